Background: an optimization exercise with open tools, aiming at small area and a short achievable clock period. Do not read the settings as production practice. At most, simulation tests tie the RTL to the original design; equivalence was not proved. Order is by start time. A run may have started before the one above it ended, and the first run may already hold edits. Some runs may be left out. An edit can pass the tests and still lose a function that they never use. No functional check of the RTL was part of run 13. Power and IR drop assume default switching activity.

$ cat design/flow/design.v
module ooo_engine (
    input  logic         clk,
    input  logic         rst,
    input  logic [1:0]   tr_cnt,      
    input  logic [3:0]   tr_op,       
    input  logic [13:0]  tr_dst,      
    input  logic [13:0]  tr_src1,
    input  logic [13:0]  tr_src2,
    output logic [1:0]   tr_pop,      
    output logic [1:0]   rt_valid,
    output logic [31:0]  rt_seq,      
    output logic [3:0]   rt_op,
    output logic [13:0]  rt_dst,
    output logic [13:0]  rt_src1,
    output logic [13:0]  rt_src2,
    output logic [287:0] rt_cyc,      
    output logic [287:0] rt_dur,
    output logic         done,
    output logic [15:0]  cycles,
    output logic [15:0]  count
);
  localparam int W    = 2;
  localparam int RB   = 16;      
  localparam int IQN  = 8;       
  localparam int EXN  = 5 * W;   
  localparam int NARF = 67;
  localparam int CW   = 16;
  localparam int RW   = 7;
  localparam int TW   = 4;
  localparam int FE = 0, DE = 1, RN = 2, RR = 3, DI = 4, IS = 5, EX = 6, WB = 7, RT = 8;
  logic [CW-1:0] cycle, seq_next;
  logic          trace_done;
  logic [1:0]             de_cnt;
  logic [W-1:0][1:0]      de_op;
  logic [W-1:0][RW-1:0]   de_dst, de_s1, de_s2;
  logic [W-1:0][CW-1:0]   de_seq, de_cfe, de_cde;
  logic [1:0]             rn_cnt;
  logic [W-1:0][1:0]      rn_op;
  logic [W-1:0][RW-1:0]   rn_dst, rn_s1, rn_s2;
  logic [W-1:0][CW-1:0]   rn_seq, rn_cfe, rn_cde, rn_crn;
  logic [1:0]             rr_cnt;
  logic [W-1:0][1:0]      rr_op;
  logic [W-1:0]           rr_t1v, rr_t2v;
  logic [W-1:0][TW-1:0]   rr_t1, rr_t2, rr_dt;
  logic [W-1:0][CW-1:0]   rr_cfe;
  logic [1:0]             di_cnt;
  logic [W-1:0][1:0]      di_op;
  logic [W-1:0]           di_t1v, di_t2v;
  logic [W-1:0][TW-1:0]   di_t1, di_t2, di_dt;
  logic [W-1:0][CW-1:0]   di_cfe;
  logic [IQN-1:0]           iq_v;
  logic [IQN-1:0][1:0]      iq_op;
  logic [IQN-1:0]           iq_t1v, iq_t2v;
  logic [IQN-1:0][TW-1:0]   iq_t1, iq_t2, iq_dt;
  logic [IQN-1:0][CW-1:0]   iq_cfe;
  logic [EXN-1:0]           ex_v;
  logic [EXN-1:0][2:0]      ex_rem;
  logic [EXN-1:0][TW-1:0]   ex_dt;
  logic [EXN-1:0]           wb_v;
  logic [EXN-1:0][TW-1:0]   wb_dt;
  logic [TW-1:0]            head, tail;
  logic [RB-1:0]            rob_v, rob_rdy;
  logic [RB-1:0][1:0]       rob_op;
  logic [RB-1:0][RW-1:0]    rob_dst, rob_s1, rob_s2;
  logic [RB-1:0][CW-1:0]    rob_seq;
  logic [RB-1:0][CW-1:0]    rob_cfe, rob_cde, rob_crn, rob_crr, rob_cdi,
                            rob_cis, rob_cex, rob_cwb, rob_crt;
  logic [NARF-1:0]          rmt_v;
  logic [NARF-1:0][TW-1:0]  rmt_tag;
  logic [W-1:0]             o_v;
  logic [W-1:0][CW-1:0]     o_seq;
  logic [W-1:0][1:0]        o_op;
  logic [W-1:0][RW-1:0]     o_dst, o_s1, o_s2;
  logic [W-1:0][8:0][CW-1:0] o_cyc;
  logic [W-1:0][CW-1:0]     o_drt;    
  logic [CW-1:0] n_cycle, n_seq_next;
  logic          n_trace_done, n_done;
  logic [1:0]             n_de_cnt;
  logic [W-1:0][1:0]      n_de_op;
  logic [W-1:0][RW-1:0]   n_de_dst, n_de_s1, n_de_s2;
  logic [W-1:0][CW-1:0]   n_de_seq, n_de_cfe, n_de_cde;
  logic [1:0]             n_rn_cnt;
  logic [W-1:0][1:0]      n_rn_op;
  logic [W-1:0][RW-1:0]   n_rn_dst, n_rn_s1, n_rn_s2;
  logic [W-1:0][CW-1:0]   n_rn_seq, n_rn_cfe, n_rn_cde, n_rn_crn;
  logic [1:0]             n_rr_cnt;
  logic [W-1:0][1:0]      n_rr_op;
  logic [W-1:0]           n_rr_t1v, n_rr_t2v;
  logic [W-1:0][TW-1:0]   n_rr_t1, n_rr_t2, n_rr_dt;
  logic [W-1:0][CW-1:0]   n_rr_cfe;
  logic [1:0]             n_di_cnt;
  logic [W-1:0][1:0]      n_di_op;
  logic [W-1:0]           n_di_t1v, n_di_t2v;
  logic [W-1:0][TW-1:0]   n_di_t1, n_di_t2, n_di_dt;
  logic [W-1:0][CW-1:0]   n_di_cfe;
  logic [IQN-1:0]           n_iq_v;
  logic [IQN-1:0][1:0]      n_iq_op;
  logic [IQN-1:0]           n_iq_t1v, n_iq_t2v;
  logic [IQN-1:0][TW-1:0]   n_iq_t1, n_iq_t2, n_iq_dt;
  logic [IQN-1:0][CW-1:0]   n_iq_cfe;
  logic [EXN-1:0]           n_ex_v;
  logic [EXN-1:0][2:0]      n_ex_rem;
  logic [EXN-1:0][TW-1:0]   n_ex_dt;
  logic [EXN-1:0]           n_wb_v;
  logic [EXN-1:0][TW-1:0]   n_wb_dt;
  logic [TW-1:0]            n_head, n_tail;
  logic [RB-1:0]            n_rob_v, n_rob_rdy;
  logic [RB-1:0][1:0]       n_rob_op;
  logic [RB-1:0][RW-1:0]    n_rob_dst, n_rob_s1, n_rob_s2;
  logic [RB-1:0][CW-1:0]    n_rob_seq;
  logic [RB-1:0][CW-1:0]    n_rob_cfe, n_rob_cde, n_rob_crn, n_rob_crr, n_rob_cdi,
                            n_rob_cis, n_rob_cex, n_rob_cwb, n_rob_crt;
  logic [NARF-1:0]          n_rmt_v;
  logic [NARF-1:0][TW-1:0]  n_rmt_tag;
  logic [W-1:0]             n_o_v;
  logic [W-1:0][CW-1:0]     n_o_seq;
  logic [W-1:0][1:0]        n_o_op;
  logic [W-1:0][RW-1:0]     n_o_dst, n_o_s1, n_o_s2;
  logic [W-1:0][8:0][CW-1:0] n_o_cyc;
  logic [W-1:0][CW-1:0]     n_o_drt;
  logic [1:0]               n_pop;
  logic          stop, found, hit;
  logic [TW-1:0] h, t;
  logic [2:0]    best;
  logic [CW-1:0] best_cfe;
  logic [RW-1:0] d;
  logic [2:0]    rem;
  logic [4:0]    ncnt;
  logic [1:0]    p_op;
  logic          p_t1v, p_t2v;
  logic [TW-1:0] p_t1, p_t2, p_dt;
  logic [CW-1:0] p_cfe;
  logic [RW-1:0] p_dst, p_s1, p_s2;
  logic [CW-1:0] p_seq, p_cde, p_crn;
  function automatic logic [2:0] latency(input logic [1:0] op);
    case (op)
      2'd0:    latency = 3'd1;
      2'd1:    latency = 3'd2;
      default: latency = 3'd5;
    endcase
  endfunction
  always_comb begin
    n_cycle = cycle; n_seq_next = seq_next; n_trace_done = trace_done;
    n_de_cnt = de_cnt; n_de_op = de_op; n_de_dst = de_dst; n_de_s1 = de_s1; n_de_s2 = de_s2;
    n_de_seq = de_seq; n_de_cfe = de_cfe; n_de_cde = de_cde;
    n_rn_cnt = rn_cnt; n_rn_op = rn_op; n_rn_dst = rn_dst; n_rn_s1 = rn_s1; n_rn_s2 = rn_s2;
    n_rn_seq = rn_seq; n_rn_cfe = rn_cfe; n_rn_cde = rn_cde; n_rn_crn = rn_crn;
    n_rr_cnt = rr_cnt; n_rr_op = rr_op; n_rr_t1v = rr_t1v; n_rr_t2v = rr_t2v;
    n_rr_t1 = rr_t1; n_rr_t2 = rr_t2; n_rr_dt = rr_dt; n_rr_cfe = rr_cfe;
    n_di_cnt = di_cnt; n_di_op = di_op; n_di_t1v = di_t1v; n_di_t2v = di_t2v;
    n_di_t1 = di_t1; n_di_t2 = di_t2; n_di_dt = di_dt; n_di_cfe = di_cfe;
    n_iq_v = iq_v; n_iq_op = iq_op; n_iq_t1v = iq_t1v; n_iq_t2v = iq_t2v;
    n_iq_t1 = iq_t1; n_iq_t2 = iq_t2; n_iq_dt = iq_dt; n_iq_cfe = iq_cfe;
    n_ex_v = ex_v; n_ex_rem = ex_rem; n_ex_dt = ex_dt;
    n_wb_v = wb_v; n_wb_dt = wb_dt;
    n_head = head; n_tail = tail;
    n_rob_v = rob_v; n_rob_rdy = rob_rdy; n_rob_op = rob_op; n_rob_dst = rob_dst;
    n_rob_s1 = rob_s1; n_rob_s2 = rob_s2; n_rob_seq = rob_seq;
    n_rob_cfe = rob_cfe; n_rob_cde = rob_cde; n_rob_crn = rob_crn; n_rob_crr = rob_crr;
    n_rob_cdi = rob_cdi; n_rob_cis = rob_cis; n_rob_cex = rob_cex; n_rob_cwb = rob_cwb;
    n_rob_crt = rob_crt;
    n_rmt_v = rmt_v; n_rmt_tag = rmt_tag;
    n_o_v = '0; n_o_seq = o_seq; n_o_op = o_op; n_o_dst = o_dst; n_o_s1 = o_s1; n_o_s2 = o_s2;
    n_o_cyc = o_cyc; n_o_drt = o_drt;
    n_pop = 2'd0;
    stop = 1'b0; found = 1'b0; hit = 1'b0; h = '0; t = '0; best = '0; best_cfe = '0; d = '0; rem = '0;
    ncnt = '0;
    p_op = '0; p_t1v = 1'b0; p_t2v = 1'b0; p_t1 = '0; p_t2 = '0; p_dt = '0; p_cfe = '0;
    p_dst = '0; p_s1 = '0; p_s2 = '0; p_seq = '0; p_cde = '0; p_crn = '0;
    stop = 1'b0;
    for (int r = 0; r < W; r++) begin
      if (!stop) begin
        h = n_head;
        hit = 1'b0;
        for (int k = 0; k < RB; k++) begin
          if (h == TW'(k) && n_rob_v[k] && n_rob_rdy[k]) begin
            hit            = 1'b1;
            n_o_seq[r]     = n_rob_seq[k];
            n_o_op[r]      = n_rob_op[k];
            n_o_dst[r]     = n_rob_dst[k];
            n_o_s1[r]      = n_rob_s1[k];
            n_o_s2[r]      = n_rob_s2[k];
            n_o_cyc[r][FE] = n_rob_cfe[k];
            n_o_cyc[r][DE] = n_rob_cde[k];
            n_o_cyc[r][RN] = n_rob_crn[k];
            n_o_cyc[r][RR] = n_rob_crr[k];
            n_o_cyc[r][DI] = n_rob_cdi[k];
            n_o_cyc[r][IS] = n_rob_cis[k];
            n_o_cyc[r][EX] = n_rob_cex[k];
            n_o_cyc[r][WB] = n_rob_cwb[k];
            n_o_cyc[r][RT] = n_rob_crt[k];
            n_o_drt[r]     = cycle - n_rob_crt[k] + 1'b1;
            d              = n_rob_dst[k];
            n_rob_v[k]     = 1'b0;
          end
        end
        if (hit) begin
          n_o_v[r] = 1'b1;
          for (int a = 0; a < NARF; a++)
            if (d == RW'(a) && n_rmt_v[a] && n_rmt_tag[a] == h) n_rmt_v[a] = 1'b0;
          n_head = h + 1'b1;
        end else begin
          stop = 1'b1;
        end
      end
    end
    for (int j = 0; j < EXN; j++) begin
      for (int k = 0; k < RB; k++) begin
        if (n_wb_v[j] && n_wb_dt[j] == TW'(k)) begin
          n_rob_rdy[k] = 1'b1;
          n_rob_crt[k] = cycle + 1'b1;
        end
      end
    end
    n_wb_v = '0;
    for (int j = 0; j < EXN; j++) begin
      if (n_ex_v[j]) begin
        rem = n_ex_rem[j];
        if (rem != 3'd0) rem = rem - 3'd1;
        n_ex_rem[j] = rem;
        if (rem == 3'd0) begin
          t = n_ex_dt[j];
          for (int k = 0; k < IQN; k++) begin
            if (n_iq_v[k] && n_iq_t1v[k] && n_iq_t1[k] == t) n_iq_t1v[k] = 1'b0;
            if (n_iq_v[k] && n_iq_t2v[k] && n_iq_t2[k] == t) n_iq_t2v[k] = 1'b0;
          end
          for (int k = 0; k < W; k++) begin
            if (2'(k) < n_di_cnt && n_di_t1v[k] && n_di_t1[k] == t) n_di_t1v[k] = 1'b0;
            if (2'(k) < n_di_cnt && n_di_t2v[k] && n_di_t2[k] == t) n_di_t2v[k] = 1'b0;
            if (2'(k) < n_rr_cnt && n_rr_t1v[k] && n_rr_t1[k] == t) n_rr_t1v[k] = 1'b0;
            if (2'(k) < n_rr_cnt && n_rr_t2v[k] && n_rr_t2[k] == t) n_rr_t2v[k] = 1'b0;
          end
          for (int k = 0; k < RB; k++)
            if (t == TW'(k)) n_rob_cwb[k] = cycle + 1'b1;
          n_wb_v[j]  = 1'b1;
          n_wb_dt[j] = t;
          n_ex_v[j]  = 1'b0;
        end
      end
    end
    ncnt = '0;
    for (int j = 0; j < EXN; j++) if (n_ex_v[j]) ncnt = ncnt + 1'b1;
    if (ncnt < 5'(EXN)) begin
      for (int r = 0; r < W; r++) begin
        found = 1'b0; best = '0; best_cfe = '0; p_op = '0; p_dt = '0;
        for (int k = 0; k < IQN; k++) begin
          if (n_iq_v[k] && !n_iq_t1v[k] && !n_iq_t2v[k]) begin
            if (!found || n_iq_cfe[k] < best_cfe) begin
              found = 1'b1; best = 3'(k); best_cfe = n_iq_cfe[k];
              p_op = n_iq_op[k]; p_dt = n_iq_dt[k];
            end
          end
        end
        if (found) begin
          for (int k = 0; k < IQN; k++)
            if (best == 3'(k)) n_iq_v[k] = 1'b0;
          for (int k = 0; k < RB; k++)
            if (p_dt == TW'(k)) n_rob_cex[k] = cycle + 1'b1;
          stop = 1'b0;
          for (int j = 0; j < EXN; j++) begin
            if (!stop && !n_ex_v[j]) begin
              n_ex_v[j]   = 1'b1;
              n_ex_rem[j] = latency(p_op);
              n_ex_dt[j]  = p_dt;
              stop = 1'b1;
            end
          end
        end
      end
    end
    ncnt = '0;
    for (int k = 0; k < IQN; k++) if (!n_iq_v[k]) ncnt = ncnt + 1'b1;
    if (ncnt >= 5'(W)) begin
      for (int i = 0; i < W; i++) begin
        if (2'(i) < n_di_cnt) begin
          p_op = n_di_op[i]; p_t1v = n_di_t1v[i]; p_t1 = n_di_t1[i];
          p_t2v = n_di_t2v[i]; p_t2 = n_di_t2[i]; p_dt = n_di_dt[i]; p_cfe = n_di_cfe[i];
          for (int k = 0; k < RB; k++) begin
            if (p_t1 == TW'(k) && n_rob_rdy[k]) p_t1v = 1'b0;
            if (p_t2 == TW'(k) && n_rob_rdy[k]) p_t2v = 1'b0;
            if (p_dt == TW'(k)) n_rob_cis[k] = cycle + 1'b1;
          end
          stop = 1'b0;
          for (int k = 0; k < IQN; k++) begin
            if (!stop && !n_iq_v[k]) begin
              n_iq_v[k] = 1'b1; n_iq_op[k] = p_op;
              n_iq_t1v[k] = p_t1v; n_iq_t1[k] = p_t1;
              n_iq_t2v[k] = p_t2v; n_iq_t2[k] = p_t2;
              n_iq_dt[k] = p_dt; n_iq_cfe[k] = p_cfe;
              stop = 1'b1;
            end
          end
        end
      end
      n_di_cnt = '0;
    end
    for (int i = 0; i < W; i++) begin
      if (n_di_cnt < 2'(W) && n_rr_cnt != 2'd0) begin
        p_op = n_rr_op[0]; p_t1v = n_rr_t1v[0]; p_t1 = n_rr_t1[0];
        p_t2v = n_rr_t2v[0]; p_t2 = n_rr_t2[0]; p_dt = n_rr_dt[0]; p_cfe = n_rr_cfe[0];
        for (int k = 0; k < W - 1; k++) begin
          n_rr_op[k] = n_rr_op[k+1]; n_rr_t1v[k] = n_rr_t1v[k+1]; n_rr_t1[k] = n_rr_t1[k+1];
          n_rr_t2v[k] = n_rr_t2v[k+1]; n_rr_t2[k] = n_rr_t2[k+1]; n_rr_dt[k] = n_rr_dt[k+1];
          n_rr_cfe[k] = n_rr_cfe[k+1];
        end
        n_rr_cnt = n_rr_cnt - 1'b1;
        for (int k = 0; k < RB; k++) begin
          if (p_t1 == TW'(k) && n_rob_rdy[k]) p_t1v = 1'b0;
          if (p_t2 == TW'(k) && n_rob_rdy[k]) p_t2v = 1'b0;
          if (p_dt == TW'(k)) n_rob_cdi[k] = cycle + 1'b1;
        end
        for (int k = 0; k < W; k++) begin
          if (n_di_cnt == 2'(k)) begin
            n_di_op[k] = p_op; n_di_t1v[k] = p_t1v; n_di_t1[k] = p_t1;
            n_di_t2v[k] = p_t2v; n_di_t2[k] = p_t2; n_di_dt[k] = p_dt; n_di_cfe[k] = p_cfe;
          end
        end
        n_di_cnt = n_di_cnt + 1'b1;
      end
    end
    ncnt = '0;
    for (int k = 0; k < RB; k++) if (!n_rob_v[k]) ncnt = ncnt + 1'b1;
    if (ncnt >= 5'(W)) begin
      for (int i = 0; i < W; i++) begin
        if (n_rn_cnt != 2'd0 && n_rr_cnt < 2'(W)) begin
          p_op = n_rn_op[0]; p_dst = n_rn_dst[0]; p_s1 = n_rn_s1[0]; p_s2 = n_rn_s2[0];
          p_seq = n_rn_seq[0]; p_cfe = n_rn_cfe[0]; p_cde = n_rn_cde[0]; p_crn = n_rn_crn[0];
          for (int k = 0; k < W - 1; k++) begin
            n_rn_op[k] = n_rn_op[k+1]; n_rn_dst[k] = n_rn_dst[k+1];
            n_rn_s1[k] = n_rn_s1[k+1]; n_rn_s2[k] = n_rn_s2[k+1];
            n_rn_seq[k] = n_rn_seq[k+1]; n_rn_cfe[k] = n_rn_cfe[k+1];
            n_rn_cde[k] = n_rn_cde[k+1]; n_rn_crn[k] = n_rn_crn[k+1];
          end
          n_rn_cnt = n_rn_cnt - 1'b1;
          t = n_tail;
          for (int k = 0; k < RB; k++) begin
            if (t == TW'(k)) begin
              n_rob_v[k] = 1'b1; n_rob_rdy[k] = 1'b0;
              n_rob_op[k] = p_op; n_rob_dst[k] = p_dst; n_rob_s1[k] = p_s1; n_rob_s2[k] = p_s2;
              n_rob_seq[k] = p_seq; n_rob_cfe[k] = p_cfe; n_rob_cde[k] = p_cde;
              n_rob_crn[k] = p_crn; n_rob_crr[k] = cycle + 1'b1;
            end
          end
          p_t1v = 1'b0; p_t1 = '0; p_t2v = 1'b0; p_t2 = '0;
          for (int a = 0; a < NARF; a++) begin
            if (p_s1 == RW'(a) && n_rmt_v[a]) begin p_t1v = 1'b1; p_t1 = n_rmt_tag[a]; end
            if (p_s2 == RW'(a) && n_rmt_v[a]) begin p_t2v = 1'b1; p_t2 = n_rmt_tag[a]; end
          end
          for (int a = 0; a < NARF; a++)
            if (p_dst == RW'(a)) begin n_rmt_v[a] = 1'b1; n_rmt_tag[a] = t; end
          for (int k = 0; k < W; k++) begin
            if (n_rr_cnt == 2'(k)) begin
              n_rr_op[k] = p_op; n_rr_t1v[k] = p_t1v; n_rr_t1[k] = p_t1;
              n_rr_t2v[k] = p_t2v; n_rr_t2[k] = p_t2; n_rr_dt[k] = t; n_rr_cfe[k] = p_cfe;
            end
          end
          n_rr_cnt = n_rr_cnt + 1'b1;
          n_tail = t + 1'b1;
        end
      end
    end
    for (int i = 0; i < W; i++) begin
      if (n_rn_cnt < 2'(W) && n_de_cnt != 2'd0) begin
        for (int k = 0; k < W; k++) begin
          if (n_rn_cnt == 2'(k)) begin
            n_rn_op[k] = n_de_op[0]; n_rn_dst[k] = n_de_dst[0];
            n_rn_s1[k] = n_de_s1[0]; n_rn_s2[k] = n_de_s2[0];
            n_rn_seq[k] = n_de_seq[0]; n_rn_cfe[k] = n_de_cfe[0];
            n_rn_cde[k] = n_de_cde[0]; n_rn_crn[k] = cycle + 1'b1;
          end
        end
        n_rn_cnt = n_rn_cnt + 1'b1;
        for (int k = 0; k < W - 1; k++) begin
          n_de_op[k] = n_de_op[k+1]; n_de_dst[k] = n_de_dst[k+1];
          n_de_s1[k] = n_de_s1[k+1]; n_de_s2[k] = n_de_s2[k+1];
          n_de_seq[k] = n_de_seq[k+1]; n_de_cfe[k] = n_de_cfe[k+1]; n_de_cde[k] = n_de_cde[k+1];
        end
        n_de_cnt = n_de_cnt - 1'b1;
      end
    end
    stop = 1'b0;
    if (!n_trace_done) begin
      for (int i = 0; i < W; i++) begin
        if (!stop && n_de_cnt < 2'(W)) begin
          if (2'(i) >= tr_cnt) begin
            n_trace_done = 1'b1;
            stop = 1'b1;
          end else begin
            for (int k = 0; k < W; k++) begin
              if (n_de_cnt == 2'(k)) begin
                n_de_op[k]  = tr_op[2*i +: 2];
                n_de_dst[k] = tr_dst[7*i +: 7];
                n_de_s1[k]  = tr_src1[7*i +: 7];
                n_de_s2[k]  = tr_src2[7*i +: 7];
                n_de_seq[k] = n_seq_next;
                n_de_cfe[k] = cycle;
                n_de_cde[k] = cycle + 1'b1;
              end
            end
            n_de_cnt   = n_de_cnt + 1'b1;
            n_seq_next = n_seq_next + 1'b1;
            n_pop      = n_pop + 1'b1;
          end
        end
      end
    end
    n_cycle = cycle + 1'b1;
    n_done = n_trace_done && n_de_cnt == 0 && n_rn_cnt == 0 && n_rr_cnt == 0 &&
             n_di_cnt == 0 && n_wb_v == '0 && n_ex_v == '0 && n_iq_v == '0 && n_rob_v == '0;
  end
  always_ff @(posedge clk) begin
    if (rst) begin
      cycle <= '0; seq_next <= '0; trace_done <= 1'b0; done <= 1'b0;
      de_cnt <= '0; rn_cnt <= '0; rr_cnt <= '0; di_cnt <= '0;
      iq_v <= '0; ex_v <= '0; wb_v <= '0;
      head <= '0; tail <= '0;
      rob_v <= '0; rob_rdy <= '0;
      rmt_v <= '0;
      o_v <= '0;
    end else if (!done) begin
      cycle <= n_cycle; seq_next <= n_seq_next; trace_done <= n_trace_done; done <= n_done;
      de_cnt <= n_de_cnt; rn_cnt <= n_rn_cnt; rr_cnt <= n_rr_cnt; di_cnt <= n_di_cnt;
      iq_v <= n_iq_v; ex_v <= n_ex_v; wb_v <= n_wb_v;
      head <= n_head; tail <= n_tail;
      rob_v <= n_rob_v; rob_rdy <= n_rob_rdy;
      rmt_v <= n_rmt_v;
      o_v <= n_o_v;
    end else begin
      o_v <= '0;
    end
  end
  always_ff @(posedge clk) begin
    if (!rst && !done) begin
      de_op <= n_de_op; de_dst <= n_de_dst; de_s1 <= n_de_s1; de_s2 <= n_de_s2;
      de_seq <= n_de_seq; de_cfe <= n_de_cfe; de_cde <= n_de_cde;
      rn_op <= n_rn_op; rn_dst <= n_rn_dst; rn_s1 <= n_rn_s1; rn_s2 <= n_rn_s2;
      rn_seq <= n_rn_seq; rn_cfe <= n_rn_cfe; rn_cde <= n_rn_cde; rn_crn <= n_rn_crn;
      rr_op <= n_rr_op; rr_t1v <= n_rr_t1v; rr_t2v <= n_rr_t2v;
      rr_t1 <= n_rr_t1; rr_t2 <= n_rr_t2; rr_dt <= n_rr_dt; rr_cfe <= n_rr_cfe;
      di_op <= n_di_op; di_t1v <= n_di_t1v; di_t2v <= n_di_t2v;
      di_t1 <= n_di_t1; di_t2 <= n_di_t2; di_dt <= n_di_dt; di_cfe <= n_di_cfe;
      iq_op <= n_iq_op; iq_t1v <= n_iq_t1v; iq_t2v <= n_iq_t2v;
      iq_t1 <= n_iq_t1; iq_t2 <= n_iq_t2; iq_dt <= n_iq_dt; iq_cfe <= n_iq_cfe;
      ex_rem <= n_ex_rem; ex_dt <= n_ex_dt;
      wb_dt <= n_wb_dt;
      rob_op <= n_rob_op; rob_dst <= n_rob_dst; rob_s1 <= n_rob_s1; rob_s2 <= n_rob_s2;
      rob_seq <= n_rob_seq;
      rob_cfe <= n_rob_cfe; rob_cde <= n_rob_cde; rob_crn <= n_rob_crn; rob_crr <= n_rob_crr;
      rob_cdi <= n_rob_cdi; rob_cis <= n_rob_cis; rob_cex <= n_rob_cex; rob_cwb <= n_rob_cwb;
      rob_crt <= n_rob_crt;
      rmt_tag <= n_rmt_tag;
      o_seq <= n_o_seq; o_op <= n_o_op; o_dst <= n_o_dst; o_s1 <= n_o_s1; o_s2 <= n_o_s2;
      o_cyc <= n_o_cyc; o_drt <= n_o_drt;
    end
  end
  assign tr_pop = (rst || done) ? 2'd0 : n_pop;
  assign cycles = cycle;
  assign count  = seq_next;
  assign rt_valid = o_v;
  always_comb begin
    for (int r = 0; r < W; r++) begin
      rt_seq[16*r +: 16] = o_seq[r];
      rt_op[2*r +: 2]    = o_op[r];
      rt_dst[7*r +: 7]   = o_dst[r];
      rt_src1[7*r +: 7]  = o_s1[r];
      rt_src2[7*r +: 7]  = o_s2[r];
      for (int s = 0; s < 9; s++) begin
        rt_cyc[144*r + 16*s +: 16] = o_cyc[r][s];
        if (s < 8) rt_dur[144*r + 16*s +: 16] = o_cyc[r][s+1] - o_cyc[r][s];
        else       rt_dur[144*r + 16*s +: 16] = o_drt[r];
      end
    end
  end
endmodule
$ cat design/flow/run.sh
#!/bin/bash
# synth_recipe.tcl (not shown) runs the flow's synth.tcl, then flattens the netlist and writes it again
# the make line also repeats each setting of config.mk as NAME=value (left out here)
make -C /OpenROAD-flow-scripts/flow DESIGN_CONFIG=/design/flow/config.mk WORK_HOME=/design/flow/orfs CLKGATE_MAP_FILE= SYNTH_SCRIPT=/design/flow/synth_recipe.tcl finish
$ cat design/flow/config.mk
export PLATFORM = sky130hd
export DESIGN_NAME = ooo_engine
export DESIGN_NICKNAME = ooo_engine
export VERILOG_FILES = /design/flow/design.v
export SDC_FILE = /design/flow/constraint.sdc
export NUM_CORES = 8
export LEC_CHECK = 0
export CAP_MARGIN = 20
export CORE_MARGIN = 2
export CORE_UTILIZATION = 35
export SLEW_MARGIN = 20
$ cat design/flow/constraint.sdc
create_clock -name core_clock -period 80.0 [get_ports {clk}]
set_input_delay 16.0000 -clock core_clock [delete_from_list [all_inputs] [get_ports {clk}]]
set_output_delay 16.0000 -clock core_clock [all_outputs]
set_load 0.01 [all_outputs]
==> metrics list, run 1 <==
- Once the floorplan was initialized, standard cells occupied 35.1% of the core.
- The congestion estimate from routability-driven global placement came to 1.04.
- Max-slew headroom: 6.90%
* Global-route wire length before repair: 2540000 um
* Maximum number of pins on one net before global-route repair: 180
- Chip Height: 974 um
- Counting distinct cell types in the post-synthesis netlist gives 139.
- The via count of the first global-routing pass is 298272.
- The tool flagged a number of max-cap violations equal to 0.
* Synthesis-to-layout area growth: 12.9%
- Fraction of the cycle the final worst path needs: 93.4%
- The critical path in this run is classified as flip-flop to primary output.
* Cell type of the slowest stage on the worst timing path: nor4b_1
* Syn Std Cell Area: 0.329 mm2
* Share of the yosys chip area belonging to registers: 41.3%
* Max Clk Rate: 0.0134 GHz
* Max incr delay on CP: 880 ps
- Clock root buffer master: clkbuf_16
- Mean area per synthesized cell: 9.09 um2
- DRC: 0
- Clock sink count: 4583
* EDFF count, synth: 4404
- For this run, the leading register cell type out of synthesis is edfxtp_1.
- In this run, post-CTS repair resized a total of 0 instances.
- Post-detailed-route via-to-cell ratio: 6.67
- Pin placement for this block handled 741 I/O pins.
- Max clock buf depth: 5
* Detailed Route WL: 1890000 um
- After the first detailed-routing iteration, the DRC count stood at 57190.
- Measured along the x axis, the die boundary spans 974 um.
- CTS built an H-tree with a depth of 6.
- Buffer count from post-CTS setup fixing: 0
* TritonCTS clock tree: built
* Unrepaired setup endpoints after global routing: false
- At the pin with the least slew margin, the transition time is 1400 ps.
- During placement, the flow inserted port buffers numbering 740.
* Gate count of the mapped netlist: 36229
- Total Neg Setup Slack: 0 ps
* Number of synthesized register bits: 4583
* Clock slew at reported path FFs: 60 ps
- The hold violation total from the final report is 0.
- Before antenna repair, the detailed router went through 11 iterations.
- The most numerous cell type found on the critical path is a21o_1.
- STA classifies the critical path startpoint as a flip-flop.
- Once detailed placement completed, the half-perimeter wirelength came to 1310000 um.
- Tmin final: 74740 ps
* Core region area: 0.939 mm2
- Die area: 0.949 mm2
* Crit path DAT: 58740 ps
- Antenna violations before repair: 282
- After detailed routing, the average wire length per cell comes to 38.8 um.
* Total vias in the final route: 325214
* Number of nets in the layout: 36661
- In the synthesized netlist the async set-or-reset flop fraction comes to 0%.
- Global routing used 37.8% of the available tracks.
- Clock Skews: 144 ps
- The tightest min-delay check is of the flip-flop to flip-flop type.
* Count of hold-fix buffers inserted at cts: 0
- Yosys warning count: 1
- Of all nets on the critical path, the largest fanout is 41.
- WP data required: 64000 ps
- Fraction of layout cells with a size suffix above 1: 9.05%
- Antenna-violating nets left: 0
- Fin. max-slew vios: 0
- Number of standard-cell rows in the floorplan: 356
* Run status: no timing/DRC/antenna violations
- In this run, CTS created clock tree buffers numbering 593.
* Number of failing setup endpoints in the final timing report: 0
* Total gr overflow: 0
* Clk Latency, worst-skew pair: 1130 ps
- The worst setup path is captured at a primary output.
[critical path: cells and delay by family (launching register included)]
| family | cells | cell delay (ps) |
|---|---|---|
| flip-flops | 1 | 420 |
| adder cells (fa/ha/maj) | 26 | 7300 |
| buffers and inverters | 36 | 7560 |
| AND/OR/NAND/NOR | 71 | 14090 |
| XOR/XNOR | 3 | 820 |
| multiplexers | 4 | 1490 |
| AO/OA/AOI/OAI | 124 | 25720 |
[final timing paths]
check / from / endpoint / slack (ps) / depth (start not counted)
max: ex_rem[0] / tr_pop[0] / 5260 / 264
min: rmt_v[24] / rmt_v[24] / 470 / 2
max reg2reg: ex_rem[0] / rr_t1[2] / 19060 / 253
min reg2reg: rmt_v[24] / rmt_v[24] / 470 / 2
[cell usage in the layout, fill, tap and decap left out, drive strengths merged, types with 447 or more instances in the layout]
cell / Yosys / final
edfxtp: 4404 / 4404
o22ai: 903 / 903
a211oi: 458 / 458
clkbuf: 2663 / 773
xor2: 510 / 510
nor2: 4180 / 4180
a221oi: 624 / 624
ha: 1021 / 1021
buf: 658 / 1314
nand2: 2733 / 2733
o211ai: 586 / 586
nor3: 674 / 674
inv: 1077 / 1099
o21ai: 2119 / 2119
clkdlybuf4s50: 0 / 737
a21oi: 4387 / 4387
mux2i: 2287 / 2287
xnor2: 1566 / 1566
mux2: 459 / 459
o221ai: 489 / 489
a21o: 447 / 447
[stage by stage]
step	std cells	instance area (um2)	hold WS, ps	utilization, %	setup WS, ps
finish	48763	372000	466	39.6	5260
global route	48584	371000	490	39.5	1100
CTS	48526	371000	466	39.5	5120
detailed placement	47480	352000	459	37.5	6400
global placement	47467	352000	454	37.5	5710
floorplan	36229	329000	421	-	10040
[state kept, by name, summed over array words and instances, names as in the netlist, 67 cells and up, named ones only]
signal	flops
rob_cdi	256
rob_seq	256
rob_cex	256
rob_s1	112
rob_cde	256
rob_cwb	256
rob_s2	112
rmt_v	67
rob_cis	256
rob_crn	256
iq_cfe	128
o_cyc	288
rob_crt	256
rob_crr	256
rmt_tag	268
rob_dst	112
rob_cfe	256
[synthesized netlist by cell type (65+ instances only)]
cell type  count  area, um2
o21ai_0     2082      10400
xor2_1       509       4460
and2_1        93        582
a22o_1        65        569
o311ai_0      68        596
a31oi_1      241       1510
buf_1        424       1590
nor2_1      4177      15700
nor2b_1      231       1450
mux2i_1     2287      22900
o21bai_1     136       1020
a21oi_1     4379      21900
nand4_1      441       2760
or3_1        121        757
nand2_1     2733      10300
or2_2         82        513
a21o_1       447       3360
and3_1       134        838
ha_1        1021      12800
xnor2_1     1566      13700
clkbuf_1    2645       9930
buf_2        189        946
a221oi_1     622       5450
nor4_1       171       1070
o211ai_1     584       4380
dfxtp_1      179       3580
nand3_1      362       1810
mux2_2       454       5110
a221o_1      235       2350
inv_1       1072       4020
edfxtp_1    4404     132000
o221ai_1     488       4270
a211oi_1     450       3380
a22oi_1      292       2190
nor3_1       669       3350
nand2b_1     185       1160
a222oi_1     111       1110
o22ai_1      903       5650
[cell families (layout without fill, tap and decap cells)]
family,Yosys count,after routing,share of synthesized area [%]
buffers and inverters,4410,4190,5.17
muxes,2770,2770,8.69
xor gates and xnor gates,2078,2078,5.54
and+or+nand+nor,9651,9651,12.8
DFF,4583,4583,41.3
AOI/OAI and AO/OA,11681,11681,22.4
adders and majority gates,1056,1056,4.08
other,0,224,0
[cell type report]
type,instances,area [um2]
Clock inverter,277,2380
Timing Repair Buffer,2055,18000
Sequential cell,4583,136000
Antenna cell,224,561
Multi-Input combinational cell,27236,179000
Inverter,1089,4100
Clock buffer,769,16000
Fill cell,92633,567000
Tap cell,12530,15700
[per-layer routing]
layer  part of all wire, %  track usage, %
met3                    13            12.5
met5                 0.076         0.00500
met1                    38            48.2
met2                    42            55.1
met4                   7.6            23.8
Power of run 1 is not shown: default switching activity piles up to over one toggle a cycle in this logic, so the estimate is an artifact.
==> inputs of run 2 (changes only) <==
==> design/flow/design.v (replaced) <==
module ooo_engine (
    input  logic         clk,
    input  logic         rst,
    input  logic [1:0]   tr_cnt,
    input  logic [3:0]   tr_op,
    input  logic [13:0]  tr_dst,
    input  logic [13:0]  tr_src1,
    input  logic [13:0]  tr_src2,
    output logic [1:0]   tr_pop,
    output logic [1:0]   rt_valid,
    output logic [31:0]  rt_seq,
    output logic [3:0]   rt_op,
    output logic [13:0]  rt_dst,
    output logic [13:0]  rt_src1,
    output logic [13:0]  rt_src2,
    output logic [287:0] rt_cyc,
    output logic [287:0] rt_dur,
    output logic         done,
    output logic [15:0]  cycles,
    output logic [15:0]  count
);
  localparam int RECW = 23;
  localparam int UW = 17;
  localparam int SFE = 0, SRN = 1, SRR = 2, SDI = 3, SIS = 4, SEX = 5;
  function automatic logic [2:0] latency(input logic [1:0] op);
    case (op)
      2'd0:    latency = 3'd1;
      2'd1:    latency = 3'd2;
      default: latency = 3'd5;
    endcase
  endfunction
  function automatic logic [3:0] hi32(input logic [31:0] v);
    hi32 = 4'd0;
    for (int i = 0; i < 32; i++) if (v[i]) hi32 = 4'(i);
  endfunction
  logic [15:0] cycle, seq_next;
  logic        trace_done;
  logic [1:0]             de_cnt;
  logic [1:0][RECW-1:0]   de_rec;
  logic [1:0][7:0]        de_cfe;
  logic [1:0]             de_pr;
  logic [1:0]             rn_cnt;
  logic [1:0][RECW-1:0]   rn_rec;
  logic [1:0][7:0]        rn_cfe, rn_crn;
  logic [1:0]             rn_pr;
  logic [1:0]             rr_cnt;
  logic [1:0][UW-1:0]     rr_u;
  logic [1:0]             di_cnt;
  logic [1:0][UW-1:0]     di_u;
  logic [7:0]             iq_v;
  logic [7:0][UW-1:0]     iq_u;
  logic [3:0]             head, tail;
  logic [4:0]             rob_cnt;
  logic [15:0]            rob_v, rob_rdy, rob_iss, rob_wb;
  logic [15:0][RECW-1:0]  rob_rec;
  logic [15:0][5:0][7:0]  rob_st;
  logic [1:0]             o_v;
  logic [1:0][RECW-1:0]   o_rec;
  logic [1:0][5:0][7:0]   o_st;
  logic [7:0] cyc0, cyc1;
  assign cyc0 = cycle[7:0];
  assign cyc1 = cycle[7:0] + 8'd1;
  logic [3:0]  head1;
  logic        r0, r1;
  logic [1:0]  nret;
  logic [15:0] ret_mask, v_ar;
  logic [7:0][RECW-1:0]   ev_rec, od_rec;
  logic [7:0][5:0][7:0]   ev_st, od_st;
  logic [2:0]  ev_idx, od_idx;
  logic [RECW-1:0] ev_rrec, od_rrec;
  logic [5:0][7:0] ev_rst, od_rst;
  logic [1:0][RECW-1:0] l_rec;
  logic [1:0][5:0][7:0] l_st;
  assign head1 = head + 4'd1;
  assign r0 = rob_v[head] & rob_rdy[head];
  assign r1 = r0 & rob_v[head1] & rob_rdy[head1];
  assign nret = {r1, r0 & ~r1};
  always_comb begin
    ret_mask = '0;
    if (r0) ret_mask[head] = 1'b1;
    if (r1) ret_mask[head1] = 1'b1;
  end
  assign v_ar = rob_v & ~ret_mask;
  always_comb begin
    for (int k = 0; k < 8; k++) begin
      ev_rec[k] = rob_rec[2*k];   od_rec[k] = rob_rec[2*k+1];
      ev_st[k]  = rob_st[2*k];    od_st[k]  = rob_st[2*k+1];
    end
  end
  assign ev_idx = head[0] ? head1[3:1] : head[3:1];
  assign od_idx = head[3:1];
  assign ev_rrec = ev_rec[ev_idx];
  assign od_rrec = od_rec[od_idx];
  assign ev_rst  = ev_st[ev_idx];
  assign od_rst  = od_st[od_idx];
  assign l_rec[0] = head[0] ? od_rrec : ev_rrec;
  assign l_rec[1] = head[0] ? ev_rrec : od_rrec;
  assign l_st[0]  = head[0] ? od_rst : ev_rst;
  assign l_st[1]  = head[0] ? ev_rst : od_rst;
  logic [15:0] rdy1, comp, xclr;
  logic [2:0]  g1, g2, g5;
  assign g1 = cycle[2:0];
  assign g2 = cycle[2:0] - 3'd1;
  assign g5 = cycle[2:0] - 3'd4;
  logic [15:0][2:0] ctg;
  always_comb begin
    for (int k = 0; k < 16; k++) begin
      if (rob_rec[k][22:21] == 2'd0)      ctg[k] = g1;
      else if (rob_rec[k][22:21] == 2'd1) ctg[k] = g2;
      else                                ctg[k] = g5;
      comp[k] = rob_iss[k] && rob_st[k][SEX][2:0] == ctg[k];
    end
  end
  assign rdy1 = rob_rdy | rob_wb;
  assign xclr = rdy1 | comp;
  function automatic logic [UW-1:0] wake(input logic [UW-1:0] u, input logic [15:0] x);
    wake = u;
    if (x[u[12:9]]) wake[13] = 1'b0;
    if (x[u[7:4]])  wake[8]  = 1'b0;
  endfunction
  logic [1:0][UW-1:0] rr_w, di_w;
  logic [7:0][UW-1:0] iq_w;
  always_comb begin
    for (int k = 0; k < 2; k++) begin
      rr_w[k] = wake(rr_u[k], xclr);
      di_w[k] = wake(di_u[k], xclr);
    end
    for (int k = 0; k < 8; k++) iq_w[k] = wake(iq_u[k], xclr);
  end
  logic [7:0] rdyq, win1, win2;
  logic [7:0][4:0] key;
  logic [7:0][7:0] beats;
  logic       any1, any2;
  logic [3:0] gt1, gt2;
  logic [1:0] gop1, gop2;
  logic [7:0] iq_v_ai;
  always_comb begin
    for (int i = 0; i < 8; i++) begin
      rdyq[i] = iq_v[i] & ~iq_w[i][13] & ~iq_w[i][8];
      key[i]  = {1'b0, iq_u[i][3:0] - head} + 5'd1 - {4'd0, iq_u[i][16]};
    end
    for (int i = 0; i < 8; i++)
      for (int j = 0; j < 8; j++)
        beats[i][j] = (i < j) ? (key[i] <= key[j]) : (key[i] < key[j]);
    for (int i = 0; i < 8; i++) begin
      win1[i] = rdyq[i];
      for (int j = 0; j < 8; j++)
        if (j != i && rdyq[j] && !beats[i][j]) win1[i] = 1'b0;
    end
    for (int i = 0; i < 8; i++) begin
      win2[i] = rdyq[i] & ~win1[i];
      for (int j = 0; j < 8; j++)
        if (j != i && rdyq[j] && !win1[j] && !beats[i][j]) win2[i] = 1'b0;
    end
    any1 = |win1; any2 = |win2;
    gt1 = '0; gt2 = '0; gop1 = '0; gop2 = '0;
    for (int i = 0; i < 8; i++) begin
      if (win1[i]) begin gt1 = gt1 | iq_u[i][3:0]; gop1 = gop1 | iq_u[i][15:14]; end
      if (win2[i]) begin gt2 = gt2 | iq_u[i][3:0]; gop2 = gop2 | iq_u[i][15:14]; end
    end
    iq_v_ai = iq_v & ~win1 & ~win2;
  end
  logic       disp;
  logic [3:0] nfree;
  logic [7:0] wq0, wq1;    
  logic seen0, seen1;
  always_comb begin
    nfree = '0;
    for (int k = 0; k < 8; k++) nfree = nfree + {3'd0, ~iq_v_ai[k]};
    disp = nfree >= 4'd2;
    wq0 = '0; wq1 = '0; seen0 = 1'b0; seen1 = 1'b0;
    for (int k = 0; k < 8; k++) begin
      if (!iq_v_ai[k]) begin
        if (!seen0) begin wq0[k] = 1'b1; seen0 = 1'b1; end
        else if (!seen1) begin wq1[k] = 1'b1; seen1 = 1'b1; end
      end
    end
    if (!(disp && di_cnt != 2'd0)) wq0 = '0;
    if (!(disp && di_cnt == 2'd2)) wq1 = '0;
  end
  logic [1:0] d_left, mv, rr_left;
  assign d_left = disp ? 2'd0 : di_cnt;
  always_comb begin
    if (d_left == 2'd2 || rr_cnt == 2'd0) mv = 2'd0;
    else if (d_left == 2'd1 || rr_cnt == 2'd1) mv = 2'd1;
    else mv = 2'd2;
  end
  assign rr_left = rr_cnt - mv;
  logic [4:0]  cnt_ar;
  logic        freeok;
  logic [1:0]  nr;
  logic [3:0]  tail1;
  logic [15:0] lt_tail;
  logic [1:0][UW-1:0] ren_u;
  assign cnt_ar = rob_cnt - {3'd0, nret};
  assign freeok = cnt_ar <= 5'd14;
  assign tail1 = tail + 4'd1;
  always_comb begin
    if (!freeok || rn_cnt == 2'd0 || rr_left == 2'd2) nr = 2'd0;
    else if (rn_cnt == 2'd1 || rr_left == 2'd1) nr = 2'd1;
    else nr = 2'd2;
    for (int k = 0; k < 16; k++) lt_tail[k] = 4'(k) < tail;
  end
  logic [1:0][1:0][6:0]  ls;
  logic [1:0][1:0][15:0] lm;
  logic [1:0][1:0]       ltv;
  logic [1:0][1:0][3:0]  ltg;
  always_comb begin
    for (int i = 0; i < 2; i++) begin
      for (int q = 0; q < 2; q++) begin
        ls[i][q] = q == 0 ? rn_rec[i][13:7] : rn_rec[i][6:0];
        for (int k = 0; k < 16; k++) lm[i][q][k] = v_ar[k] && rob_rec[k][20:14] == ls[i][q];
        ltv[i][q] = (ls[i][q] != 7'd127) && (lm[i][q] != '0);
        ltg[i][q] = hi32({lm[i][q] & lt_tail, lm[i][q]});
        if (i == 1 && ls[i][q] != 7'd127 && rn_rec[0][20:14] == ls[i][q]) begin
          ltv[i][q] = 1'b1; ltg[i][q] = tail;
        end
      end
      ren_u[i] = {rn_pr[i], rn_rec[i][22:21], ltv[i][0], ltg[i][0], ltv[i][1], ltg[i][1],
                  i == 0 ? tail : tail1};
    end
  end
  logic [1:0] rn_left, nd, de_left;
  assign rn_left = rn_cnt - nr;
  always_comb begin
    if (rn_left == 2'd2 || de_cnt == 2'd0) nd = 2'd0;
    else if (rn_left == 2'd1 || de_cnt == 2'd1) nd = 2'd1;
    else nd = 2'd2;
  end
  assign de_left = de_cnt - nd;
  logic take0, take1, td_set;
  logic [1:0] n_pop;
  always_comb begin
    take0 = 1'b0; take1 = 1'b0; td_set = 1'b0;
    if (!trace_done) begin
      if (de_left != 2'd2) begin
        if (tr_cnt == 2'd0) td_set = 1'b1;
        else begin
          take0 = 1'b1;
          if (de_left == 2'd0) begin
            if (tr_cnt == 2'd1) td_set = 1'b1;
            else take1 = 1'b1;
          end
        end
      end
    end
    n_pop = {take1, take0 & ~take1};
  end
  logic [1:0] n_de_cnt, n_rn_cnt, n_rr_cnt;
  logic       n_trace_done, n_done;
  logic [4:0] n_rob_cnt;
  assign n_de_cnt = de_left + {1'b0, take0} + {1'b0, take1};
  assign n_rn_cnt = rn_left + nd;
  assign n_rr_cnt = rr_left + nr;
  assign n_rob_cnt = cnt_ar + {3'd0, nr};
  assign n_trace_done = trace_done | td_set;
  assign n_done = n_trace_done && n_de_cnt == 2'd0 && n_rn_cnt == 2'd0 && n_rob_cnt == 5'd0;
  always_ff @(posedge clk) begin
    if (rst) begin
      cycle <= '0; seq_next <= '0; trace_done <= 1'b0; done <= 1'b0;
      de_cnt <= '0; rn_cnt <= '0; rr_cnt <= '0; di_cnt <= '0;
      iq_v <= '0; head <= '0; tail <= '0; rob_cnt <= '0; rob_v <= '0;
      o_v <= '0;
    end else if (!done) begin
      cycle <= cycle + 16'd1;
      seq_next <= seq_next + {14'd0, n_pop};
      trace_done <= n_trace_done;
      done <= n_done;
      de_cnt <= n_de_cnt; rn_cnt <= n_rn_cnt; rr_cnt <= n_rr_cnt;
      di_cnt <= d_left + mv;
      iq_v <= iq_v_ai | wq0 | wq1;
      head <= head + {2'd0, nret};
      tail <= tail + {2'd0, nr};
      rob_cnt <= n_rob_cnt;
      for (int k = 0; k < 16; k++) begin
        if (ret_mask[k]) rob_v[k] <= 1'b0;
        if ((nr != 2'd0 && tail == 4'(k)) || (nr == 2'd2 && tail1 == 4'(k))) rob_v[k] <= 1'b1;
      end
      o_v <= {r1, r0};
    end else begin
      o_v <= '0;
    end
  end
  always_ff @(posedge clk) begin
    o_rec <= l_rec;
    o_st  <= l_st;
  end
  always_ff @(posedge clk) begin
    if (nr == 2'd1) begin
      rn_rec[0] <= rn_rec[1]; rn_cfe[0] <= rn_cfe[1]; rn_crn[0] <= rn_crn[1]; rn_pr[0] <= rn_pr[1];
    end
    if (nd != 2'd0) begin
      if (rn_left == 2'd0) begin
        rn_rec[0] <= de_rec[0]; rn_cfe[0] <= de_cfe[0]; rn_crn[0] <= cyc1; rn_pr[0] <= de_pr[0];
        if (nd == 2'd2) begin
          rn_rec[1] <= de_rec[1]; rn_cfe[1] <= de_cfe[1]; rn_crn[1] <= cyc1; rn_pr[1] <= de_pr[1];
        end
      end else begin
        rn_rec[1] <= de_rec[0]; rn_cfe[1] <= de_cfe[0]; rn_crn[1] <= cyc1; rn_pr[1] <= de_pr[0];
      end
    end
    if (nd == 2'd1) begin
      de_rec[0] <= de_rec[1]; de_cfe[0] <= de_cfe[1]; de_pr[0] <= de_pr[1];
    end
    if (take0) begin
      if (de_left == 2'd0) begin
        de_rec[0] <= {tr_op[1:0], tr_dst[6:0], tr_src1[6:0], tr_src2[6:0]};
        de_cfe[0] <= cyc0; de_pr[0] <= 1'b0;
        de_rec[1] <= {tr_op[3:2], tr_dst[13:7], tr_src1[13:7], tr_src2[13:7]};
        de_cfe[1] <= cyc0; de_pr[1] <= 1'b1;
      end else begin
        de_rec[1] <= {tr_op[1:0], tr_dst[6:0], tr_src1[6:0], tr_src2[6:0]};
        de_cfe[1] <= cyc0; de_pr[1] <= 1'b0;
      end
    end
  end
  always_ff @(posedge clk) begin
    if (d_left == 2'd0) begin
      di_u[0] <= rr_w[0]; di_u[1] <= rr_w[1];
    end else begin
      di_u[0] <= di_w[0];
      di_u[1] <= (d_left == 2'd1) ? rr_w[0] : di_w[1];
    end
    if (rr_left == 2'd0) begin
      rr_u[0] <= ren_u[0]; rr_u[1] <= ren_u[1];
    end else if (rr_left == 2'd2) begin
      rr_u[0] <= rr_w[0]; rr_u[1] <= rr_w[1];
    end else begin
      rr_u[0] <= (mv == 2'd1) ? rr_w[1] : rr_w[0];
      rr_u[1] <= ren_u[0];
    end
  end
  always_ff @(posedge clk) begin
    for (int k = 0; k < 8; k++) begin
      if (wq0[k]) iq_u[k] <= di_w[0];
      else if (wq1[k]) iq_u[k] <= di_w[1];
      else iq_u[k] <= iq_w[k];
    end
  end
  logic [1:0][RECW-1:0] a_rec;      
  logic [1:0][7:0]      a_cfe, a_crn;
  logic [15:0]          alloc, we_di, we_is, we_ex;
  always_comb begin
    a_rec[0] = tail[0] ? rn_rec[1] : rn_rec[0];
    a_rec[1] = tail[0] ? rn_rec[0] : rn_rec[1];
    a_cfe[0] = tail[0] ? rn_cfe[1] : rn_cfe[0];
    a_cfe[1] = tail[0] ? rn_cfe[0] : rn_cfe[1];
    a_crn[0] = tail[0] ? rn_crn[1] : rn_crn[0];
    a_crn[1] = tail[0] ? rn_crn[0] : rn_crn[1];
    for (int k = 0; k < 16; k++) begin
      alloc[k] = (nr != 2'd0 && tail == 4'(k)) || (nr == 2'd2 && tail1 == 4'(k));
      we_di[k] = (mv != 2'd0 && rr_u[0][3:0] == 4'(k)) || (mv == 2'd2 && rr_u[1][3:0] == 4'(k));
      we_is[k] = (wq0 != '0 && di_u[0][3:0] == 4'(k)) || (wq1 != '0 && di_u[1][3:0] == 4'(k));
      we_ex[k] = (any1 && gt1 == 4'(k)) || (any2 && gt2 == 4'(k));
    end
  end
  always_ff @(posedge clk) begin
    for (int k = 0; k < 16; k++) begin
      if (alloc[k]) begin
        rob_rec[k] <= a_rec[k % 2];
        rob_st[k][SFE] <= a_cfe[k % 2];
        rob_st[k][SRN] <= a_crn[k % 2];
        rob_st[k][SRR] <= cyc1;
      end
      if (we_di[k]) rob_st[k][SDI] <= cyc1;
      if (we_is[k]) rob_st[k][SIS] <= cyc1;
      if (we_ex[k]) rob_st[k][SEX] <= cyc1;
      rob_rdy[k] <= rdy1[k] & ~alloc[k];
      rob_wb[k]  <= comp[k] & ~alloc[k];
      rob_iss[k] <= ((rob_iss[k] & ~comp[k]) | we_ex[k]) & ~alloc[k];
    end
  end
  assign tr_pop   = (rst || done) ? 2'd0 : n_pop;
  assign cycles   = cycle;
  assign count    = seq_next;
  assign rt_valid = o_v;
  logic [4:0]  infl;
  logic [15:0] seq0;
  assign infl = {3'd0, de_cnt} + {3'd0, rn_cnt} + rob_cnt + {4'd0, o_v[0]} + {4'd0, o_v[1]};
  assign seq0 = seq_next - {11'd0, infl};
  logic [7:0] chi, chm;
  assign chi = cycle[15:8];
  assign chm = cycle[15:8] - 8'd1;
  logic [1:0][8:0][7:0] olo;
  logic [1:0][2:0] olat;
  always_comb begin
    for (int r = 0; r < 2; r++) begin
      olat[r] = latency(o_rec[r][22:21]);
      olo[r][0] = o_st[r][SFE];
      olo[r][1] = o_st[r][SFE] + 8'd1;
      olo[r][2] = o_st[r][SRN];
      olo[r][3] = o_st[r][SRR];
      olo[r][4] = o_st[r][SDI];
      olo[r][5] = o_st[r][SIS];
      olo[r][6] = o_st[r][SEX];
      olo[r][7] = o_st[r][SEX] + {5'd0, olat[r]};
      olo[r][8] = o_st[r][SEX] + {5'd0, olat[r]} + 8'd1;
      rt_seq[16*r +: 16] = (r == 0) ? seq0 : seq0 + 16'd1;
      rt_op[2*r +: 2]    = o_rec[r][22:21];
      rt_dst[7*r +: 7]   = o_rec[r][20:14];
      rt_src1[7*r +: 7]  = o_rec[r][13:7];
      rt_src2[7*r +: 7]  = o_rec[r][6:0];
      for (int s = 0; s < 9; s++) begin
        rt_cyc[144*r + 16*s +: 16] = {(olo[r][s] > cycle[7:0]) ? chm : chi, olo[r][s]};
        if (s < 8) rt_dur[144*r + 16*s +: 16] = {8'd0, olo[r][s+1] - olo[r][s]};
        else       rt_dur[144*r + 16*s +: 16] = {8'd0, cycle[7:0] - olo[r][8]};
      end
    end
  end
endmodule
==> run 2 against run 1 <==
First-iteration DRC count decreased by 85%. Global-route usage decreased by 13 points. Cell count decreased by 73%. Die area decreased by 69%. Critical path type unchanged. Critical endpoint is now tr_pop[1]. Largest cell class unchanged.
==> metrics list, run 2 <==
- Cell occurring most often along the worst timing path: inv_1
* Cell accounting for the most synthesized area: edfxtp_1
- Routed length per placed instance: 29.0 um (-25%)
- Clock tree synthesis selected as its root buffer the cell clkbuf_16.
* Die area: 0.294 mm2 (-69%)
* Routability cong.: 0.980 (-6.2%)
* Sort of element at the end of the critical path: primary output
- Cell depth of the worst min-delay path: 2 (unchanged)
- Total Neg Setup Slack: 0 ps (unchanged)
- Antenna violations before repair: 20 (-93%)
* Number of nets in the layout: 9718 (-73%)
- The via density per instance was 5.78 (-13%).
- The worst path required time was 64000 ps (about the same).
- EDFF count, synth: 1364 (-69%)
- Flip-flop cell with the highest count after synthesis: edfxtp_1
- Max clock buf depth: 4 (-1)
* Fin. max-slew vios: 0 (unchanged)
* Tmin final: 35200 ps (-39530 ps)
- DRC: 0 (unchanged)
- Share of the yosys chip area belonging to registers: 47.7% (+6.4 points)
- The summed instance area of the synthesized netlist came to 0.101 mm2 (-69%).
- The worst path buffer plus inverter count is 12 (-67%).
- The number of cells on the critical path is 46 (-83%).
- By area the synthesized netlist is led by edfxtp_1 40%, mux4_2 7.6%, dfxtp_1 7.3%.
* Worst-margin pin slew: 1280 ps (-113 ps)
- Total CTS buffers: 190 (-68%)
- Yosys warning count: 1 (unchanged)
* H-tree levels: 4 (-2)
- Commonest cells after routing, fill and taps aside: 1364 x edfxtp_1, 601 x nand2_1, 589 x clkdlybuf4s50_1
- The row count was 197 (-45%).
- Drt first pass iters: 8 (-3)
* Final setup margin: 44800 ps (+39530 ps)
- The largest stage delay on the critical path was 900 ps (+20 ps).
- STA classifies the critical path startpoint as a flip-flop.
* Detailed Route WL: 380000 um (-80%)
- Die X: 542 um (-44%)
* Critical-path maximum fanout: 99 (+140%)
- Count of hold-fix buffers inserted at cts: 0 (unchanged)
- The via count of the first global-routing pass came to 73380 (-75%).
- Clock slew at reported path FFs: 60 ps (about the same)
- The largest registers in the layout are rob_st x768, rob_rec x368, iq_u x120.
* Fill cell instance count of the final layout: 26938 (-71%)
- Setup repair after global routing left no endpoint under its margin.
* Fraction of layout cells with a size suffix above 1: 12.5% (+3.5 points)
- The placeable core region was 0.288 mm2 (-69%).
- Dominant cell by count in the synthesized netlist: edfxtp_1
- Buffer count from post-CTS setup fixing: 0 (unchanged)
- The I/O pin count is 741 (unchanged).
- The library cell used most frequently in the layout, excluding fill and tap cells, is edfxtp_1.
- The clock net sink count came to 1731 (-62%).
- Number of distinct standard cells referenced by the synthesized netlist: 126 (-9.4%)
* Antenna-violating nets left: 0 (unchanged)
* Share of Yosys cell area claimed by the top area cell type: 40.4% (+0.27 points)
- Total of cells resized after clock tree synthesis: 0 (unchanged)
- The total number of vias was 75666 (-77%).
* Post-DP Area: 0.111 mm2 (-69%)
- The sum of net half-perimeters after detailed placement is 272000 um (-79%).
- The initial standard-cell utilization of the core is 35.2% (+0.10 points).
* Max-slew headroom: 14.5% (+7.6 points)
* All-layer global routing usage: 25.0% (-13 points)
- The final core utilization came to 40.8% (+1.2 points).
* Max-Cap Viols: 0 (unchanged)
- The final period utilization was 44.0% (-49 points).
- The quantity of I/O buffers inserted on ports came to 590 (-20%).
- The final number of setup-violating endpoints is 0 (unchanged).
* Chip Height: 542 um (-44%)
- The post-synthesis sequential element count came to 1731 (-62%).
- The hold violation total from the final report was 0 (unchanged).
- Gate count of the mapped netlist: 8747 (-76%)
- Post-route standard cell area excluding fillers: 0.117 mm2 (-68%)
* Global-route wire length before repair: 537000 um (-79%)
- Logic depth of the worst register-to-register path: 51 (-80%)
- Max Clk Rate: 0.0284 GHz (+110%)
- Crit path DAT: 19200 ps (-39540 ps)
- Critical path start-end classification: flip-flop to primary output
- Most flops, register: rob_st
* Clk Latency, worst-skew pair: 890 ps (-240 ps)
* Synthesis-to-layout area growth: 15.9%
- Type of the most critical hold path: flip-flop to flip-flop
- DP Worst Slack: 45180 ps (+38780 ps)
- The remaining global-route overflow came to 0 (unchanged).
* Clock Skews: 80.0 ps (-64.3 ps)
- Share of synthesized flip-flops with an asynchronous set or reset: 0% (unchanged)
- On the critical path, the stage with the largest delay is an instance of nor3_2.
* Maximum number of pins on one net before global-route repair: 143 (-21%)
- The flow ran to the end and the layout has no timing, DRC or antenna violations.
* Family with the most delay on the worst path: simple AND/OR/NAND/NOR gates
* Max FFs per register: 768 (+170%)
- The average cell area after synthesis is 11.6 um2 (+27%).
- After synthesis, the most frequently instantiated cells are 1364 x edfxtp_1, 603 x nand2_1, 527 x xnor2_1.
- TritonCTS clock tree: built
- The count of routing violations after the opening detailed-route iteration is 8418 (-85%).
run 2: final cells by class:
class	instances	area, um2	share of cell area (%)
Antenna cell	11	27.5	0.0234
Clock buffer	227	5040	4.29
Clock inverter	114	1280	1.09
Inverter	404	1520	1.30
Multi-Input combinational cell	6048	49100	41.8
Sequential cell	1731	48300	41.2
Tap cell	3781	4730	4.03
Timing Repair Buffer	769	7340	6.25
run 2: worst paths after layout:
check                end  slack (ps)  startpoint
max            tr_pop[1]       44800    cycle[0]
min           rn_rec[12]         470  de_rec[12]
max reg2reg  seq_next[6]       60530    cycle[0]
min reg2reg   rn_rec[12]         470  de_rec[12]
run 2: stage by stage:
| step | hold WS [ps] | cells |
|---|---|---|
| global placement | 442 | 12726 |
| finish | 468 | 13085 |
| global route | 503 | 13074 |
| CTS | 477 | 13072 |
| floorplan | 427 | 8895 |
| detailed placement | 464 | 12731 |
run 2: kinds of logic (layout without fill, tap and decap cells):
family / Yosys count / count (layout) / share of synthesized area [%]
flip-flops: 1731 / 1731 / 47.7
multiplexers: 656 / 656 / 10.8
other: 2 / 161 / 0.00741
AND/OR/NAND/NOR: 2250 / 2250 / 11.5
AO/OA/AOI/OAI: 1542 / 1542 / 10.4
adder cells (fa/ha/maj): 525 / 525 / 6.77
XOR/XNOR: 925 / 925 / 8.01
buffers and inverters: 1116 / 1514 / 4.84
run 2: worst min-delay path, stage by stage (launching register included):
cell and delay (ps):
dfxtp_1 320, nand2_1 50, o21ai_0 60
run 2: per-layer routing:
metal	up-vias	part of all wire [%]	wire [um]	GRT usage, %
li1	32729	-	-	-
met1	38313	41	157000	33.7
met2	3891	46	174000	40.3
met3	729	8.5	32200	4.24
met4	4	4.2	15900	9.31
met5	-	0.0084	32	0
Power of run 2 is not shown: the default activity estimate is doubtful for this run.
==> inputs of run 3 (changes only) <==
==> design/flow/design.v (replaced) <==
module ooo_engine (
    input  logic         clk,
    input  logic         rst,
    input  logic [1:0]   tr_cnt,
    input  logic [3:0]   tr_op,
    input  logic [13:0]  tr_dst,
    input  logic [13:0]  tr_src1,
    input  logic [13:0]  tr_src2,
    output logic [1:0]   tr_pop,
    output logic [1:0]   rt_valid,
    output logic [31:0]  rt_seq,
    output logic [3:0]   rt_op,
    output logic [13:0]  rt_dst,
    output logic [13:0]  rt_src1,
    output logic [13:0]  rt_src2,
    output logic [287:0] rt_cyc,
    output logic [287:0] rt_dur,
    output logic         done,
    output logic [15:0]  cycles,
    output logic [15:0]  count
);
  localparam int RECW = 23;
  localparam int UW = 15;
  localparam int STW = 31;
  function automatic logic [2:0] latency(input logic [1:0] op);
    case (op)
      2'd0:    latency = 3'd1;
      2'd1:    latency = 3'd2;
      default: latency = 3'd5;
    endcase
  endfunction
  function automatic logic [16:0] radd(input logic [15:0] a, input logic [15:0] b, input logic ci);
    logic c;
    c = ci;
    for (int i = 0; i < 16; i++) begin
      radd[i] = a[i] ^ b[i] ^ c;
      c = (a[i] & b[i]) | (c & (a[i] ^ b[i]));
    end
    radd[16] = c;
  endfunction
  function automatic logic [7:0] add8(input logic [7:0] a, input logic [7:0] b);
    logic [16:0] t;
    t = radd({8'd0, a}, {8'd0, b}, 1'b0);
    add8 = t[7:0];
  endfunction
  function automatic logic [8:0] sub8(input logic [7:0] a, input logic [7:0] b);
    logic [16:0] t;
    t = radd({8'd0, a}, {8'd0, ~b}, 1'b1);
    sub8 = t[8:0];
  endfunction
  function automatic logic [1:0] take2(input logic [1:0] have, input logic [1:0] used);
    if (used[1] || have == 2'd0) take2 = 2'd0;
    else if (used[0] || have == 2'd1) take2 = 2'd1;
    else take2 = 2'd2;
  endfunction
  function automatic logic [1:0] sub2(input logic [1:0] a, input logic [1:0] b);
    case ({a, b})
      4'b01_01, 4'b10_10: sub2 = 2'd0;
      4'b10_01:           sub2 = 2'd1;
      default:            sub2 = a;
    endcase
  endfunction
  function automatic logic [1:0] add2(input logic [1:0] a, input logic [1:0] b);
    add2 = {a[1] | b[1] | (a[0] & b[0]), a[0] ^ b[0]};
  endfunction
  function automatic logic [3:0] hi16(input logic [15:0] v);
    logic [15:0] above, oh;
    above[15] = 1'b0;
    for (int i = 14; i >= 0; i--) above[i] = above[i+1] | v[i+1];
    oh = v & ~above;
    hi16 = 4'd0;
    for (int i = 0; i < 16; i++) if (oh[i]) hi16 = hi16 | 4'(i);
  endfunction
  logic [15:0] cycle, seq_next;
  logic        trace_done;
  logic [1:0]             de_cnt;
  logic [1:0][RECW-1:0]   de_rec;
  logic [1:0][4:0]        de_cfe;
  logic [1:0]             de_pr;
  logic [1:0]             rn_cnt;
  logic [1:0][RECW-1:0]   rn_rec;
  logic [1:0][4:0]        rn_cfe, rn_crn;
  logic [1:0]             rn_pr;
  logic [1:0]             rr_cnt;
  logic [1:0][UW-1:0]     rr_u;
  logic [1:0]             di_cnt;
  logic [1:0][UW-1:0]     di_u;
  logic [7:0]             iq_v;
  logic [7:0]             iq_t1v, iq_t2v;
  logic [7:0][3:0]        iq_t1, iq_t2, iq_dt;
  logic [7:0][7:0]        am;
  logic [2:0]             prev_slot;    
  logic [3:0]             head, tail;
  logic [4:0]             rob_cnt;
  logic [15:0]            rob_v, rob_rdy, rob_iss, rob_wb, rob_cmp;
  logic [15:0][RECW-1:0]  rob_rec;
  logic [15:0][STW-1:0]   rob_st;
  logic [1:0]             o_v;
  logic [1:0][RECW-1:0]   o_rec;
  logic [1:0][STW-1:0]    o_st;
  logic [7:0]  cyc0, cyc1;
  logic [16:0] cyc_inc;
  assign cyc_inc = radd(cycle, 16'd0, 1'b1);
  assign cyc0 = cycle[7:0];
  assign cyc1 = cyc_inc[7:0];
  logic [3:0]  head1;
  logic [15:0] hsel, h1sel;
  logic        r0, r1;
  logic [1:0]  nret;
  logic [15:0] ret_mask, v_ar;
  logic [7:0][RECW-1:0]   ev_rec, od_rec;
  logic [7:0][STW-1:0]    ev_st, od_st;
  logic [2:0]  ev_idx, od_idx;
  logic [7:0]  esel, osel;
  logic [RECW-1:0] ev_rrec, od_rrec;
  logic [STW-1:0]  ev_rst, od_rst;
  logic [1:0][RECW-1:0] l_rec;
  logic [1:0][STW-1:0]  l_st;
  assign head1 = head + 4'd1;
  always_comb begin
    for (int k = 0; k < 16; k++) hsel[k] = head == 4'(k);
    h1sel = {hsel[14:0], hsel[15]};
  end
  assign r0 = |(hsel & rob_v & rob_rdy);
  assign r1 = r0 & |(h1sel & rob_v & rob_rdy);
  assign nret = {r1, r0 & ~r1};
  assign ret_mask = ({16{r0}} & hsel) | ({16{r1}} & h1sel);
  assign v_ar = rob_v & ~ret_mask;
  assign ev_idx = head[0] ? head1[3:1] : head[3:1];
  assign od_idx = head[3:1];
  always_comb begin
    for (int k = 0; k < 8; k++) begin
      ev_rec[k] = rob_rec[2*k];   od_rec[k] = rob_rec[2*k+1];
      ev_st[k]  = rob_st[2*k];    od_st[k]  = rob_st[2*k+1];
      esel[k] = ev_idx == 3'(k);
      osel[k] = od_idx == 3'(k);
    end
    ev_rrec = '0; od_rrec = '0; ev_rst = '0; od_rst = '0;
    for (int j = 0; j < 8; j++) begin
      ev_rrec = ev_rrec | ({RECW{esel[j]}} & ev_rec[j]);
      od_rrec = od_rrec | ({RECW{osel[j]}} & od_rec[j]);
      ev_rst  = ev_rst  | ({STW{esel[j]}} & ev_st[j]);
      od_rst  = od_rst  | ({STW{osel[j]}} & od_st[j]);
    end
  end
  assign l_rec[0] = head[0] ? od_rrec : ev_rrec;
  assign l_rec[1] = head[0] ? ev_rrec : od_rrec;
  assign l_st[0]  = head[0] ? od_rst : ev_rst;
  assign l_st[1]  = head[0] ? ev_rst : od_rst;
  logic [15:0] rdy1, xclr;
  assign rdy1 = rob_rdy | rob_wb;
  assign xclr = rdy1 | rob_cmp;
  function automatic logic [UW-1:0] wake(input logic [UW-1:0] u, input logic [15:0] x);
    wake = u;
    if (x[u[12:9]]) wake[13] = 1'b0;
    if (x[u[7:4]])  wake[8]  = 1'b0;
  endfunction
  logic [1:0][UW-1:0] rr_w, di_w;
  always_comb begin
    for (int k = 0; k < 2; k++) begin
      rr_w[k] = wake(rr_u[k], xclr);
      di_w[k] = wake(di_u[k], xclr);
    end
  end
  logic [7:0] rdyq, win1, win2;
  logic [7:0][7:0] beats;
  logic       any1, any2;
  logic [3:0] gt1, gt2;
  logic [7:0] iq_v_ai;
  always_comb begin
    rdyq = iq_v & ~iq_t1v & ~iq_t2v;
    beats = '0;
    for (int i = 0; i < 8; i++)
      for (int j = i + 1; j < 8; j++) begin
        beats[i][j] = am[i][j];
        beats[j][i] = !am[i][j];
      end
    for (int i = 0; i < 8; i++) begin
      win1[i] = rdyq[i];
      for (int j = 0; j < 8; j++)
        if (j != i && rdyq[j] && !beats[i][j]) win1[i] = 1'b0;
    end
    for (int i = 0; i < 8; i++) begin
      win2[i] = rdyq[i] & ~win1[i];
      for (int j = 0; j < 8; j++)
        if (j != i && rdyq[j] && !win1[j] && !beats[i][j]) win2[i] = 1'b0;
    end
    any1 = |win1; any2 = |win2;
    gt1 = '0; gt2 = '0;
    for (int i = 0; i < 8; i++) begin
      if (win1[i]) gt1 = gt1 | iq_dt[i];
      if (win2[i]) gt2 = gt2 | iq_dt[i];
    end
    iq_v_ai = iq_v & ~win1 & ~win2;
  end
  logic       disp;
  logic [7:0] wq0, wq1;    
  logic [2:0] f0_idx, f1_idx;
  logic       fr1, fr2, rq1, rq2;
  logic seen0, seen1;
  always_comb begin
    fr1 = 1'b0; fr2 = 1'b0; rq1 = 1'b0; rq2 = 1'b0;
    for (int k = 0; k < 8; k++) begin
      fr2 = fr2 | (fr1 & ~iq_v[k]);
      fr1 = fr1 | ~iq_v[k];
      rq2 = rq2 | (rq1 & rdyq[k]);
      rq1 = rq1 | rdyq[k];
    end
    disp = fr2 | (fr1 & rq1) | rq2;
    wq0 = '0; wq1 = '0; seen0 = 1'b0; seen1 = 1'b0;
    for (int k = 0; k < 8; k++) begin
      if (!iq_v_ai[k]) begin
        if (!seen0) begin wq0[k] = 1'b1; seen0 = 1'b1; end
        else if (!seen1) begin wq1[k] = 1'b1; seen1 = 1'b1; end
      end
    end
    f0_idx = '0; f1_idx = '0;
    for (int k = 0; k < 8; k++) begin
      if (wq0[k]) f0_idx = f0_idx | 3'(k);
      if (wq1[k]) f1_idx = f1_idx | 3'(k);
    end
    if (!(disp && di_cnt != 2'd0)) wq0 = '0;
    if (!(disp && di_cnt == 2'd2)) wq1 = '0;
  end
  logic [1:0] d_left, mv, rr_left;
  assign d_left  = disp ? 2'd0 : di_cnt;
  assign mv      = take2(rr_cnt, d_left);
  assign rr_left = sub2(rr_cnt, mv);
  logic        freeok;
  logic [1:0]  nr;
  logic [3:0]  tail1;
  logic [15:0] lt_tail;
  logic [1:0][UW-1:0] ren_u;
  assign freeok = ~rob_cnt[4] & ~(rob_cnt[3:0] == 4'd15) | (rob_cnt[3:0] == 4'd15 & r0) |
                  (rob_cnt[4] & r1);
  assign nr = freeok ? take2(rn_cnt, rr_left) : 2'd0;
  assign tail1 = tail + 4'd1;
  always_comb for (int k = 0; k < 16; k++) lt_tail[k] = 4'(k) < tail;
  logic [1:0][1:0][6:0]  ls;
  logic [1:0][1:0][15:0] lm, lml;
  logic [1:0][1:0]       ltv;
  logic [1:0][1:0][3:0]  ltg;
  always_comb begin
    for (int i = 0; i < 2; i++) begin
      for (int q = 0; q < 2; q++) begin
        ls[i][q] = q == 0 ? rn_rec[i][13:7] : rn_rec[i][6:0];
        for (int k = 0; k < 16; k++) lm[i][q][k] = v_ar[k] && rob_rec[k][20:14] == ls[i][q];
        lml[i][q] = lm[i][q] & lt_tail;
        ltv[i][q] = (ls[i][q] != 7'd127) && (lm[i][q] != '0);
        ltg[i][q] = hi16((lml[i][q] != '0) ? lml[i][q] : lm[i][q]);
        if (i == 1 && ls[i][q] != 7'd127 && rn_rec[0][20:14] == ls[i][q]) begin
          ltv[i][q] = 1'b1; ltg[i][q] = tail;
        end
      end
      ren_u[i] = {rn_pr[i], ltv[i][0], ltg[i][0], ltv[i][1], ltg[i][1],
                  i == 0 ? tail : tail1};
    end
  end
  logic [1:0] rn_left, nd, de_left;
  assign rn_left = sub2(rn_cnt, nr);
  assign nd      = take2(de_cnt, rn_left);
  assign de_left = sub2(de_cnt, nd);
  logic take0, take1, td_set;
  logic [1:0] n_pop;
  always_comb begin
    take0 = 1'b0; take1 = 1'b0; td_set = 1'b0;
    if (!trace_done) begin
      if (de_left != 2'd2) begin
        if (tr_cnt == 2'd0) td_set = 1'b1;
        else begin
          take0 = 1'b1;
          if (de_left == 2'd0) begin
            if (tr_cnt == 2'd1) td_set = 1'b1;
            else take1 = 1'b1;
          end
        end
      end
    end
    n_pop = {take1, take0 & ~take1};
  end
  logic [1:0]  n_de_cnt, n_rn_cnt, n_rr_cnt;
  logic        n_trace_done, n_done;
  logic [4:0]  n_rob_cnt;
  logic [16:0] seq_inc;
  logic [15:0] alloc;
  assign n_de_cnt = add2(de_left, n_pop);
  assign n_rn_cnt = add2(rn_left, nd);
  assign n_rr_cnt = add2(rr_left, nr);
  assign n_rob_cnt = rob_cnt + {3'd0, nr} - {3'd0, nret};
  assign n_trace_done = trace_done | td_set;
  assign n_done = n_trace_done && n_de_cnt == 2'd0 && n_rn_cnt == 2'd0 && n_rob_cnt == 5'd0;
  assign seq_inc = radd(seq_next, {14'd0, n_pop}, 1'b0);
  always_comb
    for (int k = 0; k < 16; k++)
      alloc[k] = (nr != 2'd0 && tail == 4'(k)) || (nr == 2'd2 && tail1 == 4'(k));
  always_ff @(posedge clk) begin
    if (rst) begin
      cycle <= '0; seq_next <= '0; trace_done <= 1'b0; done <= 1'b0;
      de_cnt <= '0; rn_cnt <= '0; rr_cnt <= '0; di_cnt <= '0;
      iq_v <= '0; head <= '0; tail <= '0; rob_cnt <= '0; rob_v <= '0;
      o_v <= '0;
    end else if (!done) begin
      cycle <= cyc_inc[15:0];
      seq_next <= seq_inc[15:0];
      trace_done <= n_trace_done;
      done <= n_done;
      de_cnt <= n_de_cnt; rn_cnt <= n_rn_cnt; rr_cnt <= n_rr_cnt;
      di_cnt <= add2(d_left, mv);
      iq_v <= iq_v_ai | wq0 | wq1;
      head <= head + {2'd0, nret};
      tail <= tail + {2'd0, nr};
      rob_cnt <= n_rob_cnt;
      rob_v <= v_ar | alloc;
      o_v <= {r1, r0};
    end else begin
      o_v <= '0;
    end
  end
  always_ff @(posedge clk) begin
    o_rec <= l_rec;
    o_st  <= l_st;
  end
  always_ff @(posedge clk) begin
    if (nr == 2'd1) begin
      rn_rec[0] <= rn_rec[1]; rn_cfe[0] <= rn_cfe[1]; rn_crn[0] <= rn_crn[1]; rn_pr[0] <= rn_pr[1];
    end
    if (nd != 2'd0) begin
      if (rn_left == 2'd0) begin
        rn_rec[0] <= de_rec[0]; rn_cfe[0] <= de_cfe[0]; rn_crn[0] <= cyc1[4:0]; rn_pr[0] <= de_pr[0];
        if (nd == 2'd2) begin
          rn_rec[1] <= de_rec[1]; rn_cfe[1] <= de_cfe[1]; rn_crn[1] <= cyc1[4:0]; rn_pr[1] <= de_pr[1];
        end
      end else begin
        rn_rec[1] <= de_rec[0]; rn_cfe[1] <= de_cfe[0]; rn_crn[1] <= cyc1[4:0]; rn_pr[1] <= de_pr[0];
      end
    end
    if (nd == 2'd1) begin
      de_rec[0] <= de_rec[1]; de_cfe[0] <= de_cfe[1]; de_pr[0] <= de_pr[1];
    end
    if (take0) begin
      if (de_left == 2'd0) begin
        de_rec[0] <= {tr_op[1:0], tr_dst[6:0], tr_src1[6:0], tr_src2[6:0]};
        de_cfe[0] <= cyc0[4:0]; de_pr[0] <= 1'b0;
        de_rec[1] <= {tr_op[3:2], tr_dst[13:7], tr_src1[13:7], tr_src2[13:7]};
        de_cfe[1] <= cyc0[4:0]; de_pr[1] <= 1'b1;
      end else begin
        de_rec[1] <= {tr_op[1:0], tr_dst[6:0], tr_src1[6:0], tr_src2[6:0]};
        de_cfe[1] <= cyc0[4:0]; de_pr[1] <= 1'b0;
      end
    end
  end
  always_ff @(posedge clk) begin
    if (d_left == 2'd0) begin
      di_u[0] <= rr_w[0]; di_u[1] <= rr_w[1];
    end else begin
      di_u[0] <= di_w[0];
      di_u[1] <= (d_left == 2'd1) ? rr_w[0] : di_w[1];
    end
    if (rr_left == 2'd0) begin
      rr_u[0] <= ren_u[0]; rr_u[1] <= ren_u[1];
    end else if (rr_left == 2'd2) begin
      rr_u[0] <= rr_w[0]; rr_u[1] <= rr_w[1];
    end else begin
      rr_u[0] <= (mv == 2'd1) ? rr_w[1] : rr_w[0];
      rr_u[1] <= ren_u[0];
    end
  end
  logic [15:0] cmp_next, xnext;
  logic [7:0]  n_t1v, n_t2v;
  logic [7:0][3:0] n_t1, n_t2;
  assign xnext = xclr | cmp_next;
  always_comb begin
    for (int k = 0; k < 8; k++) begin
      if (wq0[k]) begin
        n_t1v[k] = di_w[0][13]; n_t1[k] = di_w[0][12:9]; n_t2v[k] = di_w[0][8]; n_t2[k] = di_w[0][7:4];
      end else if (wq1[k]) begin
        n_t1v[k] = di_w[1][13]; n_t1[k] = di_w[1][12:9]; n_t2v[k] = di_w[1][8]; n_t2[k] = di_w[1][7:4];
      end else begin
        n_t1v[k] = iq_t1v[k]; n_t1[k] = iq_t1[k]; n_t2v[k] = iq_t2v[k]; n_t2[k] = iq_t2[k];
      end
    end
  end
  always_ff @(posedge clk) begin
    for (int k = 0; k < 8; k++) begin
      iq_t1v[k] <= n_t1v[k] & ~xnext[n_t1[k]];
      iq_t2v[k] <= n_t2v[k] & ~xnext[n_t2[k]];
      iq_t1[k] <= n_t1[k];
      iq_t2[k] <= n_t2[k];
      if (wq0[k]) iq_dt[k] <= di_u[0][3:0];
      else if (wq1[k]) iq_dt[k] <= di_u[1][3:0];
    end
    for (int i = 0; i < 8; i++)
      for (int j = i + 1; j < 8; j++) begin
        if (wq0[j] || wq1[j]) am[i][j] <= 1'b1;
        else if (wq1[i]) am[i][j] <= 1'b0;
        else if (wq0[i]) am[i][j] <= di_u[0][14] && prev_slot == 3'(j);
      end
    if (wq1 != '0) prev_slot <= f1_idx;
    else if (wq0 != '0) prev_slot <= f0_idx;
  end
  logic [1:0][RECW-1:0] a_rec;      
  logic [1:0][4:0]      a_cfe, a_crn;
  logic [15:0]          we_di, we_is, we_ex;
  logic [2:0]           n1, n2, n5;
  logic [15:0][2:0]     ntg;
  assign n1 = cyc1[2:0];
  assign n2 = cycle[2:0];
  assign n5 = cycle[2:0] - 3'd3;
  always_comb begin
    a_rec[0] = tail[0] ? rn_rec[1] : rn_rec[0];
    a_rec[1] = tail[0] ? rn_rec[0] : rn_rec[1];
    a_cfe[0] = tail[0] ? rn_cfe[1] : rn_cfe[0];
    a_cfe[1] = tail[0] ? rn_cfe[0] : rn_cfe[1];
    a_crn[0] = tail[0] ? rn_crn[1] : rn_crn[0];
    a_crn[1] = tail[0] ? rn_crn[0] : rn_crn[1];
    for (int k = 0; k < 16; k++) begin
      we_di[k] = (mv != 2'd0 && rr_u[0][3:0] == 4'(k)) || (mv == 2'd2 && rr_u[1][3:0] == 4'(k));
      we_is[k] = (wq0 != '0 && di_u[0][3:0] == 4'(k)) || (wq1 != '0 && di_u[1][3:0] == 4'(k));
      we_ex[k] = (any1 && gt1 == 4'(k)) || (any2 && gt2 == 4'(k));
      if (rob_rec[k][22:21] == 2'd0)      ntg[k] = n1;
      else if (rob_rec[k][22:21] == 2'd1) ntg[k] = n2;
      else                                ntg[k] = n5;
      cmp_next[k] = ((rob_iss[k] & ~rob_cmp[k] & rob_st[k][27:25] == ntg[k]) |
                     (we_ex[k] & rob_rec[k][22:21] == 2'd0)) & ~alloc[k];
    end
  end
  always_ff @(posedge clk) begin
    for (int k = 0; k < 16; k++) begin
      if (alloc[k]) begin
        rob_rec[k] <= a_rec[k % 2];
        rob_st[k][4:0]   <= a_cfe[k % 2];
        rob_st[k][9:5]   <= a_crn[k % 2];
        rob_st[k][14:10] <= cyc1[4:0];
      end
      if (we_di[k]) rob_st[k][18:15] <= cyc1[3:0];
      if (we_is[k]) rob_st[k][24:19] <= cyc1[5:0];
      if (we_ex[k]) rob_st[k][30:25] <= cyc1[5:0];
      rob_rdy[k] <= rdy1[k] & ~alloc[k];
      rob_wb[k]  <= rob_cmp[k] & ~alloc[k];
      rob_iss[k] <= ((rob_iss[k] & ~rob_cmp[k]) | we_ex[k]) & ~alloc[k];
      rob_cmp[k] <= cmp_next[k];
    end
  end
  assign tr_pop   = (rst || done) ? 2'd0 : n_pop;
  assign cycles   = cycle;
  assign count    = seq_next;
  assign rt_valid = o_v;
  logic [4:0]  infl;
  logic [15:0] seq0;
  logic [16:0] seq0t, seq1t;
  assign infl = {3'd0, de_cnt} + {3'd0, rn_cnt} + rob_cnt + {4'd0, o_v[0]} + {4'd0, o_v[1]};
  assign seq0t = radd(seq_next, ~{11'd0, infl}, 1'b1);
  assign seq0 = seq0t[15:0];
  assign seq1t = radd(seq0, 16'd0, 1'b1);
  logic [7:0] chi, chm;
  assign chi = cycle[15:8];
  assign chm = 8'(sub8(cycle[15:8], 8'd1));
  logic [1:0][2:0] olat;
  logic [1:0][5:0] d_is;
  logic [1:0][3:0] d_di, d_rr;
  logic [1:0][4:0] d_rn, d_de1;
  logic [1:0][8:0][7:0] age;
  logic [1:0][8:0][8:0] sub;
  always_comb begin
    for (int r = 0; r < 2; r++) begin
      olat[r]   = latency(o_rec[r][22:21]);
      d_is[r]   = 6'(sub8({2'd0, o_st[r][30:25]}, {2'd0, o_st[r][24:19]}));
      d_di[r]   = 4'(sub8({4'd0, o_st[r][22:19]}, {4'd0, o_st[r][18:15]}));
      d_rr[r]   = 4'(sub8({4'd0, o_st[r][18:15]}, {4'd0, o_st[r][13:10]}));
      d_rn[r]   = 5'(sub8({3'd0, o_st[r][14:10]}, {3'd0, o_st[r][9:5]}));
      d_de1[r]  = 5'(sub8({3'd0, o_st[r][9:5]}, {3'd0, o_st[r][4:0]}));
      age[r][6] = {2'd0, 6'(sub8({2'd0, cycle[5:0]}, {2'd0, o_st[r][30:25]}))};
      age[r][7] = 8'(sub8(age[r][6], {5'd0, olat[r]}));
      age[r][8] = 8'(sub8(age[r][7], 8'd1));
      age[r][5] = add8(age[r][6], {2'd0, d_is[r]});
      age[r][4] = add8(age[r][5], {4'd0, d_di[r]});
      age[r][3] = add8(age[r][4], {4'd0, d_rr[r]});
      age[r][2] = add8(age[r][3], {3'd0, d_rn[r]});
      age[r][0] = add8(age[r][2], {3'd0, d_de1[r]});
      age[r][1] = 8'(sub8(age[r][0], 8'd1));
      for (int s = 0; s < 9; s++) begin
        sub[r][s] = sub8(cycle[7:0], age[r][s]);
        sub[r][s][8] = ~sub[r][s][8];
      end
    end
  end
  always_comb begin
    for (int r = 0; r < 2; r++) begin
      rt_seq[16*r +: 16] = (r == 0) ? seq0 : seq1t[15:0];
      rt_op[2*r +: 2]    = o_rec[r][22:21];
      rt_dst[7*r +: 7]   = o_rec[r][20:14];
      rt_src1[7*r +: 7]  = o_rec[r][13:7];
      rt_src2[7*r +: 7]  = o_rec[r][6:0];
      for (int s = 0; s < 9; s++)
        rt_cyc[144*r + 16*s +: 16] = {sub[r][s][8] ? chm : chi, sub[r][s][7:0]};
      rt_dur[144*r +   0 +: 16] = 16'd1;
      rt_dur[144*r +  16 +: 16] = {11'd0, 5'(sub8({3'd0, d_de1[r]}, 8'd1))};
      rt_dur[144*r +  32 +: 16] = {11'd0, d_rn[r]};
      rt_dur[144*r +  48 +: 16] = {12'd0, d_rr[r]};
      rt_dur[144*r +  64 +: 16] = {12'd0, d_di[r]};
      rt_dur[144*r +  80 +: 16] = {10'd0, d_is[r]};
      rt_dur[144*r +  96 +: 16] = {13'd0, olat[r]};
      rt_dur[144*r + 112 +: 16] = 16'd1;
      rt_dur[144*r + 128 +: 16] = {8'd0, age[r][8]};
    end
  end
endmodule
==> run 3 against run 2 <==
Still clean on timing, DRC and antenna. Via count shrank 13%. Routed wire length shrank 11%. Clock skew shrank 23 ps. Sequential share of layout area shrank 0.77 points. Highest routed layer unchanged.
==> metrics list, run 3 <==
- Run status: no timing/DRC/antenna violations
- The number of synthesized flops with an enable pin came to 1013 (-26%).
- Die X: 492 um (-9.2%)
- Total of cells resized after clock tree synthesis: 0 (unchanged)
- Number of buffer cells added on primary ports: 522 (-12%)
- Number of standard-cell rows in the floorplan: 179 (-9.1%)
* Max-Cap Viols: 0 (unchanged)
- The sequential cell area fraction in the yosys report was 46.8% (-0.86 points).
* Total Neg Setup Slack: 0 ps (unchanged)
* Clk Latency, worst-skew pair: 830 ps (-60 ps)
- Among all flip-flop cells after synthesis, the most frequent one is edfxtp_1.
- Count of hold-fix buffers inserted at cts: 0 (unchanged)
- Number of distinct standard cells referenced by the synthesized netlist: 132 (+4.8%)
- The fraction of synthesis flops using an asynchronous set or reset pin was 0% (unchanged).
- Total gr overflow: 0 (unchanged)
- Leaving out fill and tap cells, the most frequent cell in the layout is edfxtp_1.
* Maximum number of pins on one net before global-route repair: 84 (-41%)
* Cell occurring most often along the worst timing path: clkdlybuf4s50_1
- Max FFs per register: 496 (-35%)
- The worst path buffer plus inverter count came to 3 (-9).
- Share of Yosys cell area claimed by the top area cell type: 36.5% (-4.0 points)
- Initial Util: 35.1% (-0.044 points)
* Detailed placement HPWL: 241000 um (-11%)
- Detailed Route WL: 340000 um (-11%)
- Total CTS buffers: 154 (-19%)
- The last weighted congestion value of the routability-driven placer was 1.01 (+2.6%).
* TritonCTS clock tree: built
- I/O pin count: 741 (unchanged)
- Antenna-violating nets left: 0 (unchanged)
- Commonest cells after routing, fill and taps aside: 1013 x edfxtp_1, 588 x nand2_1, 530 x nor2_1
- Clock Skews: 56.5 ps (-23.5 ps)
- Total vias in the final route: 66087 (-13%)
* Top cells by area in the synthesized netlist: edfxtp_1 36%, dfxtp_1 10%, fa_1 5.2%
- The CTS clock-pin slew for the worst setup and hold paths is 60 ps (about the same).
* Synthesis-to-layout area growth: 16.0%
- Max incr delay on CP: 640 ps (-260 ps)
* Dominant cell by count in the synthesized netlist: edfxtp_1
- The via count of the first global-routing pass came to 63096 (-14%).
- The transition at the pin with the smallest max-transition slack was 1220 ps (-60.3 ps).
- The average cell area after synthesis came to 10.9 um2 (-6.3%).
* Cell type of the slowest stage on the worst timing path: clkdlybuf4s50_1
* Critical-path maximum fanout: 32 (-68%)
* Unrepaired setup endpoints after global routing: false
* Number of nets in the layout: 8420 (-13%)
* Yosys warning count: 1 (unchanged)
* Gate count of the mapped netlist: 7686 (-12%)
* Type of the most critical hold path: flip-flop to flip-flop
- Fin. max-slew vios: 0 (unchanged)
- Fraction of the cycle the final worst path needs: 43.2% (-0.84 points)
- Crit path DAT: 18530 ps (-670 ps)
- The global-route total usage across every layer was 27.0% (+2.0 points).
- Antenna violations before repair: 20 (unchanged)
- The placeable core region was 0.237 mm2 (-18%).
- The via density per instance was 5.85 (+1.2%).
- Max clock buf depth: 3 (-1)
* Number of synthesized register bits: 1445 (-17%)
- Cell accounting for the most synthesized area: edfxtp_1
* Critical path start-end classification: input pin to primary output
- The number of iterations in the first detailed-routing pass came to 9 (+1).
- Tmin final: 34530 ps (-670 ps)
- The H-tree depth is 4 (unchanged).
* WP data required: 64000 ps (about the same)
* Most used standard cells in the synthesized netlist: 1013 x edfxtp_1, 590 x nand2_1, 547 x nor2_1
- Most flops, register: rob_st
- Max-slew headroom: 17.7% (+3.3 points)
- Initial DRC Count: 8606 (+2.2%)
- The worst setup path is launched from an input pin.
- Max Clk Rate: 0.0290 GHz (+1.9%)
- Sort of element at the end of the critical path: primary output
* Die area: 0.242 mm2 (-18%)
- Chip Height: 492 um (-9.2%)
* List of cells traversed by the critical path: clkdlybuf4s50_1, nor2_1, nor3_2, buf_4, and2_1, nor3b_1, clkdlybuf4s50_1
* Fraction of layout cells with a size suffix above 1: 10.4% (-2.1 points)
- Clock root buffer master: clkbuf_16
- Fill cell instance count of the final layout: 22440 (-17%)
- The hold violation total from the final report is 0 (unchanged).
* Buffer count from post-CTS setup fixing: 0 (unchanged)
* DRC: 0 (unchanged)
- The summed instance area of the synthesized netlist came to 0.0834 mm2 (-18%).
- The final number of setup-violating endpoints is 0 (unchanged).
- The average routed wire per standard cell was 30.1 um (+3.7%).
- The clock net sink count came to 1445 (-17%).
- Global-route wire length before repair: 475000 um (-11%)
* Registers with the most flip-flops: rob_st x496, rob_rec x368, o_st x62
- The cell family contributing the most delay on the critical path is buffers and inverters.
## run 3: per-stage QoR
stage | hold slack (ps) | util [%] | instance area, um2 | cells | setup WS (ps)
after detailed placement | 467 | 38.5 | 91300 | 10975 | 45560
final | 471 | 40.8 | 96800 | 11288 | 45470
after floorplan | 400 | - | 84200 | 7902 | 45130
after global routing | 498 | 40.8 | 96800 | 11287 | 45420
after global placement | 456 | 38.5 | 91300 | 10975 | 45520
after CTS | 461 | 40.7 | 96700 | 11264 | 45540
## run 3: cell type report
class                           count  area [um2]  share of cell area [%]
Antenna cell                       20        50.0                  0.0517
Sequential cell                  1445       39100                    40.4
Clock buffer                      198        4170                    4.31
Clock inverter                     91        1200                    1.24
Timing Repair Buffer              700        6580                    6.80
Inverter                          404        1520                    1.57
Tap cell                         3167        3960                    4.09
Multi-Input combinational cell   5263       40200                    41.5
## run 3: logic make-up (layout without fill, tap and decap cells)
logic type	after synthesis	count (layout)	share of synthesized area [%]
AOI/OAI and AO/OA	1394	1394	11.9
xor gates and xnor gates	617	617	6.48
adders and majority gates	407	407	8.02
buffers and inverters	1194	1393	6.52
DFF	1445	1445	46.8
muxes	622	622	8.36
other	2	238	0.00900
and+or+nand+nor	2005	2005	11.8
## run 3: worst paths after layout
kind	depth (start not counted)	start	to	slack, ps
worst min-delay path	2	rob_wb[13]	rob_rdy[13]	470
worst min register to register	2	rob_wb[13]	rob_rdy[13]	470
worst max register to register	35	iq_t1v[0]	seq_next[15]	70590
worst max-delay path	7	tr_cnt[1]	tr_pop[0]	45470
## run 3: worst min-delay path: stages (launching register included)
cell and delay (ps):
dfxtp_1 310, nor2_1 80, nor2_1 50
## run 3: routing by layer
layer | wire, um | GRT usage [%]
met1 | 136000 | 35.3
met2 | 152000 | 41.6
met3 | 32000 | 5.68
met4 | 20300 | 15.1
met5 | 80 | 0
Power of run 3 is not shown: default switching activity piles up to over one toggle a cycle in this logic, so the estimate is an artifact.
==> inputs of run 4 (changes only) <==
--- a/design/flow/config.mk
+++ b/design/flow/config.mk
@@ -7,5 +7,6 @@
 export LEC_CHECK = 0
 export CAP_MARGIN = 20
 export CORE_MARGIN = 2
-export CORE_UTILIZATION = 35
+export CORE_UTILIZATION = 50
+export CTS_BUF_LIST = sky130_fd_sc_hd__clkbuf_4 sky130_fd_sc_hd__clkbuf_8
 export SLEW_MARGIN = 20
==> run 4 against run 3 <==
Clock skew up 7.9 ps. Hold slack worse by 1.8 ps. Non-clock buffer count up 1. Sequential share of layout area up 0.55 points. Via count about the same.
==> metrics list, run 4 <==
- Fill cell instance count of the final layout: 14066 (-37%)
* List of cells traversed by the critical path: clkdlybuf4s50_1, nor2_1, nor3_2, buf_4, and2_1, nor3b_1, clkdlybuf4s50_1
* All-layer global routing usage: 39.1% (+12 points)
- The number of flip-flops under the largest register name came to 496 (unchanged).
- TritonCTS clock tree: built
- Tmin final: 34170 ps (-360 ps)
* Share of Yosys cell area claimed by the top area cell type: 36.5% (unchanged)
- The worst clock skew is 64.4 ps (+7.93 ps).
- Run status: no timing/DRC/antenna violations
- The top achievable clock speed came to 0.0293 GHz (+1.1%).
- Number of hold-slack violations in the final timing report: 0 (unchanged)
- The count of pins over their slew limit is 0 (unchanged).
- The transition at the pin with the smallest max-transition slack came to 1230 ps (+9.57 ps).
- Gate count of the mapped netlist: 7686 (unchanged)
- The area growth from synthesis to layout is 14.5%.
- Detailed placement HPWL: 242000 um (+0.37%)
- The later-pin clock latency in the skew report is 1010 ps (+180 ps).
- Max clock buf depth: 3 (unchanged)
- Crit path DAT: 18170 ps (-360 ps)
- The worst path required time was 64000 ps (about the same).
- Most common cell after layout, fill and taps aside: edfxtp_1
- The number of synthesized flops with an enable pin is 1013 (unchanged).
- The post-cts gate resize count came to 0 (unchanged).
* Maximum number of pins on one net before global-route repair: 86 (+2.4%)
* Number of distinct standard cells referenced by the synthesized netlist: 132 (unchanged)
- Type of the most critical hold path: flip-flop to flip-flop
- Clock root buffer master: clkbuf_8
- The worst setup path is captured at a primary output.
- The sequential cell area fraction in the yosys report was 46.8% (unchanged).
- The clock net sink count was 1445 (unchanged).
- The worst setup path is launched from an input pin.
* Unrepaired setup endpoints after global routing: false
* Buffer count from post-CTS setup fixing: 0 (unchanged)
* Number of buffer cells added on primary ports: 522 (unchanged)
* Commonest cells after routing, fill and taps aside: 1013 x edfxtp_1, 588 x nand2_1, 531 x nor2_1
- Via count of the first global-routing pass: 62534 (-0.89%)
- Broken down by cell family, the worst path's largest delay share belongs to buffers and inverters.
- The average cell area after synthesis came to 10.9 um2 (unchanged).
* Number of nets in the layout: 8505 (+1.0%)
- Cell occurring most often along the worst timing path: clkdlybuf4s50_1
- Fraction of layout cells with a size suffix above 1: 12.3% (+1.9 points)
- The initial standard-cell utilization of the core was 50.5% (+15 points).
* Total CTS buffers: 238 (+55%)
- Routed length per placed instance: 32.5 um (+8.1%)
- The worst slew slack as a fraction of its limit is 17.1% (-0.64 points).
- Chip Height: 412 um (-16%)
* DRC: 0 (unchanged)
* Total gr overflow: 0 (unchanged)
- The overall routed net length came to 340000 um (+0.18%).
- In the final layout, the registers with the most flip-flops are rob_st x496, rob_rec x368, o_st x62.
- The number of maximum-capacitance violations was 0 (unchanged).
* Max incr delay on CP: 580 ps (-60 ps)
* Global-route wire length before repair: 474000 um (-0.34%)
- The floorplan die area came to 0.170 mm2 (-30%).
* Dominant cell by count in the synthesized netlist: edfxtp_1
- H-tree levels: 4 (unchanged)
- The last weighted congestion value of the routability-driven placer was 1.04 (+3.7%).
- Antenna-violating nets left: 0 (unchanged)
* Total Neg Setup Slack: 0 ps (unchanged)
* Flip-flop cell with the highest count after synthesis: edfxtp_1
- Critical path start-end classification: input pin to primary output
- Cell accounting for the most synthesized area: edfxtp_1
- Final setup margin: 45830 ps (+360 ps)
* Syn Std Cell Area: 0.0834 mm2 (unchanged)
- Yosys warning count: 1 (unchanged)
- The post-synthesis sequential element count came to 1445 (unchanged).
* Most used standard cells in the synthesized netlist: 1013 x edfxtp_1, 590 x nand2_1, 547 x nor2_1
- I/O pin count: 741 (unchanged)
- The final number of setup-violating endpoints was 0 (unchanged).
- Drt first pass iters: 8 (-1)
- The row count came to 149 (-17%).
- The CTS clock-pin slew for the worst setup and hold paths is 60 ps (about the same).
* DP Worst Slack: 45840 ps (+276 ps)
- The via density per instance is 6.31 (+7.9%).
- The number of antenna violations at the first check in global routing came to 25 (+25%).
- For this design, the slowest cell found on the critical path is clkdlybuf4s50_1.
- Critical-path maximum fanout: 32 (unchanged)
- The worst path buffer plus inverter count is 3 (unchanged).
- The placeable core region was 0.165 mm2 (-30%).
- rob_st holds more flip-flops than any other register.
- Share of synthesized flip-flops with an asynchronous set or reset: 0% (unchanged)
- Total vias in the final route: 66082 (-0.0076%)
- Initial DRC Count: 7871 (-8.5%)
- By area the synthesized netlist is led by edfxtp_1 36%, dfxtp_1 10%, fa_1 5.2%.
- Count of hold-fix buffers inserted at cts: 0 (unchanged)
- Fraction of the cycle the final worst path needs: 42.7% (-0.45 points)
- Die X: 412 um (-16%)
- Min Hold Slack: 469 ps (-1.79 ps)
## run 4: cell counts after synthesis
Identical to the previous run, type by type.
## run 4: metrics by stage
step	cell area (um2)	util, %	std cells
2_1_floorplan	84200	-	7902
3_3_place_gp	90100	54.5	10000
3_5_place_dp	90100	54.5	10001
4_1_cts	95400	57.7	10457
5_1_grt	95500	57.8	10461
6_report	95500	57.8	10465
## run 4: final timing paths
check	startpoint	cells after the start	end	slack, ps
setup / recovery	tr_cnt[1]	7	tr_pop[0]	45830
hold / removal	rob_wb[1]	2	rob_rdy[1]	470
setup reg to reg	head[0]	36	seq_next[15]	70380
hold reg to reg	rob_wb[1]	2	rob_rdy[1]	470
## run 4: tightest hold or removal path, delay by kind of cell, from the launching register on
| family | cells | cell delay (ps) |
|---|---|---|
| DFF | 1 | 310 |
| and+or+nand+nor | 2 | 130 |
## run 4: layout make-up
class / count / area [um2] / share of cell area, %
tap: 2189 / 2740 / 2.87
multi-input combinational: 5263 / 40200 / 42.1
clock inverter: 94 / 808 / 0.846
clock buffer: 362 / 4520 / 4.73
timing repair buffer: 701 / 6580 / 6.89
inverter: 404 / 1520 / 1.60
antenna: 7 / 17.5 / 0.0183
sequential: 1445 / 39100 / 41.0
## run 4: cell families after synthesis
kind of cell	after synthesis	synth area share, %
adder cells (fa/ha/maj)	407	8.02
AND/OR/NAND/NOR	2005	11.8
XOR/XNOR	617	6.48
AO/OA/AOI/OAI	1394	11.9
other	2	0.00900
multiplexers	622	8.36
flip-flops	1445	46.8
buffers and inverters	1194	6.52
## run 4: per-layer routing
layer	vias to the layer above	wire length (um)	track usage (%)
li1	28243	-	-
met1	32871	130000	49.7
met2	3957	152000	60.1
met3	983	31900	8.38
met4	28	26100	26.2
met5	-	189	0
Power of run 4 is left out for the same reason.
==> inputs of run 5 (changes only) <==
==> design/flow/flow/run.sh (new file) <==
#!/bin/bash
# Standard ORFS layout (standard.sh), with smaller, faster port
# buffers and a setup margin that makes repair_timing work on the
# input-to-output paths. make's full output goes to flow_make.log; each
# ORFS step also keeps its own log under orfs/logs.
set -euo pipefail
bash standard.sh finish \
  "BUFFER_PORTS_ARGS=-buffer_cell sky130_fd_sc_hd__buf_2" \
  SETUP_SLACK_MARGIN=47 > flow_make.log 2>&1
==> design/flow/standard.sh (new file) <==
#!/bin/bash
# synth_recipe.tcl (not shown) runs the flow's synth.tcl, then flattens the netlist and writes it again
# the make line also repeats each setting of config.mk as NAME=value (left out here)
make -C /OpenROAD-flow-scripts/flow DESIGN_CONFIG=/design/flow/config.mk WORK_HOME=/design/flow/orfs CLKGATE_MAP_FILE= SYNTH_SCRIPT=/design/flow/synth_recipe.tcl "${@:-finish}"
--- a/design/flow/config.mk
+++ b/design/flow/config.mk
@@ -8,5 +8,4 @@
 export CAP_MARGIN = 20
 export CORE_MARGIN = 2
 export CORE_UTILIZATION = 50
-export CTS_BUF_LIST = sky130_fd_sc_hd__clkbuf_4 sky130_fd_sc_hd__clkbuf_8
 export SLEW_MARGIN = 20
removed: design/flow/run.sh
==> run 5 against run 4 <==
Non-clock buffer count up 1. Clock-buffer cell count down 136. Critical path depth is 1 lower. Global-route usage is 0.46 points lower. Flip-flop and latch count stayed put. Worst setup slack better by 1300 ps.
==> metrics list, run 5 <==
- The run finished with no timing, DRC or antenna violations.
- The arrival time of the worst setup path came to 16830 ps (-1340 ps).
* Antenna-violating nets left: 0 (unchanged)
* Number of hold-slack violations in the final timing report: 0 (unchanged)
- The I/O pin count is 741 (unchanged).
- The number of remaining DRC errors came to 0 (unchanged).
- The cell that appears most often on the critical path is buf_2.
- The horizontal extent of the die is 412 um (unchanged).
- The sequential cell area fraction in the yosys report was 46.8% (unchanged).
* Most flops, register: rob_st
- The number of clock buffers inserted by TritonCTS is 159 (-33%).
- Fraction of layout cells with a size suffix above 1: 16.8% (+4.6 points)
- The last weighted congestion value of the routability-driven placer came to 1.02 (-2.2%).
- In the layout the commonest cells are 1013 x edfxtp_1, 588 x nand2_1, 530 x nor2_1.
- The top cell type's share of synthesized area is 36.5% (unchanged).
* Number of distinct standard cells referenced by the synthesized netlist: 132 (unchanged)
- The total negative slack for setup checks is 0 ps (unchanged).
- Max incr delay on CP: 180 ps (-400 ps)
- Syn Std Cell Area: 0.0834 mm2 (unchanged)
* Post-route standard cell area excluding fillers: 0.0930 mm2 (-2.6%)
- Post-DP Area: 0.0876 mm2 (-2.8%)
- Share of synthesized flip-flops with an asynchronous set or reset: 0% (unchanged)
* Max-Cap Viols: 0 (unchanged)
- The pin count of the biggest net entering global routing came to 85 (-1.2%).
* Clock root buffer master: clkbuf_16
- The post-synthesis sequential element count came to 1445 (unchanged).
* Initial Util: 50.5% (unchanged)
* Unrepaired setup endpoints after global routing: false
- Buffer count from post-CTS setup fixing: 0 (unchanged)
- STA classifies the critical path startpoint as an input pin.
- For this run, the leading register cell type out of synthesis is edfxtp_1.
- Fin. max-slew vios: 0 (unchanged)
- Total vias in the final route: 65945 (-0.21%)
- The number of buffers on the longest clock path is 3 (unchanged).
- The quantity of I/O buffers inserted on ports was 522 (unchanged).
- The worst path required time is 64000 ps (about the same).
- The number of iterations in the first detailed-routing pass is 9 (+1).
- The total of warnings raised by yosys was 1 (unchanged).
* Worst-margin pin slew: 1220 ps (-10.2 ps)
- Post-detailed-route via-to-cell ratio: 6.39 (+1.3%)
* Number of nets in the layout: 8427 (-0.92%)
- The via count of the first global-routing pass came to 62256 (-0.44%).
* Number of failing setup endpoints in the final timing report: 0 (unchanged)
- Critical path start-end classification: input pin to primary output
- The die span in y is 412 um (unchanged).
* Tmin final: 32830 ps (-1340 ps)
- Yosys instantiated no cell more often than edfxtp_1.
- The CTS clock-pin slew for the worst setup and hold paths was 60 ps (about the same).
- Relative to the synthesized area, the layout overhead comes to 11.5%.
- Cell accounting for the most synthesized area: edfxtp_1
- Clock Skews: 47.0 ps (-17.4 ps)
- All-layer global routing usage: 38.6% (-0.46 points)
* Core region area: 0.165 mm2 (unchanged)
* Gate count of the mapped netlist: 7686 (unchanged)
- The count of routing violations after the opening detailed-route iteration was 8004 (+1.7%).
- The sum of net half-perimeters after detailed placement is 240000 um (-0.95%).
- Number of standard-cell rows in the floorplan: 149 (unchanged)
- Type of the most critical hold path: flip-flop to flip-flop
- The post-cts gate resize count is 0 (unchanged).
- The worst setup path is captured at a primary output.
* EDFF count, synth: 1013 (unchanged)
- By count the netlist is led by 1013 x edfxtp_1, 590 x nand2_1, 547 x nor2_1.
- The worst slew slack as a fraction of its limit came to 18.1% (+1.0 points).
- The later-pin clock latency in the skew report is 860 ps (-150 ps).
- Max FFs per register: 496 (unchanged)
* Critical-path maximum fanout: 3 (-91%)
- Mean area per synthesized cell: 10.9 um2 (unchanged)
- The top achievable clock speed is 0.0305 GHz (+4.1%).
* Top cells by area in the synthesized netlist: edfxtp_1 36%, dfxtp_1 10%, fa_1 5.2%
- Cell type of the slowest stage on the worst timing path: and2_4
- Count of hold-fix buffers inserted at cts: 0 (unchanged)
* Registers with the most flip-flops: rob_st x496, rob_rec x368, o_st x62
* Total gr overflow: 0 (unchanged)
* H-tree levels: 4 (unchanged)
- Global-route wire length before repair: 467000 um (-1.3%)
* Most common cell after layout, fill and taps aside: edfxtp_1
- The floorplan die area was 0.170 mm2 (unchanged).
- Routed length per placed instance: 32.6 um (+0.33%)
* List of cells traversed by the critical path: buf_2, nor2_4, nor3_4, and2_4, nor3b_4, buf_2
- The overall routed net length came to 337000 um (-1.1%).
- Antenna violations before repair: 21 (-16%)
* TritonCTS clock tree: built
- Clock sink count: 1445 (unchanged)
- Fraction of the cycle the final worst path needs: 41.0% (-1.7 points)
run 5: cell type report:
cell class / count / area [um2]
Fill cell: 14104 / 72400
Multi-Input combinational cell: 5263 / 40200
Sequential cell: 1445 / 39100
Clock buffer: 226 / 4540
Timing Repair Buffer: 702 / 3980
Tap cell: 2189 / 2740
Inverter: 404 / 1520
Clock inverter: 73 / 851
Antenna cell: 12 / 30.0
run 5: metrics by stage:
step	hold slack, ps	instances	setup WS [ps]	util (%)
after floorplan	400	7902	46660	-
after CTS	428	10301	47150	56.2
after global placement	430	10002	47160	52.9
final	436	10314	47170	56.2
after global routing	458	10306	47110	56.2
after detailed placement	430	10002	47170	52.9
run 5: critical path, delay by kind of cell:
| family | cells | cell delay, ps |
|---|---|---|
| simple gates | 4 | 550 |
| buf+inv | 2 | 280 |
run 5: worst paths after layout:
| path | to | startpoint | depth (start not counted) | slack (ps) |
|---|---|---|---|---|
| worst max-delay path | tr_pop[0] | tr_cnt[1] | 6 | 47170 |
| worst min-delay path | rob_rdy[0] | rob_wb[0] | 2 | 440 |
| worst max register to register | seq_next[15] | head[0] | 36 | 70390 |
| worst min register to register | rob_rdy[0] | rob_wb[0] | 2 | 440 |
run 5: cells by family after synthesis:
kind of cell,synth area share (%)
muxes,8.36
DFF,46.8
adders and majority gates,8.02
xor gates and xnor gates,6.48
buffers and inverters,6.52
other,0.00900
AOI/OAI and AO/OA,11.9
and+or+nand+nor,11.8
run 5: layer usage:
metal  global-route usage (%)  routed length, um  up-vias
met3                     8.24              31200      957
li1                         -                  -    28041
met4                     25.8              25200       20
met5                        0                127        -
met1                     49.0             129000    33027
met2                     59.5             151000     3900
Power of run 5 is left out for the same reason.
==> inputs of run 6 (changes only) <==
--- a/design/flow/design.v
+++ b/design/flow/design.v
@@ -441,7 +441,11 @@
       rob_cmp[k] <= cmp_next[k];
     end
   end
-  assign tr_pop   = (rst || done) ? 2'd0 : n_pop;
+  logic pop_ok1, pop_ok2;
+  assign pop_ok1 = ~done & ~trace_done & (de_left != 2'd2);
+  assign pop_ok2 = ~done & ~trace_done & (de_left == 2'd0);
+  assign tr_pop[1] = ~rst & pop_ok2 & tr_cnt[1];
+  assign tr_pop[0] = ~rst & pop_ok1 & (pop_ok2 ? (tr_cnt[0] & ~tr_cnt[1]) : (tr_cnt[0] | tr_cnt[1]));
   assign cycles   = cycle;
   assign count    = seq_next;
   assign rt_valid = o_v;
@@ -456,32 +460,48 @@
   assign chi = cycle[15:8];
   assign chm = 8'(sub8(cycle[15:8], 8'd1));
   logic [1:0][2:0] olat;
-  logic [1:0][5:0] d_is;
+  logic [1:0][5:0] d_is, a_ex, a_rt;
   logic [1:0][3:0] d_di, d_rr;
-  logic [1:0][4:0] d_rn, d_de1;
-  logic [1:0][8:0][7:0] age;
-  logic [1:0][8:0][8:0] sub;
+  logic [1:0][4:0] d_rn, d_de;
+  logic [1:0][8:0][7:0] lo;
+  logic [1:0][8:0]      bw;
+  logic [1:0][8:0]      t_ex, t_is, t_di, t_rr, t_rn, t_de, t_fe, t_wb, t_rt;
+  logic [1:0][16:0]     t_rtd, t_ded;
+  for (genvar r = 0; r < 2; r++) begin : g_lane
+    ooo_engine_rsub8 u_ex (.a(cycle[7:0]),   .b({2'd0, a_ex[r]}), .d(t_ex[r][7:0]), .nb(t_ex[r][8]));
+    ooo_engine_rsub8 u_is (.a(t_ex[r][7:0]), .b({2'd0, d_is[r]}), .d(t_is[r][7:0]), .nb(t_is[r][8]));
+    ooo_engine_rsub8 u_di (.a(t_is[r][7:0]), .b({4'd0, d_di[r]}), .d(t_di[r][7:0]), .nb(t_di[r][8]));
+    ooo_engine_rsub8 u_rr (.a(t_di[r][7:0]), .b({4'd0, d_rr[r]}), .d(t_rr[r][7:0]), .nb(t_rr[r][8]));
+    ooo_engine_rsub8 u_rn (.a(t_rr[r][7:0]), .b({3'd0, d_rn[r]}), .d(t_rn[r][7:0]), .nb(t_rn[r][8]));
+    ooo_engine_rsub8 u_de (.a(t_rn[r][7:0]), .b({3'd0, d_de[r]}), .d(t_de[r][7:0]), .nb(t_de[r][8]));
+    ooo_engine_rsub8 u_fe (.a(t_de[r][7:0]), .b(8'd1),            .d(t_fe[r][7:0]), .nb(t_fe[r][8]));
+    ooo_engine_rsub8 u_rt (.a(cycle[7:0]),   .b({2'd0, a_rt[r]}), .d(t_rt[r][7:0]), .nb(t_rt[r][8]));
+    ooo_engine_rsub8 u_wb (.a(t_rt[r][7:0]), .b(8'd1),            .d(t_wb[r][7:0]), .nb(t_wb[r][8]));
+  end
   always_comb begin
     for (int r = 0; r < 2; r++) begin
-      olat[r]   = latency(o_rec[r][22:21]);
-      d_is[r]   = 6'(sub8({2'd0, o_st[r][30:25]}, {2'd0, o_st[r][24:19]}));
-      d_di[r]   = 4'(sub8({4'd0, o_st[r][22:19]}, {4'd0, o_st[r][18:15]}));
-      d_rr[r]   = 4'(sub8({4'd0, o_st[r][18:15]}, {4'd0, o_st[r][13:10]}));
-      d_rn[r]   = 5'(sub8({3'd0, o_st[r][14:10]}, {3'd0, o_st[r][9:5]}));
-      d_de1[r]  = 5'(sub8({3'd0, o_st[r][9:5]}, {3'd0, o_st[r][4:0]}));
-      age[r][6] = {2'd0, 6'(sub8({2'd0, cycle[5:0]}, {2'd0, o_st[r][30:25]}))};
-      age[r][7] = 8'(sub8(age[r][6], {5'd0, olat[r]}));
-      age[r][8] = 8'(sub8(age[r][7], 8'd1));
-      age[r][5] = add8(age[r][6], {2'd0, d_is[r]});
-      age[r][4] = add8(age[r][5], {4'd0, d_di[r]});
-      age[r][3] = add8(age[r][4], {4'd0, d_rr[r]});
-      age[r][2] = add8(age[r][3], {3'd0, d_rn[r]});
-      age[r][0] = add8(age[r][2], {3'd0, d_de1[r]});
-      age[r][1] = 8'(sub8(age[r][0], 8'd1));
-      for (int s = 0; s < 9; s++) begin
-        sub[r][s] = sub8(cycle[7:0], age[r][s]);
-        sub[r][s][8] = ~sub[r][s][8];
-      end
+      olat[r]  = latency(o_rec[r][22:21]);
+      d_is[r]  = 6'(sub8({2'd0, o_st[r][30:25]}, {2'd0, o_st[r][24:19]}));
+      d_di[r]  = 4'(sub8({4'd0, o_st[r][22:19]}, {4'd0, o_st[r][18:15]}));
+      d_rr[r]  = 4'(sub8({4'd0, o_st[r][18:15]}, {4'd0, o_st[r][13:10]}));
+      d_rn[r]  = 5'(sub8({3'd0, o_st[r][14:10]}, {3'd0, o_st[r][9:5]}));
+      t_ded[r] = radd({11'd0, o_st[r][9:5]}, {11'd0, ~o_st[r][4:0]}, 1'b0);    
+      d_de[r]  = t_ded[r][4:0];
+      a_ex[r]  = 6'(sub8({2'd0, cycle[5:0]}, {2'd0, o_st[r][30:25]}));
+      t_rtd[r] = radd({10'd0, a_ex[r]}, {10'd0, ~{3'd0, olat[r]}}, 1'b0);       
+      a_rt[r]  = t_rtd[r][5:0];
+      lo[r][0] = t_fe[r][7:0]; lo[r][1] = t_de[r][7:0]; lo[r][2] = t_rn[r][7:0];
+      lo[r][3] = t_rr[r][7:0]; lo[r][4] = t_di[r][7:0]; lo[r][5] = t_is[r][7:0];
+      lo[r][6] = t_ex[r][7:0]; lo[r][7] = t_wb[r][7:0]; lo[r][8] = t_rt[r][7:0];
+      bw[r][8] = ~t_rt[r][8];
+      bw[r][7] = bw[r][8] | ~t_wb[r][8];
+      bw[r][6] = ~t_ex[r][8];
+      bw[r][5] = bw[r][6] | ~t_is[r][8];
+      bw[r][4] = bw[r][5] | ~t_di[r][8];
+      bw[r][3] = bw[r][4] | ~t_rr[r][8];
+      bw[r][2] = bw[r][3] | ~t_rn[r][8];
+      bw[r][1] = bw[r][2] | ~t_de[r][8];
+      bw[r][0] = bw[r][1] | ~t_fe[r][8];
     end
   end
   always_comb begin
@@ -492,16 +512,30 @@
       rt_src1[7*r +: 7]  = o_rec[r][13:7];
       rt_src2[7*r +: 7]  = o_rec[r][6:0];
       for (int s = 0; s < 9; s++)
-        rt_cyc[144*r + 16*s +: 16] = {sub[r][s][8] ? chm : chi, sub[r][s][7:0]};
+        rt_cyc[144*r + 16*s +: 16] = {bw[r][s] ? chm : chi, lo[r][s]};
       rt_dur[144*r +   0 +: 16] = 16'd1;
-      rt_dur[144*r +  16 +: 16] = {11'd0, 5'(sub8({3'd0, d_de1[r]}, 8'd1))};
+      rt_dur[144*r +  16 +: 16] = {11'd0, d_de[r]};
       rt_dur[144*r +  32 +: 16] = {11'd0, d_rn[r]};
       rt_dur[144*r +  48 +: 16] = {12'd0, d_rr[r]};
       rt_dur[144*r +  64 +: 16] = {12'd0, d_di[r]};
       rt_dur[144*r +  80 +: 16] = {10'd0, d_is[r]};
       rt_dur[144*r +  96 +: 16] = {13'd0, olat[r]};
       rt_dur[144*r + 112 +: 16] = 16'd1;
-      rt_dur[144*r + 128 +: 16] = {8'd0, age[r][8]};
+      rt_dur[144*r + 128 +: 16] = {10'd0, a_rt[r]};
     end
   end
 endmodule
+module ooo_engine_rsub8 (
+    input  logic [7:0] a,
+    input  logic [7:0] b,
+    output logic [7:0] d,
+    output logic       nb
+);
+  logic [8:0] c;
+  assign c[0] = 1'b1;
+  for (genvar i = 0; i < 8; i++) begin : g_bit
+    assign d[i]   = a[i] ^ ~b[i] ^ c[i];
+    assign c[i+1] = (a[i] & ~b[i]) | (c[i] & (a[i] ^ ~b[i]));
+  end
+  assign nb = c[8];
+endmodule
==> design/flow/flow/run.sh (replaced) <==
#!/bin/bash
# Standard ORFS layout (standard.sh) with two changes: the port
# buffers are the smallest buffer, and repair_timing is asked for a setup
# margin that makes it work on the input-to-output paths. make's full output
# goes to flow_make.log here; each ORFS step also keeps its own log under
# orfs/logs.
set -euo pipefail
bash standard.sh finish \
  "BUFFER_PORTS_ARGS=-buffer_cell sky130_fd_sc_hd__buf_1" \
  SETUP_SLACK_MARGIN=48 > flow_make.log 2>&1
==> run 6 against run 5 <==
Largest cell class is now registers. Register-to-register slack got worse by 420 ps. Die area is 3.6% lower. Synthesized cell count shrank 2.0%. Non-clock buffer count up 4.
==> metrics list, run 6 <==
* Run status: no timing/DRC/antenna violations
- DP Worst Slack: 46270 ps (-891 ps)
- Number of distinct standard cells referenced by the synthesized netlist: 114 (-14%)
* Most used standard cells in the synthesized netlist: 1013 x edfxtp_1, 569 x nand2_1, 545 x nor2_1
* Family with the most delay on the worst path: simple AND/OR/NAND/NOR gates
- Gr busiest metal: met2
* Routed length per placed instance: 29.9 um (-8.4%)
* Max-Cap Viols: 0 (unchanged)
- TritonCTS clock tree: built
* Logic depth of the worst register-to-register path: 38 (+5.6%)
* Number of synthesized register bits: 1445 (unchanged)
- The worst setup path is launched from an input pin.
- Global-route wire length before repair: 426000 um (-8.8%)
* Max incr delay on CP: 170 ps (about the same)
- From synthesis to final layout, the design area changed by 11.3%.
- The signal on the critical path passes through buf_8, nor2_4, nor3_4, buf_12, and2_4, and3_4, buf_6.
- Met1 track demand over resource: 47.2% (-1.8 points)
- Fraction of the cycle the final worst path needs: 41.0% (about the same)
- The placeable core region came to 0.160 mm2 (-3.1%).
* Initial DRC Count: 7435 (-7.1%)
- The horizontal extent of the die was 405 um (-1.8%).
- The number of iterations in the first detailed-routing pass came to 6 (-3).
* Clock Skews: 80.8 ps (+33.8 ps)
- The arrival time of the worst setup path is 16810 ps (-20 ps).
* Top cells by area in the synthesized netlist: edfxtp_1 38%, dfxtp_1 11%, xnor2_1 3.9%
- Total CTS buffers: 157 (-1.3%)
* Initial Util: 50.2% (-0.26 points)
* Gate count of the mapped netlist: 7533 (-2.0%)
- The total negative slack for setup checks came to 0 ps (unchanged).
* Type of the most critical hold path: flip-flop to flip-flop
* WP data required: 64000 ps (about the same)
- The number of fillers in the final layout was 13866 (-1.7%).
- The net total in the final layout came to 8157 (-3.2%).
- Yosys warning count: 1 (unchanged)
* Max clock buf depth: 3 (unchanged)
- The highest fanout seen on the critical path was 2 (-1).
* Detailed Route WL: 302000 um (-10%)
- The final worst-path setup slack was 47190 ps (+19.3 ps).
- The most used flip-flop cell after synthesis is edfxtp_1.
- Post-route standard cell area excluding fillers: 0.0895 mm2 (-3.8%)
- The top achievable clock speed came to 0.0305 GHz (about the same).
* Worst Hold Path EP: di_u[14]
- I/O pin count: 741 (unchanged)
- Count of hold-fix buffers inserted at cts: 0 (unchanged)
* Critical path buffers and inverters: 3 (+1)
- Fin. max-slew vios: 0 (unchanged)
- The largest total area in the synthesized netlist belongs to edfxtp_1.
- Syn Std Cell Area: 0.0804 mm2 (-3.6%)
* Cell type of the slowest stage on the worst timing path: and3_4
- The clock net sink count is 1445 (unchanged).
- Met2 usage: 56.9% (-2.7 points)
* Maximum number of pins on one net before global-route repair: 97 (+14%)
- Share of synthesized flip-flops with an asynchronous set or reset: 0% (unchanged)
* Via count of the first global-routing pass: 59381 (-4.6%)
- The worst slew slack as a fraction of its limit came to 15.1% (-3.0 points).
* All-layer global routing usage: 35.9% (-2.7 points)
- The number of instances on the worst hold path is 0 (-2).
- The share of layout cells above drive strength 1 came to 10.1% (-6.8 points).
* Clock root buffer master: clkbuf_16
- Share of the yosys chip area belonging to registers: 48.6% (+1.8 points)
* Registers with the most flip-flops: rob_st x496, rob_rec x368, o_st x62
- The transition at the pin with the smallest max-transition slack is 1260 ps (+40.0 ps).
- Post-DP Area: 0.0837 mm2 (-4.4%)
* Clock slew at reported path FFs: 60 ps (about the same)
- EDFF count, synth: 1013 (unchanged)
* Post-detailed-route via-to-cell ratio: 6.24 (-2.4%)
- DRC: 0 (unchanged)
* Worst R2R End: seq_next[15]
- The sum of net half-perimeters after detailed placement was 209000 um (-13%).
* Total gr overflow: 0 (unchanged)
- Max FFs per register: 496 (unchanged)
- Antenna violations before repair: 10 (-52%)
- The total number of vias came to 63058 (-4.4%).
- In the post-synthesis netlist, the cell with the most instances is edfxtp_1.
- Met3 Track Usage GR: 6.60% (-1.6 points)
- Commonest cells after routing, fill and taps aside: 1013 x edfxtp_1, 567 x nand2_1, 523 x nor2_1
* Most flops, register: rob_st
- The hold violation total from the final report was 0 (unchanged).
* Unrepaired setup endpoints after global routing: true
- The top cell type's share of synthesized area is 37.8% (+1.4 points).
* Worst setup slack for register-to-register paths: 69970 ps (-420 ps)
* Number of buffer cells added on primary ports: 518 (-0.77%)
* Core occupancy in the finished layout: 55.9% (-0.36 points)
- Start of the worst register-to-register path: head[1]
- Routability cong.: 1.02 (about the same)
* Die area: 0.164 mm2 (-3.6%)
* Number of stages on the worst setup path: 7 (+1)
* Mean area per synthesized cell: 10.7 um2 (-1.7%)
- Tmin final: 32810 ps (-19.3 ps)
- By startpoint and endpoint, the worst setup path is classified as input pin to primary output.
- The worst hold path begins at rr_u[14].
* Number of failing setup endpoints in the final timing report: 0 (unchanged)
- The later-pin clock latency in the skew report was 860 ps (about the same).
- The library cell used most frequently in the layout, excluding fill and tap cells, is edfxtp_1.
- The row count came to 147 (-1.3%).
* Chip Height: 405 um (-1.8%)
- The H-tree depth came to 4 (unchanged).
* Antenna-violating nets left: 0 (unchanged)
- The worst setup path is captured at a primary output.
-- run 6: changes by cell type after synthesis, sizes merged, moves of 36 or more --
cell	delta
a22oi	+128
a21oi	+103
fa	-100
mux2i	-100
a222oi	-43
mux2	-43
nand3	-40
o21ai	-36
-- run 6: cell families after synthesis --
logic type | Yosys count | synth area share (%)
AO/OA/AOI/OAI | 1485 | 12.8
XOR/XNOR | 613 | 6.68
adder cells (fa/ha/maj) | 301 | 5.75
buffers and inverters | 1238 | 6.91
flip-flops | 1445 | 48.6
multiplexers | 500 | 7.40
other | 2 | 0.00934
AND/OR/NAND/NOR | 1949 | 11.8
-- run 6: repair_timing --
action / in CTS / in global routing
gates resized for setup: 24 / 1
setup buffers: 4 / 1
setup endpoints to repair: 2 / 2
cloned: 4 / 1
pin swaps: 3 / 3
-- run 6: worst max-delay path by stage --
| stage | from | endpoint | slack (ps) |
|---|---|---|---|
| 2_1_floorplan | tr_cnt[0] | tr_pop[0] | 46690 |
| 3_3_place_gp | rst | tr_pop[0] | 46320 |
| 3_5_place_dp | rst | tr_pop[0] | 46270 |
| 4_1_cts | tr_cnt[1] | tr_pop[0] | 47130 |
| 5_1_grt | tr_cnt[1] | tr_pop[0] | 47160 |
| 6_report | tr_cnt[0] | tr_pop[0] | 47190 |
-- run 6: stage by stage --
step                      instances  hold slack [ps]
after floorplan                7753              400
after global placement         9798              430
after detailed placement       9799              431
after CTS                     10102              405
after global routing          10105              411
final                         10108              415
-- run 6: final cells by class --
| cell class | count | area (um2) | area share, % |
|---|---|---|---|
| Tap cell | 2160 | 2700 | 3.02 |
| Timing Repair Buffer | 706 | 3530 | 3.95 |
| Antenna cell | 3 | 7.51 | 0.00839 |
| Clock buffer | 214 | 4380 | 4.89 |
| Sequential cell | 1445 | 39100 | 43.7 |
| Inverter | 429 | 1610 | 1.80 |
| Clock inverter | 81 | 1130 | 1.26 |
| Multi-Input combinational cell | 5070 | 37100 | 41.4 |
-- run 6: per-layer routing --
layer / up-vias / routed length, um
li1: 27386 / -
met3: 790 / 27400
met5: - / 21
met4: 4 / 17500
met1: 31322 / 119000
met2: 3556 / 138000
Power of run 6 is left out for the same reason.
==> inputs of run 7 (changes only) <==
--- a/design/flow/config.mk
+++ b/design/flow/config.mk
@@ -8,4 +8,5 @@
 export CAP_MARGIN = 20
 export CORE_MARGIN = 2
 export CORE_UTILIZATION = 50
+export CTS_CLUSTER_SIZE = 25
 export SLEW_MARGIN = 20
==> run 7 against run 6 <==
Still clean. Die area stayed put. Hold slack unchanged. Clock-buffer cell count is the same. Global-route usage unchanged. Cell area unchanged. Flip-flop and latch count unchanged. Critical path type unchanged. Largest cell class unchanged. Highest routed layer unchanged.
==> metrics list, run 7 <==
- The flow ran to the end and the layout has no timing, DRC or antenna violations.
- The transition at the pin with the smallest max-transition slack was 1260 ps (unchanged).
- Commonest cells after routing, fill and taps aside: 1013 x edfxtp_1, 567 x nand2_1, 523 x nor2_1
- Routed length per placed instance: 29.9 um (unchanged)
- Core occupancy in the finished layout: 55.9% (unchanged)
* Yosys warning count: 1 (unchanged)
- The worst hold path belongs to the class flip-flop to flip-flop.
- The share of layout cells above drive strength 1 was 10.1% (unchanged).
* Initial DRC Count: 7435 (unchanged)
- The remaining global-route overflow was 0 (unchanged).
* Clk Latency, worst-skew pair: 860 ps (about the same)
- Worst setup slack for register-to-register paths: 69970 ps (about the same)
- Worst R2R End: seq_next[15]
* List of cells traversed by the critical path: buf_8, nor2_4, nor3_4, buf_12, and2_4, and3_4, buf_6
* Gate count of the mapped netlist: 7533 (unchanged)
* Fraction of the cycle the final worst path needs: 41.0% (unchanged)
- Cell type of the slowest stage on the worst timing path: and3_4
- The worst path required time is 64000 ps (about the same).
* Chip Height: 405 um (unchanged)
* Maximum number of pins on one net before global-route repair: 97 (unchanged)
* Max-slew headroom: 15.1% (unchanged)
- The hold violation total from the final report came to 0 (unchanged).
* Antenna-violating nets left: 0 (unchanged)
* Dominant cell by count in the synthesized netlist: edfxtp_1
- Registers with the most flip-flops: rob_st x496, rob_rec x368, o_st x62
* Routability cong.: 1.02 (unchanged)
- The minimum period implied by the final worst setup slack is 32810 ps (unchanged).
* Clock root buffer master: clkbuf_16
- The clock net sink count was 1445 (unchanged).
- The post-synthesis sequential element count is 1445 (unchanged).
- The top cell type's share of synthesized area is 37.8% (unchanged).
- The CTS clock-pin slew for the worst setup and hold paths was 60 ps (about the same).
- Critical path buffers and inverters: 3 (unchanged)
- The sum of net half-perimeters after detailed placement was 209000 um (unchanged).
- The top achievable clock speed was 0.0305 GHz (unchanged).
- Total CTS buffers: 157 (unchanged)
- Worst Hold Path EP: di_u[14]
* Post-detailed-route via-to-cell ratio: 6.24 (unchanged)
- Total vias in the final route: 63058 (unchanged)
- Max incr delay on CP: 170 ps (about the same)
- Top cells by area in the synthesized netlist: edfxtp_1 38%, dfxtp_1 11%, xnor2_1 3.9%
* Start of the worst register-to-register path: head[1]
- Number of buffer cells added on primary ports: 518 (unchanged)
- Fill cell instance count of the final layout: 13866 (unchanged)
- Antenna violations before repair: 10 (unchanged)
- Fin. max-slew vios: 0 (unchanged)
* EDFF count, synth: 1013 (unchanged)
* Family with the most delay on the worst path: simple AND/OR/NAND/NOR gates
- Die X: 405 um (unchanged)
- Clock Skews: 80.8 ps (unchanged)
- The global-route total usage across every layer was 35.9% (unchanged).
- DRC: 0 (unchanged)
- Max-Cap Viols: 0 (unchanged)
- Post-DP Area: 0.0837 mm2 (unchanged)
- The floorplan die area is 0.164 mm2 (unchanged).
- Total Neg Setup Slack: 0 ps (unchanged)
- The number of instances on the worst hold path came to 0 (unchanged).
- Core region area: 0.160 mm2 (unchanged)
* Sort of element at the end of the critical path: primary output
* Syn Std Cell Area: 0.0804 mm2 (unchanged)
- The average cell area after synthesis is 10.7 um2 (unchanged).
- Max clock buf depth: 3 (unchanged)
- Via count of the first global-routing pass: 59381 (unchanged)
- Post-route standard cell area excluding fillers: 0.0895 mm2 (unchanged)
* Flip-flop cell with the highest count after synthesis: edfxtp_1
* Max FFs per register: 496 (unchanged)
- Initial Util: 50.2% (unchanged)
- Most used standard cells in the synthesized netlist: 1013 x edfxtp_1, 569 x nand2_1, 545 x nor2_1
- The overall routed net length is 302000 um (unchanged).
- The H-tree depth came to 4 (unchanged).
- Synthesis-to-layout area growth: 11.3% (unchanged)
- Number of distinct standard cells referenced by the synthesized netlist: 114 (unchanged)
- The arrival time of the worst setup path is 16810 ps (about the same).
* Type of origin of the critical path: input pin
- The row count is 147 (unchanged).
* I/O pin count: 741 (unchanged)
- The sequential cell area fraction in the yosys report came to 48.6% (unchanged).
- Number of failing setup endpoints in the final timing report: 0 (unchanged)
- TritonCTS built the clock tree.
- The largest total area in the synthesized netlist belongs to edfxtp_1.
- Number of nets in the layout: 8157 (unchanged)
- Ranked by flip-flop count, first place goes to rob_st.
* Drt first pass iters: 6 (unchanged)
- The first-pass GRT wire length was 426000 um (unchanged).
- Most common cell after layout, fill and taps aside: edfxtp_1
* Critical-path maximum fanout: 2 (unchanged)
* Critical path start-end classification: input pin to primary output
- The fraction of synthesis flops using an asynchronous set or reset pin is 0% (unchanged).
- The worst hold path begins at rr_u[14].
- Setup repair after global routing could not meet its margin everywhere.
* Logic depth of the worst register-to-register path: 38 (unchanged)
==> run 7: cell counts in the layout (fill, tap and decap cells not counted) <==
Identical to the previous run, type by type.
==> run 7: kinds of logic (layout without fill, tap and decap cells) <==
group | after synthesis | after routing | share of synthesized area, %
AOI/OAI and AO/OA | 1485 | 1485 | 12.8
muxes | 500 | 500 | 7.40
xor gates and xnor gates | 613 | 613 | 6.68
DFF | 1445 | 1445 | 48.6
and+or+nand+nor | 1949 | 1949 | 11.8
other | 2 | 225 | 0.00934
buffers and inverters | 1238 | 1430 | 6.91
adders and majority gates | 301 | 301 | 5.75
==> run 7: final cells by class <==
class / count / area [um2] / share of cell area [%]
Clock buffer: 214 / 4380 / 4.89
Antenna cell: 3 / 7.51 / 0.00839
Clock inverter: 81 / 1130 / 1.26
Timing Repair Buffer: 706 / 3530 / 3.95
Multi-Input combinational cell: 5070 / 37100 / 41.4
Tap cell: 2160 / 2700 / 3.02
Sequential cell: 1445 / 39100 / 43.7
Inverter: 429 / 1610 / 1.80
==> run 7: timing repair <==
item	CTS	global route
endpoints found under the hold margin	0	0
setup endpoints to repair	2	2
setup buffers	4	1
cloned	4	1
hold buffers	0	0
gates resized for setup	24	1
pin swaps	3	3
==> run 7: worst max-delay path by stage <==
stage                     startpoint   endpoint  slack, ps  cells past startpoint
after global placement           rst  tr_pop[0]      46320                      5
after CTS                  tr_cnt[1]  tr_pop[0]      47130                      7
final                      tr_cnt[0]  tr_pop[0]      47190                      7
after detailed placement         rst  tr_pop[0]      46270                      5
after global routing       tr_cnt[1]  tr_pop[0]      47160                      7
after floorplan            tr_cnt[0]  tr_pop[0]      46690                      4
==> run 7: per-stage QoR <==
step,worst slack (ps),cells,hold WS (ps)
5_1_grt,47160,10105,411
3_3_place_gp,46320,9798,430
6_report,47190,10108,415
2_1_floorplan,46690,7753,400
4_1_cts,47130,10102,405
3_5_place_dp,46270,9799,431
==> run 7: routing by layer <==
layer  wire length, um  global-route usage, %  up-vias
met4             17500                   18.3        4
met1            119000                   47.2    31322
met3             27400                   6.60      790
met5                21                      0        -
met2            138000                   56.9     3556
li1                  -                      -    27386
Power of run 7 is left out for the same reason.
==> inputs of run 8 (changes only) <==
--- a/design/flow/design.v
+++ b/design/flow/design.v
@@ -260,24 +260,11 @@
   assign rn_left = sub2(rn_cnt, nr);
   assign nd      = take2(de_cnt, rn_left);
   assign de_left = sub2(de_cnt, nd);
-  logic take0, take1, td_set;
+  logic td_set;
   logic [1:0] n_pop;
-  always_comb begin
-    take0 = 1'b0; take1 = 1'b0; td_set = 1'b0;
-    if (!trace_done) begin
-      if (de_left != 2'd2) begin
-        if (tr_cnt == 2'd0) td_set = 1'b1;
-        else begin
-          take0 = 1'b1;
-          if (de_left == 2'd0) begin
-            if (tr_cnt == 2'd1) td_set = 1'b1;
-            else take1 = 1'b1;
-          end
-        end
-      end
-    end
-    n_pop = {take1, take0 & ~take1};
-  end
+  assign td_set = ~trace_done & (((de_left != 2'd2) & (tr_cnt == 2'd0)) |
+                                 ((de_left == 2'd0) & (tr_cnt == 2'd1)));
+  assign n_pop = tr_pop;
   logic [1:0]  n_de_cnt, n_rn_cnt, n_rr_cnt;
   logic        n_trace_done, n_done;
   logic [4:0]  n_rob_cnt;
@@ -337,7 +324,7 @@
     if (nd == 2'd1) begin
       de_rec[0] <= de_rec[1]; de_cfe[0] <= de_cfe[1]; de_pr[0] <= de_pr[1];
     end
-    if (take0) begin
+    if (n_pop != 2'd0) begin
       if (de_left == 2'd0) begin
         de_rec[0] <= {tr_op[1:0], tr_dst[6:0], tr_src1[6:0], tr_src2[6:0]};
         de_cfe[0] <= cyc0[4:0]; de_pr[0] <= 1'b0;
--- a/design/flow/flow/run.sh
+++ b/design/flow/flow/run.sh
@@ -7,4 +7,4 @@
 set -euo pipefail
 bash standard.sh finish \
   "BUFFER_PORTS_ARGS=-buffer_cell sky130_fd_sc_hd__buf_1" \
-  SETUP_SLACK_MARGIN=48 > flow_make.log 2>&1
+  SETUP_SLACK_MARGIN=50 > flow_make.log 2>&1
--- a/design/flow/config.mk
+++ b/design/flow/config.mk
@@ -8,5 +8,6 @@
 export CAP_MARGIN = 20
 export CORE_MARGIN = 2
 export CORE_UTILIZATION = 50
+export CTS_CLUSTER_DIAMETER = 100
 export CTS_CLUSTER_SIZE = 25
 export SLEW_MARGIN = 20
==> run 8 against run 7 <==
Critical endpoint unchanged. Non-clock buffer count decreased by 9. Still clean on timing, DRC and antenna. Largest cell class unchanged. Hold slack improved by 15 ps. Synthesized cell count rose by 0.76%. First-iteration DRC count down 8.4%.
==> metrics list, run 8 <==
* Run status: no timing/DRC/antenna violations
- The final standard cell count with taps included and fillers excluded was 10007 (-1.0%).
* Startpoint of the most critical hold path: rr_u[14]
- Cell type of the slowest stage on the worst timing path: nor3_4
- The row count came to 148 (+0.68%).
- Total gr overflow: 0 (unchanged)
- Max-slew headroom: 16.7% (+1.6 points)
- After synthesis, the most frequently instantiated cells are 1013 x edfxtp_1, 547 x nand2_1, 505 x nor2_1.
* Most common cell after layout, fill and taps aside: edfxtp_1
- The later-pin clock latency in the skew report was 730 ps (-130 ps).
* Worst setup slack for register-to-register paths: 70370 ps (+400 ps)
- The floorplan die area came to 0.166 mm2 (+1.2%).
* DRC: 0 (unchanged)
- In the post-synthesis netlist, the cell with the most instances is edfxtp_1.
- Clock Skews: 33.2 ps (-47.6 ps)
* Worst-margin pin slew: 1250 ps (-16.4 ps)
* Share of Yosys cell area claimed by the top area cell type: 37.4% (-0.45 points)
- Crit path DAT: 16750 ps (-60 ps)
- The minimum period implied by the final worst setup slack came to 32750 ps (-61.1 ps).
- Max-Cap Viols: 0 (unchanged)
- TritonCTS clock tree: built
* Syn Std Cell Area: 0.0814 mm2 (+1.2%)
- Critical path buffers and inverters: 3 (unchanged)
- The count of cell types in the netlist came to 130 (+14%).
- CTS placed an instance of clkbuf_16 at the clock tree root.
- The average cell area after synthesis was 10.7 um2 (+0.43%).
- In this run the worst hold path is classified as flip-flop to flip-flop.
- The share of layout cells above drive strength 1 is 8.71% (-1.4 points).
- Family with the most delay on the worst path: buffers and inverters
- The I/O pin count was 741 (unchanged).
- The count of routing violations after the opening detailed-route iteration was 6812 (-8.4%).
* Worst Hold Path EP: di_u[14]
- Die X: 407 um (+0.59%)
- Global-route wire length before repair: 418000 um (-2.0%)
- The count of pins over their slew limit came to 0 (unchanged).
- The number of antenna repair diodes is 0 (-3).
* Cell depth of the worst min-delay path: 0 (unchanged)
- The fraction of synthesis flops using an asynchronous set or reset pin is 0% (unchanged).
* Top cells by area in the synthesized netlist: edfxtp_1 37%, dfxtp_1 11%, mux2i_1 4.9%
* Max incr delay on CP: 230 ps (+60 ps)
* Antenna violations before repair: 2 (-8)
* Clock sink count: 1445 (unchanged)
* Maximum number of pins on one net before global-route repair: 103 (+6.2%)
- Core region area: 0.162 mm2 (+1.3%)
- Start of the worst register-to-register path: head[0]
* Fraction of the cycle the final worst path needs: 40.9% (-0.076 points)
- The cell count of the worst reg-to-reg path was 36 (-5.3%).
- The average routed wire per standard cell is 29.5 um (-1.4%).
* Routability cong.: 0.981 (-3.7%)
* Number of failing setup endpoints in the final timing report: 0 (unchanged)
- Yosys warning count: 1 (unchanged)
- Worst R2R End: seq_next[15]
- Cell accounting for the most synthesized area: edfxtp_1
- Unrepaired setup endpoints after global routing: true
- All-layer global routing usage: 34.2% (-1.7 points)
- Synthesis-to-layout area growth: 7.01%
- Post-DP Area: 0.0846 mm2 (+1.1%)
- Number of hold-slack violations in the final timing report: 0 (unchanged)
* Type of origin of the critical path: input pin
* Registers with the most flip-flops: rob_st x496, rob_rec x368, o_st x62
- EDFF count, synth: 1013 (unchanged)
- The sequential cell area fraction in the yosys report came to 48.0% (-0.57 points).
* Number of nets in the layout: 8122 (-0.43%)
- The post-synthesis sequential element count is 1445 (unchanged).
- The initial standard-cell utilization of the core came to 50.2% (about the same).
- The signal on the critical path passes through clkbuf_16, nor3_4, buf_12, o21a_1, buf_2.
- The highest fanout seen on the critical path is 3 (+1).
- Chip Height: 407 um (+0.59%)
- Max clock buf depth: 3 (unchanged)
- The total number of vias was 61917 (-1.8%).
- The sum of net half-perimeters after detailed placement came to 208000 um (-0.46%).
- Antenna-violating nets left: 0 (unchanged)
- The quantity of I/O buffers inserted on ports is 518 (unchanged).
- The hold buffer count at cts is 0 (unchanged).
- Most flops, register: rob_st
- Total CTS buffers: 71 (-55%)
- The number of iterations in the first detailed-routing pass came to 9 (+3).
- Detailed Route WL: 295000 um (-2.4%)
- The gate count of the mapped netlist is 7590 (+0.76%).
- The final core utilization came to 53.7% (-2.2 points).
- Total Neg Setup Slack: 0 ps (unchanged)
- Flip-flop cell with the highest count after synthesis: edfxtp_1
- STA classifies the critical path endpoint as a primary output.
- DP Cell Count: 9864 (+0.66%)
- The top cell types in the final layout, fill and taps aside, are 1013 x edfxtp_1, 546 x nand2_1, 513 x buf_1.
* Post-detailed-route via-to-cell ratio: 6.19 (-0.82%)
* Max FFs per register: 496 (unchanged)
- The CTS clock-pin slew for the worst setup and hold paths was 100 ps (+40 ps).
* Via count of the first global-routing pass: 58561 (-1.4%)
* WP data required: 64000 ps (about the same)
- The worst setup path is of the input pin to primary output kind.
* H-tree levels: 3 (-1)
* Post-route standard cell area excluding fillers: 0.0871 mm2 (-2.7%)
* Max Clk Rate: 0.0305 GHz (+0.19%)
run 8: worst max path at each step:
stage,startpoint,end,depth (start not counted)
2_1_floorplan,rst,tr_pop[0],3
3_3_place_gp,rst,tr_pop[0],5
5_1_grt,rst,tr_pop[0],5
3_5_place_dp,rst,tr_pop[0],5
6_report,rst,tr_pop[0],5
4_1_cts,tr_cnt[1],tr_pop[0],6
run 8: metal layers:
metal  global-route usage, %  wire length (um)
met1                    45.5            119000
met2                    54.9            136000
met3                    4.50             22300
met4                    17.9             17800
met5                       0                14
run 8: cell families after synthesis:
| kind of cell | after synthesis | share of synthesized area (%) |
|---|---|---|
| other | 2 | 0.00923 |
| multiplexers | 606 | 8.65 |
| AND/OR/NAND/NOR | 1926 | 11.9 |
| adder cells (fa/ha/maj) | 301 | 5.68 |
| XOR/XNOR | 613 | 6.60 |
| AO/OA/AOI/OAI | 1447 | 12.3 |
| buffers and inverters | 1250 | 6.91 |
| flip-flops | 1445 | 48.0 |
run 8: area by class of cell:
cell class | instances | area [um2]
fill | 14486 | 75100
sequential | 1445 | 39100
multi-input combinational | 5115 | 37900
timing repair buffer | 697 | 3390
tap | 2175 | 2720
clock buffer | 116 | 1990
inverter | 444 | 1670
clock inverter | 15 | 260
run 8: repair_timing:
item	4_1_cts	5_1_grt
hold endpoints to repair	0	0
gates resized for setup	16	0
pin swaps	2	2
setup buffers	5	4
gates cloned	2	0
endpoints found under the setup margin	2	2
run 8: stage by stage:
stage / setup slack, ps / hold slack, ps
after detailed placement: 46520 / 408
after global placement: 46540 / 411
after CTS: 47230 / 433
after floorplan: 46730 / 400
final: 47250 / 430
after global routing: 47220 / 445
Power of run 8 is left out for the same reason.
==> inputs of run 9 (changes only) <==
--- a/design/flow/config.mk
+++ b/design/flow/config.mk
@@ -7,7 +7,7 @@
 export LEC_CHECK = 0
 export CAP_MARGIN = 20
 export CORE_MARGIN = 2
-export CORE_UTILIZATION = 50
+export CORE_UTILIZATION = 65
 export CTS_CLUSTER_DIAMETER = 100
 export CTS_CLUSTER_SIZE = 25
 export SLEW_MARGIN = 20
==> run 9 against run 8 <==
Cell area is 1.0% lower. Worst setup slack lost 25 ps. Global-route usage rose by 9.2 points. Synthesized area unchanged. Clock skew up 15 ps. Routed wire length is 3.2% lower. Die area fell by 23%. Critical path depth is the same. Cell count down 5.5%. Non-clock buffer count fell by 12. Hold slack improved by 18 ps. Flip-flop and latch count did not move.
==> metrics list, run 9 <==
- Type of origin of the critical path: input pin
- The sum of net half-perimeters after detailed placement is 199000 um (-4.2%).
- Fraction of layout cells with a size suffix above 1: 8.48% (-0.23 points)
* Clock slew at reported path FFs: 110 ps (about the same)
* Die X: 358 um (-12%)
* Total Neg Setup Slack: 0 ps (unchanged)
- Total gr overflow: 0 (unchanged)
* Die area: 0.128 mm2 (-23%)
- The count of pins over their slew limit came to 0 (unchanged).
- The final number of setup-violating endpoints is 0 (unchanged).
* Routed length per placed instance: 30.2 um (+2.4%)
- Share of Yosys cell area claimed by the top area cell type: 37.4% (unchanged)
- The arrival time of the worst setup path came to 16780 ps (+30 ps).
- Type of the most critical hold path: flip-flop to flip-flop
* Most used standard cells in the synthesized netlist: 1013 x edfxtp_1, 547 x nand2_1, 505 x nor2_1
- Total CTS buffers: 70 (-1.4%)
- The post-route cell area is 0.0862 mm2 (-1.0%).
- Worst setup slack for register-to-register paths: 71030 ps (+660 ps)
- Most flops, register: rob_st
* Number of synthesized register bits: 1445 (unchanged)
- The pin count of the biggest net entering global routing was 84 (-18%).
- The count of routing violations after the opening detailed-route iteration came to 9896 (+45%).
* WP data required: 64000 ps (about the same)
* Clk Latency, worst-skew pair: 730 ps (about the same)
- Registers with the most flip-flops: rob_st x496, rob_rec x368, o_st x62
- The gate count of the mapped netlist came to 7590 (unchanged).
- Top cells by area in the synthesized netlist: edfxtp_1 37%, dfxtp_1 11%, mux2i_1 4.9%
- The top achievable clock speed was 0.0305 GHz (about the same).
- The tree is rooted in a clkbuf_16.
- The row count is 129 (-13%).
- The worst slew slack as a fraction of its limit came to 11.7% (-5.0 points).
* Yosys warning count: 1 (unchanged)
- Family with the most delay on the worst path: buffers and inverters
- Mean area per synthesized cell: 10.7 um2 (unchanged)
- The summed instance area of the synthesized netlist is 0.0814 mm2 (unchanged).
* Clock Skews: 48.3 ps (+15.1 ps)
* EDFF count, synth: 1013 (unchanged)
* Routability cong.: 1.04 (+6.4%)
* Share of synthesized flip-flops with an asynchronous set or reset: 0% (unchanged)
- The number of iterations in the first detailed-routing pass came to 8 (-1).
- Multi-input gate area: 0.0379 mm2 (-0.14%)
- In the layout the commonest cells are 1013 x edfxtp_1, 544 x nand2_1, 513 x buf_1.
- The I/O pin count was 741 (unchanged).
- The placeable core region is 0.124 mm2 (-24%).
- Critical path buffers and inverters: 3 (unchanged)
- TritonCTS clock tree: built
- The first-pass GRT wire length is 406000 um (-2.7%).
* Total vias in the final route: 64542 (+4.2%)
- Fraction of the cycle the final worst path needs: 41.0% (about the same)
* Run status: no timing/DRC/antenna violations
- Cell type of the slowest stage on the worst timing path: nor3_4
* Share of the yosys chip area belonging to registers: 48.0% (unchanged)
- The highest fanout seen on the critical path is 4 (+1).
- Walking the worst path, the cells encountered are clkbuf_16, nor3_4, buf_12, o21a_1, buf_2.
- The number of flip-flops under the largest register name came to 496 (unchanged).
- The setup path with the least slack is of type input pin to primary output.
* Cell depth of the worst min-delay path: 0 (unchanged)
* Fill cell instance count of the final layout: 9018 (-38%)
- The global-route total usage across every layer came to 43.4% (+9.2 points).
- The number of antenna violations at the first check in global routing came to 8 (+6).
- The via density per instance was 6.82 (+10%).
- In this run the most critical hold path is launched from rr_u[14].
- Tmin final: 32780 ps (+25.4 ps)
* Sequential cell area in the final layout: 0.0391 mm2 (about the same)
- The die span in y was 358 um (-12%).
* Cell accounting for the most synthesized area: edfxtp_1
- Antenna-violating nets left: 0 (unchanged)
* Start of the worst register-to-register path: head[1]
* Max clock buf depth: 3 (unchanged)
- Among all flip-flop cells after synthesis, the most frequent one is edfxtp_1.
- Clock sink count: 1445 (unchanged)
* Worst-margin pin slew: 1310 ps (+66.8 ps)
- The largest stage delay on the critical path was 220 ps (about the same).
* Unrepaired setup endpoints after global routing: true
- Logic depth of the worst register-to-register path: 33 (-8.3%)
- Worst Hold Path EP: di_u[14]
- Number of buffer cells added on primary ports: 518 (unchanged)
- The via count of the first global-routing pass is 60508 (+3.3%).
* DP Worst Slack: 46500 ps (-17.7 ps)
- The count of cell types in the netlist was 130 (unchanged).
- DRC: 0 (unchanged)
- Number of hold-slack violations in the final timing report: 0 (unchanged)
* Synthesis-to-layout area growth: 5.92%
- Dominant cell by count in the synthesized netlist: edfxtp_1
- Number of nets in the layout: 8109 (-0.16%)
* Min Hold Slack: 448 ps (+17.8 ps)
* Most common cell after layout, fill and taps aside: edfxtp_1
- The worst register-to-register path ends at seq_next[15].
* Initial Util: 65.6% (+15 points)
- The number of maximum-capacitance violations came to 0 (unchanged).
- Sort of element at the end of the critical path: primary output
- The hold buffer count at cts is 0 (unchanged).
* Final setup margin: 47220 ps (-25.4 ps)
* Post-DP Area: 0.0838 mm2 (-1.0%)
* Detailed Route WL: 285000 um (-3.2%)
- The H-tree depth came to 3 (unchanged).
==> run 9: worst register-to-register path: cells and delay by family, from the launching register on <==
family / cells / cell delay (ps)
fa+ha+maj: 16 / 3350
simple gates: 7 / 2260
compound gates: 6 / 1540
buf+inv: 3 / 800
flops: 1 / 700
xor+xnor: 1 / 150
==> run 9: stage by stage <==
stage / util [%] / std cells
after global routing: 69.5 / 9455
after floorplan: - / 7810
after global placement: 67.6 / 9314
after detailed placement: 67.6 / 9314
final: 69.5 / 9459
after CTS: 69.5 / 9450
==> run 9: how the worst max path moves through the flow <==
stage	startpoint	end	slack, ps	cells past startpoint
floorplan	rst	tr_pop[0]	46730	3
global placement	rst	tr_pop[0]	46530	5
detailed placement	rst	tr_pop[0]	46500	5
CTS	tr_cnt[1]	tr_pop[0]	47260	6
global route	rst	tr_pop[0]	47210	5
finish	rst	tr_pop[0]	47220	5
==> run 9: cells by family (layout without fill, tap and decap cells) <==
family          Yosys count  in the layout  synth area share, %
buf+inv                1250           1258                 6.91
mux                     606            606                 8.65
other cells               2            226              0.00923
fa+ha+maj               301            301                 5.68
simple gates           1926           1926                 11.9
xor+xnor                613            613                 6.60
flops                  1445           1445                 48.0
compound gates         1447           1447                 12.3
==> run 9: repair_timing <==
| action | 4_1_cts | 5_1_grt |
|---|---|---|
| pin swaps | 3 | 2 |
| gates cloned | 2 | 0 |
| setup endpoints to repair | 2 | 2 |
| resized for setup | 17 | 1 |
| setup buffers | 5 | 4 |
==> run 9: layer usage <==
layer	track usage, %	part of all wire [%]	up-vias
li1	-	-	27256
met5	0	0.020	-
met2	66.6	45	4834
met1	55.8	35	31300
met3	8.50	12	1142
met4	30.2	8.2	10
==> run 9: cell type report <==
cell class | instances | area share, %
Sequential cell | 1445 | 45.4
Multi-Input combinational cell | 5115 | 44.0
Inverter | 444 | 1.94
Timing Repair Buffer | 685 | 3.81
Antenna cell | 4 | 0.0116
Clock buffer | 115 | 2.25
Clock inverter | 14 | 0.295
Tap cell | 1637 | 2.38
Power of run 9 is left out for the same reason.
==> inputs of run 10 (changes only) <==
==> design/flow/flow/run.sh (replaced) <==
#!/bin/bash
# Standard ORFS layout (standard.sh) with three changes: the port
# buffers are the smallest buffer; repair_timing is asked for a setup
# margin that makes it work on the input-to-output paths; and after global
# routing, cells off the critical paths are downsized (RECOVER_POWER).
# make's full output goes to flow_make.log here; each ORFS step also keeps
# its own log under orfs/logs.
set -euo pipefail
bash standard.sh finish \
  "BUFFER_PORTS_ARGS=-buffer_cell sky130_fd_sc_hd__buf_1" \
  SETUP_SLACK_MARGIN=50 RECOVER_POWER=100 > flow_make.log 2>&1
==> run 10 against run 9 <==
The layout now fails its checks (max-capacitance violations, max-slew violations). Cell area fell by 0.77%. Non-clock buffer count did not move. Die area did not move. Utilization fell by 0.53 points. Clock skew rose by 3.3 ps.
==> metrics list, run 10 <==
* Commonest cells after routing, fill and taps aside: 1013 x edfxtp_1, 545 x nand2_1, 501 x buf_1
* Die area: 0.128 mm2 (unchanged)
- EDFF count, synth: 1013 (unchanged)
* Fraction of the cycle the final worst path needs: 41.8% (+0.81 points)
* Number of standard-cell rows in the floorplan: 129 (unchanged)
- Setup repair after global routing could not meet its margin everywhere.
- Top cells by area in the synthesized netlist: edfxtp_1 37%, dfxtp_1 11%, mux2i_1 4.9%
- The via density per instance came to 6.80 (-0.37%).
- The slowest stage of the critical path belongs to the cell dlygate4sd3_1.
* DRC: 0 (unchanged)
* Initial Util: 65.6% (unchanged)
- Mean area per synthesized cell: 10.7 um2 (unchanged)
- The placeable core region is 0.124 mm2 (unchanged).
- Initial DRC Count: 9548 (-3.5%)
- Critical path start-end classification: input pin to primary output
- Chip Height: 358 um (unchanged)
* Max incr delay on CP: 630 ps (+410 ps)
* Post-DP Area: 0.0838 mm2 (unchanged)
- The mux contribution to synthesized area came to 8.65% (unchanged).
* Share of the yosys chip area belonging to registers: 48.0% (unchanged)
- The total negative slack for setup checks is 0 ps (unchanged).
- I/O pin count: 741 (unchanged)
- The worst clock skew is 51.6 ps (+3.28 ps).
- The number of iterations in the first detailed-routing pass came to 9 (+1).
- WP data required: 64000 ps (about the same)
- Registers with the most flip-flops: rob_st x496, rob_rec x368, o_st x62
- Number of distinct standard cells referenced by the synthesized netlist: 130 (unchanged)
* Share of Yosys cell area claimed by the top area cell type: 37.4% (unchanged)
- Critical-path maximum fanout: 4 (unchanged)
- Synthesis-to-layout area growth: 5.11%
- The number of antenna violations at the first check in global routing was 7 (-1).
- Dominant cell by count in the synthesized netlist: edfxtp_1
- Max FFs per register: 496 (unchanged)
- Largest family of logic cells by synthesized area: compound AO/OA/AOI/OAI gates
- The run finished, with violations left.
- Clock root buffer master: clkbuf_16
* Startpoint of the most critical hold path: rr_u[14]
- Number of buffer cells added on primary ports: 518 (unchanged)
- The arrival time of the worst setup path was 17420 ps (+640 ps).
* Worst-margin pin slew: 4420 ps (+3110 ps)
- Maximum number of pins on one net before global-route repair: 84 (unchanged)
* Cell occurring most often along the worst timing path: clkbuf_1
- H-tree levels: 3 (unchanged)
- STA classifies the critical path endpoint as a primary output.
- The fraction of synthesis flops using an asynchronous set or reset pin is 0% (unchanged).
- The checks that failed were max-capacitance violations, max-slew violations.
- Clk Latency, worst-skew pair: 730 ps (about the same)
- Tmin final: 33420 ps (+647 ps)
- The number of nets with antenna violations after detailed routing is 0 (unchanged).
- Worst setup path start: rst
- Gate count of the mapped netlist: 7590 (unchanged)
* Max clock buf depth: 3 (unchanged)
- Via count of the first global-routing pass: 60508 (unchanged)
- The worst slew slack as a fraction of its limit is -195% (-210 points).
- The average routed wire per standard cell came to 30.2 um (about the same).
- Walking the worst path, the cells encountered are clkbuf_1, nor3_1, dlygate4sd3_1, o21a_1, clkbuf_1.
- Type of origin of the critical path: input pin
* Cell accounting for the most synthesized area: edfxtp_1
- The top achievable clock speed came to 0.0299 GHz (-1.9%).
* Number of synthesized register bits: 1445 (unchanged)
- The hold violation total from the final report is 0 (unchanged).
- The summed instance area of the synthesized netlist was 0.0814 mm2 (unchanged).
- Adder-cell share of the synthesized area: 5.68% (unchanged)
* Detailed Route WL: 286000 um (about the same)
* Type of the most critical hold path: flip-flop to flip-flop
* Detailed placement HPWL: 199000 um (unchanged)
- Most flops, register: rob_st
* Post-route standard cell area excluding fillers: 0.0855 mm2 (-0.77%)
- The simple logic cell fraction of the synthesized area was 11.9% (unchanged).
- The number of fillers in the final layout is 9174 (+1.7%).
- Routability cong.: 1.04 (unchanged)
- Most used standard cells in the synthesized netlist: 1013 x edfxtp_1, 547 x nand2_1, 505 x nor2_1
* Total CTS buffers: 70 (unchanged)
- Yosys warning count: 1 (unchanged)
- Total vias in the final route: 64298 (-0.38%)
- The count of pins over their slew limit was 1718 (+1718).
- TritonCTS clock tree: built
* Start of the worst register-to-register path: head[0]
- Fraction of layout cells with a size suffix above 1: 5.78% (-2.7 points)
* Flip-flop cell with the highest count after synthesis: edfxtp_1
- The number of maximum-capacitance violations came to 49 (+49).
- All-layer global routing usage: 43.4% (unchanged)
- Clock sink count: 1445 (unchanged)
- The final core utilization came to 69.0% (-0.53 points).
- The first-pass GRT wire length came to 406000 um (unchanged).
- Synthesized-area fraction occupied by ao, oa, aoi and oai cells: 12.3% (unchanged)
- Number of nets in the layout: 8109 (unchanged)
- The CTS clock-pin slew for the worst setup and hold paths came to 120 ps (about the same).
- The horizontal extent of the die was 358 um (unchanged).
* Total gr overflow: 0 (unchanged)
- The xor and xnor fraction of the mapped netlist area is 6.60% (unchanged).
- The final number of setup-violating endpoints is 0 (unchanged).
* Most common cell after layout, fill and taps aside: edfxtp_1
run 10: cell counts after synthesis:
Identical to the previous run, type by type.
run 10: cell type report:
type                            instances  area [um2]  area share (%)
Multi-Input combinational cell       5115       37600            43.9
Tap cell                             1637        2050            2.39
Inverter                              444        1670            1.95
Clock inverter                         14         254           0.297
Clock buffer                          115        1940            2.27
Sequential cell                      1445       39100            45.7
Antenna cell                            3        7.51         0.00878
Timing Repair Buffer                  685        2960            3.46
run 10: metrics by stage:
| step | instances | setup slack, ps | hold WS, ps |
|---|---|---|---|
| 2_1_floorplan | 7810 | 46730 | 400 |
| 3_3_place_gp | 9314 | 46530 | 403 |
| 3_5_place_dp | 9314 | 46500 | 415 |
| 4_1_cts | 9450 | 47260 | 442 |
| 5_1_grt | 9455 | 46510 | 467 |
| 6_report | 9458 | 46580 | 446 |
run 10: layer usage:
| layer | track usage [%] | part of all wire, % | vias to the layer above |
|---|---|---|---|
| met1 | 55.8 | 35 | 31142 |
| met5 | 0 | 0.016 | - |
| met4 | 30.2 | 8.4 | 8 |
| met2 | 66.6 | 44 | 4785 |
| met3 | 8.50 | 12 | 1130 |
| li1 | - | - | 27233 |
run 10: worst paths after layout:
| kind | to | slack [ps] | cells after the start |
|---|---|---|---|
| setup / recovery | tr_pop[0] | 46580 | 5 |
| hold / removal | di_u[14] | 450 | 0 |
| setup reg to reg | iq_t2v[3] | 67200 | 18 |
| hold reg to reg | di_u[14] | 450 | 0 |
run 10: cell families (layout without fill, tap and decap cells):
kind of cell	count (synthesis)	in the layout
adders and majority gates	301	301
buffers and inverters	1250	1258
and+or+nand+nor	1926	1926
xor gates and xnor gates	613	613
DFF	1445	1445
muxes	606	606
other	2	225
AOI/OAI and AO/OA	1447	1447
run 10: timing repair:
action / 4_1_cts / 5_1_grt
resized for setup: 17 / 1
pin swaps: 3 / 2
endpoints found under the setup margin: 2 / 2
hold buffers: 0 / 0
gates cloned: 2 / 0
setup buffers: 5 / 4
run 10: worst max-delay path: cells and delay by family:
family	cells	cell delay, ps
compound gates	1	160
buf+inv	3	980
simple gates	1	270
Power of run 10 is left out for the same reason.
==> inputs of run 11 (changes only) <==
--- a/design/flow/config.mk
+++ b/design/flow/config.mk
@@ -7,7 +7,7 @@
 export LEC_CHECK = 0
 export CAP_MARGIN = 20
 export CORE_MARGIN = 2
-export CORE_UTILIZATION = 65
+export CORE_UTILIZATION = 50
 export CTS_CLUSTER_DIAMETER = 100
 export CTS_CLUSTER_SIZE = 25
 export SLEW_MARGIN = 20
==> run 11 against run 10 <==
Still fails the layout checks on max-capacitance violations, max-slew violations. Die area increased by 30%. Critical path depth unchanged. Synthesized cell count unchanged. Via count down 4.1%.
==> metrics list, run 11 <==
- The hold violation total from the final report was 0 (unchanged).
- Initial Util: 50.2% (-15 points)
- The floorplan die area was 0.166 mm2 (+30%).
* Commonest cells after routing, fill and taps aside: 1013 x edfxtp_1, 547 x nand2_1, 509 x buf_1
* Routability cong.: 0.981 (-6.0%)
- The summed instance area of the synthesized netlist was 0.0814 mm2 (unchanged).
- The average routed wire per standard cell came to 29.4 um (-2.5%).
- Tmin final: 33360 ps (-60.2 ps)
- The CTS clock-pin slew for the worst setup and hold paths came to 100 ps (-20 ps).
- The flow ran to the end, but the layout failed its checks.
- Crit path DAT: 17360 ps (-60 ps)
- The routing usage on met3 is 4.50% (-4.0 points).
- List of cells traversed by the critical path: clkbuf_1, nor3_1, dlygate4sd3_1, o21a_1, clkbuf_1
- The transition at the pin with the smallest max-transition slack came to 4140 ps (-283 ps).
- The global-route total usage across every layer is 34.2% (-9.2 points).
- TritonCTS built the clock tree.
- The number of antenna repair diodes was 0 (-3).
- The total number of vias was 61633 (-4.1%).
- Dominant cell by count in the synthesized netlist: edfxtp_1
- Among all flip-flop cells after synthesis, the most frequent one is edfxtp_1.
* Drt first pass iters: 8 (-1)
- The worst slew slack as a fraction of its limit is -179% (+16 points).
* Gr busiest metal: met2
* Total CTS buffers: 71 (+1.4%)
* Worst Hold Path EP: di_u[14]
- Synthesis-to-layout area growth: 6.16%
* Checks failing in the layout checks: max-capacitance violations, max-slew violations
- Yosys warning count: 1 (unchanged)
- The first-pass GRT wire length came to 418000 um (+2.8%).
* Share of the yosys chip area belonging to registers: 48.0% (unchanged)
- The net total in the final layout was 8122 (+0.16%).
- The worst path buffer plus inverter count is 3 (unchanged).
- The number of synthesized flops with an enable pin is 1013 (unchanged).
- H-tree levels: 3 (unchanged)
* Met2 usage: 54.9% (-12 points)
- Most common cell after layout, fill and taps aside: edfxtp_1
- Worst R2R End: seq_next[15]
- The share of layout cells above drive strength 1 was 5.91% (+0.13 points).
* Total Neg Setup Slack: 0 ps (unchanged)
- Clk Latency, worst-skew pair: 740 ps (about the same)
- Number of failing setup endpoints in the final timing report: 0 (unchanged)
* Total gr overflow: 0 (unchanged)
- The startpoint identified for the worst hold timing path is rr_u[14].
- Maximum number of pins on one net before global-route repair: 103 (+23%)
- The register-to-register setup slack came to 68760 ps (+1560 ps).
* Detailed placement HPWL: 208000 um (+4.4%)
- The top achievable clock speed is 0.0300 GHz (+0.18%).
- Most flops, register: rob_st
- Cell depth of the worst min-delay path: 0 (unchanged)
- In this design, the largest share of critical-path delay is due to buffers and inverters.
* Max-Cap Viols: 49 (unchanged)
- Cell type of the slowest stage on the worst timing path: dlygate4sd3_1
- Chip Height: 407 um (+14%)
- The count of cell types in the netlist came to 130 (unchanged).
- The gate count of the mapped netlist is 7590 (unchanged).
* Clock root buffer master: clkbuf_16
- Share of synthesized flip-flops with an asynchronous set or reset: 0% (unchanged)
- Fill cell instance count of the final layout: 14629 (+59%)
* Logic depth of the worst register-to-register path: 35 (+17)
* Max incr delay on CP: 630 ps (about the same)
* Critical-path maximum fanout: 3 (-1)
- Number of synthesized register bits: 1445 (unchanged)
- Share of Yosys cell area claimed by the top area cell type: 37.4% (unchanged)
* Initial DRC Count: 6833 (-28%)
* Fraction of the cycle the final worst path needs: 41.7% (-0.075 points)
* Max FFs per register: 496 (unchanged)
* Top cells by area in the synthesized netlist: edfxtp_1 37%, dfxtp_1 11%, mux2i_1 4.9%
- Registers with the most flip-flops: rob_st x496, rob_rec x368, o_st x62
- Max clock buf depth: 3 (unchanged)
- The via count of the first global-routing pass came to 58561 (-3.2%).
- The global routing met1 resource utilization is 45.5% (-10 points).
- Most used standard cells in the synthesized netlist: 1013 x edfxtp_1, 547 x nand2_1, 505 x nor2_1
* Number of buffer cells added on primary ports: 518 (unchanged)
* Antenna violations before repair: 3 (-4)
- The overall routed net length is 295000 um (+3.2%).
* DRC: 0 (unchanged)
- Type of origin of the critical path: input pin
- The count of pins over their slew limit was 1752 (+2.0%).
* Mean area per synthesized cell: 10.7 um2 (unchanged)
* Sort of element at the end of the critical path: primary output
- Antenna-violating nets left: 0 (unchanged)
* Critical path start-end classification: input pin to primary output
- Unrepaired setup endpoints after global routing: true
- I/O pin count: 741 (unchanged)
- The min-delay analysis places its worst path in the category flip-flop to flip-flop.
- Number of standard-cell rows in the floorplan: 148 (+15%)
- Die X: 407 um (+14%)
- Cell accounting for the most synthesized area: edfxtp_1
- Core region area: 0.162 mm2 (+31%)
- The worst clock skew came to 38.5 ps (-13.1 ps).
- By instance count, the cell type seen most on the critical path is clkbuf_1.
- Clock sink count: 1445 (unchanged)
* Post-detailed-route via-to-cell ratio: 6.16 (-9.4%)
- The worst path required time is 64000 ps (about the same).
- Start of the worst register-to-register path: head[1]
## run 11: cell count changes in the layout (fill, tap and decap cells not counted), moves of 3 or more
cell,change
buf_4,+7
diode_2,-3
buf_1,+8
clkbuf_1,-8
## run 11: through the flow
stage	setup slack (ps)	hold slack (ps)	cell area [um2]	std cells	utilization (%)
after floorplan	46730	400	82200	7810	-
after global placement	46540	411	84600	9863	52.1
after detailed placement	46520	408	84600	9864	52.2
after CTS	47230	433	87000	10002	53.6
after global routing	46530	445	86400	10007	53.3
final	46640	430	86400	10007	53.3
## run 11: what timing repair did
action                                  4_1_cts  5_1_grt
hold buffers                                  0        0
gates cloned                                  2        0
pin swaps                                     2        2
setup buffers                                 5        4
resized for setup                            16        0
endpoints found under the setup margin        2        2
## run 11: per-layer routing
| layer | share of wire (%) | vias to the layer above |
|---|---|---|
| met5 | 0 | - |
| met4 | 6.1 | 0 |
| met3 | 7.5 | 671 |
| met2 | 46 | 3018 |
| met1 | 40 | 30688 |
| li1 | - | 27256 |
## run 11: cell type report
type	instances	area [um2]	area share [%]
multi-input combinational	5115	37600	43.5
sequential	1445	39100	45.2
timing repair buffer	697	3060	3.54
clock inverter	15	260	0.301
clock buffer	116	1990	2.31
inverter	444	1670	1.93
tap	2175	2720	3.15
## run 11: worst reg2reg max path, delay by kind of cell, from the launching register on
family / cells / cell delay [ps]
compound gates: 8 / 2360
xor+xnor: 1 / 230
fa+ha+maj: 16 / 3730
buf+inv: 6 / 2700
flops: 1 / 1080
simple gates: 4 / 870
## run 11: worst max-delay path by stage
stage	endpoint	start	slack, ps	cells after the start
after global placement	tr_pop[0]	rst	46540	5
after detailed placement	tr_pop[0]	rst	46520	5
after CTS	tr_pop[0]	tr_cnt[1]	47230	6
final	tr_pop[0]	rst	46640	5
after floorplan	tr_pop[0]	rst	46730	3
after global routing	tr_pop[0]	rst	46530	5
## run 11: cells by family after synthesis
kind of cell               Yosys count  synth area share, %
AOI/OAI and AO/OA                 1447                 12.3
xor gates and xnor gates           613                 6.60
adders and majority gates          301                 5.68
buffers and inverters             1250                 6.91
DFF                               1445                 48.0
muxes                              606                 8.65
other                                2              0.00923
and+or+nand+nor                   1926                 11.9
Power of run 11 is left out for the same reason.
==> inputs of run 12 (changes only) <==
--- a/design/flow/design.v
+++ b/design/flow/design.v
@@ -155,13 +155,21 @@
     if (x[u[12:9]]) wake[13] = 1'b0;
     if (x[u[7:4]])  wake[8]  = 1'b0;
   endfunction
+  logic [15:0] cmp_next, xnext;
+  assign xnext = xclr | cmp_next;
   logic [1:0][UW-1:0] rr_w, di_w;
   always_comb begin
     for (int k = 0; k < 2; k++) begin
-      rr_w[k] = wake(rr_u[k], xclr);
-      di_w[k] = wake(di_u[k], xclr);
+      rr_w[k] = wake(rr_u[k], xnext);
+      di_w[k] = wake(di_u[k], xnext);
     end
   end
+  logic de_h, rn_h, rr_h, di_h, sq0;
+  assign rn_h = tail[0];
+  assign de_h = tail[0] ^ rn_cnt[0];
+  assign rr_h = tail[0] ^ rr_cnt[0];
+  assign di_h = tail[0] ^ rr_cnt[0] ^ di_cnt[0];
+  assign sq0  = seq_next[0];
   logic [7:0] rdyq, win1, win2;
   logic [7:0][7:0] beats;
   logic       any1, any2;
@@ -231,6 +239,9 @@
   logic [3:0]  tail1;
   logic [15:0] lt_tail;
   logic [1:0][UW-1:0] ren_u;
+  logic [1:0][3:0]    rn_dt;    
+  assign rn_dt[0] = tail[0] ? tail1 : tail;
+  assign rn_dt[1] = tail[0] ? tail : tail1;
   assign freeok = ~rob_cnt[4] & ~(rob_cnt[3:0] == 4'd15) | (rob_cnt[3:0] == 4'd15 & r0) |
                   (rob_cnt[4] & r1);
   assign nr = freeok ? take2(rn_cnt, rr_left) : 2'd0;
@@ -248,12 +259,11 @@
         lml[i][q] = lm[i][q] & lt_tail;
         ltv[i][q] = (ls[i][q] != 7'd127) && (lm[i][q] != '0);
         ltg[i][q] = hi16((lml[i][q] != '0) ? lml[i][q] : lm[i][q]);
-        if (i == 1 && ls[i][q] != 7'd127 && rn_rec[0][20:14] == ls[i][q]) begin
+        if (1'(i) != rn_h && ls[i][q] != 7'd127 && rn_rec[1-i][20:14] == ls[i][q]) begin
           ltv[i][q] = 1'b1; ltg[i][q] = tail;
         end
       end
-      ren_u[i] = {rn_pr[i], ltv[i][0], ltg[i][0], ltv[i][1], ltg[i][1],
-                  i == 0 ? tail : tail1};
+      ren_u[i] = {rn_pr[i], ltv[i][0], ltg[i][0], ltv[i][1], ltg[i][1], rn_dt[i]};
     end
   end
   logic [1:0] rn_left, nd, de_left;
@@ -265,6 +275,16 @@
   assign td_set = ~trace_done & (((de_left != 2'd2) & (tr_cnt == 2'd0)) |
                                  ((de_left == 2'd0) & (tr_cnt == 2'd1)));
   assign n_pop = tr_pop;
+  logic [1:0] dmv, rmv, ren, dec, fet;
+  always_comb begin
+    for (int p = 0; p < 2; p++) begin
+      dmv[p] = disp & ((di_cnt == 2'd2) | (di_cnt == 2'd1 & 1'(p) == di_h));
+      rmv[p] = (mv == 2'd2) | (mv == 2'd1 & 1'(p) == rr_h);
+      ren[p] = (nr == 2'd2) | (nr == 2'd1 & 1'(p) == rn_h);
+      dec[p] = (nd == 2'd2) | (nd == 2'd1 & 1'(p) == de_h);
+      fet[p] = (n_pop != 2'd0 & 1'(p) == sq0) | (n_pop == 2'd2 & 1'(p) != sq0);
+    end
+  end
   logic [1:0]  n_de_cnt, n_rn_cnt, n_rr_cnt;
   logic        n_trace_done, n_done;
   logic [4:0]  n_rob_cnt;
@@ -279,7 +299,7 @@
   assign seq_inc = radd(seq_next, {14'd0, n_pop}, 1'b0);
   always_comb
     for (int k = 0; k < 16; k++)
-      alloc[k] = (nr != 2'd0 && tail == 4'(k)) || (nr == 2'd2 && tail1 == 4'(k));
+      alloc[k] = ren[k % 2] && rn_dt[k % 2] == 4'(k);
   always_ff @(posedge clk) begin
     if (rst) begin
       cycle <= '0; seq_next <= '0; trace_done <= 1'b0; done <= 1'b0;
@@ -308,85 +328,47 @@
     o_st  <= l_st;
   end
   always_ff @(posedge clk) begin
-    if (nr == 2'd1) begin
-      rn_rec[0] <= rn_rec[1]; rn_cfe[0] <= rn_cfe[1]; rn_crn[0] <= rn_crn[1]; rn_pr[0] <= rn_pr[1];
-    end
-    if (nd != 2'd0) begin
-      if (rn_left == 2'd0) begin
-        rn_rec[0] <= de_rec[0]; rn_cfe[0] <= de_cfe[0]; rn_crn[0] <= cyc1[4:0]; rn_pr[0] <= de_pr[0];
-        if (nd == 2'd2) begin
-          rn_rec[1] <= de_rec[1]; rn_cfe[1] <= de_cfe[1]; rn_crn[1] <= cyc1[4:0]; rn_pr[1] <= de_pr[1];
-        end
-      end else begin
-        rn_rec[1] <= de_rec[0]; rn_cfe[1] <= de_cfe[0]; rn_crn[1] <= cyc1[4:0]; rn_pr[1] <= de_pr[0];
-      end
-    end
-    if (nd == 2'd1) begin
-      de_rec[0] <= de_rec[1]; de_cfe[0] <= de_cfe[1]; de_pr[0] <= de_pr[1];
-    end
-    if (n_pop != 2'd0) begin
-      if (de_left == 2'd0) begin
-        de_rec[0] <= {tr_op[1:0], tr_dst[6:0], tr_src1[6:0], tr_src2[6:0]};
-        de_cfe[0] <= cyc0[4:0]; de_pr[0] <= 1'b0;
-        de_rec[1] <= {tr_op[3:2], tr_dst[13:7], tr_src1[13:7], tr_src2[13:7]};
-        de_cfe[1] <= cyc0[4:0]; de_pr[1] <= 1'b1;
-      end else begin
-        de_rec[1] <= {tr_op[1:0], tr_dst[6:0], tr_src1[6:0], tr_src2[6:0]};
-        de_cfe[1] <= cyc0[4:0]; de_pr[1] <= 1'b0;
-      end
-    end
-  end
+    for (int p = 0; p < 2; p++) begin
+      if (fet[p]) begin
+        if (1'(p) == sq0) de_rec[p] <= {tr_op[1:0], tr_dst[6:0], tr_src1[6:0], tr_src2[6:0]};
+        else              de_rec[p] <= {tr_op[3:2], tr_dst[13:7], tr_src1[13:7], tr_src2[13:7]};
+        de_cfe[p] <= cyc0[4:0];
+        de_pr[p]  <= 1'(p) != sq0;
+      end
+      if (dec[p]) begin
+        rn_rec[p] <= de_rec[p]; rn_cfe[p] <= de_cfe[p]; rn_crn[p] <= cyc1[4:0]; rn_pr[p] <= de_pr[p];
+      end
+      rr_u[p] <= ren[p] ? ren_u[p] : rr_w[p];
+      di_u[p] <= rmv[p] ? rr_w[p] : di_w[p];
+    end
+  end
+  logic [7:0] wd0, wd1;
+  assign wd0 = di_h ? wq1 : wq0;
+  assign wd1 = di_h ? wq0 : wq1;
   always_ff @(posedge clk) begin
-    if (d_left == 2'd0) begin
-      di_u[0] <= rr_w[0]; di_u[1] <= rr_w[1];
-    end else begin
-      di_u[0] <= di_w[0];
-      di_u[1] <= (d_left == 2'd1) ? rr_w[0] : di_w[1];
-    end
-    if (rr_left == 2'd0) begin
-      rr_u[0] <= ren_u[0]; rr_u[1] <= ren_u[1];
-    end else if (rr_left == 2'd2) begin
-      rr_u[0] <= rr_w[0]; rr_u[1] <= rr_w[1];
-    end else begin
-      rr_u[0] <= (mv == 2'd1) ? rr_w[1] : rr_w[0];
-      rr_u[1] <= ren_u[0];
-    end
-  end
-  logic [15:0] cmp_next, xnext;
-  logic [7:0]  n_t1v, n_t2v;
-  logic [7:0][3:0] n_t1, n_t2;
-  assign xnext = xclr | cmp_next;
-  always_comb begin
     for (int k = 0; k < 8; k++) begin
-      if (wq0[k]) begin
-        n_t1v[k] = di_w[0][13]; n_t1[k] = di_w[0][12:9]; n_t2v[k] = di_w[0][8]; n_t2[k] = di_w[0][7:4];
-      end else if (wq1[k]) begin
-        n_t1v[k] = di_w[1][13]; n_t1[k] = di_w[1][12:9]; n_t2v[k] = di_w[1][8]; n_t2[k] = di_w[1][7:4];
+      if (wd0[k]) begin
+        iq_t1v[k] <= di_w[0][13]; iq_t1[k] <= di_w[0][12:9];
+        iq_t2v[k] <= di_w[0][8];  iq_t2[k] <= di_w[0][7:4];
+        iq_dt[k]  <= di_u[0][3:0];
+      end else if (wd1[k]) begin
+        iq_t1v[k] <= di_w[1][13]; iq_t1[k] <= di_w[1][12:9];
+        iq_t2v[k] <= di_w[1][8];  iq_t2[k] <= di_w[1][7:4];
+        iq_dt[k]  <= di_u[1][3:0];
       end else begin
-        n_t1v[k] = iq_t1v[k]; n_t1[k] = iq_t1[k]; n_t2v[k] = iq_t2v[k]; n_t2[k] = iq_t2[k];
+        iq_t1v[k] <= iq_t1v[k] & ~xnext[iq_t1[k]];
+        iq_t2v[k] <= iq_t2v[k] & ~xnext[iq_t2[k]];
       end
     end
-  end
-  always_ff @(posedge clk) begin
-    for (int k = 0; k < 8; k++) begin
-      iq_t1v[k] <= n_t1v[k] & ~xnext[n_t1[k]];
-      iq_t2v[k] <= n_t2v[k] & ~xnext[n_t2[k]];
-      iq_t1[k] <= n_t1[k];
-      iq_t2[k] <= n_t2[k];
-      if (wq0[k]) iq_dt[k] <= di_u[0][3:0];
-      else if (wq1[k]) iq_dt[k] <= di_u[1][3:0];
-    end
     for (int i = 0; i < 8; i++)
       for (int j = i + 1; j < 8; j++) begin
         if (wq0[j] || wq1[j]) am[i][j] <= 1'b1;
         else if (wq1[i]) am[i][j] <= 1'b0;
-        else if (wq0[i]) am[i][j] <= di_u[0][14] && prev_slot == 3'(j);
+        else if (wq0[i]) am[i][j] <= di_u[di_h][14] && prev_slot == 3'(j);
       end
     if (wq1 != '0) prev_slot <= f1_idx;
     else if (wq0 != '0) prev_slot <= f0_idx;
   end
-  logic [1:0][RECW-1:0] a_rec;      
-  logic [1:0][4:0]      a_cfe, a_crn;
   logic [15:0]          we_di, we_is, we_ex;
   logic [2:0]           n1, n2, n5;
   logic [15:0][2:0]     ntg;
@@ -394,15 +376,9 @@
   assign n2 = cycle[2:0];
   assign n5 = cycle[2:0] - 3'd3;
   always_comb begin
-    a_rec[0] = tail[0] ? rn_rec[1] : rn_rec[0];
-    a_rec[1] = tail[0] ? rn_rec[0] : rn_rec[1];
-    a_cfe[0] = tail[0] ? rn_cfe[1] : rn_cfe[0];
-    a_cfe[1] = tail[0] ? rn_cfe[0] : rn_cfe[1];
-    a_crn[0] = tail[0] ? rn_crn[1] : rn_crn[0];
-    a_crn[1] = tail[0] ? rn_crn[0] : rn_crn[1];
     for (int k = 0; k < 16; k++) begin
-      we_di[k] = (mv != 2'd0 && rr_u[0][3:0] == 4'(k)) || (mv == 2'd2 && rr_u[1][3:0] == 4'(k));
-      we_is[k] = (wq0 != '0 && di_u[0][3:0] == 4'(k)) || (wq1 != '0 && di_u[1][3:0] == 4'(k));
+      we_di[k] = rmv[k % 2] && rr_u[k % 2][3:1] == 3'(k / 2);
+      we_is[k] = dmv[k % 2] && di_u[k % 2][3:1] == 3'(k / 2);
       we_ex[k] = (any1 && gt1 == 4'(k)) || (any2 && gt2 == 4'(k));
       if (rob_rec[k][22:21] == 2'd0)      ntg[k] = n1;
       else if (rob_rec[k][22:21] == 2'd1) ntg[k] = n2;
@@ -414,9 +390,9 @@
   always_ff @(posedge clk) begin
     for (int k = 0; k < 16; k++) begin
       if (alloc[k]) begin
-        rob_rec[k] <= a_rec[k % 2];
-        rob_st[k][4:0]   <= a_cfe[k % 2];
-        rob_st[k][9:5]   <= a_crn[k % 2];
+        rob_rec[k] <= rn_rec[k % 2];
+        rob_st[k][4:0]   <= rn_cfe[k % 2];
+        rob_st[k][9:5]   <= rn_crn[k % 2];
         rob_st[k][14:10] <= cyc1[4:0];
       end
       if (we_di[k]) rob_st[k][18:15] <= cyc1[3:0];
==> design/flow/flow/run.sh (replaced) <==
#!/bin/bash
# Standard ORFS layout (standard.sh) with two changes: the port
# buffers are the smallest buffer, and repair_timing is asked for a setup
# margin that makes it work on the input-to-output paths. make's full output
# goes to flow_make.log here; each ORFS step also keeps its own log under
# orfs/logs.
set -euo pipefail
bash standard.sh finish \
  "BUFFER_PORTS_ARGS=-buffer_cell sky130_fd_sc_hd__buf_1" \
  SETUP_SLACK_MARGIN=50 > flow_make.log 2>&1
--- a/design/flow/config.mk
+++ b/design/flow/config.mk
@@ -7,7 +7,7 @@
 export LEC_CHECK = 0
 export CAP_MARGIN = 20
 export CORE_MARGIN = 2
-export CORE_UTILIZATION = 50
+export CORE_UTILIZATION = 60
 export CTS_CLUSTER_DIAMETER = 100
 export CTS_CLUSTER_SIZE = 25
 export SLEW_MARGIN = 20
==> run 12 against run 11 <==
Now clean on timing, DRC and antenna. Non-clock buffer count shrank 19. Global-route usage is 5.8 points higher. Via count fell by 3.4%. Cell area shrank 2.6%. Register-to-register slack better by 2500 ps.
==> metrics list, run 12 <==
- The worst clock skew was 78.8 ps (+40.3 ps).
- Total CTS buffers: 72 (+1.4%)
- The number of maximum-capacitance violations is 0 (-100%).
- The share of layout cells above drive strength 1 is 8.16% (+2.3 points).
* Most common cell after layout, fill and taps aside: edfxtp_1
* WP data required: 64000 ps (about the same)
- The remaining global-route overflow is 0 (unchanged).
* Max incr delay on CP: 160 ps (-470 ps)
- Setup repair after global routing could not meet its margin everywhere.
- Clock root buffer master: clkbuf_16
* Mean area per synthesized cell: 11.3 um2 (+5.6%)
* Global-route wire length before repair: 394000 um (-5.8%)
- The worst setup path is captured at a primary output.
* Number of nets in the layout: 7538 (-7.2%)
- The initial standard-cell utilization of the core came to 60.3% (+10 points).
- The worst hold path belongs to the class flip-flop to flip-flop.
- The global-route total usage across every layer came to 40.0% (+5.8 points).
- The final worst-path setup slack is 47340 ps (+705 ps).
- The pin count of the biggest net entering global routing came to 76 (-26%).
* Critical-path maximum fanout: 3 (unchanged)
* Share of the yosys chip area belonging to registers: 50.9% (+2.9 points)
- Clock sink count: 1442 (-0.21%)
- On the critical path, the stage with the largest delay is an instance of buf_2.
* Antenna violations before repair: 6 (+3)
- The placeable core region was 0.131 mm2 (-19%).
* Die area: 0.135 mm2 (-19%)
* Critical path buffers and inverters: 2 (-1)
* Non-filler cells, final: 9009 (-10%)
- After synthesis, the largest family of logic cells by area is compound AO/OA/AOI/OAI gates.
* EDFF count, synth: 1137 (+12%)
- Number of distinct standard cells referenced by the synthesized netlist: 123 (-5.4%)
- In the synthesized netlist the dominant register cell turns out to be edfxtp_1.
- DP Cell Count: 8867 (-10%)
- Grouping stages by cell kind, the critical path spends the most delay in buffers and inverters.
- The minimum period implied by the final worst setup slack came to 32660 ps (-705 ps).
* Logic depth of the worst register-to-register path: 32 (-8.6%)
- The number of remaining DRC errors came to 0 (unchanged).
- Antenna-violating nets left: 0 (unchanged)
- In this run the critical register-to-register path is captured at seq_next[15].
- The total negative slack for setup checks came to 0 ps (unchanged).
- Simple-gate share of the synthesized area: 11.2% (-0.67 points)
- The count of routing violations after the opening detailed-route iteration was 7774 (+14%).
- The flow ran to the end and the layout has no timing, DRC or antenna violations.
- The via density per instance was 6.61 (+7.3%).
* List of cells traversed by the critical path: clkbuf_16, nor3_4, o211ai_1, nor2_2, buf_2
- edfxtp_1 takes more of the synthesized area than any other cell.
* Clock slew at reported path FFs: 90 ps (about the same)
* Crit path DAT: 16660 ps (-700 ps)
* I/O pin count: 741 (unchanged)
- The post-synthesis share of cell area spent on full adders, half adders and majority gates was 5.83% (+0.15 points).
- The hold buffer count at cts is 0 (unchanged).
- The number of instances on the worst hold path came to 0 (unchanged).
- Max Clk Rate: 0.0306 GHz (+2.2%)
- Number of failing setup endpoints in the final timing report: 0 (unchanged)
- Type of origin of the critical path: input pin
* Most used standard cells in the synthesized netlist: 1137 x edfxtp_1, 459 x nor2_1, 436 x inv_1
- The post-synthesis sequential element count was 1442 (-0.21%).
- Clk Latency, worst-skew pair: 750 ps (about the same)
* Number of buffer cells added on primary ports: 518 (unchanged)
* Xor and xnor area share after synthesis: 6.97% (+0.37 points)
- Detailed Route WL: 276000 um (-6.2%)
- The row count came to 133 (-10%).
- Gate count of the mapped netlist: 6987 (-7.9%)
- The worst-case setup slack after placement was 47000 ps (+482 ps).
- The critical path is of the input pin to primary output type.
* Routability cong.: 1.01 (+3.2%)
- Worst setup path start: rst
- Via count of the first global-routing pass: 56634 (-3.3%)
* Max FFs per register: 496 (unchanged)
- Drt first pass iters: 8 (unchanged)
* Fraction of the cycle the final worst path needs: 40.8% (-0.88 points)
- Number of hold-slack violations in the final timing report: 0 (unchanged)
- The H-tree depth came to 3 (unchanged).
- Commonest cells after routing, fill and taps aside: 1137 x edfxtp_1, 514 x buf_1, 451 x nor2_1
- The average routed wire per standard cell came to 30.7 um (+4.2%).
- Worst-margin pin slew: 1170 ps (-2970 ps)
- Syn Std Cell Area: 0.0791 mm2 (-2.8%)
- TritonCTS built the clock tree.
- From synthesis to final layout, the design area changed by 6.34%.
* Die X: 367 um (-9.9%)
- The synthesized-area fraction occupied by ao, oa, aoi and oai cells was 11.6% (-0.68 points).
- The fraction of synthesis flops using an asynchronous set or reset pin is 0% (unchanged).
- The total number of vias came to 59562 (-3.4%).
- In the post-synthesis netlist, the cell with the most instances is edfxtp_1.
- Ranked by flip-flop count, first place goes to rob_st.
* Fin. max-slew vios: 0 (-100%)
* Worst setup slack for register-to-register paths: 71270 ps (+2510 ps)
* Top cells by area in the synthesized netlist: edfxtp_1 43%, dfxtp_1 7.7%, xnor2_1 3.7%
- The worst slew slack as a fraction of its limit came to 21.9% (+200 points).
- Chip Height: 367 um (-9.9%)
* Share of Yosys cell area claimed by the top area cell type: 43.2% (+5.8 points)
* Detailed placement HPWL: 192000 um (-7.5%)
* Yosys warning count: 1 (unchanged)
- The mux contribution to synthesized area came to 6.59% (-2.1 points).
- In the final layout, the registers with the most flip-flops are rob_st x496, rob_rec x368, o_st x62.
- The number of buffers on the longest clock path was 3 (unchanged).
- For hold timing, the worst endpoint is rn_rec[15].
- Start of the worst register-to-register path: head[0]
- In this run the most critical hold path is launched from de_rec[15].
run 12: cell count changes after synthesis, sizes merged, moves of 71 or more:
| cell | previous run | this run |
|---|---|---|
| mux2i | 401 | 227 |
| nand2 | 551 | 421 |
| dfxtp | 432 | 305 |
| edfxtp | 1013 | 1137 |
| a22oi | 248 | 128 |
| a21oi | 367 | 296 |
run 12: kinds of logic after synthesis:
| logic type | Yosys count |
|---|---|
| AND/OR/NAND/NOR | 1711 |
| other | 2 |
| adder cells (fa/ha/maj) | 301 |
| multiplexers | 401 |
| AO/OA/AOI/OAI | 1290 |
| XOR/XNOR | 629 |
| buffers and inverters | 1211 |
| flip-flops | 1442 |
run 12: per-stage QoR:
stage                     instance area (um2)  hold slack, ps  util, %
after CTS                               84100             424     64.1
after floorplan                         79900             400        -
after global placement                  81700             401     62.3
after global routing                    84100             422     64.1
after detailed placement                81700             405     62.3
final                                   84100             412     64.1
run 12: metal layers:
metal	vias to the layer above	track usage, %	share of wire [%]	wire, um
met1	29302	51.8	37	102000
met3	851	8.85	11	30300
li1	25367	-	-	-
met2	4036	62.8	46	126000
met5	-	0	0.014	39
met4	6	22.5	6.6	18200
run 12: area by class of cell:
type	instances	area (um2)
diodes	2	5.00
clock buffers	113	2000
clock inverters	20	284
fillers	10276	47000
inverters	445	1670
multi-input cells	4554	34500
flip-flops and latches	1442	40300
well taps	1755	2200
repair buffers	678	3180
run 12: how the worst max path moves through the flow:
stage / endpoint / slack, ps / cells after the start
after detailed placement: tr_pop[0] / 47000 / 5
after CTS: tr_pop[0] / 47320 / 5
after floorplan: tr_pop[0] / 47590 / 3
after global placement: tr_pop[0] / 46960 / 5
after global routing: tr_pop[0] / 47310 / 5
final: tr_pop[0] / 47340 / 5
run 12: worst reg2reg max path: cells and delay by family, from the launching register on:
kind / cells / cell delay (ps)
adders and majority gates: 16 / 3510
and+or+nand+nor: 7 / 1930
buffers and inverters: 4 / 1040
AOI/OAI and AO/OA: 4 / 1560
xor gates and xnor gates: 1 / 160
DFF: 1 / 440
run 12: repair_timing:
item,in CTS,in global routing
setup buffers,5,0
gates cloned,1,0
pin swaps,4,2
resized for setup,7,1
setup endpoints to repair,2,2
Power of run 12 is left out for the same reason.
==> inputs of run 13 (changes only) <==
--- a/design/flow/design.v
+++ b/design/flow/design.v
@@ -92,7 +92,10 @@
   logic [2:0]             prev_slot;    
   logic [3:0]             head, tail;
   logic [4:0]             rob_cnt;
-  logic [15:0]            rob_v, rob_rdy, rob_iss, rob_wb, rob_cmp;
+  logic [15:0]            rob_v, rob_s1, rob_s0, rob_cmp;
+  logic [15:0]            rob_rdy, rob_iss;
+  assign rob_rdy = rob_s1 & rob_s0;
+  assign rob_iss = rob_s0 & ~rob_s1;
   logic [15:0][RECW-1:0]  rob_rec;
   logic [15:0][STW-1:0]   rob_st;
   logic [1:0]             o_v;
@@ -148,7 +151,7 @@
   assign l_st[0]  = head[0] ? od_rst : ev_rst;
   assign l_st[1]  = head[0] ? ev_rst : od_rst;
   logic [15:0] rdy1, xclr;
-  assign rdy1 = rob_rdy | rob_wb;
+  assign rdy1 = rob_s1;
   assign xclr = rdy1 | rob_cmp;
   function automatic logic [UW-1:0] wake(input logic [UW-1:0] u, input logic [15:0] x);
     wake = u;
@@ -272,9 +275,11 @@
   assign de_left = sub2(de_cnt, nd);
   logic td_set;
   logic [1:0] n_pop;
+  logic pop_ok1, pop_ok2;
   assign td_set = ~trace_done & (((de_left != 2'd2) & (tr_cnt == 2'd0)) |
                                  ((de_left == 2'd0) & (tr_cnt == 2'd1)));
-  assign n_pop = tr_pop;
+  assign n_pop = {pop_ok2 & tr_cnt[1],
+                  pop_ok1 & ((tr_cnt[0] & ~tr_cnt[1]) | (~pop_ok2 & tr_cnt[1]))};
   logic [1:0] dmv, rmv, ren, dec, fet;
   always_comb begin
     for (int p = 0; p < 2; p++) begin
@@ -398,17 +403,15 @@
       if (we_di[k]) rob_st[k][18:15] <= cyc1[3:0];
       if (we_is[k]) rob_st[k][24:19] <= cyc1[5:0];
       if (we_ex[k]) rob_st[k][30:25] <= cyc1[5:0];
-      rob_rdy[k] <= rdy1[k] & ~alloc[k];
-      rob_wb[k]  <= rob_cmp[k] & ~alloc[k];
-      rob_iss[k] <= ((rob_iss[k] & ~rob_cmp[k]) | we_ex[k]) & ~alloc[k];
+      rob_s1[k] <= (rob_s1[k] | (rob_s0[k] & rob_cmp[k])) & ~alloc[k];
+      rob_s0[k] <= (rob_s1[k] | (rob_s0[k] & ~rob_cmp[k]) | we_ex[k]) & ~alloc[k];
       rob_cmp[k] <= cmp_next[k];
     end
   end
-  logic pop_ok1, pop_ok2;
   assign pop_ok1 = ~done & ~trace_done & (de_left != 2'd2);
   assign pop_ok2 = ~done & ~trace_done & (de_left == 2'd0);
   assign tr_pop[1] = ~rst & pop_ok2 & tr_cnt[1];
-  assign tr_pop[0] = ~rst & pop_ok1 & (pop_ok2 ? (tr_cnt[0] & ~tr_cnt[1]) : (tr_cnt[0] | tr_cnt[1]));
+  assign tr_pop[0] = ~rst & pop_ok1 & ((tr_cnt[0] & ~tr_cnt[1]) | (~pop_ok2 & tr_cnt[1]));
   assign cycles   = cycle;
   assign count    = seq_next;
   assign rt_valid = o_v;
==> run 13 against run 12 <==
Critical path type unchanged. Flip-flop and latch count is 16 lower. Sequential share of layout area decreased by 0.072 points. Still clean. Register-to-register slack worse by 480 ps. Die area decreased by 0.80%. Maximum frequency down 0.44%. Clock-buffer cell count is 2 lower. Largest cell class unchanged.
==> metrics list, run 13 <==
- The remaining global-route overflow was 0 (unchanged).
* Core occupancy in the finished layout: 64.5% (+0.32 points)
* Number of standard-cell rows in the floorplan: 132 (-0.75%)
- Worst setup path start: tr_cnt[0]
* Clock slew at reported path FFs: 100 ps (about the same)
- Drt first pass iters: 10 (+2)
- The overall routed net length came to 288000 um (+4.4%).
* Run status: no timing/DRC/antenna violations
- Top cells by area in the synthesized netlist: edfxtp_1 44%, dfxtp_1 7.4%, xnor2_1 3.7%
- Flip-flop cell with the highest count after synthesis: edfxtp_1
- Min Hold Slack: 409 ps (-3.02 ps)
- Fill cell instance count of the final layout: 10247 (-0.28%)
- Critical path start-end classification: input pin to primary output
* Logic depth of the worst register-to-register path: 33 (+3.1%)
- The worst register-to-register path begins at head[2].
* Core region area: 0.130 mm2 (-1.1%)
* WP data required: 64000 ps (about the same)
- Tmin final: 32800 ps (+144 ps)
- The worst slew slack as a fraction of its limit came to 14.7% (-7.2 points).
- The later-pin clock latency in the skew report came to 760 ps (about the same).
* Maximum number of pins on one net before global-route repair: 70 (-7.9%)
* H-tree levels: 3 (unchanged)
- Worst-margin pin slew: 1280 ps (+109 ps)
- The number of maximum-capacitance violations was 0 (unchanged).
* Sort of element at the end of the critical path: primary output
- The highest fanout seen on the critical path came to 2 (-1).
* Total vias in the final route: 59859 (+0.50%)
- Gate count of the mapped netlist: 6887 (-1.4%)
* Worst setup slack for register-to-register paths: 70790 ps (-480 ps)
* Clock sink count: 1426 (-1.1%)
- The number of synthesized flops with an enable pin is 1137 (unchanged).
- The tree is rooted in a clkbuf_16.
* Number of synthesized register bits: 1426 (-1.1%)
* Via count of the first global-routing pass: 55044 (-2.8%)
- Worst R2R End: seq_next[15]
* Dominant cell by count in the synthesized netlist: edfxtp_1
- Registers with the most flip-flops: rob_st x496, rob_rec x368, o_st x62
- Routed length per placed instance: 32.4 um (+5.6%)
* TritonCTS clock tree: built
- I/O pin count: 741 (unchanged)
- Fraction of layout cells with a size suffix above 1: 8.13% (-0.033 points)
- Setup repair after global routing could not meet its margin everywhere.
- The global-route total usage across every layer came to 42.2% (+2.2 points).
- Chip Height: 366 um (-0.40%)
- Syn Std Cell Area: 0.0784 mm2 (-0.81%)
- Cell depth of the worst min-delay path: 0 (unchanged)
* Most flops, register: rob_st
- Post-DP Area: 0.0811 mm2 (-0.74%)
- STA classifies the critical path startpoint as an input pin.
* Share of synthesized flip-flops with an asynchronous set or reset: 0% (unchanged)
- Antenna violations before repair: 2 (-4)
- Yosys warning count: 1 (unchanged)
- Initial DRC Count: 9237 (+19%)
- The tightest min-delay check is of the flip-flop to flip-flop type.
- Die area: 0.134 mm2 (-0.80%)
* Max FFs per register: 496 (unchanged)
- The worst clock skew came to 62.0 ps (-16.9 ps).
* Crit path DAT: 16800 ps (+140 ps)
- Number of buffer cells added on primary ports: 518 (unchanged)
* Post-route standard cell area excluding fillers: 0.0836 mm2 (-0.64%)
- From synthesis to final layout, the design area changed by 6.52%.
- Mean area per synthesized cell: 11.4 um2 (+0.63%)
- Number of nets in the layout: 7446 (-1.2%)
* Fraction of the cycle the final worst path needs: 41.0% (+0.18 points)
- The sum of net half-perimeters after detailed placement was 204000 um (+6.1%).
- The number of remaining DRC errors is 0 (unchanged).
* Count of hold-fix buffers inserted at cts: 0 (unchanged)
- The horizontal extent of the die came to 366 um (-0.40%).
- Setup crit end: tr_pop[0]
- Post-detailed-route via-to-cell ratio: 6.72 (+1.7%)
- Max Clk Rate: 0.0305 GHz (-0.44%)
- The biggest area contributor in the post-synthesis netlist is edfxtp_1.
* Share of the yosys chip area belonging to registers: 50.9% (about the same)
- In the layout the commonest cells are 1137 x edfxtp_1, 514 x buf_1, 432 x inv_1.
- Number of distinct standard cells referenced by the synthesized netlist: 128 (+4.1%)
* Antenna-violating nets left: 0 (unchanged)
- In the synthesized netlist, the cells that appear most often are 1137 x edfxtp_1, 440 x inv_1, 424 x nor2_1.
- The total negative slack for setup checks came to 0 ps (unchanged).
* Most common cell after layout, fill and taps aside: edfxtp_1
- The number of clock buffers inserted by TritonCTS is 71 (-1.4%).
- The initial standard-cell utilization of the core is 60.5% (+0.20 points).
* Global-route wire length before repair: 402000 um (+2.1%)
- The hold violation total from the final report is 0 (unchanged).
- Number of failing setup endpoints in the final timing report: 0 (unchanged)
- The count of pins over their slew limit is 0 (unchanged).
* Share of Yosys cell area claimed by the top area cell type: 43.5% (+0.35 points)
* Max clock buf depth: 3 (unchanged)
- The last weighted congestion value of the routability-driven placer is 1.05 (+3.2%).
[run 13: changes by cell type after synthesis, moves of 29 or more]
cell,before,now
a21oi_1,292,322
a31oi_1,81,39
a22oi_1,128,178
o21ai_0,195,150
nor2_1,459,424
nand2_1,420,391
[run 13: worst min path at each step]
stage / slack [ps] / from / endpoint
2_1_floorplan: 400 / rr_u[14] / di_u[14]
3_3_place_gp: 400 / de_rec[1] / rn_rec[1]
3_5_place_dp: 400 / rr_u[14] / di_u[14]
4_1_cts: 410 / de_rec[7] / rn_rec[7]
5_1_grt: 410 / de_rec[7] / rn_rec[7]
6_report: 410 / de_pr[0] / rn_pr[0]
[run 13: layout make-up]
class | count | area, um2 | area share (%)
Clock inverter | 19 | 374 | 0.448
Multi-Input combinational cell | 4484 | 34300 | 41.1
Clock buffer | 111 | 1930 | 2.31
Timing Repair Buffer | 669 | 3110 | 3.72
Tap cell | 1742 | 2180 | 2.61
Sequential cell | 1426 | 39900 | 47.8
Inverter | 449 | 1690 | 2.02
Antenna cell | 2 | 5.00 | 0.00599
[run 13: routing by layer]
layer | wire [um] | part of all wire [%] | GRT usage (%) | vias to the layer above
met3 | 34100 | 12 | 9.43 | 795
li1 | - | - | - | 25149
met1 | 106000 | 37 | 55.2 | 29593
met5 | 0 | 0 | 0 | -
met4 | 19900 | 6.9 | 25.3 | 0
met2 | 129000 | 45 | 64.6 | 4322
[run 13: timing repair]
item,CTS,global route
resized for setup,8,5
setup endpoints to repair,2,2
pin swaps,2,3
setup buffers,3,1
hold endpoints to repair,0,0
[run 13: cells by family (layout without fill, tap and decap cells)]
group | Yosys count | in the layout | share of synthesized area [%]
simple gates | 1646 | 1646 | 10.8
flops | 1426 | 1426 | 50.9
compound gates | 1273 | 1273 | 11.7
buf+inv | 1197 | 1248 | 6.93
xor+xnor | 630 | 630 | 7.03
mux | 415 | 415 | 6.78
fa+ha+maj | 298 | 298 | 5.84
other cells | 2 | 224 | 0.00957
[run 13: metrics by stage]
step / setup WS (ps) / std cells
CTS: 47200 / 8899
detailed placement: 46940 / 8766
global placement: 46940 / 8766
finish: 47200 / 8902
floorplan: 47360 / 7107
global route: 47090 / 8900
[run 13: critical path: stages]
cell,delay (ps)
buf_1,100
nor2_1,70
nor4_2,180
and2_1,190
nor2b_4,150
buf_6,110
Power of run 13 is left out for the same reason.
==> inputs of run 14 (changes only) <==
--- a/design/flow/design.v
+++ b/design/flow/design.v
@@ -20,7 +20,7 @@
     output logic [15:0]  count
 );
   localparam int RECW = 23;
-  localparam int UW = 15;
+  localparam int UW = 11;
   localparam int STW = 31;
   function automatic logic [2:0] latency(input logic [1:0] op);
     case (op)
@@ -100,7 +100,7 @@
   logic [15:0][STW-1:0]   rob_st;
   logic [1:0]             o_v;
   logic [1:0][RECW-1:0]   o_rec;
-  logic [1:0][STW-1:0]    o_st;
+  logic [1:0][14:0]       o_st;    
   logic [7:0]  cyc0, cyc1;
   logic [16:0] cyc_inc;
   assign cyc_inc = radd(cycle, 16'd0, 1'b1);
@@ -112,13 +112,13 @@
   logic [1:0]  nret;
   logic [15:0] ret_mask, v_ar;
   logic [7:0][RECW-1:0]   ev_rec, od_rec;
-  logic [7:0][STW-1:0]    ev_st, od_st;
+  logic [7:0][14:0]       ev_st, od_st;
   logic [2:0]  ev_idx, od_idx;
   logic [7:0]  esel, osel;
   logic [RECW-1:0] ev_rrec, od_rrec;
-  logic [STW-1:0]  ev_rst, od_rst;
+  logic [14:0]     ev_rst, od_rst;
   logic [1:0][RECW-1:0] l_rec;
-  logic [1:0][STW-1:0]  l_st;
+  logic [1:0][14:0]     l_st;
   assign head1 = head + 4'd1;
   always_comb begin
     for (int k = 0; k < 16; k++) hsel[k] = head == 4'(k);
@@ -134,7 +134,7 @@
   always_comb begin
     for (int k = 0; k < 8; k++) begin
       ev_rec[k] = rob_rec[2*k];   od_rec[k] = rob_rec[2*k+1];
-      ev_st[k]  = rob_st[2*k];    od_st[k]  = rob_st[2*k+1];
+      ev_st[k]  = rob_st[2*k][14:0];    od_st[k]  = rob_st[2*k+1][14:0];
       esel[k] = ev_idx == 3'(k);
       osel[k] = od_idx == 3'(k);
     end
@@ -142,8 +142,8 @@
     for (int j = 0; j < 8; j++) begin
       ev_rrec = ev_rrec | ({RECW{esel[j]}} & ev_rec[j]);
       od_rrec = od_rrec | ({RECW{osel[j]}} & od_rec[j]);
-      ev_rst  = ev_rst  | ({STW{esel[j]}} & ev_st[j]);
-      od_rst  = od_rst  | ({STW{osel[j]}} & od_st[j]);
+      ev_rst  = ev_rst  | ({15{esel[j]}} & ev_st[j]);
+      od_rst  = od_rst  | ({15{osel[j]}} & od_st[j]);
     end
   end
   assign l_rec[0] = head[0] ? od_rrec : ev_rrec;
@@ -155,8 +155,8 @@
   assign xclr = rdy1 | rob_cmp;
   function automatic logic [UW-1:0] wake(input logic [UW-1:0] u, input logic [15:0] x);
     wake = u;
-    if (x[u[12:9]]) wake[13] = 1'b0;
-    if (x[u[7:4]])  wake[8]  = 1'b0;
+    if (x[u[8:5]]) wake[9] = 1'b0;
+    if (x[u[3:0]]) wake[4] = 1'b0;
   endfunction
   logic [15:0] cmp_next, xnext;
   assign xnext = xclr | cmp_next;
@@ -167,12 +167,21 @@
       di_w[k] = wake(di_u[k], xnext);
     end
   end
+  logic [3:0] rrb, dib;    
   logic de_h, rn_h, rr_h, di_h, sq0;
   assign rn_h = tail[0];
   assign de_h = tail[0] ^ rn_cnt[0];
-  assign rr_h = tail[0] ^ rr_cnt[0];
-  assign di_h = tail[0] ^ rr_cnt[0] ^ di_cnt[0];
+  assign rr_h = rrb[0];
+  assign di_h = dib[0];
   assign sq0  = seq_next[0];
+  logic [1:0][3:0] rr_dt, di_dt;
+  assign rrb = tail - {2'd0, rr_cnt};
+  assign dib = rrb - {2'd0, di_cnt};
+  always_comb
+    for (int p = 0; p < 2; p++) begin
+      rr_dt[p] = rrb + {3'd0, 1'(p) != rrb[0]};
+      di_dt[p] = dib + {3'd0, 1'(p) != dib[0]};
+    end
   logic [7:0] rdyq, win1, win2;
   logic [7:0][7:0] beats;
   logic       any1, any2;
@@ -252,21 +261,22 @@
   always_comb for (int k = 0; k < 16; k++) lt_tail[k] = 4'(k) < tail;
   logic [1:0][1:0][6:0]  ls;
   logic [1:0][1:0][15:0] lm, lml;
-  logic [1:0][1:0]       ltv;
+  logic [1:0][1:0]       ltv, lreal;
   logic [1:0][1:0][3:0]  ltg;
   always_comb begin
     for (int i = 0; i < 2; i++) begin
       for (int q = 0; q < 2; q++) begin
         ls[i][q] = q == 0 ? rn_rec[i][13:7] : rn_rec[i][6:0];
+        lreal[i][q] = ls[i][q] < 7'd67;    
         for (int k = 0; k < 16; k++) lm[i][q][k] = v_ar[k] && rob_rec[k][20:14] == ls[i][q];
         lml[i][q] = lm[i][q] & lt_tail;
-        ltv[i][q] = (ls[i][q] != 7'd127) && (lm[i][q] != '0);
+        ltv[i][q] = lreal[i][q] && (lm[i][q] != '0);
         ltg[i][q] = hi16((lml[i][q] != '0) ? lml[i][q] : lm[i][q]);
-        if (1'(i) != rn_h && ls[i][q] != 7'd127 && rn_rec[1-i][20:14] == ls[i][q]) begin
+        if (1'(i) != rn_h && lreal[i][q] && rn_rec[1-i][20:14] == ls[i][q]) begin
           ltv[i][q] = 1'b1; ltg[i][q] = tail;
         end
       end
-      ren_u[i] = {rn_pr[i], ltv[i][0], ltg[i][0], ltv[i][1], ltg[i][1], rn_dt[i]};
+      ren_u[i] = {rn_pr[i], ltv[i][0], ltg[i][0], ltv[i][1], ltg[i][1]};
     end
   end
   logic [1:0] rn_left, nd, de_left;
@@ -353,13 +363,13 @@
   always_ff @(posedge clk) begin
     for (int k = 0; k < 8; k++) begin
       if (wd0[k]) begin
-        iq_t1v[k] <= di_w[0][13]; iq_t1[k] <= di_w[0][12:9];
-        iq_t2v[k] <= di_w[0][8];  iq_t2[k] <= di_w[0][7:4];
-        iq_dt[k]  <= di_u[0][3:0];
+        iq_t1v[k] <= di_w[0][9]; iq_t1[k] <= di_w[0][8:5];
+        iq_t2v[k] <= di_w[0][4]; iq_t2[k] <= di_w[0][3:0];
+        iq_dt[k]  <= di_dt[0];
       end else if (wd1[k]) begin
-        iq_t1v[k] <= di_w[1][13]; iq_t1[k] <= di_w[1][12:9];
-        iq_t2v[k] <= di_w[1][8];  iq_t2[k] <= di_w[1][7:4];
-        iq_dt[k]  <= di_u[1][3:0];
+        iq_t1v[k] <= di_w[1][9]; iq_t1[k] <= di_w[1][8:5];
+        iq_t2v[k] <= di_w[1][4]; iq_t2[k] <= di_w[1][3:0];
+        iq_dt[k]  <= di_dt[1];
       end else begin
         iq_t1v[k] <= iq_t1v[k] & ~xnext[iq_t1[k]];
         iq_t2v[k] <= iq_t2v[k] & ~xnext[iq_t2[k]];
@@ -369,7 +379,7 @@
       for (int j = i + 1; j < 8; j++) begin
         if (wq0[j] || wq1[j]) am[i][j] <= 1'b1;
         else if (wq1[i]) am[i][j] <= 1'b0;
-        else if (wq0[i]) am[i][j] <= di_u[di_h][14] && prev_slot == 3'(j);
+        else if (wq0[i]) am[i][j] <= di_u[di_h][10] && prev_slot == 3'(j);
       end
     if (wq1 != '0) prev_slot <= f1_idx;
     else if (wq0 != '0) prev_slot <= f0_idx;
@@ -382,8 +392,8 @@
   assign n5 = cycle[2:0] - 3'd3;
   always_comb begin
     for (int k = 0; k < 16; k++) begin
-      we_di[k] = rmv[k % 2] && rr_u[k % 2][3:1] == 3'(k / 2);
-      we_is[k] = dmv[k % 2] && di_u[k % 2][3:1] == 3'(k / 2);
+      we_di[k] = rmv[k % 2] && rr_dt[k % 2][3:1] == 3'(k / 2);
+      we_is[k] = dmv[k % 2] && di_dt[k % 2][3:1] == 3'(k / 2);
       we_ex[k] = (any1 && gt1 == 4'(k)) || (any2 && gt2 == 4'(k));
       if (rob_rec[k][22:21] == 2'd0)      ntg[k] = n1;
       else if (rob_rec[k][22:21] == 2'd1) ntg[k] = n2;
@@ -425,6 +435,28 @@
   logic [7:0] chi, chm;
   assign chi = cycle[15:8];
   assign chm = 8'(sub8(cycle[15:8], 8'd1));
+  logic [3:0]  rs, rs1;
+  logic [2:0]  rev_idx, rod_idx;
+  logic [7:0]  rsel_e, rsel_o;
+  logic [15:0] rev_st, rod_st;
+  logic [1:0][STW-1:0] ost;
+  assign rs  = head - 4'd1 - {3'd0, o_v[1]};
+  assign rs1 = rs + 4'd1;
+  assign rev_idx = rs[0] ? rs1[3:1] : rs[3:1];
+  assign rod_idx = rs[3:1];
+  always_comb begin
+    for (int k = 0; k < 8; k++) begin
+      rsel_e[k] = rev_idx == 3'(k);
+      rsel_o[k] = rod_idx == 3'(k);
+    end
+    rev_st = '0; rod_st = '0;
+    for (int j = 0; j < 8; j++) begin
+      rev_st = rev_st | ({16{rsel_e[j]}} & rob_st[2*j][30:15]);
+      rod_st = rod_st | ({16{rsel_o[j]}} & rob_st[2*j+1][30:15]);
+    end
+    ost[0] = {rs[0] ? rod_st : rev_st, o_st[0]};
+    ost[1] = {rs[0] ? rev_st : rod_st, o_st[1]};
+  end
   logic [1:0][2:0] olat;
   logic [1:0][5:0] d_is, a_ex, a_rt;
   logic [1:0][3:0] d_di, d_rr;
@@ -447,13 +479,13 @@
   always_comb begin
     for (int r = 0; r < 2; r++) begin
       olat[r]  = latency(o_rec[r][22:21]);
-      d_is[r]  = 6'(sub8({2'd0, o_st[r][30:25]}, {2'd0, o_st[r][24:19]}));
-      d_di[r]  = 4'(sub8({4'd0, o_st[r][22:19]}, {4'd0, o_st[r][18:15]}));
-      d_rr[r]  = 4'(sub8({4'd0, o_st[r][18:15]}, {4'd0, o_st[r][13:10]}));
-      d_rn[r]  = 5'(sub8({3'd0, o_st[r][14:10]}, {3'd0, o_st[r][9:5]}));
-      t_ded[r] = radd({11'd0, o_st[r][9:5]}, {11'd0, ~o_st[r][4:0]}, 1'b0);    
+      d_is[r]  = 6'(sub8({2'd0, ost[r][30:25]}, {2'd0, ost[r][24:19]}));
+      d_di[r]  = 4'(sub8({4'd0, ost[r][22:19]}, {4'd0, ost[r][18:15]}));
+      d_rr[r]  = 4'(sub8({4'd0, ost[r][18:15]}, {4'd0, ost[r][13:10]}));
+      d_rn[r]  = 5'(sub8({3'd0, ost[r][14:10]}, {3'd0, ost[r][9:5]}));
+      t_ded[r] = radd({11'd0, ost[r][9:5]}, {11'd0, ~ost[r][4:0]}, 1'b0);    
       d_de[r]  = t_ded[r][4:0];
-      a_ex[r]  = 6'(sub8({2'd0, cycle[5:0]}, {2'd0, o_st[r][30:25]}));
+      a_ex[r]  = 6'(sub8({2'd0, cycle[5:0]}, {2'd0, ost[r][30:25]}));
       t_rtd[r] = radd({10'd0, a_ex[r]}, {10'd0, ~{3'd0, olat[r]}}, 1'b0);       
       a_rt[r]  = t_rtd[r][5:0];
       lo[r][0] = t_fe[r][7:0]; lo[r][1] = t_de[r][7:0]; lo[r][2] = t_rn[r][7:0];
==> run 14 against run 13 <==
Maximum frequency down 0.37%. Utilization down 0.15 points. Synthesized cell count up 1.6%. Still clean on timing, DRC and antenna. Largest cell class unchanged. Sequential share of layout area down 0.92 points.
==> metrics list, run 14 <==
- Leaving out fill and tap cells, the most frequent cells in the layout are 1125 x edfxtp_1, 513 x buf_1, 454 x nor2_1.
* Clock sink count: 1382 (-3.1%)
* Flip-flop cell with the highest count after synthesis: edfxtp_1
- Max clock buf depth: 3 (unchanged)
* Dominant cell by count in the synthesized netlist: edfxtp_1
- STA classifies the critical path startpoint as an input pin.
- Xor and xnor area share after synthesis: 7.38% (+0.34 points)
- The horizontal extent of the die is 364 um (-0.36%).
* Clock Skews: 72.0 ps (+10.0 ps)
- Synthesized-area fraction occupied by ao, oa, aoi and oai cells: 12.0% (+0.33 points)
* Fraction of layout cells with a size suffix above 1: 8.52% (+0.38 points)
- DRC: 0 (unchanged)
* Worst setup path start: tr_cnt[1]
- WP data required: 64000 ps (about the same)
- The H-tree depth was 3 (unchanged).
- The overall routed net length came to 270000 um (-6.5%).
- Broken down by cell family, the worst path's largest delay share belongs to compound AO/OA/AOI/OAI gates.
* Synthesis-to-layout area growth: 6.64%
* Initial DRC Count: 8903 (-3.6%)
* Multiplexer fraction of the synthesized cell area: 6.18% (-0.60 points)
- Number of stages on the worst setup path: 6 (unchanged)
- Worst setup slack for register-to-register paths: 71800 ps (+1010 ps)
* Most common cell after layout, fill and taps aside: edfxtp_1
- Setup repair after global routing could not meet its margin everywhere.
- Antenna-violating nets left: 0 (unchanged)
- The number of fillers in the final layout came to 10198 (-0.48%).
- Top cells by area in the synthesized netlist: edfxtp_1 43%, dfxtp_1 6.6%, xor2_1 3.8%
- Worst-margin pin slew: 1190 ps (-92.5 ps)
- Antenna Cells: 0 (-2)
- Logic depth of the worst register-to-register path: 31 (-6.1%)
- Share of synthesized flip-flops with an asynchronous set or reset: 0% (unchanged)
- Post-detailed-route via-to-cell ratio: 6.62 (-1.5%)
* Critical path start-end classification: input pin to primary output
- Detailed placement HPWL: 188000 um (-7.7%)
- The summed instance area of the synthesized netlist was 0.0779 mm2 (-0.72%).
* Clock root buffer master: clkbuf_16
- Core region area: 0.129 mm2 (-0.38%)
- Max-Cap Viols: 0 (unchanged)
- The row count came to 132 (unchanged).
- The post-synthesis share of cell area spent on full adders, half adders and majority gates is 6.06% (+0.21 points).
* Clk Latency, worst-skew pair: 760 ps (about the same)
- The largest total area in the synthesized netlist belongs to edfxtp_1.
- Via count of the first global-routing pass: 55509 (+0.84%)
- Simple-gate share of the synthesized area: 11.4% (+0.63 points)
- The total number of vias is 59758 (-0.17%).
- Number of buffer cells added on primary ports: 518 (unchanged)
- The floorplan die area came to 0.133 mm2 (-0.71%).
* Number of nets in the layout: 7579 (+1.8%)
- The total negative slack for setup checks was 0 ps (unchanged).
- The hold buffer count at cts is 0 (unchanged).
* Setup crit end: tr_pop[0]
- The last weighted congestion value of the routability-driven placer is 0.998 (-4.5%).
- The number of flip-flops under the largest register name came to 496 (unchanged).
- For this design, the slowest cell found on the critical path is a2111o_1.
- Number of hold-slack violations in the final timing report: 0 (unchanged)
* All-layer global routing usage: 39.7% (-2.5 points)
* Crit path DAT: 16920 ps (+120 ps)
* Clock slew at reported path FFs: 110 ps (about the same)
- Registers with the most flip-flops: rob_st x496, rob_rec x368
- In this run the critical register-to-register path is captured at seq_next[15].
- The minimum period implied by the final worst setup slack was 32920 ps (+122 ps).
- The post-synthesis sequential element count came to 1382 (-3.1%).
- The count of cell types in the netlist was 119 (-7.0%).
- Global-route wire length before repair: 384000 um (-4.5%)
- The initial standard-cell utilization of the core came to 60.3% (-0.20 points).
- The worst register-to-register path begins at head[3].
* I/O pin count: 741 (unchanged)
- Most used standard cells in the synthesized netlist: 1125 x edfxtp_1, 468 x nor2_1, 428 x inv_1
- Max-slew headroom: 20.4% (+5.7 points)
- Mean area per synthesized cell: 11.1 um2 (-2.3%)
* Share of Yosys cell area claimed by the top area cell type: 43.4% (-0.15 points)
* Yosys warning count: 1 (unchanged)
* Max incr delay on CP: 390 ps (+200 ps)
- The number of synthesized flops with an enable pin is 1125 (-1.1%).
- Total CTS buffers: 70 (-1.4%)
- The register with the most flip-flops in the final layout is rob_st.
- Fin. max-slew vios: 0 (unchanged)
* Cell occurring most often along the worst timing path: nor2b_4
- Max Clk Rate: 0.0304 GHz (-0.37%)
- The sequential cell area fraction in the yosys report is 50.0% (-0.92 points).
* Antenna violations before repair: 7 (+5)
- The die span in y is 364 um (-0.36%).
* Gate count of the mapped netlist: 6998 (+1.6%)
* Fraction of the cycle the final worst path needs: 41.2% (+0.15 points)
* Number of failing setup endpoints in the final timing report: 0 (unchanged)
- The worst setup path is captured at a primary output.
- Critical-path maximum fanout: 2 (unchanged)
* Drt first pass iters: 7 (-3)
- Run status: no timing/DRC/antenna violations
* List of cells traversed by the critical path: buf_8, nor2_4, a2111o_1, nor2b_4, nor2b_4, buf_6
* Routed length per placed instance: 29.9 um (-7.7%)
- The pin count of the biggest net entering global routing came to 73 (+4.3%).
- TritonCTS built the clock tree.
- The tightest min-delay check is of the flip-flop to flip-flop type.
- Largest family of logic cells by synthesized area: compound AO/OA/AOI/OAI gates
- The remaining global-route overflow was 0 (unchanged).
- Critical path buffers and inverters: 2 (unchanged)
## run 14: cell type report
| class | count | area, um2 | area share (%) |
|---|---|---|---|
| Inverter | 434 | 1630 | 1.96 |
| Timing Repair Buffer | 692 | 3300 | 3.98 |
| Clock inverter | 19 | 342 | 0.411 |
| Sequential cell | 1382 | 38900 | 46.9 |
| Multi-Input combinational cell | 4643 | 34700 | 41.8 |
| Clock buffer | 111 | 1920 | 2.31 |
| Tap cell | 1742 | 2180 | 2.62 |
## run 14: logic make-up (layout without fill, tap and decap cells)
| kind of cell | count (synthesis) | after routing |
|---|---|---|
| DFF | 1382 | 1382 |
| other | 2 | 222 |
| and+or+nand+nor | 1719 | 1719 |
| xor gates and xnor gates | 656 | 656 |
| adders and majority gates | 307 | 307 |
| buffers and inverters | 1193 | 1256 |
| AOI/OAI and AO/OA | 1357 | 1357 |
| muxes | 382 | 382 |
## run 14: timing repair
item / in CTS / in global routing
setup buffers: 4 / 2
pin swaps: 3 / 2
setup endpoints to repair: 2 / 2
resized for setup: 15 / 0
## run 14: how the worst min path moves through the flow
stage,slack [ps],depth (start not counted),end,start
after floorplan,400,0,di_u[10],rr_u[10]
after global placement,400,0,rn_cfe[7],de_cfe[7]
after detailed placement,400,0,rn_pr[0],de_pr[0]
after CTS,420,0,rn_pr[0],de_pr[0]
after global routing,410,0,rn_pr[0],de_pr[0]
final,420,0,rn_rec[44],de_rec[44]
## run 14: metrics by stage
step,setup slack [ps],instance area [um2],instances,hold slack (ps),utilization [%]
floorplan,47300,78700,7218,400,-
global placement,46740,80600,8886,401,62.4
detailed placement,46730,80700,8887,405,62.5
CTS,47050,83000,9021,416,64.3
global route,47040,83100,9023,414,64.3
finish,47080,83100,9023,416,64.3
## run 14: worst reg2reg max path: cells and delay by family (launching register included)
| kind | cells | cell delay, ps |
|---|---|---|
| xor gates and xnor gates | 1 | 160 |
| DFF | 1 | 420 |
| and+or+nand+nor | 5 | 1180 |
| buffers and inverters | 2 | 770 |
| adders and majority gates | 15 | 3020 |
| AOI/OAI and AO/OA | 8 | 2470 |
## run 14: layer usage
metal / vias up / GRT usage (%) / wire length (um)
met2: 4124 / 60.6 / 120000
met5: - / 0 / 34
met1: 29363 / 53.9 / 103000
met3: 802 / 8.85 / 31800
met4: 6 / 19.1 / 14700
li1: 25463 / - / -
Power of run 14 is left out for the same reason.
==> inputs of run 15 (changes only) <==
--- a/design/flow/design.v
+++ b/design/flow/design.v
@@ -63,6 +63,29 @@
   function automatic logic [1:0] add2(input logic [1:0] a, input logic [1:0] b);
     add2 = {a[1] | b[1] | (a[0] & b[0]), a[0] ^ b[0]};
   endfunction
+  function automatic logic [1:0] de_after(input logic [1:0] di_c, input logic [1:0] rr_c,
+                                          input logic [1:0] rn_c, input logic [1:0] de_c,
+                                          input logic [4:0] rob_c, input logic h0, input logic h1,
+                                          input logic [7:0] iqv, input logic [7:0] rq);
+    logic f1, f2, q1, q2, dsp, fok;
+    logic [1:0] dl, m, rl, n, nl, d;
+    f1 = 1'b0; f2 = 1'b0; q1 = 1'b0; q2 = 1'b0;
+    for (int k = 0; k < 8; k++) begin
+      f2 = f2 | (f1 & ~iqv[k]);
+      f1 = f1 | ~iqv[k];
+      q2 = q2 | (q1 & rq[k]);
+      q1 = q1 | rq[k];
+    end
+    dsp = f2 | (f1 & q1) | q2;
+    dl  = dsp ? 2'd0 : di_c;
+    m   = take2(rr_c, dl);
+    rl  = sub2(rr_c, m);
+    fok = ~rob_c[4] & ~(rob_c[3:0] == 4'd15) | (rob_c[3:0] == 4'd15 & h0) | (rob_c[4] & h0 & h1);
+    n   = fok ? take2(rn_c, rl) : 2'd0;
+    nl  = sub2(rn_c, n);
+    d   = take2(de_c, nl);
+    de_after = sub2(de_c, d);
+  endfunction
   function automatic logic [3:0] hi16(input logic [15:0] v);
     logic [15:0] above, oh;
     above[15] = 1'b0;
@@ -99,6 +122,9 @@
   logic [15:0][RECW-1:0]  rob_rec;
   logic [15:0][STW-1:0]   rob_st;
   logic [1:0]             o_v;
+  logic                   pok1, pok2;    
+  logic [15:0]            n_s1, n_s0;
+  logic [7:0]             n_t1v, n_t2v;
   logic [1:0][RECW-1:0]   o_rec;
   logic [1:0][14:0]       o_st;    
   logic [7:0]  cyc0, cyc1;
@@ -315,6 +341,28 @@
   always_comb
     for (int k = 0; k < 16; k++)
       alloc[k] = ren[k % 2] && rn_dt[k % 2] == 4'(k);
+  logic [7:0]  n_iq_v;
+  logic [15:0] n_rob_v, n_rdy, n_hsel;
+  logic [3:0]  n_head;
+  logic        n_r0, n_r1;
+  logic [1:0]  n_de_left;
+  assign n_iq_v  = iq_v_ai | wq0 | wq1;
+  assign n_rob_v = v_ar | alloc;
+  assign n_rdy   = n_s1 & n_s0;
+  assign n_head  = head + {2'd0, nret};
+  always_comb for (int k = 0; k < 16; k++) n_hsel[k] = n_head == 4'(k);
+  assign n_r0 = |(n_hsel & n_rob_v & n_rdy);
+  assign n_r1 = |({n_hsel[14:0], n_hsel[15]} & n_rob_v & n_rdy);
+  assign n_de_left = de_after(add2(d_left, mv), n_rr_cnt, n_rn_cnt, n_de_cnt, n_rob_cnt,
+                              n_r0, n_r1, n_iq_v, n_iq_v & ~n_t1v & ~n_t2v);
+  always_ff @(posedge clk) begin
+    if (rst) begin
+      pok1 <= 1'b1; pok2 <= 1'b1;
+    end else if (!done) begin
+      pok1 <= ~n_done & ~n_trace_done & (n_de_left != 2'd2);
+      pok2 <= ~n_done & ~n_trace_done & (n_de_left == 2'd0);
+    end
+  end
   always_ff @(posedge clk) begin
     if (rst) begin
       cycle <= '0; seq_next <= '0; trace_done <= 1'b0; done <= 1'b0;
@@ -328,11 +376,11 @@
       done <= n_done;
       de_cnt <= n_de_cnt; rn_cnt <= n_rn_cnt; rr_cnt <= n_rr_cnt;
       di_cnt <= add2(d_left, mv);
-      iq_v <= iq_v_ai | wq0 | wq1;
+      iq_v <= n_iq_v;
       head <= head + {2'd0, nret};
       tail <= tail + {2'd0, nr};
       rob_cnt <= n_rob_cnt;
-      rob_v <= v_ar | alloc;
+      rob_v <= n_rob_v;
       o_v <= {r1, r0};
     end else begin
       o_v <= '0;
@@ -360,19 +408,25 @@
   logic [7:0] wd0, wd1;
   assign wd0 = di_h ? wq1 : wq0;
   assign wd1 = di_h ? wq0 : wq1;
-  always_ff @(posedge clk) begin
+  always_comb
     for (int k = 0; k < 8; k++) begin
       if (wd0[k]) begin
-        iq_t1v[k] <= di_w[0][9]; iq_t1[k] <= di_w[0][8:5];
-        iq_t2v[k] <= di_w[0][4]; iq_t2[k] <= di_w[0][3:0];
-        iq_dt[k]  <= di_dt[0];
+        n_t1v[k] = di_w[0][9]; n_t2v[k] = di_w[0][4];
       end else if (wd1[k]) begin
-        iq_t1v[k] <= di_w[1][9]; iq_t1[k] <= di_w[1][8:5];
-        iq_t2v[k] <= di_w[1][4]; iq_t2[k] <= di_w[1][3:0];
-        iq_dt[k]  <= di_dt[1];
+        n_t1v[k] = di_w[1][9]; n_t2v[k] = di_w[1][4];
       end else begin
-        iq_t1v[k] <= iq_t1v[k] & ~xnext[iq_t1[k]];
-        iq_t2v[k] <= iq_t2v[k] & ~xnext[iq_t2[k]];
+        n_t1v[k] = iq_t1v[k] & ~xnext[iq_t1[k]];
+        n_t2v[k] = iq_t2v[k] & ~xnext[iq_t2[k]];
+      end
+    end
+  always_ff @(posedge clk) begin
+    for (int k = 0; k < 8; k++) begin
+      iq_t1v[k] <= n_t1v[k];
+      iq_t2v[k] <= n_t2v[k];
+      if (wd0[k]) begin
+        iq_t1[k] <= di_w[0][8:5]; iq_t2[k] <= di_w[0][3:0]; iq_dt[k] <= di_dt[0];
+      end else if (wd1[k]) begin
+        iq_t1[k] <= di_w[1][8:5]; iq_t2[k] <= di_w[1][3:0]; iq_dt[k] <= di_dt[1];
       end
     end
     for (int i = 0; i < 8; i++)
@@ -402,6 +456,8 @@
                      (we_ex[k] & rob_rec[k][22:21] == 2'd0)) & ~alloc[k];
     end
   end
+  assign n_s1 = (rob_s1 | (rob_s0 & rob_cmp)) & ~alloc;
+  assign n_s0 = (rob_s1 | (rob_s0 & ~rob_cmp) | we_ex) & ~alloc;
   always_ff @(posedge clk) begin
     for (int k = 0; k < 16; k++) begin
       if (alloc[k]) begin
@@ -413,15 +469,15 @@
       if (we_di[k]) rob_st[k][18:15] <= cyc1[3:0];
       if (we_is[k]) rob_st[k][24:19] <= cyc1[5:0];
       if (we_ex[k]) rob_st[k][30:25] <= cyc1[5:0];
-      rob_s1[k] <= (rob_s1[k] | (rob_s0[k] & rob_cmp[k])) & ~alloc[k];
-      rob_s0[k] <= (rob_s1[k] | (rob_s0[k] & ~rob_cmp[k]) | we_ex[k]) & ~alloc[k];
+      rob_s1[k] <= n_s1[k];
+      rob_s0[k] <= n_s0[k];
       rob_cmp[k] <= cmp_next[k];
     end
   end
   assign pop_ok1 = ~done & ~trace_done & (de_left != 2'd2);
   assign pop_ok2 = ~done & ~trace_done & (de_left == 2'd0);
-  assign tr_pop[1] = ~rst & pop_ok2 & tr_cnt[1];
-  assign tr_pop[0] = ~rst & pop_ok1 & ((tr_cnt[0] & ~tr_cnt[1]) | (~pop_ok2 & tr_cnt[1]));
+  assign tr_pop[1] = ~rst & pok2 & tr_cnt[1];
+  assign tr_pop[0] = ~rst & pok1 & ((tr_cnt[0] & ~tr_cnt[1]) | (~pok2 & tr_cnt[1]));
   assign cycles   = cycle;
   assign count    = seq_next;
   assign rt_valid = o_v;
==> run 15 against run 14 <==
Worst setup slack improved by 450 ps. Clock-buffer cell count fell by 3. Register-to-register slack worse by 1100 ps. Sequential share of layout area shrank 0.41 points. Routed wire length grew 3.5%. Cell area rose by 0.99%. Synthesized area up 1.1%. Still clean. Flip-flop and latch count is 2 higher. Hold slack lost 12 ps. Critical path type unchanged. Non-clock buffer count up 5. Highest routed layer unchanged. Cell count up 2.5%. Largest cell class unchanged.
==> metrics list, run 15 <==
- Run status: no timing/DRC/antenna violations
* Top cells by area in the synthesized netlist: edfxtp_1 43%, dfxtp_1 6.6%, xnor2_1 6.6%
- The count of routing violations after the opening detailed-route iteration came to 9042 (+1.6%).
- The total of warnings raised by yosys came to 1 (unchanged).
- The transition at the pin with the smallest max-transition slack is 1220 ps (+29.0 ps).
- Unrepaired setup endpoints after global routing: true
- I/O pin count: 741 (unchanged)
* Adder-cell share of the synthesized area: 6.02% (-0.038 points)
- Synthesized-area fraction occupied by ao, oa, aoi and oai cells: 12.4% (+0.38 points)
- The sequential cell area fraction in the yosys report is 49.5% (-0.48 points).
- The horizontal extent of the die is 366 um (+0.52%).
- Length of routed wiring on met1: 106000 um (+2.8%)
- Registers with the most flip-flops: rob_st x496, rob_rec x368
- Total CTS buffers: 68 (-2.9%)
- Largest family of logic cells by synthesized area: compound AO/OA/AOI/OAI gates
- The number of flip-flops under the largest register name was 496 (unchanged).
- Chip Height: 366 um (+0.52%)
- Fin. max-slew vios: 0 (unchanged)
- The number of maximum-capacitance violations is 0 (unchanged).
* Number of failing setup endpoints in the final timing report: 0 (unchanged)
* Syn Std Cell Area: 0.0787 mm2 (+1.1%)
- Most used standard cells in the synthesized netlist: 1125 x edfxtp_1, 591 x xnor2_1, 504 x nor2_1
- The critical path in this run is classified as input pin to primary output.
* Most common cell after layout, fill and taps aside: edfxtp_1
* All-layer global routing usage: 40.4% (+0.70 points)
- The placeable core region is 0.130 mm2 (+0.51%).
- The last weighted congestion value of the routability-driven placer is 1.07 (+6.9%).
- The via count of the first global-routing pass was 56946 (+2.6%).
- The H-tree depth is 3 (unchanged).
* Number of nets in the layout: 7803 (+3.0%)
- Number of buffer cells added on primary ports: 518 (unchanged)
- Amount of wire on met2 after detailed routing: 126000 um (+5.0%)
- The average cell area after synthesis is 10.9 um2 (-1.9%).
- In the layout the commonest cells are 1125 x edfxtp_1, 586 x xnor2_1, 514 x buf_1.
* Most flops, register: rob_st
- Simple-gate share of the synthesized area: 12.2% (+0.72 points)
- Antenna-violating nets left: 0 (unchanged)
* Number of synthesized register bits: 1384 (+0.14%)
* TritonCTS clock tree: built
- EDFF count, synth: 1125 (unchanged)
- The number of antenna violations at the first check in global routing is 10 (+3).
- Type of origin of the critical path: input pin
* Max Clk Rate: 0.0308 GHz (+1.4%)
- Global-route wire length before repair: 398000 um (+3.8%)
* Gate count of the mapped netlist: 7212 (+3.1%)
- Wire length on met3: 31400 um (-1.4%)
- Die area: 0.134 mm2 (+1.1%)
* Synthesis-to-layout area growth: 6.56% (about the same)
- The arrival time of the worst setup path came to 16470 ps (-450 ps).
* WP data required: 64000 ps (about the same)
- The fraction of synthesis flops using an asynchronous set or reset pin came to 0% (unchanged).
- The xor and xnor fraction of the mapped netlist area was 7.39% (+0.011 points).
- The CTS clock-pin slew for the worst setup and hold paths came to 90 ps (-20 ps).
- CTS placed an instance of clkbuf_16 at the clock tree root.
- The initial standard-cell utilization of the core came to 60.6% (+0.33 points).
- Fraction of layout cells with a size suffix above 1: 7.60% (-0.92 points)
- DRC: 0 (unchanged)
* Number of standard-cell rows in the floorplan: 132 (unchanged)
- Cell accounting for the most synthesized area: edfxtp_1
- Dominant cell by count in the synthesized netlist: edfxtp_1
- Flip-flop cell with the highest count after synthesis: edfxtp_1
- The via density per instance came to 6.65 (+0.43%).
* Maximum number of pins on one net before global-route repair: 80 (+9.6%)
- Critical-path maximum fanout: 4 (+2)
- Total Neg Setup Slack: 0 ps (unchanged)
- Type of the most critical hold path: flip-flop to flip-flop
* Clock sink count: 1384 (+0.14%)
* Total vias in the final route: 61500 (+2.9%)
* Tmin final: 32470 ps (-447 ps)
- The count of cell types in the netlist is 116 (-2.5%).
* Total gr overflow: 0 (unchanged)
* Detailed placement HPWL: 198000 um (+4.9%)
* Sort of element at the end of the critical path: primary output
- The overall routed net length was 279000 um (+3.5%).
- The later-pin clock latency in the skew report was 750 ps (about the same).
- Fraction of the cycle the final worst path needs: 40.6% (-0.56 points)
- The worst slew slack as a fraction of its limit was 18.3% (-2.1 points).
- Share of Yosys cell area claimed by the top area cell type: 42.9% (-0.46 points)
- Routed length per placed instance: 30.2 um (+1.0%)
- Drt first pass iters: 9 (+2)
* Number of hold-slack violations in the final timing report: 0 (unchanged)
- Clock Skews: 63.0 ps (-9.04 ps)
- The number of buffers on the longest clock path came to 3 (unchanged).
- The mux contribution to synthesized area came to 5.63% (-0.55 points).
- Max layer used: met5
[run 15: final timing paths]
kind             start   endpoint  slack [ps]  cells after the start
max          tr_cnt[1]  tr_pop[0]       47530                      3
min          de_cfe[4]  rn_cfe[4]         400                      0
max reg2reg    iq_v[5]       pok2       70690                     22
min reg2reg  de_cfe[4]  rn_cfe[4]         400                      0
[run 15: layer usage]
layer	vias up	GRT usage (%)
li1	26167	-
met1	30085	54.4
met2	4385	63.3
met3	857	7.76
met4	6	19.2
met5	-	0
[run 15: cells by family (layout without fill, tap and decap cells)]
| kind of cell | after synthesis | count (layout) |
|---|---|---|
| buffers and inverters | 1200 | 1270 |
| and+or+nand+nor | 1892 | 1892 |
| muxes | 368 | 368 |
| AOI/OAI and AO/OA | 1393 | 1393 |
| other | 2 | 224 |
| xor gates and xnor gates | 664 | 664 |
| adders and majority gates | 309 | 309 |
| DFF | 1384 | 1384 |
[run 15: what timing repair did]
item,in CTS,in global routing
pin swaps,2,0
resized for setup,11,0
setup buffers,2,0
setup endpoints to repair,2,2
hold buffers,0,0
[run 15: area by class of cell]
class	count	area, um2
fill	10247	45900
sequential	1384	39000
multi-input combinational	4848	35500
timing repair buffer	697	3330
tap	1742	2180
clock buffer	108	1880
inverter	448	1690
clock inverter	17	288
antenna	2	5.00
[run 15: metrics by stage]
step                area [um2]  utilization [%]  setup slack [ps]  hold WS (ps)  instances
floorplan                79600                -             47610           400       7432
global placement         81600             62.8             47360           400       9114
detailed placement       81600             62.9             47370           405       9115
CTS                      83800             64.6             47530           404       9242
global route             83900             64.6             47500           416       9244
finish                   83900             64.6             47530           404       9246
[run 15: critical path, cell delays in order]
cell      delay, ps
buf_8           100
o2111a_1        230
buf_2           140
Power of run 15 is left out for the same reason.
==> inputs of run 16 (changes only) <==
--- a/design/flow/config.mk
+++ b/design/flow/config.mk
@@ -7,7 +7,7 @@
 export LEC_CHECK = 0
 export CAP_MARGIN = 20
 export CORE_MARGIN = 2
-export CORE_UTILIZATION = 60
+export CORE_UTILIZATION = 70
 export CTS_CLUSTER_DIAMETER = 100
 export CTS_CLUSTER_SIZE = 25
 export SLEW_MARGIN = 20
==> run 16 against run 15 <==
Still clean. Cell area is 0.23% lower. Routed wire length is 0.48% higher. Hold slack better by 13 ps. Highest routed layer unchanged.
==> metrics list, run 16 <==
- Flip-flop cell with the highest count after synthesis: edfxtp_1
- The sum of net half-perimeters after detailed placement was 196000 um (-1.0%).
* Logic depth of the worst register-to-register path: 26 (+18%)
- EDFF count, synth: 1125 (unchanged)
- Tmin final: 32580 ps (+104 ps)
- Drt first pass iters: 14 (+5)
- The count of pins over their slew limit was 0 (unchanged).
- More flip-flops sit in one register than any other, and that register is rob_st.
- In this run the most critical hold path is launched from de_rec[29].
* All-layer global routing usage: 47.4% (+7.0 points)
- Total vias in the final route: 63427 (+3.1%)
- Type of the most critical hold path: flip-flop to flip-flop
- The clock net sink count came to 1384 (unchanged).
* Cell type of the slowest stage on the worst timing path: clkbuf_16
- edfxtp_1 takes more of the synthesized area than any other cell.
- The number of remaining DRC errors is 0 (unchanged).
* Critical path start-end classification: input pin to primary output
- For hold timing, the worst endpoint is rn_rec[29].
- Worst-margin pin slew: 1230 ps (+16.7 ps)
* Chip Height: 339 um (-7.3%)
* Multiplexer fraction of the synthesized cell area: 5.63% (unchanged)
- The top achievable clock speed is 0.0307 GHz (-0.32%).
- Antenna violations before repair: 15 (+5)
- Adder-cell share of the synthesized area: 6.02% (unchanged)
* Synthesized-area fraction occupied by ao, oa, aoi and oai cells: 12.4% (unchanged)
- The simple logic cell fraction of the synthesized area was 12.2% (unchanged).
- The I/O pin count is 741 (unchanged).
* TritonCTS clock tree: built
- The pin count of the biggest net entering global routing came to 84 (+5.0%).
- Fraction of the cycle the final worst path needs: 40.7% (+0.13 points)
- The number of flip-flops under the largest register name came to 496 (unchanged).
* Routability cong.: 1.12 (+4.6%)
- Number of standard-cell rows in the floorplan: 123 (-6.8%)
- The net total in the final layout was 7813 (+0.13%).
- The number of buffers on the longest clock path was 3 (unchanged).
- Initial DRC Count: 10484 (+16%)
* Number of distinct standard cells referenced by the synthesized netlist: 116 (unchanged)
* Commonest cells after routing, fill and taps aside: 1125 x edfxtp_1, 589 x xnor2_1, 514 x buf_1
- Share of the yosys chip area belonging to registers: 49.5% (unchanged)
* Global-route wire length before repair: 401000 um (+0.54%)
- The worst setup path is launched from an input pin.
- The share of layout cells above drive strength 1 came to 7.63% (+0.030 points).
- Routed length per placed instance: 31.1 um (+3.1%)
- The highest fanout seen on the critical path was 3 (-1).
- The largest stage delay on the critical path was 130 ps (-100 ps).
- The critical path goes through clkbuf_16, buf_16, buf_4, nor2_4, buf_6.
- The worst slew slack as a fraction of its limit is 17.3% (-1.0 points).
* Xor and xnor area share after synthesis: 7.39% (unchanged)
* Detailed Route WL: 281000 um (+0.48%)
* H-tree levels: 3 (unchanged)
- The fraction of synthesis flops using an asynchronous set or reset pin was 0% (unchanged).
* Core region area: 0.112 mm2 (-14%)
- The final number of setup-violating endpoints was 0 (unchanged).
- The later-pin clock latency in the skew report was 750 ps (about the same).
* Die area: 0.115 mm2 (-14%)
- Run status: no timing/DRC/antenna violations
- Total gr overflow: 0 (unchanged)
- Clock slew at reported path FFs: 100 ps (about the same)
* Synthesis-to-layout area growth: 6.31%
- Total CTS buffers: 67 (-1.5%)
- Start of the worst register-to-register path: head[0]
- Yosys warning count: 1 (unchanged)
- The arrival time of the worst setup path was 16580 ps (+110 ps).
- The summed instance area of the synthesized netlist was 0.0787 mm2 (unchanged).
* Total Neg Setup Slack: 0 ps (unchanged)
- By area the synthesized netlist is led by edfxtp_1 43%, dfxtp_1 6.6%, xnor2_1 6.6%.
* Cell depth of the worst min-delay path: 0 (unchanged)
* Clock Skews: 60.3 ps (-2.64 ps)
- Gate count of the mapped netlist: 7212 (unchanged)
* Post-detailed-route via-to-cell ratio: 7.04 (+5.8%)
- Share of Yosys cell area claimed by the top area cell type: 42.9% (unchanged)
- The worst setup path is captured at a primary output.
* Largest family of logic cells by synthesized area: compound AO/OA/AOI/OAI gates
- The tree is rooted in a clkbuf_16.
- The number of nets with antenna violations after detailed routing came to 0 (unchanged).
* Number of synthesized register bits: 1384 (unchanged)
- The average cell area after synthesis was 10.9 um2 (unchanged).
- Unrepaired setup endpoints after global routing: true
* Worst R2R End: pok2
- Registers with the most flip-flops: rob_st x496, rob_rec x368
- Number of buffer cells added on primary ports: 518 (unchanged)
- Dominant cell by count in the synthesized netlist: edfxtp_1
- Most common cell after layout, fill and taps aside: edfxtp_1
- The final core utilization is 74.7% (+10 points).
* Number of hold-slack violations in the final timing report: 0 (unchanged)
- Worst setup slack for register-to-register paths: 70270 ps (-420 ps)
- WP data required: 64000 ps (about the same)
- The number of maximum-capacitance violations was 0 (unchanged).
- The horizontal extent of the die was 339 um (-7.3%).
- Most used standard cells in the synthesized netlist: 1125 x edfxtp_1, 591 x xnor2_1, 504 x nor2_1
- Via count of the first global-routing pass: 59563 (+4.6%)
* Initial Util: 70.3% (+9.6 points)
## run 16: changes by cell type in the layout (fill, tap and decap cells not counted), moves of 3 or more
cell | previous run | this run
buf_4 | 178 | 183
xnor2_2 | 5 | 2
inv_6 | 5 | 1
clkbuf_1 | 38 | 42
bufbuf_16 | 0 | 3
xnor2_1 | 586 | 589
## run 16: worst max path at each step
| stage | from | endpoint | slack, ps | cells past startpoint |
|---|---|---|---|---|
| 2_1_floorplan | rst | tr_pop[0] | 47610 | 3 |
| 3_3_place_gp | rst | tr_pop[0] | 46710 | 5 |
| 3_5_place_dp | rst | tr_pop[0] | 46710 | 5 |
| 4_1_cts | rst | tr_pop[0] | 47430 | 5 |
| 5_1_grt | rst | tr_pop[1] | 47400 | 5 |
| 6_report | rst | tr_pop[1] | 47420 | 5 |
## run 16: stage by stage
| stage | hold slack, ps | instance area, um2 | worst slack [ps] | std cells |
|---|---|---|---|---|
| finish | 417 | 83700 | 47420 | 9015 |
| global route | 431 | 83700 | 47400 | 9013 |
| CTS | 421 | 83600 | 47430 | 9010 |
| detailed placement | 405 | 81300 | 46710 | 8879 |
| global placement | 400 | 81300 | 46710 | 8878 |
| floorplan | 400 | 79600 | 47610 | 7432 |
## run 16: repair_timing
| item | CTS | global route |
|---|---|---|
| hold buffers | 0 | 0 |
| pin swaps | 0 | 0 |
| gates cloned | 3 | 0 |
| resized for setup | 12 | 1 |
| setup buffers | 4 | 0 |
| endpoints found under the setup margin | 2 | 2 |
## run 16: logic make-up (layout without fill, tap and decap cells)
group | after synthesis | in the layout
AOI/OAI and AO/OA | 1393 | 1393
adders and majority gates | 309 | 309
other | 2 | 225
muxes | 368 | 368
DFF | 1384 | 1384
and+or+nand+nor | 1892 | 1892
buffers and inverters | 1200 | 1280
xor gates and xnor gates | 664 | 664
## run 16: area by class of cell
cell class	instances	area [um2]
antenna	3	7.51
fill	7480	28400
tap	1500	1880
inverter	448	1690
multi-input combinational	4848	35500
clock buffer	110	1850
sequential	1384	39000
clock inverter	14	259
timing repair buffer	708	3520
## run 16: critical path, delay by kind of cell
| family | cells | cell delay (ps) |
|---|---|---|
| AND/OR/NAND/NOR | 1 | 80 |
| buffers and inverters | 4 | 500 |
## run 16: per-layer routing
metal  routed length (um)  GRT usage [%]  vias up
met4                21000           27.6       18
li1                     -              -    26180
met2               123000           72.2     5644
met3                41600           13.4     1317
met1                94700           61.0    30268
met5                  119              0        -
Power of run 16 is left out for the same reason.
==> inputs of run 17 (changes only) <==
==> design/flow/design.v: back to that of run 14 <==
==> design/flow/flow/run.sh (replaced) <==
#!/bin/bash
# The standard layout (standard.sh) with these changes:
# - synthesis: the standard synthesis with ABC_AREA=1 and flow/area.abc as
#   ABC's area script (ORFS's scripts are copied to myscripts/ with only
#   abc_area.script replaced); the steps before ABC, and so the registers,
#   are unchanged;
# - the port buffers are the smallest buffer;
# - repair_timing is asked for a setup margin that makes it work on the
#   input-to-output paths.
# Each step's full output goes to a log here (flow_synth.log, flow_make.log);
# each ORFS step also keeps its own log under orfs/logs.
set -euo pipefail
rm -rf myscripts
cp -r "$FLOW_HOME/scripts" myscripts
cp flow/area.abc myscripts/abc_area.script
KNOBS=("BUFFER_PORTS_ARGS=-buffer_cell sky130_fd_sc_hd__buf_1" "SETUP_SLACK_MARGIN=50")
bash standard.sh synth "SCRIPTS_DIR=$PWD/myscripts" ABC_AREA=1 "${KNOBS[@]}" > flow_synth.log 2>&1
bash standard.sh finish "${KNOBS[@]}" > flow_make.log 2>&1
==> design/flow/flow/area.abc (new file) <==
strash
dc2
dch -f
map -a
strash
dc2
dch -f
map -a
strash
dch -f
map -a
topo
--- a/design/flow/config.mk
+++ b/design/flow/config.mk
@@ -5,9 +5,9 @@
 export SDC_FILE = /design/flow/constraint.sdc
 export NUM_CORES = 8
 export LEC_CHECK = 0
-export CAP_MARGIN = 20
+export CAP_MARGIN = 50
 export CORE_MARGIN = 2
-export CORE_UTILIZATION = 70
+export CORE_UTILIZATION = 60
 export CTS_CLUSTER_DIAMETER = 100
 export CTS_CLUSTER_SIZE = 25
 export SLEW_MARGIN = 20
==> run 17 against run 16 <==
Still clean. Synthesized cell count fell by 1.1%. Worst setup slack worse by 290 ps. Hold slack got worse by 16 ps. Routed wire length rose by 3.2%. Cell area down 3.5%. Clock skew is 2.6 ps lower. Via count grew 2.8%. Highest routed layer unchanged.
==> metrics list, run 17 <==
- Type of origin of the critical path: input pin
- Detailed Route WL: 290000 um (+3.2%)
* Gate count of the mapped netlist: 7136 (-1.1%)
- The top cell type's share of synthesized area is 46.7% (+3.8 points).
* Total gr overflow: 0 (unchanged)
- Cell occurring most often along the worst timing path: nor2_4
- The arrival time of the worst setup path is 16870 ps (+290 ps).
- Number of standard-cell rows in the floorplan: 127 (+3.3%)
- The routing usage on met3 came to 13.3% (-0.065 points).
- Most flops, register: rob_st
* Antenna-violating nets left: 0 (unchanged)
- The number of buffers on the longest clock path is 3 (unchanged).
- Fraction of layout cells with a size suffix above 1: 5.98% (-1.6 points)
- DRC: 0 (unchanged)
- Die X: 351 um (+3.5%)
- Met2 usage: 68.6% (-3.6 points)
* Total vias in the final route: 65234 (+2.8%)
* Synthesized-area fraction occupied by ao, oa, aoi and oai cells: 19.1% (+6.7 points)
- Yosys warning count: 1 (unchanged)
- Total CTS buffers: 69 (+3.0%)
- The last weighted congestion value of the routability-driven placer is 1.06 (-4.7%).
- Max Clk Rate: 0.0304 GHz (-0.90%)
- The H-tree depth was 3 (unchanged).
- Registers with the most flip-flops: rob_st x496, rob_rec x368
* Clock slew at reported path FFs: 100 ps (about the same)
* Fin. max-slew vios: 0 (unchanged)
- The number of antenna violations at the first check in global routing came to 8 (-7).
- Maximum number of pins on one net before global-route repair: 86 (+2.4%)
- Tmin final: 32870 ps (+294 ps)
- The run finished with no timing, DRC or antenna violations.
- The final period utilization is 41.1% (+0.37 points).
* Xor and xnor area share after synthesis: 2.46% (-4.9 points)
* Worst-margin pin slew: 870 ps (-362 ps)
* I/O pin count: 741 (unchanged)
- The worst path required time is 64000 ps (about the same).
- The worst clock skew is 57.7 ps (-2.58 ps).
* Clock sink count: 1382 (-0.14%)
- The die span in y came to 351 um (+3.5%).
- Largest family of logic cells by synthesized area: compound AO/OA/AOI/OAI gates
- EDFF count, synth: 1125 (unchanged)
- The post-synthesis share of cell area spent on full adders, half adders and majority gates was 6.51% (+0.49 points).
- The highest fanout seen on the critical path was 2 (-1).
- Type of the most critical hold path: flip-flop to flip-flop
* Share of the yosys chip area belonging to registers: 53.8% (+4.3 points)
- Number of distinct standard cells referenced by the synthesized netlist: 51 (-56%)
- Cell accounting for the most synthesized area: edfxtp_1
- The net total in the final layout came to 8364 (+7.1%).
* Number of buffer cells added on primary ports: 518 (unchanged)
* Drt first pass iters: 10 (-4)
- Most common cell after layout, fill and taps aside: edfxtp_1
- Max-Cap Viols: 0 (unchanged)
- Syn Std Cell Area: 0.0723 mm2 (-8.1%)
* Total Neg Setup Slack: 0 ps (unchanged)
* Multiplexer fraction of the synthesized cell area: 0% (-5.6 points)
* Dominant cell by count in the synthesized netlist: edfxtp_1
* Critical path start-end classification: input pin to primary output
* Met1 track demand over resource: 58.7% (-2.3 points)
- Number of hold-slack violations in the final timing report: 0 (unchanged)
- By count the netlist is led by 1125 x edfxtp_1, 1003 x clkinv_1, 765 x nand2_1.
- Core region area: 0.120 mm2 (+6.9%)
* Cell type of the slowest stage on the worst timing path: a311oi_2
- Simple-gate share of the synthesized area: 10.5% (-1.7 points)
- The first-pass GRT wire length is 410000 um (+2.3%).
- The critical path goes through buf_6, nor2_4, a311oi_2, clkinv_2, nor2_4, clkinv_4, nor2_4, buf_6.
- Top cells by area in the synthesized netlist: edfxtp_1 47%, dfxtp_1 7.1%, clkinv_1 5.2%
* Flip-flop cell with the highest count after synthesis: edfxtp_1
- Sort of element at the end of the critical path: primary output
- TritonCTS clock tree: built
- Initial Util: 60.4% (-9.9 points)
- Synthesis-to-layout area growth: 11.7%
- Mean area per synthesized cell: 10.1 um2 (-7.1%)
- Setup repair after global routing could not meet its margin everywhere.
- In the layout the commonest cells are 1125 x edfxtp_1, 992 x clkinv_1, 765 x nand2_1.
- The worst path buffer plus inverter count was 4 (unchanged).
- The sum of net half-perimeters after detailed placement came to 202000 um (+3.2%).
- The via count of the first global-routing pass is 59549 (-0.024%).
- The final number of setup-violating endpoints came to 0 (unchanged).
- Clk Latency, worst-skew pair: 730 ps (-20 ps)
* Count of hold-fix buffers inserted at cts: 0 (unchanged)
* Share of synthesized flip-flops with an asynchronous set or reset: 0% (unchanged)
* Routed length per placed instance: 29.9 um (-3.8%)
- The global-route total usage across every layer was 46.0% (-1.4 points).
* Die area: 0.123 mm2 (+7.1%)
- The via density per instance was 6.74 (-4.2%).
* Family with the most delay on the worst path: buffers and inverters
- The layer flagged by global routing as most heavily used is met2.
- Min Hold Slack: 401 ps (-16.5 ps)
* Max FFs per register: 496 (unchanged)
* Initial DRC Count: 10911 (+4.1%)
- The tree is rooted in a clkbuf_16.
- Max incr delay on CP: 220 ps (+90 ps)
- Number of synthesized register bits: 1382 (-0.14%)
- The worst slew slack as a fraction of its limit is 42.0% (+25 points).
## run 17: timing repair
| item | CTS | global route |
|---|---|---|
| setup buffers | 5 | 2 |
| hold endpoints to repair | 0 | 0 |
| pin swaps | 4 | 2 |
| endpoints found under the setup margin | 2 | 2 |
| gates cloned | 0 | 0 |
| resized for setup | 16 | 0 |
## run 17: kinds of logic after synthesis
family                   count (synthesis)
buffers and inverters                 1230
flip-flops                            1382
AO/OA/AOI/OAI                         2241
AND/OR/NAND/NOR                       1772
XOR/XNOR                               203
other                                    2
adder cells (fa/ha/maj)                306
## run 17: layout make-up
cell class	instances	area (um2)
antenna	4	10.0
clock buffer	109	1900
clock inverter	17	314
fill	9198	39100
inverter	1003	3770
multi-input combinational	4744	29100
sequential	1382	38900
tap	1612	2020
timing repair buffer	808	4700
## run 17: path summary, 6_finish.rpt
path	cells after the start	startpoint	endpoint	slack, ps
min	0	de_pr[1]	rn_pr[1]	400
max reg2reg	44	head[1]	seq_next[15]	70830
max	8	tr_cnt[0]	tr_pop[0]	47130
min reg2reg	0	de_pr[1]	rn_pr[1]	400
## run 17: metal layers
layer,share of wire [%],up-vias
met4,8.4,10
met2,43,5542
li1,-,27612
met5,0.031,-
met3,14,1369
met1,35,30701
## run 17: metrics by stage
stage | std cells | area, um2 | setup slack [ps] | utilization, %
5_1_grt | 9676 | 80800 | 47090 | 67.4
6_report | 9679 | 80800 | 47130 | 67.4
2_1_floorplan | 7356 | 73200 | 47300 | -
3_3_place_gp | 9437 | 77100 | 46730 | 64.3
3_5_place_dp | 9528 | 78300 | 46790 | 65.4
4_1_cts | 9659 | 80600 | 47080 | 67.3
Power of run 17 is left out for the same reason.
==> inputs of run 18 (changes only) <==
--- a/design/flow/config.mk
+++ b/design/flow/config.mk
@@ -5,7 +5,7 @@
 export SDC_FILE = /design/flow/constraint.sdc
 export NUM_CORES = 8
 export LEC_CHECK = 0
-export CAP_MARGIN = 50
+export CAP_MARGIN = 35
 export CORE_MARGIN = 2
 export CORE_UTILIZATION = 60
 export CTS_CLUSTER_DIAMETER = 100
==> run 18 against run 17 <==
Non-clock buffer count decreased by 78. Largest cell class unchanged. Critical endpoint unchanged. Critical path type unchanged. Hold slack improved by 12 ps. Still clean on timing, DRC and antenna. Via count decreased by 0.22%.
==> metrics list, run 18 <==
* Max-Cap Viols: 0 (unchanged)
- The startpoint identified for the worst register-to-register timing path is head[1].
* Most used standard cells in the synthesized netlist: 1125 x edfxtp_1, 1003 x clkinv_1, 765 x nand2_1
* Number of hold-slack violations in the final timing report: 0 (unchanged)
* Initial Util: 60.4% (unchanged)
* Number of standard-cell rows in the floorplan: 127 (unchanged)
- Fraction of the cycle the final worst path needs: 41.1% (about the same)
- Post-detailed-route via-to-cell ratio: 6.78 (+0.57%)
- In the final layout, the registers with the most flip-flops are rob_st x496, rob_rec x368.
- The global-route total usage across every layer came to 45.7% (-0.28 points).
- Share of the yosys chip area belonging to registers: 53.8% (unchanged)
* Clock root buffer master: clkbuf_16
- Cell occurring most often along the worst timing path: nor2_4
- The net total in the final layout is 8286 (-0.93%).
* Type of the most critical hold path: flip-flop to flip-flop
- In this run the critical register-to-register path is captured at seq_next[15].
- Commonest cells after routing, fill and taps aside: 1125 x edfxtp_1, 990 x clkinv_1, 765 x nand2_1
- The number of remaining DRC errors is 0 (unchanged).
- Antenna violations before repair: 6 (-2)
- Most flops, register: rob_st
- The worst setup path is launched from an input pin.
- Routed length per placed instance: 30.1 um (+0.41%)
* TritonCTS clock tree: built
- Clock sink count: 1382 (unchanged)
- Max Clk Rate: 0.0304 GHz (about the same)
* Worst setup path start: tr_cnt[1]
* Routability cong.: 1.06 (unchanged)
- Total Neg Setup Slack: 0 ps (unchanged)
* Fin. max-slew vios: 0 (unchanged)
- Yosys warning count: 1 (unchanged)
- The top cell type's share of synthesized area was 46.7% (unchanged).
* Dominant cell by count in the synthesized netlist: edfxtp_1
- The cell count of the worst reg-to-reg path is 44 (unchanged).
- Worst setup slack for register-to-register paths: 71020 ps (+190 ps)
- For hold timing, the worst endpoint is rn_pr[1].
- Via count of the first global-routing pass: 59212 (-0.57%)
- Total gr overflow: 0 (unchanged)
* Most common cell after layout, fill and taps aside: edfxtp_1
- Die X: 351 um (unchanged)
- Drt first pass iters: 10 (unchanged)
* Crit path DAT: 16890 ps (+20 ps)
- The number of clock buffers inserted by TritonCTS came to 69 (unchanged).
* Top cells by area in the synthesized netlist: edfxtp_1 47%, dfxtp_1 7.1%, clkinv_1 5.2%
- The number of instances on the worst hold path was 0 (unchanged).
* Critical path start-end classification: input pin to primary output
* Clock Skews: 46.1 ps (-11.6 ps)
* Cell accounting for the most synthesized area: edfxtp_1
- Chip Height: 351 um (unchanged)
- Synthesis-to-layout area growth: 10.3%
- The number of flip-flops under the largest register name was 496 (unchanged).
* Cell type of the slowest stage on the worst timing path: a311oi_2
- Detailed placement HPWL: 197000 um (-2.3%)
- The post-synthesis sequential element count was 1382 (unchanged).
- Startpoint of the most critical hold path: de_pr[1]
- Syn Std Cell Area: 0.0723 mm2 (unchanged)
- Total vias in the final route: 65093 (-0.22%)
- Setup repair after global routing could not meet its margin everywhere.
* EDFF count, synth: 1125 (unchanged)
- I/O pin count: 741 (unchanged)
* Share of synthesized flip-flops with an asynchronous set or reset: 0% (unchanged)
- Run status: no timing/DRC/antenna violations
* List of cells traversed by the critical path: buf_8, nor2_4, a311oi_2, clkinv_2, nor2_4, clkinv_4, nor2_4, buf_6
- Sort of element at the end of the critical path: primary output
* Detailed Route WL: 289000 um (-0.38%)
- Number of buffer cells added on primary ports: 518 (unchanged)
* Clk Latency, worst-skew pair: 730 ps (about the same)
- The number of nets with antenna violations after detailed routing was 0 (unchanged).
- The average cell area after synthesis came to 10.1 um2 (unchanged).
- Number of distinct standard cells referenced by the synthesized netlist: 51 (unchanged)
- The floorplan die area is 0.123 mm2 (unchanged).
* Flip-flop cell with the highest count after synthesis: edfxtp_1
- WP data required: 64000 ps (about the same)
- The highest fanout seen on the critical path came to 2 (unchanged).
* Worst-margin pin slew: 1100 ps (+234 ps)
- The share of layout cells above drive strength 1 is 5.21% (-0.77 points).
- The count of routing violations after the opening detailed-route iteration was 10599 (-2.9%).
- Tmin final: 32890 ps (+13.7 ps)
- The gate count of the mapped netlist came to 7136 (unchanged).
- Number of failing setup endpoints in the final timing report: 0 (unchanged)
- The CTS clock-pin slew for the worst setup and hold paths came to 100 ps (about the same).
- Maximum number of pins on one net before global-route repair: 86 (unchanged)
- Max incr delay on CP: 230 ps (about the same)
- The placeable core region is 0.120 mm2 (unchanged).
- The hold buffer count at cts came to 0 (unchanged).
- Max clock buf depth: 3 (unchanged)
- Global-route wire length before repair: 407000 um (-0.57%)
- Max-slew headroom: 25.3% (-17 points)
- H-tree levels: 3 (unchanged)
-- run 18: cell counts after synthesis --
Identical to the previous run, type by type.
-- run 18: timing repair --
item,in CTS,in global routing
pin swaps,4,2
resized for setup,19,2
endpoints found under the setup margin,2,20
cloned,0,0
setup buffers,6,2
-- run 18: critical path: cells and delay by family --
kind | cells | cell delay (ps)
simple gates | 3 | 260
compound gates | 1 | 230
buf+inv | 4 | 380
-- run 18: metal layers --
layer	GRT usage, %	wire length [um]	up-vias
li1	-	-	27473
met1	58.0	100000	30846
met2	68.0	123000	5419
met3	14.1	42200	1345
met4	29.6	23200	10
met5	0.432	99	-
-- run 18: cell families (layout without fill, tap and decap cells) --
| group | after synthesis | after routing | synth area share (%) |
|---|---|---|---|
| xor+xnor | 203 | 203 | 2.46 |
| other cells | 2 | 227 | 0.0104 |
| buf+inv | 1230 | 1860 | 7.54 |
| flops | 1382 | 1382 | 53.8 |
| fa+ha+maj | 306 | 306 | 6.51 |
| simple gates | 1772 | 1772 | 10.5 |
| compound gates | 2241 | 2241 | 19.1 |
-- run 18: area by class of cell --
type / count / area [um2]
inverter: 1003 / 3780
clock inverter: 18 / 308
fill: 9496 / 40000
clock buffer: 109 / 1940
multi-input combinational: 4744 / 29100
sequential: 1382 / 38900
timing repair buffer: 730 / 3660
tap: 1612 / 2020
antenna: 5 / 12.5
-- run 18: worst max path at each step --
stage,end,slack (ps),cells past startpoint
after floorplan,tr_pop[0],47300,6
after global placement,tr_pop[0],46730,8
after detailed placement,tr_pop[0],46780,8
after CTS,tr_pop[0],47100,8
after global routing,tr_pop[0],47100,8
final,tr_pop[0],47110,8
-- run 18: stage by stage --
| stage | cell area, um2 | worst slack [ps] | hold slack, ps | std cells | util (%) |
|---|---|---|---|---|---|
| after detailed placement | 77200 | 46780 | 405 | 9447 | 64.4 |
| final | 79800 | 47110 | 412 | 9603 | 66.6 |
| after floorplan | 73200 | 47300 | 400 | 7356 | - |
| after global routing | 79800 | 47100 | 426 | 9599 | 66.6 |
| after CTS | 79500 | 47100 | 422 | 9580 | 66.4 |
| after global placement | 77100 | 46730 | 400 | 9437 | 64.3 |
Power of run 18 is left out for the same reason.
==> inputs of run 19 (changes only) <==
==> design/flow/design.v: back to that of run 15 <==
--- a/design/flow/config.mk
+++ b/design/flow/config.mk
@@ -5,7 +5,7 @@
 export SDC_FILE = /design/flow/constraint.sdc
 export NUM_CORES = 8
 export LEC_CHECK = 0
-export CAP_MARGIN = 35
+export CAP_MARGIN = 20
 export CORE_MARGIN = 2
 export CORE_UTILIZATION = 60
 export CTS_CLUSTER_DIAMETER = 100
==> run 19 against run 18 <==
First-iteration DRC count grew 8.2%. Still clean on timing, DRC and antenna. Clock skew rose by 32 ps. Cell count is 1.8% higher. Non-clock buffer count fell by 14. Maximum frequency grew 1.0%. Via count rose by 2.1%. Cell area grew 0.85%. Critical path depth is 4 lower. Clock-buffer cell count did not move.
==> metrics list, run 19 <==
- Share of the yosys chip area belonging to registers: 53.3% (-0.52 points)
- Total vias in the final route: 66429 (+2.1%)
- The via count of the first global-routing pass is 61427 (+3.7%).
* Clock slew at reported path FFs: 100 ps (about the same)
- The worst path required time was 64000 ps (about the same).
- Met2 usage: 68.4% (+0.45 points)
- The number of remaining DRC errors came to 0 (unchanged).
- The sum of net half-perimeters after detailed placement is 202000 um (+2.6%).
* Critical path start-end classification: input pin to primary output
- Max FFs per register: 496 (unchanged)
* Most flops, register: rob_st
- The initial standard-cell utilization of the core came to 60.2% (-0.15 points).
* Post-detailed-route via-to-cell ratio: 6.79 (+0.22%)
- The top cell type's share of synthesized area came to 46.2% (-0.50 points).
- Clock Skews: 78.2 ps (+32.1 ps)
* Most common cell after layout, fill and taps aside: edfxtp_1
- Chip Height: 353 um (+0.53%)
- The total negative slack for setup checks came to 0 ps (unchanged).
* Number of hold-slack violations in the final timing report: 0 (unchanged)
* Die X: 353 um (+0.53%)
- Max-Cap Viols: 0 (unchanged)
* Tmin final: 32550 ps (-338 ps)
- The placeable core region came to 0.121 mm2 (+1.3%).
* Clock sink count: 1384 (+0.14%)
- The count of pins over their slew limit came to 0 (unchanged).
- Antenna-violating nets left: 0 (unchanged)
- Registers with the most flip-flops: rob_st x496, rob_rec x368
* H-tree levels: 3 (unchanged)
- Setup repair after global routing could not meet its margin everywhere.
- The transition at the pin with the smallest max-transition slack came to 1190 ps (+84.9 ps).
- Synthesis-to-layout area growth: 10.1%
* Cell depth of the worst min-delay path: 0 (unchanged)
* Logic depth of the worst register-to-register path: 48 (+9.1%)
* Share of synthesized flip-flops with an asynchronous set or reset: 0% (unchanged)
* Cell accounting for the most synthesized area: edfxtp_1
- Max clock buf depth: 3 (unchanged)
- The arrival time of the worst setup path was 16550 ps (-340 ps).
* Type of origin of the critical path: input pin
- Die area: 0.125 mm2 (+1.1%)
* Mean area per synthesized cell: 10.0 um2 (-1.3%)
* Number of failing setup endpoints in the final timing report: 0 (unchanged)
* Syn Std Cell Area: 0.0731 mm2 (+1.1%)
- The post-synthesis sequential element count was 1384 (+0.14%).
* Critical-path maximum fanout: 21 (+19)
- I/O pin count: 741 (unchanged)
- The worst slew slack as a fraction of its limit is 20.2% (-5.1 points).
* Detailed Route WL: 294000 um (+1.8%)
* All-layer global routing usage: 45.6% (about the same)
- Fraction of the cycle the final worst path needs: 40.7% (-0.42 points)
* Number of standard-cell rows in the floorplan: 128 (+0.79%)
- Commonest cells after routing, fill and taps aside: 1125 x edfxtp_1, 991 x clkinv_1, 764 x nand2_1
- Max Clk Rate: 0.0307 GHz (+1.0%)
- EDFF count, synth: 1125 (unchanged)
- Fill cell instance count of the final layout: 9587 (+0.96%)
- Maximum number of pins on one net before global-route repair: 93 (+8.1%)
* Total CTS buffers: 69 (unchanged)
- edfxtp_1 is the most common cell in the netlist.
- The worst setup path is captured at a primary output.
* Gate count of the mapped netlist: 7309 (+2.4%)
- Met3 Track Usage GR: 12.8% (-1.2 points)
- Fraction of layout cells with a size suffix above 1: 4.88% (-0.32 points)
- Number of distinct standard cells referenced by the synthesized netlist: 53 (+3.9%)
* Type of the most critical hold path: flip-flop to flip-flop
- The later-pin clock latency in the skew report was 760 ps (+30 ps).
* Flip-flop cell with the highest count after synthesis: edfxtp_1
- Gr busiest metal: met2
- Initial DRC Count: 11466 (+8.2%)
* Most used standard cells in the synthesized netlist: 1125 x edfxtp_1, 995 x clkinv_1, 765 x nand2_1
* Total gr overflow: 0 (unchanged)
* Clock root buffer master: clkbuf_16
* Top cells by area in the synthesized netlist: edfxtp_1 46%, dfxtp_1 7.1%, clkinv_1 5.1%
* Number of buffer cells added on primary ports: 518 (unchanged)
* Antenna violations before repair: 9 (+3)
* Routed length per placed instance: 30.1 um (about the same)
* Drt first pass iters: 10 (unchanged)
- Routability cong.: 1.07 (+0.99%)
- Met1 track demand over resource: 57.9% (-0.068 points)
* Number of nets in the layout: 8447 (+1.9%)
* TritonCTS clock tree: built
* Global-route wire length before repair: 417000 um (+2.4%)
- Run status: no timing/DRC/antenna violations
- Yosys warning count: 1 (unchanged)
==> run 19: through the flow <==
step	std cells	util, %	hold slack, ps	instance area [um2]	worst slack (ps)
after floorplan	7529	-	400	74000	47710
after CTS	9770	66.2	414	80400	47460
after global routing	9775	66.3	430	80400	47460
after detailed placement	9638	64.3	405	78100	46640
after global placement	9638	64.3	400	78100	46650
final	9779	66.3	409	80400	47450
==> run 19: final cells by class <==
cell class                 count  area (um2)  area share [%]
clock inverter                19         302           0.375
sequential                  1384       39000            48.5
clock buffer                 109        1910            2.37
inverter                     995        3760            4.68
timing repair inverter         2        32.5          0.0404
antenna                        6        15.0          0.0187
timing repair buffer         716        3470            4.32
tap                         1625        2030            2.53
multi-input combinational   4923       29900            37.2
==> run 19: critical path, cell delays in order <==
cell       delay [ps]
clkbuf_16         160
buf_12            170
nor2_4             70
buf_2             130
==> run 19: worst paths after layout <==
check / from / to / slack [ps]
max: rst / tr_pop[1] / 47450
min: de_pr[0] / rn_pr[0] / 410
max reg2reg: iq_v[1] / pok2 / 68750
min reg2reg: de_pr[0] / rn_pr[0] / 410
==> run 19: routing by layer <==
metal	share of wire, %	vias up	wire length, um
li1	-	28054	-
met1	35	31424	102000
met2	43	5550	126000
met3	14	1389	40800
met4	8.4	12	24800
met5	0.073	-	214
==> run 19: timing repair <==
item | CTS | global route
resized for setup | 11 | 6
pin swaps | 1 | 0
setup buffers | 2 | 3
hold endpoints to repair | 0 | 0
cloned | 2 | 0
endpoints found under the setup margin | 8 | 27
hold buffers | 0 | 0
==> run 19: logic make-up (layout without fill, tap and decap cells) <==
group | after synthesis | in the layout | synth area share, %
compound gates | 2270 | 2270 | 19.3
simple gates | 1943 | 1943 | 11.4
flops | 1384 | 1384 | 53.3
buf+inv | 1222 | 1841 | 7.42
fa+ha+maj | 307 | 307 | 6.45
xor+xnor | 180 | 180 | 2.16
other cells | 2 | 228 | 0.0103
mux | 1 | 1 | 0.0137
Power of run 19 is left out for the same reason.
==> inputs of run 20 (changes only) <==
==> design/flow/flow/run.sh (replaced) <==
#!/bin/bash
# The standard layout (standard.sh) with these changes:
# - synthesis: the standard synthesis with ABC_AREA=1, flow/area.abc as
#   ABC's area script, and the weakest (size 0) cells left out of ABC's
#   mapping. ORFS's scripts are copied to myscripts/ with only those two
#   things changed; the steps before ABC, and so the registers, are the same;
# - the port buffers are the smallest buffer;
# - repair_timing is asked for a setup margin that makes it work on the
#   input-to-output paths.
# Each step's full output goes to a log here (flow_synth.log, flow_make.log);
# each ORFS step also keeps its own log under orfs/logs.
set -euo pipefail
rm -rf myscripts
cp -r "$FLOW_HOME/scripts" myscripts
cp flow/area.abc myscripts/abc_area.script
sed -i 's|^set lib_dont_use_args ""$|set lib_dont_use_args "-dont_use sky130_fd_sc_hd__*_0"|' myscripts/synth_preamble.tcl
grep -q 'set lib_dont_use_args "-dont_use sky130_fd_sc_hd__\*_0"' myscripts/synth_preamble.tcl
KNOBS=("BUFFER_PORTS_ARGS=-buffer_cell sky130_fd_sc_hd__buf_1" "SETUP_SLACK_MARGIN=50")
bash standard.sh synth "SCRIPTS_DIR=$PWD/myscripts" ABC_AREA=1 "${KNOBS[@]}" > flow_synth.log 2>&1
bash standard.sh finish "${KNOBS[@]}" > flow_make.log 2>&1
==> run 20 against run 19 <==
Routed wire length grew 0.25%. Register-to-register slack got worse by 640 ps. Cell count increased by 0.56%. Global-route usage down 0.12 points. Critical path depth did not move. Sequential share of layout area is 0.13 points lower. Maximum frequency increased by 0.13%. First-iteration DRC count fell by 3.1%. Clock skew is 4.9 ps lower. Synthesized cell count rose by 0.90%. Synthesized area up 0.37%. Critical endpoint is now tr_pop[0]. Largest cell class unchanged.
==> metrics list, run 20 <==
- Run status: no timing/DRC/antenna violations
* Max Clk Rate: 0.0308 GHz (+0.13%)
- The post-synthesis sequential element count came to 1384 (unchanged).
- EDFF count, synth: 1125 (unchanged)
- The total number of vias is 66713 (+0.43%).
- Clock slew at reported path FFs: 100 ps (about the same)
- The worst setup path is captured at a primary output.
- Ranked by flip-flop count, first place goes to rob_st.
- Registers with the most flip-flops: rob_st x496, rob_rec x368
* Detailed Route WL: 295000 um (+0.25%)
* Worst-margin pin slew: 1200 ps (+7.39 ps)
* Max-slew headroom: 19.5% (-0.75 points)
* Initial Util: 60.4% (+0.14 points)
* Most used standard cells in the synthesized netlist: 1125 x edfxtp_1, 1027 x clkinv_1, 778 x nand2_1
- Worst setup slack for register-to-register paths: 68110 ps (-640 ps)
* Mean area per synthesized cell: 9.95 um2 (-0.53%)
- Share of synthesized flip-flops with an asynchronous set or reset: 0% (unchanged)
* Total Neg Setup Slack: 0 ps (unchanged)
* Critical path start-end classification: input pin to primary output
- The placeable core region was 0.122 mm2 (+0.13%).
- Share of Yosys cell area claimed by the top area cell type: 46.0% (-0.17 points)
- The row count came to 128 (unchanged).
- Gate count of the mapped netlist: 7375 (+0.90%)
* Count of hold-fix buffers inserted at cts: 0 (unchanged)
* Via count of the first global-routing pass: 61335 (-0.15%)
- Total gr overflow: 0 (unchanged)
* Fraction of the cycle the final worst path needs: 40.6% (-0.052 points)
* Unrepaired setup endpoints after global routing: true
- The pin count of the biggest net entering global routing came to 86 (-7.5%).
- The total of warnings raised by yosys came to 1 (unchanged).
* H-tree levels: 3 (unchanged)
* I/O pin count: 741 (unchanged)
- The worst clock skew is 73.3 ps (-4.90 ps).
- Max clock buf depth: 3 (unchanged)
- Tmin final: 32510 ps (-41.4 ps)
- Number of hold-slack violations in the final timing report: 0 (unchanged)
- Chip Height: 354 um (+0.18%)
- Number of failing setup endpoints in the final timing report: 0 (unchanged)
* Clock root buffer master: clkbuf_16
* Crit path DAT: 16510 ps (-40 ps)
* DRC: 0 (unchanged)
- Fin. max-slew vios: 0 (unchanged)
- Number of buffer cells added on primary ports: 518 (unchanged)
- Top cells by area in the synthesized netlist: edfxtp_1 46%, dfxtp_1 7.1%, clkinv_1 5.3%
- The worst path required time is 64000 ps (about the same).
- The number of flip-flops under the largest register name is 496 (unchanged).
* Post-detailed-route via-to-cell ratio: 6.78 (-0.13%)
* Dominant cell by count in the synthesized netlist: edfxtp_1
* All-layer global routing usage: 45.5% (-0.12 points)
* Flip-flop cell with the highest count after synthesis: edfxtp_1
- The number of antenna violations at the first check in global routing is 8 (-1).
- The number of maximum-capacitance violations is 0 (unchanged).
- The sequential cell area fraction in the yosys report came to 53.1% (-0.20 points).
- Leaving out fill and tap cells, the most frequent cell in the layout is edfxtp_1.
- The number of nets with antenna violations after detailed routing came to 0 (unchanged).
- The floorplan die area is 0.125 mm2 (+0.37%).
- Die X: 354 um (+0.18%)
- Clock sink count: 1384 (unchanged)
- The first-pass GRT wire length came to 417000 um (about the same).
- The average routed wire per standard cell came to 30.0 um (-0.31%).
- The synthesized design spends more area on one cell type than any other, namely edfxtp_1.
- Total CTS buffers: 69 (unchanged)
- The last weighted congestion value of the routability-driven placer is 1.07 (-0.41%).
- Type of the most critical hold path: flip-flop to flip-flop
- Number of distinct standard cells referenced by the synthesized netlist: 54 (+1.9%)
- The highest fanout seen on the critical path was 3 (-86%).
- The sum of net half-perimeters after detailed placement is 204000 um (+0.71%).
- The number of iterations in the first detailed-routing pass came to 10 (unchanged).
- TritonCTS built the clock tree.
* Fraction of layout cells with a size suffix above 1: 4.86% (-0.020 points)
* Commonest cells after routing, fill and taps aside: 1125 x edfxtp_1, 1020 x clkinv_1, 777 x nand2_1
- Initial DRC Count: 11115 (-3.1%)
- The later-pin clock latency in the skew report came to 740 ps (-20 ps).
- The summed instance area of the synthesized netlist is 0.0734 mm2 (+0.37%).
- The area overhead of the layout relative to synthesis was 9.95% (about the same).
* Number of nets in the layout: 8501 (+0.64%)
- STA classifies the critical path startpoint as an input pin.
[run 20: cell types whose count changed in the layout (fill, tap and decap cells not counted), moves of 16 or more]
cell | before | now
o22ai_1 | 309 | 277
nor4_1 | 73 | 89
a22oi_1 | 371 | 390
a2111oi_0 | 32 | 0
nand3_1 | 209 | 188
clkinv_1 | 991 | 1020
o21ai_1 | 6 | 705
o21ai_0 | 697 | 0
[run 20: metrics by stage]
| stage | hold slack [ps] | worst slack [ps] | std cells | cell area, um2 | utilization (%) |
|---|---|---|---|---|---|
| after floorplan | 400 | 47710 | 7595 | 74200 | - |
| after global placement | 400 | 47210 | 9692 | 78200 | 64.4 |
| after detailed placement | 405 | 47200 | 9692 | 78200 | 64.4 |
| after CTS | 422 | 47490 | 9824 | 80600 | 66.3 |
| after global routing | 423 | 47460 | 9829 | 80700 | 66.3 |
| final | 423 | 47490 | 9834 | 80700 | 66.4 |
[run 20: routing by layer]
layer / GRT usage (%) / vias to the layer above / wire (um)
li1: - / 28264 / -
met3: 13.7 / 1435 / 42600
met1: 57.0 / 31303 / 100000
met5: 0 / - / 71
met4: 30.2 / 6 / 24600
met2: 68.6 / 5705 / 127000
[run 20: cell type report]
type / instances / area, um2
Clock inverter: 21 / 348
Multi-Input combinational cell: 4957 / 30100
Timing Repair Buffer: 704 / 3420
Antenna cell: 7 / 17.5
Fill cell: 9546 / 40900
Clock buffer: 107 / 1870
Tap cell: 1625 / 2030
Sequential cell: 1384 / 39000
Timing Repair inverter: 2 / 32.5
Inverter: 1027 / 3890
[run 20: worst max-delay path, stage by stage]
cell and delay (ps):
buf_16 130, clkinv_16 60, o2111a_1 180, buf_2 130
[run 20: cells by family after synthesis]
family,Yosys count,synth area share (%)
and+or+nand+nor,1977,11.5
AOI/OAI and AO/OA,2260,19.1
muxes,1,0.0136
DFF,1384,53.1
adders and majority gates,306,6.42
buffers and inverters,1254,7.56
xor gates and xnor gates,191,2.28
other,2,0.0102
[run 20: worst paths after layout]
kind	startpoint	end	cells after the start
worst max-delay path	rst	tr_pop[0]	4
worst min-delay path	de_rec[35]	rn_rec[35]	0
worst min register to register	de_rec[35]	rn_rec[35]	0
worst max register to register	head[0]	pok2	47
[run 20: timing repair]
| item | CTS | global route |
|---|---|---|
| resized for setup | 19 | 13 |
| cloned | 2 | 0 |
| setup endpoints to repair | 18 | 40 |
| pin swaps | 1 | 1 |
| setup buffers | 2 | 3 |
Power of run 20 is left out for the same reason.
==> inputs of run 21 (changes only) <==
--- a/design/flow/design.v
+++ b/design/flow/design.v
@@ -122,7 +122,7 @@
   logic [15:0][RECW-1:0]  rob_rec;
   logic [15:0][STW-1:0]   rob_st;
   logic [1:0]             o_v;
-  logic                   pok1, pok2;    
+  logic                   npok1, npok2;  
   logic [15:0]            n_s1, n_s0;
   logic [7:0]             n_t1v, n_t2v;
   logic [1:0][RECW-1:0]   o_rec;
@@ -357,10 +357,10 @@
                               n_r0, n_r1, n_iq_v, n_iq_v & ~n_t1v & ~n_t2v);
   always_ff @(posedge clk) begin
     if (rst) begin
-      pok1 <= 1'b1; pok2 <= 1'b1;
+      npok1 <= 1'b0; npok2 <= 1'b0;
     end else if (!done) begin
-      pok1 <= ~n_done & ~n_trace_done & (n_de_left != 2'd2);
-      pok2 <= ~n_done & ~n_trace_done & (n_de_left == 2'd0);
+      npok1 <= n_done | n_trace_done | (n_de_left == 2'd2);
+      npok2 <= n_done | n_trace_done | (n_de_left != 2'd0);
     end
   end
   always_ff @(posedge clk) begin
@@ -476,8 +476,8 @@
   end
   assign pop_ok1 = ~done & ~trace_done & (de_left != 2'd2);
   assign pop_ok2 = ~done & ~trace_done & (de_left == 2'd0);
-  assign tr_pop[1] = ~rst & pok2 & tr_cnt[1];
-  assign tr_pop[0] = ~rst & pok1 & ((tr_cnt[0] & ~tr_cnt[1]) | (~pok2 & tr_cnt[1]));
+  assign tr_pop[1] = ~(rst | npok2 | ~tr_cnt[1]);
+  assign tr_pop[0] = ~(rst | npok1 | ~((tr_cnt[0] & ~tr_cnt[1]) | (npok2 & tr_cnt[1])));
   assign cycles   = cycle;
   assign count    = seq_next;
   assign rt_valid = o_v;
==> run 21 against run 20 <==
Global-route usage up 1.7 points. Routed wire length is 3.0% higher. Via count is 0.13% higher. Sequential share of layout area increased by 0.31 points. Clock-buffer cell count up 2. Maximum frequency about the same. Highest routed layer unchanged. Synthesized cell count shrank 1.2%. Register-to-register slack better by 270 ps. Cell count shrank 1.0%. Critical path depth is 1 higher. Flip-flop and latch count did not move.
==> metrics list, run 21 <==
- TritonCTS clock tree: built
- EDFF count, synth: 1125 (unchanged)
- The CTS clock-pin slew for the worst setup and hold paths came to 90 ps (about the same).
* Sequential cell area in the final layout: 0.0390 mm2 (about the same)
- The average routed wire per standard cell came to 31.2 um (+4.1%).
- WP data required: 64000 ps (about the same)
* All-layer global routing usage: 47.2% (+1.7 points)
* Non-filler cells, final: 9731 (-1.0%)
- Yosys attributes the largest share of cell area to edfxtp_1 46%, dfxtp_1 7.1%, clkinv_1 5.1%.
- The number of flip-flops under the largest register name came to 496 (unchanged).
- Worst R2R End: npok1
* Max layer used: met5
* Run status: no timing/DRC/antenna violations
- Fill cell instance count of the final layout: 9228 (-3.3%)
- Start of the worst register-to-register path: iq_v[6]
* Dominant cell by count in the synthesized netlist: edfxtp_1
- Max Clk Rate: 0.0308 GHz (about the same)
- Drt first pass iters: 15 (+5)
- Cell depth of the worst min-delay path: 0 (unchanged)
- The quantity of I/O buffers inserted on ports came to 518 (unchanged).
- Max-Cap Viols: 0 (unchanged)
* Crit path DAT: 16480 ps (-30 ps)
- The number of buffers on the longest clock path is 3 (unchanged).
- Number of synthesized register bits: 1384 (unchanged)
- The number of remaining DRC errors is 0 (unchanged).
- The worst setup path is captured at a primary output.
- The commonest cells after synthesis are 1125 x edfxtp_1, 998 x clkinv_1, 860 x nand2_1.
- The via density per instance came to 6.86 (+1.2%).
- Registers with the most flip-flops: rob_st x496, rob_rec x368
- Length of routed wiring on met1: 102000 um (+1.6%)
* Share of Yosys cell area claimed by the top area cell type: 46.3% (+0.22 points)
- Clock Skews: 39.1 ps (-34.2 ps)
* Syn Std Cell Area: 0.0730 mm2 (-0.48%)
* Die area: 0.124 mm2 (-0.47%)
- The count of pins over their slew limit came to 0 (unchanged).
- The count of cell types in the netlist is 55 (+1.9%).
- The total negative slack for setup checks came to 0 ps (unchanged).
- Logic depth of the worst register-to-register path: 39 (-17%)
* Share of the yosys chip area belonging to registers: 53.4% (+0.26 points)
- Relative to the synthesized area, the layout overhead comes to 9.75%.
- The pin count of the biggest net entering global routing came to 85 (-1.2%).
- Fraction of layout cells with a size suffix above 1: 4.81% (-0.056 points)
* Worst Hold Path EP: rn_cfe[7]
- Chip Height: 353 um (-0.24%)
- The overall routed net length came to 304000 um (+3.0%).
- The total of warnings raised by yosys was 1 (unchanged).
- Setup repair after global routing could not meet its margin everywhere.
- Number of standard-cell rows in the floorplan: 127 (-0.78%)
* Number of failing setup endpoints in the final timing report: 0 (unchanged)
- Mean area per synthesized cell: 10.0 um2 (+0.69%)
- Critical-path maximum fanout: 4 (+1)
- The final period utilization was 40.6% (about the same).
- The transition at the pin with the smallest max-transition slack is 1290 ps (+91.5 ps).
- DP Cell Count: 9596 (-0.99%)
- Number of nets in the layout: 8412 (-1.0%)
* Initial Util: 60.7% (+0.34 points)
* Amount of wire on met2 after detailed routing: 127000 um (about the same)
* Type of origin of the critical path: input pin
* Worst setup slack for register-to-register paths: 68380 ps (+270 ps)
* Most common cell after layout, fill and taps aside: edfxtp_1
* Type of the most critical hold path: flip-flop to flip-flop
- Cell accounting for the most synthesized area: edfxtp_1
* Gate count of the mapped netlist: 7289 (-1.2%)
* Antenna violations before repair: 10 (+2)
- The H-tree depth came to 3 (unchanged).
- I/O pin count: 741 (unchanged)
- Detailed placement HPWL: 213000 um (+4.3%)
* Multi-input gate area: 0.0298 mm2 (-0.74%)
- The worst hold path begins at de_cfe[7].
- Number of hold-slack violations in the final timing report: 0 (unchanged)
- Global-route wire length before repair: 429000 um (+2.8%)
* Share of synthesized flip-flops with an asynchronous set or reset: 0% (unchanged)
- Clock sink count: 1384 (unchanged)
- Routability cong.: 1.10 (+2.7%)
- Clock root buffer master: clkbuf_16
* Most flops, register: rob_st
* Total gr overflow: 0 (unchanged)
* Clk Latency, worst-skew pair: 730 ps (about the same)
* Wire length on met3: 44300 um (+4.1%)
- Die X: 353 um (-0.24%)
- Total CTS buffers: 67 (-2.9%)
- The number of nets with antenna violations after detailed routing was 0 (unchanged).
* Flip-flop cell with the highest count after synthesis: edfxtp_1
- Tmin final: 32480 ps (-24.0 ps)
- Total vias in the final route: 66799 (+0.13%)
- Leaving out fill and tap cells, the most frequent cells in the layout are 1125 x edfxtp_1, 992 x clkinv_1, 860 x nand2_1.
- Core region area: 0.120 mm2 (-1.0%)
* Max-slew headroom: 13.3% (-6.2 points)
* Critical path start-end classification: input pin to primary output
* Initial DRC Count: 12368 (+11%)
- The via count of the first global-routing pass came to 62110 (+1.3%).
-- run 21: worst max path at each step --
stage | start | to | slack, ps
2_1_floorplan | tr_cnt[1] | tr_pop[0] | 47740
3_3_place_gp | tr_cnt[1] | tr_pop[0] | 47200
3_5_place_dp | tr_cnt[1] | tr_pop[0] | 47200
4_1_cts | tr_cnt[0] | tr_pop[0] | 47500
5_1_grt | tr_cnt[1] | tr_pop[0] | 47500
6_report | tr_cnt[1] | tr_pop[0] | 47520
-- run 21: timing repair --
item | in CTS | in global routing
cloned | 0 | 0
setup buffers | 2 | 0
setup endpoints to repair | 3 | 28
hold buffers | 0 | 0
resized for setup | 15 | 10
pin swaps | 1 | 0
-- run 21: worst max-delay path, stage by stage --
cell	delay, ps
buf_12	110
clkinv_8	40
o21ai_2	50
nor3_2	120
buf_2	160
-- run 21: final cells by class --
class | instances | area share (%)
Tap cell | 1612 | 2.52
Clock buffer | 109 | 2.32
Multi-Input combinational cell | 4900 | 37.3
Timing Repair Buffer | 705 | 4.22
Antenna cell | 8 | 0.0250
Inverter | 998 | 4.70
Sequential cell | 1384 | 48.6
Clock inverter | 15 | 0.322
-- run 21: layer usage --
| layer | global-route usage, % | up-vias |
|---|---|---|
| li1 | - | 27936 |
| met1 | 58.3 | 31327 |
| met2 | 68.8 | 5969 |
| met3 | 15.3 | 1563 |
| met4 | 36.6 | 4 |
| met5 | 0 | - |
-- run 21: cell families (layout without fill, tap and decap cells) --
kind of cell             Yosys count  count (layout)  synth area share [%]
adder cells (fa/ha/maj)          309             309                  6.49
other                              2             230                0.0103
XOR/XNOR                         200             200                  2.40
multiplexers                       3               3                0.0411
flip-flops                      1384            1384                  53.4
AND/OR/NAND/NOR                 1962            1962                  11.5
buffers and inverters           1225            1827                  7.44
AO/OA/AOI/OAI                   2204            2204                  18.8
-- run 21: stage by stage --
| stage | hold slack (ps) | utilization [%] | worst slack, ps | cell area, um2 |
|---|---|---|---|---|
| floorplan | 400 | - | 47740 | 73900 |
| global placement | 400 | 64.7 | 47200 | 77900 |
| detailed placement | 405 | 64.8 | 47200 | 77900 |
| CTS | 410 | 66.6 | 47500 | 80100 |
| global route | 434 | 66.6 | 47500 | 80100 |
| finish | 413 | 66.6 | 47520 | 80100 |
Power of run 21 is left out for the same reason.
==> inputs of run 22 (changes only) <==
==> design/flow/flow/run.sh (replaced) <==
#!/bin/bash
# The standard layout (standard.sh) with these changes:
# - synthesis: the standard synthesis with ABC_AREA=1, flow/area.abc as
#   ABC's area script, the weakest (size 0) cells left out of ABC's mapping,
#   and no full/half-adder cell extraction (ADDER_MAP_FILE empty), so ABC
#   maps all the combinational logic for area. ORFS's scripts are copied to
#   myscripts/ with only the ABC script and the dont-use list changed; the
#   registers come out the same as the standard synthesis's;
# - the port buffers are the smallest buffer;
# - repair_timing is asked for a setup margin that makes it work on the
#   input-to-output paths.
# Each step's full output goes to a log here (flow_synth.log, flow_make.log);
# each ORFS step also keeps its own log under orfs/logs.
set -euo pipefail
rm -rf myscripts
cp -r "$FLOW_HOME/scripts" myscripts
cp flow/area.abc myscripts/abc_area.script
sed -i 's|^set lib_dont_use_args ""$|set lib_dont_use_args "-dont_use sky130_fd_sc_hd__*_0"|' myscripts/synth_preamble.tcl
grep -q 'set lib_dont_use_args "-dont_use sky130_fd_sc_hd__\*_0"' myscripts/synth_preamble.tcl
KNOBS=("BUFFER_PORTS_ARGS=-buffer_cell sky130_fd_sc_hd__buf_1" "SETUP_SLACK_MARGIN=50")
bash standard.sh synth "SCRIPTS_DIR=$PWD/myscripts" ABC_AREA=1 "ADDER_MAP_FILE=" "${KNOBS[@]}" > flow_synth.log 2>&1
bash standard.sh finish "${KNOBS[@]}" > flow_make.log 2>&1
==> run 22 against run 21 <==
Non-clock buffer count grew 40. Synthesized area shrank 2.2%. Highest routed layer unchanged. Via count grew 4.6%. Clock skew grew 17 ps.
==> metrics list, run 22 <==
- Antenna violations before repair: 9 (-1)
* Detailed Route WL: 317000 um (+4.3%)
* Via count of the first global-routing pass: 64746 (+4.2%)
- The sequential cell area fraction in the yosys report came to 54.6% (+1.2 points).
- The horizontal extent of the die was 349 um (-1.1%).
- The hold buffer count at cts is 0 (unchanged).
- The worst setup path is captured at a primary output.
- The total negative slack for setup checks was 0 ps (unchanged).
* Total vias in the final route: 69890 (+4.6%)
- The register-to-register setup slack was 66760 ps (-1620 ps).
- Worst-margin pin slew: 1320 ps (+30.3 ps)
* Core occupancy in the finished layout: 66.7% (about the same)
- The number of iterations in the first detailed-routing pass was 13 (-2).
- The most used flip-flop cell after synthesis is edfxtp_1.
* Clk Latency, worst-skew pair: 750 ps (+20 ps)
- The worst slew slack as a fraction of its limit was 11.3% (-2.0 points).
* Number of synthesized register bits: 1384 (unchanged)
- Dominant cell by count in the synthesized netlist: nand2_1
- Global-route wire length before repair: 442000 um (+3.0%)
- Fraction of the cycle the final worst path needs: 40.8% (+0.22 points)
- By area the synthesized netlist is led by edfxtp_1 47%, dfxtp_1 7.3%, nand2_1 6.2%.
* Gate count of the mapped netlist: 7708 (+5.7%)
- The pin count of the biggest net entering global routing is 89 (+4.7%).
- Number of hold-slack violations in the final timing report: 0 (unchanged)
* Detailed placement HPWL: 222000 um (+4.2%)
- Summed over all instances, the cell type with the most area after synthesis is edfxtp_1.
- The via density per instance is 6.93 (+0.89%).
- The count of routing violations after the opening detailed-route iteration is 12451 (+0.67%).
- Total gr overflow: 0 (unchanged)
* Number of nets in the layout: 8545 (+1.6%)
* Core region area: 0.118 mm2 (-1.8%)
- Max FFs per register: 496 (unchanged)
* Synthesis-to-layout area growth: 10.3%
- The critical path goes through buf_8, buf_12, clkinv_16, o21ai_2, nor3_2, buf_2.
- The number of synthesized flops with an enable pin came to 1125 (unchanged).
- The row count came to 126 (-0.79%).
* Most flops, register: rob_st
- Setup repair after global routing could not meet its margin everywhere.
- The number of clock buffers inserted by TritonCTS was 68 (+1.5%).
- The global-route total usage across every layer is 50.3% (+3.1 points).
- The number of fillers in the final layout was 9177 (-0.55%).
- Number of distinct standard cells referenced by the synthesized netlist: 53 (-3.6%)
* Critical path start-end classification: input pin to primary output
* Antenna-violating nets left: 0 (unchanged)
- The number of remaining DRC errors came to 0 (unchanged).
- Clock sink count: 1384 (unchanged)
- Routed length per placed instance: 31.4 um (+0.61%)
* Family with the most delay on the worst path: buffers and inverters
- Type of the most critical hold path: flip-flop to flip-flop
- Max incr delay on CP: 170 ps (about the same)
- Max-Cap Viols: 0 (unchanged)
- The initial standard-cell utilization of the core came to 60.4% (-0.25 points).
* Critical path buffers and inverters: 4 (+1)
* Chip Height: 349 um (-1.1%)
- The final worst-path setup slack came to 47340 ps (-173 ps).
- The total of warnings raised by yosys came to 1 (unchanged).
- Syn Std Cell Area: 0.0714 mm2 (-2.2%)
* TritonCTS clock tree: built
- The flow ran to the end and the layout has no timing, DRC or antenna violations.
* Mean area per synthesized cell: 9.26 um2 (-7.6%)
- Max Clk Rate: 0.0306 GHz (-0.53%)
- Number of failing setup endpoints in the final timing report: 0 (unchanged)
- Fraction of layout cells with a size suffix above 1: 5.29% (+0.48 points)
* Commonest cells after routing, fill and taps aside: 1185 x nand2_1, 1125 x edfxtp_1, 899 x clkinv_1
- The H-tree depth was 3 (unchanged).
- The CTS clock-pin slew for the worst setup and hold paths came to 90 ps (about the same).
- Fin. max-slew vios: 0 (unchanged)
- The worst path required time came to 64000 ps (about the same).
* Registers with the most flip-flops: rob_st x496, rob_rec x368
- The top cell type's share of synthesized area was 47.3% (+1.1 points).
* Max clock buf depth: 3 (unchanged)
- The library cell used most frequently in the layout, excluding fill and tap cells, is nand2_1.
- Die area: 0.122 mm2 (-2.2%)
* Critical-path maximum fanout: 3 (-1)
- In this run the clock root is driven by a clkbuf_16.
- The worst-case setup slack after placement was 47100 ps (-95.7 ps).
- Share of synthesized flip-flops with an asynchronous set or reset: 0% (unchanged)
- The worst clock skew is 56.6 ps (+17.5 ps).
- Crit path DAT: 16660 ps (+180 ps)
- The minimum period implied by the final worst setup slack is 32660 ps (+173 ps).
- Number of buffer cells added on primary ports: 518 (unchanged)
- The worst setup path is launched from an input pin.
* Cell type of the slowest stage on the worst timing path: buf_2
* Most used standard cells in the synthesized netlist: 1185 x nand2_1, 1125 x edfxtp_1, 904 x clkinv_1
- I/O pin count: 741 (unchanged)
- The last weighted congestion value of the routability-driven placer is 1.08 (-1.4%).
[run 22: changes by cell type after synthesis, sizes merged, moves of 14 or more]
cell	previous run	this run
nand2	860	1185
nor2	555	835
ha	189	0
fa	117	0
clkinv	998	904
o21ai	709	791
a22oi	364	310
nor3	139	179
xor2	101	131
buf	227	249
o22ai	300	317
a21oi	438	454
a221oi	110	126
o211ai	30	44
[run 22: layer usage]
layer,up-vias,GRT usage [%],wire length (um)
met3,1731,17.7,51400
met1,32340,62.1,104000
li1,29328,-,-
met2,6483,72.6,130000
met4,8,37.9,31600
met5,-,1.68,52
[run 22: path summary, 6_finish.rpt]
path             start   endpoint  depth (start not counted)
max reg2reg    head[3]      npok2                         44
min reg2reg  de_cfe[2]  rn_cfe[2]                          0
max                rst  tr_pop[0]                          6
min          de_cfe[2]  rn_cfe[2]                          0
[run 22: worst reg2reg max path: cells and delay by family (launching register included)]
family	cells	cell delay, ps
buf+inv	12	5270
simple gates	15	3780
compound gates	17	3670
flops	1	450
[run 22: layout make-up]
cell class	count	area, um2	share of cell area [%]
Sequential cell	1384	39000	49.5
Multi-Input combinational cell	5391	28500	36.2
Timing Repair Buffer	745	3720	4.72
Inverter	904	3430	4.35
Tap cell	1536	1920	2.44
Clock buffer	111	1910	2.42
Clock inverter	15	241	0.307
Timing Repair inverter	1	16.3	0.0207
Antenna cell	4	10.0	0.0127
[run 22: per-stage QoR]
stage / std cells / cell area [um2] / hold slack [ps]
floorplan: 7928 / 72200 / 400
global placement: 9951 / 76400 / 401
detailed placement: 9953 / 76400 / 405
CTS: 10083 / 78600 / 408
global route: 10089 / 78700 / 412
finish: 10091 / 78700 / 404
[run 22: timing repair]
| item | in CTS | in global routing |
|---|---|---|
| resized for setup | 14 | 0 |
| setup endpoints to repair | 2 | 2 |
| pin swaps | 2 | 0 |
| setup buffers | 3 | 0 |
| endpoints found under the hold margin | 0 | 0 |
| gates cloned | 1 | 0 |
[run 22: kinds of logic (layout without fill, tap and decap cells)]
logic type / Yosys count / count (layout) / synth area share (%)
compound gates: 2300 / 2300 / 19.8
buf+inv: 1153 / 1776 / 7.24
fa+ha+maj: 2 / 2 / 0.0280
flops: 1384 / 1384 / 54.6
simple gates: 2629 / 2629 / 15.4
other cells: 2 / 226 / 0.0105
xor+xnor: 238 / 238 / 2.92
Power of run 22 is not shown: the default activity estimate is doubtful for this run.
==> inputs of run 23 (changes only) <==
==> design/flow/flow/area.abc (replaced) <==
strash
dc2
dch -f
&get -n
&nf -R 1000 -p -a
&put
strash
dch -f
&get -n
&nf -R 1000 -p -a
&put
topo
==> run 23 against run 22 <==
Critical path type unchanged. Critical path depth shrank 2. Synthesized area is essentially flat. Cell area grew 0.31%. Utilization grew 0.20 points. Global-route usage shrank 5.8 points. Worst setup slack gained 55 ps. Critical endpoint unchanged. Highest routed layer unchanged.
==> metrics list, run 23 <==
* Registers with the most flip-flops: rob_st x496, rob_rec x368
- Share of synthesized flip-flops with an asynchronous set or reset: 0% (unchanged)
- Ranked by flip-flop count, first place goes to rob_st.
- Gate count of the mapped netlist: 6286 (-18%)
- Detailed Route WL: 279000 um (-12%)
- The last weighted congestion value of the routability-driven placer was 1.03 (-5.1%).
* Number of nets in the layout: 7146 (-16%)
- Clock Skews: 45.7 ps (-10.9 ps)
* Number of buffer cells added on primary ports: 518 (unchanged)
- Detailed placement HPWL: 192000 um (-13%)
- Dominant cell by count in the synthesized netlist: edfxtp_1
- Leaving out fill and tap cells, the most frequent cells in the layout are 1125 x edfxtp_1, 538 x nor2_1, 513 x buf_1.
- The H-tree depth was 3 (unchanged).
- Antenna-violating nets left: 0 (unchanged)
- Number of failing setup endpoints in the final timing report: 0 (unchanged)
- DRC: 0 (unchanged)
- Total vias in the final route: 61532 (-12%)
* Max Clk Rate: 0.0307 GHz (+0.17%)
- The die span in y is 349 um (about the same).
* Cell accounting for the most synthesized area: edfxtp_1
- The count of cell types in the netlist is 77 (+45%).
- The mux contribution to synthesized area came to 6.37% (+6.4 points).
- Total CTS buffers: 68 (unchanged)
- The final period utilization is 40.8% (-0.069 points).
- The sequential cell area fraction in the yosys report was 54.6% (about the same).
* Antenna violations before repair: 3 (-6)
- The number of synthesized flops with an enable pin was 1125 (unchanged).
- The global-route total usage across every layer came to 44.5% (-5.8 points).
* Top cells by area in the synthesized netlist: edfxtp_1 47%, dfxtp_1 7.3%, a22oi_1 3.4%
* Tmin final: 32600 ps (-55.2 ps)
* Syn Std Cell Area: 0.0714 mm2 (about the same)
* Synthesized-area fraction occupied by ao, oa, aoi and oai cells: 16.3% (-3.5 points)
* Worst-margin pin slew: 1260 ps (-57.5 ps)
- Share of Yosys cell area claimed by the top area cell type: 47.3% (about the same)
- Mean area per synthesized cell: 11.4 um2 (+23%)
- Number of synthesized register bits: 1384 (unchanged)
- Type of the most critical hold path: flip-flop to flip-flop
* Clk Latency, worst-skew pair: 720 ps (-30 ps)
- Clock sink count: 1384 (unchanged)
* Sort of element at the end of the critical path: primary output
- Max FFs per register: 496 (unchanged)
- Critical path start-end classification: input pin to primary output
- The library cell used most frequently in the layout, excluding fill and tap cells, is edfxtp_1.
* Die X: 349 um (about the same)
- Die area: 0.122 mm2 (about the same)
- The first-pass GRT wire length came to 394000 um (-11%).
- The total of warnings raised by yosys is 1 (unchanged).
* Drt first pass iters: 10 (-3)
- The pin count of the biggest net entering global routing is 68 (-24%).
- Max-Cap Viols: 0 (unchanged)
* Clock slew at reported path FFs: 90 ps (about the same)
- The highest fanout seen on the critical path came to 5 (+2).
- By area, the combinational part of the netlist is dominated by compound AO/OA/AOI/OAI gates.
* Number of standard-cell rows in the floorplan: 126 (unchanged)
- The average routed wire per standard cell is 32.1 um (+2.3%).
* Flip-flop cell with the highest count after synthesis: edfxtp_1
- The count of pins over their slew limit was 0 (unchanged).
* Synthesis-to-layout area growth: 10.6%
- Fraction of layout cells with a size suffix above 1: 6.88% (+1.6 points)
- Crit path DAT: 16600 ps (-60 ps)
* Unrepaired setup endpoints after global routing: true
* Number of hold-slack violations in the final timing report: 0 (unchanged)
- Total gr overflow: 0 (unchanged)
* WP data required: 64000 ps (about the same)
- Most used standard cells in the synthesized netlist: 1125 x edfxtp_1, 557 x nor2_1, 423 x nand2_1
* Max-slew headroom: 14.8% (+3.5 points)
- Initial DRC Count: 10480 (-16%)
* Via count of the first global-routing pass: 56252 (-13%)
- TritonCTS clock tree: built
- The I/O pin count is 741 (unchanged).
- The run finished with no timing, DRC or antenna violations.
- Xor and xnor area share after synthesis: 5.85% (+2.9 points)
* Simple-gate share of the synthesized area: 12.6% (-2.8 points)
- Total Neg Setup Slack: 0 ps (unchanged)
* Adder-cell share of the synthesized area: 0.477% (+0.45 points)
- The initial standard-cell utilization of the core came to 60.4% (about the same).
- The number of buffers on the longest clock path was 3 (unchanged).
- Type of origin of the critical path: input pin
- Clock root buffer master: clkbuf_16
- Core region area: 0.118 mm2 (unchanged)
- The via density per instance was 7.08 (+2.2%).
run 23: logic make-up after synthesis:
group,Yosys count
flip-flops,1384
AO/OA/AOI/OAI,1717
multiplexers,356
AND/OR/NAND/NOR,1837
other,2
XOR/XNOR,456
buffers and inverters,500
adder cells (fa/ha/maj),34
run 23: through the flow:
step / hold WS [ps] / instance area (um2) / instances / utilization, % / setup WS (ps)
CTS: 425 / 78800 / 8683 / 66.8 / 47350
global route: 424 / 78900 / 8686 / 66.8 / 47370
finish: 425 / 78900 / 8691 / 66.9 / 47400
detailed placement: 405 / 76600 / 8553 / 64.9 / 47180
floorplan: 400 / 72200 / 6506 / - / 47580
global placement: 401 / 76600 / 8551 / 64.9 / 47170
run 23: area by class of cell:
class	instances	area [um2]
Antenna cell	5	12.5
Clock buffer	109	1880
Clock inverter	15	229
Fill cell	8956	39100
Inverter	251	942
Multi-Input combinational cell	4622	31100
Sequential cell	1384	39000
Tap cell	1536	1920
Timing Repair Buffer	769	3900
run 23: timing repair:
action                                  in CTS  in global routing
pin swaps                                    1                  1
gates resized for setup                      7                  6
hold buffers                                 0                  0
endpoints found under the setup margin       2                  2
setup buffers                                5                  0
cloned                                       1                  0
run 23: final timing paths:
kind | cells after the start | slack, ps | from | to
setup / recovery | 4 | 47400 | tr_cnt[1] | tr_pop[0]
hold / removal | 0 | 430 | de_rec[33] | rn_rec[33]
setup reg to reg | 35 | 68800 | head[0] | npok2
hold reg to reg | 0 | 430 | de_rec[33] | rn_rec[33]
run 23: worst max-delay path, stage by stage:
cell and delay [ps]:
buf_8 100, nor2b_4 130, nor4_4 200, buf_2 170
run 23: layer usage:
layer  vias up  track usage, %  share of wire, %
met3      1165            11.7                13
met2      5194            66.0                43
met1     29520            57.6                35
li1      25649               -                 -
met5         -               0            0.0082
met4         4            30.3               8.3
Power of run 23 is not shown: the default activity estimate is doubtful for this run.
==> inputs of run 24 (changes only) <==
--- a/design/flow/design.v
+++ b/design/flow/design.v
@@ -21,7 +21,7 @@
 );
   localparam int RECW = 23;
   localparam int UW = 11;
-  localparam int STW = 31;
+  localparam int STW = 28;
   function automatic logic [2:0] latency(input logic [1:0] op);
     case (op)
       2'd0:    latency = 3'd1;
@@ -98,11 +98,11 @@
   logic        trace_done;
   logic [1:0]             de_cnt;
   logic [1:0][RECW-1:0]   de_rec;
-  logic [1:0][4:0]        de_cfe;
+  logic [1:0][3:0]        de_cfe;
   logic [1:0]             de_pr;
   logic [1:0]             rn_cnt;
   logic [1:0][RECW-1:0]   rn_rec;
-  logic [1:0][4:0]        rn_cfe, rn_crn;
+  logic [1:0][3:0]        rn_cfe, rn_crn;
   logic [1:0]             rn_pr;
   logic [1:0]             rr_cnt;
   logic [1:0][UW-1:0]     rr_u;
@@ -126,7 +126,7 @@
   logic [15:0]            n_s1, n_s0;
   logic [7:0]             n_t1v, n_t2v;
   logic [1:0][RECW-1:0]   o_rec;
-  logic [1:0][14:0]       o_st;    
+  logic [1:0][11:0]       o_st;    
   logic [7:0]  cyc0, cyc1;
   logic [16:0] cyc_inc;
   assign cyc_inc = radd(cycle, 16'd0, 1'b1);
@@ -138,13 +138,13 @@
   logic [1:0]  nret;
   logic [15:0] ret_mask, v_ar;
   logic [7:0][RECW-1:0]   ev_rec, od_rec;
-  logic [7:0][14:0]       ev_st, od_st;
+  logic [7:0][11:0]       ev_st, od_st;
   logic [2:0]  ev_idx, od_idx;
   logic [7:0]  esel, osel;
   logic [RECW-1:0] ev_rrec, od_rrec;
-  logic [14:0]     ev_rst, od_rst;
+  logic [11:0]     ev_rst, od_rst;
   logic [1:0][RECW-1:0] l_rec;
-  logic [1:0][14:0]     l_st;
+  logic [1:0][11:0]     l_st;
   assign head1 = head + 4'd1;
   always_comb begin
     for (int k = 0; k < 16; k++) hsel[k] = head == 4'(k);
@@ -160,7 +160,7 @@
   always_comb begin
     for (int k = 0; k < 8; k++) begin
       ev_rec[k] = rob_rec[2*k];   od_rec[k] = rob_rec[2*k+1];
-      ev_st[k]  = rob_st[2*k][14:0];    od_st[k]  = rob_st[2*k+1][14:0];
+      ev_st[k]  = rob_st[2*k][11:0];    od_st[k]  = rob_st[2*k+1][11:0];
       esel[k] = ev_idx == 3'(k);
       osel[k] = od_idx == 3'(k);
     end
@@ -168,8 +168,8 @@
     for (int j = 0; j < 8; j++) begin
       ev_rrec = ev_rrec | ({RECW{esel[j]}} & ev_rec[j]);
       od_rrec = od_rrec | ({RECW{osel[j]}} & od_rec[j]);
-      ev_rst  = ev_rst  | ({15{esel[j]}} & ev_st[j]);
-      od_rst  = od_rst  | ({15{osel[j]}} & od_st[j]);
+      ev_rst  = ev_rst  | ({12{esel[j]}} & ev_st[j]);
+      od_rst  = od_rst  | ({12{osel[j]}} & od_st[j]);
     end
   end
   assign l_rec[0] = head[0] ? od_rrec : ev_rrec;
@@ -395,11 +395,11 @@
       if (fet[p]) begin
         if (1'(p) == sq0) de_rec[p] <= {tr_op[1:0], tr_dst[6:0], tr_src1[6:0], tr_src2[6:0]};
         else              de_rec[p] <= {tr_op[3:2], tr_dst[13:7], tr_src1[13:7], tr_src2[13:7]};
-        de_cfe[p] <= cyc0[4:0];
+        de_cfe[p] <= cyc0[3:0];
         de_pr[p]  <= 1'(p) != sq0;
       end
       if (dec[p]) begin
-        rn_rec[p] <= de_rec[p]; rn_cfe[p] <= de_cfe[p]; rn_crn[p] <= cyc1[4:0]; rn_pr[p] <= de_pr[p];
+        rn_rec[p] <= de_rec[p]; rn_cfe[p] <= de_cfe[p]; rn_crn[p] <= cyc1[3:0]; rn_pr[p] <= de_pr[p];
       end
       rr_u[p] <= ren[p] ? ren_u[p] : rr_w[p];
       di_u[p] <= rmv[p] ? rr_w[p] : di_w[p];
@@ -452,7 +452,7 @@
       if (rob_rec[k][22:21] == 2'd0)      ntg[k] = n1;
       else if (rob_rec[k][22:21] == 2'd1) ntg[k] = n2;
       else                                ntg[k] = n5;
-      cmp_next[k] = ((rob_iss[k] & ~rob_cmp[k] & rob_st[k][27:25] == ntg[k]) |
+      cmp_next[k] = ((rob_iss[k] & ~rob_cmp[k] & rob_st[k][24:22] == ntg[k]) |
                      (we_ex[k] & rob_rec[k][22:21] == 2'd0)) & ~alloc[k];
     end
   end
@@ -462,13 +462,13 @@
     for (int k = 0; k < 16; k++) begin
       if (alloc[k]) begin
         rob_rec[k] <= rn_rec[k % 2];
-        rob_st[k][4:0]   <= rn_cfe[k % 2];
-        rob_st[k][9:5]   <= rn_crn[k % 2];
-        rob_st[k][14:10] <= cyc1[4:0];
+        rob_st[k][3:0]   <= rn_cfe[k % 2];
+        rob_st[k][7:4]   <= rn_crn[k % 2];
+        rob_st[k][11:8]  <= cyc1[3:0];
       end
-      if (we_di[k]) rob_st[k][18:15] <= cyc1[3:0];
-      if (we_is[k]) rob_st[k][24:19] <= cyc1[5:0];
-      if (we_ex[k]) rob_st[k][30:25] <= cyc1[5:0];
+      if (we_di[k]) rob_st[k][15:12] <= cyc1[3:0];
+      if (we_is[k]) rob_st[k][21:16] <= cyc1[5:0];
+      if (we_ex[k]) rob_st[k][27:22] <= cyc1[5:0];
       rob_s1[k] <= n_s1[k];
       rob_s0[k] <= n_s0[k];
       rob_cmp[k] <= cmp_next[k];
@@ -507,8 +507,8 @@
     end
     rev_st = '0; rod_st = '0;
     for (int j = 0; j < 8; j++) begin
-      rev_st = rev_st | ({16{rsel_e[j]}} & rob_st[2*j][30:15]);
-      rod_st = rod_st | ({16{rsel_o[j]}} & rob_st[2*j+1][30:15]);
+      rev_st = rev_st | ({16{rsel_e[j]}} & rob_st[2*j][27:12]);
+      rod_st = rod_st | ({16{rsel_o[j]}} & rob_st[2*j+1][27:12]);
     end
     ost[0] = {rs[0] ? rod_st : rev_st, o_st[0]};
     ost[1] = {rs[0] ? rev_st : rod_st, o_st[1]};
@@ -516,7 +516,7 @@
   logic [1:0][2:0] olat;
   logic [1:0][5:0] d_is, a_ex, a_rt;
   logic [1:0][3:0] d_di, d_rr;
-  logic [1:0][4:0] d_rn, d_de;
+  logic [1:0][3:0] d_rn, d_de;
   logic [1:0][8:0][7:0] lo;
   logic [1:0][8:0]      bw;
   logic [1:0][8:0]      t_ex, t_is, t_di, t_rr, t_rn, t_de, t_fe, t_wb, t_rt;
@@ -526,8 +526,8 @@
     ooo_engine_rsub8 u_is (.a(t_ex[r][7:0]), .b({2'd0, d_is[r]}), .d(t_is[r][7:0]), .nb(t_is[r][8]));
     ooo_engine_rsub8 u_di (.a(t_is[r][7:0]), .b({4'd0, d_di[r]}), .d(t_di[r][7:0]), .nb(t_di[r][8]));
     ooo_engine_rsub8 u_rr (.a(t_di[r][7:0]), .b({4'd0, d_rr[r]}), .d(t_rr[r][7:0]), .nb(t_rr[r][8]));
-    ooo_engine_rsub8 u_rn (.a(t_rr[r][7:0]), .b({3'd0, d_rn[r]}), .d(t_rn[r][7:0]), .nb(t_rn[r][8]));
-    ooo_engine_rsub8 u_de (.a(t_rn[r][7:0]), .b({3'd0, d_de[r]}), .d(t_de[r][7:0]), .nb(t_de[r][8]));
+    ooo_engine_rsub8 u_rn (.a(t_rr[r][7:0]), .b({4'd0, d_rn[r]}), .d(t_rn[r][7:0]), .nb(t_rn[r][8]));
+    ooo_engine_rsub8 u_de (.a(t_rn[r][7:0]), .b({4'd0, d_de[r]}), .d(t_de[r][7:0]), .nb(t_de[r][8]));
     ooo_engine_rsub8 u_fe (.a(t_de[r][7:0]), .b(8'd1),            .d(t_fe[r][7:0]), .nb(t_fe[r][8]));
     ooo_engine_rsub8 u_rt (.a(cycle[7:0]),   .b({2'd0, a_rt[r]}), .d(t_rt[r][7:0]), .nb(t_rt[r][8]));
     ooo_engine_rsub8 u_wb (.a(t_rt[r][7:0]), .b(8'd1),            .d(t_wb[r][7:0]), .nb(t_wb[r][8]));
@@ -535,13 +535,13 @@
   always_comb begin
     for (int r = 0; r < 2; r++) begin
       olat[r]  = latency(o_rec[r][22:21]);
-      d_is[r]  = 6'(sub8({2'd0, ost[r][30:25]}, {2'd0, ost[r][24:19]}));
-      d_di[r]  = 4'(sub8({4'd0, ost[r][22:19]}, {4'd0, ost[r][18:15]}));
-      d_rr[r]  = 4'(sub8({4'd0, ost[r][18:15]}, {4'd0, ost[r][13:10]}));
-      d_rn[r]  = 5'(sub8({3'd0, ost[r][14:10]}, {3'd0, ost[r][9:5]}));
-      t_ded[r] = radd({11'd0, ost[r][9:5]}, {11'd0, ~ost[r][4:0]}, 1'b0);    
-      d_de[r]  = t_ded[r][4:0];
-      a_ex[r]  = 6'(sub8({2'd0, cycle[5:0]}, {2'd0, ost[r][30:25]}));
+      d_is[r]  = 6'(sub8({2'd0, ost[r][27:22]}, {2'd0, ost[r][21:16]}));
+      d_di[r]  = 4'(sub8({4'd0, ost[r][19:16]}, {4'd0, ost[r][15:12]}));
+      d_rr[r]  = 4'(sub8({4'd0, ost[r][15:12]}, {4'd0, ost[r][11:8]}));
+      d_rn[r]  = 4'(sub8({4'd0, ost[r][11:8]}, {4'd0, ost[r][7:4]}));
+      t_ded[r] = radd({12'd0, ost[r][7:4]}, {12'd0, ~ost[r][3:0]}, 1'b0);    
+      d_de[r]  = t_ded[r][3:0];
+      a_ex[r]  = 6'(sub8({2'd0, cycle[5:0]}, {2'd0, ost[r][27:22]}));
       t_rtd[r] = radd({10'd0, a_ex[r]}, {10'd0, ~{3'd0, olat[r]}}, 1'b0);       
       a_rt[r]  = t_rtd[r][5:0];
       lo[r][0] = t_fe[r][7:0]; lo[r][1] = t_de[r][7:0]; lo[r][2] = t_rn[r][7:0];
@@ -568,8 +568,8 @@
       for (int s = 0; s < 9; s++)
         rt_cyc[144*r + 16*s +: 16] = {bw[r][s] ? chm : chi, lo[r][s]};
       rt_dur[144*r +   0 +: 16] = 16'd1;
-      rt_dur[144*r +  16 +: 16] = {11'd0, d_de[r]};
-      rt_dur[144*r +  32 +: 16] = {11'd0, d_rn[r]};
+      rt_dur[144*r +  16 +: 16] = {12'd0, d_de[r]};
+      rt_dur[144*r +  32 +: 16] = {12'd0, d_rn[r]};
       rt_dur[144*r +  48 +: 16] = {12'd0, d_rr[r]};
       rt_dur[144*r +  64 +: 16] = {12'd0, d_di[r]};
       rt_dur[144*r +  80 +: 16] = {10'd0, d_is[r]};
==> design/flow/flow/area.abc (replaced) <==
strash
dc2
dch -f
map -a
strash
dc2
dch -f
map -a
strash
dch -f
map -a
topo
==> run 24 against run 23 <==
Still clean. Clock skew down 13 ps. Synthesized area decreased by 3.1%. Register-to-register slack got worse by 2000 ps. Cell count is 14% higher. Largest cell class unchanged. Via count grew 12%. Critical path type unchanged. Utilization is 0.059 points lower. Cell area shrank 3.2%. Non-clock buffer count fell by 36.
==> metrics list, run 24 <==
- The flow ran to the end and the layout has no timing, DRC or antenna violations.
- The hold buffer count at cts came to 0 (unchanged).
* Sort of element at the end of the critical path: primary output
* Gate count of the mapped netlist: 7555 (+20%)
- Top cells by area in the synthesized netlist: edfxtp_1 47%, dfxtp_1 7.3%, nand2_1 6.2%
- The via density per instance is 6.94 (-1.9%).
* I/O pin count: 741 (unchanged)
* Most used standard cells in the synthesized netlist: 1143 x nand2_1, 1071 x edfxtp_1, 884 x clkinv_1
- The initial standard-cell utilization of the core is 60.5% (about the same).
- Max Clk Rate: 0.0307 GHz (+0.23%)
* Critical path buffers and inverters: 3 (+1)
* Most flops, register: rob_st
* Cell type of the slowest stage on the worst timing path: buf_2
* Clock root buffer master: clkbuf_16
- The worst slew slack as a fraction of its limit is 10.4% (-4.4 points).
- Clock sink count: 1324 (-4.3%)
* Via count of the first global-routing pass: 62516 (+11%)
* Maximum number of pins on one net before global-route repair: 94 (+38%)
* Cell accounting for the most synthesized area: edfxtp_1
* Number of failing setup endpoints in the final timing report: 0 (unchanged)
- In the synthesized netlist the dominant register cell turns out to be edfxtp_1.
- Detailed Route WL: 302000 um (+8.3%)
- Max FFs per register: 448 (-9.7%)
- The hold violation total from the final report was 0 (unchanged).
* H-tree levels: 3 (unchanged)
* Clk Latency, worst-skew pair: 720 ps (about the same)
- Synthesis-to-layout area growth: 10.5%
* Non-filler cells, final: 9902 (+14%)
- The count of cell types in the netlist was 55 (-29%).
- The total number of vias is 68749 (+12%).
- Registers with the most flip-flops: rob_st x448, rob_rec x368
- The placed instance count came to 9766 (+14%).
* Number of nets in the layout: 8380 (+17%)
- DRC: 0 (unchanged)
- The final period utilization came to 40.7% (-0.092 points).
- Share of synthesized flip-flops with an asynchronous set or reset: 0% (unchanged)
- The final core utilization is 66.8% (about the same).
- The average routed wire per standard cell was 30.5 um (-5.0%).
- The critical path goes through buf_16, clkinv_16, o21ai_4, nor3_2, buf_2.
- Max incr delay on CP: 170 ps (-30 ps)
- The total negative slack for setup checks was 0 ps (unchanged).
* Crit path DAT: 16530 ps (-70 ps)
- EDFF count, synth: 1071 (-4.8%)
- The placeable core region is 0.114 mm2 (-3.2%).
- Worst-margin pin slew: 1330 ps (+70.4 ps)
* Type of origin of the critical path: input pin
- Total CTS buffers: 67 (-1.5%)
- The worst clock skew is 33.0 ps (-12.7 ps).
* TritonCTS clock tree: built
* Mean area per synthesized cell: 9.15 um2 (-19%)
* Commonest cells after routing, fill and taps aside: 1142 x nand2_1, 1071 x edfxtp_1, 880 x clkinv_1
- The post-synthesis sequential element count is 1324 (-4.3%).
- The number of fillers in the final layout is 8926 (-0.33%).
- Die area: 0.118 mm2 (-3.1%)
- Critical path start-end classification: input pin to primary output
- The minimum period implied by the final worst setup slack is 32530 ps (-73.3 ps).
- Antenna-violating nets left: 0 (unchanged)
- Across the VDD grid, the largest voltage drop is 0.0000421 V.
- Most common cell after layout, fill and taps aside: nand2_1
* Detailed placement HPWL: 209000 um (+8.5%)
- The CTS clock-pin slew for the worst setup and hold paths is 100 ps (about the same).
* Syn Std Cell Area: 0.0691 mm2 (-3.1%)
- The count of pins over their slew limit was 0 (unchanged).
* Share of Yosys cell area claimed by the top area cell type: 46.5% (-0.82 points)
* Critical-path maximum fanout: 3 (-2)
* Multi-input gate area: 0.0281 mm2 (-9.5%)
- Routability cong.: 1.08 (+5.1%)
- The worst path required time came to 64000 ps (about the same).
- Global-route wire length before repair: 424000 um (+7.9%)
* Chip Height: 343 um (-1.6%)
- In this run the static leakage power is 25.9 nW.
* Initial DRC Count: 12421 (+19%)
- Number of buffer cells added on primary ports: 514 (-0.77%)
- The share of layout cells above drive strength 1 came to 5.61% (-1.3 points).
* Sequential cell area in the final layout: 0.0372 mm2 (-4.5%)
- The remaining global-route overflow was 0 (unchanged).
- For this design the ratio of total power to cell area is 44.3 mW/mm2.
* All-layer global routing usage: 49.6% (+5.0 points)
* Number of standard-cell rows in the floorplan: 124 (-1.6%)
* Max-Cap Viols: 0 (unchanged)
- Yosys warning count: 1 (unchanged)
* Drt first pass iters: 9 (-1)
- Share of the yosys chip area belonging to registers: 53.8% (-0.76 points)
* Family with the most delay on the worst path: buffers and inverters
* Total power: 3.38 mW
- The number of buffers on the longest clock path is 3 (unchanged).
* Type of the most critical hold path: flip-flop to flip-flop
- Unrepaired setup endpoints after global routing: true
- The number of antenna violations at the first check in global routing was 11 (+8).
* Dominant cell by count in the synthesized netlist: nand2_1
- Die X: 343 um (-1.6%)
## run 24: changes by cell type after synthesis, sizes merged, moves of 64 or more
cell    previous run  this run
nand2            423      1143
nor2b             74         0
xnor2            277        93
o22ai            179       337
o21ai            320       796
a221oi           165       101
mux2i            130         1
nor2             557       849
a21oi            318       439
nand2b            93         0
mux2             164         0
clkinv           251       884
## run 24: where the power goes
group          switching (mW)  internal (mW)
clock network           0.239          0.167
registers               0.125          0.967
logic                    1.41          0.473
## run 24: path summary, 6_finish.rpt
| check | endpoint | startpoint | slack, ps | depth (start not counted) |
|---|---|---|---|---|
| worst min-delay path | rn_rec[13] | de_rec[13] | 420 | 0 |
| worst min register to register | rn_rec[13] | de_rec[13] | 420 | 0 |
| worst max register to register | npok2 | head[2] | 66800 | 47 |
| worst max-delay path | tr_pop[0] | rst | 47470 | 5 |
## run 24: cell type report
class                           instances  share of cell area (%)
Antenna cell                            6                  0.0197
Timing Repair Buffer                  733                    4.73
Timing Repair inverter                  2                  0.0426
Clock inverter                         16                   0.351
Clock buffer                          107                    2.40
Sequential cell                      1324                    48.7
Tap cell                             1512                    2.48
Multi-Input combinational cell       5318                    36.8
Inverter                              884                    4.40
## run 24: stage by stage
step                      worst slack [ps]  hold slack, ps  area, um2
after floorplan                      47650             400      70000
after global placement               46770             401      74000
after detailed placement             46750             405      74100
after CTS                            47510             421      76300
after global routing                 47470             433      76400
final                                47470             423      76400
## run 24: logic make-up after synthesis
| group | Yosys count | synth area share, % |
|---|---|---|
| DFF | 1324 | 53.8 |
| AOI/OAI and AO/OA | 2298 | 20.5 |
| muxes | 1 | 0.0145 |
| other | 2 | 0.0109 |
| adders and majority gates | 2 | 0.0290 |
| buffers and inverters | 1137 | 7.41 |
| xor gates and xnor gates | 203 | 2.57 |
| and+or+nand+nor | 2588 | 15.7 |
## run 24: routing by layer
| metal | track usage, % | up-vias | wire (um) |
|---|---|---|---|
| li1 | - | 28797 | - |
| met1 | 61.2 | 31800 | 99400 |
| met2 | 72.5 | 6450 | 127000 |
| met3 | 15.6 | 1690 | 46300 |
| met4 | 38.6 | 12 | 29100 |
| met5 | 0 | - | 78 |
## run 24: timing repair
action,4_1_cts,5_1_grt
gates cloned,2,0
pin swaps,2,0
setup endpoints to repair,2,2
setup buffers,5,0
gates resized for setup,22,0

[port drivers added, routing unchanged]
Ports are ideal in the flow. The routed layouts listed here were re-timed in OpenROAD.
Step 1 sets driving cells, clkbuf_16 on the clock port and buf_2 on the other inputs (assumed; they add their load-dependent delay and slew).
Step 2 also shifts input and output timing later by t, the mid clock arrival at the registers, as if the neighbouring blocks saw the same clock.
Slacks: ideal / step 1 / step 2; pairs: ideal / step 1.
run	shift t [ns]	setup WS [ns]	slew at the worst register clock pin (ns)
run 1	1.218	5.265 / 5.105 / 6.323	0.07 / 0.07
run 2	0.945	44.795 / 44.699 / 45.260	0.08 / 0.08
run 3	0.898	45.465 / 45.441 / 45.441	0.07 / 0.07
run 4	1.067	45.825 / 45.800 / 45.800	0.09 / 0.09
run 5	0.923	47.169 / 47.142 / 47.142	0.07 / 0.07
run 6	0.900	47.189 / 47.000 / 47.000	0.07 / 0.07
run 7	0.900	47.189 / 47.000 / 47.000	0.07 / 0.07
run 8	0.805	47.250 / 47.142 / 47.142	0.11 / 0.11
run 9	0.788	47.224 / 47.113 / 47.113	0.11 / 0.11
run 10	0.788	46.578 / 46.487 / 46.487	0.12 / 0.12
run 11	0.806	46.638 / 46.532 / 46.532	0.11 / 0.11
run 12	0.792	47.343 / 47.238 / 47.238	0.11 / 0.11
run 13	0.815	47.200 / 47.163 / 47.163	0.11 / 0.11
run 14	0.803	47.078 / 47.012 / 47.012	0.11 / 0.11
run 15	0.806	47.525 / 47.485 / 47.485	0.11 / 0.11
run 16	0.797	47.422 / 47.375 / 47.375	0.11 / 0.11
run 17	0.790	47.127 / 47.063 / 47.063	0.11 / 0.11
run 18	0.790	47.113 / 47.061 / 47.061	0.11 / 0.11
run 19	0.802	47.452 / 47.411 / 47.411	0.11 / 0.11
run 20	0.788	47.493 / 47.422 / 47.422	0.11 / 0.11
run 21	0.792	47.517 / 47.468 / 47.468	0.11 / 0.11
run 22	0.782	47.344 / 47.301 / 47.301	0.11 / 0.11
run 23	0.776	47.399 / 47.343 / 47.343	0.11 / 0.11
run 24	0.794	47.472 / 47.402 / 47.402	0.11 / 0.11
